From an optimization exercise on the open Yosys and OpenROAD flow, aimed at small area, a short achievable clock period and few clock cycles; shortcuts taken in it are not production practice.
At most, simulation tests tie the RTL to the original design; equivalence was not proved.
The runs stand in the order in which they began. Some may have run side by side, so a run need not build on the results above it, and the first need not be the original design.
Not every run is shown, and edits may drop behaviour that the tests do not exercise.
No functional check of the RTL was part of runs 9, 12, 13, 16 and 17.
Power figures rest on the tool's default switching activity, not on a simulated workload.

==> design/flow/design.v <==
module ssev_engine (
    input  wire         clk,
    input  wire         rst,
    input  wire         cmd_valid,
    output wire         cmd_ready,
    input  wire [31:0]  cmd_word,
    input  wire [15:0]  cmd_width,
    input  wire [15:0]  cmd_height,
    input  wire         px_valid,
    output wire         px_ready,
    input  wire [127:0] px_src,
    input  wire [127:0] px_ref,
    output wire         res_valid,
    input  wire         res_ready,
    output wire [63:0]  res_sse,
    output wire [31:0]  res_sum,
    output wire [31:0]  res_var,
    output wire         res_err,
    output wire [2:0]   res_code
);
    wire [3:0] c_op = cmd_word[3:0];
    wire [2:0] c_wc = cmd_word[6:4];
    wire [2:0] c_hc = cmd_word[10:8];
    reg        size_ok;
    always @(*) begin
        case (c_wc)
            3'd2:    size_ok = (c_hc <= 3'd4);                     
            3'd3:    size_ok = (c_hc >= 3'd1) && (c_hc <= 3'd4);   
            3'd4:    size_ok = (c_hc >= 3'd2) && (c_hc <= 3'd5);   
            3'd5:    size_ok = (c_hc >= 3'd4) && (c_hc <= 3'd5);   
            default: size_ok = 1'b0;
        endcase
    end
    reg  [1:0]  dec_code;       
    reg         dec_var;
    reg         dec_s64;
    always @(*) begin
        dec_code = 2'd0;
        dec_var  = 1'b0;
        dec_s64  = 1'b0;
        if (cmd_word[31:11] != 21'd0 || cmd_word[7]) begin
            dec_code = 2'd1;
        end else if (c_op == 4'd3) begin
            if (c_wc != 3'd0 || c_hc != 3'd0)
                dec_code = 2'd1;
            else if (cmd_width == 16'd0 || cmd_height == 16'd0)
                dec_code = 2'd3;
            else
                dec_s64 = 1'b1;
        end else if (c_op == 4'd1) begin
            if (!size_ok)
                dec_code = 2'd2;
            else
                dec_var = 1'b1;
        end else if (c_op == 4'd2) begin
            if (c_wc != 3'd2 || c_hc != 3'd2)
                dec_code = 2'd2;
        end else begin
            dec_code = 2'd1;
        end
    end
    wire [3:0]  dec_e = {1'b0, c_wc} + {1'b0, c_hc};
    reg         p_v;
    reg  [1:0]  p_code;
    reg         p_var;
    reg         p_s64;
    reg  [3:0]  p_e;
    reg         p_busy;         
    reg  [3:0]  p_step;
    reg  [15:0] p_w;
    reg  [31:0] p_n;            
    assign cmd_ready = ~p_v;
    wire [16:0] p_add = {1'b0, p_n[31:16]} + (p_n[0] ? {1'b0, p_w} : 17'd0);
    reg         c_v;
    reg  [1:0]  c_code;
    reg         c_var;
    reg  [3:0]  c_e;
    reg  [27:0] c_hi;           
    reg  [3:0]  c_lo;           
    reg         c_last;         
    reg         c_first;        
    reg         px_rdy;
    reg         tok_rdy;
    assign px_ready = px_rdy;
    wire px_fire  = px_rdy & px_valid;
    wire emit     = px_fire | tok_rdy;
    wire c_done   = emit & c_last;
    wire move     = p_v & ~p_busy & (~c_v | c_done);
    wire [27:0] p_hi = p_n[31:4];
    wire [3:0]  p_lo = p_n[3:0];
    reg         a_v;
    reg         a_first;
    reg         a_last;
    reg  [1:0]  a_code;
    reg         a_var;
    reg  [3:0]  a_e;
    reg  [8:0]  a_d [0:15];
    wire [15:0] lane_on;
    genvar g;
    generate
        for (g = 0; g < 16; g = g + 1) begin : lanes
            assign lane_on[g] = px_fire & (~c_last | (c_lo == 4'd0) | (c_lo > g));
        end
    endgenerate
    integer k;
    always @(posedge clk) begin
        for (k = 0; k < 16; k = k + 1)
            a_d[k] <= ({1'b0, px_src[8*k +: 8]} - {1'b0, px_ref[8*k +: 8]}) & {9{lane_on[k]}};
        a_first <= c_first;
        a_last  <= c_last;
        a_code  <= c_code;
        a_var   <= c_var;
        a_e     <= c_e;
    end
    reg  [20:0] acc_lo;
    reg  [26:0] acc_hi;
    reg         acc_c;          
    reg  [22:0] acc_sum;
    reg         acc_done;
    reg  [1:0]  acc_code;
    reg         acc_var;
    reg  [3:0]  acc_e;
    wire [8:0] dm0  = a_d[0];
    wire [8:0] dm1  = a_d[1];
    wire [8:0] dm2  = a_d[2];
    wire [8:0] dm3  = a_d[3];
    wire [8:0] dm4  = a_d[4];
    wire [8:0] dm5  = a_d[5];
    wire [8:0] dm6  = a_d[6];
    wire [8:0] dm7  = a_d[7];
    wire [8:0] dm8  = a_d[8];
    wire [8:0] dm9  = a_d[9];
    wire [8:0] dm10 = a_d[10];
    wire [8:0] dm11 = a_d[11];
    wire [8:0] dm12 = a_d[12];
    wire [8:0] dm13 = a_d[13];
    wire [8:0] dm14 = a_d[14];
    wire [8:0] dm15 = a_d[15];
    wire        b_first    = a_v & a_first;
    wire [20:0] acc_lo_in  = b_first ? 21'd0 : acc_lo;
    wire [22:0] acc_sum_in = b_first ? 23'd0 : acc_sum;
    wire qs_1, qs_2;
    ssev_fa uqs_1 (.a(acc_lo_in[6]), .b((dm0[0] & dm0[5])), .c((dm0[1] & dm0[4])), .s(qs_1), .co(qs_2));
    wire qs_3, qs_4;
    ssev_fa uqs_3 (.a(acc_lo_in[8]), .b((dm0[0] & dm0[7])), .c((dm0[1] & dm0[6])), .s(qs_3), .co(qs_4));
    wire qs_5, qs_6;
    ssev_fa uqs_5 (.a((dm0[2] & dm0[5])), .b((dm0[3] & dm0[4])), .c(dm0[4]), .s(qs_5), .co(qs_6));
    wire qs_7, qs_8;
    ssev_fa uqs_7 (.a((dm1[0] & dm1[7])), .b((dm1[1] & dm1[6])), .c((dm1[2] & dm1[5])), .s(qs_7), .co(qs_8));
    wire qs_9, qs_10;
    ssev_fa uqs_9 (.a((dm1[3] & dm1[4])), .b(dm1[4]), .c((dm2[0] & dm2[7])), .s(qs_9), .co(qs_10));
    wire qs_11, qs_12;
    ssev_fa uqs_11 (.a((dm2[1] & dm2[6])), .b((dm2[2] & dm2[5])), .c((dm2[3] & dm2[4])), .s(qs_11), .co(qs_12));
    wire qs_13, qs_14;
    ssev_fa uqs_13 (.a(dm2[4]), .b((dm3[0] & dm3[7])), .c((dm3[1] & dm3[6])), .s(qs_13), .co(qs_14));
    wire qs_15, qs_16;
    ssev_fa uqs_15 (.a((dm3[2] & dm3[5])), .b((dm3[3] & dm3[4])), .c(dm3[4]), .s(qs_15), .co(qs_16));
    wire qs_17, qs_18;
    ssev_fa uqs_17 (.a((dm4[0] & dm4[7])), .b((dm4[1] & dm4[6])), .c((dm4[2] & dm4[5])), .s(qs_17), .co(qs_18));
    wire qs_19, qs_20;
    ssev_fa uqs_19 (.a((dm4[3] & dm4[4])), .b(dm4[4]), .c((dm5[0] & dm5[7])), .s(qs_19), .co(qs_20));
    wire qs_21, qs_22;
    ssev_fa uqs_21 (.a(acc_lo_in[9]), .b((dm0[1] & dm0[7])), .c((dm0[2] & dm0[6])), .s(qs_21), .co(qs_22));
    wire qs_23, qs_24;
    ssev_fa uqs_23 (.a((dm0[3] & dm0[5])), .b(~(dm0[8] & dm0[0])), .c((dm1[1] & dm1[7])), .s(qs_23), .co(qs_24));
    wire qs_25, qs_26;
    ssev_fa uqs_25 (.a((dm1[2] & dm1[6])), .b((dm1[3] & dm1[5])), .c(~(dm1[8] & dm1[0])), .s(qs_25), .co(qs_26));
    wire qs_27, qs_28;
    ssev_fa uqs_27 (.a((dm2[1] & dm2[7])), .b((dm2[2] & dm2[6])), .c((dm2[3] & dm2[5])), .s(qs_27), .co(qs_28));
    wire qs_29, qs_30;
    ssev_fa uqs_29 (.a(~(dm2[8] & dm2[0])), .b((dm3[1] & dm3[7])), .c((dm3[2] & dm3[6])), .s(qs_29), .co(qs_30));
    wire qs_31, qs_32;
    ssev_ha uqs_31 (.a((dm3[3] & dm3[5])), .b(~(dm3[8] & dm3[0])), .s(qs_31), .co(qs_32));
    wire qs_33, qs_34;
    ssev_fa uqs_33 (.a(acc_lo_in[10]), .b((dm0[2] & dm0[7])), .c((dm0[3] & dm0[6])), .s(qs_33), .co(qs_34));
    wire qs_35, qs_36;
    ssev_fa uqs_35 (.a((dm0[4] & dm0[5])), .b(dm0[5]), .c(~(dm0[8] & dm0[1])), .s(qs_35), .co(qs_36));
    wire qs_37, qs_38;
    ssev_fa uqs_37 (.a((dm1[2] & dm1[7])), .b((dm1[3] & dm1[6])), .c((dm1[4] & dm1[5])), .s(qs_37), .co(qs_38));
    wire qs_39, qs_40;
    ssev_fa uqs_39 (.a(dm1[5]), .b(~(dm1[8] & dm1[1])), .c((dm2[2] & dm2[7])), .s(qs_39), .co(qs_40));
    wire qs_41, qs_42;
    ssev_fa uqs_41 (.a((dm2[3] & dm2[6])), .b((dm2[4] & dm2[5])), .c(dm2[5]), .s(qs_41), .co(qs_42));
    wire qs_43, qs_44;
    ssev_fa uqs_43 (.a(~(dm2[8] & dm2[1])), .b((dm3[2] & dm3[7])), .c((dm3[3] & dm3[6])), .s(qs_43), .co(qs_44));
    wire qs_45, qs_46;
    ssev_fa uqs_45 (.a((dm3[4] & dm3[5])), .b(dm3[5]), .c(~(dm3[8] & dm3[1])), .s(qs_45), .co(qs_46));
    wire qs_47, qs_48;
    ssev_fa uqs_47 (.a((dm4[2] & dm4[7])), .b((dm4[3] & dm4[6])), .c((dm4[4] & dm4[5])), .s(qs_47), .co(qs_48));
    wire qs_49, qs_50;
    ssev_fa uqs_49 (.a(dm4[5]), .b(~(dm4[8] & dm4[1])), .c((dm5[2] & dm5[7])), .s(qs_49), .co(qs_50));
    wire qs_51, qs_52;
    ssev_fa uqs_51 (.a((dm5[3] & dm5[6])), .b((dm5[4] & dm5[5])), .c(dm5[5]), .s(qs_51), .co(qs_52));
    wire qs_53, qs_54;
    ssev_fa uqs_53 (.a(~(dm5[8] & dm5[1])), .b((dm6[2] & dm6[7])), .c((dm6[3] & dm6[6])), .s(qs_53), .co(qs_54));
    wire qs_55, qs_56;
    ssev_fa uqs_55 (.a((dm6[4] & dm6[5])), .b(dm6[5]), .c(~(dm6[8] & dm6[1])), .s(qs_55), .co(qs_56));
    wire qs_57, qs_58;
    ssev_fa uqs_57 (.a(acc_lo_in[12]), .b((dm0[4] & dm0[7])), .c((dm0[5] & dm0[6])), .s(qs_57), .co(qs_58));
    wire qs_59, qs_60;
    ssev_fa uqs_59 (.a(acc_lo_in[4]), .b((dm0[0] & dm0[3])), .c((dm0[1] & dm0[2])), .s(qs_59), .co(qs_60));
    wire qs_61, qs_62;
    ssev_fa uqs_61 (.a(dm0[2]), .b((dm1[0] & dm1[3])), .c((dm1[1] & dm1[2])), .s(qs_61), .co(qs_62));
    wire qs_63, qs_64;
    ssev_fa uqs_63 (.a(dm1[2]), .b((dm2[0] & dm2[3])), .c((dm2[1] & dm2[2])), .s(qs_63), .co(qs_64));
    wire qs_65, qs_66;
    ssev_ha uqs_65 (.a(dm2[2]), .b((dm3[0] & dm3[3])), .s(qs_65), .co(qs_66));
    wire qs_67, qs_68;
    ssev_fa uqs_67 (.a(qs_1), .b((dm0[2] & dm0[3])), .c(dm0[3]), .s(qs_67), .co(qs_68));
    wire qs_69, qs_70;
    ssev_fa uqs_69 (.a((dm1[0] & dm1[5])), .b((dm1[1] & dm1[4])), .c((dm1[2] & dm1[3])), .s(qs_69), .co(qs_70));
    wire qs_71, qs_72;
    ssev_fa uqs_71 (.a(dm1[3]), .b((dm2[0] & dm2[5])), .c((dm2[1] & dm2[4])), .s(qs_71), .co(qs_72));
    wire qs_73, qs_74;
    ssev_fa uqs_73 (.a((dm2[2] & dm2[3])), .b(dm2[3]), .c((dm3[0] & dm3[5])), .s(qs_73), .co(qs_74));
    wire qs_75, qs_76;
    ssev_fa uqs_75 (.a((dm3[1] & dm3[4])), .b((dm3[2] & dm3[3])), .c(dm3[3]), .s(qs_75), .co(qs_76));
    wire qs_77, qs_78;
    ssev_fa uqs_77 (.a((dm4[0] & dm4[5])), .b((dm4[1] & dm4[4])), .c((dm4[2] & dm4[3])), .s(qs_77), .co(qs_78));
    wire qs_79, qs_80;
    ssev_fa uqs_79 (.a(dm4[3]), .b((dm5[0] & dm5[5])), .c((dm5[1] & dm5[4])), .s(qs_79), .co(qs_80));
    wire qs_81, qs_82;
    ssev_fa uqs_81 (.a((dm5[2] & dm5[3])), .b(dm5[3]), .c((dm6[0] & dm6[5])), .s(qs_81), .co(qs_82));
    wire qs_83, qs_84;
    ssev_fa uqs_83 (.a((dm6[1] & dm6[4])), .b((dm6[2] & dm6[3])), .c(dm6[3]), .s(qs_83), .co(qs_84));
    wire qs_85, qs_86;
    ssev_fa uqs_85 (.a((dm7[0] & dm7[5])), .b((dm7[1] & dm7[4])), .c((dm7[2] & dm7[3])), .s(qs_85), .co(qs_86));
    wire qs_87, qs_88;
    ssev_ha uqs_87 (.a(dm7[3]), .b((dm8[0] & dm8[5])), .s(qs_87), .co(qs_88));
    wire qs_89, qs_90;
    ssev_fa uqs_89 (.a(qs_2), .b(acc_lo_in[7]), .c((dm0[0] & dm0[6])), .s(qs_89), .co(qs_90));
    wire qs_91, qs_92;
    ssev_fa uqs_91 (.a((dm0[1] & dm0[5])), .b((dm0[2] & dm0[4])), .c((dm1[0] & dm1[6])), .s(qs_91), .co(qs_92));
    wire qs_93, qs_94;
    ssev_fa uqs_93 (.a((dm1[1] & dm1[5])), .b((dm1[2] & dm1[4])), .c((dm2[0] & dm2[6])), .s(qs_93), .co(qs_94));
    wire qs_95, qs_96;
    ssev_fa uqs_95 (.a((dm2[1] & dm2[5])), .b((dm2[2] & dm2[4])), .c((dm3[0] & dm3[6])), .s(qs_95), .co(qs_96));
    wire qs_97, qs_98;
    ssev_fa uqs_97 (.a((dm3[1] & dm3[5])), .b((dm3[2] & dm3[4])), .c((dm4[0] & dm4[6])), .s(qs_97), .co(qs_98));
    wire qs_99, qs_100;
    ssev_fa uqs_99 (.a((dm4[1] & dm4[5])), .b((dm4[2] & dm4[4])), .c((dm5[0] & dm5[6])), .s(qs_99), .co(qs_100));
    wire qs_101, qs_102;
    ssev_fa uqs_101 (.a((dm5[1] & dm5[5])), .b((dm5[2] & dm5[4])), .c((dm6[0] & dm6[6])), .s(qs_101), .co(qs_102));
    wire qs_103, qs_104;
    ssev_fa uqs_103 (.a((dm6[1] & dm6[5])), .b((dm6[2] & dm6[4])), .c((dm7[0] & dm7[6])), .s(qs_103), .co(qs_104));
    wire qs_105, qs_106;
    ssev_fa uqs_105 (.a((dm7[1] & dm7[5])), .b((dm7[2] & dm7[4])), .c((dm8[0] & dm8[6])), .s(qs_105), .co(qs_106));
    wire qs_107, qs_108;
    ssev_ha uqs_107 (.a((dm8[1] & dm8[5])), .b((dm8[2] & dm8[4])), .s(qs_107), .co(qs_108));
    wire qs_109, qs_110;
    ssev_fa uqs_109 (.a(qs_3), .b(qs_5), .c(qs_7), .s(qs_109), .co(qs_110));
    wire qs_111, qs_112;
    ssev_fa uqs_111 (.a(qs_9), .b(qs_11), .c(qs_13), .s(qs_111), .co(qs_112));
    wire qs_113, qs_114;
    ssev_fa uqs_113 (.a(qs_15), .b(qs_17), .c(qs_19), .s(qs_113), .co(qs_114));
    wire qs_115, qs_116;
    ssev_fa uqs_115 (.a((dm5[1] & dm5[6])), .b((dm5[2] & dm5[5])), .c((dm5[3] & dm5[4])), .s(qs_115), .co(qs_116));
    wire qs_117, qs_118;
    ssev_fa uqs_117 (.a(dm5[4]), .b((dm6[0] & dm6[7])), .c((dm6[1] & dm6[6])), .s(qs_117), .co(qs_118));
    wire qs_119, qs_120;
    ssev_fa uqs_119 (.a((dm6[2] & dm6[5])), .b((dm6[3] & dm6[4])), .c(dm6[4]), .s(qs_119), .co(qs_120));
    wire qs_121, qs_122;
    ssev_fa uqs_121 (.a((dm7[0] & dm7[7])), .b((dm7[1] & dm7[6])), .c((dm7[2] & dm7[5])), .s(qs_121), .co(qs_122));
    wire qs_123, qs_124;
    ssev_fa uqs_123 (.a((dm7[3] & dm7[4])), .b(dm7[4]), .c((dm8[0] & dm8[7])), .s(qs_123), .co(qs_124));
    wire qs_125, qs_126;
    ssev_fa uqs_125 (.a((dm8[1] & dm8[6])), .b((dm8[2] & dm8[5])), .c((dm8[3] & dm8[4])), .s(qs_125), .co(qs_126));
    wire qs_127, qs_128;
    ssev_fa uqs_127 (.a(dm8[4]), .b((dm9[0] & dm9[7])), .c((dm9[1] & dm9[6])), .s(qs_127), .co(qs_128));
    wire qs_129, qs_130;
    ssev_fa uqs_129 (.a((dm9[2] & dm9[5])), .b((dm9[3] & dm9[4])), .c(dm9[4]), .s(qs_129), .co(qs_130));
    wire qs_131, qs_132;
    ssev_fa uqs_131 (.a((dm10[0] & dm10[7])), .b((dm10[1] & dm10[6])), .c((dm10[2] & dm10[5])), .s(qs_131), .co(qs_132));
    wire qs_133, qs_134;
    ssev_fa uqs_133 (.a((dm10[3] & dm10[4])), .b(dm10[4]), .c((dm11[0] & dm11[7])), .s(qs_133), .co(qs_134));
    wire qs_135, qs_136;
    ssev_fa uqs_135 (.a((dm11[1] & dm11[6])), .b((dm11[2] & dm11[5])), .c((dm11[3] & dm11[4])), .s(qs_135), .co(qs_136));
    wire qs_137, qs_138;
    ssev_fa uqs_137 (.a(dm11[4]), .b((dm12[0] & dm12[7])), .c((dm12[1] & dm12[6])), .s(qs_137), .co(qs_138));
    wire qs_139, qs_140;
    ssev_ha uqs_139 (.a((dm12[2] & dm12[5])), .b((dm12[3] & dm12[4])), .s(qs_139), .co(qs_140));
    wire qs_141, qs_142;
    ssev_fa uqs_141 (.a(qs_4), .b(qs_6), .c(qs_8), .s(qs_141), .co(qs_142));
    wire qs_143, qs_144;
    ssev_fa uqs_143 (.a(qs_10), .b(qs_12), .c(qs_14), .s(qs_143), .co(qs_144));
    wire qs_145, qs_146;
    ssev_fa uqs_145 (.a(qs_16), .b(qs_18), .c(qs_20), .s(qs_145), .co(qs_146));
    wire qs_147, qs_148;
    ssev_fa uqs_147 (.a(qs_21), .b(qs_23), .c(qs_25), .s(qs_147), .co(qs_148));
    wire qs_149, qs_150;
    ssev_fa uqs_149 (.a(qs_27), .b(qs_29), .c(qs_31), .s(qs_149), .co(qs_150));
    wire qs_151, qs_152;
    ssev_fa uqs_151 (.a((dm4[1] & dm4[7])), .b((dm4[2] & dm4[6])), .c((dm4[3] & dm4[5])), .s(qs_151), .co(qs_152));
    wire qs_153, qs_154;
    ssev_fa uqs_153 (.a(~(dm4[8] & dm4[0])), .b((dm5[1] & dm5[7])), .c((dm5[2] & dm5[6])), .s(qs_153), .co(qs_154));
    wire qs_155, qs_156;
    ssev_fa uqs_155 (.a((dm5[3] & dm5[5])), .b(~(dm5[8] & dm5[0])), .c((dm6[1] & dm6[7])), .s(qs_155), .co(qs_156));
    wire qs_157, qs_158;
    ssev_fa uqs_157 (.a((dm6[2] & dm6[6])), .b((dm6[3] & dm6[5])), .c(~(dm6[8] & dm6[0])), .s(qs_157), .co(qs_158));
    wire qs_159, qs_160;
    ssev_fa uqs_159 (.a((dm7[1] & dm7[7])), .b((dm7[2] & dm7[6])), .c((dm7[3] & dm7[5])), .s(qs_159), .co(qs_160));
    wire qs_161, qs_162;
    ssev_fa uqs_161 (.a(~(dm7[8] & dm7[0])), .b((dm8[1] & dm8[7])), .c((dm8[2] & dm8[6])), .s(qs_161), .co(qs_162));
    wire qs_163, qs_164;
    ssev_fa uqs_163 (.a((dm8[3] & dm8[5])), .b(~(dm8[8] & dm8[0])), .c((dm9[1] & dm9[7])), .s(qs_163), .co(qs_164));
    wire qs_165, qs_166;
    ssev_fa uqs_165 (.a((dm9[2] & dm9[6])), .b((dm9[3] & dm9[5])), .c(~(dm9[8] & dm9[0])), .s(qs_165), .co(qs_166));
    wire qs_167, qs_168;
    ssev_fa uqs_167 (.a((dm10[1] & dm10[7])), .b((dm10[2] & dm10[6])), .c((dm10[3] & dm10[5])), .s(qs_167), .co(qs_168));
    wire qs_169, qs_170;
    ssev_fa uqs_169 (.a(~(dm10[8] & dm10[0])), .b((dm11[1] & dm11[7])), .c((dm11[2] & dm11[6])), .s(qs_169), .co(qs_170));
    wire qs_171, qs_172;
    ssev_fa uqs_171 (.a((dm11[3] & dm11[5])), .b(~(dm11[8] & dm11[0])), .c((dm12[1] & dm12[7])), .s(qs_171), .co(qs_172));
    wire qs_173, qs_174;
    ssev_fa uqs_173 (.a((dm12[2] & dm12[6])), .b((dm12[3] & dm12[5])), .c(~(dm12[8] & dm12[0])), .s(qs_173), .co(qs_174));
    wire qs_175, qs_176;
    ssev_fa uqs_175 (.a((dm13[1] & dm13[7])), .b((dm13[2] & dm13[6])), .c((dm13[3] & dm13[5])), .s(qs_175), .co(qs_176));
    wire qs_177, qs_178;
    ssev_ha uqs_177 (.a(~(dm13[8] & dm13[0])), .b((dm14[1] & dm14[7])), .s(qs_177), .co(qs_178));
    wire qs_179, qs_180;
    ssev_fa uqs_179 (.a(qs_22), .b(qs_24), .c(qs_26), .s(qs_179), .co(qs_180));
    wire qs_181, qs_182;
    ssev_fa uqs_181 (.a(qs_28), .b(qs_30), .c(qs_32), .s(qs_181), .co(qs_182));
    wire qs_183, qs_184;
    ssev_fa uqs_183 (.a(qs_33), .b(qs_35), .c(qs_37), .s(qs_183), .co(qs_184));
    wire qs_185, qs_186;
    ssev_fa uqs_185 (.a(qs_39), .b(qs_41), .c(qs_43), .s(qs_185), .co(qs_186));
    wire qs_187, qs_188;
    ssev_fa uqs_187 (.a(qs_45), .b(qs_47), .c(qs_49), .s(qs_187), .co(qs_188));
    wire qs_189, qs_190;
    ssev_fa uqs_189 (.a(qs_51), .b(qs_53), .c(qs_55), .s(qs_189), .co(qs_190));
    wire qs_191, qs_192;
    ssev_fa uqs_191 (.a((dm7[2] & dm7[7])), .b((dm7[3] & dm7[6])), .c((dm7[4] & dm7[5])), .s(qs_191), .co(qs_192));
    wire qs_193, qs_194;
    ssev_fa uqs_193 (.a(dm7[5]), .b(~(dm7[8] & dm7[1])), .c((dm8[2] & dm8[7])), .s(qs_193), .co(qs_194));
    wire qs_195, qs_196;
    ssev_fa uqs_195 (.a((dm8[3] & dm8[6])), .b((dm8[4] & dm8[5])), .c(dm8[5]), .s(qs_195), .co(qs_196));
    wire qs_197, qs_198;
    ssev_fa uqs_197 (.a(~(dm8[8] & dm8[1])), .b((dm9[2] & dm9[7])), .c((dm9[3] & dm9[6])), .s(qs_197), .co(qs_198));
    wire qs_199, qs_200;
    ssev_fa uqs_199 (.a((dm9[4] & dm9[5])), .b(dm9[5]), .c(~(dm9[8] & dm9[1])), .s(qs_199), .co(qs_200));
    wire qs_201, qs_202;
    ssev_fa uqs_201 (.a((dm10[2] & dm10[7])), .b((dm10[3] & dm10[6])), .c((dm10[4] & dm10[5])), .s(qs_201), .co(qs_202));
    wire qs_203, qs_204;
    ssev_fa uqs_203 (.a(dm10[5]), .b(~(dm10[8] & dm10[1])), .c((dm11[2] & dm11[7])), .s(qs_203), .co(qs_204));
    wire qs_205, qs_206;
    ssev_fa uqs_205 (.a((dm11[3] & dm11[6])), .b((dm11[4] & dm11[5])), .c(dm11[5]), .s(qs_205), .co(qs_206));
    wire qs_207, qs_208;
    ssev_fa uqs_207 (.a(~(dm11[8] & dm11[1])), .b((dm12[2] & dm12[7])), .c((dm12[3] & dm12[6])), .s(qs_207), .co(qs_208));
    wire qs_209, qs_210;
    ssev_fa uqs_209 (.a((dm12[4] & dm12[5])), .b(dm12[5]), .c(~(dm12[8] & dm12[1])), .s(qs_209), .co(qs_210));
    wire qs_211, qs_212;
    ssev_fa uqs_211 (.a((dm13[2] & dm13[7])), .b((dm13[3] & dm13[6])), .c((dm13[4] & dm13[5])), .s(qs_211), .co(qs_212));
    wire qs_213, qs_214;
    ssev_fa uqs_213 (.a(dm13[5]), .b(~(dm13[8] & dm13[1])), .c((dm14[2] & dm14[7])), .s(qs_213), .co(qs_214));
    wire qs_215, qs_216;
    ssev_fa uqs_215 (.a((dm14[3] & dm14[6])), .b((dm14[4] & dm14[5])), .c(dm14[5]), .s(qs_215), .co(qs_216));
    wire qs_217, qs_218;
    ssev_fa uqs_217 (.a(~(dm14[8] & dm14[1])), .b((dm15[2] & dm15[7])), .c((dm15[3] & dm15[6])), .s(qs_217), .co(qs_218));
    wire qs_219, qs_220;
    ssev_fa uqs_219 (.a(qs_34), .b(qs_36), .c(qs_38), .s(qs_219), .co(qs_220));
    wire qs_221, qs_222;
    ssev_fa uqs_221 (.a(qs_40), .b(qs_42), .c(qs_44), .s(qs_221), .co(qs_222));
    wire qs_223, qs_224;
    ssev_fa uqs_223 (.a(qs_46), .b(qs_48), .c(qs_50), .s(qs_223), .co(qs_224));
    wire qs_225, qs_226;
    ssev_fa uqs_225 (.a(qs_52), .b(qs_54), .c(qs_56), .s(qs_225), .co(qs_226));
    wire qs_227, qs_228;
    ssev_fa uqs_227 (.a(acc_lo_in[11]), .b((dm0[3] & dm0[7])), .c((dm0[4] & dm0[6])), .s(qs_227), .co(qs_228));
    wire qs_229, qs_230;
    ssev_fa uqs_229 (.a(~(dm0[8] & dm0[2])), .b((dm1[3] & dm1[7])), .c((dm1[4] & dm1[6])), .s(qs_229), .co(qs_230));
    wire qs_231, qs_232;
    ssev_fa uqs_231 (.a(~(dm1[8] & dm1[2])), .b((dm2[3] & dm2[7])), .c((dm2[4] & dm2[6])), .s(qs_231), .co(qs_232));
    wire qs_233, qs_234;
    ssev_fa uqs_233 (.a(~(dm2[8] & dm2[2])), .b((dm3[3] & dm3[7])), .c((dm3[4] & dm3[6])), .s(qs_233), .co(qs_234));
    wire qs_235, qs_236;
    ssev_fa uqs_235 (.a(~(dm3[8] & dm3[2])), .b((dm4[3] & dm4[7])), .c((dm4[4] & dm4[6])), .s(qs_235), .co(qs_236));
    wire qs_237, qs_238;
    ssev_fa uqs_237 (.a(~(dm4[8] & dm4[2])), .b((dm5[3] & dm5[7])), .c((dm5[4] & dm5[6])), .s(qs_237), .co(qs_238));
    wire qs_239, qs_240;
    ssev_fa uqs_239 (.a(~(dm5[8] & dm5[2])), .b((dm6[3] & dm6[7])), .c((dm6[4] & dm6[6])), .s(qs_239), .co(qs_240));
    wire qs_241, qs_242;
    ssev_fa uqs_241 (.a(~(dm6[8] & dm6[2])), .b((dm7[3] & dm7[7])), .c((dm7[4] & dm7[6])), .s(qs_241), .co(qs_242));
    wire qs_243, qs_244;
    ssev_fa uqs_243 (.a(~(dm7[8] & dm7[2])), .b((dm8[3] & dm8[7])), .c((dm8[4] & dm8[6])), .s(qs_243), .co(qs_244));
    wire qs_245, qs_246;
    ssev_fa uqs_245 (.a(~(dm8[8] & dm8[2])), .b((dm9[3] & dm9[7])), .c((dm9[4] & dm9[6])), .s(qs_245), .co(qs_246));
    wire qs_247, qs_248;
    ssev_fa uqs_247 (.a(~(dm9[8] & dm9[2])), .b((dm10[3] & dm10[7])), .c((dm10[4] & dm10[6])), .s(qs_247), .co(qs_248));
    wire qs_249, qs_250;
    ssev_fa uqs_249 (.a(~(dm10[8] & dm10[2])), .b((dm11[3] & dm11[7])), .c((dm11[4] & dm11[6])), .s(qs_249), .co(qs_250));
    wire qs_251, qs_252;
    ssev_fa uqs_251 (.a(~(dm11[8] & dm11[2])), .b((dm12[3] & dm12[7])), .c((dm12[4] & dm12[6])), .s(qs_251), .co(qs_252));
    wire qs_253, qs_254;
    ssev_fa uqs_253 (.a(~(dm12[8] & dm12[2])), .b((dm13[3] & dm13[7])), .c((dm13[4] & dm13[6])), .s(qs_253), .co(qs_254));
    wire qs_255, qs_256;
    ssev_fa uqs_255 (.a(~(dm13[8] & dm13[2])), .b((dm14[3] & dm14[7])), .c((dm14[4] & dm14[6])), .s(qs_255), .co(qs_256));
    wire qs_257, qs_258;
    ssev_ha uqs_257 (.a(~(dm14[8] & dm14[2])), .b((dm15[3] & dm15[7])), .s(qs_257), .co(qs_258));
    wire qs_259, qs_260;
    ssev_fa uqs_259 (.a(qs_57), .b(dm0[6]), .c(~(dm0[8] & dm0[3])), .s(qs_259), .co(qs_260));
    wire qs_261, qs_262;
    ssev_fa uqs_261 (.a((dm1[4] & dm1[7])), .b((dm1[5] & dm1[6])), .c(dm1[6]), .s(qs_261), .co(qs_262));
    wire qs_263, qs_264;
    ssev_fa uqs_263 (.a(~(dm1[8] & dm1[3])), .b((dm2[4] & dm2[7])), .c((dm2[5] & dm2[6])), .s(qs_263), .co(qs_264));
    wire qs_265, qs_266;
    ssev_fa uqs_265 (.a(dm2[6]), .b(~(dm2[8] & dm2[3])), .c((dm3[4] & dm3[7])), .s(qs_265), .co(qs_266));
    wire qs_267, qs_268;
    ssev_fa uqs_267 (.a((dm3[5] & dm3[6])), .b(dm3[6]), .c(~(dm3[8] & dm3[3])), .s(qs_267), .co(qs_268));
    wire qs_269, qs_270;
    ssev_fa uqs_269 (.a((dm4[4] & dm4[7])), .b((dm4[5] & dm4[6])), .c(dm4[6]), .s(qs_269), .co(qs_270));
    wire qs_271, qs_272;
    ssev_fa uqs_271 (.a(~(dm4[8] & dm4[3])), .b((dm5[4] & dm5[7])), .c((dm5[5] & dm5[6])), .s(qs_271), .co(qs_272));
    wire qs_273, qs_274;
    ssev_fa uqs_273 (.a(dm5[6]), .b(~(dm5[8] & dm5[3])), .c((dm6[4] & dm6[7])), .s(qs_273), .co(qs_274));
    wire qs_275, qs_276;
    ssev_fa uqs_275 (.a((dm6[5] & dm6[6])), .b(dm6[6]), .c(~(dm6[8] & dm6[3])), .s(qs_275), .co(qs_276));
    wire qs_277, qs_278;
    ssev_fa uqs_277 (.a((dm7[4] & dm7[7])), .b((dm7[5] & dm7[6])), .c(dm7[6]), .s(qs_277), .co(qs_278));
    wire qs_279, qs_280;
    ssev_fa uqs_279 (.a(~(dm7[8] & dm7[3])), .b((dm8[4] & dm8[7])), .c((dm8[5] & dm8[6])), .s(qs_279), .co(qs_280));
    wire qs_281, qs_282;
    ssev_fa uqs_281 (.a(dm8[6]), .b(~(dm8[8] & dm8[3])), .c((dm9[4] & dm9[7])), .s(qs_281), .co(qs_282));
    wire qs_283, qs_284;
    ssev_fa uqs_283 (.a((dm9[5] & dm9[6])), .b(dm9[6]), .c(~(dm9[8] & dm9[3])), .s(qs_283), .co(qs_284));
    wire qs_285, qs_286;
    ssev_fa uqs_285 (.a((dm10[4] & dm10[7])), .b((dm10[5] & dm10[6])), .c(dm10[6]), .s(qs_285), .co(qs_286));
    wire qs_287, qs_288;
    ssev_fa uqs_287 (.a(~(dm10[8] & dm10[3])), .b((dm11[4] & dm11[7])), .c((dm11[5] & dm11[6])), .s(qs_287), .co(qs_288));
    wire qs_289, qs_290;
    ssev_fa uqs_289 (.a(dm11[6]), .b(~(dm11[8] & dm11[3])), .c((dm12[4] & dm12[7])), .s(qs_289), .co(qs_290));
    wire qs_291, qs_292;
    ssev_fa uqs_291 (.a((dm12[5] & dm12[6])), .b(dm12[6]), .c(~(dm12[8] & dm12[3])), .s(qs_291), .co(qs_292));
    wire qs_293, qs_294;
    ssev_fa uqs_293 (.a((dm13[4] & dm13[7])), .b((dm13[5] & dm13[6])), .c(dm13[6]), .s(qs_293), .co(qs_294));
    wire qs_295, qs_296;
    ssev_fa uqs_295 (.a(~(dm13[8] & dm13[3])), .b((dm14[4] & dm14[7])), .c((dm14[5] & dm14[6])), .s(qs_295), .co(qs_296));
    wire qs_297, qs_298;
    ssev_fa uqs_297 (.a(dm14[6]), .b(~(dm14[8] & dm14[3])), .c((dm15[4] & dm15[7])), .s(qs_297), .co(qs_298));
    wire qs_299, qs_300;
    ssev_ha uqs_299 (.a((dm15[5] & dm15[6])), .b(dm15[6]), .s(qs_299), .co(qs_300));
    wire qs_301, qs_302;
    ssev_fa uqs_301 (.a(qs_58), .b(acc_lo_in[13]), .c((dm0[5] & dm0[7])), .s(qs_301), .co(qs_302));
    wire qs_303, qs_304;
    ssev_fa uqs_303 (.a(~(dm0[8] & dm0[4])), .b((dm1[5] & dm1[7])), .c(~(dm1[8] & dm1[4])), .s(qs_303), .co(qs_304));
    wire qs_305, qs_306;
    ssev_fa uqs_305 (.a((dm2[5] & dm2[7])), .b(~(dm2[8] & dm2[4])), .c((dm3[5] & dm3[7])), .s(qs_305), .co(qs_306));
    wire qs_307, qs_308;
    ssev_fa uqs_307 (.a(~(dm3[8] & dm3[4])), .b((dm4[5] & dm4[7])), .c(~(dm4[8] & dm4[4])), .s(qs_307), .co(qs_308));
    wire qs_309, qs_310;
    ssev_fa uqs_309 (.a((dm5[5] & dm5[7])), .b(~(dm5[8] & dm5[4])), .c((dm6[5] & dm6[7])), .s(qs_309), .co(qs_310));
    wire qs_311, qs_312;
    ssev_fa uqs_311 (.a(~(dm6[8] & dm6[4])), .b((dm7[5] & dm7[7])), .c(~(dm7[8] & dm7[4])), .s(qs_311), .co(qs_312));
    wire qs_313, qs_314;
    ssev_fa uqs_313 (.a((dm8[5] & dm8[7])), .b(~(dm8[8] & dm8[4])), .c((dm9[5] & dm9[7])), .s(qs_313), .co(qs_314));
    wire qs_315, qs_316;
    ssev_fa uqs_315 (.a(acc_lo_in[14]), .b((dm0[6] & dm0[7])), .c(dm0[7]), .s(qs_315), .co(qs_316));
    wire qs_317, qs_318;
    ssev_fa uqs_317 (.a(~(dm0[8] & dm0[5])), .b((dm1[6] & dm1[7])), .c(dm1[7]), .s(qs_317), .co(qs_318));
    wire qs_319, qs_320;
    ssev_fa uqs_319 (.a(~(dm1[8] & dm1[5])), .b((dm2[6] & dm2[7])), .c(dm2[7]), .s(qs_319), .co(qs_320));
    wire qs_321, qs_322;
    ssev_fa uqs_321 (.a(~(dm2[8] & dm2[5])), .b((dm3[6] & dm3[7])), .c(dm3[7]), .s(qs_321), .co(qs_322));
    wire qs_323, qs_324;
    ssev_fa uqs_323 (.a(~(dm3[8] & dm3[5])), .b((dm4[6] & dm4[7])), .c(dm4[7]), .s(qs_323), .co(qs_324));
    wire qs_325, qs_326;
    ssev_fa uqs_325 (.a(~(dm4[8] & dm4[5])), .b((dm5[6] & dm5[7])), .c(dm5[7]), .s(qs_325), .co(qs_326));
    wire qs_327, qs_328;
    ssev_fa uqs_327 (.a(~(dm5[8] & dm5[5])), .b((dm6[6] & dm6[7])), .c(dm6[7]), .s(qs_327), .co(qs_328));
    wire qs_329, qs_330;
    ssev_fa uqs_329 (.a(acc_lo_in[2]), .b((dm0[0] & dm0[1])), .c(dm0[1]), .s(qs_329), .co(qs_330));
    wire qs_331, qs_332;
    ssev_fa uqs_331 (.a((dm1[0] & dm1[1])), .b(dm1[1]), .c((dm2[0] & dm2[1])), .s(qs_331), .co(qs_332));
    wire qs_333, qs_334;
    ssev_ha uqs_333 (.a(dm2[1]), .b((dm3[0] & dm3[1])), .s(qs_333), .co(qs_334));
    wire qs_335, qs_336;
    ssev_fa uqs_335 (.a(qs_59), .b(qs_61), .c(qs_63), .s(qs_335), .co(qs_336));
    wire qs_337, qs_338;
    ssev_fa uqs_337 (.a(qs_65), .b((dm3[1] & dm3[2])), .c(dm3[2]), .s(qs_337), .co(qs_338));
    wire qs_339, qs_340;
    ssev_fa uqs_339 (.a((dm4[0] & dm4[3])), .b((dm4[1] & dm4[2])), .c(dm4[2]), .s(qs_339), .co(qs_340));
    wire qs_341, qs_342;
    ssev_fa uqs_341 (.a((dm5[0] & dm5[3])), .b((dm5[1] & dm5[2])), .c(dm5[2]), .s(qs_341), .co(qs_342));
    wire qs_343, qs_344;
    ssev_fa uqs_343 (.a((dm6[0] & dm6[3])), .b((dm6[1] & dm6[2])), .c(dm6[2]), .s(qs_343), .co(qs_344));
    wire qs_345, qs_346;
    ssev_fa uqs_345 (.a((dm7[0] & dm7[3])), .b((dm7[1] & dm7[2])), .c(dm7[2]), .s(qs_345), .co(qs_346));
    wire qs_347, qs_348;
    ssev_fa uqs_347 (.a((dm8[0] & dm8[3])), .b((dm8[1] & dm8[2])), .c(dm8[2]), .s(qs_347), .co(qs_348));
    wire qs_349, qs_350;
    ssev_fa uqs_349 (.a(qs_60), .b(qs_62), .c(qs_64), .s(qs_349), .co(qs_350));
    wire qs_351, qs_352;
    ssev_fa uqs_351 (.a(qs_66), .b(acc_lo_in[5]), .c((dm0[0] & dm0[4])), .s(qs_351), .co(qs_352));
    wire qs_353, qs_354;
    ssev_fa uqs_353 (.a((dm0[1] & dm0[3])), .b((dm1[0] & dm1[4])), .c((dm1[1] & dm1[3])), .s(qs_353), .co(qs_354));
    wire qs_355, qs_356;
    ssev_fa uqs_355 (.a((dm2[0] & dm2[4])), .b((dm2[1] & dm2[3])), .c((dm3[0] & dm3[4])), .s(qs_355), .co(qs_356));
    wire qs_357, qs_358;
    ssev_fa uqs_357 (.a((dm3[1] & dm3[3])), .b((dm4[0] & dm4[4])), .c((dm4[1] & dm4[3])), .s(qs_357), .co(qs_358));
    wire qs_359, qs_360;
    ssev_fa uqs_359 (.a((dm5[0] & dm5[4])), .b((dm5[1] & dm5[3])), .c((dm6[0] & dm6[4])), .s(qs_359), .co(qs_360));
    wire qs_361, qs_362;
    ssev_fa uqs_361 (.a((dm6[1] & dm6[3])), .b((dm7[0] & dm7[4])), .c((dm7[1] & dm7[3])), .s(qs_361), .co(qs_362));
    wire qs_363, qs_364;
    ssev_fa uqs_363 (.a((dm8[0] & dm8[4])), .b((dm8[1] & dm8[3])), .c((dm9[0] & dm9[4])), .s(qs_363), .co(qs_364));
    wire qs_365, qs_366;
    ssev_fa uqs_365 (.a(qs_67), .b(qs_69), .c(qs_71), .s(qs_365), .co(qs_366));
    wire qs_367, qs_368;
    ssev_fa uqs_367 (.a(qs_73), .b(qs_75), .c(qs_77), .s(qs_367), .co(qs_368));
    wire qs_369, qs_370;
    ssev_fa uqs_369 (.a(qs_79), .b(qs_81), .c(qs_83), .s(qs_369), .co(qs_370));
    wire qs_371, qs_372;
    ssev_fa uqs_371 (.a(qs_85), .b(qs_87), .c((dm8[1] & dm8[4])), .s(qs_371), .co(qs_372));
    wire qs_373, qs_374;
    ssev_fa uqs_373 (.a((dm8[2] & dm8[3])), .b(dm8[3]), .c((dm9[0] & dm9[5])), .s(qs_373), .co(qs_374));
    wire qs_375, qs_376;
    ssev_fa uqs_375 (.a((dm9[1] & dm9[4])), .b((dm9[2] & dm9[3])), .c(dm9[3]), .s(qs_375), .co(qs_376));
    wire qs_377, qs_378;
    ssev_fa uqs_377 (.a((dm10[0] & dm10[5])), .b((dm10[1] & dm10[4])), .c((dm10[2] & dm10[3])), .s(qs_377), .co(qs_378));
    wire qs_379, qs_380;
    ssev_fa uqs_379 (.a(dm10[3]), .b((dm11[0] & dm11[5])), .c((dm11[1] & dm11[4])), .s(qs_379), .co(qs_380));
    wire qs_381, qs_382;
    ssev_fa uqs_381 (.a((dm11[2] & dm11[3])), .b(dm11[3]), .c((dm12[0] & dm12[5])), .s(qs_381), .co(qs_382));
    wire qs_383, qs_384;
    ssev_fa uqs_383 (.a((dm12[1] & dm12[4])), .b((dm12[2] & dm12[3])), .c(dm12[3]), .s(qs_383), .co(qs_384));
    wire qs_385, qs_386;
    ssev_fa uqs_385 (.a((dm13[0] & dm13[5])), .b((dm13[1] & dm13[4])), .c((dm13[2] & dm13[3])), .s(qs_385), .co(qs_386));
    wire qs_387, qs_388;
    ssev_fa uqs_387 (.a(qs_68), .b(qs_70), .c(qs_72), .s(qs_387), .co(qs_388));
    wire qs_389, qs_390;
    ssev_fa uqs_389 (.a(qs_74), .b(qs_76), .c(qs_78), .s(qs_389), .co(qs_390));
    wire qs_391, qs_392;
    ssev_fa uqs_391 (.a(qs_80), .b(qs_82), .c(qs_84), .s(qs_391), .co(qs_392));
    wire qs_393, qs_394;
    ssev_fa uqs_393 (.a(qs_86), .b(qs_88), .c(qs_89), .s(qs_393), .co(qs_394));
    wire qs_395, qs_396;
    ssev_fa uqs_395 (.a(qs_91), .b(qs_93), .c(qs_95), .s(qs_395), .co(qs_396));
    wire qs_397, qs_398;
    ssev_fa uqs_397 (.a(qs_97), .b(qs_99), .c(qs_101), .s(qs_397), .co(qs_398));
    wire qs_399, qs_400;
    ssev_fa uqs_399 (.a(qs_103), .b(qs_105), .c(qs_107), .s(qs_399), .co(qs_400));
    wire qs_401, qs_402;
    ssev_fa uqs_401 (.a((dm9[0] & dm9[6])), .b((dm9[1] & dm9[5])), .c((dm9[2] & dm9[4])), .s(qs_401), .co(qs_402));
    wire qs_403, qs_404;
    ssev_fa uqs_403 (.a((dm10[0] & dm10[6])), .b((dm10[1] & dm10[5])), .c((dm10[2] & dm10[4])), .s(qs_403), .co(qs_404));
    wire qs_405, qs_406;
    ssev_fa uqs_405 (.a((dm11[0] & dm11[6])), .b((dm11[1] & dm11[5])), .c((dm11[2] & dm11[4])), .s(qs_405), .co(qs_406));
    wire qs_407, qs_408;
    ssev_fa uqs_407 (.a((dm12[0] & dm12[6])), .b((dm12[1] & dm12[5])), .c((dm12[2] & dm12[4])), .s(qs_407), .co(qs_408));
    wire qs_409, qs_410;
    ssev_fa uqs_409 (.a((dm13[0] & dm13[6])), .b((dm13[1] & dm13[5])), .c((dm13[2] & dm13[4])), .s(qs_409), .co(qs_410));
    wire qs_411, qs_412;
    ssev_ha uqs_411 (.a((dm14[0] & dm14[6])), .b((dm14[1] & dm14[5])), .s(qs_411), .co(qs_412));
    wire qs_413, qs_414;
    ssev_fa uqs_413 (.a(qs_90), .b(qs_92), .c(qs_94), .s(qs_413), .co(qs_414));
    wire qs_415, qs_416;
    ssev_fa uqs_415 (.a(qs_96), .b(qs_98), .c(qs_100), .s(qs_415), .co(qs_416));
    wire qs_417, qs_418;
    ssev_fa uqs_417 (.a(qs_102), .b(qs_104), .c(qs_106), .s(qs_417), .co(qs_418));
    wire qs_419, qs_420;
    ssev_fa uqs_419 (.a(qs_108), .b(qs_109), .c(qs_111), .s(qs_419), .co(qs_420));
    wire qs_421, qs_422;
    ssev_fa uqs_421 (.a(qs_113), .b(qs_115), .c(qs_117), .s(qs_421), .co(qs_422));
    wire qs_423, qs_424;
    ssev_fa uqs_423 (.a(qs_119), .b(qs_121), .c(qs_123), .s(qs_423), .co(qs_424));
    wire qs_425, qs_426;
    ssev_fa uqs_425 (.a(qs_125), .b(qs_127), .c(qs_129), .s(qs_425), .co(qs_426));
    wire qs_427, qs_428;
    ssev_fa uqs_427 (.a(qs_131), .b(qs_133), .c(qs_135), .s(qs_427), .co(qs_428));
    wire qs_429, qs_430;
    ssev_fa uqs_429 (.a(qs_137), .b(qs_139), .c(dm12[4]), .s(qs_429), .co(qs_430));
    wire qs_431, qs_432;
    ssev_fa uqs_431 (.a((dm13[0] & dm13[7])), .b((dm13[1] & dm13[6])), .c((dm13[2] & dm13[5])), .s(qs_431), .co(qs_432));
    wire qs_433, qs_434;
    ssev_fa uqs_433 (.a((dm13[3] & dm13[4])), .b(dm13[4]), .c((dm14[0] & dm14[7])), .s(qs_433), .co(qs_434));
    wire qs_435, qs_436;
    ssev_fa uqs_435 (.a((dm14[1] & dm14[6])), .b((dm14[2] & dm14[5])), .c((dm14[3] & dm14[4])), .s(qs_435), .co(qs_436));
    wire qs_437, qs_438;
    ssev_fa uqs_437 (.a(dm14[4]), .b((dm15[0] & dm15[7])), .c((dm15[1] & dm15[6])), .s(qs_437), .co(qs_438));
    wire qs_439, qs_440;
    ssev_ha uqs_439 (.a((dm15[2] & dm15[5])), .b((dm15[3] & dm15[4])), .s(qs_439), .co(qs_440));
    wire qs_441, qs_442;
    ssev_fa uqs_441 (.a(qs_110), .b(qs_112), .c(qs_114), .s(qs_441), .co(qs_442));
    wire qs_443, qs_444;
    ssev_fa uqs_443 (.a(qs_116), .b(qs_118), .c(qs_120), .s(qs_443), .co(qs_444));
    wire qs_445, qs_446;
    ssev_fa uqs_445 (.a(qs_122), .b(qs_124), .c(qs_126), .s(qs_445), .co(qs_446));
    wire qs_447, qs_448;
    ssev_fa uqs_447 (.a(qs_128), .b(qs_130), .c(qs_132), .s(qs_447), .co(qs_448));
    wire qs_449, qs_450;
    ssev_fa uqs_449 (.a(qs_134), .b(qs_136), .c(qs_138), .s(qs_449), .co(qs_450));
    wire qs_451, qs_452;
    ssev_fa uqs_451 (.a(qs_140), .b(qs_141), .c(qs_143), .s(qs_451), .co(qs_452));
    wire qs_453, qs_454;
    ssev_fa uqs_453 (.a(qs_145), .b(qs_147), .c(qs_149), .s(qs_453), .co(qs_454));
    wire qs_455, qs_456;
    ssev_fa uqs_455 (.a(qs_151), .b(qs_153), .c(qs_155), .s(qs_455), .co(qs_456));
    wire qs_457, qs_458;
    ssev_fa uqs_457 (.a(qs_157), .b(qs_159), .c(qs_161), .s(qs_457), .co(qs_458));
    wire qs_459, qs_460;
    ssev_fa uqs_459 (.a(qs_163), .b(qs_165), .c(qs_167), .s(qs_459), .co(qs_460));
    wire qs_461, qs_462;
    ssev_fa uqs_461 (.a(qs_169), .b(qs_171), .c(qs_173), .s(qs_461), .co(qs_462));
    wire qs_463, qs_464;
    ssev_fa uqs_463 (.a(qs_175), .b(qs_177), .c((dm14[2] & dm14[6])), .s(qs_463), .co(qs_464));
    wire qs_465, qs_466;
    ssev_fa uqs_465 (.a((dm14[3] & dm14[5])), .b(~(dm14[8] & dm14[0])), .c((dm15[1] & dm15[7])), .s(qs_465), .co(qs_466));
    wire qs_467, qs_468;
    ssev_fa uqs_467 (.a((dm15[2] & dm15[6])), .b((dm15[3] & dm15[5])), .c(~(dm15[8] & dm15[0])), .s(qs_467), .co(qs_468));
    wire qs_469, qs_470;
    ssev_fa uqs_469 (.a(qs_142), .b(qs_144), .c(qs_146), .s(qs_469), .co(qs_470));
    wire qs_471, qs_472;
    ssev_fa uqs_471 (.a(qs_148), .b(qs_150), .c(qs_152), .s(qs_471), .co(qs_472));
    wire qs_473, qs_474;
    ssev_fa uqs_473 (.a(qs_154), .b(qs_156), .c(qs_158), .s(qs_473), .co(qs_474));
    wire qs_475, qs_476;
    ssev_fa uqs_475 (.a(qs_160), .b(qs_162), .c(qs_164), .s(qs_475), .co(qs_476));
    wire qs_477, qs_478;
    ssev_fa uqs_477 (.a(qs_166), .b(qs_168), .c(qs_170), .s(qs_477), .co(qs_478));
    wire qs_479, qs_480;
    ssev_fa uqs_479 (.a(qs_172), .b(qs_174), .c(qs_176), .s(qs_479), .co(qs_480));
    wire qs_481, qs_482;
    ssev_fa uqs_481 (.a(qs_178), .b(qs_179), .c(qs_181), .s(qs_481), .co(qs_482));
    wire qs_483, qs_484;
    ssev_fa uqs_483 (.a(qs_183), .b(qs_185), .c(qs_187), .s(qs_483), .co(qs_484));
    wire qs_485, qs_486;
    ssev_fa uqs_485 (.a(qs_189), .b(qs_191), .c(qs_193), .s(qs_485), .co(qs_486));
    wire qs_487, qs_488;
    ssev_fa uqs_487 (.a(qs_195), .b(qs_197), .c(qs_199), .s(qs_487), .co(qs_488));
    wire qs_489, qs_490;
    ssev_fa uqs_489 (.a(qs_201), .b(qs_203), .c(qs_205), .s(qs_489), .co(qs_490));
    wire qs_491, qs_492;
    ssev_fa uqs_491 (.a(qs_207), .b(qs_209), .c(qs_211), .s(qs_491), .co(qs_492));
    wire qs_493, qs_494;
    ssev_fa uqs_493 (.a(qs_213), .b(qs_215), .c(qs_217), .s(qs_493), .co(qs_494));
    wire qs_495, qs_496;
    ssev_fa uqs_495 (.a((dm15[4] & dm15[5])), .b(dm15[5]), .c(~(dm15[8] & dm15[1])), .s(qs_495), .co(qs_496));
    wire qs_497, qs_498;
    ssev_fa uqs_497 (.a(qs_180), .b(qs_182), .c(qs_184), .s(qs_497), .co(qs_498));
    wire qs_499, qs_500;
    ssev_fa uqs_499 (.a(qs_186), .b(qs_188), .c(qs_190), .s(qs_499), .co(qs_500));
    wire qs_501, qs_502;
    ssev_fa uqs_501 (.a(qs_192), .b(qs_194), .c(qs_196), .s(qs_501), .co(qs_502));
    wire qs_503, qs_504;
    ssev_fa uqs_503 (.a(qs_198), .b(qs_200), .c(qs_202), .s(qs_503), .co(qs_504));
    wire qs_505, qs_506;
    ssev_fa uqs_505 (.a(qs_204), .b(qs_206), .c(qs_208), .s(qs_505), .co(qs_506));
    wire qs_507, qs_508;
    ssev_fa uqs_507 (.a(qs_210), .b(qs_212), .c(qs_214), .s(qs_507), .co(qs_508));
    wire qs_509, qs_510;
    ssev_fa uqs_509 (.a(qs_216), .b(qs_218), .c(qs_219), .s(qs_509), .co(qs_510));
    wire qs_511, qs_512;
    ssev_fa uqs_511 (.a(qs_221), .b(qs_223), .c(qs_225), .s(qs_511), .co(qs_512));
    wire qs_513, qs_514;
    ssev_fa uqs_513 (.a(qs_227), .b(qs_229), .c(qs_231), .s(qs_513), .co(qs_514));
    wire qs_515, qs_516;
    ssev_fa uqs_515 (.a(qs_233), .b(qs_235), .c(qs_237), .s(qs_515), .co(qs_516));
    wire qs_517, qs_518;
    ssev_fa uqs_517 (.a(qs_239), .b(qs_241), .c(qs_243), .s(qs_517), .co(qs_518));
    wire qs_519, qs_520;
    ssev_fa uqs_519 (.a(qs_245), .b(qs_247), .c(qs_249), .s(qs_519), .co(qs_520));
    wire qs_521, qs_522;
    ssev_fa uqs_521 (.a(qs_251), .b(qs_253), .c(qs_255), .s(qs_521), .co(qs_522));
    wire qs_523, qs_524;
    ssev_fa uqs_523 (.a(qs_257), .b((dm15[4] & dm15[6])), .c(~(dm15[8] & dm15[2])), .s(qs_523), .co(qs_524));
    wire qs_525, qs_526;
    ssev_fa uqs_525 (.a(qs_220), .b(qs_222), .c(qs_224), .s(qs_525), .co(qs_526));
    wire qs_527, qs_528;
    ssev_fa uqs_527 (.a(qs_226), .b(qs_228), .c(qs_230), .s(qs_527), .co(qs_528));
    wire qs_529, qs_530;
    ssev_fa uqs_529 (.a(qs_232), .b(qs_234), .c(qs_236), .s(qs_529), .co(qs_530));
    wire qs_531, qs_532;
    ssev_fa uqs_531 (.a(qs_238), .b(qs_240), .c(qs_242), .s(qs_531), .co(qs_532));
    wire qs_533, qs_534;
    ssev_fa uqs_533 (.a(qs_244), .b(qs_246), .c(qs_248), .s(qs_533), .co(qs_534));
    wire qs_535, qs_536;
    ssev_fa uqs_535 (.a(qs_250), .b(qs_252), .c(qs_254), .s(qs_535), .co(qs_536));
    wire qs_537, qs_538;
    ssev_fa uqs_537 (.a(qs_256), .b(qs_258), .c(qs_259), .s(qs_537), .co(qs_538));
    wire qs_539, qs_540;
    ssev_fa uqs_539 (.a(qs_261), .b(qs_263), .c(qs_265), .s(qs_539), .co(qs_540));
    wire qs_541, qs_542;
    ssev_fa uqs_541 (.a(qs_267), .b(qs_269), .c(qs_271), .s(qs_541), .co(qs_542));
    wire qs_543, qs_544;
    ssev_fa uqs_543 (.a(qs_273), .b(qs_275), .c(qs_277), .s(qs_543), .co(qs_544));
    wire qs_545, qs_546;
    ssev_fa uqs_545 (.a(qs_279), .b(qs_281), .c(qs_283), .s(qs_545), .co(qs_546));
    wire qs_547, qs_548;
    ssev_fa uqs_547 (.a(qs_285), .b(qs_287), .c(qs_289), .s(qs_547), .co(qs_548));
    wire qs_549, qs_550;
    ssev_fa uqs_549 (.a(qs_291), .b(qs_293), .c(qs_295), .s(qs_549), .co(qs_550));
    wire qs_551, qs_552;
    ssev_fa uqs_551 (.a(qs_297), .b(qs_299), .c(~(dm15[8] & dm15[3])), .s(qs_551), .co(qs_552));
    wire qs_553, qs_554;
    ssev_fa uqs_553 (.a(qs_260), .b(qs_262), .c(qs_264), .s(qs_553), .co(qs_554));
    wire qs_555, qs_556;
    ssev_fa uqs_555 (.a(qs_266), .b(qs_268), .c(qs_270), .s(qs_555), .co(qs_556));
    wire qs_557, qs_558;
    ssev_fa uqs_557 (.a(qs_272), .b(qs_274), .c(qs_276), .s(qs_557), .co(qs_558));
    wire qs_559, qs_560;
    ssev_fa uqs_559 (.a(qs_278), .b(qs_280), .c(qs_282), .s(qs_559), .co(qs_560));
    wire qs_561, qs_562;
    ssev_fa uqs_561 (.a(qs_284), .b(qs_286), .c(qs_288), .s(qs_561), .co(qs_562));
    wire qs_563, qs_564;
    ssev_fa uqs_563 (.a(qs_290), .b(qs_292), .c(qs_294), .s(qs_563), .co(qs_564));
    wire qs_565, qs_566;
    ssev_fa uqs_565 (.a(qs_296), .b(qs_298), .c(qs_300), .s(qs_565), .co(qs_566));
    wire qs_567, qs_568;
    ssev_fa uqs_567 (.a(qs_301), .b(qs_303), .c(qs_305), .s(qs_567), .co(qs_568));
    wire qs_569, qs_570;
    ssev_fa uqs_569 (.a(qs_307), .b(qs_309), .c(qs_311), .s(qs_569), .co(qs_570));
    wire qs_571, qs_572;
    ssev_fa uqs_571 (.a(qs_313), .b(~(dm9[8] & dm9[4])), .c((dm10[5] & dm10[7])), .s(qs_571), .co(qs_572));
    wire qs_573, qs_574;
    ssev_fa uqs_573 (.a(~(dm10[8] & dm10[4])), .b((dm11[5] & dm11[7])), .c(~(dm11[8] & dm11[4])), .s(qs_573), .co(qs_574));
    wire qs_575, qs_576;
    ssev_fa uqs_575 (.a((dm12[5] & dm12[7])), .b(~(dm12[8] & dm12[4])), .c((dm13[5] & dm13[7])), .s(qs_575), .co(qs_576));
    wire qs_577, qs_578;
    ssev_fa uqs_577 (.a(~(dm13[8] & dm13[4])), .b((dm14[5] & dm14[7])), .c(~(dm14[8] & dm14[4])), .s(qs_577), .co(qs_578));
    wire qs_579, qs_580;
    ssev_fa uqs_579 (.a((dm15[5] & dm15[7])), .b(~(dm15[8] & dm15[4])), .c(1'b1), .s(qs_579), .co(qs_580));
    wire qs_581, qs_582;
    ssev_fa uqs_581 (.a(qs_302), .b(qs_304), .c(qs_306), .s(qs_581), .co(qs_582));
    wire qs_583, qs_584;
    ssev_fa uqs_583 (.a(qs_308), .b(qs_310), .c(qs_312), .s(qs_583), .co(qs_584));
    wire qs_585, qs_586;
    ssev_fa uqs_585 (.a(qs_314), .b(qs_315), .c(qs_317), .s(qs_585), .co(qs_586));
    wire qs_587, qs_588;
    ssev_fa uqs_587 (.a(qs_319), .b(qs_321), .c(qs_323), .s(qs_587), .co(qs_588));
    wire qs_589, qs_590;
    ssev_fa uqs_589 (.a(qs_325), .b(qs_327), .c(~(dm6[8] & dm6[5])), .s(qs_589), .co(qs_590));
    wire qs_591, qs_592;
    ssev_fa uqs_591 (.a((dm7[6] & dm7[7])), .b(dm7[7]), .c(~(dm7[8] & dm7[5])), .s(qs_591), .co(qs_592));
    wire qs_593, qs_594;
    ssev_fa uqs_593 (.a((dm8[6] & dm8[7])), .b(dm8[7]), .c(~(dm8[8] & dm8[5])), .s(qs_593), .co(qs_594));
    wire qs_595, qs_596;
    ssev_fa uqs_595 (.a((dm9[6] & dm9[7])), .b(dm9[7]), .c(~(dm9[8] & dm9[5])), .s(qs_595), .co(qs_596));
    wire qs_597, qs_598;
    ssev_fa uqs_597 (.a((dm10[6] & dm10[7])), .b(dm10[7]), .c(~(dm10[8] & dm10[5])), .s(qs_597), .co(qs_598));
    wire qs_599, qs_600;
    ssev_fa uqs_599 (.a((dm11[6] & dm11[7])), .b(dm11[7]), .c(~(dm11[8] & dm11[5])), .s(qs_599), .co(qs_600));
    wire qs_601, qs_602;
    ssev_fa uqs_601 (.a((dm12[6] & dm12[7])), .b(dm12[7]), .c(~(dm12[8] & dm12[5])), .s(qs_601), .co(qs_602));
    wire qs_603, qs_604;
    ssev_fa uqs_603 (.a((dm13[6] & dm13[7])), .b(dm13[7]), .c(~(dm13[8] & dm13[5])), .s(qs_603), .co(qs_604));
    wire qs_605, qs_606;
    ssev_fa uqs_605 (.a((dm14[6] & dm14[7])), .b(dm14[7]), .c(~(dm14[8] & dm14[5])), .s(qs_605), .co(qs_606));
    wire qs_607, qs_608;
    ssev_fa uqs_607 (.a((dm15[6] & dm15[7])), .b(dm15[7]), .c(~(dm15[8] & dm15[5])), .s(qs_607), .co(qs_608));
    wire qs_609, qs_610;
    ssev_fa uqs_609 (.a(qs_316), .b(qs_318), .c(qs_320), .s(qs_609), .co(qs_610));
    wire qs_611, qs_612;
    ssev_fa uqs_611 (.a(qs_322), .b(qs_324), .c(qs_326), .s(qs_611), .co(qs_612));
    wire qs_613, qs_614;
    ssev_fa uqs_613 (.a(qs_328), .b(acc_lo_in[15]), .c(~(dm0[8] & dm0[6])), .s(qs_613), .co(qs_614));
    wire qs_615, qs_616;
    ssev_fa uqs_615 (.a(~(dm1[8] & dm1[6])), .b(~(dm2[8] & dm2[6])), .c(~(dm3[8] & dm3[6])), .s(qs_615), .co(qs_616));
    wire qs_617, qs_618;
    ssev_fa uqs_617 (.a(~(dm4[8] & dm4[6])), .b(~(dm5[8] & dm5[6])), .c(~(dm6[8] & dm6[6])), .s(qs_617), .co(qs_618));
    wire qs_619, qs_620;
    ssev_fa uqs_619 (.a(qs_329), .b(qs_331), .c(qs_333), .s(qs_619), .co(qs_620));
    wire qs_621, qs_622;
    ssev_fa uqs_621 (.a(dm3[1]), .b((dm4[0] & dm4[1])), .c(dm4[1]), .s(qs_621), .co(qs_622));
    wire qs_623, qs_624;
    ssev_fa uqs_623 (.a((dm5[0] & dm5[1])), .b(dm5[1]), .c((dm6[0] & dm6[1])), .s(qs_623), .co(qs_624));
    wire qs_625, qs_626;
    ssev_fa uqs_625 (.a(dm6[1]), .b((dm7[0] & dm7[1])), .c(dm7[1]), .s(qs_625), .co(qs_626));
    wire qs_627, qs_628;
    ssev_ha uqs_627 (.a((dm8[0] & dm8[1])), .b(dm8[1]), .s(qs_627), .co(qs_628));
    wire qs_629, qs_630;
    ssev_fa uqs_629 (.a(qs_330), .b(qs_332), .c(qs_334), .s(qs_629), .co(qs_630));
    wire qs_631, qs_632;
    ssev_fa uqs_631 (.a(acc_lo_in[3]), .b((dm0[0] & dm0[2])), .c((dm1[0] & dm1[2])), .s(qs_631), .co(qs_632));
    wire qs_633, qs_634;
    ssev_fa uqs_633 (.a((dm2[0] & dm2[2])), .b((dm3[0] & dm3[2])), .c((dm4[0] & dm4[2])), .s(qs_633), .co(qs_634));
    wire qs_635, qs_636;
    ssev_fa uqs_635 (.a(qs_335), .b(qs_337), .c(qs_339), .s(qs_635), .co(qs_636));
    wire qs_637, qs_638;
    ssev_fa uqs_637 (.a(qs_341), .b(qs_343), .c(qs_345), .s(qs_637), .co(qs_638));
    wire qs_639, qs_640;
    ssev_fa uqs_639 (.a(qs_347), .b((dm9[0] & dm9[3])), .c((dm9[1] & dm9[2])), .s(qs_639), .co(qs_640));
    wire qs_641, qs_642;
    ssev_fa uqs_641 (.a(dm9[2]), .b((dm10[0] & dm10[3])), .c((dm10[1] & dm10[2])), .s(qs_641), .co(qs_642));
    wire qs_643, qs_644;
    ssev_fa uqs_643 (.a(dm10[2]), .b((dm11[0] & dm11[3])), .c((dm11[1] & dm11[2])), .s(qs_643), .co(qs_644));
    wire qs_645, qs_646;
    ssev_fa uqs_645 (.a(dm11[2]), .b((dm12[0] & dm12[3])), .c((dm12[1] & dm12[2])), .s(qs_645), .co(qs_646));
    wire qs_647, qs_648;
    ssev_fa uqs_647 (.a(qs_336), .b(qs_338), .c(qs_340), .s(qs_647), .co(qs_648));
    wire qs_649, qs_650;
    ssev_fa uqs_649 (.a(qs_342), .b(qs_344), .c(qs_346), .s(qs_649), .co(qs_650));
    wire qs_651, qs_652;
    ssev_fa uqs_651 (.a(qs_348), .b(qs_349), .c(qs_351), .s(qs_651), .co(qs_652));
    wire qs_653, qs_654;
    ssev_fa uqs_653 (.a(qs_353), .b(qs_355), .c(qs_357), .s(qs_653), .co(qs_654));
    wire qs_655, qs_656;
    ssev_fa uqs_655 (.a(qs_359), .b(qs_361), .c(qs_363), .s(qs_655), .co(qs_656));
    wire qs_657, qs_658;
    ssev_fa uqs_657 (.a((dm9[1] & dm9[3])), .b((dm10[0] & dm10[4])), .c((dm10[1] & dm10[3])), .s(qs_657), .co(qs_658));
    wire qs_659, qs_660;
    ssev_fa uqs_659 (.a((dm11[0] & dm11[4])), .b((dm11[1] & dm11[3])), .c((dm12[0] & dm12[4])), .s(qs_659), .co(qs_660));
    wire qs_661, qs_662;
    ssev_ha uqs_661 (.a((dm12[1] & dm12[3])), .b((dm13[0] & dm13[4])), .s(qs_661), .co(qs_662));
    wire qs_663, qs_664;
    ssev_fa uqs_663 (.a(qs_350), .b(qs_352), .c(qs_354), .s(qs_663), .co(qs_664));
    wire qs_665, qs_666;
    ssev_fa uqs_665 (.a(qs_356), .b(qs_358), .c(qs_360), .s(qs_665), .co(qs_666));
    wire qs_667, qs_668;
    ssev_fa uqs_667 (.a(qs_362), .b(qs_364), .c(qs_365), .s(qs_667), .co(qs_668));
    wire qs_669, qs_670;
    ssev_fa uqs_669 (.a(qs_367), .b(qs_369), .c(qs_371), .s(qs_669), .co(qs_670));
    wire qs_671, qs_672;
    ssev_fa uqs_671 (.a(qs_373), .b(qs_375), .c(qs_377), .s(qs_671), .co(qs_672));
    wire qs_673, qs_674;
    ssev_fa uqs_673 (.a(qs_379), .b(qs_381), .c(qs_383), .s(qs_673), .co(qs_674));
    wire qs_675, qs_676;
    ssev_fa uqs_675 (.a(qs_385), .b(dm13[3]), .c((dm14[0] & dm14[5])), .s(qs_675), .co(qs_676));
    wire qs_677, qs_678;
    ssev_fa uqs_677 (.a((dm14[1] & dm14[4])), .b((dm14[2] & dm14[3])), .c(dm14[3]), .s(qs_677), .co(qs_678));
    wire qs_679, qs_680;
    ssev_ha uqs_679 (.a((dm15[0] & dm15[5])), .b((dm15[1] & dm15[4])), .s(qs_679), .co(qs_680));
    wire qs_681, qs_682;
    ssev_fa uqs_681 (.a(qs_366), .b(qs_368), .c(qs_370), .s(qs_681), .co(qs_682));
    wire qs_683, qs_684;
    ssev_fa uqs_683 (.a(qs_372), .b(qs_374), .c(qs_376), .s(qs_683), .co(qs_684));
    wire qs_685, qs_686;
    ssev_fa uqs_685 (.a(qs_378), .b(qs_380), .c(qs_382), .s(qs_685), .co(qs_686));
    wire qs_687, qs_688;
    ssev_fa uqs_687 (.a(qs_384), .b(qs_386), .c(qs_387), .s(qs_687), .co(qs_688));
    wire qs_689, qs_690;
    ssev_fa uqs_689 (.a(qs_389), .b(qs_391), .c(qs_393), .s(qs_689), .co(qs_690));
    wire qs_691, qs_692;
    ssev_fa uqs_691 (.a(qs_395), .b(qs_397), .c(qs_399), .s(qs_691), .co(qs_692));
    wire qs_693, qs_694;
    ssev_fa uqs_693 (.a(qs_401), .b(qs_403), .c(qs_405), .s(qs_693), .co(qs_694));
    wire qs_695, qs_696;
    ssev_fa uqs_695 (.a(qs_407), .b(qs_409), .c(qs_411), .s(qs_695), .co(qs_696));
    wire qs_697, qs_698;
    ssev_fa uqs_697 (.a((dm14[2] & dm14[4])), .b((dm15[0] & dm15[6])), .c((dm15[1] & dm15[5])), .s(qs_697), .co(qs_698));
    wire qs_699, qs_700;
    ssev_fa uqs_699 (.a(qs_388), .b(qs_390), .c(qs_392), .s(qs_699), .co(qs_700));
    wire qs_701, qs_702;
    ssev_fa uqs_701 (.a(qs_394), .b(qs_396), .c(qs_398), .s(qs_701), .co(qs_702));
    wire qs_703, qs_704;
    ssev_fa uqs_703 (.a(qs_400), .b(qs_402), .c(qs_404), .s(qs_703), .co(qs_704));
    wire qs_705, qs_706;
    ssev_fa uqs_705 (.a(qs_406), .b(qs_408), .c(qs_410), .s(qs_705), .co(qs_706));
    wire qs_707, qs_708;
    ssev_fa uqs_707 (.a(qs_412), .b(qs_413), .c(qs_415), .s(qs_707), .co(qs_708));
    wire qs_709, qs_710;
    ssev_fa uqs_709 (.a(qs_417), .b(qs_419), .c(qs_421), .s(qs_709), .co(qs_710));
    wire qs_711, qs_712;
    ssev_fa uqs_711 (.a(qs_423), .b(qs_425), .c(qs_427), .s(qs_711), .co(qs_712));
    wire qs_713, qs_714;
    ssev_fa uqs_713 (.a(qs_429), .b(qs_431), .c(qs_433), .s(qs_713), .co(qs_714));
    wire qs_715, qs_716;
    ssev_fa uqs_715 (.a(qs_435), .b(qs_437), .c(qs_439), .s(qs_715), .co(qs_716));
    wire qs_717, qs_718;
    ssev_fa uqs_717 (.a(qs_414), .b(qs_416), .c(qs_418), .s(qs_717), .co(qs_718));
    wire qs_719, qs_720;
    ssev_fa uqs_719 (.a(qs_420), .b(qs_422), .c(qs_424), .s(qs_719), .co(qs_720));
    wire qs_721, qs_722;
    ssev_fa uqs_721 (.a(qs_426), .b(qs_428), .c(qs_430), .s(qs_721), .co(qs_722));
    wire qs_723, qs_724;
    ssev_fa uqs_723 (.a(qs_432), .b(qs_434), .c(qs_436), .s(qs_723), .co(qs_724));
    wire qs_725, qs_726;
    ssev_fa uqs_725 (.a(qs_438), .b(qs_440), .c(qs_441), .s(qs_725), .co(qs_726));
    wire qs_727, qs_728;
    ssev_fa uqs_727 (.a(qs_443), .b(qs_445), .c(qs_447), .s(qs_727), .co(qs_728));
    wire qs_729, qs_730;
    ssev_fa uqs_729 (.a(qs_449), .b(qs_451), .c(qs_453), .s(qs_729), .co(qs_730));
    wire qs_731, qs_732;
    ssev_fa uqs_731 (.a(qs_455), .b(qs_457), .c(qs_459), .s(qs_731), .co(qs_732));
    wire qs_733, qs_734;
    ssev_fa uqs_733 (.a(qs_461), .b(qs_463), .c(qs_465), .s(qs_733), .co(qs_734));
    wire qs_735, qs_736;
    ssev_fa uqs_735 (.a(qs_442), .b(qs_444), .c(qs_446), .s(qs_735), .co(qs_736));
    wire qs_737, qs_738;
    ssev_fa uqs_737 (.a(qs_448), .b(qs_450), .c(qs_452), .s(qs_737), .co(qs_738));
    wire qs_739, qs_740;
    ssev_fa uqs_739 (.a(qs_454), .b(qs_456), .c(qs_458), .s(qs_739), .co(qs_740));
    wire qs_741, qs_742;
    ssev_fa uqs_741 (.a(qs_460), .b(qs_462), .c(qs_464), .s(qs_741), .co(qs_742));
    wire qs_743, qs_744;
    ssev_fa uqs_743 (.a(qs_466), .b(qs_468), .c(qs_469), .s(qs_743), .co(qs_744));
    wire qs_745, qs_746;
    ssev_fa uqs_745 (.a(qs_471), .b(qs_473), .c(qs_475), .s(qs_745), .co(qs_746));
    wire qs_747, qs_748;
    ssev_fa uqs_747 (.a(qs_477), .b(qs_479), .c(qs_481), .s(qs_747), .co(qs_748));
    wire qs_749, qs_750;
    ssev_fa uqs_749 (.a(qs_483), .b(qs_485), .c(qs_487), .s(qs_749), .co(qs_750));
    wire qs_751, qs_752;
    ssev_fa uqs_751 (.a(qs_489), .b(qs_491), .c(qs_493), .s(qs_751), .co(qs_752));
    wire qs_753, qs_754;
    ssev_fa uqs_753 (.a(qs_470), .b(qs_472), .c(qs_474), .s(qs_753), .co(qs_754));
    wire qs_755, qs_756;
    ssev_fa uqs_755 (.a(qs_476), .b(qs_478), .c(qs_480), .s(qs_755), .co(qs_756));
    wire qs_757, qs_758;
    ssev_fa uqs_757 (.a(qs_482), .b(qs_484), .c(qs_486), .s(qs_757), .co(qs_758));
    wire qs_759, qs_760;
    ssev_fa uqs_759 (.a(qs_488), .b(qs_490), .c(qs_492), .s(qs_759), .co(qs_760));
    wire qs_761, qs_762;
    ssev_fa uqs_761 (.a(qs_494), .b(qs_496), .c(qs_497), .s(qs_761), .co(qs_762));
    wire qs_763, qs_764;
    ssev_fa uqs_763 (.a(qs_499), .b(qs_501), .c(qs_503), .s(qs_763), .co(qs_764));
    wire qs_765, qs_766;
    ssev_fa uqs_765 (.a(qs_505), .b(qs_507), .c(qs_509), .s(qs_765), .co(qs_766));
    wire qs_767, qs_768;
    ssev_fa uqs_767 (.a(qs_511), .b(qs_513), .c(qs_515), .s(qs_767), .co(qs_768));
    wire qs_769, qs_770;
    ssev_fa uqs_769 (.a(qs_517), .b(qs_519), .c(qs_521), .s(qs_769), .co(qs_770));
    wire qs_771, qs_772;
    ssev_fa uqs_771 (.a(qs_498), .b(qs_500), .c(qs_502), .s(qs_771), .co(qs_772));
    wire qs_773, qs_774;
    ssev_fa uqs_773 (.a(qs_504), .b(qs_506), .c(qs_508), .s(qs_773), .co(qs_774));
    wire qs_775, qs_776;
    ssev_fa uqs_775 (.a(qs_510), .b(qs_512), .c(qs_514), .s(qs_775), .co(qs_776));
    wire qs_777, qs_778;
    ssev_fa uqs_777 (.a(qs_516), .b(qs_518), .c(qs_520), .s(qs_777), .co(qs_778));
    wire qs_779, qs_780;
    ssev_fa uqs_779 (.a(qs_522), .b(qs_524), .c(qs_525), .s(qs_779), .co(qs_780));
    wire qs_781, qs_782;
    ssev_fa uqs_781 (.a(qs_527), .b(qs_529), .c(qs_531), .s(qs_781), .co(qs_782));
    wire qs_783, qs_784;
    ssev_fa uqs_783 (.a(qs_533), .b(qs_535), .c(qs_537), .s(qs_783), .co(qs_784));
    wire qs_785, qs_786;
    ssev_fa uqs_785 (.a(qs_539), .b(qs_541), .c(qs_543), .s(qs_785), .co(qs_786));
    wire qs_787, qs_788;
    ssev_fa uqs_787 (.a(qs_545), .b(qs_547), .c(qs_549), .s(qs_787), .co(qs_788));
    wire qs_789, qs_790;
    ssev_fa uqs_789 (.a(qs_526), .b(qs_528), .c(qs_530), .s(qs_789), .co(qs_790));
    wire qs_791, qs_792;
    ssev_fa uqs_791 (.a(qs_532), .b(qs_534), .c(qs_536), .s(qs_791), .co(qs_792));
    wire qs_793, qs_794;
    ssev_fa uqs_793 (.a(qs_538), .b(qs_540), .c(qs_542), .s(qs_793), .co(qs_794));
    wire qs_795, qs_796;
    ssev_fa uqs_795 (.a(qs_544), .b(qs_546), .c(qs_548), .s(qs_795), .co(qs_796));
    wire qs_797, qs_798;
    ssev_fa uqs_797 (.a(qs_550), .b(qs_552), .c(qs_553), .s(qs_797), .co(qs_798));
    wire qs_799, qs_800;
    ssev_fa uqs_799 (.a(qs_555), .b(qs_557), .c(qs_559), .s(qs_799), .co(qs_800));
    wire qs_801, qs_802;
    ssev_fa uqs_801 (.a(qs_561), .b(qs_563), .c(qs_565), .s(qs_801), .co(qs_802));
    wire qs_803, qs_804;
    ssev_fa uqs_803 (.a(qs_567), .b(qs_569), .c(qs_571), .s(qs_803), .co(qs_804));
    wire qs_805, qs_806;
    ssev_fa uqs_805 (.a(qs_573), .b(qs_575), .c(qs_577), .s(qs_805), .co(qs_806));
    wire qs_807, qs_808;
    ssev_fa uqs_807 (.a(qs_554), .b(qs_556), .c(qs_558), .s(qs_807), .co(qs_808));
    wire qs_809, qs_810;
    ssev_fa uqs_809 (.a(qs_560), .b(qs_562), .c(qs_564), .s(qs_809), .co(qs_810));
    wire qs_811, qs_812;
    ssev_fa uqs_811 (.a(qs_566), .b(qs_568), .c(qs_570), .s(qs_811), .co(qs_812));
    wire qs_813, qs_814;
    ssev_fa uqs_813 (.a(qs_572), .b(qs_574), .c(qs_576), .s(qs_813), .co(qs_814));
    wire qs_815, qs_816;
    ssev_fa uqs_815 (.a(qs_578), .b(qs_580), .c(qs_581), .s(qs_815), .co(qs_816));
    wire qs_817, qs_818;
    ssev_fa uqs_817 (.a(qs_583), .b(qs_585), .c(qs_587), .s(qs_817), .co(qs_818));
    wire qs_819, qs_820;
    ssev_fa uqs_819 (.a(qs_589), .b(qs_591), .c(qs_593), .s(qs_819), .co(qs_820));
    wire qs_821, qs_822;
    ssev_fa uqs_821 (.a(qs_595), .b(qs_597), .c(qs_599), .s(qs_821), .co(qs_822));
    wire qs_823, qs_824;
    ssev_fa uqs_823 (.a(qs_601), .b(qs_603), .c(qs_605), .s(qs_823), .co(qs_824));
    wire qs_825, qs_826;
    ssev_fa uqs_825 (.a(qs_582), .b(qs_584), .c(qs_586), .s(qs_825), .co(qs_826));
    wire qs_827, qs_828;
    ssev_fa uqs_827 (.a(qs_588), .b(qs_590), .c(qs_592), .s(qs_827), .co(qs_828));
    wire qs_829, qs_830;
    ssev_fa uqs_829 (.a(qs_594), .b(qs_596), .c(qs_598), .s(qs_829), .co(qs_830));
    wire qs_831, qs_832;
    ssev_fa uqs_831 (.a(qs_600), .b(qs_602), .c(qs_604), .s(qs_831), .co(qs_832));
    wire qs_833, qs_834;
    ssev_fa uqs_833 (.a(qs_606), .b(qs_608), .c(qs_609), .s(qs_833), .co(qs_834));
    wire qs_835, qs_836;
    ssev_fa uqs_835 (.a(qs_611), .b(qs_613), .c(qs_615), .s(qs_835), .co(qs_836));
    wire qs_837, qs_838;
    ssev_fa uqs_837 (.a(qs_617), .b(~(dm7[8] & dm7[6])), .c(~(dm8[8] & dm8[6])), .s(qs_837), .co(qs_838));
    wire qs_839, qs_840;
    ssev_fa uqs_839 (.a(~(dm9[8] & dm9[6])), .b(~(dm10[8] & dm10[6])), .c(~(dm11[8] & dm11[6])), .s(qs_839), .co(qs_840));
    wire qs_841, qs_842;
    ssev_fa uqs_841 (.a(~(dm12[8] & dm12[6])), .b(~(dm13[8] & dm13[6])), .c(~(dm14[8] & dm14[6])), .s(qs_841), .co(qs_842));
    wire qs_843, qs_844;
    ssev_fa uqs_843 (.a(qs_610), .b(qs_612), .c(qs_614), .s(qs_843), .co(qs_844));
    wire qs_845, qs_846;
    ssev_fa uqs_845 (.a(qs_616), .b(qs_618), .c(acc_lo_in[16]), .s(qs_845), .co(qs_846));
    wire qs_847, qs_848;
    ssev_fa uqs_847 (.a((dm0[8] & ~dm0[7])), .b((dm1[8] & ~dm1[7])), .c((dm2[8] & ~dm2[7])), .s(qs_847), .co(qs_848));
    wire qs_849, qs_850;
    ssev_fa uqs_849 (.a((dm3[8] & ~dm3[7])), .b((dm4[8] & ~dm4[7])), .c((dm5[8] & ~dm5[7])), .s(qs_849), .co(qs_850));
    wire qs_851, qs_852;
    ssev_fa uqs_851 (.a((dm6[8] & ~dm6[7])), .b((dm7[8] & ~dm7[7])), .c((dm8[8] & ~dm8[7])), .s(qs_851), .co(qs_852));
    wire qs_853, qs_854;
    ssev_fa uqs_853 (.a((dm9[8] & ~dm9[7])), .b((dm10[8] & ~dm10[7])), .c((dm11[8] & ~dm11[7])), .s(qs_853), .co(qs_854));
    wire qs_855, qs_856;
    ssev_fa uqs_855 (.a(acc_lo_in[0]), .b(dm0[0]), .c(dm1[0]), .s(qs_855), .co(qs_856));
    wire qs_857, qs_858;
    ssev_fa uqs_857 (.a(dm2[0]), .b(dm3[0]), .c(dm4[0]), .s(qs_857), .co(qs_858));
    wire qs_859, qs_860;
    ssev_fa uqs_859 (.a(qs_619), .b(qs_621), .c(qs_623), .s(qs_859), .co(qs_860));
    wire qs_861, qs_862;
    ssev_fa uqs_861 (.a(qs_625), .b(qs_627), .c((dm9[0] & dm9[1])), .s(qs_861), .co(qs_862));
    wire qs_863, qs_864;
    ssev_fa uqs_863 (.a(dm9[1]), .b((dm10[0] & dm10[1])), .c(dm10[1]), .s(qs_863), .co(qs_864));
    wire qs_865, qs_866;
    ssev_fa uqs_865 (.a(qs_620), .b(qs_622), .c(qs_624), .s(qs_865), .co(qs_866));
    wire qs_867, qs_868;
    ssev_fa uqs_867 (.a(qs_626), .b(qs_628), .c(qs_629), .s(qs_867), .co(qs_868));
    wire qs_869, qs_870;
    ssev_fa uqs_869 (.a(qs_631), .b(qs_633), .c((dm5[0] & dm5[2])), .s(qs_869), .co(qs_870));
    wire qs_871, qs_872;
    ssev_fa uqs_871 (.a((dm6[0] & dm6[2])), .b((dm7[0] & dm7[2])), .c((dm8[0] & dm8[2])), .s(qs_871), .co(qs_872));
    wire qs_873, qs_874;
    ssev_ha uqs_873 (.a((dm9[0] & dm9[2])), .b((dm10[0] & dm10[2])), .s(qs_873), .co(qs_874));
    wire qs_875, qs_876;
    ssev_fa uqs_875 (.a(qs_630), .b(qs_632), .c(qs_634), .s(qs_875), .co(qs_876));
    wire qs_877, qs_878;
    ssev_fa uqs_877 (.a(qs_635), .b(qs_637), .c(qs_639), .s(qs_877), .co(qs_878));
    wire qs_879, qs_880;
    ssev_fa uqs_879 (.a(qs_641), .b(qs_643), .c(qs_645), .s(qs_879), .co(qs_880));
    wire qs_881, qs_882;
    ssev_fa uqs_881 (.a(dm12[2]), .b((dm13[0] & dm13[3])), .c((dm13[1] & dm13[2])), .s(qs_881), .co(qs_882));
    wire qs_883, qs_884;
    ssev_fa uqs_883 (.a(dm13[2]), .b((dm14[0] & dm14[3])), .c((dm14[1] & dm14[2])), .s(qs_883), .co(qs_884));
    wire qs_885, qs_886;
    ssev_ha uqs_885 (.a(dm14[2]), .b((dm15[0] & dm15[3])), .s(qs_885), .co(qs_886));
    wire qs_887, qs_888;
    ssev_fa uqs_887 (.a(qs_636), .b(qs_638), .c(qs_640), .s(qs_887), .co(qs_888));
    wire qs_889, qs_890;
    ssev_fa uqs_889 (.a(qs_642), .b(qs_644), .c(qs_646), .s(qs_889), .co(qs_890));
    wire qs_891, qs_892;
    ssev_fa uqs_891 (.a(qs_647), .b(qs_649), .c(qs_651), .s(qs_891), .co(qs_892));
    wire qs_893, qs_894;
    ssev_fa uqs_893 (.a(qs_653), .b(qs_655), .c(qs_657), .s(qs_893), .co(qs_894));
    wire qs_895, qs_896;
    ssev_fa uqs_895 (.a(qs_659), .b(qs_661), .c((dm13[1] & dm13[3])), .s(qs_895), .co(qs_896));
    wire qs_897, qs_898;
    ssev_fa uqs_897 (.a((dm14[0] & dm14[4])), .b((dm14[1] & dm14[3])), .c((dm15[0] & dm15[4])), .s(qs_897), .co(qs_898));
    wire qs_899, qs_900;
    ssev_fa uqs_899 (.a(qs_648), .b(qs_650), .c(qs_652), .s(qs_899), .co(qs_900));
    wire qs_901, qs_902;
    ssev_fa uqs_901 (.a(qs_654), .b(qs_656), .c(qs_658), .s(qs_901), .co(qs_902));
    wire qs_903, qs_904;
    ssev_fa uqs_903 (.a(qs_660), .b(qs_662), .c(qs_663), .s(qs_903), .co(qs_904));
    wire qs_905, qs_906;
    ssev_fa uqs_905 (.a(qs_665), .b(qs_667), .c(qs_669), .s(qs_905), .co(qs_906));
    wire qs_907, qs_908;
    ssev_fa uqs_907 (.a(qs_671), .b(qs_673), .c(qs_675), .s(qs_907), .co(qs_908));
    wire qs_909, qs_910;
    ssev_fa uqs_909 (.a(qs_677), .b(qs_679), .c((dm15[2] & dm15[3])), .s(qs_909), .co(qs_910));
    wire qs_911, qs_912;
    ssev_fa uqs_911 (.a(qs_664), .b(qs_666), .c(qs_668), .s(qs_911), .co(qs_912));
    wire qs_913, qs_914;
    ssev_fa uqs_913 (.a(qs_670), .b(qs_672), .c(qs_674), .s(qs_913), .co(qs_914));
    wire qs_915, qs_916;
    ssev_fa uqs_915 (.a(qs_676), .b(qs_678), .c(qs_680), .s(qs_915), .co(qs_916));
    wire qs_917, qs_918;
    ssev_fa uqs_917 (.a(qs_681), .b(qs_683), .c(qs_685), .s(qs_917), .co(qs_918));
    wire qs_919, qs_920;
    ssev_fa uqs_919 (.a(qs_687), .b(qs_689), .c(qs_691), .s(qs_919), .co(qs_920));
    wire qs_921, qs_922;
    ssev_fa uqs_921 (.a(qs_693), .b(qs_695), .c(qs_697), .s(qs_921), .co(qs_922));
    wire qs_923, qs_924;
    ssev_fa uqs_923 (.a(qs_682), .b(qs_684), .c(qs_686), .s(qs_923), .co(qs_924));
    wire qs_925, qs_926;
    ssev_fa uqs_925 (.a(qs_688), .b(qs_690), .c(qs_692), .s(qs_925), .co(qs_926));
    wire qs_927, qs_928;
    ssev_fa uqs_927 (.a(qs_694), .b(qs_696), .c(qs_698), .s(qs_927), .co(qs_928));
    wire qs_929, qs_930;
    ssev_fa uqs_929 (.a(qs_699), .b(qs_701), .c(qs_703), .s(qs_929), .co(qs_930));
    wire qs_931, qs_932;
    ssev_fa uqs_931 (.a(qs_705), .b(qs_707), .c(qs_709), .s(qs_931), .co(qs_932));
    wire qs_933, qs_934;
    ssev_fa uqs_933 (.a(qs_711), .b(qs_713), .c(qs_715), .s(qs_933), .co(qs_934));
    wire qs_935, qs_936;
    ssev_fa uqs_935 (.a(qs_700), .b(qs_702), .c(qs_704), .s(qs_935), .co(qs_936));
    wire qs_937, qs_938;
    ssev_fa uqs_937 (.a(qs_706), .b(qs_708), .c(qs_710), .s(qs_937), .co(qs_938));
    wire qs_939, qs_940;
    ssev_fa uqs_939 (.a(qs_712), .b(qs_714), .c(qs_716), .s(qs_939), .co(qs_940));
    wire qs_941, qs_942;
    ssev_fa uqs_941 (.a(qs_717), .b(qs_719), .c(qs_721), .s(qs_941), .co(qs_942));
    wire qs_943, qs_944;
    ssev_fa uqs_943 (.a(qs_723), .b(qs_725), .c(qs_727), .s(qs_943), .co(qs_944));
    wire qs_945, qs_946;
    ssev_fa uqs_945 (.a(qs_729), .b(qs_731), .c(qs_733), .s(qs_945), .co(qs_946));
    wire qs_947, qs_948;
    ssev_fa uqs_947 (.a(qs_718), .b(qs_720), .c(qs_722), .s(qs_947), .co(qs_948));
    wire qs_949, qs_950;
    ssev_fa uqs_949 (.a(qs_724), .b(qs_726), .c(qs_728), .s(qs_949), .co(qs_950));
    wire qs_951, qs_952;
    ssev_fa uqs_951 (.a(qs_730), .b(qs_732), .c(qs_734), .s(qs_951), .co(qs_952));
    wire qs_953, qs_954;
    ssev_fa uqs_953 (.a(qs_735), .b(qs_737), .c(qs_739), .s(qs_953), .co(qs_954));
    wire qs_955, qs_956;
    ssev_fa uqs_955 (.a(qs_741), .b(qs_743), .c(qs_745), .s(qs_955), .co(qs_956));
    wire qs_957, qs_958;
    ssev_fa uqs_957 (.a(qs_747), .b(qs_749), .c(qs_751), .s(qs_957), .co(qs_958));
    wire qs_959, qs_960;
    ssev_fa uqs_959 (.a(qs_736), .b(qs_738), .c(qs_740), .s(qs_959), .co(qs_960));
    wire qs_961, qs_962;
    ssev_fa uqs_961 (.a(qs_742), .b(qs_744), .c(qs_746), .s(qs_961), .co(qs_962));
    wire qs_963, qs_964;
    ssev_fa uqs_963 (.a(qs_748), .b(qs_750), .c(qs_752), .s(qs_963), .co(qs_964));
    wire qs_965, qs_966;
    ssev_fa uqs_965 (.a(qs_753), .b(qs_755), .c(qs_757), .s(qs_965), .co(qs_966));
    wire qs_967, qs_968;
    ssev_fa uqs_967 (.a(qs_759), .b(qs_761), .c(qs_763), .s(qs_967), .co(qs_968));
    wire qs_969, qs_970;
    ssev_fa uqs_969 (.a(qs_765), .b(qs_767), .c(qs_769), .s(qs_969), .co(qs_970));
    wire qs_971, qs_972;
    ssev_fa uqs_971 (.a(qs_754), .b(qs_756), .c(qs_758), .s(qs_971), .co(qs_972));
    wire qs_973, qs_974;
    ssev_fa uqs_973 (.a(qs_760), .b(qs_762), .c(qs_764), .s(qs_973), .co(qs_974));
    wire qs_975, qs_976;
    ssev_fa uqs_975 (.a(qs_766), .b(qs_768), .c(qs_770), .s(qs_975), .co(qs_976));
    wire qs_977, qs_978;
    ssev_fa uqs_977 (.a(qs_771), .b(qs_773), .c(qs_775), .s(qs_977), .co(qs_978));
    wire qs_979, qs_980;
    ssev_fa uqs_979 (.a(qs_777), .b(qs_779), .c(qs_781), .s(qs_979), .co(qs_980));
    wire qs_981, qs_982;
    ssev_fa uqs_981 (.a(qs_783), .b(qs_785), .c(qs_787), .s(qs_981), .co(qs_982));
    wire qs_983, qs_984;
    ssev_fa uqs_983 (.a(qs_772), .b(qs_774), .c(qs_776), .s(qs_983), .co(qs_984));
    wire qs_985, qs_986;
    ssev_fa uqs_985 (.a(qs_778), .b(qs_780), .c(qs_782), .s(qs_985), .co(qs_986));
    wire qs_987, qs_988;
    ssev_fa uqs_987 (.a(qs_784), .b(qs_786), .c(qs_788), .s(qs_987), .co(qs_988));
    wire qs_989, qs_990;
    ssev_fa uqs_989 (.a(qs_789), .b(qs_791), .c(qs_793), .s(qs_989), .co(qs_990));
    wire qs_991, qs_992;
    ssev_fa uqs_991 (.a(qs_795), .b(qs_797), .c(qs_799), .s(qs_991), .co(qs_992));
    wire qs_993, qs_994;
    ssev_fa uqs_993 (.a(qs_801), .b(qs_803), .c(qs_805), .s(qs_993), .co(qs_994));
    wire qs_995, qs_996;
    ssev_fa uqs_995 (.a(qs_790), .b(qs_792), .c(qs_794), .s(qs_995), .co(qs_996));
    wire qs_997, qs_998;
    ssev_fa uqs_997 (.a(qs_796), .b(qs_798), .c(qs_800), .s(qs_997), .co(qs_998));
    wire qs_999, qs_1000;
    ssev_fa uqs_999 (.a(qs_802), .b(qs_804), .c(qs_806), .s(qs_999), .co(qs_1000));
    wire qs_1001, qs_1002;
    ssev_fa uqs_1001 (.a(qs_807), .b(qs_809), .c(qs_811), .s(qs_1001), .co(qs_1002));
    wire qs_1003, qs_1004;
    ssev_fa uqs_1003 (.a(qs_813), .b(qs_815), .c(qs_817), .s(qs_1003), .co(qs_1004));
    wire qs_1005, qs_1006;
    ssev_fa uqs_1005 (.a(qs_819), .b(qs_821), .c(qs_823), .s(qs_1005), .co(qs_1006));
    wire qs_1007, qs_1008;
    ssev_fa uqs_1007 (.a(qs_808), .b(qs_810), .c(qs_812), .s(qs_1007), .co(qs_1008));
    wire qs_1009, qs_1010;
    ssev_fa uqs_1009 (.a(qs_814), .b(qs_816), .c(qs_818), .s(qs_1009), .co(qs_1010));
    wire qs_1011, qs_1012;
    ssev_fa uqs_1011 (.a(qs_820), .b(qs_822), .c(qs_824), .s(qs_1011), .co(qs_1012));
    wire qs_1013, qs_1014;
    ssev_fa uqs_1013 (.a(qs_825), .b(qs_827), .c(qs_829), .s(qs_1013), .co(qs_1014));
    wire qs_1015, qs_1016;
    ssev_fa uqs_1015 (.a(qs_831), .b(qs_833), .c(qs_835), .s(qs_1015), .co(qs_1016));
    wire qs_1017, qs_1018;
    ssev_fa uqs_1017 (.a(qs_837), .b(qs_839), .c(qs_841), .s(qs_1017), .co(qs_1018));
    wire qs_1019, qs_1020;
    ssev_fa uqs_1019 (.a(qs_826), .b(qs_828), .c(qs_830), .s(qs_1019), .co(qs_1020));
    wire qs_1021, qs_1022;
    ssev_fa uqs_1021 (.a(qs_832), .b(qs_834), .c(qs_836), .s(qs_1021), .co(qs_1022));
    wire qs_1023, qs_1024;
    ssev_fa uqs_1023 (.a(qs_838), .b(qs_840), .c(qs_842), .s(qs_1023), .co(qs_1024));
    wire qs_1025, qs_1026;
    ssev_fa uqs_1025 (.a(qs_843), .b(qs_845), .c(qs_847), .s(qs_1025), .co(qs_1026));
    wire qs_1027, qs_1028;
    ssev_fa uqs_1027 (.a(qs_849), .b(qs_851), .c(qs_853), .s(qs_1027), .co(qs_1028));
    wire qs_1029, qs_1030;
    ssev_fa uqs_1029 (.a((dm12[8] & ~dm12[7])), .b((dm13[8] & ~dm13[7])), .c((dm14[8] & ~dm14[7])), .s(qs_1029), .co(qs_1030));
    wire qs_1031, qs_1032;
    ssev_fa uqs_1031 (.a(qs_855), .b(qs_857), .c(dm5[0]), .s(qs_1031), .co(qs_1032));
    wire qs_1033, qs_1034;
    ssev_fa uqs_1033 (.a(dm6[0]), .b(dm7[0]), .c(dm8[0]), .s(qs_1033), .co(qs_1034));
    wire qs_1035, qs_1036;
    ssev_fa uqs_1035 (.a(qs_859), .b(qs_861), .c(qs_863), .s(qs_1035), .co(qs_1036));
    wire qs_1037, qs_1038;
    ssev_fa uqs_1037 (.a((dm11[0] & dm11[1])), .b(dm11[1]), .c((dm12[0] & dm12[1])), .s(qs_1037), .co(qs_1038));
    wire qs_1039, qs_1040;
    ssev_fa uqs_1039 (.a(qs_860), .b(qs_862), .c(qs_864), .s(qs_1039), .co(qs_1040));
    wire qs_1041, qs_1042;
    ssev_fa uqs_1041 (.a(qs_865), .b(qs_867), .c(qs_869), .s(qs_1041), .co(qs_1042));
    wire qs_1043, qs_1044;
    ssev_fa uqs_1043 (.a(qs_871), .b(qs_873), .c((dm11[0] & dm11[2])), .s(qs_1043), .co(qs_1044));
    wire qs_1045, qs_1046;
    ssev_fa uqs_1045 (.a(qs_866), .b(qs_868), .c(qs_870), .s(qs_1045), .co(qs_1046));
    wire qs_1047, qs_1048;
    ssev_fa uqs_1047 (.a(qs_872), .b(qs_874), .c(qs_875), .s(qs_1047), .co(qs_1048));
    wire qs_1049, qs_1050;
    ssev_fa uqs_1049 (.a(qs_877), .b(qs_879), .c(qs_881), .s(qs_1049), .co(qs_1050));
    wire qs_1051, qs_1052;
    ssev_ha uqs_1051 (.a(qs_883), .b(qs_885), .s(qs_1051), .co(qs_1052));
    wire qs_1053, qs_1054;
    ssev_fa uqs_1053 (.a(qs_876), .b(qs_878), .c(qs_880), .s(qs_1053), .co(qs_1054));
    wire qs_1055, qs_1056;
    ssev_fa uqs_1055 (.a(qs_882), .b(qs_884), .c(qs_886), .s(qs_1055), .co(qs_1056));
    wire qs_1057, qs_1058;
    ssev_fa uqs_1057 (.a(qs_887), .b(qs_889), .c(qs_891), .s(qs_1057), .co(qs_1058));
    wire qs_1059, qs_1060;
    ssev_fa uqs_1059 (.a(qs_893), .b(qs_895), .c(qs_897), .s(qs_1059), .co(qs_1060));
    wire qs_1061, qs_1062;
    ssev_fa uqs_1061 (.a(qs_888), .b(qs_890), .c(qs_892), .s(qs_1061), .co(qs_1062));
    wire qs_1063, qs_1064;
    ssev_fa uqs_1063 (.a(qs_894), .b(qs_896), .c(qs_898), .s(qs_1063), .co(qs_1064));
    wire qs_1065, qs_1066;
    ssev_fa uqs_1065 (.a(qs_899), .b(qs_901), .c(qs_903), .s(qs_1065), .co(qs_1066));
    wire qs_1067, qs_1068;
    ssev_fa uqs_1067 (.a(qs_905), .b(qs_907), .c(qs_909), .s(qs_1067), .co(qs_1068));
    wire qs_1069, qs_1070;
    ssev_fa uqs_1069 (.a(qs_900), .b(qs_902), .c(qs_904), .s(qs_1069), .co(qs_1070));
    wire qs_1071, qs_1072;
    ssev_fa uqs_1071 (.a(qs_906), .b(qs_908), .c(qs_910), .s(qs_1071), .co(qs_1072));
    wire qs_1073, qs_1074;
    ssev_fa uqs_1073 (.a(qs_911), .b(qs_913), .c(qs_915), .s(qs_1073), .co(qs_1074));
    wire qs_1075, qs_1076;
    ssev_fa uqs_1075 (.a(qs_917), .b(qs_919), .c(qs_921), .s(qs_1075), .co(qs_1076));
    wire qs_1077, qs_1078;
    ssev_fa uqs_1077 (.a(qs_912), .b(qs_914), .c(qs_916), .s(qs_1077), .co(qs_1078));
    wire qs_1079, qs_1080;
    ssev_fa uqs_1079 (.a(qs_918), .b(qs_920), .c(qs_922), .s(qs_1079), .co(qs_1080));
    wire qs_1081, qs_1082;
    ssev_fa uqs_1081 (.a(qs_923), .b(qs_925), .c(qs_927), .s(qs_1081), .co(qs_1082));
    wire qs_1083, qs_1084;
    ssev_fa uqs_1083 (.a(qs_929), .b(qs_931), .c(qs_933), .s(qs_1083), .co(qs_1084));
    wire qs_1085, qs_1086;
    ssev_fa uqs_1085 (.a(qs_924), .b(qs_926), .c(qs_928), .s(qs_1085), .co(qs_1086));
    wire qs_1087, qs_1088;
    ssev_fa uqs_1087 (.a(qs_930), .b(qs_932), .c(qs_934), .s(qs_1087), .co(qs_1088));
    wire qs_1089, qs_1090;
    ssev_fa uqs_1089 (.a(qs_935), .b(qs_937), .c(qs_939), .s(qs_1089), .co(qs_1090));
    wire qs_1091, qs_1092;
    ssev_fa uqs_1091 (.a(qs_941), .b(qs_943), .c(qs_945), .s(qs_1091), .co(qs_1092));
    wire qs_1093, qs_1094;
    ssev_fa uqs_1093 (.a(qs_936), .b(qs_938), .c(qs_940), .s(qs_1093), .co(qs_1094));
    wire qs_1095, qs_1096;
    ssev_fa uqs_1095 (.a(qs_942), .b(qs_944), .c(qs_946), .s(qs_1095), .co(qs_1096));
    wire qs_1097, qs_1098;
    ssev_fa uqs_1097 (.a(qs_947), .b(qs_949), .c(qs_951), .s(qs_1097), .co(qs_1098));
    wire qs_1099, qs_1100;
    ssev_fa uqs_1099 (.a(qs_953), .b(qs_955), .c(qs_957), .s(qs_1099), .co(qs_1100));
    wire qs_1101, qs_1102;
    ssev_fa uqs_1101 (.a(qs_948), .b(qs_950), .c(qs_952), .s(qs_1101), .co(qs_1102));
    wire qs_1103, qs_1104;
    ssev_fa uqs_1103 (.a(qs_954), .b(qs_956), .c(qs_958), .s(qs_1103), .co(qs_1104));
    wire qs_1105, qs_1106;
    ssev_fa uqs_1105 (.a(qs_959), .b(qs_961), .c(qs_963), .s(qs_1105), .co(qs_1106));
    wire qs_1107, qs_1108;
    ssev_fa uqs_1107 (.a(qs_965), .b(qs_967), .c(qs_969), .s(qs_1107), .co(qs_1108));
    wire qs_1109, qs_1110;
    ssev_fa uqs_1109 (.a(qs_960), .b(qs_962), .c(qs_964), .s(qs_1109), .co(qs_1110));
    wire qs_1111, qs_1112;
    ssev_fa uqs_1111 (.a(qs_966), .b(qs_968), .c(qs_970), .s(qs_1111), .co(qs_1112));
    wire qs_1113, qs_1114;
    ssev_fa uqs_1113 (.a(qs_971), .b(qs_973), .c(qs_975), .s(qs_1113), .co(qs_1114));
    wire qs_1115, qs_1116;
    ssev_fa uqs_1115 (.a(qs_977), .b(qs_979), .c(qs_981), .s(qs_1115), .co(qs_1116));
    wire qs_1117, qs_1118;
    ssev_fa uqs_1117 (.a(qs_972), .b(qs_974), .c(qs_976), .s(qs_1117), .co(qs_1118));
    wire qs_1119, qs_1120;
    ssev_fa uqs_1119 (.a(qs_978), .b(qs_980), .c(qs_982), .s(qs_1119), .co(qs_1120));
    wire qs_1121, qs_1122;
    ssev_fa uqs_1121 (.a(qs_983), .b(qs_985), .c(qs_987), .s(qs_1121), .co(qs_1122));
    wire qs_1123, qs_1124;
    ssev_fa uqs_1123 (.a(qs_989), .b(qs_991), .c(qs_993), .s(qs_1123), .co(qs_1124));
    wire qs_1125, qs_1126;
    ssev_fa uqs_1125 (.a(qs_984), .b(qs_986), .c(qs_988), .s(qs_1125), .co(qs_1126));
    wire qs_1127, qs_1128;
    ssev_fa uqs_1127 (.a(qs_990), .b(qs_992), .c(qs_994), .s(qs_1127), .co(qs_1128));
    wire qs_1129, qs_1130;
    ssev_fa uqs_1129 (.a(qs_995), .b(qs_997), .c(qs_999), .s(qs_1129), .co(qs_1130));
    wire qs_1131, qs_1132;
    ssev_fa uqs_1131 (.a(qs_1001), .b(qs_1003), .c(qs_1005), .s(qs_1131), .co(qs_1132));
    wire qs_1133, qs_1134;
    ssev_fa uqs_1133 (.a(qs_996), .b(qs_998), .c(qs_1000), .s(qs_1133), .co(qs_1134));
    wire qs_1135, qs_1136;
    ssev_fa uqs_1135 (.a(qs_1002), .b(qs_1004), .c(qs_1006), .s(qs_1135), .co(qs_1136));
    wire qs_1137, qs_1138;
    ssev_fa uqs_1137 (.a(qs_1007), .b(qs_1009), .c(qs_1011), .s(qs_1137), .co(qs_1138));
    wire qs_1139, qs_1140;
    ssev_fa uqs_1139 (.a(qs_1013), .b(qs_1015), .c(qs_1017), .s(qs_1139), .co(qs_1140));
    wire qs_1141, qs_1142;
    ssev_fa uqs_1141 (.a(qs_1008), .b(qs_1010), .c(qs_1012), .s(qs_1141), .co(qs_1142));
    wire qs_1143, qs_1144;
    ssev_fa uqs_1143 (.a(qs_1014), .b(qs_1016), .c(qs_1018), .s(qs_1143), .co(qs_1144));
    wire qs_1145, qs_1146;
    ssev_fa uqs_1145 (.a(qs_1019), .b(qs_1021), .c(qs_1023), .s(qs_1145), .co(qs_1146));
    wire qs_1147, qs_1148;
    ssev_fa uqs_1147 (.a(qs_1025), .b(qs_1027), .c(qs_1029), .s(qs_1147), .co(qs_1148));
    wire qs_1149, qs_1150;
    ssev_fa uqs_1149 (.a(qs_1020), .b(qs_1022), .c(qs_1024), .s(qs_1149), .co(qs_1150));
    wire qs_1151, qs_1152;
    ssev_fa uqs_1151 (.a(qs_1026), .b(qs_1028), .c(qs_1030), .s(qs_1151), .co(qs_1152));
    wire qs_1153, qs_1154;
    ssev_fa uqs_1153 (.a(qs_844), .b(qs_846), .c(qs_848), .s(qs_1153), .co(qs_1154));
    wire qs_1155, qs_1156;
    ssev_fa uqs_1155 (.a(qs_850), .b(qs_852), .c(qs_854), .s(qs_1155), .co(qs_1156));
    wire qs_1157, qs_1158;
    ssev_fa uqs_1157 (.a(qs_1031), .b(qs_1033), .c(dm9[0]), .s(qs_1157), .co(qs_1158));
    wire qs_1159, qs_1160;
    ssev_ha uqs_1159 (.a(dm10[0]), .b(dm11[0]), .s(qs_1159), .co(qs_1160));
    wire qs_1161, qs_1162;
    ssev_ha uqs_1161 (.a(qs_1032), .b(qs_1034), .s(qs_1161), .co(qs_1162));
    wire qs_1163, qs_1164;
    ssev_fa uqs_1163 (.a(qs_1035), .b(qs_1037), .c(dm12[1]), .s(qs_1163), .co(qs_1164));
    wire qs_1165, qs_1166;
    ssev_fa uqs_1165 (.a((dm13[0] & dm13[1])), .b(dm13[1]), .c((dm14[0] & dm14[1])), .s(qs_1165), .co(qs_1166));
    wire qs_1167, qs_1168;
    ssev_fa uqs_1167 (.a(qs_1036), .b(qs_1038), .c(qs_1039), .s(qs_1167), .co(qs_1168));
    wire qs_1169, qs_1170;
    ssev_fa uqs_1169 (.a(qs_1041), .b(qs_1043), .c((dm12[0] & dm12[2])), .s(qs_1169), .co(qs_1170));
    wire qs_1171, qs_1172;
    ssev_ha uqs_1171 (.a((dm13[0] & dm13[2])), .b((dm14[0] & dm14[2])), .s(qs_1171), .co(qs_1172));
    wire qs_1173, qs_1174;
    ssev_fa uqs_1173 (.a(qs_1040), .b(qs_1042), .c(qs_1044), .s(qs_1173), .co(qs_1174));
    wire qs_1175, qs_1176;
    ssev_fa uqs_1175 (.a(qs_1045), .b(qs_1047), .c(qs_1049), .s(qs_1175), .co(qs_1176));
    wire qs_1177, qs_1178;
    ssev_fa uqs_1177 (.a(qs_1051), .b((dm15[1] & dm15[2])), .c(dm15[2]), .s(qs_1177), .co(qs_1178));
    wire qs_1179, qs_1180;
    ssev_fa uqs_1179 (.a(qs_1046), .b(qs_1048), .c(qs_1050), .s(qs_1179), .co(qs_1180));
    wire qs_1181, qs_1182;
    ssev_fa uqs_1181 (.a(qs_1052), .b(qs_1053), .c(qs_1055), .s(qs_1181), .co(qs_1182));
    wire qs_1183, qs_1184;
    ssev_fa uqs_1183 (.a(qs_1057), .b(qs_1059), .c((dm15[1] & dm15[3])), .s(qs_1183), .co(qs_1184));
    wire qs_1185, qs_1186;
    ssev_fa uqs_1185 (.a(qs_1054), .b(qs_1056), .c(qs_1058), .s(qs_1185), .co(qs_1186));
    wire qs_1187, qs_1188;
    ssev_fa uqs_1187 (.a(qs_1060), .b(qs_1061), .c(qs_1063), .s(qs_1187), .co(qs_1188));
    wire qs_1189, qs_1190;
    ssev_fa uqs_1189 (.a(qs_1065), .b(qs_1067), .c(dm15[3]), .s(qs_1189), .co(qs_1190));
    wire qs_1191, qs_1192;
    ssev_fa uqs_1191 (.a(qs_1062), .b(qs_1064), .c(qs_1066), .s(qs_1191), .co(qs_1192));
    wire qs_1193, qs_1194;
    ssev_fa uqs_1193 (.a(qs_1068), .b(qs_1069), .c(qs_1071), .s(qs_1193), .co(qs_1194));
    wire qs_1195, qs_1196;
    ssev_fa uqs_1195 (.a(qs_1073), .b(qs_1075), .c((dm15[2] & dm15[4])), .s(qs_1195), .co(qs_1196));
    wire qs_1197, qs_1198;
    ssev_fa uqs_1197 (.a(qs_1070), .b(qs_1072), .c(qs_1074), .s(qs_1197), .co(qs_1198));
    wire qs_1199, qs_1200;
    ssev_fa uqs_1199 (.a(qs_1076), .b(qs_1077), .c(qs_1079), .s(qs_1199), .co(qs_1200));
    wire qs_1201, qs_1202;
    ssev_fa uqs_1201 (.a(qs_1081), .b(qs_1083), .c(dm15[4]), .s(qs_1201), .co(qs_1202));
    wire qs_1203, qs_1204;
    ssev_fa uqs_1203 (.a(qs_1078), .b(qs_1080), .c(qs_1082), .s(qs_1203), .co(qs_1204));
    wire qs_1205, qs_1206;
    ssev_fa uqs_1205 (.a(qs_1084), .b(qs_1085), .c(qs_1087), .s(qs_1205), .co(qs_1206));
    wire qs_1207, qs_1208;
    ssev_fa uqs_1207 (.a(qs_1089), .b(qs_1091), .c(qs_467), .s(qs_1207), .co(qs_1208));
    wire qs_1209, qs_1210;
    ssev_fa uqs_1209 (.a(qs_1086), .b(qs_1088), .c(qs_1090), .s(qs_1209), .co(qs_1210));
    wire qs_1211, qs_1212;
    ssev_fa uqs_1211 (.a(qs_1092), .b(qs_1093), .c(qs_1095), .s(qs_1211), .co(qs_1212));
    wire qs_1213, qs_1214;
    ssev_fa uqs_1213 (.a(qs_1097), .b(qs_1099), .c(qs_495), .s(qs_1213), .co(qs_1214));
    wire qs_1215, qs_1216;
    ssev_fa uqs_1215 (.a(qs_1094), .b(qs_1096), .c(qs_1098), .s(qs_1215), .co(qs_1216));
    wire qs_1217, qs_1218;
    ssev_fa uqs_1217 (.a(qs_1100), .b(qs_1101), .c(qs_1103), .s(qs_1217), .co(qs_1218));
    wire qs_1219, qs_1220;
    ssev_fa uqs_1219 (.a(qs_1105), .b(qs_1107), .c(qs_523), .s(qs_1219), .co(qs_1220));
    wire qs_1221, qs_1222;
    ssev_fa uqs_1221 (.a(qs_1102), .b(qs_1104), .c(qs_1106), .s(qs_1221), .co(qs_1222));
    wire qs_1223, qs_1224;
    ssev_fa uqs_1223 (.a(qs_1108), .b(qs_1109), .c(qs_1111), .s(qs_1223), .co(qs_1224));
    wire qs_1225, qs_1226;
    ssev_fa uqs_1225 (.a(qs_1113), .b(qs_1115), .c(qs_551), .s(qs_1225), .co(qs_1226));
    wire qs_1227, qs_1228;
    ssev_fa uqs_1227 (.a(qs_1110), .b(qs_1112), .c(qs_1114), .s(qs_1227), .co(qs_1228));
    wire qs_1229, qs_1230;
    ssev_fa uqs_1229 (.a(qs_1116), .b(qs_1117), .c(qs_1119), .s(qs_1229), .co(qs_1230));
    wire qs_1231, qs_1232;
    ssev_fa uqs_1231 (.a(qs_1121), .b(qs_1123), .c(qs_579), .s(qs_1231), .co(qs_1232));
    wire qs_1233, qs_1234;
    ssev_fa uqs_1233 (.a(qs_1118), .b(qs_1120), .c(qs_1122), .s(qs_1233), .co(qs_1234));
    wire qs_1235, qs_1236;
    ssev_fa uqs_1235 (.a(qs_1124), .b(qs_1125), .c(qs_1127), .s(qs_1235), .co(qs_1236));
    wire qs_1237, qs_1238;
    ssev_fa uqs_1237 (.a(qs_1129), .b(qs_1131), .c(qs_607), .s(qs_1237), .co(qs_1238));
    wire qs_1239, qs_1240;
    ssev_fa uqs_1239 (.a(qs_1126), .b(qs_1128), .c(qs_1130), .s(qs_1239), .co(qs_1240));
    wire qs_1241, qs_1242;
    ssev_fa uqs_1241 (.a(qs_1132), .b(qs_1133), .c(qs_1135), .s(qs_1241), .co(qs_1242));
    wire qs_1243, qs_1244;
    ssev_fa uqs_1243 (.a(qs_1137), .b(qs_1139), .c(~(dm15[8] & dm15[6])), .s(qs_1243), .co(qs_1244));
    wire qs_1245, qs_1246;
    ssev_fa uqs_1245 (.a(qs_1134), .b(qs_1136), .c(qs_1138), .s(qs_1245), .co(qs_1246));
    wire qs_1247, qs_1248;
    ssev_fa uqs_1247 (.a(qs_1140), .b(qs_1141), .c(qs_1143), .s(qs_1247), .co(qs_1248));
    wire qs_1249, qs_1250;
    ssev_fa uqs_1249 (.a(qs_1145), .b(qs_1147), .c((dm15[8] & ~dm15[7])), .s(qs_1249), .co(qs_1250));
    wire qs_1251, qs_1252;
    ssev_fa uqs_1251 (.a(qs_1142), .b(qs_1144), .c(qs_1146), .s(qs_1251), .co(qs_1252));
    wire qs_1253, qs_1254;
    ssev_fa uqs_1253 (.a(qs_1148), .b(qs_1149), .c(qs_1151), .s(qs_1253), .co(qs_1254));
    wire qs_1255, qs_1256;
    ssev_fa uqs_1255 (.a(qs_1153), .b(qs_1155), .c(acc_lo_in[17]), .s(qs_1255), .co(qs_1256));
    wire qs_1257, qs_1258;
    ssev_fa uqs_1257 (.a(qs_1150), .b(qs_1152), .c(qs_1154), .s(qs_1257), .co(qs_1258));
    wire qs_1259, qs_1260;
    ssev_fa uqs_1259 (.a(qs_1157), .b(qs_1159), .c(dm12[0]), .s(qs_1259), .co(qs_1260));
    wire qs_1261, qs_1262;
    ssev_fa uqs_1261 (.a(qs_1158), .b(qs_1160), .c(qs_1161), .s(qs_1261), .co(qs_1262));
    wire qs_1263, qs_1264;
    ssev_ha uqs_1263 (.a(qs_856), .b(qs_858), .s(qs_1263), .co(qs_1264));
    wire qs_1265, qs_1266;
    ssev_fa uqs_1265 (.a(qs_1162), .b(qs_1163), .c(qs_1165), .s(qs_1265), .co(qs_1266));
    wire qs_1267, qs_1268;
    ssev_fa uqs_1267 (.a(dm14[1]), .b((dm15[0] & dm15[1])), .c(dm15[1]), .s(qs_1267), .co(qs_1268));
    wire qs_1269, qs_1270;
    ssev_fa uqs_1269 (.a(qs_1164), .b(qs_1166), .c(qs_1167), .s(qs_1269), .co(qs_1270));
    wire qs_1271, qs_1272;
    ssev_fa uqs_1271 (.a(qs_1169), .b(qs_1171), .c((dm15[0] & dm15[2])), .s(qs_1271), .co(qs_1272));
    wire qs_1273, qs_1274;
    ssev_fa uqs_1273 (.a(qs_1168), .b(qs_1170), .c(qs_1172), .s(qs_1273), .co(qs_1274));
    wire qs_1275, qs_1276;
    ssev_fa uqs_1275 (.a(qs_1173), .b(qs_1175), .c(qs_1177), .s(qs_1275), .co(qs_1276));
    wire qs_1277, qs_1278;
    ssev_fa uqs_1277 (.a(qs_1174), .b(qs_1176), .c(qs_1178), .s(qs_1277), .co(qs_1278));
    wire qs_1279, qs_1280;
    ssev_fa uqs_1279 (.a(qs_1179), .b(qs_1181), .c(qs_1183), .s(qs_1279), .co(qs_1280));
    wire qs_1281, qs_1282;
    ssev_fa uqs_1281 (.a(qs_1180), .b(qs_1182), .c(qs_1184), .s(qs_1281), .co(qs_1282));
    wire qs_1283, qs_1284;
    ssev_fa uqs_1283 (.a(qs_1185), .b(qs_1187), .c(qs_1189), .s(qs_1283), .co(qs_1284));
    wire qs_1285, qs_1286;
    ssev_fa uqs_1285 (.a(qs_1186), .b(qs_1188), .c(qs_1190), .s(qs_1285), .co(qs_1286));
    wire qs_1287, qs_1288;
    ssev_fa uqs_1287 (.a(qs_1191), .b(qs_1193), .c(qs_1195), .s(qs_1287), .co(qs_1288));
    wire qs_1289, qs_1290;
    ssev_fa uqs_1289 (.a(qs_1192), .b(qs_1194), .c(qs_1196), .s(qs_1289), .co(qs_1290));
    wire qs_1291, qs_1292;
    ssev_fa uqs_1291 (.a(qs_1197), .b(qs_1199), .c(qs_1201), .s(qs_1291), .co(qs_1292));
    wire qs_1293, qs_1294;
    ssev_fa uqs_1293 (.a(qs_1198), .b(qs_1200), .c(qs_1202), .s(qs_1293), .co(qs_1294));
    wire qs_1295, qs_1296;
    ssev_fa uqs_1295 (.a(qs_1203), .b(qs_1205), .c(qs_1207), .s(qs_1295), .co(qs_1296));
    wire qs_1297, qs_1298;
    ssev_fa uqs_1297 (.a(qs_1204), .b(qs_1206), .c(qs_1208), .s(qs_1297), .co(qs_1298));
    wire qs_1299, qs_1300;
    ssev_fa uqs_1299 (.a(qs_1209), .b(qs_1211), .c(qs_1213), .s(qs_1299), .co(qs_1300));
    wire qs_1301, qs_1302;
    ssev_fa uqs_1301 (.a(qs_1210), .b(qs_1212), .c(qs_1214), .s(qs_1301), .co(qs_1302));
    wire qs_1303, qs_1304;
    ssev_fa uqs_1303 (.a(qs_1215), .b(qs_1217), .c(qs_1219), .s(qs_1303), .co(qs_1304));
    wire qs_1305, qs_1306;
    ssev_fa uqs_1305 (.a(qs_1216), .b(qs_1218), .c(qs_1220), .s(qs_1305), .co(qs_1306));
    wire qs_1307, qs_1308;
    ssev_fa uqs_1307 (.a(qs_1221), .b(qs_1223), .c(qs_1225), .s(qs_1307), .co(qs_1308));
    wire qs_1309, qs_1310;
    ssev_fa uqs_1309 (.a(qs_1222), .b(qs_1224), .c(qs_1226), .s(qs_1309), .co(qs_1310));
    wire qs_1311, qs_1312;
    ssev_fa uqs_1311 (.a(qs_1227), .b(qs_1229), .c(qs_1231), .s(qs_1311), .co(qs_1312));
    wire qs_1313, qs_1314;
    ssev_fa uqs_1313 (.a(qs_1228), .b(qs_1230), .c(qs_1232), .s(qs_1313), .co(qs_1314));
    wire qs_1315, qs_1316;
    ssev_fa uqs_1315 (.a(qs_1233), .b(qs_1235), .c(qs_1237), .s(qs_1315), .co(qs_1316));
    wire qs_1317, qs_1318;
    ssev_fa uqs_1317 (.a(qs_1234), .b(qs_1236), .c(qs_1238), .s(qs_1317), .co(qs_1318));
    wire qs_1319, qs_1320;
    ssev_fa uqs_1319 (.a(qs_1239), .b(qs_1241), .c(qs_1243), .s(qs_1319), .co(qs_1320));
    wire qs_1321, qs_1322;
    ssev_fa uqs_1321 (.a(qs_1240), .b(qs_1242), .c(qs_1244), .s(qs_1321), .co(qs_1322));
    wire qs_1323, qs_1324;
    ssev_fa uqs_1323 (.a(qs_1245), .b(qs_1247), .c(qs_1249), .s(qs_1323), .co(qs_1324));
    wire qs_1325, qs_1326;
    ssev_fa uqs_1325 (.a(qs_1246), .b(qs_1248), .c(qs_1250), .s(qs_1325), .co(qs_1326));
    wire qs_1327, qs_1328;
    ssev_fa uqs_1327 (.a(qs_1251), .b(qs_1253), .c(qs_1255), .s(qs_1327), .co(qs_1328));
    wire qs_1329, qs_1330;
    ssev_fa uqs_1329 (.a(qs_1252), .b(qs_1254), .c(qs_1256), .s(qs_1329), .co(qs_1330));
    wire qs_1331, qs_1332;
    ssev_fa uqs_1331 (.a(qs_1257), .b(qs_1156), .c(acc_lo_in[18]), .s(qs_1331), .co(qs_1332));
    wire qs_1333, qs_1334;
    ssev_ha uqs_1333 (.a(qs_1259), .b(dm13[0]), .s(qs_1333), .co(qs_1334));
    wire qs_1335, qs_1336;
    ssev_fa uqs_1335 (.a(qs_1260), .b(qs_1261), .c(qs_1263), .s(qs_1335), .co(qs_1336));
    wire qs_1337, qs_1338;
    ssev_fa uqs_1337 (.a(qs_1262), .b(qs_1264), .c(qs_1265), .s(qs_1337), .co(qs_1338));
    wire qs_1339, qs_1340;
    ssev_fa uqs_1339 (.a(qs_1266), .b(qs_1268), .c(qs_1269), .s(qs_1339), .co(qs_1340));
    wire qs_1341, qs_1342;
    ssev_fa uqs_1341 (.a(qs_1270), .b(qs_1272), .c(qs_1273), .s(qs_1341), .co(qs_1342));
    wire qs_1343, qs_1344;
    ssev_fa uqs_1343 (.a(qs_1274), .b(qs_1276), .c(qs_1277), .s(qs_1343), .co(qs_1344));
    wire qs_1345, qs_1346;
    ssev_fa uqs_1345 (.a(qs_1278), .b(qs_1280), .c(qs_1281), .s(qs_1345), .co(qs_1346));
    wire qs_1347, qs_1348;
    ssev_fa uqs_1347 (.a(qs_1282), .b(qs_1284), .c(qs_1285), .s(qs_1347), .co(qs_1348));
    wire qs_1349, qs_1350;
    ssev_fa uqs_1349 (.a(qs_1286), .b(qs_1288), .c(qs_1289), .s(qs_1349), .co(qs_1350));
    wire qs_1351, qs_1352;
    ssev_fa uqs_1351 (.a(qs_1290), .b(qs_1292), .c(qs_1293), .s(qs_1351), .co(qs_1352));
    wire qs_1353, qs_1354;
    ssev_fa uqs_1353 (.a(qs_1294), .b(qs_1296), .c(qs_1297), .s(qs_1353), .co(qs_1354));
    wire qs_1355, qs_1356;
    ssev_fa uqs_1355 (.a(qs_1298), .b(qs_1300), .c(qs_1301), .s(qs_1355), .co(qs_1356));
    wire qs_1357, qs_1358;
    ssev_fa uqs_1357 (.a(qs_1302), .b(qs_1304), .c(qs_1305), .s(qs_1357), .co(qs_1358));
    wire qs_1359, qs_1360;
    ssev_fa uqs_1359 (.a(qs_1306), .b(qs_1308), .c(qs_1309), .s(qs_1359), .co(qs_1360));
    wire qs_1361, qs_1362;
    ssev_fa uqs_1361 (.a(qs_1310), .b(qs_1312), .c(qs_1313), .s(qs_1361), .co(qs_1362));
    wire qs_1363, qs_1364;
    ssev_fa uqs_1363 (.a(qs_1314), .b(qs_1316), .c(qs_1317), .s(qs_1363), .co(qs_1364));
    wire qs_1365, qs_1366;
    ssev_fa uqs_1365 (.a(qs_1318), .b(qs_1320), .c(qs_1321), .s(qs_1365), .co(qs_1366));
    wire qs_1367, qs_1368;
    ssev_fa uqs_1367 (.a(qs_1322), .b(qs_1324), .c(qs_1325), .s(qs_1367), .co(qs_1368));
    wire qs_1369, qs_1370;
    ssev_fa uqs_1369 (.a(qs_1326), .b(qs_1328), .c(qs_1329), .s(qs_1369), .co(qs_1370));
    wire qs_1371, qs_1372;
    ssev_fa uqs_1371 (.a(qs_1330), .b(qs_1332), .c(qs_1258), .s(qs_1371), .co(qs_1372));
    wire qs_1373, qs_1374;
    ssev_ha uqs_1373 (.a(qs_1333), .b(dm14[0]), .s(qs_1373), .co(qs_1374));
    wire qs_1375, qs_1376;
    ssev_fa uqs_1375 (.a(qs_1334), .b(qs_1335), .c(acc_lo_in[1]), .s(qs_1375), .co(qs_1376));
    wire qs_1377, qs_1378;
    ssev_fa uqs_1377 (.a(qs_1336), .b(qs_1337), .c(qs_1267), .s(qs_1377), .co(qs_1378));
    wire qs_1379, qs_1380;
    ssev_fa uqs_1379 (.a(qs_1338), .b(qs_1339), .c(qs_1271), .s(qs_1379), .co(qs_1380));
    wire qs_1381, qs_1382;
    ssev_fa uqs_1381 (.a(qs_1340), .b(qs_1341), .c(qs_1275), .s(qs_1381), .co(qs_1382));
    wire qs_1383, qs_1384;
    ssev_fa uqs_1383 (.a(qs_1342), .b(qs_1343), .c(qs_1279), .s(qs_1383), .co(qs_1384));
    wire qs_1385, qs_1386;
    ssev_fa uqs_1385 (.a(qs_1344), .b(qs_1345), .c(qs_1283), .s(qs_1385), .co(qs_1386));
    wire qs_1387, qs_1388;
    ssev_fa uqs_1387 (.a(qs_1346), .b(qs_1347), .c(qs_1287), .s(qs_1387), .co(qs_1388));
    wire qs_1389, qs_1390;
    ssev_fa uqs_1389 (.a(qs_1348), .b(qs_1349), .c(qs_1291), .s(qs_1389), .co(qs_1390));
    wire qs_1391, qs_1392;
    ssev_fa uqs_1391 (.a(qs_1350), .b(qs_1351), .c(qs_1295), .s(qs_1391), .co(qs_1392));
    wire qs_1393, qs_1394;
    ssev_fa uqs_1393 (.a(qs_1352), .b(qs_1353), .c(qs_1299), .s(qs_1393), .co(qs_1394));
    wire qs_1395, qs_1396;
    ssev_fa uqs_1395 (.a(qs_1354), .b(qs_1355), .c(qs_1303), .s(qs_1395), .co(qs_1396));
    wire qs_1397, qs_1398;
    ssev_fa uqs_1397 (.a(qs_1356), .b(qs_1357), .c(qs_1307), .s(qs_1397), .co(qs_1398));
    wire qs_1399, qs_1400;
    ssev_fa uqs_1399 (.a(qs_1358), .b(qs_1359), .c(qs_1311), .s(qs_1399), .co(qs_1400));
    wire qs_1401, qs_1402;
    ssev_fa uqs_1401 (.a(qs_1360), .b(qs_1361), .c(qs_1315), .s(qs_1401), .co(qs_1402));
    wire qs_1403, qs_1404;
    ssev_fa uqs_1403 (.a(qs_1362), .b(qs_1363), .c(qs_1319), .s(qs_1403), .co(qs_1404));
    wire qs_1405, qs_1406;
    ssev_fa uqs_1405 (.a(qs_1364), .b(qs_1365), .c(qs_1323), .s(qs_1405), .co(qs_1406));
    wire qs_1407, qs_1408;
    ssev_fa uqs_1407 (.a(qs_1366), .b(qs_1367), .c(qs_1327), .s(qs_1407), .co(qs_1408));
    wire qs_1409, qs_1410;
    ssev_fa uqs_1409 (.a(qs_1368), .b(qs_1369), .c(qs_1331), .s(qs_1409), .co(qs_1410));
    wire qs_1411, qs_1412;
    ssev_fa uqs_1411 (.a(qs_1370), .b(qs_1371), .c(acc_lo_in[19]), .s(qs_1411), .co(qs_1412));
    wire qs_1413, qs_1414;
    ssev_fa uqs_1413 (.a(qs_1372), .b(acc_lo_in[20]), .c(1'b1), .s(qs_1413), .co(qs_1414));
    wire [21:0] sse_r0 = {qs_1414, qs_1412, qs_1410, qs_1408, qs_1406, qs_1404, qs_1402, qs_1400, qs_1398, qs_1396, qs_1394, qs_1392, qs_1390, qs_1388, qs_1386, qs_1384, qs_1382, qs_1380, qs_1378, qs_1376, qs_1374, qs_1373};
    wire [21:0] sse_r1 = {1'b1, qs_1413, qs_1411, qs_1409, qs_1407, qs_1405, qs_1403, qs_1401, qs_1399, qs_1397, qs_1395, qs_1393, qs_1391, qs_1389, qs_1387, qs_1385, qs_1383, qs_1381, qs_1379, qs_1377, qs_1375, dm15[0]};
    wire qd_1, qd_2;
    ssev_fa uqd_1 (.a(acc_sum_in[0]), .b(dm0[0]), .c(dm1[0]), .s(qd_1), .co(qd_2));
    wire qd_3, qd_4;
    ssev_fa uqd_3 (.a(dm2[0]), .b(dm3[0]), .c(dm4[0]), .s(qd_3), .co(qd_4));
    wire qd_5, qd_6;
    ssev_fa uqd_5 (.a(acc_sum_in[1]), .b(dm0[1]), .c(dm1[1]), .s(qd_5), .co(qd_6));
    wire qd_7, qd_8;
    ssev_fa uqd_7 (.a(dm2[1]), .b(dm3[1]), .c(dm4[1]), .s(qd_7), .co(qd_8));
    wire qd_9, qd_10;
    ssev_fa uqd_9 (.a(dm5[1]), .b(dm6[1]), .c(dm7[1]), .s(qd_9), .co(qd_10));
    wire qd_11, qd_12;
    ssev_fa uqd_11 (.a(acc_sum_in[2]), .b(dm0[2]), .c(dm1[2]), .s(qd_11), .co(qd_12));
    wire qd_13, qd_14;
    ssev_fa uqd_13 (.a(dm2[2]), .b(dm3[2]), .c(dm4[2]), .s(qd_13), .co(qd_14));
    wire qd_15, qd_16;
    ssev_fa uqd_15 (.a(dm5[2]), .b(dm6[2]), .c(dm7[2]), .s(qd_15), .co(qd_16));
    wire qd_17, qd_18;
    ssev_ha uqd_17 (.a(dm8[2]), .b(dm9[2]), .s(qd_17), .co(qd_18));
    wire qd_19, qd_20;
    ssev_fa uqd_19 (.a(acc_sum_in[3]), .b(dm0[3]), .c(dm1[3]), .s(qd_19), .co(qd_20));
    wire qd_21, qd_22;
    ssev_fa uqd_21 (.a(dm2[3]), .b(dm3[3]), .c(dm4[3]), .s(qd_21), .co(qd_22));
    wire qd_23, qd_24;
    ssev_fa uqd_23 (.a(dm5[3]), .b(dm6[3]), .c(dm7[3]), .s(qd_23), .co(qd_24));
    wire qd_25, qd_26;
    ssev_fa uqd_25 (.a(dm8[3]), .b(dm9[3]), .c(dm10[3]), .s(qd_25), .co(qd_26));
    wire qd_27, qd_28;
    ssev_fa uqd_27 (.a(acc_sum_in[4]), .b(dm0[4]), .c(dm1[4]), .s(qd_27), .co(qd_28));
    wire qd_29, qd_30;
    ssev_fa uqd_29 (.a(dm2[4]), .b(dm3[4]), .c(dm4[4]), .s(qd_29), .co(qd_30));
    wire qd_31, qd_32;
    ssev_fa uqd_31 (.a(dm5[4]), .b(dm6[4]), .c(dm7[4]), .s(qd_31), .co(qd_32));
    wire qd_33, qd_34;
    ssev_fa uqd_33 (.a(dm8[4]), .b(dm9[4]), .c(dm10[4]), .s(qd_33), .co(qd_34));
    wire qd_35, qd_36;
    ssev_fa uqd_35 (.a(acc_sum_in[5]), .b(dm0[5]), .c(dm1[5]), .s(qd_35), .co(qd_36));
    wire qd_37, qd_38;
    ssev_fa uqd_37 (.a(dm2[5]), .b(dm3[5]), .c(dm4[5]), .s(qd_37), .co(qd_38));
    wire qd_39, qd_40;
    ssev_fa uqd_39 (.a(dm5[5]), .b(dm6[5]), .c(dm7[5]), .s(qd_39), .co(qd_40));
    wire qd_41, qd_42;
    ssev_fa uqd_41 (.a(dm8[5]), .b(dm9[5]), .c(dm10[5]), .s(qd_41), .co(qd_42));
    wire qd_43, qd_44;
    ssev_fa uqd_43 (.a(acc_sum_in[6]), .b(dm0[6]), .c(dm1[6]), .s(qd_43), .co(qd_44));
    wire qd_45, qd_46;
    ssev_fa uqd_45 (.a(dm2[6]), .b(dm3[6]), .c(dm4[6]), .s(qd_45), .co(qd_46));
    wire qd_47, qd_48;
    ssev_fa uqd_47 (.a(dm5[6]), .b(dm6[6]), .c(dm7[6]), .s(qd_47), .co(qd_48));
    wire qd_49, qd_50;
    ssev_fa uqd_49 (.a(dm8[6]), .b(dm9[6]), .c(dm10[6]), .s(qd_49), .co(qd_50));
    wire qd_51, qd_52;
    ssev_fa uqd_51 (.a(acc_sum_in[7]), .b(dm0[7]), .c(dm1[7]), .s(qd_51), .co(qd_52));
    wire qd_53, qd_54;
    ssev_fa uqd_53 (.a(dm2[7]), .b(dm3[7]), .c(dm4[7]), .s(qd_53), .co(qd_54));
    wire qd_55, qd_56;
    ssev_fa uqd_55 (.a(dm5[7]), .b(dm6[7]), .c(dm7[7]), .s(qd_55), .co(qd_56));
    wire qd_57, qd_58;
    ssev_fa uqd_57 (.a(dm8[7]), .b(dm9[7]), .c(dm10[7]), .s(qd_57), .co(qd_58));
    wire qd_59, qd_60;
    ssev_fa uqd_59 (.a(acc_sum_in[8]), .b(~dm0[8]), .c(~dm1[8]), .s(qd_59), .co(qd_60));
    wire qd_61, qd_62;
    ssev_fa uqd_61 (.a(~dm2[8]), .b(~dm3[8]), .c(~dm4[8]), .s(qd_61), .co(qd_62));
    wire qd_63, qd_64;
    ssev_fa uqd_63 (.a(~dm5[8]), .b(~dm6[8]), .c(~dm7[8]), .s(qd_63), .co(qd_64));
    wire qd_65, qd_66;
    ssev_fa uqd_65 (.a(~dm8[8]), .b(~dm9[8]), .c(~dm10[8]), .s(qd_65), .co(qd_66));
    wire qd_67, qd_68;
    ssev_fa uqd_67 (.a(qd_1), .b(qd_3), .c(dm5[0]), .s(qd_67), .co(qd_68));
    wire qd_69, qd_70;
    ssev_fa uqd_69 (.a(dm6[0]), .b(dm7[0]), .c(dm8[0]), .s(qd_69), .co(qd_70));
    wire qd_71, qd_72;
    ssev_fa uqd_71 (.a(qd_2), .b(qd_4), .c(qd_5), .s(qd_71), .co(qd_72));
    wire qd_73, qd_74;
    ssev_fa uqd_73 (.a(qd_7), .b(qd_9), .c(dm8[1]), .s(qd_73), .co(qd_74));
    wire qd_75, qd_76;
    ssev_fa uqd_75 (.a(dm9[1]), .b(dm10[1]), .c(dm11[1]), .s(qd_75), .co(qd_76));
    wire qd_77, qd_78;
    ssev_fa uqd_77 (.a(qd_6), .b(qd_8), .c(qd_10), .s(qd_77), .co(qd_78));
    wire qd_79, qd_80;
    ssev_fa uqd_79 (.a(qd_11), .b(qd_13), .c(qd_15), .s(qd_79), .co(qd_80));
    wire qd_81, qd_82;
    ssev_fa uqd_81 (.a(qd_17), .b(dm10[2]), .c(dm11[2]), .s(qd_81), .co(qd_82));
    wire qd_83, qd_84;
    ssev_ha uqd_83 (.a(dm12[2]), .b(dm13[2]), .s(qd_83), .co(qd_84));
    wire qd_85, qd_86;
    ssev_fa uqd_85 (.a(qd_12), .b(qd_14), .c(qd_16), .s(qd_85), .co(qd_86));
    wire qd_87, qd_88;
    ssev_fa uqd_87 (.a(qd_18), .b(qd_19), .c(qd_21), .s(qd_87), .co(qd_88));
    wire qd_89, qd_90;
    ssev_fa uqd_89 (.a(qd_23), .b(qd_25), .c(dm11[3]), .s(qd_89), .co(qd_90));
    wire qd_91, qd_92;
    ssev_fa uqd_91 (.a(dm12[3]), .b(dm13[3]), .c(dm14[3]), .s(qd_91), .co(qd_92));
    wire qd_93, qd_94;
    ssev_fa uqd_93 (.a(qd_20), .b(qd_22), .c(qd_24), .s(qd_93), .co(qd_94));
    wire qd_95, qd_96;
    ssev_fa uqd_95 (.a(qd_26), .b(qd_27), .c(qd_29), .s(qd_95), .co(qd_96));
    wire qd_97, qd_98;
    ssev_fa uqd_97 (.a(qd_31), .b(qd_33), .c(dm11[4]), .s(qd_97), .co(qd_98));
    wire qd_99, qd_100;
    ssev_fa uqd_99 (.a(dm12[4]), .b(dm13[4]), .c(dm14[4]), .s(qd_99), .co(qd_100));
    wire qd_101, qd_102;
    ssev_fa uqd_101 (.a(qd_28), .b(qd_30), .c(qd_32), .s(qd_101), .co(qd_102));
    wire qd_103, qd_104;
    ssev_fa uqd_103 (.a(qd_34), .b(qd_35), .c(qd_37), .s(qd_103), .co(qd_104));
    wire qd_105, qd_106;
    ssev_fa uqd_105 (.a(qd_39), .b(qd_41), .c(dm11[5]), .s(qd_105), .co(qd_106));
    wire qd_107, qd_108;
    ssev_fa uqd_107 (.a(dm12[5]), .b(dm13[5]), .c(dm14[5]), .s(qd_107), .co(qd_108));
    wire qd_109, qd_110;
    ssev_fa uqd_109 (.a(qd_36), .b(qd_38), .c(qd_40), .s(qd_109), .co(qd_110));
    wire qd_111, qd_112;
    ssev_fa uqd_111 (.a(qd_42), .b(qd_43), .c(qd_45), .s(qd_111), .co(qd_112));
    wire qd_113, qd_114;
    ssev_fa uqd_113 (.a(qd_47), .b(qd_49), .c(dm11[6]), .s(qd_113), .co(qd_114));
    wire qd_115, qd_116;
    ssev_fa uqd_115 (.a(dm12[6]), .b(dm13[6]), .c(dm14[6]), .s(qd_115), .co(qd_116));
    wire qd_117, qd_118;
    ssev_fa uqd_117 (.a(qd_44), .b(qd_46), .c(qd_48), .s(qd_117), .co(qd_118));
    wire qd_119, qd_120;
    ssev_fa uqd_119 (.a(qd_50), .b(qd_51), .c(qd_53), .s(qd_119), .co(qd_120));
    wire qd_121, qd_122;
    ssev_fa uqd_121 (.a(qd_55), .b(qd_57), .c(dm11[7]), .s(qd_121), .co(qd_122));
    wire qd_123, qd_124;
    ssev_fa uqd_123 (.a(dm12[7]), .b(dm13[7]), .c(dm14[7]), .s(qd_123), .co(qd_124));
    wire qd_125, qd_126;
    ssev_fa uqd_125 (.a(qd_52), .b(qd_54), .c(qd_56), .s(qd_125), .co(qd_126));
    wire qd_127, qd_128;
    ssev_fa uqd_127 (.a(qd_58), .b(qd_59), .c(qd_61), .s(qd_127), .co(qd_128));
    wire qd_129, qd_130;
    ssev_fa uqd_129 (.a(qd_63), .b(qd_65), .c(~dm11[8]), .s(qd_129), .co(qd_130));
    wire qd_131, qd_132;
    ssev_fa uqd_131 (.a(~dm12[8]), .b(~dm13[8]), .c(~dm14[8]), .s(qd_131), .co(qd_132));
    wire qd_133, qd_134;
    ssev_fa uqd_133 (.a(qd_67), .b(qd_69), .c(dm9[0]), .s(qd_133), .co(qd_134));
    wire qd_135, qd_136;
    ssev_ha uqd_135 (.a(dm10[0]), .b(dm11[0]), .s(qd_135), .co(qd_136));
    wire qd_137, qd_138;
    ssev_fa uqd_137 (.a(qd_68), .b(qd_70), .c(qd_71), .s(qd_137), .co(qd_138));
    wire qd_139, qd_140;
    ssev_fa uqd_139 (.a(qd_73), .b(qd_75), .c(dm12[1]), .s(qd_139), .co(qd_140));
    wire qd_141, qd_142;
    ssev_ha uqd_141 (.a(dm13[1]), .b(dm14[1]), .s(qd_141), .co(qd_142));
    wire qd_143, qd_144;
    ssev_fa uqd_143 (.a(qd_72), .b(qd_74), .c(qd_76), .s(qd_143), .co(qd_144));
    wire qd_145, qd_146;
    ssev_fa uqd_145 (.a(qd_77), .b(qd_79), .c(qd_81), .s(qd_145), .co(qd_146));
    wire qd_147, qd_148;
    ssev_fa uqd_147 (.a(qd_83), .b(dm14[2]), .c(dm15[2]), .s(qd_147), .co(qd_148));
    wire qd_149, qd_150;
    ssev_fa uqd_149 (.a(qd_78), .b(qd_80), .c(qd_82), .s(qd_149), .co(qd_150));
    wire qd_151, qd_152;
    ssev_fa uqd_151 (.a(qd_84), .b(qd_85), .c(qd_87), .s(qd_151), .co(qd_152));
    wire qd_153, qd_154;
    ssev_fa uqd_153 (.a(qd_89), .b(qd_91), .c(dm15[3]), .s(qd_153), .co(qd_154));
    wire qd_155, qd_156;
    ssev_fa uqd_155 (.a(qd_86), .b(qd_88), .c(qd_90), .s(qd_155), .co(qd_156));
    wire qd_157, qd_158;
    ssev_fa uqd_157 (.a(qd_92), .b(qd_93), .c(qd_95), .s(qd_157), .co(qd_158));
    wire qd_159, qd_160;
    ssev_fa uqd_159 (.a(qd_97), .b(qd_99), .c(dm15[4]), .s(qd_159), .co(qd_160));
    wire qd_161, qd_162;
    ssev_fa uqd_161 (.a(qd_94), .b(qd_96), .c(qd_98), .s(qd_161), .co(qd_162));
    wire qd_163, qd_164;
    ssev_fa uqd_163 (.a(qd_100), .b(qd_101), .c(qd_103), .s(qd_163), .co(qd_164));
    wire qd_165, qd_166;
    ssev_fa uqd_165 (.a(qd_105), .b(qd_107), .c(dm15[5]), .s(qd_165), .co(qd_166));
    wire qd_167, qd_168;
    ssev_fa uqd_167 (.a(qd_102), .b(qd_104), .c(qd_106), .s(qd_167), .co(qd_168));
    wire qd_169, qd_170;
    ssev_fa uqd_169 (.a(qd_108), .b(qd_109), .c(qd_111), .s(qd_169), .co(qd_170));
    wire qd_171, qd_172;
    ssev_fa uqd_171 (.a(qd_113), .b(qd_115), .c(dm15[6]), .s(qd_171), .co(qd_172));
    wire qd_173, qd_174;
    ssev_fa uqd_173 (.a(qd_110), .b(qd_112), .c(qd_114), .s(qd_173), .co(qd_174));
    wire qd_175, qd_176;
    ssev_fa uqd_175 (.a(qd_116), .b(qd_117), .c(qd_119), .s(qd_175), .co(qd_176));
    wire qd_177, qd_178;
    ssev_fa uqd_177 (.a(qd_121), .b(qd_123), .c(dm15[7]), .s(qd_177), .co(qd_178));
    wire qd_179, qd_180;
    ssev_fa uqd_179 (.a(qd_118), .b(qd_120), .c(qd_122), .s(qd_179), .co(qd_180));
    wire qd_181, qd_182;
    ssev_fa uqd_181 (.a(qd_124), .b(qd_125), .c(qd_127), .s(qd_181), .co(qd_182));
    wire qd_183, qd_184;
    ssev_fa uqd_183 (.a(qd_129), .b(qd_131), .c(~dm15[8]), .s(qd_183), .co(qd_184));
    wire qd_185, qd_186;
    ssev_fa uqd_185 (.a(qd_126), .b(qd_128), .c(qd_130), .s(qd_185), .co(qd_186));
    wire qd_187, qd_188;
    ssev_fa uqd_187 (.a(qd_132), .b(qd_60), .c(qd_62), .s(qd_187), .co(qd_188));
    wire qd_189, qd_190;
    ssev_fa uqd_189 (.a(qd_64), .b(qd_66), .c(acc_sum_in[9]), .s(qd_189), .co(qd_190));
    wire qd_191, qd_192;
    ssev_fa uqd_191 (.a(qd_133), .b(qd_135), .c(dm12[0]), .s(qd_191), .co(qd_192));
    wire qd_193, qd_194;
    ssev_fa uqd_193 (.a(qd_134), .b(qd_136), .c(qd_137), .s(qd_193), .co(qd_194));
    wire qd_195, qd_196;
    ssev_ha uqd_195 (.a(qd_139), .b(qd_141), .s(qd_195), .co(qd_196));
    wire qd_197, qd_198;
    ssev_fa uqd_197 (.a(qd_138), .b(qd_140), .c(qd_142), .s(qd_197), .co(qd_198));
    wire qd_199, qd_200;
    ssev_fa uqd_199 (.a(qd_143), .b(qd_145), .c(qd_147), .s(qd_199), .co(qd_200));
    wire qd_201, qd_202;
    ssev_fa uqd_201 (.a(qd_144), .b(qd_146), .c(qd_148), .s(qd_201), .co(qd_202));
    wire qd_203, qd_204;
    ssev_fa uqd_203 (.a(qd_149), .b(qd_151), .c(qd_153), .s(qd_203), .co(qd_204));
    wire qd_205, qd_206;
    ssev_fa uqd_205 (.a(qd_150), .b(qd_152), .c(qd_154), .s(qd_205), .co(qd_206));
    wire qd_207, qd_208;
    ssev_fa uqd_207 (.a(qd_155), .b(qd_157), .c(qd_159), .s(qd_207), .co(qd_208));
    wire qd_209, qd_210;
    ssev_fa uqd_209 (.a(qd_156), .b(qd_158), .c(qd_160), .s(qd_209), .co(qd_210));
    wire qd_211, qd_212;
    ssev_fa uqd_211 (.a(qd_161), .b(qd_163), .c(qd_165), .s(qd_211), .co(qd_212));
    wire qd_213, qd_214;
    ssev_fa uqd_213 (.a(qd_162), .b(qd_164), .c(qd_166), .s(qd_213), .co(qd_214));
    wire qd_215, qd_216;
    ssev_fa uqd_215 (.a(qd_167), .b(qd_169), .c(qd_171), .s(qd_215), .co(qd_216));
    wire qd_217, qd_218;
    ssev_fa uqd_217 (.a(qd_168), .b(qd_170), .c(qd_172), .s(qd_217), .co(qd_218));
    wire qd_219, qd_220;
    ssev_fa uqd_219 (.a(qd_173), .b(qd_175), .c(qd_177), .s(qd_219), .co(qd_220));
    wire qd_221, qd_222;
    ssev_fa uqd_221 (.a(qd_174), .b(qd_176), .c(qd_178), .s(qd_221), .co(qd_222));
    wire qd_223, qd_224;
    ssev_fa uqd_223 (.a(qd_179), .b(qd_181), .c(qd_183), .s(qd_223), .co(qd_224));
    wire qd_225, qd_226;
    ssev_fa uqd_225 (.a(qd_180), .b(qd_182), .c(qd_184), .s(qd_225), .co(qd_226));
    wire qd_227, qd_228;
    ssev_fa uqd_227 (.a(qd_185), .b(qd_187), .c(qd_189), .s(qd_227), .co(qd_228));
    wire qd_229, qd_230;
    ssev_fa uqd_229 (.a(qd_186), .b(qd_188), .c(qd_190), .s(qd_229), .co(qd_230));
    wire qd_231, qd_232;
    ssev_ha uqd_231 (.a(qd_191), .b(dm13[0]), .s(qd_231), .co(qd_232));
    wire qd_233, qd_234;
    ssev_fa uqd_233 (.a(qd_192), .b(qd_193), .c(qd_195), .s(qd_233), .co(qd_234));
    wire qd_235, qd_236;
    ssev_fa uqd_235 (.a(qd_194), .b(qd_196), .c(qd_197), .s(qd_235), .co(qd_236));
    wire qd_237, qd_238;
    ssev_fa uqd_237 (.a(qd_198), .b(qd_200), .c(qd_201), .s(qd_237), .co(qd_238));
    wire qd_239, qd_240;
    ssev_fa uqd_239 (.a(qd_202), .b(qd_204), .c(qd_205), .s(qd_239), .co(qd_240));
    wire qd_241, qd_242;
    ssev_fa uqd_241 (.a(qd_206), .b(qd_208), .c(qd_209), .s(qd_241), .co(qd_242));
    wire qd_243, qd_244;
    ssev_fa uqd_243 (.a(qd_210), .b(qd_212), .c(qd_213), .s(qd_243), .co(qd_244));
    wire qd_245, qd_246;
    ssev_fa uqd_245 (.a(qd_214), .b(qd_216), .c(qd_217), .s(qd_245), .co(qd_246));
    wire qd_247, qd_248;
    ssev_fa uqd_247 (.a(qd_218), .b(qd_220), .c(qd_221), .s(qd_247), .co(qd_248));
    wire qd_249, qd_250;
    ssev_fa uqd_249 (.a(qd_222), .b(qd_224), .c(qd_225), .s(qd_249), .co(qd_250));
    wire qd_251, qd_252;
    ssev_fa uqd_251 (.a(qd_226), .b(qd_228), .c(qd_229), .s(qd_251), .co(qd_252));
    wire qd_253, qd_254;
    ssev_ha uqd_253 (.a(qd_231), .b(dm14[0]), .s(qd_253), .co(qd_254));
    wire qd_255, qd_256;
    ssev_fa uqd_255 (.a(qd_232), .b(qd_233), .c(dm15[1]), .s(qd_255), .co(qd_256));
    wire qd_257, qd_258;
    ssev_fa uqd_257 (.a(qd_234), .b(qd_235), .c(qd_199), .s(qd_257), .co(qd_258));
    wire qd_259, qd_260;
    ssev_fa uqd_259 (.a(qd_236), .b(qd_237), .c(qd_203), .s(qd_259), .co(qd_260));
    wire qd_261, qd_262;
    ssev_fa uqd_261 (.a(qd_238), .b(qd_239), .c(qd_207), .s(qd_261), .co(qd_262));
    wire qd_263, qd_264;
    ssev_fa uqd_263 (.a(qd_240), .b(qd_241), .c(qd_211), .s(qd_263), .co(qd_264));
    wire qd_265, qd_266;
    ssev_fa uqd_265 (.a(qd_242), .b(qd_243), .c(qd_215), .s(qd_265), .co(qd_266));
    wire qd_267, qd_268;
    ssev_fa uqd_267 (.a(qd_244), .b(qd_245), .c(qd_219), .s(qd_267), .co(qd_268));
    wire qd_269, qd_270;
    ssev_fa uqd_269 (.a(qd_246), .b(qd_247), .c(qd_223), .s(qd_269), .co(qd_270));
    wire qd_271, qd_272;
    ssev_fa uqd_271 (.a(qd_248), .b(qd_249), .c(qd_227), .s(qd_271), .co(qd_272));
    wire qd_273, qd_274;
    ssev_fa uqd_273 (.a(qd_250), .b(qd_251), .c(acc_sum_in[10]), .s(qd_273), .co(qd_274));
    wire qd_275, qd_276;
    ssev_fa uqd_275 (.a(qd_252), .b(qd_230), .c(acc_sum_in[11]), .s(qd_275), .co(qd_276));
    wire qd_277, qd_278;
    ssev_ha uqd_277 (.a(acc_sum_in[12]), .b(1'b1), .s(qd_277), .co(qd_278));
    wire qd_279, qd_280;
    ssev_ha uqd_279 (.a(acc_sum_in[13]), .b(1'b1), .s(qd_279), .co(qd_280));
    wire qd_281, qd_282;
    ssev_ha uqd_281 (.a(acc_sum_in[14]), .b(1'b1), .s(qd_281), .co(qd_282));
    wire qd_283, qd_284;
    ssev_ha uqd_283 (.a(acc_sum_in[15]), .b(1'b1), .s(qd_283), .co(qd_284));
    wire qd_285, qd_286;
    ssev_ha uqd_285 (.a(acc_sum_in[16]), .b(1'b1), .s(qd_285), .co(qd_286));
    wire qd_287, qd_288;
    ssev_ha uqd_287 (.a(acc_sum_in[17]), .b(1'b1), .s(qd_287), .co(qd_288));
    wire qd_289, qd_290;
    ssev_ha uqd_289 (.a(acc_sum_in[18]), .b(1'b1), .s(qd_289), .co(qd_290));
    wire qd_291, qd_292;
    ssev_ha uqd_291 (.a(acc_sum_in[19]), .b(1'b1), .s(qd_291), .co(qd_292));
    wire qd_293, qd_294;
    ssev_ha uqd_293 (.a(acc_sum_in[20]), .b(1'b1), .s(qd_293), .co(qd_294));
    wire qd_295, qd_296;
    ssev_ha uqd_295 (.a(acc_sum_in[21]), .b(1'b1), .s(qd_295), .co(qd_296));
    wire qd_297, qd_298;
    ssev_ha uqd_297 (.a(acc_sum_in[22]), .b(1'b1), .s(qd_297), .co(qd_298));
    wire [22:0] sum_r0 = {qd_296, qd_294, qd_292, qd_290, qd_288, qd_286, qd_284, qd_282, qd_280, qd_278, qd_276, qd_274, qd_272, qd_270, qd_268, qd_266, qd_264, qd_262, qd_260, qd_258, qd_256, qd_254, qd_253};
    wire [22:0] sum_r1 = {qd_297, qd_295, qd_293, qd_291, qd_289, qd_287, qd_285, qd_283, qd_281, qd_279, qd_277, qd_275, qd_273, qd_271, qd_269, qd_267, qd_265, qd_263, qd_261, qd_259, qd_257, qd_255, dm15[0]};
    wire [21:0] sse_next = sse_r0 + sse_r1;
    wire [22:0] sum_next = sum_r0 + sum_r1;
    wire [26:0] acc_hi_fin = acc_hi + {26'd0, acc_c};
    localparam R_IDLE = 2'd0;
    localparam R_FIN  = 2'd1;
    localparam R_OUT  = 2'd2;
    reg  [1:0]  r_state;
    reg  [47:0] r_sse;
    reg  [22:0] r_sum;          
    reg  [1:0]  r_code;
    reg  [3:0]  r_e;
    reg  [23:0] r_ph;           
    reg  [23:0] r_pl;           
    reg         r_q;            
    reg  [4:0]  r_step;
    wire r_idle = (r_state == R_IDLE);
    wire r_out  = (r_state == R_OUT);
    wire hand   = acc_done & r_idle;
    assign res_valid = r_out;
    assign res_sse   = {16'd0, r_sse};
    assign res_sum   = {{9{r_sum[22]}}, r_sum};
    assign res_var   = {1'b0, r_ph[6:0], r_pl};
    assign res_err   = (r_code != 2'd0);
    assign res_code  = {1'b0, r_code};
    wire        mul_ph   = (r_step < 5'd12);
    wire        fin_last = (r_step == 5'd13 + {2'd0, r_e[3:1]} + {4'd0, r_e[0]});
    wire [2:0]  b_win    = {r_pl[1:0], r_q};
    wire        b_one    = mul_ph & (b_win[0] ^ b_win[1]);
    wire        b_two    = mul_ph & ((b_win == 3'b011) | (b_win == 3'b100));
    wire        b_neg    = mul_ph & b_win[2] & ~(b_win[1] & b_win[0]);
    wire [25:0] m_ext    = {{3{r_sum[22]}}, r_sum};
    wire [25:0] b_mag    = b_two ? {m_ext[24:0], 1'b0} : (b_one ? m_ext : 26'd0);
    wire [25:0] ph_sum   = {{2{r_ph[23]}}, r_ph} + (b_mag ^ {26{b_neg}}) + {25'd0, b_neg};
    wire [31:0] fin_var  = r_sse[31:0] - {r_ph[9:0], r_pl[23:2]};
    wire       c_v_n      = move | (c_v & ~c_done);
    wire       c_first_n  = move | (c_first & ~emit);
    wire [1:0] c_code_n   = move ? p_code : c_code;
    wire       acc_done_n = (a_v & a_last) | (acc_done & ~hand);
    wire       r_idle_n   = ~hand & (r_idle | (r_out & res_ready));
    wire       safe_n     = ~c_first_n | (~acc_done_n & (r_idle_n | ~c_done));
    always @(posedge clk) begin
        if (!p_v) begin
            p_code <= dec_code;
            p_var  <= dec_var;
            p_s64  <= dec_s64;
            p_e    <= dec_e;
            p_busy <= dec_s64;
            p_step <= 4'd0;
            p_w    <= cmd_width;
            p_n    <= {16'd0, cmd_height};
        end else if (p_busy) begin
            p_n    <= {p_add, p_n[15:1]};
            p_step <= p_step + 4'd1;
            if (p_step == 4'd15)
                p_busy <= 1'b0;
        end
        if (move) begin
            c_code  <= p_code;
            c_var   <= p_var;
            c_e     <= p_e;
            c_hi    <= p_s64 ? p_hi : (28'd1 << p_e);
            c_lo    <= p_s64 ? p_lo : 4'd0;
            c_last  <= (p_code != 2'd0) ||
                       (p_s64 && ((p_lo != 4'd0) ? (p_hi == 28'd0) : (p_hi == 28'd1)));
            c_first <= 1'b1;
        end else if (emit) begin
            c_hi    <= c_hi - 28'd1;
            c_last  <= (c_lo != 4'd0) ? (c_hi == 28'd1) : (c_hi == 28'd2);
            c_first <= 1'b0;
        end
        acc_lo  <= sse_next[20:0];
        acc_c   <= sse_next[21];
        acc_hi  <= b_first ? 27'd0 : acc_hi_fin;
        acc_sum <= sum_next;
        if (a_v & a_last) begin
            acc_code <= a_code;
            acc_var  <= a_var;
            acc_e    <= a_e;
        end
        if (hand) begin
            r_sse  <= {acc_hi_fin, acc_lo};
            r_sum  <= acc_var ? acc_sum : 23'd0;
            r_pl   <= ~acc_var ? 24'd0 :
                      acc_e[0] ? {acc_sum, 1'b0} : {acc_sum[22], acc_sum};
            r_ph   <= 24'd0;
            r_q    <= 1'b0;
            r_step <= 5'd0;
            r_code <= acc_code;
            r_e    <= acc_e;
        end else if (r_state == R_FIN) begin
            if (fin_last) begin
                r_ph[6:0] <= fin_var[30:24];
                r_pl      <= fin_var[23:0];
            end else begin
                r_ph   <= ph_sum[25:2];
                r_pl   <= {ph_sum[1:0], r_pl[23:2]};
                r_q    <= r_pl[1];
            end
            r_step <= r_step + 5'd1;
        end
        if (rst) begin
            p_v      <= 1'b0;
            c_v      <= 1'b0;
            a_v      <= 1'b0;
            acc_done <= 1'b0;
            r_state  <= R_IDLE;
            px_rdy   <= 1'b0;
            tok_rdy  <= 1'b0;
        end else begin
            p_v      <= p_v ? ~move : cmd_valid;
            c_v      <= c_v_n;
            a_v      <= emit;
            acc_done <= acc_done_n;
            if (hand)
                r_state <= acc_var ? R_FIN : R_OUT;
            else if (r_out & res_ready)
                r_state <= R_IDLE;
            else if ((r_state == R_FIN) & fin_last)
                r_state <= R_OUT;
            px_rdy   <= c_v_n & (c_code_n == 2'd0) & safe_n;
            tok_rdy  <= c_v_n & (c_code_n != 2'd0) & safe_n;
        end
    end
endmodule
module ssev_fa (
    input  wire a,
    input  wire b,
    input  wire c,
    output wire s,
    output wire co
);
    assign s  = a ^ b ^ c;
    assign co = (a & b) | (a & c) | (b & c);
endmodule
module ssev_ha (
    input  wire a,
    input  wire b,
    output wire s,
    output wire co
);
    assign s  = a ^ b;
    assign co = a & b;
endmodule
==> design/flow/run.sh <==
#!/bin/bash
# synth_recipe.tcl (not shown) runs the flow's synth.tcl, then flattens the netlist and writes it again
# the make line also repeats each setting of config.mk as NAME=value (left out here)
make -C /OpenROAD-flow-scripts/flow DESIGN_CONFIG=/design/flow/config.mk WORK_HOME=/design/flow/orfs CLKGATE_MAP_FILE= SYNTH_SCRIPT=/design/flow/synth_recipe.tcl finish
==> design/flow/config.mk <==
export PLATFORM = sky130hd
export DESIGN_NAME = ssev_engine
export DESIGN_NICKNAME = ssev_engine
export VERILOG_FILES = /design/flow/design.v
export SDC_FILE = /design/flow/constraint.sdc
export NUM_CORES = 4
export LEC_CHECK = 0
export CAP_MARGIN = 20
export CORE_MARGIN = 2
export CORE_UTILIZATION = 40
export SLEW_MARGIN = 20
export SYNTH_HIERARCHICAL = 1
export SYNTH_MINIMUM_KEEP_SIZE = 0
==> design/flow/constraint.sdc <==
create_clock -name core_clock -period 28.0 [get_ports {clk}]
set_input_delay 5.6000 -clock core_clock [delete_from_list [all_inputs] [get_ports {clk}]]
set_output_delay 5.6000 -clock core_clock [all_outputs]
set_load 0.01 [all_outputs]
==> results of run 1 <==
## cell type report
class	instances	area [um2]
Multi-Input combinational cell	3480	35040
Clock buffer	77	1709
Tap cell	1536	1922
Inverter	257	967.2
Timing Repair Buffer	470	4632
Antenna cell	12	30.03
Fill cell	10940	62190
Clock inverter	35	412.9
Sequential cell	473	11330
## state kept, by name, indices dropped and copies added (netlist names), 4 cells and up
name and count:
a_d 144, acc_hi 27, acc_sum 23, r_sum 23, a_e 4, r_ph 24
p_w 16, c_lo 4, p_n 32, c_e 4, c_hi 28, p_step 4
r_e 4, r_pl 24, p_e 4, r_sse 48, acc_e 4, acc_lo 21
r_step 5
## path summary, 6_finish.rpt
check,from,end,slack (ns),depth (start not counted)
worst max-delay path,a_v,acc_c,19.28,21
worst min-delay path,c_e[0],a_e[0],0.34,0
worst min register to register,c_e[0],a_e[0],0.34,0
worst max register to register,a_v,acc_c,19.28,21
## critical path: cells and delay by family, from the launching register on
kind	cells	cell delay, ns
simple gates	4	1.09
compound gates	4	1.30
flops	1	0.31
xor+xnor	1	0.16
buf+inv	1	0.50
fa+ha+maj	11	5.24
## per-stage QoR
stage / cells / hold slack (ns) / utilization
6_report: 6340 / 0.3429 / 0.4740
2_1_floorplan: 4331 / 0.3233 / -
3_5_place_dp: 6216 / 0.3310 / 0.4557
4_1_cts: 6328 / 0.3458 / 0.4737
3_3_place_gp: 6216 / 0.3255 / 0.4557
5_1_grt: 6333 / 0.3525 / 0.4738
## power breakdown
group          internal (mW)  switching (mW)  leakage, nW
logic                   1.19            1.47         20.0
registers              0.847          0.0844         4.07
clock network          0.475           0.339         1.04
## routing by layer
| metal | up-vias | global-route usage | share of wire | wire, um |
|---|---|---|---|---|
| li1 | 15210 | - | - | - |
| met1 | 17320 | 0.3309 | 0.40 | 62080 |
| met2 | 1554 | 0.4133 | 0.46 | 71820 |
| met3 | 354 | 0.05725 | 0.086 | 13420 |
| met4 | 4 | 0.1152 | 0.050 | 7792 |
| met5 | - | 0 | 0.00017 | 27 |
## per-module statistics from Yosys (local to each module, per instance)
module / flops+latches / times used / area (um2)
ssev_engine: 473 / 1 / 30960
ssev_ha: 0 / 41 / 12.51
ssev_fa: 0 / 815 / 20.02
## kinds of logic after synthesis
logic type                 after synthesis  synth area share
AOI/OAI and AO/OA                      632           0.08757
xor gates and xnor gates               251           0.04600
adders and majority gates             1134            0.4283
buffers and inverters                  378           0.03244
DFF                                    473            0.2371
muxes                                   63           0.01419
other                                    2         0.0001571
and+or+nand+nor                       1369            0.1542
## cell usage in the layout, fill, tap and decap left out, types with 34 or more instances in the layout
cell | synthesis | routed
o21a_1 | 34 | 34
nor3_1 | 67 | 67
nor2b_1 | 62 | 62
fa_1 | 837 | 837
edfxtp_1 | 186 | 186
dfxtp_1 | 287 | 287
clkbuf_16 | 0 | 62
clkdlybuf4s50_1 | 0 | 441
nor2_1 | 226 | 226
xnor2_1 | 158 | 158
nand2_1 | 215 | 213
nand3_1 | 77 | 77
xor2_1 | 93 | 93
and2_1 | 577 | 577
inv_1 | 254 | 254
a21oi_1 | 173 | 173
o21ai_0 | 94 | 94
a21o_1 | 169 | 169
mux2_2 | 38 | 38
ha_1 | 297 | 297
## Yosys cell counts, types with 7 or more instances
cell type / instances
mux2_2: 38
nand3_1: 77
dfxtp_1: 287
a22oi_1: 24
o21ai_1: 13
buf_1: 8
clkbuf_1: 76
nand4_1: 12
nand2b_1: 25
nand2_1: 215
a211oi_1: 20
nor3_1: 67
xor2_1: 93
o21ai_0: 94
inv_1: 254
and3_1: 23
o211ai_1: 9
or3_1: 11
mux2i_1: 25
buf_4: 34
ha_1: 297
nor2_1: 226
o21bai_1: 11
o21a_1: 34
fa_1: 837
nor2b_1: 62
a21o_1: 169
xnor2_1: 158
nor3b_1: 7
o221ai_1: 8
a21oi_1: 173
nor4_1: 31
and2_1: 577
edfxtp_1: 186
a31oi_1: 11
==> flow_metrics.py, run 1 <==
metrics = {
    "outcome": {
        "status": "finished clean",
    },
    "clock_network": {
        "cts_sinks": 473,
        "numCtsBuffers": 59,
        "clockRootBuffer": "clkbuf_16",
        "hold_buffers": 0,
        "post_cts_buffers": 0,
        "clockBufferDepth": 3,
        "insertion_delay_ns": 0.69,
        "cts_tree": "done",
        "h-tree-depth": 2,
        "ctsResizeCount": 0,
        "cts.clk_slew.worst_paths_ns": 0.06,
    },
    "global_route": {
        "antenna_found_initial": 22,
        "grt_max_degree": 54,
        "grt_overflow": 0,
        "grt_pass1_wl_um": 231200,
        "grt_pass1_vias": 36610,
        "grt_util_all_layers": 0.2566,
    },
    "floorplan": {
        "ios": 460,
        "die_area_um2": 122300,
        "dieHeight_um": 349.7,
        "start_util": 0.4042,
        "placementRows": 126,
        "core_um2": 118200,
        "fp.dieW_um": 349.7,
    },
    "yosys": {
        "yosysTopAreaCell": "fa_1",
        "synth_area_leaders": "fa_1 (35%), dfxtp_1 (12%), edfxtp_1 (12%)",
        "synthArstFlopShare": 0,
        "synthCells": 4302,
        "ys.flop_type": "dfxtp_1",
        "syn_area_um2": 47790,
        "netlist.area_leader.share": 0.3506,
        "synth_cell_types": 85,
        "synth_edf_count": 186,
        "ys_ff_latch": 473,
        "avgSynthCellArea_um2": 11.11,
        "yosysSeqAreaShare": 0.2371,
        "ys_warn_count": 8,
    },
    "detailed_routing": {
        "wire_per_inst_um": 24.47,
        "drt-pass1-iter-count": 8,
        "via_per_inst": 5.433,
        "postRouteAntennaNets": 0,
        "via_count": 34450,
        "drt_iter0_drc": 2788,
        "drc": 0,
        "drt-total-wl_um": 155100,
    },
    "timing": {
        "worst_slack_ns": 19.28,
        "period_minus_slack_ns": 8.721,
        "tns_ns": 0,
        "max_slew_margin": 0.2557,
        "setup_viol": 0,
        "rsz0062_at_grt": "false",
        "fmax_mhz": 114.7,
        "skew_ns": 0.05327,
        "hold_viol_final": 0,
        "slew_violations": 0,
        "worst_pin_slew_ns": 1.115,
        "fin_crit_sh": 0.3115,
    },
    "setup_path": {
        "worstPathRequired_ns": 28.60,
        "cp.arrival_ns": 9.32,
        "worst_setup_path_end_kind": "flop",
        "path_class": "flop to flop",
        "cp_cell_sequence": "nand2_2 > buf_4 > and2_1 > fa_1 > fa_1 > fa_1 > fa_1 > fa_1 > fa_1 > fa_1 > fa_1 > fa_1 > fa_1 > ha_1 > nand3_1 > o21bai_1 > nand3_1 > o311ai_0 > a21oi_1 > o21ai_0 > xnor2_1",
        "cp_max_fo": 37,
        "crit_path_top_delay_cell": "fa_1",
        "critPathLaunchType": "flop",
        "cpMostUsedCell": "fa_1",
        "slowest_delay_ns": 0.59,
    },
    "power": {
        "p_per_area_nw_per_um2": 78.65,
        "vdd_drop_max_v": 0.0002561,
        "p_leak_nw": 25.07,
        "p_total_mw": 4.408,
    },
    "place": {
        "io_buffers": 441,
        "dp_slack_ns": 18.75,
        "place_area_um2": 53890,
        "dp_hpwl_um": 122600,
        "place.gp.congestion": 0.9963,
    },
    "flow_run": {
        "max-cap-violations": 0,
    },
    "hold_path": {
        "hp-class": "flop to flop",
    },
    "finish": {
        "nets": 6200,
        "area_growth_pct": 17.26,
        "fin_area_um2": 56040,
        "drive_gt1_frac": 0.04320,
    },
}
Testbench counts, summed over its fixed seeds: cycles 46,537.
==> run 2: too many edits to list; what changed since run 1 <==
design/flow/design.v: 2000 -> 2234 lines; modules unchanged: 2
  ssev_engine: edited, 1981 -> 2200 lines, shown in part
  ssev_add23: new, 7 lines
  ssev_sub: new, 8 lines
==> module ssev_engine, changes in run 2, first 46 of 2819 lines <==
@@ -63,2 +63,3 @@
     reg         p_v;
+    reg         cmd_rdy;        
     reg  [1:0]  p_code;
@@ -71,3 +72,3 @@
     reg  [31:0] p_n;            
-    assign cmd_ready = ~p_v;
+    assign cmd_ready = cmd_rdy;
     wire [16:0] p_add = {1'b0, p_n[31:16]} + (p_n[0] ? {1'b0, p_w} : 17'd0);
@@ -87,6 +88,16 @@
     wire c_done   = emit & c_last;
-    wire move     = p_v & ~p_busy & (~c_v | c_done);
+    wire p_ready  = p_v & ~p_busy;
+    wire mv0      = p_ready & ~c_v;               
+    wire mv1      = p_ready & (~c_v | c_last);    
+    wire move     = emit ? mv1 : mv0;
     wire [27:0] p_hi = p_n[31:4];
     wire [3:0]  p_lo = p_n[3:0];
+    wire [27:0] ld_hi   = p_s64 ? p_hi : (28'd1 << p_e);
+    wire [3:0]  ld_lo   = p_s64 ? p_lo : 4'd0;
+    wire        ld_last = (p_code != 2'd0) ||
+                          (p_s64 && ((p_lo != 4'd0) ? (p_hi == 28'd0) : (p_hi == 28'd1)));
+    wire [27:0] dec_hi   = c_hi - 28'd1;
+    wire        dec_last = (c_lo != 4'd0) ? (c_hi == 28'd1) : (c_hi == 28'd2);
     reg         a_v;
+    reg         a_clr;          
     reg         a_first;
@@ -96,4 +107,3 @@
     reg  [3:0]  a_e;
-    reg  [8:0]  a_d [0:15];
-    wire [15:0] lane_on;
+    wire [15:0] lane_ok;
     genvar g;
@@ -101,9 +111,72 @@
         for (g = 0; g < 16; g = g + 1) begin : lanes
-            assign lane_on[g] = px_fire & (~c_last | (c_lo == 4'd0) | (c_lo > g));
+            assign lane_ok[g] = ~c_last | (c_lo == 4'd0) | (c_lo > g);
         end
     endgenerate
-    integer k;
+    wire [8:0] a_d0_n;
+    reg  [8:0] a_d0;
+    ssev_sub u_sub0 (.s(px_src[7:0]), .r(px_ref[7:0]), .en(px_fire & lane_ok[0]), .d(a_d0_n));
+    wire [8:0] a_d1_n;
+    reg  [8:0] a_d1;
+    ssev_sub u_sub1 (.s(px_src[15:8]), .r(px_ref[15:8]), .en(px_fire & lane_ok[1]), .d(a_d1_n));
==> module ssev_add23 as of run 2 <==
module ssev_add23 (
    input  wire [22:0] a,
    input  wire [22:0] b,
    output wire [22:0] y
);
    assign y = a + b;
endmodule
==> module ssev_sub as of run 2 <==
module ssev_sub (
    input  wire [7:0] s,
    input  wire [7:0] r,
    input  wire       en,
    output wire [8:0] d
);
    assign d = ({1'b0, s} - {1'b0, r}) & {9{en}};
endmodule
removed: design/flow/run.sh
==> design/flow/flow/run.sh (new file) <==
#!/bin/bash
set -e
export BUFFER_PORTS_ARGS="-buffer_cell sky130_fd_sc_hd__buf_1"
bash standard.sh > standard.log 2>&1
==> design/flow/standard.sh (new file) <==
#!/bin/bash
# synth_recipe.tcl (not shown) runs the flow's synth.tcl, then flattens the netlist and writes it again
# the make line also repeats each setting of config.mk as NAME=value (left out here)
make -C /OpenROAD-flow-scripts/flow DESIGN_CONFIG=/design/flow/config.mk WORK_HOME=/design/flow/orfs CLKGATE_MAP_FILE= SYNTH_SCRIPT=/design/flow/synth_recipe.tcl "${@:-finish}"
==> run 2 against run 1 <==
  * First-iteration DRC count increased by 5.1%
  * Synthesized cell count increased by 15%
  * Wire length increased by 7.7%
  * Global-route usage decreased by 1.0 points
  * Via count increased by 13%
  * Design area increased by 5.0%
  * Sequential power increased by 15%
  * Die area increased by 11%
  * Worst setup slack improved by 0.96 ns
  * Non-clock buffer count decreased by 2
  * Critical path type is now input pin to flop
  * Critical endpoint is now a_d12[6]
  * Largest power group unchanged
  * Highest routed layer unchanged
==> flow_metrics.py, run 2 <==
metrics = {
    "finish": {
        "layout_commonest_cell": "fa_1",
        "fin_area_um2": 58840,
        "drive_gt1_frac": 0.04012,
        "area_growth_pct": 10.96,
        "fill_cells": 12490,
        "final_cell_mix": "fa_1 (855), and2_1 (559), buf_1 (441)",
        "top_regs": "acc0 x48, acc1 x48, r_sse x48",
        "nets": 6943,
    },
    "floorplan": {
        "fp.dieW_um": 368.1,
        "ios": 460,
        "dieHeight_um": 368.1,
        "core_um2": 131500,
        "die_area_um2": 135500,
        "start_util": 0.4034,
        "placementRows": 133,
    },
    "yosys": {
        "netlist.area_leader.share": 0.3228,
        "synth_area_leaders": "fa_1 (32%), dfxtp_1 (13%), edfxtp_1 (11%)",
        "synthTopCellsByCount": "fa_1 (855), and2_1 (559), inv_1 (412)",
        "synthArstFlopShare": 0,
        "ys_warn_count": 7,
        "synth.most_common_cell": "fa_1",
        "synthCells": 4961,
        "syn_area_um2": 53030,
        "yosysSeqAreaShare": 0.2333,
        "synth_cell_types": 99,
        "yosysTopAreaCell": "fa_1",
        "ys_ff_latch": 523,
        "synth_edf_count": 190,
        "ys.flop_type": "dfxtp_1",
        "avgSynthCellArea_um2": 10.69,
    },
    "timing": {
        "setup_viol": 0,
        "slew_violations": 0,
        "fin_crit_sh": 0.2773,
        "hold_viol_final": 0,
        "period_minus_slack_ns": 7.765,
        "max_slew_margin": 0.2456,
        "tns_ns": 0,
        "fmax_mhz": 128.8,
        "worst_pin_slew_ns": 1.130,
        "rsz0062_at_grt": "false",
        "skew_ns": 0.03330,
    },
    "clock_network": {
        "clockRootBuffer": "clkbuf_16",
        "h-tree-depth": 3,
        "hold_buffers": 0,
        "cts.clk_slew.worst_paths_ns": 0.06,
        "clockBufferDepth": 3,
        "insertion_delay_ns": 0.70,
        "post_cts_buffers": 0,
        "numCtsBuffers": 69,
        "cts_sinks": 523,
        "cts_tree": "done",
        "ctsResizeCount": 0,
    },
    "detailed_routing": {
        "wire_per_inst_um": 23.23,
        "wl_met1_um": 69930,
        "drt-total-wl_um": 167200,
        "drc": 0,
        "top_layer": "met5",
        "postRouteAntennaNets": 0,
        "drt_iter0_drc": 2931,
        "via_per_inst": 5.388,
        "drt-pass1-iter-count": 7,
        "via_count": 38770,
        "wl_met2_um": 75170,
        "wl_met3_um": 13900,
    },
    "setup_path": {
        "slowest_delay_ns": 0.68,
        "path_class": "input pin to flop",
        "cpMostUsedCell": "nand2_1",
        "worstPathRequired_ns": 28.58,
        "cp_cell_sequence": "buf_1 > nand2_1 > inv_1 > o21ai_0 > nand2_1 > a21boi_1 > nor3b_1 > mux2i_1 > o311ai_1",
        "critPathLaunchType": "input pin",
        "rrSetupSlack_ns": 20.86,
        "cp_max_fo": 19,
        "worst_setup_path_end_kind": "flop",
        "cp.arrival_ns": 8.35,
        "crit_path_top_delay_cell": "a21boi_1",
    },
    "place": {
        "place_area_um2": 56520,
        "io_buffers": 441,
        "place.gp.congestion": 0.9946,
        "dp_hpwl_um": 133300,
    },
    "global_route": {
        "grt_overflow": 0,
        "grt_pass1_wl_um": 248300,
        "antenna_found_initial": 12,
        "grt_pass1_vias": 40050,
        "grt_util_all_layers": 0.2466,
        "grt_max_degree": 73,
    },
    "flow_run": {
        "max-cap-violations": 0,
    },
    "power": {
        "p_leak_nw": 26.60,
        "p_per_area_nw_per_um2": 71.18,
        "vdd_drop_max_v": 0.0001044,
    },
    "outcome": {
        "status": "finished clean",
    },
    "hold_path": {
        "hp-class": "flop to flop",
    },
}
## run 2: modules after synthesis, one instance, submodules excluded
module       cells  times used
ssev_sub        60          16
ssev_fa          1         833
ssev_add23     171           1
ssev_engine   2938           1
ssev_ha          1          59
## run 2: layout make-up
cell class	count	area (um2)	share of cell area
clock inverters	38	426.7	0.007251
well taps	1755	2196	0.03732
diodes	7	17.52	0.0002977
flip-flops and latches	523	12380	0.2103
clock buffers	88	1879	0.03194
repair buffers	468	1862	0.03164
multi-input cells	3903	38530	0.6548
inverters	414	1556	0.02645
## run 2: report_power, final
part | total [mW] | internal (mW) | switching, mW
Combinational | 2.20 | 0.980 | 1.22
Sequential | 1.07 | 0.980 | 0.0915
Clock | 0.914 | 0.537 | 0.377
## run 2: path summary, 6_finish.rpt
kind	from	end	cells after the start
setup / recovery	px_valid	a_d12[6]	9
hold / removal	c_e[1]	a_e[1]	0
setup reg to reg	a_clr	acc1[8]	12
hold reg to reg	c_e[1]	a_e[1]	0
## run 2: worst max-delay path: cells and delay by family
kind,cells,cell delay [ns]
compound gates,3,1.15
simple gates,3,0.94
buf+inv,2,0.56
mux,1,0.09
## run 2: per-stage QoR
stage / hold slack, ns / utilization / std cells / total power, mW / setup slack (ns)
CTS: 0.3420 / 0.4475 / 7189 / 4.214 / 20.27
finish: 0.3405 / 0.4476 / 7196 / 4.189 / 20.23
global route: 0.3496 / 0.4475 / 7191 / 4.529 / 19.88
floorplan: 0.3233 / - / 4978 / 2.613 / 20.40
global placement: 0.3301 / 0.4298 / 7062 / 3.249 / 19.63
detailed placement: 0.3278 / 0.4299 / 7063 / 3.282 / 19.54
## run 2: metal layers
metal  global-route usage  up-vias
met1               0.3291    19430
met4               0.1068        4
li1                     -    17440
met2               0.3845     1537
met3              0.05586      365
met5                    0        -
## run 2: cells by family after synthesis
family,Yosys count,share of synthesized area
AND/OR/NAND/NOR,1579,0.1625
multiplexers,107,0.02074
XOR/XNOR,211,0.03485
flip-flops,523,0.2333
adder cells (fa/ha/maj),1239,0.4134
other,1,0.00007072
buffers and inverters,552,0.04155
AO/OA/AOI/OAI,749,0.09365
Testbench counts for the RTL of run 2, summed over its fixed seeds: cycles 46,537.
==> run 3, diff against run 2 <==
--- a/design/flow/design.v
+++ b/design/flow/design.v
@@ -116,48 +116,80 @@
     reg  [8:0] a_d0;
-    ssev_sub u_sub0 (.s(px_src[7:0]), .r(px_ref[7:0]), .en(px_fire & lane_ok[0]), .d(a_d0_n));
+    wire [8:0] a_d0_s;
+    ssev_sub u_sub0 (.s(px_src[7:0]), .r(px_ref[7:0]), .d(a_d0_s));
+    assign a_d0_n = a_d0_s & {9{px_fire & lane_ok[0]}};
     wire [8:0] a_d1_n;
     reg  [8:0] a_d1;
-    ssev_sub u_sub1 (.s(px_src[15:8]), .r(px_ref[15:8]), .en(px_fire & lane_ok[1]), .d(a_d1_n));
+    wire [8:0] a_d1_s;
+    ssev_sub u_sub1 (.s(px_src[15:8]), .r(px_ref[15:8]), .d(a_d1_s));
+    assign a_d1_n = a_d1_s & {9{px_fire & lane_ok[1]}};
     wire [8:0] a_d2_n;
     reg  [8:0] a_d2;
-    ssev_sub u_sub2 (.s(px_src[23:16]), .r(px_ref[23:16]), .en(px_fire & lane_ok[2]), .d(a_d2_n));
+    wire [8:0] a_d2_s;
+    ssev_sub u_sub2 (.s(px_src[23:16]), .r(px_ref[23:16]), .d(a_d2_s));
+    assign a_d2_n = a_d2_s & {9{px_fire & lane_ok[2]}};
     wire [8:0] a_d3_n;
     reg  [8:0] a_d3;
-    ssev_sub u_sub3 (.s(px_src[31:24]), .r(px_ref[31:24]), .en(px_fire & lane_ok[3]), .d(a_d3_n));
+    wire [8:0] a_d3_s;
+    ssev_sub u_sub3 (.s(px_src[31:24]), .r(px_ref[31:24]), .d(a_d3_s));
+    assign a_d3_n = a_d3_s & {9{px_fire & lane_ok[3]}};
     wire [8:0] a_d4_n;
     reg  [8:0] a_d4;
-    ssev_sub u_sub4 (.s(px_src[39:32]), .r(px_ref[39:32]), .en(px_fire & lane_ok[4]), .d(a_d4_n));
+    wire [8:0] a_d4_s;
+    ssev_sub u_sub4 (.s(px_src[39:32]), .r(px_ref[39:32]), .d(a_d4_s));
+    assign a_d4_n = a_d4_s & {9{px_fire & lane_ok[4]}};
     wire [8:0] a_d5_n;
     reg  [8:0] a_d5;
-    ssev_sub u_sub5 (.s(px_src[47:40]), .r(px_ref[47:40]), .en(px_fire & lane_ok[5]), .d(a_d5_n));
+    wire [8:0] a_d5_s;
+    ssev_sub u_sub5 (.s(px_src[47:40]), .r(px_ref[47:40]), .d(a_d5_s));
+    assign a_d5_n = a_d5_s & {9{px_fire & lane_ok[5]}};
     wire [8:0] a_d6_n;
     reg  [8:0] a_d6;
-    ssev_sub u_sub6 (.s(px_src[55:48]), .r(px_ref[55:48]), .en(px_fire & lane_ok[6]), .d(a_d6_n));
+    wire [8:0] a_d6_s;
+    ssev_sub u_sub6 (.s(px_src[55:48]), .r(px_ref[55:48]), .d(a_d6_s));
+    assign a_d6_n = a_d6_s & {9{px_fire & lane_ok[6]}};
     wire [8:0] a_d7_n;
     reg  [8:0] a_d7;
-    ssev_sub u_sub7 (.s(px_src[63:56]), .r(px_ref[63:56]), .en(px_fire & lane_ok[7]), .d(a_d7_n));
+    wire [8:0] a_d7_s;
+    ssev_sub u_sub7 (.s(px_src[63:56]), .r(px_ref[63:56]), .d(a_d7_s));
+    assign a_d7_n = a_d7_s & {9{px_fire & lane_ok[7]}};
     wire [8:0] a_d8_n;
     reg  [8:0] a_d8;
-    ssev_sub u_sub8 (.s(px_src[71:64]), .r(px_ref[71:64]), .en(px_fire & lane_ok[8]), .d(a_d8_n));
+    wire [8:0] a_d8_s;
+    ssev_sub u_sub8 (.s(px_src[71:64]), .r(px_ref[71:64]), .d(a_d8_s));
+    assign a_d8_n = a_d8_s & {9{px_fire & lane_ok[8]}};
     wire [8:0] a_d9_n;
     reg  [8:0] a_d9;
-    ssev_sub u_sub9 (.s(px_src[79:72]), .r(px_ref[79:72]), .en(px_fire & lane_ok[9]), .d(a_d9_n));
+    wire [8:0] a_d9_s;
+    ssev_sub u_sub9 (.s(px_src[79:72]), .r(px_ref[79:72]), .d(a_d9_s));
+    assign a_d9_n = a_d9_s & {9{px_fire & lane_ok[9]}};
     wire [8:0] a_d10_n;
     reg  [8:0] a_d10;
-    ssev_sub u_sub10 (.s(px_src[87:80]), .r(px_ref[87:80]), .en(px_fire & lane_ok[10]), .d(a_d10_n));
+    wire [8:0] a_d10_s;
+    ssev_sub u_sub10 (.s(px_src[87:80]), .r(px_ref[87:80]), .d(a_d10_s));
+    assign a_d10_n = a_d10_s & {9{px_fire & lane_ok[10]}};
     wire [8:0] a_d11_n;
     reg  [8:0] a_d11;
-    ssev_sub u_sub11 (.s(px_src[95:88]), .r(px_ref[95:88]), .en(px_fire & lane_ok[11]), .d(a_d11_n));
+    wire [8:0] a_d11_s;
+    ssev_sub u_sub11 (.s(px_src[95:88]), .r(px_ref[95:88]), .d(a_d11_s));
+    assign a_d11_n = a_d11_s & {9{px_fire & lane_ok[11]}};
     wire [8:0] a_d12_n;
     reg  [8:0] a_d12;
-    ssev_sub u_sub12 (.s(px_src[103:96]), .r(px_ref[103:96]), .en(px_fire & lane_ok[12]), .d(a_d12_n));
+    wire [8:0] a_d12_s;
+    ssev_sub u_sub12 (.s(px_src[103:96]), .r(px_ref[103:96]), .d(a_d12_s));
+    assign a_d12_n = a_d12_s & {9{px_fire & lane_ok[12]}};
     wire [8:0] a_d13_n;
     reg  [8:0] a_d13;
-    ssev_sub u_sub13 (.s(px_src[111:104]), .r(px_ref[111:104]), .en(px_fire & lane_ok[13]), .d(a_d13_n));
+    wire [8:0] a_d13_s;
+    ssev_sub u_sub13 (.s(px_src[111:104]), .r(px_ref[111:104]), .d(a_d13_s));
+    assign a_d13_n = a_d13_s & {9{px_fire & lane_ok[13]}};
     wire [8:0] a_d14_n;
     reg  [8:0] a_d14;
-    ssev_sub u_sub14 (.s(px_src[119:112]), .r(px_ref[119:112]), .en(px_fire & lane_ok[14]), .d(a_d14_n));
+    wire [8:0] a_d14_s;
+    ssev_sub u_sub14 (.s(px_src[119:112]), .r(px_ref[119:112]), .d(a_d14_s));
+    assign a_d14_n = a_d14_s & {9{px_fire & lane_ok[14]}};
     wire [8:0] a_d15_n;
     reg  [8:0] a_d15;
-    ssev_sub u_sub15 (.s(px_src[127:120]), .r(px_ref[127:120]), .en(px_fire & lane_ok[15]), .d(a_d15_n));
+    wire [8:0] a_d15_s;
+    ssev_sub u_sub15 (.s(px_src[127:120]), .r(px_ref[127:120]), .d(a_d15_s));
+    assign a_d15_n = a_d15_s & {9{px_fire & lane_ok[15]}};
     always @(posedge clk) begin
@@ -2210,6 +2242,5 @@
     input  wire [7:0] r,
-    input  wire       en,
     output wire [8:0] d
 );
-    assign d = ({1'b0, s} - {1'b0, r}) & {9{en}};
+    assign d = {1'b0, s} - {1'b0, r};
 endmodule
==> run 3 against run 2 <==
  * Area after synthesis is 0.26% higher
  * Synthesized cell count is 0.69% higher
  * Worst setup slack better by 0.17 ns
  * Critical path depth is 2 lower
  * Fmax is 2.3% higher
  * Utilization hardly changed
  * Clock skew is 0.0091 ns higher
  * Count of clock-buffer cells in the layout is 6 lower
  * Die area is 0.26% higher
  * Still clean
  * Register-to-register slack better by 0.48 ns
  * Total power is 1.2% higher
  * Largest cell class unchanged
  * Flip-flop and latch count stayed put
==> flow_metrics.py, run 3 <==
metrics = {
    "setup_path": {
        "cp.arrival_ns": 8.00,
        "cp_cell_sequence": "buf_1 > and2_1 > nor2_1 > nor2_2 > buf_4 > clkinv_1 > a31o_2",
        "cp_max_fo": 33,
        "critPathLaunchType": "input pin",
        "path_buf_inv": 3,
        "slowest_delay_ns": 0.59,
        "cp.depth": 7,
        "worst_setup_path_end_kind": "flop",
        "reg2reg_to": "acc_sum[16]",
        "rrSetupSlack_ns": 21.34,
        "crit_path_start": "px_valid",
        "worstPathRequired_ns": 28.40,
        "reg2reg_depth": 17,
        "path_class": "input pin to flop",
        "rr_startpoint": "a_clr",
        "crit_path_top_delay_cell": "clkinv_1",
        "worstSetupEndpoint": "c_hi[19]",
        "path_delay_family": "buffers and inverters",
    },
    "floorplan": {
        "placementRows": 133,
        "ios": 460,
        "die_area_um2": 135800,
        "fp.dieW_um": 368.6,
        "core_um2": 131600,
        "dieHeight_um": 368.6,
        "start_util": 0.4039,
    },
    "clock_network": {
        "hold_buffers": 0,
        "h-tree-depth": 3,
        "cts_tree": "done",
        "insertion_delay_ns": 0.67,
        "post_cts_buffers": 0,
        "cts.clk_slew.worst_paths_ns": 0.06,
        "clockRootBuffer": "clkbuf_16",
        "numCtsBuffers": 66,
        "cts_sinks": 523,
        "ctsResizeCount": 0,
        "clockBufferDepth": 3,
    },
    "flow_run": {
        "max-cap-violations": 0,
    },
    "timing": {
        "period_minus_slack_ns": 7.594,
        "fin_crit_sh": 0.2712,
        "hold_viol_final": 0,
        "worst_pin_slew_ns": 1.067,
        "slew_violations": 0,
        "fmax_mhz": 131.7,
        "setup_viol": 0,
        "tns_ns": 0,
        "skew_ns": 0.04243,
        "max_slew_margin": 0.2880,
        "rsz0062_at_grt": "false",
    },
    "finish": {
        "final_cell_mix": "fa_1 (855), and2_1 (607), buf_1 (441)",
        "nets": 6956,
        "area_growth_pct": 10.71,
        "fin_area_um2": 58860,
        "layout_commonest_cell": "fa_1",
        "drive_gt1_frac": 0.04084,
        "postLayoutCoreUtil": 0.4472,
        "top_regs": "acc0 x48, acc1 x48, r_sse x48",
    },
    "detailed_routing": {
        "via_per_inst": 5.376,
        "wire_per_inst_um": 22.90,
        "postRouteAntennaNets": 0,
        "drt_iter0_drc": 3140,
        "drc": 0,
        "drt-pass1-iter-count": 5,
        "drt-total-wl_um": 165300,
        "via_count": 38810,
    },
    "yosys": {
        "synth.most_common_cell": "fa_1",
        "synth_edf_count": 190,
        "yosysTopAreaCell": "fa_1",
        "synthCells": 4995,
        "ys.flop_type": "dfxtp_1",
        "synth_cell_types": 94,
        "avgSynthCellArea_um2": 10.64,
        "synthArstFlopShare": 0,
        "yosysSeqAreaShare": 0.2327,
        "ys_ff_latch": 523,
        "netlist.area_leader.share": 0.3219,
        "ys_warn_count": 7,
        "syn_area_um2": 53170,
        "synthTopCellsByCount": "fa_1 (855), and2_1 (607), inv_1 (385)",
        "synth_area_leaders": "fa_1 (32%), dfxtp_1 (13%), edfxtp_1 (11%)",
    },
    "global_route": {
        "grt_pass1_wl_um": 246300,
        "grt_overflow": 0,
        "grt_util_all_layers": 0.2429,
        "grt_pass1_vias": 39830,
        "met3_usage": 0.05410,
        "global_route.usage.met1": 0.3268,
        "antenna_found_initial": 8,
        "grt_max_degree": 77,
        "grtUsageMet2": 0.3768,
        "top_usage_layer": "met2",
    },
    "place": {
        "place_area_um2": 56640,
        "place.gp.congestion": 0.9737,
        "dp_hpwl_um": 132100,
        "io_buffers": 441,
    },
    "hold_path": {
        "hp-class": "flop to flop",
    },
    "power": {
        "p_per_area_nw_per_um2": 72.03,
        "vdd_drop_max_v": 0.00008851,
        "p_leak_nw": 26.46,
    },
    "outcome": {
        "status": "finished clean",
    },
}
[run 3: cell count changes after synthesis, moves of 37 or more]
cell,change
nand2_1,-120
nand3_1,+81
and2_1,+48
mux2i_1,-43
nand2b_1,+41
a21oi_1,+38
nand4_1,+37
[run 3: kinds of logic after synthesis]
kind of cell | count (synthesis) | share of synthesized area
simple gates | 1659 | 0.1748
fa+ha+maj | 1222 | 0.4083
compound gates | 761 | 0.09416
buf+inv | 546 | 0.04142
flops | 523 | 0.2327
xor+xnor | 221 | 0.03641
mux | 62 | 0.01217
other cells | 1 | 0.00007053
[run 3: per-stage QoR]
| stage | cells | hold WS (ns) | total power, mW | setup slack, ns |
|---|---|---|---|---|
| after floorplan | 5012 | 0.3233 | 2.686 | 20.50 |
| after global placement | 7096 | 0.3283 | 3.327 | 19.54 |
| after detailed placement | 7096 | 0.3269 | 3.379 | 19.44 |
| after CTS | 7216 | 0.3407 | 4.269 | 20.15 |
| after global routing | 7217 | 0.3574 | 4.591 | 20.18 |
| final | 7219 | 0.3394 | 4.239 | 20.41 |
[run 3: power breakdown]
| group | leakage, nW | internal [mW] | switching (mW) |
|---|---|---|---|
| sequential | 4.52 | 0.980 | 0.0944 |
| clock | 1.08 | 0.503 | 0.368 |
| combinational | 20.9 | 1.01 | 1.29 |
| total | 26.5 | 2.49 | 1.75 |
[run 3: how the worst min path moves through the flow]
stage           start  slack (ns)     end  cells past startpoint
6_report       c_e[1]        0.34  a_e[1]                      0
2_1_floorplan  c_e[0]        0.32  a_e[0]                      0
4_1_cts        c_e[1]        0.34  a_e[1]                      0
3_5_place_dp   c_e[1]        0.33  a_e[1]                      0
5_1_grt        c_e[0]        0.36  a_e[0]                      0
3_3_place_gp   c_e[3]        0.33  a_e[3]                      0
[run 3: routing by layer]
layer | wire length [um] | part of all wire | up-vias
li1 | - | - | 17620
met1 | 70100 | 0.42 | 19250
met2 | 74330 | 0.45 | 1609
met3 | 13180 | 0.080 | 329
met4 | 7701 | 0.047 | 2
met5 | 8 | 0.000048 | -
[run 3: final cells by class]
class                   instances  area, um2
clock buffers                  82       1762
multi-input cells            3943      38670
fillers                     12500      72770
flip-flops and latches        523      12380
well taps                    1755       2196
inverters                     403       1515
repair buffers                472       1888
clock inverters                38      442.9
diodes                          3      7.507
[run 3: modules after synthesis, one instance, submodules excluded]
module	area, um2	cells inside
ssev_engine	28620	3084
ssev_add23	1246	171
ssev_sub	367.9	53
ssev_fa	20.02	1
ssev_ha	12.51	1
Testbench counts for the RTL of run 3, summed over its fixed seeds: cycles 46,537.
==> run 4, diff against run 3 <==
==> design/flow/flow/run.sh (replaced) <==
#!/bin/bash
set -e
export BUFFER_PORTS_ARGS="-buffer_cell sky130_fd_sc_hd__buf_1"
export SETUP_SLACK_MARGIN=21
bash standard.sh > standard.log 2>&1
==> run 4 against run 3 <==
  * Clock power is 0.5% higher
  * Worst setup slack improved by 0.64 ns
  * Flip-flop and latch count unchanged
  * Synthesized cell count unchanged
  * Cell count is essentially flat
  * Critical path type is now flop to primary output
  * Largest cell class unchanged
==> flow_metrics.py, run 4 <==
metrics = {
    "clock_network": {
        "h-tree-depth": 3,
        "cts_sinks": 523,
        "cts_tree": "done",
        "numCtsBuffers": 67,
        "clockBufferDepth": 3,
        "clockRootBuffer": "clkbuf_16",
        "cts.clk_slew.worst_paths_ns": 0.06,
        "insertion_delay_ns": 0.66,
    },
    "setup_path": {
        "path_delay_family": "flip-flops",
        "critPathLaunchType": "flop",
        "crit_path_top_delay_cell": "edfxtp_1",
        "slowest_delay_ns": 0.52,
        "worstPathRequired_ns": 22.40,
        "cp.arrival_ns": 1.36,
        "worst_setup_path_end_kind": "primary output",
        "cp_cell_sequence": "buf_1",
        "path_buf_inv": 1,
        "cp_max_fo": 5,
        "path_class": "flop to primary output",
    },
    "timing": {
        "setup_viol": 0,
        "fin_crit_sh": 0.2485,
        "slew_violations": 0,
        "period_minus_slack_ns": 6.959,
        "worst_pin_slew_ns": 1.115,
        "hold_viol_final": 0,
        "holdWs_ns": 0.3407,
        "fmax_mhz": 143.7,
        "rsz0062_at_grt": "false",
        "max_slew_margin": 0.2558,
        "tns_ns": 0,
        "skew_ns": 0.03338,
        "worst_slack_ns": 21.04,
    },
    "finish": {
        "nets": 6959,
        "area_growth_pct": 10.87,
        "top_regs": "acc0 x48, acc1 x48, r_sse x48",
        "layout_commonest_cell": "fa_1",
        "final_cell_mix": "fa_1 (855), and2_1 (607), buf_1 (435)",
        "final_cells": 7225,
        "fin_area_um2": 58940,
        "drive_gt1_frac": 0.04392,
        "postLayoutCoreUtil": 0.4478,
    },
    "detailed_routing": {
        "via_per_inst": 5.382,
        "postRouteAntennaNets": 0,
        "drt-total-wl_um": 166300,
        "drc": 0,
        "wire_per_inst_um": 23.02,
        "drt_iter0_drc": 2917,
        "via_count": 38890,
        "drt-pass1-iter-count": 5,
    },
    "hold_path": {
        "hp-class": "flop to flop",
    },
    "power": {
        "p_leak_nw": 26.51,
        "p_total_mw": 4.204,
        "p_per_area_nw_per_um2": 71.31,
        "vdd_drop_max_v": 0.00009611,
    },
    "yosys": {
        "ys_ff_latch": 523,
        "synth_area_leaders": "fa_1 (32%), dfxtp_1 (13%), edfxtp_1 (11%)",
        "synthCells": 4995,
        "synth_edf_count": 190,
        "netlist.area_leader.share": 0.3219,
        "yosysTopAreaCell": "fa_1",
        "synth.most_common_cell": "fa_1",
        "ys_warn_count": 7,
        "synthArstFlopShare": 0,
        "avgSynthCellArea_um2": 10.64,
        "yosysSeqAreaShare": 0.2327,
        "ys.flop_type": "dfxtp_1",
        "synthTopCellsByCount": "fa_1 (855), and2_1 (607), inv_1 (385)",
        "synth_cell_types": 94,
        "syn_area_um2": 53170,
    },
    "place": {
        "place_area_um2": 56640,
        "io_buffers": 441,
        "dp_hpwl_um": 132400,
        "dpl.cell_count": 7096,
        "dp_slack_ns": 19.36,
        "place.gp.congestion": 0.9901,
    },
    "global_route": {
        "grt_max_degree": 85,
        "grt_pass1_wl_um": 243600,
        "grt_pass1_vias": 39040,
        "antenna_found_initial": 7,
        "grt_util_all_layers": 0.2410,
        "grt_overflow": 0,
    },
    "flow_run": {
        "max-cap-violations": 0,
    },
    "floorplan": {
        "placementRows": 133,
        "start_util": 0.4039,
        "core_um2": 131600,
        "ios": 460,
        "fp.dieW_um": 368.6,
        "dieHeight_um": 368.6,
        "die_area_um2": 135800,
    },
    "outcome": {
        "status": "finished clean",
    },
}
==> run 4: Yosys stat by module (local to each module, per instance) <==
module	cells inside	copies in the design	cell area (um2)	flip-flops and latches
ssev_engine	3084	1	28620	523
ssev_add23	171	1	1246	0
ssev_sub	53	16	367.9	0
ssev_fa	1	833	20.02	0
ssev_ha	1	59	12.51	0
==> run 4: metal layers <==
layer / share of wire / vias to the layer above / track usage
li1: - / 17600 / -
met1: 0.43 / 19460 / 0.3268
met2: 0.46 / 1514 / 0.3769
met3: 0.077 / 310 / 0.05106
met4: 0.043 / 0 / 0.09403
met5: 0 / - / 0
==> run 4: report_power, final <==
group / total [mW] / switching [mW] / internal [mW]
clock: 0.875 / 0.364 / 0.512
combinational: 2.26 / 1.26 / 0.995
sequential: 1.07 / 0.0907 / 0.980
total: 4.20 / 1.72 / 2.49
==> run 4: final timing paths <==
check                start     endpoint  slack, ns  cells after the start
setup / recovery  r_sum[0]   res_sum[0]      21.04                      1
hold / removal      c_e[0]       a_e[0]       0.34                      0
setup reg to reg     a_clr  acc_sum[16]      21.53                     17
hold reg to reg     c_e[0]       a_e[0]       0.34                      0
==> run 4: worst reg2reg max path, delay by kind of cell (launching register included) <==
kind,cells,cell delay (ns)
muxes,1,0.33
adders and majority gates,7,3.61
and+or+nand+nor,3,0.40
buffers and inverters,2,0.61
AOI/OAI and AO/OA,4,0.74
DFF,1,0.72
==> run 4: layout make-up <==
class                           instances  area, um2
Fill cell                           12540      72690
Multi-Input combinational cell       3943      38690
Sequential cell                       523      12380
Tap cell                             1755       2196
Timing Repair Buffer                  474       1927
Clock buffer                           86       1859
Inverter                              403       1520
Clock inverter                         35      355.3
Antenna cell                            6      15.01
==> run 4: logic make-up after synthesis <==
group                    count (synthesis)  share of synthesized area
adder cells (fa/ha/maj)               1222                     0.4083
multiplexers                            62                    0.01217
flip-flops                             523                     0.2327
AO/OA/AOI/OAI                          761                    0.09416
AND/OR/NAND/NOR                       1659                     0.1748
buffers and inverters                  546                    0.04142
other                                    1                 0.00007053
XOR/XNOR                               221                    0.03641
==> run 4: what timing repair did <==
action	in CTS	in global routing
hold buffers	0	0
resized for setup	12	2
setup buffers	1	1
endpoints found under the setup margin	75	4
==> run 5, diff against run 4 <==
--- a/design/flow/flow/run.sh
+++ b/design/flow/flow/run.sh
@@ -4,2 +4,3 @@
 export SETUP_SLACK_MARGIN=21
+export CTS_ARGS="-sink_clustering_enable -repair_clock_nets -dont_use_dummy_load"
 bash standard.sh > standard.log 2>&1
--- a/design/flow/config.mk
+++ b/design/flow/config.mk
@@ -9,3 +9,3 @@
 export CORE_MARGIN = 2
-export CORE_UTILIZATION = 40
+export CORE_UTILIZATION = 55
 export SLEW_MARGIN = 20
==> run 5 against run 4 <==
  * Synthesized cell count unchanged
  * Sequential power about the same
  * Fmax is 0.25% higher
  * Design area down 2.2%
  * Highest routed layer unchanged
  * Flip-flop and latch count did not move
  * Largest power group unchanged
  * Largest cell class unchanged
  * Sequential share of layout area is 0.46 points higher
==> flow_metrics.py, run 5 <==
metrics = {
    "outcome": {
        "status": "finished clean",
    },
    "timing": {
        "holdWs_ns": 0.3524,
        "period_minus_slack_ns": 6.942,
        "slew_violations": 0,
        "rsz0062_at_grt": "false",
        "fmax_mhz": 144.1,
        "tns_ns": 0,
        "worst_pin_slew_ns": 1.134,
        "hold_viol_final": 0,
        "max_slew_margin": 0.2430,
        "skew_ns": 0.09697,
        "setup_viol": 0,
        "fin_crit_sh": 0.2479,
    },
    "hold_path": {
        "holdPathStages": 0,
        "hp-class": "flop to flop",
    },
    "detailed_routing": {
        "via_per_inst": 5.763,
        "drt-total-wl_um": 158900,
        "wl_met2_um": 72620,
        "wl_met1_um": 66690,
        "top_layer": "met4",
        "via_count": 38540,
        "postRouteAntennaNets": 0,
        "wl_met3_um": 13420,
        "drt_iter0_drc": 2796,
        "drt-pass1-iter-count": 7,
        "wire_per_inst_um": 23.76,
        "drc": 0,
    },
    "yosys": {
        "syn_area_um2": 53170,
        "synth_comb_area_leader": "adder cells",
        "yosysTopAreaCell": "fa_1",
        "synthArstFlopShare": 0,
        "synthTopCellsByCount": "fa_1 (855), and2_1 (607), inv_1 (385)",
        "synth.most_common_cell": "fa_1",
        "netlist.area_leader.share": 0.3219,
        "synthMuxAreaShare": 0.01217,
        "synth_edf_count": 190,
        "synth-compound-area-share": 0.09416,
        "synth_area_leaders": "fa_1 (32%), dfxtp_1 (13%), edfxtp_1 (11%)",
        "yosysSeqAreaShare": 0.2327,
        "synth-adder-area-share": 0.4083,
        "ys.flop_type": "dfxtp_1",
        "synthCells": 4995,
        "ys_warn_count": 7,
        "synth-simple-area-share": 0.1748,
        "synth_cell_types": 94,
        "avgSynthCellArea_um2": 10.64,
        "ys_ff_latch": 523,
        "synth_xor_area_frac": 0.03641,
    },
    "place": {
        "io_buffers": 441,
        "dp_hpwl_um": 126800,
        "place.gp.congestion": 0.9925,
    },
    "setup_path": {
        "path_delay_family": "flip-flops",
        "reg2reg_depth": 12,
        "crit_path_top_delay_cell": "edfxtp_1",
        "path_class": "flop to primary output",
        "cp_cell_sequence": "buf_2",
        "cp.arrival_ns": 1.34,
        "rrSetupSlack_ns": 21.28,
        "cp_max_fo": 3,
        "critPathLaunchType": "flop",
        "slowest_delay_ns": 0.48,
        "cp.depth": 1,
        "worstPathRequired_ns": 22.40,
        "path_buf_inv": 1,
        "worst_setup_path_end_kind": "primary output",
    },
    "global_route": {
        "grt_pass1_vias": 38980,
        "grt_overflow": 0,
        "grt_pass1_wl_um": 237200,
        "grt_max_degree": 76,
        "grt_util_all_layers": 0.3223,
        "antenna_found_initial": 7,
    },
    "power": {
        "combPwrFrac": 0.564,
        "p_leak_nw": 26.18,
        "p_total_mw": 4.011,
        "vdd_drop_max_v": 0.0001243,
        "p_per_area_nw_per_um2": 69.58,
        "power_frac_seq": 0.267,
        "power_switching_mw": 1.649,
        "pwr-share-clk": 0.169,
        "switching_share": 0.4110,
        "p_int_mw": 2.362,
    },
    "finish": {
        "final_cell_mix": "fa_1 (855), and2_1 (607), buf_1 (437)",
        "nets": 6956,
        "layout_commonest_cell": "fa_1",
        "top_regs": "acc0 x48, acc1 x48, r_sse x48",
        "fill_cells": 8387,
        "multiInputGateArea_um2": 38680,
        "register_area_um2": 12380,
        "area_growth_pct": 8.437,
        "drive_gt1_frac": 0.03514,
    },
    "floorplan": {
        "core_um2": 96280,
        "start_util": 0.5522,
        "ios": 460,
        "dieHeight_um": 314.9,
        "placementRows": 114,
        "fp.dieW_um": 314.9,
        "die_area_um2": 99170,
    },
    "clock_network": {
        "clockBufferDepth": 3,
        "cts_tree": "done",
        "insertion_delay_ns": 0.70,
        "numCtsBuffers": 61,
        "clockRootBuffer": "clkbuf_16",
        "cts.clk_slew.worst_paths_ns": 0.06,
        "h-tree-depth": 2,
        "cts_sinks": 523,
    },
    "flow_run": {
        "max-cap-violations": 0,
    },
}
==> run 5: cell counts after synthesis <==
Identical to the previous run, type by type.
==> run 5: logic make-up after synthesis <==
kind of cell    after synthesis
buf+inv                     546
mux                          62
fa+ha+maj                  1222
other cells                   1
xor+xnor                    221
compound gates              761
flops                       523
simple gates               1659
==> run 5: final timing paths <==
kind	from	endpoint
max	r_pl[19]	res_var[19]
max reg2reg	a_clr	acc1[8]
min reg2reg	c_var	a_var
min	c_var	a_var
==> run 5: layout make-up <==
class | instances | share of cell area
Multi-Input combinational cell | 3943 | 0.6709
Sequential cell | 523 | 0.2147
Timing Repair Buffer | 477 | 0.03373
Tap cell | 1276 | 0.02769
Clock buffer | 61 | 0.02648
Inverter | 403 | 0.02633
Antenna cell | 4 | 0.0001736
==> run 5: worst register-to-register path, stage by stage (launching register included) <==
cell     delay, ns
dfxtp_4       0.65
buf_6         0.40
nor2b_1       0.22
fa_1          0.55
fa_1          0.53
fa_1          0.56
fa_1          0.61
fa_1          0.48
fa_1          0.47
fa_1          0.51
fa_1          0.43
fa_1          0.51
fa_1          0.56
==> run 5: routing by layer <==
layer  vias to the layer above  global-route usage
li1                      17560                   -
met1                     19160              0.4388
met2                      1535              0.5079
met3                       294             0.07354
met4                         0              0.1143
met5                         -                   0
==> run 5: per-module statistics from Yosys (local to each module, per instance) <==
module | copies in the design | cells | flops+latches | area (um2)
ssev_ha | 59 | 1 | 0 | 12.51
ssev_sub | 16 | 53 | 0 | 367.9
ssev_add23 | 1 | 171 | 0 | 1246
ssev_engine | 1 | 3084 | 523 | 28620
ssev_fa | 833 | 1 | 0 | 20.02
==> run 5: timing repair <==
item,CTS,global route
pin swaps,0,0
setup buffers,5,0
resized for setup,6,4
endpoints found under the setup margin,47,20
hold buffers,0,0
hold endpoints to repair,0,0
==> run 5: power by group through the flow <==
stage / combinational [mW] / clock (mW) / sequential, mW
floorplan: 1.64 / 0 / 1.05
global placement: 2.20 / 0 / 1.09
detailed placement: 2.25 / 0 / 1.09
CTS: 2.26 / 0.695 / 1.07
global route: 2.55 / 0.721 / 1.08
finish: 2.26 / 0.679 / 1.07
==> run 5: metrics by stage <==
stage | area (um2) | utilization | setup slack (ns) | cells
6_report | 57650 | 0.5988 | 21.06 | 6687
5_1_grt | 57640 | 0.5987 | 21.01 | 6683
4_1_cts | 57630 | 0.5985 | 21.01 | 6683
3_5_place_dp | 56040 | 0.5821 | 20.09 | 6617
3_3_place_gp | 56040 | 0.5821 | 20.11 | 6617
2_1_floorplan | 53240 | - | 21.02 | 5012
==> run 6: too many edits to list; what changed since run 5 <==
design/flow/design.v: 2265 -> 2262 lines; modules unchanged: 4
  ssev_engine: edited, 2232 -> 2229 lines, shown in part
==> module ssev_engine, changes in run 6, first 40 of 1285 lines <==
@@ -74,2 +74,3 @@
     wire [16:0] p_add = {1'b0, p_n[31:16]} + (p_n[0] ? {1'b0, p_w} : 17'd0);
+    reg         sw;             
     reg         c_v;
@@ -80,3 +81,3 @@
     reg  [3:0]  c_lo;           
-    reg         c_last;         
+    reg         c_dec;          
     reg         c_first;        
@@ -85,9 +86,2 @@
     assign px_ready = px_rdy;
-    wire px_fire  = px_rdy & px_valid;
-    wire emit     = px_fire | tok_rdy;
-    wire c_done   = emit & c_last;
-    wire p_ready  = p_v & ~p_busy;
-    wire mv0      = p_ready & ~c_v;               
-    wire mv1      = p_ready & (~c_v | c_last);    
-    wire move     = emit ? mv1 : mv0;
     wire [27:0] p_hi = p_n[31:4];
@@ -98,4 +92,16 @@
                           (p_s64 && ((p_lo != 4'd0) ? (p_hi == 28'd0) : (p_hi == 28'd1)));
-    wire [27:0] dec_hi   = c_hi - 28'd1;
-    wire        dec_last = (c_lo != 4'd0) ? (c_hi == 28'd1) : (c_hi == 28'd2);
+    wire        c_last1 = (c_lo != 4'd0) ? (c_hi == 28'd0) : (c_hi == 28'd1);
+    wire        c_last2 = (c_lo != 4'd0) ? (c_hi == 28'd1) : (c_hi == 28'd2);
+    wire        act_v     = sw | c_v;
+    wire [1:0]  act_code  = sw ? p_code : c_code;
+    wire        act_var   = sw ? p_var  : c_var;
+    wire [3:0]  act_e     = sw ? p_e    : c_e;
+    wire [3:0]  act_lo    = sw ? ld_lo  : c_lo;
+    wire        act_last  = sw ? ld_last : (c_dec ? c_last2 : c_last1);
+    wire        act_first = sw | c_first;
+    wire px_fire  = px_rdy & px_valid;
+    wire emit     = px_fire | tok_rdy;
+    wire c_done   = emit & act_last;
+    wire p_avail  = p_v & ~p_busy & ~sw;
+    wire sw_n     = (~act_v | c_done) & p_avail;
     reg         a_v;
@@ -111,3 +117,3 @@
         for (g = 0; g < 16; g = g + 1) begin : lanes
==> design/flow/flow/run.sh (replaced) <==
#!/bin/bash
set -e
export BUFFER_PORTS_ARGS="-buffer_cell sky130_fd_sc_hd__buf_1"
export SETUP_SLACK_MARGIN=22
export CTS_ARGS="-sink_clustering_enable -repair_clock_nets -dont_use_dummy_load"
bash standard.sh > standard.log 2>&1
==> run 6 against run 5 <==
  * Critical path depth grew 1
  * Critical path type unchanged
  * Clock power down 2%
  * Total power shrank 0.42%
  * Global-route usage increased by 2.1 points
  * Sequential share of layout area decreased by 3.0 points
  * Still clean on timing, DRC and antenna
  * Count of clock-buffer cells in the layout shrank 2
  * Die area shrank 0.22%
  * Utilization increased by 8.6 points
==> flow_metrics.py, run 6 <==
metrics = {
    "place": {
        "io_buffers": 441,
        "dp_slack_ns": 20.47,
        "place.gp.congestion": 0.9621,
        "dpl.cell_count": 6680,
        "dp_hpwl_um": 129000,
    },
    "power": {
        "vdd_drop_max_v": 0.00005950,
        "p_leak_nw": 28.73,
        "p_total_mw": 3.994,
        "p_per_area_nw_per_um2": 61.21,
    },
    "setup_path": {
        "worstPathRequired_ns": 22.40,
        "cp.arrival_ns": 1.36,
        "slowest_delay_ns": 0.43,
        "cpMostUsedCell": "buf_6",
        "crit_path_top_delay_cell": "edfxtp_1",
        "cp_cell_sequence": "buf_6 > buf_6",
        "path_delay_family": "flip-flops",
        "path_class": "flop to primary output",
        "cp_max_fo": 7,
        "worst_setup_path_end_kind": "primary output",
        "critPathLaunchType": "flop",
        "path_buf_inv": 2,
    },
    "detailed_routing": {
        "drt-total-wl_um": 170200,
        "via_count": 41170,
        "via_per_inst": 5.844,
        "drc": 0,
        "drt-pass1-iter-count": 6,
        "postRouteAntennaNets": 0,
        "wire_per_inst_um": 24.16,
        "drt_iter0_drc": 3313,
    },
    "timing": {
        "skew_ns": 0.07572,
        "worst_slack_ns": 21.04,
        "fmax_mhz": 143.8,
        "setup_viol": 0,
        "period_minus_slack_ns": 6.956,
        "rsz0062_at_grt": "true",
        "fin_crit_sh": 0.2484,
        "slew_violations": 0,
        "max_slew_margin": 0.1760,
        "worst_pin_slew_ns": 1.228,
        "tns_ns": 0,
        "hold_viol_final": 0,
    },
    "global_route": {
        "grt_util_all_layers": 0.3438,
        "antenna_found_initial": 11,
        "grt_pass1_wl_um": 255100,
        "grt_pass1_vias": 42930,
        "grt_max_degree": 69,
        "grt_overflow": 0,
    },
    "flow_run": {
        "max-cap-violations": 0,
    },
    "yosys": {
        "ys_ff_latch": 516,
        "synth_comb_area_leader": "adder cells",
        "synth-compound-area-share": 0.09404,
        "synth.most_common_cell": "fa_1",
        "synth_area_leaders": "fa_1 (32%), dfxtp_1 (14%), edfxtp_1 (8.8%)",
        "netlist.area_leader.share": 0.3227,
        "synthMuxAreaShare": 0.01451,
        "synth_cell_types": 99,
        "synth_xor_area_frac": 0.03533,
        "synthTopCellsByCount": "fa_1 (855), and2_1 (582), inv_1 (400)",
        "syn_area_um2": 53050,
        "ys_warn_count": 7,
        "yosysSeqAreaShare": 0.2242,
        "synth-simple-area-share": 0.1803,
        "yosysTopAreaCell": "fa_1",
        "synthArstFlopShare": 0,
        "synthCells": 5080,
        "avgSynthCellArea_um2": 10.44,
        "synth_edf_count": 156,
        "ys.flop_type": "dfxtp_1",
        "synth-adder-area-share": 0.4087,
    },
    "finish": {
        "fill_cells": 7380,
        "register_area_um2": 12060,
        "nets": 7320,
        "area_growth_pct": 23.00,
        "final_cell_mix": "fa_1 (836), and2_1 (570), dfxtp_1 (290)",
        "final_cells": 7044,
        "multiInputGateArea_um2": 42540,
        "layout_commonest_cell": "fa_1",
        "postLayoutCoreUtil": 0.6847,
        "top_regs": "acc0 x48, r_sse x48, acc1 x47",
        "drive_gt1_frac": 0.2214,
    },
    "floorplan": {
        "ios": 460,
        "start_util": 0.5567,
        "core_um2": 95290,
        "placementRows": 113,
        "fp.dieW_um": 314.6,
        "dieHeight_um": 314.6,
        "die_area_um2": 98950,
    },
    "clock_network": {
        "cts_sinks": 516,
        "clockBufferDepth": 3,
        "h-tree-depth": 2,
        "insertion_delay_ns": 0.68,
        "cts_tree": "done",
        "cts.clk_slew.worst_paths_ns": 0.06,
        "numCtsBuffers": 59,
        "clockRootBuffer": "clkbuf_16",
    },
    "outcome": {
        "status": "finished clean",
    },
    "hold_path": {
        "hp-class": "flop to flop",
    },
}
-- run 6: path summary, 6_finish.rpt --
check / to / start / slack (ns) / depth (start not counted)
worst min register to register: r_e[2] / acc_e[2] / 0.41 / 0
worst min-delay path: r_e[2] / acc_e[2] / 0.41 / 0
worst max-delay path: res_sum[23] / r_sum[22] / 21.04 / 2
worst max register to register: acc1[11] / a_d6[5] / 22.08 / 11
-- run 6: what timing repair did --
| action | 4_1_cts | 5_1_grt |
|---|---|---|
| cloned | 4 | 7 |
| hold buffers | 0 | 0 |
| gates resized for setup | 523 | 306 |
| setup buffers | 207 | 81 |
| setup endpoints to repair | 303 | 286 |
| pin swaps | 207 | 155 |
| endpoints found under the hold margin | 0 | 0 |
-- run 6: cells by family after synthesis --
kind of cell | count (synthesis)
buf+inv | 563
flops | 516
xor+xnor | 214
compound gates | 756
other cells | 1
fa+ha+maj | 1220
mux | 74
simple gates | 1736
-- run 6: per-stage QoR --
stage                     hold slack [ns]  instance area, um2
after floorplan                    0.4003               56230
after global placement             0.4011               58730
after detailed placement           0.4045               58730
after CTS                          0.4164               63540
after global routing               0.4150               65240
final                              0.4131               65250
-- run 6: routing by layer --
| layer | up-vias | GRT usage | routed length, um |
|---|---|---|---|
| met5 | - | 0 | 80 |
| met1 | 20450 | 0.4535 | 68570 |
| met3 | 392 | 0.09058 | 15940 |
| met2 | 1877 | 0.5462 | 78330 |
| met4 | 14 | 0.1278 | 7297 |
| li1 | 18430 | - | - |
-- run 6: final cells by class --
| type | count | share of cell area |
|---|---|---|
| Clock buffer | 59 | 0.02263 |
| Timing Repair Buffer | 754 | 0.08286 |
| Multi-Input combinational cell | 4027 | 0.6519 |
| Tap cell | 1265 | 0.02426 |
| Antenna cell | 6 | 0.0002301 |
| Sequential cell | 516 | 0.1849 |
| Inverter | 417 | 0.03319 |
-- run 6: Yosys stat by module, one instance, submodules excluded --
module	flip-flops and latches	area (um2)	cells inside	times used
ssev_ha	0	12.51	1	59
ssev_sub	0	367.9	53	16
ssev_add23	0	1246	171	1
ssev_fa	0	20.02	1	833
ssev_engine	516	28500	3169	1
-- run 6: where the power goes --
part / internal (mW) / switching [mW]
clock: 0.365 / 0.299
sequential: 0.972 / 0.116
combinational: 1.02 / 1.22
Testbench counts for the RTL of run 6, summed over its fixed seeds: cycles 46,547.
==> run 7, diff against run 6 <==
==> design/flow/flow/run.sh (replaced) <==
#!/bin/bash
set -e
export BUFFER_PORTS_ARGS="-buffer_cell sky130_fd_sc_hd__buf_1"
export SETUP_SLACK_MARGIN=21
export CTS_ARGS="-sink_clustering_enable -repair_clock_nets -dont_use_dummy_load"
bash standard.sh > standard.log 2>&1
==> run 7 against run 6 <==
  * Still clean on timing, DRC and antenna
  * Worst hold slack lost 0.044 ns
  * Die area is the same
  * Design area shrank 12%
  * Critical path depth is the same
  * Clock skew grew 0.028 ns
  * Synthesized cell count is the same
  * Flip-flop and latch count is the same
  * Clock power shrank 2%
  * Global-route usage shrank 3.5 points
  * Utilization shrank 8.3 points
  * Worst setup slack lost 0.0099 ns
  * Fmax shrank 0.14%
==> flow_metrics.py, run 7 <==
metrics = {
    "outcome": {
        "status": "finished clean",
    },
    "setup_path": {
        "critPathLaunchType": "flop",
        "rrSetupSlack_ns": 21.79,
        "path_class": "flop to primary output",
        "cp_max_fo": 11,
        "worstPathRequired_ns": 22.40,
        "cp.arrival_ns": 1.37,
        "rr_startpoint": "a_clr",
        "reg2reg_to": "acc1[14]",
        "worst_setup_path_end_kind": "primary output",
        "reg2reg_depth": 11,
    },
    "power": {
        "p_total_mw": 3.802,
        "p_per_area_nw_per_um2": 66.29,
        "switching_share": 0.4087,
        "vdd_drop_max_v": 0.00005858,
        "p_int_mw": 2.248,
        "p_leak_nw": 25.69,
        "pwr-share-clk": 0.172,
        "combPwrFrac": 0.543,
        "power_frac_seq": 0.286,
        "power_switching_mw": 1.554,
    },
    "hold_path": {
        "min_from": "p_var",
        "holdPathStages": 0,
        "min_to": "c_var",
        "hp-class": "flop to flop",
    },
    "detailed_routing": {
        "drc": 0,
        "drt_iter0_drc": 2872,
        "postRouteAntennaNets": 0,
        "wire_per_inst_um": 22.66,
        "drt-pass1-iter-count": 5,
        "via_per_inst": 5.740,
        "drt-total-wl_um": 152700,
        "via_count": 38690,
    },
    "yosys": {
        "yosysSeqAreaShare": 0.2242,
        "synth_area_leaders": "fa_1 (32%), dfxtp_1 (14%), edfxtp_1 (8.8%)",
        "synth.most_common_cell": "fa_1",
        "synthCells": 5080,
        "netlist.area_leader.share": 0.3227,
        "avgSynthCellArea_um2": 10.44,
        "ys.flop_type": "dfxtp_1",
        "synth_cell_types": 99,
        "syn_area_um2": 53050,
        "ys_ff_latch": 516,
        "synthTopCellsByCount": "fa_1 (855), and2_1 (582), inv_1 (400)",
        "yosysTopAreaCell": "fa_1",
        "ys_warn_count": 7,
        "synth_edf_count": 156,
        "synthArstFlopShare": 0,
    },
    "place": {
        "io_buffers": 441,
        "dp_hpwl_um": 127100,
        "place_area_um2": 55810,
        "place.gp.congestion": 0.9790,
    },
    "global_route": {
        "grt_util_all_layers": 0.3085,
        "grt_max_degree": 78,
        "grt_overflow": 0,
        "grt_pass1_wl_um": 230800,
        "grt_pass1_vias": 39430,
        "antenna_found_initial": 2,
    },
    "flow_run": {
        "max-cap-violations": 0,
    },
    "clock_network": {
        "hold_buffers": 0,
        "cts_sinks": 516,
        "clockBufferDepth": 3,
        "cts_tree": "done",
        "clockRootBuffer": "clkbuf_16",
        "insertion_delay_ns": 0.68,
        "numCtsBuffers": 59,
        "cts.clk_slew.worst_paths_ns": 0.06,
        "h-tree-depth": 2,
    },
    "floorplan": {
        "fp.dieW_um": 314.6,
        "die_area_um2": 98950,
        "start_util": 0.5567,
        "core_um2": 95290,
        "dieHeight_um": 314.6,
        "placementRows": 113,
        "ios": 460,
    },
    "finish": {
        "nets": 7020,
        "postLayoutCoreUtil": 0.6018,
        "layout_commonest_cell": "fa_1",
        "area_growth_pct": 8.102,
        "top_regs": "acc0 x48, r_sse x48, acc1 x47",
        "fin_area_um2": 57350,
        "drive_gt1_frac": 0.02978,
        "final_cell_mix": "fa_1 (855), and2_1 (582), buf_1 (440)",
    },
    "timing": {
        "period_minus_slack_ns": 6.966,
        "rsz0062_at_grt": "true",
        "tns_ns": 0,
        "hold_viol_final": 0,
        "setup_viol": 0,
        "max_slew_margin": 0.3018,
        "fin_crit_sh": 0.2488,
        "slew_violations": 0,
        "worst_pin_slew_ns": 1.045,
        "skew_ns": 0.1037,
        "fmax_mhz": 143.6,
    },
}
## run 7: worst max-delay path by stage
stage | startpoint | depth (start not counted) | to | slack (ns)
floorplan | cmd_word[15] | 4 | p_code[0] | 20.88
global placement | px_valid | 7 | a_d14[4] | 20.27
detailed placement | px_valid | 7 | a_d14[6] | 20.26
CTS | r_sum[22] | 2 | res_sum[28] | 20.99
global route | r_sum[22] | 2 | res_sum[28] | 20.98
finish | r_sum[22] | 2 | res_sum[28] | 21.03
## run 7: cells by family (layout without fill, tap and decap cells)
logic type | count (synthesis) | in the layout | share of synthesized area
flip-flops | 516 | 516 | 0.2242
AND/OR/NAND/NOR | 1736 | 1736 | 0.1803
other | 1 | 21 | 0.00007069
XOR/XNOR | 214 | 214 | 0.03533
multiplexers | 74 | 74 | 0.01451
buffers and inverters | 563 | 939 | 0.04286
AO/OA/AOI/OAI | 756 | 756 | 0.09404
adder cells (fa/ha/maj) | 1220 | 1220 | 0.4087
## run 7: modules after synthesis, one instance, submodules excluded
| module | times used | cells |
|---|---|---|
| ssev_fa | 833 | 1 |
| ssev_engine | 1 | 3169 |
| ssev_add23 | 1 | 171 |
| ssev_ha | 59 | 1 |
| ssev_sub | 16 | 53 |
## run 7: layer usage
metal / wire, um / part of all wire / GRT usage / up-vias
li1: - / - / - / 17770
met1: 64190 / 0.42 / 0.4174 / 19300
met2: 71090 / 0.47 / 0.5014 / 1392
met3: 12560 / 0.082 / 0.06120 / 231
met4: 4897 / 0.032 / 0.09784 / 0
met5: 0 / 0 / 0 / -
## run 7: metrics by stage
stage,instances,worst slack [ns],hold slack (ns)
floorplan,5097,20.88,0.4003
global placement,6677,20.27,0.4004
detailed placement,6677,20.26,0.4045
CTS,6738,20.99,0.3605
global route,6740,20.98,0.3860
finish,6741,21.03,0.3687
## run 7: area by class of cell
| type | count | area (um2) |
|---|---|---|
| clock buffer | 59 | 1476 |
| inverter | 417 | 1568 |
| sequential | 516 | 11900 |
| timing repair buffer | 463 | 1834 |
| antenna | 3 | 7.507 |
| multi-input combinational | 4018 | 38980 |
| tap | 1265 | 1583 |
| fill | 8363 | 37950 |
## run 7: repair_timing
action                     in CTS  in global routing
hold endpoints to repair        0                  0
resized for setup               3                  3
setup endpoints to repair      52                 24
setup buffers                   2                  0
## run 7: power groups by stage
stage | Combinational [mW] | Clock (mW) | Sequential [mW]
3_3_place_gp | 2.01 | 0 | 1.10
5_1_grt | 2.33 | 0.697 | 1.10
6_report | 2.06 | 0.652 | 1.09
2_1_floorplan | 1.56 | 0 | 1.05
3_5_place_dp | 2.05 | 0 | 1.10
4_1_cts | 2.06 | 0.671 | 1.09
## run 7: worst max-delay path, stage by stage (launching register included)
cell	delay [ns]
edfxtp_1	0.41
buf_12	0.16
clkbuf_2	0.13
==> run 8, diff against run 7 <==
==> design/flow/flow/run.sh (replaced) <==
#!/bin/bash
set -e
export BUFFER_PORTS_ARGS="-buffer_cell sky130_fd_sc_hd__buf_1"
export SETUP_SLACK_MARGIN=21
export CTS_ARGS="-sink_clustering_enable -repair_clock_nets -dont_use_dummy_load -sink_clustering_size 24 -sink_clustering_max_diameter 60"
bash standard.sh > standard.log 2>&1
==> run 8 against run 7 <==
  * Non-clock buffer count unchanged
  * Combinational power hardly changed
  * Area after synthesis unchanged
  * Global-route usage about the same
  * Worst hold slack worse by 0.012 ns
  * Wire length grew 0.16%
  * Largest cell class unchanged
  * Largest power group unchanged
==> flow_metrics.py, run 8 <==
metrics = {
    "outcome": {
        "status": "finished clean",
    },
    "place": {
        "dpl.cell_count": 6677,
        "dp_hpwl_um": 127100,
        "dp_slack_ns": 20.26,
        "io_buffers": 441,
        "place_area_um2": 55810,
        "place.gp.congestion": 0.9790,
    },
    "yosys": {
        "synthTopCellsByCount": "fa_1 (855), and2_1 (582), inv_1 (400)",
        "synth_area_leaders": "fa_1 (32%), dfxtp_1 (14%), edfxtp_1 (8.8%)",
        "synth_cell_types": 99,
        "netlist.area_leader.share": 0.3227,
        "ys_ff_latch": 516,
        "ys.flop_type": "dfxtp_1",
        "avgSynthCellArea_um2": 10.44,
        "synth_edf_count": 156,
        "ys_warn_count": 7,
        "synthArstFlopShare": 0,
        "syn_area_um2": 53050,
        "synthCells": 5080,
        "yosysSeqAreaShare": 0.2242,
        "yosysTopAreaCell": "fa_1",
        "synth.most_common_cell": "fa_1",
    },
    "timing": {
        "holdWs_ns": 0.3570,
        "worst_slack_ns": 21.01,
        "hold_viol_final": 0,
        "max_slew_margin": 0.3121,
        "fin_crit_sh": 0.2497,
        "setup_viol": 0,
        "worst_pin_slew_ns": 1.029,
        "rsz0062_at_grt": "true",
        "slew_violations": 0,
        "tns_ns": 0,
        "fmax_mhz": 143.0,
        "skew_ns": 0.1071,
        "period_minus_slack_ns": 6.991,
    },
    "clock_network": {
        "h-tree-depth": 2,
        "cts.clk_slew.worst_paths_ns": 0.06,
        "clockBufferDepth": 3,
        "clockRootBuffer": "clkbuf_16",
        "cts_tree": "done",
        "insertion_delay_ns": 0.69,
        "cts_sinks": 516,
        "numCtsBuffers": 54,
    },
    "floorplan": {
        "core_um2": 95290,
        "dieHeight_um": 314.6,
        "fp.dieW_um": 314.6,
        "die_area_um2": 98950,
        "ios": 460,
        "start_util": 0.5567,
        "placementRows": 113,
    },
    "hold_path": {
        "holdPathStages": 0,
        "hp-class": "flop to flop",
    },
    "finish": {
        "drive_gt1_frac": 0.02890,
        "final_cell_mix": "fa_1 (855), and2_1 (582), buf_1 (440)",
        "fin_area_um2": 57220,
        "nets": 7015,
        "final_cells": 6735,
        "top_regs": "acc0 x48, r_sse x48, acc1 x47",
        "layout_commonest_cell": "fa_1",
        "fill_cells": 8400,
        "area_growth_pct": 7.861,
        "postLayoutCoreUtil": 0.6004,
    },
    "power": {
        "p_per_area_nw_per_um2": 65.84,
        "vdd_drop_max_v": 0.00005961,
        "p_total_mw": 3.768,
        "p_leak_nw": 25.62,
    },
    "setup_path": {
        "path_class": "flop to primary output",
        "reg2reg_depth": 11,
        "worstPathRequired_ns": 22.40,
        "worst_setup_path_end_kind": "primary output",
        "cp.arrival_ns": 1.39,
        "critPathLaunchType": "flop",
        "cp_max_fo": 11,
    },
    "detailed_routing": {
        "via_count": 38840,
        "wire_per_inst_um": 22.71,
        "drt-pass1-iter-count": 7,
        "drc": 0,
        "drt_iter0_drc": 3002,
        "drt-total-wl_um": 153000,
        "via_per_inst": 5.767,
        "postRouteAntennaNets": 0,
    },
    "global_route": {
        "grt_pass1_wl_um": 230800,
        "grt_max_degree": 78,
        "antenna_found_initial": 2,
        "grt_overflow": 0,
        "grt_pass1_vias": 39430,
        "grt_util_all_layers": 0.3088,
    },
    "flow_run": {
        "max-cap-violations": 0,
    },
}
[run 8: worst max-delay path, stage by stage, from the launching register on]
cell      delay [ns]
edfxtp_1        0.42
buf_12          0.16
clkbuf_2        0.13
[run 8: path summary, 6_finish.rpt]
check,to,slack [ns],startpoint
worst min-delay path,acc_var,0.36,c_var
worst min register to register,acc_var,0.36,c_var
worst max register to register,acc1[11],21.74,a_d5[5]
worst max-delay path,res_sum[28],21.01,r_sum[22]
[run 8: per-layer routing]
layer	global-route usage	vias up	wire, um	share of wire
li1	-	17770	-	-
met1	0.4188	19360	64270	0.42
met2	0.5018	1468	71270	0.47
met3	0.05929	245	12460	0.081
met4	0.09892	0	4979	0.033
met5	0	-	0	0
[run 8: report_power, final]
part           switching (mW)  total, mW  internal [mW]
logic                    1.15       2.06          0.912
registers               0.114       1.08          0.971
clock network           0.283      0.618          0.335
total                    1.55       3.77           2.22
[run 8: kinds of logic (layout without fill, tap and decap cells)]
logic type	count (synthesis)	count (layout)	synth area share
and+or+nand+nor	1736	1736	0.1803
adders and majority gates	1220	1220	0.4087
AOI/OAI and AO/OA	756	756	0.09404
buffers and inverters	563	934	0.04286
DFF	516	516	0.2242
xor gates and xnor gates	214	214	0.03533
muxes	74	74	0.01451
other	1	20	0.00007069
[run 8: layout make-up]
type	instances	area [um2]	share of cell area
Clock buffer	54	1351	0.02362
Tap cell	1265	1583	0.02766
Sequential cell	516	11900	0.2079
Antenna cell	2	5.005	0.00008747
Inverter	417	1568	0.02740
Timing Repair Buffer	463	1834	0.03206
Multi-Input combinational cell	4018	38980	0.6812
[run 8: repair_timing]
action	CTS	global route
gates resized for setup	3	3
setup endpoints to repair	52	24
setup buffers	2	0
hold endpoints to repair	0	0
hold buffers	0	0
[run 8: per-module statistics from Yosys, one instance, submodules excluded]
module       copies in the design  cells  flip-flops and latches
ssev_fa                       833      1                       0
ssev_sub                       16     53                       0
ssev_engine                     1   3169                     516
ssev_add23                      1    171                       0
ssev_ha                        59      1                       0
==> run 9, diff against run 8 <==
--- a/design/flow/design.v
+++ b/design/flow/design.v
@@ -2133,4 +2133,7 @@
     wire [25:0] b_mag    = b_two ? {m_ext[24:0], 1'b0} : (b_one ? m_ext : 26'd0);
-    wire [25:0] ph_sum   = {{2{r_ph[23]}}, r_ph} + (b_mag ^ {26{b_neg}}) + {25'd0, b_neg};
-    wire [31:0] fin_var  = r_sse[31:0] - {r_ph[9:0], r_pl[23:2]};
+    wire [31:0] alu_a    = fin_last ? r_sse[31:0] : {{8{r_ph[23]}}, r_ph};
+    wire [31:0] alu_b    = fin_last ? ~{r_ph[9:0], r_pl[23:2]} : {{6{b_mag[25] ^ b_neg}}, b_mag ^ {26{b_neg}}};
+    wire [31:0] alu      = alu_a + alu_b + {31'd0, fin_last | b_neg};
+    wire [25:0] ph_sum   = alu[25:0];
+    wire [31:0] fin_var  = alu;
     wire       c_v_n      = act_v & ~c_done;
==> design/flow/flow/run.sh (replaced) <==
#!/bin/bash
set -e
export BUFFER_PORTS_ARGS="-buffer_cell sky130_fd_sc_hd__buf_1"
export SETUP_SLACK_MARGIN=21
export CTS_ARGS="-sink_clustering_enable -repair_clock_nets -dont_use_dummy_load -sink_clustering_size 32 -sink_clustering_max_diameter 90"
bash standard.sh > standard.log 2>&1
==> run 9 against run 8 <==
  * Flip-flop and latch count is the same
  * Design area shrank 2.1%
  * Critical endpoint is now res_sum[26]
  * Largest cell class unchanged
  * Worst hold slack gained 0.066 ns
==> flow_metrics.py, run 9 <==
metrics = {
    "outcome": {
        "status": "finished clean",
    },
    "global_route": {
        "antenna_found_initial": 1,
        "grt_pass1_wl_um": 234200,
        "grt_max_degree": 75,
        "grt_pass1_vias": 38780,
        "grt_overflow": 0,
        "grt_util_all_layers": 0.3169,
    },
    "finish": {
        "fin_area_um2": 56030,
        "area_growth_pct": 6.915,
        "drive_gt1_frac": 0.02893,
        "antennaDiodeCount": 0,
        "top_regs": "acc0 x48, r_sse x48, acc1 x47",
        "final_cells": 6691,
        "nets": 6948,
        "layout_commonest_cell": "fa_1",
        "final_cell_mix": "fa_1 (855), and2_1 (610), buf_1 (440)",
    },
    "power": {
        "power_switching_mw": 1.501,
        "p_leak_nw": 25.22,
        "p_per_area_nw_per_um2": 63.41,
        "p_total_mw": 3.553,
        "power_frac_seq": 0.304,
        "switching_share": 0.4226,
        "vdd_drop_max_v": 0.00006095,
        "combPwrFrac": 0.571,
        "p_int_mw": 2.051,
        "pwr-share-clk": 0.124,
    },
    "timing": {
        "max_slew_margin": 0.4135,
        "slew_violations": 0,
        "hold_viol_final": 0,
        "setup_viol": 0,
        "fin_crit_sh": 0.2503,
        "worst_pin_slew_ns": 0.8776,
        "tns_ns": 0,
        "period_minus_slack_ns": 7.007,
        "rsz0062_at_grt": "true",
        "fmax_mhz": 142.7,
        "skew_ns": 0.09456,
    },
    "clock_network": {
        "hold_buffers": 0,
        "numCtsBuffers": 30,
        "h-tree-depth": 1,
        "clockRootBuffer": "clkbuf_16",
        "clockBufferDepth": 3,
        "insertion_delay_ns": 0.67,
        "cts_tree": "done",
        "cts_sinks": 516,
        "cts.clk_slew.worst_paths_ns": 0.10,
    },
    "floorplan": {
        "core_um2": 94730,
        "dieHeight_um": 312.7,
        "placementRows": 113,
        "start_util": 0.5532,
        "fp.dieW_um": 312.7,
        "ios": 460,
        "die_area_um2": 97760,
    },
    "place": {
        "place.gp.congestion": 0.9870,
        "dp_hpwl_um": 128300,
        "place_area_um2": 55200,
        "io_buffers": 441,
        "dpl.cell_count": 6658,
    },
    "setup_path": {
        "path_delay_family": "flip-flops",
        "path_class": "flop to primary output",
        "worstPathRequired_ns": 22.40,
        "cp_cell_sequence": "buf_12 > buf_1",
        "path_buf_inv": 2,
        "slowest_delay_ns": 0.45,
        "cp.arrival_ns": 1.41,
        "crit_path_top_delay_cell": "edfxtp_1",
        "cp_max_fo": 10,
        "worst_setup_path_end_kind": "primary output",
        "critPathLaunchType": "flop",
    },
    "yosys": {
        "syn_area_um2": 52400,
        "yosysSeqAreaShare": 0.2269,
        "synth_xor_area_frac": 0.03343,
        "synthTopCellsByCount": "fa_1 (855), and2_1 (611), nand2_1 (384)",
        "synth-compound-area-share": 0.09224,
        "synth_comb_area_leader": "adder cells",
        "synthCells": 5062,
        "synth_edf_count": 156,
        "synth.most_common_cell": "fa_1",
        "netlist.area_leader.share": 0.3266,
        "synth_cell_types": 98,
        "avgSynthCellArea_um2": 10.35,
        "ys.flop_type": "dfxtp_1",
        "synthArstFlopShare": 0,
        "synth-simple-area-share": 0.1839,
        "ys_ff_latch": 516,
        "yosysTopAreaCell": "fa_1",
        "synth-adder-area-share": 0.4078,
        "ys_warn_count": 7,
        "synthMuxAreaShare": 0.01335,
        "synth_area_leaders": "fa_1 (33%), dfxtp_1 (14%), edfxtp_1 (8.9%)",
    },
    "detailed_routing": {
        "postRouteAntennaNets": 0,
        "via_count": 38270,
        "via_per_inst": 5.720,
        "wire_per_inst_um": 23.16,
        "drc": 0,
        "drt-total-wl_um": 154900,
        "drt_iter0_drc": 2860,
        "drt-pass1-iter-count": 7,
    },
    "hold_path": {
        "hp-class": "flop to flop",
    },
    "flow_run": {
        "max-cap-violations": 0,
    },
}
-- run 9: worst paths after layout --
| check | start | to | slack, ns | cells past startpoint |
|---|---|---|---|---|
| worst max-delay path | r_sum[22] | res_sum[26] | 20.99 | 2 |
| worst min-delay path | acc_e[3] | r_e[3] | 0.42 | 0 |
| worst max register to register | a_d0[2] | acc1[10] | 21.74 | 11 |
| worst min register to register | acc_e[3] | r_e[3] | 0.42 | 0 |
-- run 9: area by class of cell --
cell class / count / area [um2]
Fill cell: 8379 / 38700
Sequential cell: 516 / 11900
Multi-Input combinational cell: 4017 / 38400
Timing Repair Buffer: 476 / 1932
Tap cell: 1265 / 1583
Clock buffer: 30 / 750.7
Inverter: 387 / 1455
-- run 9: kinds of logic after synthesis --
family,count (synthesis)
adder cells (fa/ha/maj),1195
AND/OR/NAND/NOR,1791
multiplexers,67
other,1
AO/OA/AOI/OAI,746
buffers and inverters,546
XOR/XNOR,200
flip-flops,516
-- run 9: metal layers --
| metal | routed length (um) | up-vias | track usage |
|---|---|---|---|
| li1 | - | 17530 | - |
| met1 | 65770 | 19090 | 0.4352 |
| met2 | 71210 | 1395 | 0.5088 |
| met3 | 12510 | 253 | 0.06729 |
| met4 | 5438 | 0 | 0.09352 |
| met5 | 0 | - | 0 |
-- run 9: power by group through the flow --
stage	combinational, mW	sequential [mW]	clock, mW
floorplan	1.53	1.05	0
global placement	1.99	1.10	0
detailed placement	2.02	1.10	0
CTS	2.03	1.08	0.452
global route	2.29	1.10	0.477
finish	2.03	1.08	0.441
-- run 9: per-module statistics from Yosys (local to each module, per instance) --
| module | cells | flops+latches | cell area, um2 |
|---|---|---|---|
| ssev_add23 | 171 | 0 | 1246 |
| ssev_ha | 1 | 0 | 12.51 |
| ssev_fa | 1 | 0 | 20.02 |
| ssev_sub | 53 | 0 | 367.9 |
| ssev_engine | 3151 | 516 | 27860 |
-- run 9: repair_timing --
action | CTS | global route
setup buffers | 2 | 1
endpoints found under the setup margin | 93 | 58
gates resized for setup | 8 | 2
-- run 9: metrics by stage --
stage	setup WS (ns)	util	hold slack, ns
final	20.99	0.5914	0.4233
after CTS	20.97	0.5913	0.4266
after floorplan	21.02	-	0.4003
after global placement	19.76	0.5827	0.4026
after detailed placement	19.68	0.5827	0.4071
after global routing	20.95	0.5914	0.4421
==> run 10, diff against run 9 <==
--- a/design/flow/design.v
+++ b/design/flow/design.v
@@ -225,4 +225,7 @@
     end
-    reg  [47:0] acc0;           
-    reg  [47:0] acc1;
+    reg  [19:0] acc0;           
+    reg  [19:0] acc1;
+    reg  [2:0]  acc_k0;         
+    reg  [2:0]  acc_k1;
+    reg  [27:0] acc_hi;         
     reg  [22:0] acc_sum;
@@ -232,4 +235,4 @@
     reg  [3:0]  acc_e;
-    wire [47:0] acc0_in    = a_clr ? 48'd0 : acc0;
-    wire [47:0] acc1_in    = a_clr ? 48'd0 : acc1;
+    wire [19:0] acc0_in    = a_clr ? 20'd0 : acc0;
+    wire [19:0] acc1_in    = a_clr ? 20'd0 : acc1;
     wire [22:0] acc_sum_in = a_clr ? 23'd0 : acc_sum;
@@ -1650,155 +1653,45 @@
     wire qs_1415, qs_1416;
-    ssev_fa uqs_1415 (.a(qs_1374), .b(acc0_in[20]), .c(acc1_in[20]), .s(qs_1415), .co(qs_1416));
+    ssev_ha uqs_1415 (.a(qs_1375), .b(acc0_in[0]), .s(qs_1415), .co(qs_1416));
     wire qs_1417, qs_1418;
-    ssev_ha uqs_1417 (.a(acc0_in[21]), .b(acc1_in[21]), .s(qs_1417), .co(qs_1418));
+    ssev_fa uqs_1417 (.a(qs_1376), .b(qs_1377), .c(acc1_in[1]), .s(qs_1417), .co(qs_1418));
     wire qs_1419, qs_1420;
-    ssev_ha uqs_1419 (.a(acc0_in[22]), .b(acc1_in[22]), .s(qs_1419), .co(qs_1420));
+    ssev_fa uqs_1419 (.a(qs_1378), .b(qs_1379), .c(qs_1307), .s(qs_1419), .co(qs_1420));
     wire qs_1421, qs_1422;
-    ssev_ha uqs_1421 (.a(acc0_in[23]), .b(acc1_in[23]), .s(qs_1421), .co(qs_1422));
+    ssev_fa uqs_1421 (.a(qs_1380), .b(qs_1381), .c(qs_1311), .s(qs_1421), .co(qs_1422));
     wire qs_1423, qs_1424;
-    ssev_ha uqs_1423 (.a(acc0_in[24]), .b(acc1_in[24]), .s(qs_1423), .co(qs_1424));
+    ssev_fa uqs_1423 (.a(qs_1382), .b(qs_1383), .c(qs_1315), .s(qs_1423), .co(qs_1424));
     wire qs_1425, qs_1426;
-    ssev_ha uqs_1425 (.a(acc0_in[25]), .b(acc1_in[25]), .s(qs_1425), .co(qs_1426));
+    ssev_fa uqs_1425 (.a(qs_1384), .b(qs_1385), .c(qs_1319), .s(qs_1425), .co(qs_1426));
     wire qs_1427, qs_1428;
-    ssev_ha uqs_1427 (.a(acc0_in[26]), .b(acc1_in[26]), .s(qs_1427), .co(qs_1428));
+    ssev_fa uqs_1427 (.a(qs_1386), .b(qs_1387), .c(qs_1323), .s(qs_1427), .co(qs_1428));
     wire qs_1429, qs_1430;
-    ssev_ha uqs_1429 (.a(acc0_in[27]), .b(acc1_in[27]), .s(qs_1429), .co(qs_1430));
+    ssev_fa uqs_1429 (.a(qs_1388), .b(qs_1389), .c(qs_1327), .s(qs_1429), .co(qs_1430));
     wire qs_1431, qs_1432;
-    ssev_ha uqs_1431 (.a(acc0_in[28]), .b(acc1_in[28]), .s(qs_1431), .co(qs_1432));
+    ssev_fa uqs_1431 (.a(qs_1390), .b(qs_1391), .c(qs_1331), .s(qs_1431), .co(qs_1432));
     wire qs_1433, qs_1434;
-    ssev_ha uqs_1433 (.a(acc0_in[29]), .b(acc1_in[29]), .s(qs_1433), .co(qs_1434));
+    ssev_fa uqs_1433 (.a(qs_1392), .b(qs_1393), .c(qs_1335), .s(qs_1433), .co(qs_1434));
     wire qs_1435, qs_1436;
-    ssev_ha uqs_1435 (.a(acc0_in[30]), .b(acc1_in[30]), .s(qs_1435), .co(qs_1436));
+    ssev_fa uqs_1435 (.a(qs_1394), .b(qs_1395), .c(qs_1339), .s(qs_1435), .co(qs_1436));
     wire qs_1437, qs_1438;
-    ssev_ha uqs_1437 (.a(acc0_in[31]), .b(acc1_in[31]), .s(qs_1437), .co(qs_1438));
+    ssev_fa uqs_1437 (.a(qs_1396), .b(qs_1397), .c(qs_1343), .s(qs_1437), .co(qs_1438));
     wire qs_1439, qs_1440;
-    ssev_ha uqs_1439 (.a(acc0_in[32]), .b(acc1_in[32]), .s(qs_1439), .co(qs_1440));
+    ssev_fa uqs_1439 (.a(qs_1398), .b(qs_1399), .c(qs_1347), .s(qs_1439), .co(qs_1440));
     wire qs_1441, qs_1442;
-    ssev_ha uqs_1441 (.a(acc0_in[33]), .b(acc1_in[33]), .s(qs_1441), .co(qs_1442));
+    ssev_fa uqs_1441 (.a(qs_1400), .b(qs_1401), .c(qs_1351), .s(qs_1441), .co(qs_1442));
     wire qs_1443, qs_1444;
-    ssev_ha uqs_1443 (.a(acc0_in[34]), .b(acc1_in[34]), .s(qs_1443), .co(qs_1444));
+    ssev_fa uqs_1443 (.a(qs_1402), .b(qs_1403), .c(qs_1355), .s(qs_1443), .co(qs_1444));
     wire qs_1445, qs_1446;
-    ssev_ha uqs_1445 (.a(acc0_in[35]), .b(acc1_in[35]), .s(qs_1445), .co(qs_1446));
+    ssev_fa uqs_1445 (.a(qs_1404), .b(qs_1405), .c(qs_1359), .s(qs_1445), .co(qs_1446));
     wire qs_1447, qs_1448;
-    ssev_ha uqs_1447 (.a(acc0_in[36]), .b(acc1_in[36]), .s(qs_1447), .co(qs_1448));
+    ssev_fa uqs_1447 (.a(qs_1406), .b(qs_1407), .c(qs_1363), .s(qs_1447), .co(qs_1448));
     wire qs_1449, qs_1450;
-    ssev_ha uqs_1449 (.a(acc0_in[37]), .b(acc1_in[37]), .s(qs_1449), .co(qs_1450));
+    ssev_fa uqs_1449 (.a(qs_1408), .b(qs_1409), .c(qs_1367), .s(qs_1449), .co(qs_1450));
     wire qs_1451, qs_1452;
-    ssev_ha uqs_1451 (.a(acc0_in[38]), .b(acc1_in[38]), .s(qs_1451), .co(qs_1452));
+    ssev_fa uqs_1451 (.a(qs_1410), .b(qs_1411), .c(qs_1371), .s(qs_1451), .co(qs_1452));
     wire qs_1453, qs_1454;
-    ssev_ha uqs_1453 (.a(acc0_in[39]), .b(acc1_in[39]), .s(qs_1453), .co(qs_1454));
+    ssev_fa uqs_1453 (.a(qs_1412), .b(qs_1413), .c(acc1_in[19]), .s(qs_1453), .co(qs_1454));
     wire qs_1455, qs_1456;
-    ssev_ha uqs_1455 (.a(acc0_in[40]), .b(acc1_in[40]), .s(qs_1455), .co(qs_1456));
-    wire qs_1457, qs_1458;
-    ssev_ha uqs_1457 (.a(acc0_in[41]), .b(acc1_in[41]), .s(qs_1457), .co(qs_1458));
-    wire qs_1459, qs_1460;
-    ssev_ha uqs_1459 (.a(acc0_in[42]), .b(acc1_in[42]), .s(qs_1459), .co(qs_1460));
-    wire qs_1461, qs_1462;
-    ssev_ha uqs_1461 (.a(acc0_in[43]), .b(acc1_in[43]), .s(qs_1461), .co(qs_1462));
-    wire qs_1463, qs_1464;
-    ssev_ha uqs_1463 (.a(acc0_in[44]), .b(acc1_in[44]), .s(qs_1463), .co(qs_1464));
-    wire qs_1465, qs_1466;
-    ssev_ha uqs_1465 (.a(acc0_in[45]), .b(acc1_in[45]), .s(qs_1465), .co(qs_1466));
-    wire qs_1467, qs_1468;
-    ssev_ha uqs_1467 (.a(acc0_in[46]), .b(acc1_in[46]), .s(qs_1467), .co(qs_1468));
-    wire qs_1469, qs_1470;
-    ssev_ha uqs_1469 (.a(acc0_in[47]), .b(acc1_in[47]), .s(qs_1469), .co(qs_1470));
-    wire qs_1471, qs_1472;
-    ssev_ha uqs_1471 (.a(qs_1375), .b(acc0_in[0]), .s(qs_1471), .co(qs_1472));
-    wire qs_1473, qs_1474;
-    ssev_fa uqs_1473 (.a(qs_1376), .b(qs_1377), .c(acc1_in[1]), .s(qs_1473), .co(qs_1474));
-    wire qs_1475, qs_1476;
-    ssev_fa uqs_1475 (.a(qs_1378), .b(qs_1379), .c(qs_1307), .s(qs_1475), .co(qs_1476));
-    wire qs_1477, qs_1478;
-    ssev_fa uqs_1477 (.a(qs_1380), .b(qs_1381), .c(qs_1311), .s(qs_1477), .co(qs_1478));
-    wire qs_1479, qs_1480;
-    ssev_fa uqs_1479 (.a(qs_1382), .b(qs_1383), .c(qs_1315), .s(qs_1479), .co(qs_1480));
-    wire qs_1481, qs_1482;
-    ssev_fa uqs_1481 (.a(qs_1384), .b(qs_1385), .c(qs_1319), .s(qs_1481), .co(qs_1482));
-    wire qs_1483, qs_1484;
-    ssev_fa uqs_1483 (.a(qs_1386), .b(qs_1387), .c(qs_1323), .s(qs_1483), .co(qs_1484));
-    wire qs_1485, qs_1486;
-    ssev_fa uqs_1485 (.a(qs_1388), .b(qs_1389), .c(qs_1327), .s(qs_1485), .co(qs_1486));
-    wire qs_1487, qs_1488;
-    ssev_fa uqs_1487 (.a(qs_1390), .b(qs_1391), .c(qs_1331), .s(qs_1487), .co(qs_1488));
-    wire qs_1489, qs_1490;
-    ssev_fa uqs_1489 (.a(qs_1392), .b(qs_1393), .c(qs_1335), .s(qs_1489), .co(qs_1490));
-    wire qs_1491, qs_1492;
-    ssev_fa uqs_1491 (.a(qs_1394), .b(qs_1395), .c(qs_1339), .s(qs_1491), .co(qs_1492));
-    wire qs_1493, qs_1494;
-    ssev_fa uqs_1493 (.a(qs_1396), .b(qs_1397), .c(qs_1343), .s(qs_1493), .co(qs_1494));
-    wire qs_1495, qs_1496;
-    ssev_fa uqs_1495 (.a(qs_1398), .b(qs_1399), .c(qs_1347), .s(qs_1495), .co(qs_1496));
-    wire qs_1497, qs_1498;
-    ssev_fa uqs_1497 (.a(qs_1400), .b(qs_1401), .c(qs_1351), .s(qs_1497), .co(qs_1498));
-    wire qs_1499, qs_1500;
-    ssev_fa uqs_1499 (.a(qs_1402), .b(qs_1403), .c(qs_1355), .s(qs_1499), .co(qs_1500));
-    wire qs_1501, qs_1502;
-    ssev_fa uqs_1501 (.a(qs_1404), .b(qs_1405), .c(qs_1359), .s(qs_1501), .co(qs_1502));
-    wire qs_1503, qs_1504;
-    ssev_fa uqs_1503 (.a(qs_1406), .b(qs_1407), .c(qs_1363), .s(qs_1503), .co(qs_1504));
-    wire qs_1505, qs_1506;
-    ssev_fa uqs_1505 (.a(qs_1408), .b(qs_1409), .c(qs_1367), .s(qs_1505), .co(qs_1506));
-    wire qs_1507, qs_1508;
-    ssev_fa uqs_1507 (.a(qs_1410), .b(qs_1411), .c(qs_1371), .s(qs_1507), .co(qs_1508));
-    wire qs_1509, qs_1510;
-    ssev_fa uqs_1509 (.a(qs_1412), .b(qs_1413), .c(acc1_in[19]), .s(qs_1509), .co(qs_1510));
-    wire qs_1511 = ~(qs_1414 ^ qs_1415);
-    wire qs_1512 = qs_1414 | qs_1415;
-    wire qs_1513 = ~(qs_1416 ^ qs_1417);
-    wire qs_1514 = qs_1416 | qs_1417;
-    wire qs_1515 = ~(qs_1418 ^ qs_1419);
-    wire qs_1516 = qs_1418 | qs_1419;
-    wire qs_1517 = ~(qs_1420 ^ qs_1421);
-    wire qs_1518 = qs_1420 | qs_1421;
-    wire qs_1519 = ~(qs_1422 ^ qs_1423);
-    wire qs_1520 = qs_1422 | qs_1423;
-    wire qs_1521 = ~(qs_1424 ^ qs_1425);
-    wire qs_1522 = qs_1424 | qs_1425;
-    wire qs_1523 = ~(qs_1426 ^ qs_1427);
-    wire qs_1524 = qs_1426 | qs_1427;
-    wire qs_1525 = ~(qs_1428 ^ qs_1429);
-    wire qs_1526 = qs_1428 | qs_1429;
-    wire qs_1527 = ~(qs_1430 ^ qs_1431);
-    wire qs_1528 = qs_1430 | qs_1431;
-    wire qs_1529 = ~(qs_1432 ^ qs_1433);
-    wire qs_1530 = qs_1432 | qs_1433;
-    wire qs_1531 = ~(qs_1434 ^ qs_1435);
-    wire qs_1532 = qs_1434 | qs_1435;
-    wire qs_1533 = ~(qs_1436 ^ qs_1437);
-    wire qs_1534 = qs_1436 | qs_1437;
-    wire qs_1535 = ~(qs_1438 ^ qs_1439);
-    wire qs_1536 = qs_1438 | qs_1439;
-    wire qs_1537 = ~(qs_1440 ^ qs_1441);
-    wire qs_1538 = qs_1440 | qs_1441;
-    wire qs_1539 = ~(qs_1442 ^ qs_1443);
-    wire qs_1540 = qs_1442 | qs_1443;
-    wire qs_1541 = ~(qs_1444 ^ qs_1445);
-    wire qs_1542 = qs_1444 | qs_1445;
-    wire qs_1543 = ~(qs_1446 ^ qs_1447);
-    wire qs_1544 = qs_1446 | qs_1447;
-    wire qs_1545 = ~(qs_1448 ^ qs_1449);
-    wire qs_1546 = qs_1448 | qs_1449;
-    wire qs_1547 = ~(qs_1450 ^ qs_1451);
-    wire qs_1548 = qs_1450 | qs_1451;
-    wire qs_1549 = ~(qs_1452 ^ qs_1453);
-    wire qs_1550 = qs_1452 | qs_1453;
-    wire qs_1551 = ~(qs_1454 ^ qs_1455);
-    wire qs_1552 = qs_1454 | qs_1455;
-    wire qs_1553 = ~(qs_1456 ^ qs_1457);
-    wire qs_1554 = qs_1456 | qs_1457;
-    wire qs_1555 = ~(qs_1458 ^ qs_1459);
-    wire qs_1556 = qs_1458 | qs_1459;
-    wire qs_1557 = ~(qs_1460 ^ qs_1461);
-    wire qs_1558 = qs_1460 | qs_1461;
-    wire qs_1559 = ~(qs_1462 ^ qs_1463);
-    wire qs_1560 = qs_1462 | qs_1463;
-    wire qs_1561 = ~(qs_1464 ^ qs_1465);
-    wire qs_1562 = qs_1464 | qs_1465;
-    wire qs_1563 = ~(qs_1466 ^ qs_1467);
-    wire qs_1564 = qs_1466 | qs_1467;
-    wire qs_1565 = ~(qs_1468 ^ qs_1469);
-    wire qs_1566 = qs_1468 | qs_1469;
-    wire [47:0] sse_r0 = {qs_1564, qs_1562, qs_1560, qs_1558, qs_1556, qs_1554, qs_1552, qs_1550, qs_1548, qs_1546, qs_1544, qs_1542, qs_1540, qs_1538, qs_1536, qs_1534, qs_1532, qs_1530, qs_1528, qs_1526, qs_1524, qs_1522, qs_1520, qs_1518, qs_1516, qs_1514, qs_1512, qs_1510, qs_1508, qs_1506, qs_1504, qs_1502, qs_1500, qs_1498, qs_1496, qs_1494, qs_1492, qs_1490, qs_1488, qs_1486, qs_1484, qs_1482, qs_1480, qs_1478, qs_1476, qs_1474, qs_1472, qs_1471};
-    wire [47:0] sse_r1 = {qs_1565, qs_1563, qs_1561, qs_1559, qs_1557, qs_1555, qs_1553, qs_1551, qs_1549, qs_1547, qs_1545, qs_1543, qs_1541, qs_1539, qs_1537, qs_1535, qs_1533, qs_1531, qs_1529, qs_1527, qs_1525, qs_1523, qs_1521, qs_1519, qs_1517, qs_1515, qs_1513, qs_1511, qs_1509, qs_1507, qs_1505, qs_1503, qs_1501, qs_1499, qs_1497, qs_1495, qs_1493, qs_1491, qs_1489, qs_1487, qs_1485, qs_1483, qs_1481, qs_1479, qs_1477, qs_1475, qs_1473, acc1_in[0]};
+    ssev_ha uqs_1455 (.a(qs_1414), .b(qs_1374), .s(qs_1455), .co(qs_1456));
+    wire [22:0] sse_r0 = {1'b0, qs_1456, qs_1454, qs_1452, qs_1450, qs_1448, qs_1446, qs_1444, qs_1442, qs_1440, qs_1438, qs_1436, qs_1434, qs_1432, qs_1430, qs_1428, qs_1426, qs_1424, qs_1422, qs_1420, qs_1418, qs_1416, qs_1415};
+    wire [22:0] sse_r1 = {1'b0, 1'b0, qs_1455, qs_1453, qs_1451, qs_1449, qs_1447, qs_1445, qs_1443, qs_1441, qs_1439, qs_1437, qs_1435, qs_1433, qs_1431, qs_1429, qs_1427, qs_1425, qs_1423, qs_1421, qs_1419, qs_1417, acc1_in[0]};
     wire qd_1, qd_2;
@@ -2105,3 +1998,5 @@
     ssev_add23 u_sumadd (.a(sum_r0), .b(sum_r1), .y(sum_next));
-    wire [47:0] acc_sse  = acc0 + acc1;
+    wire [27:0] hi_next  = acc_hi + {25'd0, acc_k0} + {25'd0, acc_k1} - 28'd1;
+    wire [20:0] lo_sum   = {1'b0, acc0} + {1'b0, acc1};
+    wire [47:0] acc_sse  = {hi_next + {27'd0, lo_sum[20]}, lo_sum[19:0]};
     reg         r_idle;
@@ -2173,4 +2068,7 @@
         c_dec   <= emit;
-        acc0    <= sse_r0;
-        acc1    <= sse_r1;
+        acc0    <= sse_r0[19:0];
+        acc1    <= sse_r1[19:0];
+        acc_k0  <= sse_r0[22:20];
+        acc_k1  <= sse_r1[22:20];
+        acc_hi  <= a_clr ? 28'd0 : hi_next;
         acc_sum <= sum_next;
==> design/flow/flow/run.sh (replaced) <==
#!/bin/bash
set -e
export BUFFER_PORTS_ARGS="-buffer_cell sky130_fd_sc_hd__buf_1"
export SETUP_SLACK_MARGIN=21
export CTS_ARGS="-sink_clustering_enable -repair_clock_nets -dont_use_dummy_load"
bash standard.sh > standard.log 2>&1
==> run 10 against run 9 <==
  * Global-route usage is 0.74 points higher
  * Total power is 0.57% lower
  * Worst hold slack worse by 0.0059 ns
  * Critical path depth is 1 lower
  * Clock skew is 0.022 ns lower
  * Fmax is 1.0% higher
  * Design area is 1.6% lower
  * Synthesized cell count is 3.6% lower
  * Clock power is 48% higher
  * Largest power group unchanged
  * Highest routed layer is now met5
==> flow_metrics.py, run 10 <==
metrics = {
    "floorplan": {
        "ios": 460,
        "die_area_um2": 95050,
        "core_um2": 91660,
        "dieHeight_um": 308.3,
        "placementRows": 111,
        "fp.dieW_um": 308.3,
        "start_util": 0.5556,
    },
    "setup_path": {
        "cp_max_fo": 12,
        "critPathLaunchType": "flop",
        "cp_cell_sequence": "buf_1",
        "cp.arrival_ns": 1.34,
        "cp.depth": 1,
        "slowest_delay_ns": 0.48,
        "reg2reg_depth": 11,
        "crit_path_top_delay_cell": "dfxtp_2",
        "worst_setup_path_end_kind": "primary output",
        "worstPathRequired_ns": 22.40,
        "path_class": "flop to primary output",
        "path_delay_family": "flip-flops",
        "path_buf_inv": 1,
    },
    "yosys": {
        "synth_edf_count": 156,
        "syn_area_um2": 50930,
        "synthArstFlopShare": 0,
        "avgSynthCellArea_um2": 10.43,
        "synth_area_leaders": "fa_1 (34%), dfxtp_1 (13%), edfxtp_1 (9.2%)",
        "synth_comb_area_leader": "adder cells",
        "ys_warn_count": 7,
        "ys.flop_type": "dfxtp_1",
        "synth_cell_types": 98,
        "synthTopCellsByCount": "fa_1 (855), and2_1 (606), nand2_1 (377)",
        "synthMuxAreaShare": 0.01386,
        "netlist.area_leader.share": 0.3361,
        "ys_ff_latch": 491,
        "synthCells": 4882,
        "yosysSeqAreaShare": 0.2237,
        "synth-compound-area-share": 0.09119,
        "synth-simple-area-share": 0.1860,
        "synth_xor_area_frac": 0.03970,
        "synth-adder-area-share": 0.4076,
        "synth.most_common_cell": "fa_1",
        "yosysTopAreaCell": "fa_1",
    },
    "power": {
        "vdd_drop_max_v": 0.00004959,
        "switching_share": 0.4097,
        "p_leak_nw": 24.57,
        "combPwrFrac": 0.535,
        "p_total_mw": 3.533,
        "power_switching_mw": 1.447,
        "p_int_mw": 2.085,
        "pwr-share-clk": 0.185,
        "p_per_area_nw_per_um2": 64.10,
        "power_frac_seq": 0.281,
    },
    "finish": {
        "fill_cells": 7951,
        "final_cell_mix": "fa_1 (855), and2_1 (605), buf_1 (441)",
        "final_cells": 6458,
        "top_register": "r_sse",
        "antennaDiodeCount": 0,
        "drive_gt1_frac": 0.03395,
        "fin_area_um2": 55110,
        "postLayoutCoreUtil": 0.6012,
        "layout_commonest_cell": "fa_1",
        "area_growth_pct": 8.208,
        "nets": 6745,
        "top_regs": "r_sse x48, p_n x32",
        "largest_reg_flops": 48,
    },
    "place": {
        "io_buffers": 441,
        "dp_hpwl_um": 125600,
        "dpl.cell_count": 6397,
        "dp_slack_ns": 20.26,
        "place.gp.congestion": 0.9725,
        "place_area_um2": 53610,
    },
    "hold_path": {
        "hp-class": "flop to flop",
        "holdPathStages": 0,
    },
    "global_route": {
        "grtUsageMet2": 0.5183,
        "top_usage_layer": "met2",
        "grt_pass1_wl_um": 228500,
        "grt_pass1_vias": 37930,
        "global_route.usage.met1": 0.4368,
        "grt_overflow": 0,
        "met3_usage": 0.07579,
        "grt_util_all_layers": 0.3242,
        "grt_max_degree": 71,
        "antenna_found_initial": 2,
    },
    "timing": {
        "worst_slack_ns": 21.06,
        "fin_crit_sh": 0.2478,
        "holdWs_ns": 0.4174,
        "slew_violations": 0,
        "period_minus_slack_ns": 6.938,
        "tns_ns": 0,
        "setup_viol": 0,
        "max_slew_margin": 0.2552,
        "hold_viol_final": 0,
        "worst_pin_slew_ns": 1.117,
        "rsz0062_at_grt": "false",
        "fmax_mhz": 144.1,
        "skew_ns": 0.07263,
    },
    "clock_network": {
        "clockRootBuffer": "clkbuf_16",
        "cts_tree": "done",
        "clockBufferDepth": 3,
        "cts.clk_slew.worst_paths_ns": 0.06,
        "hold_buffers": 0,
        "insertion_delay_ns": 0.66,
        "numCtsBuffers": 59,
        "cts_sinks": 491,
        "h-tree-depth": 2,
    },
    "detailed_routing": {
        "postRouteAntennaNets": 0,
        "via_count": 37490,
        "drt-total-wl_um": 153300,
        "drt-pass1-iter-count": 6,
        "drc": 0,
        "wire_per_inst_um": 23.74,
        "via_per_inst": 5.806,
        "drt_iter0_drc": 3110,
    },
    "outcome": {
        "status": "finished clean",
    },
    "flow_run": {
        "max-cap-violations": 0,
    },
}
## run 10: area by class of cell
| class | count | area, um2 | area share |
|---|---|---|---|
| Clock buffer | 59 | 1476 | 0.02679 |
| Inverter | 322 | 1211 | 0.02198 |
| Multi-Input combinational cell | 3933 | 37690 | 0.6839 |
| Sequential cell | 491 | 11400 | 0.2068 |
| Tap cell | 1186 | 1484 | 0.02693 |
| Timing Repair Buffer | 467 | 1851 | 0.03358 |
## run 10: repair_timing
item | CTS | global route
cloned | 0 | 0
gates resized for setup | 2 | 0
setup buffers | 1 | 1
pin swaps | 0 | 0
setup endpoints to repair | 20 | 10
## run 10: worst register-to-register path: stages (launching register included)
cell and delay [ns]:
dfxtp_1 0.90, and2_1 0.28, fa_1 0.46, fa_1 0.54, fa_1 0.55, fa_1 0.64
fa_1 0.55, fa_1 0.50, fa_1 0.51, fa_1 0.43, fa_1 0.55, fa_1 0.44
## run 10: per-module statistics from Yosys, one instance, submodules excluded
module       times used  cells
ssev_ha              33      1
ssev_add23            1    171
ssev_fa             832      1
ssev_sub             16     53
ssev_engine           1   2998
## run 10: final timing paths
path | startpoint | end | slack [ns]
min | a_e[1] | acc_e[1] | 0.42
max reg2reg | a_d0[0] | acc1[8] | 21.54
min reg2reg | a_e[1] | acc_e[1] | 0.42
max | px_rdy | px_ready | 21.06
## run 10: kinds of logic (layout without fill, tap and decap cells)
logic type,Yosys count,after routing
and+or+nand+nor,1756,1756
adders and majority gates,1146,1146
AOI/OAI and AO/OA,716,716
DFF,491,491
buffers and inverters,475,848
xor gates and xnor gates,230,230
muxes,67,67
other,1,18
## run 10: power groups by stage
stage          sequential [mW]  clock (mW)  combinational [mW]
2_1_floorplan            0.960           0                1.45
3_3_place_gp              1.00           0                1.86
3_5_place_dp              1.00           0                1.88
4_1_cts                  0.990       0.668                1.89
5_1_grt                   1.00       0.695                2.13
6_report                 0.991       0.652                1.89
## run 10: routing by layer
layer | part of all wire | routed length (um)
met1 | 0.42 | 64170
met3 | 0.089 | 13680
met5 | 0.000085 | 13
met4 | 0.034 | 5272
met2 | 0.46 | 70160
Testbench counts for the RTL of run 10, summed over its fixed seeds: cycles 46,547.
==> run 11, diff against run 10 <==
==> design/flow/flow/run.sh (replaced) <==
#!/bin/bash
set -e
export BUFFER_PORTS_ARGS="-buffer_cell sky130_fd_sc_hd__buf_1"
export SETUP_SLACK_MARGIN=21
export CTS_ARGS="-sink_clustering_enable -repair_clock_nets -dont_use_dummy_load -buf_list sky130_fd_sc_hd__clkbuf_8"
bash standard.sh > standard.log 2>&1
==> run 11 against run 10 <==
  * First-iteration DRC count grew 0.87%
  * Flip-flop and latch count unchanged
  * Sequential share of layout area down 0.095 points
  * Synthesized cell count unchanged
  * Cell count rose by 1.3%
==> flow_metrics.py, run 11 <==
metrics = {
    "clock_network": {
        "cts_tree": "done",
        "hold_buffers": 0,
        "h-tree-depth": 3,
        "clockRootBuffer": "clkbuf_8",
        "insertion_delay_ns": 0.75,
        "clockBufferDepth": 3,
        "numCtsBuffers": 90,
        "cts.clk_slew.worst_paths_ns": 0.06,
        "cts_sinks": 491,
    },
    "setup_path": {
        "cp.arrival_ns": 1.43,
        "cpMostUsedCell": "buf_6",
        "crit_path_start": "r_sum[22]",
        "worst_setup_path_end_kind": "primary output",
        "cp_max_fo": 6,
        "rr_startpoint": "a_d0[0]",
        "critPathLaunchType": "flop",
        "rrSetupSlack_ns": 21.54,
        "path_buf_inv": 2,
        "worstPathRequired_ns": 22.40,
        "crit_path_top_delay_cell": "edfxtp_1",
        "path_delay_family": "flip-flops",
        "cp_cell_sequence": "buf_6 > buf_6",
        "path_class": "flop to primary output",
        "slowest_delay_ns": 0.42,
    },
    "global_route": {
        "grt_pass1_vias": 38340,
        "grt_overflow": 0,
        "antenna_found_initial": 3,
        "grt_pass1_wl_um": 229400,
        "grt_util_all_layers": 0.3263,
        "grt_max_degree": 71,
    },
    "finish": {
        "multiInputGateArea_um2": 37690,
        "register_area_um2": 11400,
        "largest_reg_flops": 48,
        "layout_commonest_cell": "fa_1",
        "nets": 6826,
        "area_growth_pct": 8.731,
        "final_cell_mix": "fa_1 (855), and2_1 (605), buf_1 (409)",
        "fill_cells": 7962,
        "drive_gt1_frac": 0.05455,
        "top_register": "r_sse",
        "postLayoutCoreUtil": 0.6042,
        "top_regs": "r_sse x48, p_n x32",
    },
    "timing": {
        "hold_viol_final": 0,
        "max_slew_margin": 0.2453,
        "setup_viol": 0,
        "fin_crit_sh": 0.2510,
        "rsz0062_at_grt": "true",
        "holdWs_ns": 0.4101,
        "slew_violations": 0,
        "fmax_mhz": 142.3,
        "tns_ns": 0,
        "period_minus_slack_ns": 7.027,
        "skew_ns": 0.1076,
        "worst_pin_slew_ns": 1.132,
    },
    "detailed_routing": {
        "drt-total-wl_um": 154000,
        "drt-pass1-iter-count": 7,
        "postRouteAntennaNets": 0,
        "via_count": 37850,
        "via_per_inst": 5.785,
        "wire_per_inst_um": 23.54,
        "drt_iter0_drc": 3137,
        "drc": 0,
    },
    "yosys": {
        "synthTopCellsByCount": "fa_1 (855), and2_1 (606), nand2_1 (377)",
        "synth_edf_count": 156,
        "ys_ff_latch": 491,
        "synth_area_leaders": "fa_1 (34%), dfxtp_1 (13%), edfxtp_1 (9.2%)",
        "synth_comb_area_leader": "adder cells",
        "synth-compound-area-share": 0.09119,
        "synthMuxAreaShare": 0.01386,
        "yosysTopAreaCell": "fa_1",
        "synth_xor_area_frac": 0.03970,
        "synthArstFlopShare": 0,
        "avgSynthCellArea_um2": 10.43,
        "synth.most_common_cell": "fa_1",
        "netlist.area_leader.share": 0.3361,
        "syn_area_um2": 50930,
        "synth-adder-area-share": 0.4076,
        "ys.flop_type": "dfxtp_1",
        "synth-simple-area-share": 0.1860,
        "ys_warn_count": 7,
        "synth_cell_types": 98,
        "yosysSeqAreaShare": 0.2237,
        "synthCells": 4882,
    },
    "power": {
        "p_per_area_nw_per_um2": 62.21,
        "vdd_drop_max_v": 0.00006107,
        "p_leak_nw": 24.85,
    },
    "hold_path": {
        "min_from": "acc0[0]",
        "hp-class": "flop to flop",
    },
    "floorplan": {
        "die_area_um2": 95050,
        "ios": 460,
        "fp.dieW_um": 308.3,
        "start_util": 0.5556,
        "dieHeight_um": 308.3,
        "core_um2": 91660,
        "placementRows": 111,
    },
    "flow_run": {
        "max-cap-violations": 0,
    },
    "outcome": {
        "status": "finished clean",
    },
    "place": {
        "io_buffers": 441,
        "dp_hpwl_um": 125600,
        "place.gp.congestion": 0.9725,
    },
}
[run 11: where the power goes]
group | switching (mW) | internal (mW) | total, mW | leakage (nW)
clock | 0.284 | 0.281 | 0.564 | 0.647
sequential | 0.0909 | 0.900 | 0.991 | 4.19
combinational | 1.07 | 0.821 | 1.89 | 20.0
[run 11: metrics by stage]
stage / instances / cell area (um2) / total power, mW / setup WS [ns]
6_report: 6543 / 55380 / 3.445 / 20.97
2_1_floorplan: 4899 / 51010 / 2.414 / 20.93
5_1_grt: 6543 / 55380 / 3.747 / 20.90
3_3_place_gp: 6397 / 53610 / 2.861 / 20.35
3_5_place_dp: 6397 / 53610 / 2.883 / 20.26
4_1_cts: 6528 / 55250 / 3.459 / 20.92
[run 11: final timing paths]
| kind | endpoint | cells after the start |
|---|---|---|
| setup reg to reg | acc1[8] | 11 |
| setup / recovery | res_sum[31] | 2 |
| hold / removal | r_sse[0] | 0 |
| hold reg to reg | r_sse[0] | 0 |
[run 11: cell families after synthesis]
group | after synthesis
simple gates | 1756
fa+ha+maj | 1146
compound gates | 716
flops | 491
buf+inv | 475
xor+xnor | 230
mux | 67
other cells | 1
[run 11: what timing repair did]
action	4_1_cts	5_1_grt
cloned	0	0
gates resized for setup	29	20
endpoints found under the setup margin	59	51
setup buffers	41	11
[run 11: routing by layer]
layer  part of all wire  global-route usage
met5                  0                   0
met2               0.46              0.5206
met4              0.036              0.1126
met1               0.42              0.4328
met3              0.091             0.08466
[run 11: modules after synthesis (local to each module, per instance)]
module | cells inside | times used
ssev_ha | 1 | 33
ssev_engine | 2998 | 1
ssev_sub | 53 | 16
ssev_fa | 1 | 832
ssev_add23 | 171 | 1
[run 11: cell type report]
| type | count | share of cell area |
|---|---|---|
| Inverter | 322 | 0.02187 |
| Tap cell | 1186 | 0.02680 |
| Multi-Input combinational cell | 3933 | 0.6806 |
| Sequential cell | 491 | 0.2059 |
| Timing Repair Buffer | 517 | 0.04230 |
| Clock buffer | 90 | 0.02237 |
| Antenna cell | 4 | 0.0001808 |
==> run 12, diff against run 11 <==
--- a/design/flow/design.v
+++ b/design/flow/design.v
@@ -105,3 +105,2 @@
     wire p_avail  = p_v & ~p_busy & ~sw;
-    wire sw_n     = (~act_v | c_done) & p_avail;
     reg         a_v;
@@ -124,3 +123,5 @@
     ssev_sub u_sub0 (.s(px_src[7:0]), .r(px_ref[7:0]), .d(a_d0_s));
-    assign a_d0_n = a_d0_s & {9{px_fire & lane_ok[0]}};
+    wire a_en0;
+    ssev_and2 u_en0 (.a(px_valid), .b(px_rdy & lane_ok[0]), .y(a_en0));
+    assign a_d0_n = a_d0_s & {9{a_en0}};
     wire [8:0] a_d1_n;
@@ -129,3 +130,5 @@
     ssev_sub u_sub1 (.s(px_src[15:8]), .r(px_ref[15:8]), .d(a_d1_s));
-    assign a_d1_n = a_d1_s & {9{px_fire & lane_ok[1]}};
+    wire a_en1;
+    ssev_and2 u_en1 (.a(px_valid), .b(px_rdy & lane_ok[1]), .y(a_en1));
+    assign a_d1_n = a_d1_s & {9{a_en1}};
     wire [8:0] a_d2_n;
@@ -134,3 +137,5 @@
     ssev_sub u_sub2 (.s(px_src[23:16]), .r(px_ref[23:16]), .d(a_d2_s));
-    assign a_d2_n = a_d2_s & {9{px_fire & lane_ok[2]}};
+    wire a_en2;
+    ssev_and2 u_en2 (.a(px_valid), .b(px_rdy & lane_ok[2]), .y(a_en2));
+    assign a_d2_n = a_d2_s & {9{a_en2}};
     wire [8:0] a_d3_n;
@@ -139,3 +144,5 @@
     ssev_sub u_sub3 (.s(px_src[31:24]), .r(px_ref[31:24]), .d(a_d3_s));
-    assign a_d3_n = a_d3_s & {9{px_fire & lane_ok[3]}};
+    wire a_en3;
+    ssev_and2 u_en3 (.a(px_valid), .b(px_rdy & lane_ok[3]), .y(a_en3));
+    assign a_d3_n = a_d3_s & {9{a_en3}};
     wire [8:0] a_d4_n;
@@ -144,3 +151,5 @@
     ssev_sub u_sub4 (.s(px_src[39:32]), .r(px_ref[39:32]), .d(a_d4_s));
-    assign a_d4_n = a_d4_s & {9{px_fire & lane_ok[4]}};
+    wire a_en4;
+    ssev_and2 u_en4 (.a(px_valid), .b(px_rdy & lane_ok[4]), .y(a_en4));
+    assign a_d4_n = a_d4_s & {9{a_en4}};
     wire [8:0] a_d5_n;
@@ -149,3 +158,5 @@
     ssev_sub u_sub5 (.s(px_src[47:40]), .r(px_ref[47:40]), .d(a_d5_s));
-    assign a_d5_n = a_d5_s & {9{px_fire & lane_ok[5]}};
+    wire a_en5;
+    ssev_and2 u_en5 (.a(px_valid), .b(px_rdy & lane_ok[5]), .y(a_en5));
+    assign a_d5_n = a_d5_s & {9{a_en5}};
     wire [8:0] a_d6_n;
@@ -154,3 +165,5 @@
     ssev_sub u_sub6 (.s(px_src[55:48]), .r(px_ref[55:48]), .d(a_d6_s));
-    assign a_d6_n = a_d6_s & {9{px_fire & lane_ok[6]}};
+    wire a_en6;
+    ssev_and2 u_en6 (.a(px_valid), .b(px_rdy & lane_ok[6]), .y(a_en6));
+    assign a_d6_n = a_d6_s & {9{a_en6}};
     wire [8:0] a_d7_n;
@@ -159,3 +172,5 @@
     ssev_sub u_sub7 (.s(px_src[63:56]), .r(px_ref[63:56]), .d(a_d7_s));
-    assign a_d7_n = a_d7_s & {9{px_fire & lane_ok[7]}};
+    wire a_en7;
+    ssev_and2 u_en7 (.a(px_valid), .b(px_rdy & lane_ok[7]), .y(a_en7));
+    assign a_d7_n = a_d7_s & {9{a_en7}};
     wire [8:0] a_d8_n;
@@ -164,3 +179,5 @@
     ssev_sub u_sub8 (.s(px_src[71:64]), .r(px_ref[71:64]), .d(a_d8_s));
-    assign a_d8_n = a_d8_s & {9{px_fire & lane_ok[8]}};
+    wire a_en8;
+    ssev_and2 u_en8 (.a(px_valid), .b(px_rdy & lane_ok[8]), .y(a_en8));
+    assign a_d8_n = a_d8_s & {9{a_en8}};
     wire [8:0] a_d9_n;
@@ -169,3 +186,5 @@
     ssev_sub u_sub9 (.s(px_src[79:72]), .r(px_ref[79:72]), .d(a_d9_s));
-    assign a_d9_n = a_d9_s & {9{px_fire & lane_ok[9]}};
+    wire a_en9;
+    ssev_and2 u_en9 (.a(px_valid), .b(px_rdy & lane_ok[9]), .y(a_en9));
+    assign a_d9_n = a_d9_s & {9{a_en9}};
     wire [8:0] a_d10_n;
@@ -174,3 +193,5 @@
     ssev_sub u_sub10 (.s(px_src[87:80]), .r(px_ref[87:80]), .d(a_d10_s));
-    assign a_d10_n = a_d10_s & {9{px_fire & lane_ok[10]}};
+    wire a_en10;
+    ssev_and2 u_en10 (.a(px_valid), .b(px_rdy & lane_ok[10]), .y(a_en10));
+    assign a_d10_n = a_d10_s & {9{a_en10}};
     wire [8:0] a_d11_n;
@@ -179,3 +200,5 @@
     ssev_sub u_sub11 (.s(px_src[95:88]), .r(px_ref[95:88]), .d(a_d11_s));
-    assign a_d11_n = a_d11_s & {9{px_fire & lane_ok[11]}};
+    wire a_en11;
+    ssev_and2 u_en11 (.a(px_valid), .b(px_rdy & lane_ok[11]), .y(a_en11));
+    assign a_d11_n = a_d11_s & {9{a_en11}};
     wire [8:0] a_d12_n;
@@ -184,3 +207,5 @@
     ssev_sub u_sub12 (.s(px_src[103:96]), .r(px_ref[103:96]), .d(a_d12_s));
-    assign a_d12_n = a_d12_s & {9{px_fire & lane_ok[12]}};
+    wire a_en12;
+    ssev_and2 u_en12 (.a(px_valid), .b(px_rdy & lane_ok[12]), .y(a_en12));
+    assign a_d12_n = a_d12_s & {9{a_en12}};
     wire [8:0] a_d13_n;
@@ -189,3 +214,5 @@
     ssev_sub u_sub13 (.s(px_src[111:104]), .r(px_ref[111:104]), .d(a_d13_s));
-    assign a_d13_n = a_d13_s & {9{px_fire & lane_ok[13]}};
+    wire a_en13;
+    ssev_and2 u_en13 (.a(px_valid), .b(px_rdy & lane_ok[13]), .y(a_en13));
+    assign a_d13_n = a_d13_s & {9{a_en13}};
     wire [8:0] a_d14_n;
@@ -194,3 +221,5 @@
     ssev_sub u_sub14 (.s(px_src[119:112]), .r(px_ref[119:112]), .d(a_d14_s));
-    assign a_d14_n = a_d14_s & {9{px_fire & lane_ok[14]}};
+    wire a_en14;
+    ssev_and2 u_en14 (.a(px_valid), .b(px_rdy & lane_ok[14]), .y(a_en14));
+    assign a_d14_n = a_d14_s & {9{a_en14}};
     wire [8:0] a_d15_n;
@@ -199,3 +228,5 @@
     ssev_sub u_sub15 (.s(px_src[127:120]), .r(px_ref[127:120]), .d(a_d15_s));
-    assign a_d15_n = a_d15_s & {9{px_fire & lane_ok[15]}};
+    wire a_en15;
+    ssev_and2 u_en15 (.a(px_valid), .b(px_rdy & lane_ok[15]), .y(a_en15));
+    assign a_d15_n = a_d15_s & {9{a_en15}};
     always @(posedge clk) begin
@@ -2033,9 +2064,20 @@
     wire [31:0] fin_var  = alu;
-    wire       c_v_n      = act_v & ~c_done;
-    wire       act_v_n    = sw_n | c_v_n;
-    wire       act_first_n = sw_n | (act_first & ~emit);
-    wire [1:0] act_code_n = (sw | sw_n) ? p_code : c_code;
+    wire       sw_n1      = (~act_v | act_last) & p_avail;
+    wire       sw_n0      = ~act_v & p_avail;
+    wire       c_v_n1     = act_v & ~act_last;
+    wire       c_v_n0     = act_v;
+    wire       act_v_n1   = sw_n1 | c_v_n1;
+    wire       act_v_n0   = sw_n0 | c_v_n0;
+    wire       act_first_n1 = sw_n1;
+    wire       act_first_n0 = sw_n0 | act_first;
+    wire [1:0] act_code_n1 = (sw | sw_n1) ? p_code : c_code;
+    wire [1:0] act_code_n0 = (sw | sw_n0) ? p_code : c_code;
     wire       acc_done_n = (a_v & a_last) | (acc_done & ~hand);
     wire       r_idle_n   = ~hand & (r_idle | (r_out & res_ready));
-    wire       safe_n     = ~act_first_n | (~acc_done_n & (r_idle_n | ~c_done));
+    wire       safe_n1    = ~act_first_n1 | (~acc_done_n & (r_idle_n | ~act_last));
+    wire       safe_n0    = ~act_first_n0 | ~acc_done_n;
+    wire       px_rdy_n1  = act_v_n1 & (act_code_n1 == 2'd0) & safe_n1;
+    wire       px_rdy_n0  = act_v_n0 & (act_code_n0 == 2'd0) & safe_n0;
+    wire       tok_rdy_n1 = act_v_n1 & (act_code_n1 != 2'd0) & safe_n1;
+    wire       tok_rdy_n0 = act_v_n0 & (act_code_n0 != 2'd0) & safe_n0;
     wire       p_v_n      = ~sw & (p_v | cmd_valid);
@@ -2117,4 +2159,4 @@
             cmd_rdy  <= ~p_v_n;
-            c_v      <= c_v_n;
-            sw       <= sw_n;
+            c_v      <= emit ? c_v_n1 : c_v_n0;
+            sw       <= emit ? sw_n1 : sw_n0;
             a_v      <= emit;
@@ -2125,4 +2167,4 @@
             r_out    <= hand ? ~acc_var : ((r_out & ~res_ready) | (r_fin & fin_last));
-            px_rdy   <= act_v_n & (act_code_n == 2'd0) & safe_n;
-            tok_rdy  <= act_v_n & (act_code_n != 2'd0) & safe_n;
+            px_rdy   <= emit ? px_rdy_n1 : px_rdy_n0;
+            tok_rdy  <= emit ? tok_rdy_n1 : tok_rdy_n0;
         end
@@ -2137,2 +2179,9 @@
 endmodule
+module ssev_and2 (
+    input  wire a,
+    input  wire b,
+    output wire y
+);
+    assign y = a & b;
+endmodule
 module ssev_sub (
==> design/flow/flow/run.sh (replaced) <==
#!/bin/bash
set -e
export BUFFER_PORTS_ARGS="-buffer_cell sky130_fd_sc_hd__buf_1"
export SETUP_SLACK_MARGIN=21
export CTS_ARGS="-sink_clustering_enable -repair_clock_nets -dont_use_dummy_load -sink_clustering_size 28 -sink_clustering_max_diameter 75"
bash standard.sh > standard.log 2>&1
==> run 12 against run 11 <==
  * Still clean on timing, DRC and antenna
  * Global-route usage increased by 0.45 points
  * Cell count about the same
  * Clock skew decreased by 0.019 ns
  * Die area increased by 0.20%
==> flow_metrics.py, run 12 <==
metrics = {
    "timing": {
        "hold_viol_final": 0,
        "fmax_mhz": 143.9,
        "skew_ns": 0.08838,
        "setup_viol": 0,
        "period_minus_slack_ns": 6.949,
        "slew_violations": 0,
        "rsz0062_at_grt": "false",
        "fin_crit_sh": 0.2482,
        "holdWs_ns": 0.4064,
        "tns_ns": 0,
        "worst_pin_slew_ns": 1.144,
        "max_slew_margin": 0.2366,
        "worst_slack_ns": 21.05,
    },
    "floorplan": {
        "core_um2": 91800,
        "start_util": 0.5559,
        "fp.dieW_um": 308.6,
        "placementRows": 111,
        "die_area_um2": 95250,
        "dieHeight_um": 308.6,
        "ios": 460,
    },
    "finish": {
        "largest_reg_flops": 48,
        "final_cell_mix": "fa_1 (855), and2_1 (658), buf_1 (440)",
        "area_growth_pct": 7.566,
        "top_register": "r_sse",
        "nets": 6768,
        "drive_gt1_frac": 0.03003,
        "layout_commonest_cell": "fa_1",
        "top_regs": "r_sse x48, p_n x32",
    },
    "detailed_routing": {
        "drt-pass1-iter-count": 6,
        "via_per_inst": 5.766,
        "drt_iter0_drc": 3111,
        "drc": 0,
        "postRouteAntennaNets": 0,
        "drt-total-wl_um": 155800,
        "via_count": 37720,
        "wire_per_inst_um": 23.82,
    },
    "power": {
        "vdd_drop_max_v": 0.00005506,
        "p_per_area_nw_per_um2": 61.76,
        "p_leak_nw": 24.50,
        "p_total_mw": 3.391,
    },
    "yosys": {
        "synth_edf_count": 156,
        "ys_ff_latch": 491,
        "synthArstFlopShare": 0,
        "synth.most_common_cell": "fa_1",
        "avgSynthCellArea_um2": 10.39,
        "netlist.area_leader.share": 0.3354,
        "synthCells": 4914,
        "synth_area_leaders": "fa_1 (34%), dfxtp_1 (13%), edfxtp_1 (9.2%)",
        "synth_cell_types": 90,
        "syn_area_um2": 51040,
        "synthTopCellsByCount": "fa_1 (855), and2_1 (659), nand2_1 (369)",
        "ys_warn_count": 7,
        "yosysSeqAreaShare": 0.2232,
        "yosysTopAreaCell": "fa_1",
        "ys.flop_type": "dfxtp_1",
    },
    "setup_path": {
        "path_delay_family": "flip-flops",
        "path_buf_inv": 1,
        "reg2reg_to": "acc1[10]",
        "cp_cell_sequence": "buf_1",
        "worstPathRequired_ns": 22.40,
        "path_class": "flop to primary output",
        "slowest_delay_ns": 0.50,
        "worst_setup_path_end_kind": "primary output",
        "rr_startpoint": "a_d4[2]",
        "rrSetupSlack_ns": 21.47,
        "crit_path_top_delay_cell": "edfxtp_1",
        "reg2reg_depth": 11,
        "cp.arrival_ns": 1.35,
        "critPathLaunchType": "flop",
        "cp_max_fo": 4,
    },
    "global_route": {
        "antenna_found_initial": 14,
        "grt_util_all_layers": 0.3308,
        "grt_max_degree": 74,
        "grt_overflow": 0,
        "grt_pass1_vias": 37840,
        "grt_pass1_wl_um": 232900,
    },
    "clock_network": {
        "cts.clk_slew.worst_paths_ns": 0.09,
        "cts_tree": "done",
        "clockBufferDepth": 3,
        "insertion_delay_ns": 0.65,
        "h-tree-depth": 2,
        "hold_buffers": 0,
        "cts_sinks": 491,
        "clockRootBuffer": "clkbuf_16",
        "numCtsBuffers": 40,
    },
    "flow_run": {
        "max-cap-violations": 0,
    },
    "place": {
        "io_buffers": 441,
        "dp_slack_ns": 20.68,
        "place.gp.congestion": 0.9494,
        "dp_hpwl_um": 124500,
    },
    "hold_path": {
        "hp-class": "flop to flop",
        "min_to": "c_var",
        "holdPathStages": 0,
        "min_from": "p_var",
    },
    "outcome": {
        "status": "finished clean",
    },
}
## run 12: cell types whose count changed after synthesis, moves of 8 or more
cell	previous run	this run
a21oi_1	229	216
and2_1	606	659
inv_1	306	293
nand2_1	377	369
nand2b_1	61	72
nand3_1	103	114
nand4_1	55	47
nor2_1	224	237
nor2b_1	133	107
nor4_1	33	44
o21ai_0	104	118
## run 12: cell type report
cell class / count / area, um2
Sequential cell: 491 / 11400
Antenna cell: 4 / 10.01
Timing Repair Buffer: 478 / 1932
Inverter: 310 / 1166
Multi-Input combinational cell: 3976 / 37830
Fill cell: 8016 / 36900
Tap cell: 1243 / 1555
Clock buffer: 40 / 1001
## run 12: worst max-delay path by stage
stage,cells past startpoint,to,startpoint
global route,1,res_var[1],r_pl[1]
floorplan,9,a_d0[6],px_src[0]
global placement,9,p_code[1],cmd_height[0]
finish,1,res_var[1],r_pl[1]
detailed placement,9,p_code[1],cmd_height[0]
CTS,1,px_ready,px_rdy
## run 12: through the flow
| stage | instance area, um2 | std cells | utilization |
|---|---|---|---|
| 3_3_place_gp | 53840 | 6495 | 0.5865 |
| 2_1_floorplan | 51100 | 4931 | - |
| 4_1_cts | 54850 | 6536 | 0.5975 |
| 3_5_place_dp | 53840 | 6495 | 0.5865 |
| 5_1_grt | 54890 | 6539 | 0.5979 |
| 6_report | 54900 | 6542 | 0.5980 |
## run 12: per-layer routing
metal	routed length (um)	track usage	part of all wire
met5	51	0	0.00033
met3	15730	0.09256	0.10
met2	68870	0.5066	0.44
met1	66680	0.4636	0.43
met4	4495	0.08962	0.029
## run 12: modules after synthesis (local to each module, per instance)
module / copies in the design / flip-flops and latches / cells
ssev_and2: 16 / 0 / 1
ssev_add23: 1 / 0 / 171
ssev_ha: 33 / 0 / 1
ssev_sub: 16 / 0 / 53
ssev_engine: 1 / 491 / 3014
ssev_fa: 832 / 0 / 1
## run 12: report_power, final
part | internal [mW] | switching, mW
combinational | 0.815 | 1.09
clock | 0.252 | 0.260
sequential | 0.899 | 0.0806
## run 12: what timing repair did
| item | CTS | global route |
|---|---|---|
| setup buffers | 1 | 2 |
| resized for setup | 1 | 4 |
| endpoints found under the setup margin | 11 | 19 |
## run 12: cell families (layout without fill, tap and decap cells)
logic type / Yosys count / in the layout / share of synthesized area
and+or+nand+nor: 1808 / 1808 / 0.1906
adders and majority gates: 1146 / 1146 / 0.4067
AOI/OAI and AO/OA: 712 / 712 / 0.08990
DFF: 491 / 491 / 0.2232
buffers and inverters: 464 / 828 / 0.03717
xor gates and xnor gates: 225 / 225 / 0.03861
muxes: 67 / 67 / 0.01378
other: 1 / 22 / 0.00007348
==> run 13, diff against run 12 <==
==> design/flow/flow/run.sh (replaced) <==
#!/bin/bash
set -e
export BUFFER_PORTS_ARGS="-buffer_cell sky130_fd_sc_hd__buf_1"
export SETUP_SLACK_MARGIN=21
export CTS_ARGS="-sink_clustering_enable -repair_clock_nets -dont_use_dummy_load"
bash standard.sh > standard.log 2>&1
--- a/design/flow/config.mk
+++ b/design/flow/config.mk
@@ -9,3 +9,3 @@
 export CORE_MARGIN = 2
-export CORE_UTILIZATION = 55
+export CORE_UTILIZATION = 65
 export SLEW_MARGIN = 20
==> run 13 against run 12 <==
  * Still clean
  * Wire length fell by 2.7%
  * Clock skew decreased by 0.018 ns
  * First-iteration DRC count is 6.6% higher
  * Utilization rose by 11 points
  * Critical path type unchanged
  * Critical endpoint is now res_sse[17]
  * Largest cell class unchanged
==> flow_metrics.py, run 13 <==
metrics = {
    "outcome": {
        "status": "finished clean",
    },
    "yosys": {
        "synth_edf_count": 156,
        "yosysTopAreaCell": "fa_1",
        "ys_warn_count": 7,
        "synth_area_leaders": "fa_1 (34%), dfxtp_1 (13%), edfxtp_1 (9.2%)",
        "ys_ff_latch": 491,
        "yosysSeqAreaShare": 0.2232,
        "netlist.area_leader.share": 0.3354,
        "synthArstFlopShare": 0,
        "syn_area_um2": 51040,
        "synthCells": 4914,
        "synthTopCellsByCount": "fa_1 (855), and2_1 (659), nand2_1 (369)",
        "synth_cell_types": 90,
        "synth.most_common_cell": "fa_1",
        "ys.flop_type": "dfxtp_1",
        "avgSynthCellArea_um2": 10.39,
    },
    "hold_path": {
        "hp-class": "flop to flop",
        "holdPathStages": 0,
        "min_to": "acc_e[3]",
        "min_from": "c_e[3]",
    },
    "flow_run": {
        "max-cap-violations": 0,
    },
    "timing": {
        "tns_ns": 0,
        "skew_ns": 0.07081,
        "setup_viol": 0,
        "period_minus_slack_ns": 6.951,
        "hold_viol_final": 0,
        "slew_violations": 0,
        "fmax_mhz": 143.9,
        "rsz0062_at_grt": "false",
        "max_slew_margin": 0.2386,
        "worst_pin_slew_ns": 1.141,
        "fin_crit_sh": 0.2482,
    },
    "clock_network": {
        "h-tree-depth": 2,
        "cts_tree": "done",
        "clockRootBuffer": "clkbuf_16",
        "clockBufferDepth": 3,
        "cts_sinks": 491,
        "numCtsBuffers": 54,
        "cts.clk_slew.worst_paths_ns": 0.06,
        "insertion_delay_ns": 0.63,
    },
    "finish": {
        "fill_cells": 6063,
        "drive_gt1_frac": 0.03057,
        "largest_reg_flops": 48,
        "final_cell_mix": "fa_1 (855), and2_1 (658), buf_1 (440)",
        "top_regs": "r_sse x48, p_n x32",
        "fin_area_um2": 54940,
        "nets": 6773,
        "area_growth_pct": 7.639,
        "top_register": "r_sse",
        "layout_commonest_cell": "fa_1",
    },
    "setup_path": {
        "cp.arrival_ns": 1.35,
        "cp_cell_sequence": "buf_1",
        "path_class": "flop to primary output",
        "path_delay_family": "flip-flops",
        "crit_path_top_delay_cell": "edfxtp_1",
        "cp_max_fo": 2,
        "reg2reg_to": "acc1[9]",
        "rrSetupSlack_ns": 21.56,
        "reg2reg_depth": 11,
        "cp.depth": 1,
        "critPathLaunchType": "flop",
        "path_buf_inv": 1,
        "worst_setup_path_end_kind": "primary output",
        "slowest_delay_ns": 0.52,
        "rr_startpoint": "a_d3[4]",
        "worstPathRequired_ns": 22.40,
    },
    "detailed_routing": {
        "via_per_inst": 6.114,
        "drc": 0,
        "drt_iter0_drc": 3315,
        "postRouteAntennaNets": 0,
        "via_count": 38830,
        "wire_per_inst_um": 23.87,
        "drt-pass1-iter-count": 6,
        "drt-total-wl_um": 151600,
    },
    "global_route": {
        "grt_pass1_vias": 39550,
        "grt_overflow": 0,
        "grt_pass1_wl_um": 231300,
        "grt_max_degree": 78,
        "grt_util_all_layers": 0.3792,
        "antenna_found_initial": 10,
    },
    "place": {
        "dp_hpwl_um": 119400,
        "place.gp.congestion": 1.001,
        "io_buffers": 441,
        "place_area_um2": 53530,
    },
    "power": {
        "vdd_drop_max_v": 0.00006126,
        "p_leak_nw": 24.61,
        "p_per_area_nw_per_um2": 63.38,
    },
    "floorplan": {
        "placementRows": 102,
        "fp.dieW_um": 284.2,
        "start_util": 0.6577,
        "dieHeight_um": 284.2,
        "ios": 460,
        "core_um2": 77590,
        "die_area_um2": 80780,
    },
}
run 13: metal layers:
| metal | GRT usage | wire [um] | up-vias |
|---|---|---|---|
| li1 | - | - | 17170 |
| met1 | 0.5124 | 61100 | 19120 |
| met2 | 0.5754 | 66720 | 2094 |
| met3 | 0.1225 | 17440 | 436 |
| met4 | 0.1387 | 6196 | 12 |
| met5 | 0.004762 | 132 | - |
run 13: layout make-up:
| cell class | count | area, um2 | area share |
|---|---|---|---|
| well taps | 1040 | 1301 | 0.02369 |
| inverters | 310 | 1166 | 0.02123 |
| clock buffers | 54 | 1351 | 0.02460 |
| diodes | 11 | 27.53 | 0.0005011 |
| repair buffers | 469 | 1867 | 0.03398 |
| flip-flops and latches | 491 | 11400 | 0.2075 |
| multi-input cells | 3976 | 37820 | 0.6885 |
run 13: cell families after synthesis:
logic type      count (synthesis)  share of synthesized area
fa+ha+maj                    1146                     0.4067
buf+inv                       464                    0.03717
simple gates                 1808                     0.1906
compound gates                712                    0.08990
other cells                     1                 0.00007348
xor+xnor                      225                    0.03861
mux                            67                    0.01378
flops                         491                     0.2232
run 13: modules after synthesis (local to each module, per instance):
module / flops+latches / cells inside / times used / area [um2]
ssev_and2: 0 / 1 / 16 / 6.256
ssev_engine: 491 / 3014 / 1 / 26740
ssev_ha: 0 / 1 / 33 / 12.51
ssev_sub: 0 / 53 / 16 / 367.9
ssev_add23: 0 / 171 / 1 / 1246
ssev_fa: 0 / 1 / 832 / 20.02
run 13: power breakdown:
part | switching [mW] | total [mW] | internal (mW) | leakage (nW)
Combinational | 1.08 | 1.89 | 0.810 | 19.8
Clock | 0.278 | 0.613 | 0.335 | 0.665
Sequential | 0.0811 | 0.981 | 0.900 | 4.19
run 13: through the flow:
stage / hold slack (ns) / std cells / power, mW / util / worst slack [ns]
detailed placement: 0.4045 / 6284 / 2.850 / 0.6899 / 20.80
floorplan: 0.4003 / 4931 / 2.391 / - / 21.04
CTS: 0.4179 / 6338 / 3.468 / 0.7073 / 21.00
global placement: 0.4011 / 6284 / 2.799 / 0.6899 / 20.54
finish: 0.4154 / 6351 / 3.482 / 0.7080 / 21.05
global route: 0.4266 / 6341 / 3.756 / 0.7077 / 21.02
run 13: what timing repair did:
action | 4_1_cts | 5_1_grt
endpoints found under the setup margin | 1 | 13
hold buffers | 0 | 0
gates resized for setup | 1 | 2
setup buffers | 0 | 1
run 13: how the worst max path moves through the flow:
stage                      from          end  slack [ns]
finish                r_sse[17]  res_sse[17]       21.05
global placement       px_valid       px_rdy       20.54
CTS                   r_sum[22]  res_sum[26]       21.00
global route          r_sum[22]  res_sum[30]       21.02
detailed placement  px_src[120]     a_d15[6]       20.80
floorplan             px_src[0]      a_d0[6]       21.04
--- run 14: outline of the changes from run 13 ---
design/flow/design.v: 2212 -> 2198 lines; modules unchanged: 4
  ssev_engine: edited, 2172 -> 2165 lines, shown in part
  removed: ssev_and2
==> module ssev_engine, changes in run 14, first 49 of 1370 lines <==
@@ -20,12 +20,15 @@
 );
-    wire [3:0] c_op = cmd_word[3:0];
-    wire [2:0] c_wc = cmd_word[6:4];
-    wire [2:0] c_hc = cmd_word[10:8];
+    reg  [3:0]  p_op;
+    reg  [2:0]  p_wc;
+    reg  [2:0]  p_hc;
+    reg         p_bad;          
+    reg         p_wz;           
+    reg         p_hz;           
     reg        size_ok;
     always @(*) begin
-        case (c_wc)
-            3'd2:    size_ok = (c_hc <= 3'd4);                     
-            3'd3:    size_ok = (c_hc >= 3'd1) && (c_hc <= 3'd4);   
-            3'd4:    size_ok = (c_hc >= 3'd2) && (c_hc <= 3'd5);   
-            3'd5:    size_ok = (c_hc >= 3'd4) && (c_hc <= 3'd5);   
+        case (p_wc)
+            3'd2:    size_ok = (p_hc <= 3'd4);                     
+            3'd3:    size_ok = (p_hc >= 3'd1) && (p_hc <= 3'd4);   
+            3'd4:    size_ok = (p_hc >= 3'd2) && (p_hc <= 3'd5);   
+            3'd5:    size_ok = (p_hc >= 3'd4) && (p_hc <= 3'd5);   
             default: size_ok = 1'b0;
@@ -33,39 +36,36 @@
     end
-    reg  [1:0]  dec_code;       
-    reg         dec_var;
-    reg         dec_s64;
+    reg  [1:0]  p_code;         
+    reg         p_var;
+    reg         p_s64;
     always @(*) begin
-        dec_code = 2'd0;
-        dec_var  = 1'b0;
-        dec_s64  = 1'b0;
-        if (cmd_word[31:11] != 21'd0 || cmd_word[7]) begin
-            dec_code = 2'd1;
-        end else if (c_op == 4'd3) begin
-            if (c_wc != 3'd0 || c_hc != 3'd0)
-                dec_code = 2'd1;
-            else if (cmd_width == 16'd0 || cmd_height == 16'd0)
-                dec_code = 2'd3;
+        p_code = 2'd0;
+        p_var  = 1'b0;
+        p_s64  = 1'b0;
+        if (p_bad) begin
+            p_code = 2'd1;
+        end else if (p_op == 4'd3) begin
==> design/flow/flow/run.sh (replaced) <==
#!/bin/bash
set -e
export BUFFER_PORTS_ARGS="-buffer_cell sky130_fd_sc_hd__buf_1"
export SETUP_SLACK_MARGIN=21.3
export CTS_ARGS="-sink_clustering_enable -repair_clock_nets -dont_use_dummy_load -sink_clustering_size 28 -sink_clustering_max_diameter 75"
bash standard.sh > standard.log 2>&1
--- a/design/flow/config.mk
+++ b/design/flow/config.mk
@@ -9,3 +9,3 @@
 export CORE_MARGIN = 2
-export CORE_UTILIZATION = 65
+export CORE_UTILIZATION = 55
 export SLEW_MARGIN = 20
==> run 14 against run 13 <==
  * Via count grew 1.5%
  * First-iteration DRC count rose by 21%
  * Critical path depth unchanged
  * Clock skew increased by 0.012 ns
  * Sequential share of layout area fell by 0.77 points
  * Largest cell class unchanged
  * Design area increased by 2.8%
  * Total power grew 9.6%
  * Still clean
==> flow_metrics.py, run 14 <==
metrics = {
    "outcome": {
        "status": "finished clean",
    },
    "yosys": {
        "synthArstFlopShare": 0,
        "ys_ff_latch": 501,
        "ys_warn_count": 7,
        "synthTopCellsByCount": "fa_1 (855), and3_1 (462), dfxtp_1 (389)",
        "synth_cell_types": 96,
        "netlist.area_leader.share": 0.3371,
        "synth_edf_count": 112,
        "synth.most_common_cell": "fa_1",
        "ys.flop_type": "dfxtp_1",
        "yosysSeqAreaShare": 0.2196,
        "synth_area_leaders": "fa_1 (34%), dfxtp_1 (15%), ha_1 (7.2%)",
        "synthCells": 4866,
        "avgSynthCellArea_um2": 10.43,
        "syn_area_um2": 50770,
        "yosysTopAreaCell": "fa_1",
    },
    "setup_path": {
        "worstPathRequired_ns": 22.40,
        "cp_cell_sequence": "clkbuf_2",
        "cp.depth": 1,
        "cp_max_fo": 2,
        "path_class": "flop to primary output",
        "path_delay_family": "flip-flops",
        "cp.arrival_ns": 1.29,
        "worst_setup_path_end_kind": "primary output",
        "slowest_delay_ns": 0.50,
        "path_buf_inv": 1,
        "critPathLaunchType": "flop",
        "reg2reg_depth": 22,
        "crit_path_top_delay_cell": "edfxtp_1",
    },
    "global_route": {
        "grt_max_degree": 57,
        "grt_util_all_layers": 0.3475,
        "grt_overflow": 0,
        "grt_pass1_vias": 39100,
        "met3_usage": 0.07852,
        "grt_pass1_wl_um": 242400,
        "global_route.usage.met1": 0.4642,
        "grtUsageMet2": 0.5612,
        "antenna_found_initial": 5,
        "top_usage_layer": "met2",
    },
    "finish": {
        "final_cell_mix": "fa_1 (810), and3_1 (461), buf_1 (340)",
        "layout_commonest_cell": "fa_1",
        "fill_cells": 7696,
        "area_growth_pct": 11.20,
        "nets": 6784,
        "antennaDiodeCount": 0,
        "postLayoutCoreUtil": 0.6169,
        "drive_gt1_frac": 0.1056,
    },
    "power": {
        "vdd_drop_max_v": 0.00005679,
        "pwr-share-clk": 0.131,
        "combPwrFrac": 0.549,
        "switching_share": 0.4358,
        "p_int_mw": 2.152,
        "p_per_area_nw_per_um2": 67.57,
        "power_switching_mw": 1.662,
        "power_frac_seq": 0.320,
        "p_leak_nw": 26.96,
    },
    "flow_run": {
        "max-cap-violations": 0,
    },
    "timing": {
        "period_minus_slack_ns": 6.893,
        "hold_viol_final": 0,
        "fin_crit_sh": 0.2462,
        "setup_viol": 0,
        "skew_ns": 0.08245,
        "fmax_mhz": 145.1,
        "max_slew_margin": 0.3088,
        "rsz0062_at_grt": "true",
        "tns_ns": 0,
        "worst_pin_slew_ns": 1.033,
        "slew_violations": 0,
    },
    "clock_network": {
        "numCtsBuffers": 39,
        "hold_buffers": 0,
        "h-tree-depth": 2,
        "cts.clk_slew.worst_paths_ns": 0.08,
        "cts_sinks": 501,
        "clockRootBuffer": "clkbuf_16",
        "insertion_delay_ns": 0.62,
        "clockBufferDepth": 3,
        "cts_tree": "done",
    },
    "detailed_routing": {
        "postRouteAntennaNets": 0,
        "drt_iter0_drc": 3997,
        "drt-total-wl_um": 166800,
        "drt-pass1-iter-count": 6,
        "via_per_inst": 6.065,
        "via_count": 39400,
        "drc": 0,
        "wire_per_inst_um": 25.68,
    },
    "place": {
        "io_buffers": 441,
        "place.gp.congestion": 1.006,
        "dp_hpwl_um": 138200,
    },
    "hold_path": {
        "hp-class": "flop to flop",
        "holdPathStages": 0,
    },
    "floorplan": {
        "dieHeight_um": 307.8,
        "core_um2": 91520,
        "ios": 460,
        "start_util": 0.5548,
        "placementRows": 111,
        "fp.dieW_um": 307.8,
        "die_area_um2": 94760,
    },
}
==> run 14: Yosys stat by module, one instance, submodules excluded <==
module | flip-flops and latches | cell area, um2 | times used | cells inside
ssev_add23 | 0 | 1246 | 1 | 171
ssev_engine | 501 | 26570 | 1 | 2982
ssev_fa | 0 | 20.02 | 832 | 1
ssev_ha | 0 | 12.51 | 33 | 1
ssev_sub | 0 | 367.9 | 16 | 53
==> run 14: layout make-up <==
class	count	area [um2]	area share
flip-flops and latches	501	11280	0.1998
repair buffers	598	3573	0.06329
clock buffers	39	975.9	0.01729
multi-input cells	3890	38080	0.6745
inverters	283	1065	0.01886
well taps	1186	1484	0.02628
==> run 14: power groups by stage <==
| stage | clock network, mW | logic, mW | registers, mW |
|---|---|---|---|
| after floorplan | 0 | 1.50 | 1.10 |
| after global placement | 0 | 1.92 | 1.23 |
| after detailed placement | 0 | 1.97 | 1.23 |
| after CTS | 0.515 | 2.06 | 1.21 |
| after global routing | 0.535 | 2.34 | 1.23 |
| final | 0.501 | 2.09 | 1.22 |
==> run 14: final timing paths <==
check             slack, ns     endpoint      from
setup / recovery      21.11  res_sse[12]      flop
hold / removal         0.43       r_e[3]  acc_e[3]
setup reg to reg      21.37     acc1[13]   a_nl[0]
hold reg to reg        0.43       r_e[3]  acc_e[3]
==> run 14: logic make-up (layout without fill, tap and decap cells) <==
group	count (synthesis)	in the layout	share of synthesized area
xor+xnor	234	234	0.04051
mux	91	91	0.01907
buf+inv	497	920	0.03980
fa+ha+maj	1146	1146	0.4088
flops	501	501	0.2196
compound gates	694	698	0.08980
simple gates	1702	1703	0.1823
other cells	1	18	0.00007386
==> run 14: metrics by stage <==
step                      worst slack (ns)  instances  hold slack [ns]  cell area [um2]  power [mW]
after global placement               20.25       6329           0.4023            53390       3.155
final                                21.11       6497           0.4277            56460       3.815
after detailed placement             20.11       6329           0.4045            53390       3.204
after floorplan                      21.19       4883           0.4003            50880       2.602
after CTS                            21.08       6464           0.4305            55890       3.789
after global routing                 21.09       6497           0.4429            56460       4.100
==> run 14: what timing repair did <==
item / CTS / global route
cloned: 11 / 6
endpoints found under the setup margin: 175 / 109
setup buffers: 85 / 27
pin swaps: 13 / 30
gates resized for setup: 245 / 92
==> run 14: metal layers <==
layer	part of all wire	wire, um
met1	0.40	66210
met2	0.47	77720
met3	0.099	16510
met4	0.038	6339
met5	0.00020	34
Testbench counts for the RTL of run 14, summed over its fixed seeds: cycles 46,547.
==> run 15, diff against run 14 <==
==> design/flow/flow/run.sh (replaced) <==
#!/bin/bash
set -e
export BUFFER_PORTS_ARGS="-buffer_cell sky130_fd_sc_hd__buf_1"
export SETUP_SLACK_MARGIN=21
export CTS_ARGS="-sink_clustering_enable -repair_clock_nets -dont_use_dummy_load -sink_clustering_size 28 -sink_clustering_max_diameter 75"
bash standard.sh > standard.log 2>&1
==> run 15 against run 14 <==
  * Critical path depth is the same
  * Still clean
  * Synthesized cell count is the same
  * Utilization shrank 1.9 points
  * Sequential power is essentially flat
  * Sequential share of layout area grew 0.43 points
  * Critical path type unchanged
  * Fmax shrank 0.34%
  * Global-route usage shrank 0.66 points
  * Register-to-register slack lost 0.20 ns
  * Die area is the same
  * Largest power group unchanged
  * Worst setup slack lost 0.024 ns
  * Wire length shrank 2.6%
  * Count of clock-buffer cells in the layout grew 2
==> flow_metrics.py, run 15 <==
metrics = {
    "floorplan": {
        "fp.dieW_um": 307.8,
        "placementRows": 111,
        "ios": 460,
        "dieHeight_um": 307.8,
        "start_util": 0.5548,
        "core_um2": 91520,
        "die_area_um2": 94760,
    },
    "flow_run": {
        "max-cap-violations": 0,
    },
    "detailed_routing": {
        "drt-pass1-iter-count": 6,
        "via_count": 38630,
        "wire_per_inst_um": 25.47,
        "via_per_inst": 6.054,
        "drt_iter0_drc": 3499,
        "drt-total-wl_um": 162500,
        "postRouteAntennaNets": 0,
        "drc": 0,
    },
    "setup_path": {
        "critPathLaunchType": "flop",
        "slowest_delay_ns": 0.52,
        "crit_path_top_delay_cell": "dfxtp_2",
        "rrSetupSlack_ns": 21.17,
        "cp_cell_sequence": "buf_1",
        "worstPathRequired_ns": 22.40,
        "reg2reg_depth": 15,
        "reg2reg_to": "acc1[10]",
        "rr_startpoint": "a_v",
        "crit_path_start": "r_sum[22]",
        "path_class": "flop to primary output",
        "path_delay_family": "flip-flops",
        "path_buf_inv": 1,
        "cp_max_fo": 13,
        "worst_setup_path_end_kind": "primary output",
        "cp.arrival_ns": 1.32,
    },
    "clock_network": {
        "cts.clk_slew.worst_paths_ns": 0.08,
        "clockRootBuffer": "clkbuf_16",
        "hold_buffers": 0,
        "numCtsBuffers": 41,
        "insertion_delay_ns": 0.62,
        "clockBufferDepth": 3,
        "h-tree-depth": 2,
        "cts_tree": "done",
        "cts_sinks": 501,
    },
    "finish": {
        "fill_cells": 7902,
        "multiInputGateArea_um2": 37880,
        "antennaDiodeCount": 0,
        "area_growth_pct": 7.711,
        "layout_commonest_cell": "fa_1",
        "register_area_um2": 11170,
        "drive_gt1_frac": 0.04389,
        "final_cell_mix": "fa_1 (851), and3_1 (462), buf_1 (441)",
        "nets": 6668,
    },
    "global_route": {
        "met3_usage": 0.08134,
        "top_usage_layer": "met2",
        "antenna_found_initial": 1,
        "grt_pass1_wl_um": 239700,
        "global_route.usage.met1": 0.4557,
        "grt_overflow": 0,
        "grt_max_degree": 61,
        "grt_pass1_vias": 38610,
        "grt_util_all_layers": 0.3409,
        "grtUsageMet2": 0.5449,
    },
    "timing": {
        "slew_violations": 0,
        "fin_crit_sh": 0.2470,
        "max_slew_margin": 0.3644,
        "period_minus_slack_ns": 6.917,
        "rsz0062_at_grt": "false",
        "fmax_mhz": 144.6,
        "tns_ns": 0,
        "holdWs_ns": 0.4258,
        "worst_pin_slew_ns": 0.9524,
        "skew_ns": 0.07799,
        "setup_viol": 0,
        "hold_viol_final": 0,
    },
    "power": {
        "p_per_area_nw_per_um2": 68.04,
        "vdd_drop_max_v": 0.00007271,
        "p_leak_nw": 25.88,
    },
    "yosys": {
        "yosysSeqAreaShare": 0.2196,
        "synthTopCellsByCount": "fa_1 (855), and3_1 (462), dfxtp_1 (389)",
        "synth_edf_count": 112,
        "synth_area_leaders": "fa_1 (34%), dfxtp_1 (15%), ha_1 (7.2%)",
        "avgSynthCellArea_um2": 10.43,
        "synthArstFlopShare": 0,
        "netlist.area_leader.share": 0.3371,
        "synthCells": 4866,
        "synth.most_common_cell": "fa_1",
        "yosysTopAreaCell": "fa_1",
        "syn_area_um2": 50770,
        "ys.flop_type": "dfxtp_1",
        "synth_cell_types": 96,
        "ys_warn_count": 7,
        "ys_ff_latch": 501,
    },
    "hold_path": {
        "hp-class": "flop to flop",
        "min_to": "r_e[1]",
        "min_from": "acc_e[1]",
        "holdPathStages": 0,
    },
    "place": {
        "io_buffers": 441,
        "dp_hpwl_um": 136500,
        "place.gp.congestion": 1.042,
    },
    "outcome": {
        "status": "finished clean",
    },
}
## run 15: cell counts after synthesis
Identical to the previous run, type by type.
## run 15: cell type report
class	count	area share
well taps	1186	0.02713
flip-flops and latches	501	0.2042
repair buffers	481	0.03777
clock buffers	41	0.01876
inverters	283	0.01947
multi-input cells	3889	0.6927
## run 15: Yosys stat by module, one instance, submodules excluded
module | cell area [um2] | flops+latches | cells
ssev_engine | 26570 | 501 | 2982
ssev_ha | 12.51 | 0 | 1
ssev_fa | 20.02 | 0 | 1
ssev_add23 | 1246 | 0 | 171
ssev_sub | 367.9 | 0 | 53
## run 15: cells by family (layout without fill, tap and decap cells)
| group | Yosys count | in the layout | synth area share |
|---|---|---|---|
| and+or+nand+nor | 1702 | 1704 | 0.1823 |
| xor gates and xnor gates | 234 | 234 | 0.04051 |
| other | 1 | 18 | 0.00007386 |
| DFF | 501 | 501 | 0.2196 |
| adders and majority gates | 1146 | 1146 | 0.4088 |
| AOI/OAI and AO/OA | 694 | 696 | 0.08980 |
| buffers and inverters | 497 | 805 | 0.03980 |
| muxes | 91 | 91 | 0.01907 |
## run 15: through the flow
| stage | total power, mW | instances | utilization | cell area [um2] | setup WS, ns |
|---|---|---|---|---|---|
| floorplan | 2.602 | 4883 | - | 50840 | 21.18 |
| global placement | 3.148 | 6329 | 0.5828 | 53340 | 19.73 |
| detailed placement | 3.190 | 6329 | 0.5828 | 53340 | 19.62 |
| CTS | 3.719 | 6375 | 0.5954 | 54490 | 21.02 |
| global route | 3.998 | 6381 | 0.5975 | 54690 | 21.01 |
| finish | 3.721 | 6381 | 0.5975 | 54690 | 21.08 |
## run 15: routing by layer
layer  vias up  wire [um]  part of all wire
met5         -          0                 0
met4         0       6214             0.038
met3       277      15710             0.097
met2      1629      75240              0.46
met1     19400      65380              0.40
li1      17330          -                 -
## run 15: where the power goes
| group | total [mW] | internal (mW) | switching, mW |
|---|---|---|---|
| Sequential | 1.22 | 0.971 | 0.251 |
| Combinational | 1.98 | 0.857 | 1.12 |
| Clock | 0.522 | 0.257 | 0.265 |
## run 15: worst max-delay path by stage
| stage | cells past startpoint | end |
|---|---|---|
| final | 1 | res_sum[22] |
| after global routing | 16 | acc1[12] |
| after CTS | 20 | acc1[13] |
| after detailed placement | 20 | acc1[15] |
| after global placement | 20 | acc1[16] |
| after floorplan | 8 | a_d0[6] |
## run 15: what timing repair did
action	4_1_cts	5_1_grt
pin swaps	2	3
setup endpoints to repair	62	38
resized for setup	26	27
setup buffers	1	3
hold endpoints to repair	0	0
gates cloned	4	3
==> run 16, diff against run 15 <==
--- a/design/flow/design.v
+++ b/design/flow/design.v
@@ -112,101 +112,91 @@
     reg  [3:0]  a_e;
-    reg         a_tok;          
-    reg  [3:0]  a_nl;           
-    wire [8:0] a_d0_n;
-    reg  [8:0] a_d0;
-    wire [8:0] a_d0_s;
-    ssev_sub u_sub0 (.s(px_src[7:0]), .r(px_ref[7:0]), .d(a_d0_s));
-    assign a_d0_n = a_d0_s;
-    wire [8:0] a_d1_n;
-    reg  [8:0] a_d1;
-    wire [8:0] a_d1_s;
-    ssev_sub u_sub1 (.s(px_src[15:8]), .r(px_ref[15:8]), .d(a_d1_s));
-    assign a_d1_n = a_d1_s;
-    wire [8:0] a_d2_n;
-    reg  [8:0] a_d2;
-    wire [8:0] a_d2_s;
-    ssev_sub u_sub2 (.s(px_src[23:16]), .r(px_ref[23:16]), .d(a_d2_s));
-    assign a_d2_n = a_d2_s;
-    wire [8:0] a_d3_n;
-    reg  [8:0] a_d3;
-    wire [8:0] a_d3_s;
-    ssev_sub u_sub3 (.s(px_src[31:24]), .r(px_ref[31:24]), .d(a_d3_s));
-    assign a_d3_n = a_d3_s;
-    wire [8:0] a_d4_n;
-    reg  [8:0] a_d4;
-    wire [8:0] a_d4_s;
-    ssev_sub u_sub4 (.s(px_src[39:32]), .r(px_ref[39:32]), .d(a_d4_s));
-    assign a_d4_n = a_d4_s;
-    wire [8:0] a_d5_n;
-    reg  [8:0] a_d5;
-    wire [8:0] a_d5_s;
-    ssev_sub u_sub5 (.s(px_src[47:40]), .r(px_ref[47:40]), .d(a_d5_s));
-    assign a_d5_n = a_d5_s;
-    wire [8:0] a_d6_n;
-    reg  [8:0] a_d6;
-    wire [8:0] a_d6_s;
-    ssev_sub u_sub6 (.s(px_src[55:48]), .r(px_ref[55:48]), .d(a_d6_s));
-    assign a_d6_n = a_d6_s;
-    wire [8:0] a_d7_n;
-    reg  [8:0] a_d7;
-    wire [8:0] a_d7_s;
-    ssev_sub u_sub7 (.s(px_src[63:56]), .r(px_ref[63:56]), .d(a_d7_s));
-    assign a_d7_n = a_d7_s;
-    wire [8:0] a_d8_n;
-    reg  [8:0] a_d8;
-    wire [8:0] a_d8_s;
-    ssev_sub u_sub8 (.s(px_src[71:64]), .r(px_ref[71:64]), .d(a_d8_s));
-    assign a_d8_n = a_d8_s;
-    wire [8:0] a_d9_n;
-    reg  [8:0] a_d9;
-    wire [8:0] a_d9_s;
-    ssev_sub u_sub9 (.s(px_src[79:72]), .r(px_ref[79:72]), .d(a_d9_s));
-    assign a_d9_n = a_d9_s;
-    wire [8:0] a_d10_n;
-    reg  [8:0] a_d10;
-    wire [8:0] a_d10_s;
-    ssev_sub u_sub10 (.s(px_src[87:80]), .r(px_ref[87:80]), .d(a_d10_s));
-    assign a_d10_n = a_d10_s;
-    wire [8:0] a_d11_n;
-    reg  [8:0] a_d11;
-    wire [8:0] a_d11_s;
-    ssev_sub u_sub11 (.s(px_src[95:88]), .r(px_ref[95:88]), .d(a_d11_s));
-    assign a_d11_n = a_d11_s;
-    wire [8:0] a_d12_n;
-    reg  [8:0] a_d12;
-    wire [8:0] a_d12_s;
-    ssev_sub u_sub12 (.s(px_src[103:96]), .r(px_ref[103:96]), .d(a_d12_s));
-    assign a_d12_n = a_d12_s;
-    wire [8:0] a_d13_n;
-    reg  [8:0] a_d13;
-    wire [8:0] a_d13_s;
-    ssev_sub u_sub13 (.s(px_src[111:104]), .r(px_ref[111:104]), .d(a_d13_s));
-    assign a_d13_n = a_d13_s;
-    wire [8:0] a_d14_n;
-    reg  [8:0] a_d14;
-    wire [8:0] a_d14_s;
-    ssev_sub u_sub14 (.s(px_src[119:112]), .r(px_ref[119:112]), .d(a_d14_s));
-    assign a_d14_n = a_d14_s;
-    wire [8:0] a_d15_n;
-    reg  [8:0] a_d15;
-    wire [8:0] a_d15_s;
-    ssev_sub u_sub15 (.s(px_src[127:120]), .r(px_ref[127:120]), .d(a_d15_s));
-    assign a_d15_n = a_d15_s;
+    reg  [15:0] a_on;           
+    wire [15:0] lane_ok;
+    genvar g;
+    generate
+        for (g = 0; g < 16; g = g + 1) begin : lanes
+            assign lane_ok[g] = ~act_last | (act_lo == 4'd0) | (act_lo > g);
+        end
+    endgenerate
+    wire [4:0] a_lo0_n, a_hi0_n;
+    reg  [4:0] a_lo0, a_hi0;
+    ssev_sub2 u_sub0 (.s(px_src[7:0]), .r(px_ref[7:0]), .lo(a_lo0_n), .hi(a_hi0_n));
+    wire [4:0] a_lo1_n, a_hi1_n;
+    reg  [4:0] a_lo1, a_hi1;
+    ssev_sub2 u_sub1 (.s(px_src[15:8]), .r(px_ref[15:8]), .lo(a_lo1_n), .hi(a_hi1_n));
+    wire [4:0] a_lo2_n, a_hi2_n;
+    reg  [4:0] a_lo2, a_hi2;
+    ssev_sub2 u_sub2 (.s(px_src[23:16]), .r(px_ref[23:16]), .lo(a_lo2_n), .hi(a_hi2_n));
+    wire [4:0] a_lo3_n, a_hi3_n;
+    reg  [4:0] a_lo3, a_hi3;
+    ssev_sub2 u_sub3 (.s(px_src[31:24]), .r(px_ref[31:24]), .lo(a_lo3_n), .hi(a_hi3_n));
+    wire [4:0] a_lo4_n, a_hi4_n;
+    reg  [4:0] a_lo4, a_hi4;
+    ssev_sub2 u_sub4 (.s(px_src[39:32]), .r(px_ref[39:32]), .lo(a_lo4_n), .hi(a_hi4_n));
+    wire [4:0] a_lo5_n, a_hi5_n;
+    reg  [4:0] a_lo5, a_hi5;
+    ssev_sub2 u_sub5 (.s(px_src[47:40]), .r(px_ref[47:40]), .lo(a_lo5_n), .hi(a_hi5_n));
+    wire [4:0] a_lo6_n, a_hi6_n;
+    reg  [4:0] a_lo6, a_hi6;
+    ssev_sub2 u_sub6 (.s(px_src[55:48]), .r(px_ref[55:48]), .lo(a_lo6_n), .hi(a_hi6_n));
+    wire [4:0] a_lo7_n, a_hi7_n;
+    reg  [4:0] a_lo7, a_hi7;
+    ssev_sub2 u_sub7 (.s(px_src[63:56]), .r(px_ref[63:56]), .lo(a_lo7_n), .hi(a_hi7_n));
+    wire [4:0] a_lo8_n, a_hi8_n;
+    reg  [4:0] a_lo8, a_hi8;
+    ssev_sub2 u_sub8 (.s(px_src[71:64]), .r(px_ref[71:64]), .lo(a_lo8_n), .hi(a_hi8_n));
+    wire [4:0] a_lo9_n, a_hi9_n;
+    reg  [4:0] a_lo9, a_hi9;
+    ssev_sub2 u_sub9 (.s(px_src[79:72]), .r(px_ref[79:72]), .lo(a_lo9_n), .hi(a_hi9_n));
+    wire [4:0] a_lo10_n, a_hi10_n;
+    reg  [4:0] a_lo10, a_hi10;
+    ssev_sub2 u_sub10 (.s(px_src[87:80]), .r(px_ref[87:80]), .lo(a_lo10_n), .hi(a_hi10_n));
+    wire [4:0] a_lo11_n, a_hi11_n;
+    reg  [4:0] a_lo11, a_hi11;
+    ssev_sub2 u_sub11 (.s(px_src[95:88]), .r(px_ref[95:88]), .lo(a_lo11_n), .hi(a_hi11_n));
+    wire [4:0] a_lo12_n, a_hi12_n;
+    reg  [4:0] a_lo12, a_hi12;
+    ssev_sub2 u_sub12 (.s(px_src[103:96]), .r(px_ref[103:96]), .lo(a_lo12_n), .hi(a_hi12_n));
+    wire [4:0] a_lo13_n, a_hi13_n;
+    reg  [4:0] a_lo13, a_hi13;
+    ssev_sub2 u_sub13 (.s(px_src[111:104]), .r(px_ref[111:104]), .lo(a_lo13_n), .hi(a_hi13_n));
+    wire [4:0] a_lo14_n, a_hi14_n;
+    reg  [4:0] a_lo14, a_hi14;
+    ssev_sub2 u_sub14 (.s(px_src[119:112]), .r(px_ref[119:112]), .lo(a_lo14_n), .hi(a_hi14_n));
+    wire [4:0] a_lo15_n, a_hi15_n;
+    reg  [4:0] a_lo15, a_hi15;
+    ssev_sub2 u_sub15 (.s(px_src[127:120]), .r(px_ref[127:120]), .lo(a_lo15_n), .hi(a_hi15_n));
     always @(posedge clk) begin
-        a_d0 <= a_d0_n;
-        a_d1 <= a_d1_n;
-        a_d2 <= a_d2_n;
-        a_d3 <= a_d3_n;
-        a_d4 <= a_d4_n;
-        a_d5 <= a_d5_n;
-        a_d6 <= a_d6_n;
-        a_d7 <= a_d7_n;
-        a_d8 <= a_d8_n;
-        a_d9 <= a_d9_n;
-        a_d10 <= a_d10_n;
-        a_d11 <= a_d11_n;
-        a_d12 <= a_d12_n;
-        a_d13 <= a_d13_n;
-        a_d14 <= a_d14_n;
-        a_d15 <= a_d15_n;
+        a_lo0 <= a_lo0_n;
+        a_hi0 <= a_hi0_n;
+        a_lo1 <= a_lo1_n;
+        a_hi1 <= a_hi1_n;
+        a_lo2 <= a_lo2_n;
+        a_hi2 <= a_hi2_n;
+        a_lo3 <= a_lo3_n;
+        a_hi3 <= a_hi3_n;
+        a_lo4 <= a_lo4_n;
+        a_hi4 <= a_hi4_n;
+        a_lo5 <= a_lo5_n;
+        a_hi5 <= a_hi5_n;
+        a_lo6 <= a_lo6_n;
+        a_hi6 <= a_hi6_n;
+        a_lo7 <= a_lo7_n;
+        a_hi7 <= a_hi7_n;
+        a_lo8 <= a_lo8_n;
+        a_hi8 <= a_hi8_n;
+        a_lo9 <= a_lo9_n;
+        a_hi9 <= a_hi9_n;
+        a_lo10 <= a_lo10_n;
+        a_hi10 <= a_hi10_n;
+        a_lo11 <= a_lo11_n;
+        a_hi11 <= a_hi11_n;
+        a_lo12 <= a_lo12_n;
+        a_hi12 <= a_hi12_n;
+        a_lo13 <= a_lo13_n;
+        a_hi13 <= a_hi13_n;
+        a_lo14 <= a_lo14_n;
+        a_hi14 <= a_hi14_n;
+        a_lo15 <= a_lo15_n;
+        a_hi15 <= a_hi15_n;
     end
@@ -214,4 +204,3 @@
         a_first <= act_first;
-        a_tok   <= (act_code != 2'd0);
-        a_nl    <= act_last ? act_lo : 4'd0;
+        a_on    <= {16{px_fire}} & lane_ok;
         a_last  <= act_last;
@@ -234,25 +223,34 @@
     wire [22:0] acc_sum_in = a_clr ? 23'd0 : acc_sum;
-    wire [15:0] lane_on;
-    genvar g;
-    generate
-        for (g = 0; g < 16; g = g + 1) begin : lanes
-            assign lane_on[g] = a_v & ~a_tok & ((a_nl == 4'd0) | (a_nl > g));
-        end
-    endgenerate
-    wire [8:0] dm0 = a_d0 & {9{lane_on[0]}};
-    wire [8:0] dm1 = a_d1 & {9{lane_on[1]}};
-    wire [8:0] dm2 = a_d2 & {9{lane_on[2]}};
-    wire [8:0] dm3 = a_d3 & {9{lane_on[3]}};
-    wire [8:0] dm4 = a_d4 & {9{lane_on[4]}};
-    wire [8:0] dm5 = a_d5 & {9{lane_on[5]}};
-    wire [8:0] dm6 = a_d6 & {9{lane_on[6]}};
-    wire [8:0] dm7 = a_d7 & {9{lane_on[7]}};
-    wire [8:0] dm8 = a_d8 & {9{lane_on[8]}};
-    wire [8:0] dm9 = a_d9 & {9{lane_on[9]}};
-    wire [8:0] dm10 = a_d10 & {9{lane_on[10]}};
-    wire [8:0] dm11 = a_d11 & {9{lane_on[11]}};
-    wire [8:0] dm12 = a_d12 & {9{lane_on[12]}};
-    wire [8:0] dm13 = a_d13 & {9{lane_on[13]}};
-    wire [8:0] dm14 = a_d14 & {9{lane_on[14]}};
-    wire [8:0] dm15 = a_d15 & {9{lane_on[15]}};
+    wire [4:0] a_h0 = a_hi0 - {4'd0, a_lo0[4]};
+    wire [8:0] dm0 = {a_h0, a_lo0[3:0]} & {9{a_on[0]}};
+    wire [4:0] a_h1 = a_hi1 - {4'd0, a_lo1[4]};
+    wire [8:0] dm1 = {a_h1, a_lo1[3:0]} & {9{a_on[1]}};
+    wire [4:0] a_h2 = a_hi2 - {4'd0, a_lo2[4]};
+    wire [8:0] dm2 = {a_h2, a_lo2[3:0]} & {9{a_on[2]}};
+    wire [4:0] a_h3 = a_hi3 - {4'd0, a_lo3[4]};
+    wire [8:0] dm3 = {a_h3, a_lo3[3:0]} & {9{a_on[3]}};
+    wire [4:0] a_h4 = a_hi4 - {4'd0, a_lo4[4]};
+    wire [8:0] dm4 = {a_h4, a_lo4[3:0]} & {9{a_on[4]}};
+    wire [4:0] a_h5 = a_hi5 - {4'd0, a_lo5[4]};
+    wire [8:0] dm5 = {a_h5, a_lo5[3:0]} & {9{a_on[5]}};
+    wire [4:0] a_h6 = a_hi6 - {4'd0, a_lo6[4]};
+    wire [8:0] dm6 = {a_h6, a_lo6[3:0]} & {9{a_on[6]}};
+    wire [4:0] a_h7 = a_hi7 - {4'd0, a_lo7[4]};
+    wire [8:0] dm7 = {a_h7, a_lo7[3:0]} & {9{a_on[7]}};
+    wire [4:0] a_h8 = a_hi8 - {4'd0, a_lo8[4]};
+    wire [8:0] dm8 = {a_h8, a_lo8[3:0]} & {9{a_on[8]}};
+    wire [4:0] a_h9 = a_hi9 - {4'd0, a_lo9[4]};
+    wire [8:0] dm9 = {a_h9, a_lo9[3:0]} & {9{a_on[9]}};
+    wire [4:0] a_h10 = a_hi10 - {4'd0, a_lo10[4]};
+    wire [8:0] dm10 = {a_h10, a_lo10[3:0]} & {9{a_on[10]}};
+    wire [4:0] a_h11 = a_hi11 - {4'd0, a_lo11[4]};
+    wire [8:0] dm11 = {a_h11, a_lo11[3:0]} & {9{a_on[11]}};
+    wire [4:0] a_h12 = a_hi12 - {4'd0, a_lo12[4]};
+    wire [8:0] dm12 = {a_h12, a_lo12[3:0]} & {9{a_on[12]}};
+    wire [4:0] a_h13 = a_hi13 - {4'd0, a_lo13[4]};
+    wire [8:0] dm13 = {a_h13, a_lo13[3:0]} & {9{a_on[13]}};
+    wire [4:0] a_h14 = a_hi14 - {4'd0, a_lo14[4]};
+    wire [8:0] dm14 = {a_h14, a_lo14[3:0]} & {9{a_on[14]}};
+    wire [4:0] a_h15 = a_hi15 - {4'd0, a_lo15[4]};
+    wire [8:0] dm15 = {a_h15, a_lo15[3:0]} & {9{a_on[15]}};
     wire qs_1, qs_2;
@@ -2172,8 +2170,10 @@
 endmodule
-module ssev_sub (
+module ssev_sub2 (
     input  wire [7:0] s,
     input  wire [7:0] r,
-    output wire [8:0] d
+    output wire [4:0] lo,
+    output wire [4:0] hi
 );
-    assign d = {1'b0, s} - {1'b0, r};
+    assign lo = {1'b0, s[3:0]} - {1'b0, r[3:0]};
+    assign hi = {1'b0, s[7:4]} - {1'b0, r[7:4]};
 endmodule
==> run 16 against run 15 <==
  * Still clean on timing, DRC and antenna
  * Via count shrank 3.2%
  * Worst hold slack improved by 0.0073 ns
  * Cell count is 1.8% higher
  * Critical endpoint is now res_sse[11]
  * Largest cell class unchanged
==> flow_metrics.py, run 16 <==
metrics = {
    "clock_network": {
        "hold_buffers": 0,
        "clockBufferDepth": 3,
        "ctsResizeCount": 1,
        "post_cts_buffers": 0,
        "cts_tree": "done",
        "cts_sinks": 528,
        "numCtsBuffers": 42,
        "clockRootBuffer": "clkbuf_16",
        "insertion_delay_ns": 0.64,
        "cts.clk_slew.worst_paths_ns": 0.09,
        "h-tree-depth": 2,
    },
    "global_route": {
        "grt_pass1_wl_um": 234900,
        "grt_max_degree": 59,
        "grt_pass1_vias": 37170,
        "antenna_found_initial": 0,
        "grt_overflow": 0,
        "grt_util_all_layers": 0.3382,
    },
    "power": {
        "power_switching_mw": 1.671,
        "p_leak_nw": 25.84,
        "p_int_mw": 2.168,
        "power_frac_seq": 0.302,
        "p_per_area_nw_per_um2": 69.79,
        "pwr-share-clk": 0.141,
        "switching_share": 0.4353,
        "combPwrFrac": 0.557,
        "vdd_drop_max_v": 0.00006450,
    },
    "yosys": {
        "yosysSeqAreaShare": 0.2297,
        "yosysTopAreaCell": "fa_1",
        "ys.flop_type": "dfxtp_1",
        "synth_area_leaders": "fa_1 (34%), dfxtp_1 (16%), ha_1 (7.9%)",
        "synth.most_common_cell": "fa_1",
        "ys_ff_latch": 528,
        "synth_cell_types": 106,
        "netlist.area_leader.share": 0.3420,
        "synth_edf_count": 114,
        "syn_area_um2": 50990,
        "synthCells": 4871,
        "avgSynthCellArea_um2": 10.47,
        "synthArstFlopShare": 0,
        "synthTopCellsByCount": "fa_1 (871), nand2_1 (481), dfxtp_1 (414)",
        "ys_warn_count": 7,
    },
    "finish": {
        "top_regs": "p_n x32, acc_hi x28, c_hi x28",
        "fill_cells": 8024,
        "postLayoutCoreUtil": 0.5992,
        "layout_commonest_cell": "fa_1",
        "largest_reg_flops": 32,
        "drive_gt1_frac": 0.03691,
        "area_growth_pct": 7.877,
        "fin_area_um2": 55010,
        "antennaDiodeCount": 0,
        "final_cell_mix": "fa_1 (871), nand2_1 (480), buf_1 (441)",
        "nets": 6777,
        "top_register": "p_n",
    },
    "floorplan": {
        "fp.dieW_um": 308.5,
        "placementRows": 111,
        "die_area_um2": 95160,
        "ios": 460,
        "dieHeight_um": 308.5,
        "start_util": 0.5555,
        "core_um2": 91800,
    },
    "timing": {
        "worst_pin_slew_ns": 1.200,
        "setup_viol": 0,
        "tns_ns": 0,
        "rsz0062_at_grt": "false",
        "slew_violations": 0,
        "fmax_mhz": 143.7,
        "skew_ns": 0.07132,
        "max_slew_margin": 0.1980,
        "hold_viol_final": 0,
        "fin_crit_sh": 0.2485,
        "period_minus_slack_ns": 6.958,
    },
    "flow_run": {
        "max-cap-violations": 0,
    },
    "detailed_routing": {
        "wire_per_inst_um": 24.65,
        "drc": 0,
        "via_count": 37410,
        "postRouteAntennaNets": 0,
        "drt-pass1-iter-count": 8,
        "drt-total-wl_um": 160200,
        "drt_iter0_drc": 3461,
        "via_per_inst": 5.756,
    },
    "place": {
        "place_area_um2": 53930,
        "place.gp.congestion": 1.003,
        "io_buffers": 441,
        "dp_hpwl_um": 136700,
    },
    "setup_path": {
        "cp.arrival_ns": 1.36,
        "worstPathRequired_ns": 22.40,
        "critPathLaunchType": "flop",
        "cp_max_fo": 2,
        "cp_cell_sequence": "buf_1",
        "path_delay_family": "flip-flops",
        "crit_path_top_delay_cell": "edfxtp_1",
        "path_class": "flop to primary output",
        "slowest_delay_ns": 0.53,
        "worst_setup_path_end_kind": "primary output",
        "path_buf_inv": 1,
    },
    "hold_path": {
        "hp-class": "flop to flop",
    },
    "outcome": {
        "status": "finished clean",
    },
}
==> run 16: cell count changes after synthesis, moves of 39 or more <==
| cell | previous run | this run |
|---|---|---|
| nor2b_1 | 119 | 158 |
| nand3_1 | 152 | 84 |
| and3_1 | 462 | 173 |
| xor2_1 | 92 | 180 |
| and2_1 | 151 | 294 |
| nand2_1 | 326 | 481 |
| inv_1 | 267 | 359 |
==> run 16: Yosys stat by module (local to each module, per instance) <==
module       flops+latches  cells inside  copies in the design
ssev_engine            528          3259                     1
ssev_add23               0           171                     1
ssev_sub2                0            36                    16
ssev_fa                  0             1                   832
ssev_ha                  0             1                    33
==> run 16: logic make-up after synthesis <==
kind of cell	synth area share
fa+ha+maj	0.4212
buf+inv	0.04181
xor+xnor	0.04927
other cells	0.00007354
compound gates	0.08186
simple gates	0.1658
flops	0.2297
mux	0.01031
==> run 16: cell type report <==
type | count | area (um2) | area share
Sequential cell | 528 | 11720 | 0.2130
Multi-Input combinational cell | 3829 | 37260 | 0.6773
Timing Repair Buffer | 497 | 2076 | 0.03774
Inverter | 360 | 1353 | 0.02459
Clock buffer | 42 | 1051 | 0.01911
Tap cell | 1243 | 1555 | 0.02827
==> run 16: power groups by stage <==
stage	logic (mW)	registers, mW	clock network, mW
floorplan	1.58	1.09	0
global placement	2.07	1.17	0
detailed placement	2.13	1.17	0
CTS	2.14	1.16	0.559
global route	2.41	1.17	0.581
finish	2.14	1.16	0.541
==> run 16: worst paths after layout <==
path,from,endpoint,slack [ns],cells after the start
worst max-delay path,flop,res_sse[11],21.04,1
worst min-delay path,c_e[2],acc_e[2],0.43,0
worst min register to register,c_e[2],acc_e[2],0.43,0
worst max register to register,a_lo8[4],acc_sum[16],21.21,19
==> run 16: through the flow <==
| stage | total power [mW] | setup slack, ns | hold WS (ns) | instances |
|---|---|---|---|---|
| after floorplan | 2.673 | 21.19 | 0.4003 | 4888 |
| after CTS | 3.859 | 21.00 | 0.4370 | 6498 |
| after detailed placement | 3.302 | 20.97 | 0.4090 | 6456 |
| after global placement | 3.246 | 20.95 | 0.4047 | 6456 |
| after global routing | 4.160 | 21.02 | 0.4424 | 6499 |
| final | 3.839 | 21.04 | 0.4330 | 6499 |
==> run 16: worst reg2reg max path, cell delays in order (launching register included) <==
cell and delay (ns):
dfxtp_1 0.51, ha_1 0.25, ha_1 0.19, xor2_1 0.73, nand2_1 0.22, inv_1 0.16, fa_1 0.55, fa_1 0.58
fa_1 0.45, fa_1 0.41, fa_1 0.59, fa_1 0.43, ha_1 0.40, nand4_1 0.20, nor2_1 0.15, o31a_1 0.22
nor2_2 0.08, o21bai_2 0.21, mux2_4 0.33, o2111ai_2 0.08
==> run 16: layer usage <==
layer | GRT usage | share of wire | vias up
met1 | 0.4630 | 0.41 | 18660
met5 | 0 | 0 | -
li1 | - | - | 16840
met4 | 0.1210 | 0.039 | 0
met2 | 0.5138 | 0.44 | 1655
met3 | 0.09764 | 0.11 | 260
==> run 17, diff against run 16 <==
==> design/flow/flow/run.sh (replaced) <==
#!/bin/bash
set -e
export BUFFER_PORTS_ARGS="-buffer_cell sky130_fd_sc_hd__buf_1"
export SETUP_SLACK_MARGIN=21.25
export CTS_ARGS="-sink_clustering_enable -repair_clock_nets -dont_use_dummy_load -sink_clustering_size 28 -sink_clustering_max_diameter 75"
bash standard.sh > standard.log 2>&1
==> run 17 against run 16 <==
  * Worst hold slack improved by 0.0016 ns
  * Highest routed layer unchanged
  * Count of clock-buffer cells in the layout unchanged
  * Largest power group unchanged
  * Design area increased by 1.7%
==> flow_metrics.py, run 17 <==
metrics = {
    "outcome": {
        "status": "finished clean",
    },
    "global_route": {
        "grt_overflow": 0,
        "antenna_found_initial": 0,
        "grt_util_all_layers": 0.3405,
        "grt_max_degree": 59,
        "grt_pass1_vias": 37600,
        "grt_pass1_wl_um": 236600,
    },
    "timing": {
        "skew_ns": 0.07188,
        "max_slew_margin": 0.2081,
        "hold_viol_final": 0,
        "fmax_mhz": 143.7,
        "slew_violations": 0,
        "rsz0062_at_grt": "true",
        "period_minus_slack_ns": 6.959,
        "fin_crit_sh": 0.2485,
        "setup_viol": 0,
        "tns_ns": 0,
        "worst_pin_slew_ns": 1.185,
    },
    "power": {
        "combPwrFrac": 0.560,
        "p_int_mw": 2.191,
        "switching_share": 0.4338,
        "pwr-share-clk": 0.140,
        "power_frac_seq": 0.300,
        "power_switching_mw": 1.679,
        "p_per_area_nw_per_um2": 69.17,
        "vdd_drop_max_v": 0.00006442,
        "p_leak_nw": 26.52,
    },
    "detailed_routing": {
        "drc": 0,
        "drt-pass1-iter-count": 6,
        "postRouteAntennaNets": 0,
        "via_per_inst": 5.752,
        "wire_per_inst_um": 24.63,
        "drt_iter0_drc": 3480,
        "drt-total-wl_um": 161300,
        "via_count": 37660,
    },
    "yosys": {
        "avgSynthCellArea_um2": 10.47,
        "synthArstFlopShare": 0,
        "netlist.area_leader.share": 0.3420,
        "ys_ff_latch": 528,
        "syn_area_um2": 50990,
        "ys.flop_type": "dfxtp_1",
        "synth_edf_count": 114,
        "synth_cell_types": 106,
        "ys_warn_count": 7,
        "synthTopCellsByCount": "fa_1 (871), nand2_1 (481), dfxtp_1 (414)",
        "synth_area_leaders": "fa_1 (34%), dfxtp_1 (16%), ha_1 (7.9%)",
        "yosysSeqAreaShare": 0.2297,
        "yosysTopAreaCell": "fa_1",
        "synth.most_common_cell": "fa_1",
        "synthCells": 4871,
    },
    "clock_network": {
        "clockBufferDepth": 3,
        "cts_tree": "done",
        "insertion_delay_ns": 0.64,
        "cts.clk_slew.worst_paths_ns": 0.09,
        "cts_sinks": 528,
        "h-tree-depth": 2,
        "numCtsBuffers": 42,
        "clockRootBuffer": "clkbuf_16",
    },
    "setup_path": {
        "cp_cell_sequence": "buf_1",
        "path_class": "flop to primary output",
        "slowest_delay_ns": 0.53,
        "path_buf_inv": 1,
        "worst_setup_path_end_kind": "primary output",
        "critPathLaunchType": "flop",
        "path_delay_family": "flip-flops",
        "cp_max_fo": 2,
        "crit_path_top_delay_cell": "edfxtp_1",
        "worstPathRequired_ns": 22.40,
        "cp.arrival_ns": 1.36,
    },
    "floorplan": {
        "fp.dieW_um": 308.5,
        "core_um2": 91800,
        "start_util": 0.5555,
        "ios": 460,
        "dieHeight_um": 308.5,
        "die_area_um2": 95160,
        "placementRows": 111,
    },
    "finish": {
        "multiInputGateArea_um2": 37420,
        "drive_gt1_frac": 0.08011,
        "layout_commonest_cell": "fa_1",
        "final_cell_mix": "fa_1 (871), nand2_1 (480), inv_1 (356)",
        "top_register": "p_n",
        "largest_reg_flops": 32,
        "nets": 6826,
        "fill_cells": 7935,
        "register_area_um2": 11880,
        "area_growth_pct": 9.714,
        "top_regs": "p_n x32, acc_hi x28, c_hi x28",
        "antennaDiodeCount": 0,
        "postLayoutCoreUtil": 0.6094,
    },
    "place": {
        "io_buffers": 441,
        "dp_hpwl_um": 136700,
        "place.gp.congestion": 1.003,
    },
    "hold_path": {
        "hp-class": "flop to flop",
    },
    "flow_run": {
        "max-cap-violations": 0,
    },
}
## run 17: cell counts after synthesis
Identical to the previous run, type by type.
## run 17: per-layer routing
metal	global-route usage	wire length, um	share of wire
met1	0.4649	66340	0.41
met2	0.5175	70940	0.44
met3	0.09586	17210	0.11
met4	0.1282	6789	0.042
met5	0	0	0
## run 17: kinds of logic (layout without fill, tap and decap cells)
| kind of cell | Yosys count | in the layout | synth area share |
|---|---|---|---|
| AO/OA/AOI/OAI | 645 | 645 | 0.08186 |
| XOR/XNOR | 286 | 286 | 0.04927 |
| adder cells (fa/ha/maj) | 1194 | 1194 | 0.4212 |
| buffers and inverters | 531 | 948 | 0.04181 |
| flip-flops | 528 | 528 | 0.2297 |
| multiplexers | 49 | 49 | 0.01031 |
| other | 1 | 18 | 0.00007354 |
| AND/OR/NAND/NOR | 1637 | 1637 | 0.1658 |
## run 17: power by group through the flow
stage / clock [mW] / sequential, mW / combinational, mW
floorplan: 0 / 1.09 / 1.58
global placement: 0 / 1.17 / 2.07
detailed placement: 0 / 1.17 / 2.13
CTS: 0.559 / 1.16 / 2.17
global route: 0.581 / 1.17 / 2.44
finish: 0.541 / 1.16 / 2.17
## run 17: path summary, 6_finish.rpt
path         depth (start not counted)  slack (ns)          end  startpoint
max reg2reg                         11       21.37     acc1[11]    a_on[12]
min                                  0        0.43     acc_e[2]      c_e[2]
max                                  1       21.04  res_sse[12]        flop
min reg2reg                          0        0.43     acc_e[2]      c_e[2]
## run 17: what timing repair did
item | CTS | global route
hold buffers | 0 | 0
endpoints found under the setup margin | 138 | 95
gates resized for setup | 191 | 64
setup buffers | 40 | 10
## run 17: final cells by class
cell class              count  share of cell area
repair buffers            546             0.04800
inverters                 360             0.02418
flip-flops and latches    528              0.2124
well taps                1243             0.02780
clock buffers              42             0.01879
multi-input cells        3829              0.6689
## run 17: modules after synthesis (local to each module, per instance)
module	cells	flops+latches	cell area [um2]
ssev_sub2	36	0	276.5
ssev_fa	1	0	20.02
ssev_engine	3259	528	28250
ssev_ha	1	0	12.51
ssev_add23	171	0	1246
## run 17: per-stage QoR
stage / hold WS, ns / cells / cell area [um2] / setup WS [ns] / total power [mW]
after floorplan: 0.4003 / 4888 / 51060 / 21.19 / 2.673
after global placement: 0.4047 / 6456 / 53920 / 20.95 / 3.246
after detailed placement: 0.4090 / 6456 / 53930 / 20.97 / 3.302
after CTS: 0.4370 / 6538 / 55660 / 21.01 / 3.881
after global routing: 0.4424 / 6548 / 55940 / 21.03 / 4.192
final: 0.4346 / 6548 / 55940 / 21.04 / 3.870

==> port drivers added, routing unchanged <==
How much do the figures lean on ideal ports? The routed layouts below were timed once more, with nothing changed but the port constraints. Step 1, drivers: a clkbuf_16 drives clk and a buf_2 each remaining input, both assumed. Step 2 times the ports against the registers' clock, not the clock port: input delays grow and output delays shrink by t, the midpoint of the rising clock arrivals with the driver on. Slacks: ideal ports / drivers / drivers and shift; pairs: ideal ports / drivers.
| run | t, ns | setup slack, ns | worst setup path after step 2 | slew at the worst register clock pin (ns) | worst slew at a driven data input, ns |
|---|---|---|---|---|---|
| run 1 | 0.744 | 19.279 / 19.279 / 18.686 | input to register | 0.07 / 0.07 | 0.06 |
| run 2 | 0.750 | 20.235 / 20.180 / 19.430 | input to register | 0.06 / 0.06 | 0.13 |
| run 3 | 0.722 | 20.406 / 20.351 / 19.629 | input to register | 0.06 / 0.06 | 0.12 |
| run 4 | 0.712 | 21.041 / 20.976 / 20.348 | input to register | 0.06 / 0.06 | 0.11 |
| run 5 | 0.732 | 21.059 / 20.979 / 20.514 | input to register | 0.06 / 0.06 | 0.06 |
| run 6 | 0.716 | 21.044 / 20.972 / 20.717 | input to register | 0.06 / 0.06 | 0.10 |
| run 7 | 0.700 | 21.034 / 20.959 / 20.462 | input to register | 0.06 / 0.06 | 0.07 |
| run 8 | 0.706 | 21.009 / 20.935 / 20.482 | input to register | 0.08 / 0.08 | 0.08 |
| run 9 | 0.698 | 20.993 / 20.923 / 20.645 | input to register | 0.12 / 0.12 | 0.07 |
| run 10 | 0.699 | 21.062 / 20.990 / 20.470 | input to register | 0.06 / 0.06 | 0.08 |
| run 11 | 0.766 | 20.973 / 20.901 / 20.486 | input to register | 0.06 / 0.06 | 0.08 |
| run 12 | 0.681 | 21.051 / 20.974 / 20.700 | input to register | 0.10 / 0.10 | 0.07 |
| run 13 | 0.665 | 21.049 / 20.977 / 20.782 | input to register | 0.07 / 0.07 | 0.07 |
| run 14 | 0.649 | 21.107 / 21.035 / 20.960 | input to register | 0.10 / 0.10 | 0.06 |
| run 15 | 0.659 | 21.083 / 21.008 / 20.846 | input to register | 0.11 / 0.11 | 0.07 |
| run 16 | 0.683 | 21.042 / 20.968 / 20.946 | input to register | 0.10 / 0.10 | 0.04 |
| run 17 | 0.681 | 21.042 / 20.967 / 20.946 | input to register | 0.10 / 0.10 | 0.04 |
After both steps setup and hold are still met in every run listed. For run 2, which loses most, drivers alone change the setup slack by -0.055 ns; drivers and shift together by -0.805 ns.
